Context: an optimization exercise on an open-source flow, tuned for small area, a short achievable clock period and few clock cycles. The choices shown serve that exercise and are no tape-out recipe. At most, simulation tests tie the RTL to the original design; equivalence was not proved. The runs stand in the order in which they began. Some may have run side by side, so a run need not build on the results above it, and the first need not be the original design. Some runs may be left out. An edit can pass the tests and still lose a function that they never use. The RTL of runs 4 to 7, 10, 13, 14, 18, 20, 21, 23, 25 to 29, 32, 40, 43 and 44 was laid out without a check of its function.

==> flow/design.v <==
module mctp_tx (
    input  wire        clk,
    input  wire        rst,           
    input  wire        start_valid,
    output wire        start_ready,
    input  wire [12:0] cfg_len,       
    input  wire [7:0]  cfg_mtu,       
    input  wire [31:0] cfg_addr,      
    input  wire        cfg_to,        
    input  wire        cfg_pec_xor,   
    input  wire        cfg_mic,       
    input  wire        in_valid,
    output wire        in_ready,
    input  wire [7:0]  in_data,
    output reg         out_valid,
    input  wire        out_ready,
    output reg  [7:0]  out_data,
    output reg         out_sop,       
    output reg         out_eop        
);
    localparam [1:0] S_IDLE = 2'd0, S_HDR = 2'd1, S_PAY = 2'd2, S_PEC = 2'd3;
    function [7:0] crc8_byte(input [7:0] c, input [7:0] b);
        integer i;
        reg [7:0] x;
        begin
            x = c ^ b;
            for (i = 0; i < 8; i = i + 1)
                x = x[7] ? ((x << 1) ^ 8'h07) : (x << 1);
            crc8_byte = x;
        end
    endfunction
    function [31:0] crc32_byte(input [31:0] c, input [7:0] b);
        integer i;
        reg [31:0] x;
        begin
            x = c ^ {24'd0, b};
            for (i = 0; i < 8; i = i + 1)
                x = x[0] ? ((x >> 1) ^ 32'h82F63B78) : (x >> 1);
            crc32_byte = x;
        end
    endfunction
    reg [1:0]  state;
    reg [2:0]  hidx;        
    reg [7:0]  mtu;
    reg [31:0] addr;
    reg        to_bit;
    reg        pec_xor;
    reg [12:0] rem_data;    
    reg [2:0]  mic_left;    
    reg [7:0]  pkt_len;     
    reg [7:0]  pay_left;    
    reg        first_pkt;
    reg        last_pkt;
    reg [1:0]  seq;
    reg [7:0]  crc8;
    reg [31:0] crc32;
    reg [7:0]  first_byte;
    reg        first_taken;
    wire        adv        = !out_valid || out_ready;
    wire [13:0] total_left = {1'b0, rem_data} + {11'd0, mic_left};
    wire        from_in    = (rem_data != 13'd0);
    wire        pay_go     = adv && (!from_in || in_valid);
    wire [7:0]  pay_byte   = from_in ? in_data : ~crc32[7:0];
    wire [7:0]  ctrl_byte  = {first_pkt, last_pkt, seq, to_bit, 3'd3};
    assign start_ready = (state == S_IDLE);
    assign in_ready    = (state == S_PAY) && from_in && adv;
    always @(posedge clk) begin
        if (rst) begin
            state     <= S_IDLE;
            out_valid <= 1'b0;
            out_data  <= 8'd0;
            out_sop   <= 1'b0;
            out_eop   <= 1'b0;
        end else begin
            if (out_valid && out_ready)
                out_valid <= 1'b0;
            case (state)
            S_IDLE: begin
                if (start_valid) begin
                    mtu         <= cfg_mtu;
                    addr        <= cfg_addr;
                    to_bit      <= cfg_to;
                    pec_xor     <= cfg_pec_xor;
                    rem_data    <= cfg_len;
                    mic_left    <= cfg_mic ? 3'd4 : 3'd0;
                    first_pkt   <= 1'b1;
                    seq         <= 2'd0;
                    crc32       <= 32'hFFFFFFFF;
                    first_byte  <= 8'd0;
                    first_taken <= 1'b0;
                    hidx        <= 3'd0;
                    state       <= S_HDR;
                end
            end
            S_HDR: begin
                if (adv) begin
                    out_valid <= 1'b1;
                    out_sop   <= (hidx == 3'd0);
                    out_eop   <= 1'b0;
                    hidx      <= hidx + 3'd1;
                    case (hidx)
                    3'd0: begin
                        out_data <= addr[7:0];
                        if (total_left <= {6'd0, mtu}) begin
                            pkt_len  <= total_left[7:0];
                            last_pkt <= 1'b1;
                        end else begin
                            pkt_len  <= mtu;
                            last_pkt <= 1'b0;
                        end
                    end
                    3'd1: out_data <= 8'h0F;
                    3'd2: out_data <= pkt_len + 8'd5;
                    3'd3: out_data <= addr[15:8];
                    3'd4: begin
                        out_data <= 8'h01;
                        crc8     <= crc8_byte(8'd0, 8'h01);
                    end
                    3'd5: begin
                        out_data <= addr[23:16];
                        crc8     <= crc8_byte(crc8, addr[23:16]);
                    end
                    3'd6: begin
                        out_data <= addr[31:24];
                        crc8     <= crc8_byte(crc8, addr[31:24]);
                    end
                    default: begin
                        out_data <= ctrl_byte;
                        crc8     <= crc8_byte(crc8, ctrl_byte);
                        pay_left <= pkt_len;
                        state    <= (pkt_len == 8'd0) ? S_PEC : S_PAY;
                    end
                    endcase
                end
            end
            S_PAY: begin
                if (pay_go) begin
                    out_valid <= 1'b1;
                    out_sop   <= 1'b0;
                    out_eop   <= 1'b0;
                    out_data  <= pay_byte;
                    crc8      <= crc8_byte(crc8, pay_byte);
                    if (!first_taken) begin
                        first_byte  <= pay_byte;
                        first_taken <= 1'b1;
                    end
                    if (from_in) begin
                        rem_data <= rem_data - 13'd1;
                        crc32    <= crc32_byte(crc32, in_data);
                    end else begin
                        mic_left <= mic_left - 3'd1;
                        crc32    <= {8'd0, crc32[31:8]};
                    end
                    pay_left <= pay_left - 8'd1;
                    if (pay_left == 8'd1)
                        state <= S_PEC;
                end
            end
            default: begin  
                if (adv) begin
                    out_valid <= 1'b1;
                    out_sop   <= 1'b0;
                    out_eop   <= 1'b1;
                    out_data  <= crc8 ^ ((pec_xor && first_pkt && last_pkt) ? first_byte : 8'd0);
                    hidx      <= 3'd0;
                    first_pkt <= 1'b0;
                    seq       <= seq + 2'd1;
                    state     <= last_pkt ? S_IDLE : S_HDR;
                end
            end
            endcase
        end
    end
endmodule
==> flow/run.sh <==
#!/bin/bash
# synth_recipe.tcl (not shown) runs the flow's synth.tcl, then flattens the netlist and writes it again
# the make line also repeats each setting of config.mk as NAME=value (left out here)
make -C /OpenROAD-flow-scripts/flow DESIGN_CONFIG=/design/flow/config.mk WORK_HOME=/design/flow/orfs CLKGATE_MAP_FILE= SYNTH_SCRIPT=/design/flow/synth_recipe.tcl finish
==> flow/config.mk <==
export PLATFORM = sky130hd
export DESIGN_NAME = mctp_tx
export DESIGN_NICKNAME = mctp_tx
export VERILOG_FILES = /design/flow/design.v
export SDC_FILE = /design/flow/constraint.sdc
export NUM_CORES = 4
export LEC_CHECK = 0
export CAP_MARGIN = 20
export CORE_MARGIN = 2
export CORE_UTILIZATION = 40
export SLEW_MARGIN = 20
==> flow/constraint.sdc <==
create_clock -name core_clock -period 5.0 [get_ports {clk}]
set_input_delay 1.0000 -clock core_clock [delete_from_list [all_inputs] [get_ports {clk}]]
set_output_delay 1.0000 -clock core_clock [all_outputs]
set_load 0.01 [all_outputs]
==> results of run 1 <==
sequential cells by signal, summed over array words and instances, names as in the netlist, 8 cells and up:
| signal | count |
|---|---|
| first_byte | 8 |
| mtu | 8 |
| pkt_len | 8 |
| rem_data | 13 |
| crc8 | 8 |
| out_data | 8 |
| crc32 | 32 |
| addr | 32 |
| pay_left | 8 |
how the worst max path moves through the flow:
stage           startpoint         end  slack, ns
4_1_cts        rem_data[1]  pkt_len[6]       0.96
5_1_grt        rem_data[1]  pkt_len[6]       0.68
6_report       rem_data[1]  pkt_len[7]       0.99
2_1_floorplan  rem_data[1]  pkt_len[0]       1.46
3_3_place_gp   rem_data[1]  pkt_len[6]       1.10
3_5_place_dp   rem_data[1]  pkt_len[6]       0.98
worst max-delay path: stages, from the launching register on:
cell and delay, ns:
edfxtp_1 0.42, ha_1 0.31, a21o_1 0.18, a21oi_1 0.30, nor2_1 0.11, nand3_1 0.12, xnor2_1 0.15, ha_1 0.30
a2111oi_0 0.45, a211oi_1 0.17, nor4_2 0.84, mux2_2 0.41
synthesized netlist by cell type (all sizes together), types with 2 or more instances:
library cell / instances / area, sq um
xnor2: 131 / 1200
edfxtp: 130 / 3904
nor2: 67 / 254.0
xor2: 60 / 533.0
a21oi: 55 / 279.0
o21ai: 48 / 240.2
nand2: 45 / 168.9
clkbuf: 42 / 157.7
inv: 29 / 108.9
ha: 26 / 325.3
nand3: 20 / 100.1
or3: 17 / 106.4
a211oi: 15 / 117.6
dfxtp: 13 / 260.3
a22oi: 10 / 75.07
mux2: 9 / 101.4
o221ai: 9 / 78.83
buf: 8 / 52.55
nor3: 8 / 40.04
nor4: 8 / 98.85
and2: 7 / 43.79
and3: 7 / 43.79
nor2b: 7 / 43.79
mux2i: 6 / 60.06
nand4: 6 / 37.54
o2111ai: 6 / 52.55
o211ai: 5 / 51.30
o21a: 5 / 37.54
a222oi: 4 / 40.04
o211a: 4 / 40.04
o22ai: 4 / 25.02
a2111oi: 3 / 26.28
a21o: 3 / 22.52
a221o: 3 / 30.03
a221oi: 3 / 26.28
nand2b: 3 / 18.77
o41ai: 3 / 26.28
and4b: 2 / 20.02
nand3b: 2 / 15.01
nor3b: 2 / 20.02
nor4b: 2 / 17.52
o221a: 2 / 22.52
o31ai: 2 / 15.01
or2: 2 / 12.51
or4: 2 / 18.77
cells by family after synthesis:
group	after synthesis	synth area share, %
adder cells (fa/ha/maj)	27	3.801
flip-flops	143	45.83
AO/OA/AOI/OAI	193	14.14
multiplexers	15	1.777
XOR/XNOR	191	19.07
AND/OR/NAND/NOR	209	11.86
buffers and inverters	79	3.512
metal layers:
metal,up-vias,GRT usage [%],part of all wire [%]
li1,3229,-,-
met5,-,0,0
met1,3204,27.04,46
met4,0,5.688,1.6
met2,189,30.02,46
met3,30,4.315,5.8
stage by stage:
step / instances / util [%] / instance area, sq um / setup WS [ns]
2_1_floorplan: 857 / - / 9085 / 1.463
3_3_place_gp: 1181 / 45.09 / 10120 / 1.104
3_5_place_dp: 1181 / 45.09 / 10120 / 0.9816
4_1_cts: 1213 / 47.70 / 10700 / 0.9648
5_1_grt: 1213 / 47.73 / 10710 / 0.6762
6_report: 1213 / 47.73 / 10710 / 0.9913
area by class of cell:
class / count / area, sq um
multi-input combinational: 635 / 4622
clock buffer: 25 / 539.3
tap: 285 / 356.6
sequential: 143 / 4164
clock inverter: 7 / 46.29
inverter: 29 / 108.9
timing repair buffer: 89 / 870.8
fill: 2096 / 11730
==> flow_summary.yaml, run 1 <==
global_routing:
  grt_pass1_wl_um: 35760
  globalRoute.totalOverflow: 0
  grt_pass1_vias: 6504
  grt_max_degree: 85
  track_usage_pct: 19.30
  antenna_found_initial: 0
sta:
  clock_skew_ns: 0.007497
  maxSlewViolCount: 0
  relSlewSlack_pct: 34.95
  rsz0062_at_grt: "no"
  fmax_ghz: 0.2495
  setup_viol: 0
  finalSetupTns_ns: 0
  worst_pin_slew_ns: 0.9758
  fin_crit_ns: 4.009
  finalHoldViolations: 0
  period_share_pct: 80.17
  hold_slack_ns: 0.4556
clock_network:
  ctsRootBufferMaster: "clkbuf_16"
  cts_hold_buf: 0
  clkLatencyLatePin_ns: 0.43
  cts_sinks: 143
  htreeDepth: 4
  postCtsResizedCells: 0
  cts_tree: "built"
  cts_buffers: 17
  post-cts-setup-buffers: 0
  clk_pin_slew_worst_paths_ns: 0.06
  clockBufferDepth: 2
yosys:
  ys_seq_elements: 143
  async_flop_share_pct: 0
  synthesis.nets: 953
  synthCells: 857
  synth_ff_type: "edfxtp_1"
  syn_area_sq_mm: 0.009085
  synth_cell_types: 70
  seq_area_frac_synth_pct: 45.83
  synth_edf_count: 130
  ys_warn_count: 1
  syn_avg_cell_area_sq_um: 10.60
floorplanning:
  die_area_sq_mm: 0.02393
  dieWidth_um: 154.7
  die_h_um: 154.7
  start_util_pct: 40.50
  rows: 55
  coreArea_sq_mm: 0.02243
  ioPinCount: 82
place:
  io_buffer_count: 81
  place_hpwl_um: 16480
  gp_congestion: 0.9060
routing:
  routed_wl_um: 22610
  firstDrtPassIters: 6
  drc: 0
  ant_nets: 0
  via_count: 6652
  vias_per_cell: 5.484
  post_drt_wl_per_cell_um: 18.64
  drt_iter0_markers: 607
worst_setup_path:
  start_kind: "register"
  r2r_cells: 11
  r2r_end: "pkt_len[7]"
  ff2ff_setup_slack_ns: 0.99
  crit_type: "register to register"
  path_max_fanout: 9
  required_ns: 5.18
  critical_path.endpoint_type: "register"
  r2r-start: "rem_data[1]"
  crit_arrival_ns: 4.19
layout:
  syn_to_final_growth_pct: 17.86
  num-nets-final: 1011
  layout_commonest_cell: "edfxtp_1"
  drive_gt1_share_pct: 7.974
  antenna_cells: 0
  final_cell_mix: "130 x edfxtp_1, 124 x xnor2_1, 81 x clkdlybuf4s50_1"
run_status:
  status: "timing/DRC/antenna clean"
worst_hold_path:
  holdPathStages: 2
  timing.hold.worst_endpoint: "out_sop"
  min_path_type: "register to register"
  min_from: "out_sop"
job:
  cap_violations: 0
Testbench counts, summed over its fixed seeds: cycles 49,716.
Power of run 1 is not shown: the default activity estimate is doubtful for this run.
==> run 2: changes to the inputs <==
==> flow/design.v (replaced) <==
module mctp_tx (
    input  wire        clk,
    input  wire        rst,           
    input  wire        start_valid,
    output wire        start_ready,
    input  wire [12:0] cfg_len,       
    input  wire [7:0]  cfg_mtu,       
    input  wire [31:0] cfg_addr,      
    input  wire        cfg_to,        
    input  wire        cfg_pec_xor,   
    input  wire        cfg_mic,       
    input  wire        in_valid,
    output wire        in_ready,
    input  wire [7:0]  in_data,
    output reg         out_valid,
    input  wire        out_ready,
    output reg  [7:0]  out_data,
    output reg         out_sop,       
    output reg         out_eop        
);
    function [7:0] crc8_lin(input [7:0] b);
        integer i;
        reg [7:0] x;
        begin
            x = b;
            for (i = 0; i < 8; i = i + 1)
                x = x[7] ? ((x << 1) ^ 8'h07) : (x << 1);
            crc8_lin = x;
        end
    endfunction
    function [31:0] crc32_lin(input [7:0] b);
        integer i;
        reg [31:0] x;
        begin
            x = {24'd0, b};
            for (i = 0; i < 8; i = i + 1)
                x = x[0] ? ((x >> 1) ^ 32'h82F63B78) : (x >> 1);
            crc32_lin = x;
        end
    endfunction
    localparam [3:0] S_PAY = 4'd8, S_PEC = 4'd9;
    reg        idle;        
    reg [3:0]  st;          
    reg [31:0] addr;
    reg        to_bit;
    reg        pec_xor;
    reg        mic;
    reg [7:0]  m1;          
    reg [13:0] q;           
    reg [7:0]  p;           
    reg [2:0]  micn;        
    reg        first_pkt;
    reg        last_pkt;
    reg [1:0]  seq;
    reg [7:0]  crc8;
    reg [31:0] crc32;
    reg        fb_pend;     
    reg        fin;         
    reg        in_rdy;
    reg        skid_v;
    reg [7:0]  skid;
    wire        adv      = !out_valid || out_ready;
    wire        acc      = in_valid && in_rdy;
    wire [13:0] d        = q + {6'h3F, ~m1};           
    wire        p_lt     = (p[7:3] == 5'd0) && (p[2:0] <  micn);
    wire        p_le     = (p[7:3] == 5'd0) && (p[2:0] <= micn);
    wire        p_zero   = (p == 8'd0);
    wire        empty    = (p == 8'hFF);
    wire [7:0]  ctrl     = {first_pkt, last_pkt, seq, to_bit, 3'd3};
    wire [7:0]  mic_byte = ~crc32[7:0];
    assign start_ready = idle;
    assign in_ready    = in_rdy;
    always @(posedge clk) begin
        if (rst) begin
            idle      <= 1'b1;
            out_valid <= 1'b0;
            in_rdy    <= 1'b0;
            skid_v    <= 1'b0;
        end else begin
            if (out_valid && out_ready)
                out_valid <= 1'b0;
            if (idle) begin
                if (start_valid) begin
                    idle      <= 1'b0;
                    st        <= 4'd0;
                    addr      <= cfg_addr;
                    to_bit    <= cfg_to;
                    pec_xor   <= cfg_pec_xor;
                    mic       <= cfg_mic;
                    m1        <= cfg_mtu - 8'd1;
                    q         <= {1'b0, cfg_len} + (cfg_mic ? 14'd3 : 14'h3FFF);
                    first_pkt <= 1'b1;
                    seq       <= 2'd0;
                    crc32     <= 32'hFFFFFFFF;
                end
            end else if (!st[3]) begin
                if (adv) begin
                    out_valid <= 1'b1;
                    out_sop   <= (st == 4'd0);
                    out_eop   <= 1'b0;
                    st        <= st + 4'd1;
                    case (st[2:0])
                    3'd0: begin
                        out_data <= addr[7:0];
                        last_pkt <= d[13];
                    end
                    3'd1: begin
                        out_data <= 8'h0F;
                        if (last_pkt) begin
                            p <= q[7:0];
                            q <= 14'h3FFF;
                        end else begin
                            p <= m1;
                            q <= d;
                        end
                        fb_pend <= last_pkt && first_pkt;
                        if (last_pkt && first_pkt)
                            m1 <= 8'd0;
                    end
                    3'd2: begin
                        out_data <= p + 8'd6;
                        micn <= (mic && (q[13] || (q[12:2] == 11'd0 && q[1:0] != 2'd3)))
                                ? 3'd3 - q[2:0] : 3'd0;
                    end
                    3'd3: out_data <= addr[15:8];
                    3'd4: begin
                        out_data <= 8'h01;
                        crc8     <= crc8_lin(8'h01);
                    end
                    3'd5: begin
                        out_data <= addr[23:16];
                        crc8     <= crc8_lin(crc8) ^ crc8_lin(addr[23:16]);
                    end
                    3'd6: begin
                        out_data <= addr[31:24];
                        crc8     <= crc8_lin(crc8) ^ crc8_lin(addr[31:24]);
                    end
                    default: begin
                        out_data <= ctrl;
                        crc8     <= crc8_lin(crc8) ^ crc8_lin(ctrl);
                        st       <= empty ? S_PEC : S_PAY;
                        fin      <= !p_lt;
                        in_rdy   <= !empty && !p_lt;
                    end
                    endcase
                end
            end else if (acc) begin
                crc32 <= {8'd0, crc32[31:8]} ^ crc32_lin(crc32[7:0]) ^ crc32_lin(in_data);
                crc8  <= crc8_lin(crc8) ^ crc8_lin(in_data);
                if (fb_pend) begin
                    m1      <= in_data;
                    fb_pend <= 1'b0;
                end
                if (adv) begin
                    out_valid <= 1'b1;
                    out_sop   <= 1'b0;
                    out_eop   <= 1'b0;
                    out_data  <= in_data;
                end else begin
                    skid   <= in_data;
                    skid_v <= 1'b1;
                end
                p      <= p - 8'd1;
                fin    <= !p_le;
                in_rdy <= adv && !p_zero && !p_le;
                if (p_zero)
                    st <= S_PEC;
            end else if (skid_v) begin
                if (adv) begin
                    out_valid <= 1'b1;
                    out_sop   <= 1'b0;
                    out_eop   <= 1'b0;
                    out_data  <= skid;
                    skid_v    <= 1'b0;
                    in_rdy    <= fin && !st[0];
                end
            end else if (st[0]) begin
                if (adv) begin
                    out_valid <= 1'b1;
                    out_sop   <= 1'b0;
                    out_eop   <= 1'b1;
                    out_data  <= crc8 ^ ((pec_xor && first_pkt && last_pkt) ? m1 : 8'd0);
                    first_pkt <= 1'b0;
                    seq       <= seq + 2'd1;
                    st        <= 4'd0;
                    if (last_pkt)
                        idle <= 1'b1;
                end
            end else if (!fin) begin
                if (adv) begin
                    out_valid <= 1'b1;
                    out_sop   <= 1'b0;
                    out_eop   <= 1'b0;
                    out_data  <= mic_byte;
                    crc32     <= {8'd0, crc32[31:8]};
                    crc8      <= crc8_lin(crc8) ^ crc8_lin(mic_byte);
                    p         <= p - 8'd1;
                    if (p_zero)
                        st <= S_PEC;
                end
            end
        end
    end
endmodule
==> flow_summary.yaml, run 2 <==
run_status:
  status: "timing/DRC/antenna clean"
yosys:
  synth_fa_ha_area_share_pct: 4.463
  synthCells: 1011
  ys_top_cells_by_area: "edfxtp_1 41%, xnor2_1 13%, xor2_1 7.1%"
  ys_seq_elements: 140
  synth_ff_type: "edfxtp_1"
  syn_avg_cell_area_sq_um: 9.871
  synth_compound_area_share_pct: 14.18
  yosysTopAreaCellShare_pct: 40.92
  yosys.area.top_type: "edfxtp_1"
  muxShareOfSynthArea_pct: 1.718
  synth_xor_area_share_pct: 22.29
  synth_most_common_cell: "xnor2_1"
  syn_area_sq_mm: 0.009980
  synth_edf_count: 136
  async_flop_share_pct: 0
  yosys.area_share.simple_pct: 11.56
  synthesis.nets: 1115
  synth_cell_types: 59
  synth_comb_area_leader: "XOR/XNOR gates"
  seq_area_frac_synth_pct: 41.73
  ys_warn_count: 1
  synthTopCellsByCount: "150 x xnor2_1, 136 x edfxtp_1, 83 x nand2_1, 83 x o21ai_0, 81 x xor2_1"
worst_setup_path:
  r2r_end: "in_rdy"
  r2r_cells: 7
  required_ns: 5.14
  start_kind: "input pin"
  crit_type: "input pin to register"
  ff2ff_setup_slack_ns: 1.73
  crit_arrival_ns: 3.56
  r2r-start: "st[2]"
  critical_path.endpoint_type: "register"
  path_max_fanout: 9
clock_network:
  cts_tree: "built"
  cts_sinks: 140
  clkLatencyLatePin_ns: 0.43
  clockBufferDepth: 2
  post-cts-setup-buffers: 0
  cts_hold_buf: 0
  postCtsResizedCells: 0
  htreeDepth: 4
  cts_buffers: 17
  clk_pin_slew_worst_paths_ns: 0.06
  ctsRootBufferMaster: "clkbuf_16"
floorplanning:
  die_h_um: 162.0
  die_area_sq_mm: 0.02623
  ioPinCount: 82
  dieWidth_um: 162.0
  rows: 57
  start_util_pct: 40.92
  coreArea_sq_mm: 0.02439
global_routing:
  track_usage_pct: 20.45
  globalRoute.totalOverflow: 0
  antenna_found_initial: 0
  grt_max_degree: 58
  grt_pass1_vias: 7441
  grt_pass1_wl_um: 41330
routing:
  routed_wl_um: 25910
  post_drt_wl_per_cell_um: 18.57
  drt_iter0_markers: 606
  ant_nets: 0
  via_count: 7539
  drc: 0
  firstDrtPassIters: 5
  vias_per_cell: 5.404
job:
  cap_violations: 0
layout:
  drive_gt1_share_pct: 5.882
  fill_cells: 2341
  layout_commonest_cell: "xnor2_1"
  syn_to_final_growth_pct: 15.87
  final_util_pct: 47.41
  final_cell_mix: "150 x xnor2_1, 136 x edfxtp_1, 83 x o21ai_0"
  num-nets-final: 1162
  reg_top3: "addr x32, crc32 x32, q x14"
  antenna_cells: 0
sta:
  relSlewSlack_pct: 33.68
  fin_crit_ns: 3.419
  fmax_ghz: 0.2925
  period_share_pct: 68.38
  clock_skew_ns: 0.01313
  rsz0062_at_grt: "no"
  worst_pin_slew_ns: 0.9913
  finalHoldViolations: 0
  maxSlewViolCount: 0
  finalSetupTns_ns: 0
  setup_viol: 0
place:
  io_buffer_count: 81
  place_hpwl_um: 19370
  gp_congestion: 0.8564
worst_hold_path:
  min_path_type: "register to register"
  min_from: "crc32[10]"
  timing.hold.worst_endpoint: "crc32[2]"
  holdPathStages: 2
run 2: routing by layer:
metal | share of wire (%) | track usage, % | routed length [um]
met1 | 46 | 28.21 | 11870
met2 | 47 | 32.71 | 12090
met3 | 5.7 | 3.728 | 1483
met4 | 1.8 | 6.476 | 465
met5 | 0 | 0 | 0
run 2: critical path, stage by stage:
cell and delay (ns):
clkdlybuf4s50_1 0.86, xor2_4 0.24, xnor2_1 0.40, xnor2_1 0.19, xnor2_1 0.15, xor2_1 0.26, xnor2_1 0.14, a211oi_1 0.25
a31oi_1 0.07
run 2: how the worst max path moves through the flow:
stage                          start  cells past startpoint         to
after CTS                 in_data[2]                      9   crc32[8]
after detailed placement  in_data[2]                      9  crc32[11]
final                     in_data[2]                      9   crc32[8]
after global placement    in_data[2]                      9  crc32[11]
after floorplan             in_valid                      5   crc32[0]
after global routing           st[2]                      7     in_rdy
run 2: stage by stage:
step           cell area [sq um]  cells  hold slack (ns)  setup slack, ns
6_report                   11560   1395           0.5699            1.581
5_1_grt                    11560   1395           0.6052            1.283
4_1_cts                    11560   1395           0.5769            1.589
3_5_place_dp               11020   1363           0.5514            1.150
3_3_place_gp               11020   1363           0.5447            1.192
2_1_floorplan               9980   1011           0.5288           0.3695
run 2: kinds of logic after synthesis:
| family | Yosys count |
|---|---|
| DFF | 140 |
| muxes | 16 |
| xor gates and xnor gates | 241 |
| AOI/OAI and AO/OA | 233 |
| and+or+nand+nor | 249 |
| adders and majority gates | 35 |
| buffers and inverters | 97 |
run 2: layout make-up:
type / instances / area, sq um / share of cell area (%)
Multi-Input combinational cell: 774 / 5429 / 46.95
Sequential cell: 140 / 4165 / 36.02
Timing Repair Buffer: 92 / 893.4 / 7.726
Clock buffer: 17 / 425.4 / 3.679
Tap cell: 324 / 405.4 / 3.506
Inverter: 33 / 123.9 / 1.071
Clock inverter: 15 / 121.4 / 1.050
Testbench counts for the RTL of run 2, summed over its fixed seeds: cycles 49,716.
Power of run 2 is not shown: the default activity estimate is doubtful for this run.
==> run 3: changes to the inputs <==
--- a/flow/config.mk
+++ b/flow/config.mk
@@ -7,5 +7,7 @@
 export LEC_CHECK = 0
+export ABC_CLOCK_PERIOD_IN_PS = 2000
 export CAP_MARGIN = 20
 export CORE_MARGIN = 2
-export CORE_UTILIZATION = 40
+export CORE_UTILIZATION = 55
+export SETUP_SLACK_MARGIN = 2.8
 export SLEW_MARGIN = 20
==> flow_summary.yaml, run 3 <==
run_status:
  status: "timing/DRC/antenna clean"
layout:
  num-nets-final: 1308
  final_util_pct: 80.26
  syn_to_final_growth_pct: 43.97
  layout_commonest_cell: "edfxtp_1"
  reg_top3: "addr x32, crc32 x32, q x14"
  drive_gt1_share_pct: 31.96
  antenna_cells: 0
  final_cell_mix: "136 x edfxtp_1, 117 x buf_4, 100 x xnor2_1"
routing:
  vias_per_cell: 6.206
  via_count: 8974
  drc: 0
  ant_nets: 0
  firstDrtPassIters: 5
  post_drt_wl_per_cell_um: 23.20
  drt_iter0_markers: 1016
  routed_wl_um: 33550
yosys:
  ys_warn_count: 1
  syn_avg_cell_area_sq_um: 9.871
  synth_edf_count: 136
  yosys.area.top_type: "edfxtp_1"
  seq_area_frac_synth_pct: 41.73
  synthTopCellsByCount: "150 x xnor2_1, 136 x edfxtp_1, 83 x nand2_1, 83 x o21ai_0, 81 x xor2_1"
  synthesis.nets: 1115
  ys_top_cells_by_area: "edfxtp_1 41%, xnor2_1 13%, xor2_1 7.1%"
  yosysTopAreaCellShare_pct: 40.92
  ys_seq_elements: 140
  synth_cell_types: 59
  async_flop_share_pct: 0
  synth_most_common_cell: "xnor2_1"
  synth_ff_type: "edfxtp_1"
  syn_area_sq_mm: 0.009980
  synthCells: 1011
floorplanning:
  rows: 49
  dieWidth_um: 138.7
  die_area_sq_mm: 0.01924
  start_util_pct: 55.75
  ioPinCount: 82
  die_h_um: 138.7
  coreArea_sq_mm: 0.01790
worst_setup_path:
  r2r-start: "crc32[3]"
  required_ns: 5.19
  worstSetupStartpoint: "cfg_mic"
  crit_type: "input pin to register"
  crit_arrival_ns: 2.84
  critical_path.endpoint_type: "register"
  path_max_fanout: 6
  start_kind: "input pin"
global_routing:
  globalRoute.totalOverflow: 0
  grt_max_degree: 56
  grt_pass1_vias: 8260
  track_usage_pct: 31.67
  antenna_found_initial: 0
  grt_pass1_wl_um: 46660
sta:
  relSlewSlack_pct: 31.54
  rsz0062_at_grt: "yes"
  finalSetupTns_ns: 0
  period_share_pct: 53.07
  fmax_ghz: 0.3769
  hold_slack_ns: 0.5568
  setup_viol: 0
  finalHoldViolations: 0
  setup_slack_ns: 2.347
  maxSlewViolCount: 0
  fin_crit_ns: 2.653
  clock_skew_ns: 0.01033
  worst_pin_slew_ns: 1.025
place:
  io_buffer_count: 81
  place_hpwl_um: 18960
  gp_congestion: 0.8820
  post-place-ws_ns: 1.169
clock_network:
  clk_pin_slew_worst_paths_ns: 0.06
  cts_buffers: 17
  clockBufferDepth: 2
  cts_tree: "built"
  cts_hold_buf: 0
  htreeDepth: 4
  cts_sinks: 140
  ctsRootBufferMaster: "clkbuf_16"
  clkLatencyLatePin_ns: 0.43
worst_hold_path:
  min_path_type: "register to register"
  min_from: "crc32[10]"
job:
  cap_violations: 0
## run 3: cell counts after synthesis
No cell type changed its count.
## run 3: logic make-up after synthesis
family	after synthesis	share of synthesized area (%)
AOI/OAI and AO/OA	233	14.18
buffers and inverters	97	4.062
and+or+nand+nor	249	11.56
adders and majority gates	35	4.463
muxes	16	1.718
xor gates and xnor gates	241	22.29
DFF	140	41.73
## run 3: final timing paths
kind / slack [ns] / endpoint / cells past startpoint
hold reg to reg: 0.56 / crc32[2] / 2
setup / recovery: 2.35 / q[13] / 9
setup reg to reg: 2.36 / crc32[11] / 8
hold / removal: 0.56 / crc32[2] / 2
## run 3: metal layers
metal	share of wire (%)	wire length, um	GRT usage [%]	vias to the layer above
met5	0	0	0	-
li1	-	-	-	3965
met3	8.9	2970	5.732	109
met4	4.1	1384	9.942	0
met1	39	12970	42.51	4395
met2	48	16230	52.76	505
## run 3: worst max-delay path, cell delays in order
cell and delay, ns:
buf_8 0.08, clkinvlp_4 0.12, buf_4 0.18, ha_4 0.17
a21o_1 0.18, a21o_1 0.19, or4_1 0.49, mux2_4 0.26
and3_4 0.17
## run 3: repair_timing
| item | 4_1_cts | 5_1_grt |
|---|---|---|
| pin swaps | 63 | 66 |
| gates resized for setup | 197 | 126 |
| gates cloned | 1 | 2 |
| setup buffers | 94 | 53 |
| endpoints found under the setup margin | 214 | 154 |
## run 3: area by class of cell
cell class | instances | area, sq um
Clock buffer | 19 | 432.9
Clock inverter | 13 | 162.7
Fill cell | 1039 | 3535
Inverter | 33 | 127.6
Multi-Input combinational cell | 776 | 6915
Sequential cell | 140 | 4170
Tap cell | 229 | 286.5
Timing Repair Buffer | 236 | 2272
## run 3: per-stage QoR
step	area, sq um	cells
after floorplan	10540	1011
after CTS	13330	1391
after global placement	11290	1264
after detailed placement	11290	1264
final	14370	1446
after global routing	14370	1446
Power of run 3 is not shown: the default activity estimate is doubtful for this run.
==> run 4: changes to the inputs <==
==> flow/design.v (replaced) <==
module mctp_tx (
    input  wire        clk,
    input  wire        rst,           
    input  wire        start_valid,
    output wire        start_ready,
    input  wire [12:0] cfg_len,       
    input  wire [7:0]  cfg_mtu,       
    input  wire [31:0] cfg_addr,      
    input  wire        cfg_to,        
    input  wire        cfg_pec_xor,   
    input  wire        cfg_mic,       
    input  wire        in_valid,
    output wire        in_ready,
    input  wire [7:0]  in_data,
    output reg         out_valid,
    input  wire        out_ready,
    output reg  [7:0]  out_data,
    output reg         out_sop,       
    output reg         out_eop        
);
    function [7:0] crc8_byte(input [7:0] c, input [7:0] b);
        integer i;
        reg [7:0] x;
        begin
            x = c ^ b;
            for (i = 0; i < 8; i = i + 1)
                x = x[7] ? ((x << 1) ^ 8'h07) : (x << 1);
            crc8_byte = x;
        end
    endfunction
    function [31:0] crc32_byte(input [31:0] c, input [7:0] b);
        integer i;
        reg [31:0] x;
        begin
            x = c ^ {24'd0, b};
            for (i = 0; i < 8; i = i + 1)
                x = x[0] ? ((x >> 1) ^ 32'h82F63B78) : (x >> 1);
            crc32_byte = x;
        end
    endfunction
    localparam [3:0] S_PAY = 4'd8, S_PEC = 4'd9;
    reg        idle;        
    reg [3:0]  st;          
    reg [31:0] addr;
    reg        to_bit;
    reg        pec_xor;
    reg        mic;
    reg [7:0]  m1;          
    reg [13:0] q;           
    reg [7:0]  p;           
    reg [2:0]  micn;        
    reg        first_pkt;
    reg        last_pkt;
    reg [1:0]  seq;
    reg [7:0]  crc8;
    reg [31:0] crc32;
    reg        fb_pend;     
    reg        fin;         
    reg        in_rdy;
    reg        skid_v;
    reg [7:0]  skid;
    reg        skid_sop;
    reg        skid_eop;
    wire        adv      = !out_valid || out_ready;
    wire        acc      = in_valid && in_rdy;
    wire [13:0] d        = q + {6'h3F, ~m1};           
    wire        p_lt     = (p[7:3] == 5'd0) && (p[2:0] <  micn);
    wire        p_le     = (p[7:3] == 5'd0) && (p[2:0] <= micn);
    wire        p_zero   = (p == 8'd0);
    wire        empty    = (p == 8'hFF);
    wire [7:0]  ctrl     = {first_pkt, last_pkt, seq, to_bit, 3'd3};
    wire [7:0]  mic_byte = ~crc32[7:0];
    wire        hdr      = !idle && !st[3];
    wire        pay      = !idle && st[3] && !st[0];
    wire        pec      = !idle && st[3] && st[0];
    reg         prod;
    reg  [7:0]  pb;
    reg         psop, peop;
    always @(*) begin
        prod = 1'b0;
        pb   = 8'h00;
        psop = 1'b0;
        peop = 1'b0;
        if (!skid_v) begin
            if (hdr) begin
                prod = 1'b1;
                psop = (st[2:0] == 3'd0);
                case (st[2:0])
                3'd0: pb = addr[7:0];
                3'd1: pb = 8'h0F;
                3'd2: pb = p + 8'd6;
                3'd3: pb = addr[15:8];
                3'd4: pb = 8'h01;
                3'd5: pb = addr[23:16];
                3'd6: pb = addr[31:24];
                default: pb = ctrl;
                endcase
            end else if (pay) begin
                prod = acc || !fin;
                pb   = fin ? in_data : mic_byte;
            end else if (pec) begin
                prod = 1'b1;
                peop = 1'b1;
                pb   = crc8 ^ ((pec_xor && first_pkt && last_pkt) ? m1 : 8'd0);
            end
        end
    end
    assign start_ready = idle;
    assign in_ready    = in_rdy;
    always @(posedge clk) begin
        if (rst) begin
            out_valid <= 1'b0;
            skid_v    <= 1'b0;
        end else if (adv) begin
            if (skid_v) begin
                out_valid <= 1'b1;
                out_data  <= skid;
                out_sop   <= skid_sop;
                out_eop   <= skid_eop;
                skid_v    <= 1'b0;
            end else begin
                out_valid <= prod;
                out_data  <= pb;
                out_sop   <= psop;
                out_eop   <= peop;
            end
        end else if (prod) begin
            skid     <= pb;
            skid_sop <= psop;
            skid_eop <= peop;
            skid_v   <= 1'b1;
        end
    end
    always @(posedge clk) begin
        if (rst) begin
            idle   <= 1'b1;
            in_rdy <= 1'b0;
        end else begin
            if (idle) begin
                if (start_valid) begin
                    idle      <= 1'b0;
                    st        <= 4'd0;
                    addr      <= cfg_addr;
                    to_bit    <= cfg_to;
                    pec_xor   <= cfg_pec_xor;
                    mic       <= cfg_mic;
                    m1        <= cfg_mtu - 8'd1;
                    q         <= {1'b0, cfg_len} + (cfg_mic ? 14'd3 : 14'h3FFF);
                    first_pkt <= 1'b1;
                    seq       <= 2'd0;
                    crc32     <= 32'hFFFFFFFF;
                end
            end else if (prod) begin
                if (hdr) begin
                    st <= st + 4'd1;
                    case (st[2:0])
                    3'd0: last_pkt <= d[13];
                    3'd1: begin
                        if (last_pkt) begin
                            p <= q[7:0];
                            q <= 14'h3FFF;
                        end else begin
                            p <= m1;
                            q <= d;
                        end
                        fb_pend <= last_pkt && first_pkt;
                        if (last_pkt && first_pkt)
                            m1 <= 8'd0;
                    end
                    3'd2: micn <= (mic && (q[13] || (q[12:2] == 11'd0 && q[1:0] != 2'd3)))
                                  ? 3'd3 - q[2:0] : 3'd0;
                    3'd4: crc8 <= crc8_byte(8'd0, 8'h01);
                    3'd5: crc8 <= crc8_byte(crc8, addr[23:16]);
                    3'd6: crc8 <= crc8_byte(crc8, addr[31:24]);
                    3'd7: begin
                        crc8 <= crc8_byte(crc8, ctrl);
                        st   <= empty ? S_PEC : S_PAY;
                        fin  <= !p_lt;
                    end
                    default: ;
                    endcase
                end else if (pay) begin
                    crc8 <= crc8_byte(crc8, pb);
                    if (fin) begin
                        crc32 <= crc32_byte(crc32, in_data);
                        if (fb_pend) begin
                            m1      <= in_data;
                            fb_pend <= 1'b0;
                        end
                    end else begin
                        crc32 <= {8'd0, crc32[31:8]};
                    end
                    p   <= p - 8'd1;
                    fin <= fin && !p_le;
                    if (p_zero)
                        st <= S_PEC;
                end else begin
                    first_pkt <= 1'b0;
                    seq       <= seq + 2'd1;
                    st        <= 4'd0;
                    if (last_pkt)
                        idle <= 1'b1;
                end
            end
            in_rdy <= !(skid_v ? !adv : (prod && !adv)) &&
                      (pay ? (prod ? (fin && !p_le && !p_zero) : fin)
                           : (hdr && st[2:0] == 3'd7 && prod && !empty && !p_lt));
        end
    end
endmodule
--- a/flow/config.mk
+++ b/flow/config.mk
@@ -7,7 +7,5 @@
 export LEC_CHECK = 0
-export ABC_CLOCK_PERIOD_IN_PS = 2000
 export CAP_MARGIN = 20
 export CORE_MARGIN = 2
-export CORE_UTILIZATION = 55
-export SETUP_SLACK_MARGIN = 2.8
+export CORE_UTILIZATION = 40
 export SLEW_MARGIN = 20
==> flow_summary.yaml, run 4 <==
worst_setup_path:
  max_stage_delay_ns: 0.52
  crit_arrival_ns: 3.59
  worstSetupStartpoint: "st[0]"
  critical_path.endpoint_type: "register"
  start_kind: "register"
  r2r-start: "st[0]"
  cpMaxStageDelayCell: "and2_1"
  cp.depth: 10
  path_max_fanout: 12
  cp_top_family: "XOR/XNOR gates"
  required_ns: 5.15
  crit_type: "register to register"
  ff2ff_setup_slack_ns: 1.56
  r2r_end: "crc8[1]"
  r2r_cells: 10
  cp_cell_sequence: "inv_1 -> ha_1 -> and2_1 -> a22oi_1 -> o2111ai_1 -> o2111ai_1 -> xor2_1 -> xnor2_1 -> xor2_1 -> a32oi_1"
  worst-path-buf-inv: 1
  crit_path_end: "crc8[1]"
layout:
  syn_to_final_growth_pct: 17.47
  reg_top3: "addr x32, crc32 x32, q x14"
  num-nets-final: 1083
  final_cell_mix: "138 x edfxtp_1, 117 x xnor2_1, 81 x clkdlybuf4s50_1"
  antenna_cells: 0
  fill_cells: 2149
  drive_gt1_share_pct: 7.258
  layout_commonest_cell: "edfxtp_1"
sta:
  period_share_pct: 68.84
  fin_crit_ns: 3.442
  worst_pin_slew_ns: 0.9871
  finalHoldViolations: 0
  maxSlewViolCount: 0
  fmax_ghz: 0.2905
  finalSetupTns_ns: 0
  rsz0062_at_grt: "no"
  relSlewSlack_pct: 34.19
  clock_skew_ns: 0.01329
  setup_viol: 0
yosys:
  syn_area_sq_mm: 0.009570
  synthCells: 913
  synth_ff_type: "edfxtp_1"
  ys_top_cells_by_area: "edfxtp_1 43%, xnor2_1 11%, xor2_1 5.3%"
  synth_edf_count: 138
  yosysTopAreaCellShare_pct: 43.30
  synth_cell_types: 73
  syn_avg_cell_area_sq_um: 10.48
  ys_seq_elements: 142
  seq_area_frac_synth_pct: 44.14
  synthesis.nets: 1017
  synthTopCellsByCount: "138 x edfxtp_1, 117 x xnor2_1, 78 x a21oi_1"
  async_flop_share_pct: 0
  ys_warn_count: 1
  synth_most_common_cell: "edfxtp_1"
  yosys.area.top_type: "edfxtp_1"
clock_network:
  postCtsResizedCells: 0
  clockBufferDepth: 2
  cts_buffers: 17
  post-cts-setup-buffers: 0
  clkLatencyLatePin_ns: 0.44
  cts_sinks: 142
  cts_tree: "built"
  clk_pin_slew_worst_paths_ns: 0.06
  ctsRootBufferMaster: "clkbuf_16"
  cts_hold_buf: 0
  htreeDepth: 4
floorplanning:
  rows: 56
  die_area_sq_mm: 0.02518
  dieWidth_um: 158.7
  ioPinCount: 82
  coreArea_sq_mm: 0.02347
  die_h_um: 158.7
  start_util_pct: 40.77
routing:
  wl_met2_um: 11460
  wl_met1_um: 11290
  drt_iter0_markers: 487
  firstDrtPassIters: 5
  vias_per_cell: 5.368
  route.met3.wl_um: 1220
  routed_wl_um: 24410
  top_layer_used: "met4"
  ant_nets: 0
  via_count: 7037
  drc: 0
  post_drt_wl_per_cell_um: 18.62
global_routing:
  globalRoute.totalOverflow: 0
  grt_pass1_wl_um: 37730
  antenna_found_initial: 0
  track_usage_pct: 19.81
  grt_max_degree: 55
  grt_pass1_vias: 6770
place:
  gp_congestion: 0.9012
  io_buffer_count: 81
  place_hpwl_um: 18190
job:
  cap_violations: 0
run_status:
  status: "timing/DRC/antenna clean"
worst_hold_path:
  min_path_type: "register to register"
run 4: how the worst min path moves through the flow:
stage                  from     endpoint  slack [ns]  cells after the start
floorplan              idle    first_pkt        0.49                      0
global placement    skid[4]  out_data[4]        0.50                      2
detailed placement  skid[6]  out_data[6]        0.51                      2
CTS                 skid[6]  out_data[6]        0.53                      2
global route        skid[4]  out_data[4]        0.54                      2
finish              skid[5]  out_data[5]        0.52                      2
run 4: layer usage:
layer | vias up | GRT usage [%]
met5 | - | 0
met4 | 0 | 5.277
met3 | 28 | 3.865
met2 | 182 | 32.12
met1 | 3389 | 27.13
li1 | 3438 | -
run 4: final cells by class:
| type | count | area (sq um) | share of cell area (%) |
|---|---|---|---|
| timing repair buffer | 90 | 890.9 | 7.924 |
| clock buffer | 18 | 429.2 | 3.817 |
| tap | 319 | 399.1 | 3.550 |
| clock inverter | 14 | 145.1 | 1.291 |
| multi-input combinational | 695 | 5030 | 44.74 |
| inverter | 33 | 123.9 | 1.102 |
| sequential | 142 | 4224 | 37.57 |
run 4: cells by family (layout without fill, tap and decap cells):
group | Yosys count | after routing | share of synthesized area (%)
buf+inv | 76 | 155 | 3.438
fa+ha+maj | 35 | 35 | 4.654
xor+xnor | 190 | 190 | 19.81
compound gates | 237 | 237 | 15.62
mux | 7 | 7 | 0.7583
simple gates | 226 | 226 | 11.58
flops | 142 | 142 | 44.14
run 4: stage by stage:
stage | instances | hold WS, ns | cell area (sq um) | worst slack [ns] | utilization, %
after floorplan | 913 | 0.4941 | 9570 | 1.884 | -
after global placement | 1278 | 0.5018 | 10640 | 1.263 | 45.34
after detailed placement | 1278 | 0.5097 | 10640 | 1.184 | 45.34
after CTS | 1310 | 0.5251 | 11220 | 1.586 | 47.79
after global routing | 1311 | 0.5430 | 11240 | 1.303 | 47.89
final | 1311 | 0.5243 | 11240 | 1.558 | 47.89
run 4: worst reg2reg max path, delay by kind of cell, from the launching register on:
family                   cells  cell delay [ns]
flip-flops                   1             0.48
AO/OA/AOI/OAI                4             0.77
AND/OR/NAND/NOR              1             0.52
adder cells (fa/ha/maj)      1             0.41
XOR/XNOR                     3             0.85
buffers and inverters        1             0.14
Power of run 4 is not shown: the default activity estimate is doubtful for this run.
==> run 5: changes to the inputs <==
--- a/flow/config.mk
+++ b/flow/config.mk
@@ -10,2 +10,3 @@
 export CORE_UTILIZATION = 40
+export SETUP_SLACK_MARGIN = 2.6
 export SLEW_MARGIN = 20
==> flow_summary.yaml, run 5 <==
run_status:
  status: "timing/DRC/antenna clean"
global_routing:
  grt_pass1_wl_um: 42040
  grt_pass1_vias: 7678
  track_usage_pct: 22.23
  antenna_found_initial: 0
  grt_max_degree: 55
  globalRoute.totalOverflow: 0
worst_hold_path:
  min_path_type: "register to register"
  holdPathStages: 2
worst_setup_path:
  r2r_cells: 9
  crit_type: "register to register"
  cp_top_family: "simple AND/OR/NAND/NOR gates"
  max_stage_delay_ns: 0.46
  cpMaxStageDelayCell: "edfxtp_1"
  start_kind: "register"
  cp_cell_sequence: "buf_4 -> nor2b_2 -> and2_0 -> a21oi_1 -> nand3_1 -> o311ai_4 -> xnor2_2 -> xnor3_1 -> o22ai_1"
  crit_arrival_ns: 2.91
  critical_path.endpoint_type: "register"
  worst-path-buf-inv: 1
  required_ns: 5.13
  path_max_fanout: 6
  cp.depth: 9
routing:
  post_drt_wl_per_cell_um: 19.73
  drt_iter0_markers: 562
  vias_per_cell: 5.427
  routed_wl_um: 28220
  firstDrtPassIters: 4
  ant_nets: 0
  drc: 0
  via_count: 7760
layout:
  num-nets-final: 1204
  layout_commonest_cell: "edfxtp_1"
  ff_latch_area_sq_mm: 0.004225
  stdcell_count: 1430
  final_area_sq_mm: 0.01354
  multi_input_area_sq_mm: 0.006131
  fill_cells: 1925
  syn_to_final_growth_pct: 41.46
  reg_top3: "addr x32, crc32 x32, q x14"
  antenna_cells: 0
  final_cell_mix: "138 x edfxtp_1, 84 x buf_4, 83 x xnor2_1"
  drive_gt1_share_pct: 28.89
place:
  place_hpwl_um: 18430
  placed_area_sq_mm: 0.01094
  dp_cells: 1275
  io_buffer_count: 81
  gp_congestion: 0.8763
yosys:
  synth_cell_types: 73
  synth_most_common_cell: "edfxtp_1"
  ys_seq_elements: 142
  synthTopCellsByCount: "138 x edfxtp_1, 117 x xnor2_1, 78 x a21oi_1"
  syn_avg_cell_area_sq_um: 10.48
  seq_area_frac_synth_pct: 44.14
  synth_ff_type: "edfxtp_1"
  yosysTopAreaCellShare_pct: 43.30
  synth_edf_count: 138
  yosys.area.top_type: "edfxtp_1"
  ys_top_cells_by_area: "edfxtp_1 43%, xnor2_1 11%, xor2_1 5.3%"
  async_flop_share_pct: 0
  synthCells: 913
  syn_area_sq_mm: 0.009570
  synthesis.nets: 1017
  ys_warn_count: 1
sta:
  relSlewSlack_pct: 27.90
  clock_skew_ns: 0.01130
  fin_crit_ns: 2.780
  maxSlewViolCount: 0
  setup_viol: 0
  period_share_pct: 55.60
  fmax_ghz: 0.3597
  hold_slack_ns: 0.5203
  worst_pin_slew_ns: 1.072
  finalHoldViolations: 0
  finalSetupTns_ns: 0
  rsz0062_at_grt: "yes"
floorplanning:
  rows: 56
  dieWidth_um: 158.7
  coreArea_sq_mm: 0.02347
  start_util_pct: 40.77
  die_area_sq_mm: 0.02518
  ioPinCount: 82
  die_h_um: 158.7
clock_network:
  ctsRootBufferMaster: "clkbuf_16"
  cts_tree: "built"
  clk_pin_slew_worst_paths_ns: 0.06
  cts_sinks: 142
  cts_hold_buf: 0
  cts_buffers: 17
  htreeDepth: 4
  clkLatencyLatePin_ns: 0.43
  clockBufferDepth: 2
job:
  cap_violations: 0
[run 5: cell counts after synthesis]
Identical to the previous run, type by type.
[run 5: path summary, 6_finish.rpt]
kind	slack (ns)	endpoint	from
max	2.22	crc8[3]	st[0]
min reg2reg	0.52	out_data[5]	skid[5]
max reg2reg	2.22	crc8[3]	st[0]
min	0.52	out_data[5]	skid[5]
[run 5: area by class of cell]
type,instances,area share (%)
multi-input combinational,697,45.29
sequential,142,31.21
timing repair buffer,209,15.41
clock buffer,21,3.253
tap,319,2.948
inverter,33,1.007
clock inverter,9,0.8872
[run 5: logic make-up (layout without fill, tap and decap cells)]
| logic type | count (synthesis) | after routing | synth area share (%) |
|---|---|---|---|
| compound gates | 237 | 238 | 15.62 |
| xor+xnor | 190 | 190 | 19.81 |
| fa+ha+maj | 35 | 35 | 4.654 |
| buf+inv | 76 | 272 | 3.438 |
| flops | 142 | 142 | 44.14 |
| mux | 7 | 7 | 0.7583 |
| simple gates | 226 | 227 | 11.58 |
[run 5: tightest hold or removal path: stages (launching register included)]
cell and delay [ns]:
edfxtp_1 0.32, nand2_1 0.05, nand2_1 0.05
[run 5: layer usage]
layer	track usage (%)	wire length, um	share of wire, %	up-vias
met3	4.736	1404	5.0	50
met2	37.41	14030	50	245
met1	28.94	12140	43	3792
li1	-	-	-	3673
met5	0	0	0	-
met4	6.221	644	2.3	0
[run 5: what timing repair did]
action / 4_1_cts / 5_1_grt
setup endpoints to repair: 199 / 135
gates resized for setup: 166 / 71
cloned: 3 / 0
pin swaps: 77 / 63
setup buffers: 86 / 36
[run 5: stage by stage]
stage / setup slack (ns) / util [%]
after floorplan: 2.134 / -
after detailed placement: 1.173 / 46.59
final: 2.220 / 57.68
after global placement: 1.272 / 46.59
after CTS: 2.189 / 54.87
after global routing: 2.099 / 57.68
Power of run 5 is not shown: the default activity estimate is doubtful for this run.
==> run 6: changes to the inputs <==
==> flow/flow/run.sh (new file) <==
#!/bin/bash
# The standard layout (standard.sh: the standard flow's synthesis and ORFS flow), with the
# port buffers made of sky130_fd_sc_hd__buf_2 cells instead of the default
# delay-buffer cells. make's full output goes to flow_make.log.
set -euo pipefail
export BUFFER_PORTS_ARGS="-buffer_cell sky130_fd_sc_hd__buf_2"
bash standard.sh > flow_make.log 2>&1
==> flow/standard.sh (new file) <==
#!/bin/bash
# synth_recipe.tcl (not shown) runs the flow's synth.tcl, then flattens the netlist and writes it again
# the make line also repeats each setting of config.mk as NAME=value (left out here)
make -C /OpenROAD-flow-scripts/flow DESIGN_CONFIG=/design/flow/config.mk WORK_HOME=/design/flow/orfs CLKGATE_MAP_FILE= SYNTH_SCRIPT=/design/flow/synth_recipe.tcl "${@:-finish}"
--- a/flow/config.mk
+++ b/flow/config.mk
@@ -10,3 +10,2 @@
 export CORE_UTILIZATION = 40
-export SETUP_SLACK_MARGIN = 2.6
 export SLEW_MARGIN = 20
removed: flow/run.sh
==> flow_summary.yaml, run 6 <==
place:
  io_buffer_count: 81
  post-place-ws_ns: 1.428
  place_hpwl_um: 18440
  gp_congestion: 0.9197
  dp_cells: 1278
sta:
  finalSetupTns_ns: 0
  hold_slack_ns: 0.5290
  setup_viol: 0
  setup_slack_ns: 1.379
  worst_pin_slew_ns: 1.100
  fin_crit_ns: 3.621
  clock_skew_ns: 0.008905
  rsz0062_at_grt: "no"
  maxSlewViolCount: 0
  relSlewSlack_pct: 26.05
  period_share_pct: 72.42
  fmax_ghz: 0.2762
  finalHoldViolations: 0
run_status:
  status: "timing/DRC/antenna clean"
worst_setup_path:
  worstSetupStartpoint: "st[2]"
  crit_type: "register to register"
  r2r_cells: 10
  crit_path_end: "crc8[3]"
  r2r_end: "crc8[3]"
  critical_path.endpoint_type: "register"
  r2r-start: "st[2]"
  ff2ff_setup_slack_ns: 1.38
  start_kind: "register"
  crit_arrival_ns: 3.90
  required_ns: 5.28
  path_max_fanout: 21
layout:
  reg_top3: "addr x32, crc32 x32, q x14"
  final_cell_mix: "138 x edfxtp_1, 117 x xnor2_1, 81 x buf_2"
  drive_gt1_share_pct: 15.52
  stdcell_count: 1311
  syn_to_final_growth_pct: 13.56
  num-nets-final: 1083
  layout_commonest_cell: "edfxtp_1"
  antenna_cells: 0
global_routing:
  track_usage_pct: 20.55
  grt_max_degree: 54
  globalRoute.totalOverflow: 0
  grt_pass1_vias: 6959
  antenna_found_initial: 0
  grt_pass1_wl_um: 38590
routing:
  via_count: 7069
  firstDrtPassIters: 5
  vias_per_cell: 5.392
  routed_wl_um: 24800
  post_drt_wl_per_cell_um: 18.91
  drt_iter0_markers: 591
  drc: 0
  ant_nets: 0
clock_network:
  cts_tree: "built"
  ctsRootBufferMaster: "clkbuf_16"
  htreeDepth: 4
  cts_buffers: 17
  clkLatencyLatePin_ns: 0.44
  cts_hold_buf: 0
  clk_pin_slew_worst_paths_ns: 0.07
  clockBufferDepth: 2
  cts_sinks: 142
  post-cts-setup-buffers: 0
  postCtsResizedCells: 0
yosys:
  synthCells: 913
  synthTopCellsByCount: "138 x edfxtp_1, 117 x xnor2_1, 78 x a21oi_1"
  seq_area_frac_synth_pct: 44.14
  syn_area_sq_mm: 0.009570
  yosysTopAreaCellShare_pct: 43.30
  ys_top_cells_by_area: "edfxtp_1 43%, xnor2_1 11%, xor2_1 5.3%"
  ys_seq_elements: 142
  yosys.area.top_type: "edfxtp_1"
  synth_most_common_cell: "edfxtp_1"
  ys_warn_count: 1
  syn_avg_cell_area_sq_um: 10.48
  synth_cell_types: 73
  synth_ff_type: "edfxtp_1"
  synthesis.nets: 1017
  async_flop_share_pct: 0
  synth_edf_count: 138
floorplanning:
  coreArea_sq_mm: 0.02347
  die_area_sq_mm: 0.02518
  ioPinCount: 82
  rows: 56
  start_util_pct: 40.77
  die_h_um: 158.7
  dieWidth_um: 158.7
job:
  cap_violations: 0
worst_hold_path:
  min_path_type: "register to register"
-- run 6: cell counts after synthesis --
Identical to the previous run, type by type.
-- run 6: worst min path at each step --
stage / from / endpoint / slack (ns) / cells past startpoint
5_1_grt: skid[7] / out_data[7] / 0.56 / 1
2_1_floorplan: idle / first_pkt / 0.49 / 0
3_5_place_dp: skid[4] / out_data[4] / 0.52 / 2
6_report: skid[6] / out_data[6] / 0.53 / 2
3_3_place_gp: skid[2] / out_data[2] / 0.50 / 1
4_1_cts: skid[4] / out_data[4] / 0.54 / 2
-- run 6: critical path: stages (launching register included) --
cell and delay, ns:
edfxtp_1 0.73, inv_1 0.22, ha_1 0.38, nor4_2 0.41, or2b_1 0.24, a211o_1 0.15, nand2_1 0.07, o311ai_1 0.46
xnor2_1 0.21, xnor3_1 0.43, o22ai_1 0.15
-- run 6: routing by layer --
metal	track usage [%]	vias up	routed length, um
met5	0	-	0
met4	7.465	0	620
met3	4.409	33	1412
met2	32.30	209	11460
met1	27.94	3393	11310
li1	-	3434	-
-- run 6: cells by family (layout without fill, tap and decap cells) --
group,count (synthesis),count (layout),share of synthesized area (%)
AND/OR/NAND/NOR,226,226,11.58
XOR/XNOR,190,190,19.81
flip-flops,142,142,44.14
adder cells (fa/ha/maj),35,35,4.654
buffers and inverters,76,155,3.438
AO/OA/AOI/OAI,237,237,15.62
multiplexers,7,7,0.7583
-- run 6: cell type report --
cell class	instances	area (sq um)
Clock buffer	17	425.4
Multi-Input combinational cell	695	5025
Clock inverter	15	177.7
Inverter	33	123.9
Sequential cell	142	4224
Fill cell	2199	12600
Timing Repair Buffer	90	493.0
Tap cell	319	399.1
-- run 6: stage by stage --
stage	cell area, sq um	util, %
final	10870	46.30
after global routing	10870	46.30
after CTS	10840	46.18
after detailed placement	10240	43.61
after global placement	10240	43.61
after floorplan	9570	-
Power of run 6 is not shown: the default activity estimate is doubtful for this run.
==> run 7: changes to the inputs <==
--- a/flow/config.mk
+++ b/flow/config.mk
@@ -10,2 +10,4 @@
 export CORE_UTILIZATION = 40
+export SETUP_SLACK_MARGIN = 2.7
 export SLEW_MARGIN = 20
+export TNS_END_PERCENT = 10
==> flow_summary.yaml, run 7 <==
run_status:
  status: "timing/DRC/antenna clean"
global_routing:
  grt_pass1_vias: 6927
  track_usage_pct: 20.51
  antenna_found_initial: 0
  grt_pass1_wl_um: 38580
  grt_max_degree: 55
  globalRoute.totalOverflow: 0
layout:
  reg_top3: "addr x32, crc32 x32, q x14"
  antenna_cells: 0
  layout_commonest_cell: "edfxtp_1"
  final_cell_mix: "138 x edfxtp_1, 112 x xnor2_1, 80 x buf_2"
  syn_to_final_growth_pct: 20.96
  drive_gt1_share_pct: 23.98
  num-nets-final: 1125
routing:
  route.met3.wl_um: 1249
  ant_nets: 0
  post_drt_wl_per_cell_um: 18.80
  wl_met1_um: 11630
  via_count: 7351
  top_layer_used: "met4"
  routed_wl_um: 25430
  firstDrtPassIters: 5
  wl_met2_um: 12020
  vias_per_cell: 5.433
  drc: 0
  drt_iter0_markers: 642
yosys:
  yosysTopAreaCellShare_pct: 43.30
  synth_edf_count: 138
  synthTopCellsByCount: "138 x edfxtp_1, 117 x xnor2_1, 78 x a21oi_1"
  synth_ff_type: "edfxtp_1"
  synthesis.nets: 1017
  yosys.area.top_type: "edfxtp_1"
  synth_cell_types: 73
  synthCells: 913
  ys_top_cells_by_area: "edfxtp_1 43%, xnor2_1 11%, xor2_1 5.3%"
  synth_most_common_cell: "edfxtp_1"
  syn_avg_cell_area_sq_um: 10.48
  seq_area_frac_synth_pct: 44.14
  syn_area_sq_mm: 0.009570
  async_flop_share_pct: 0
  ys_seq_elements: 142
  ys_warn_count: 1
sta:
  period_share_pct: 57.31
  rsz0062_at_grt: "yes"
  finalSetupTns_ns: 0
  setup_viol: 0
  worst_pin_slew_ns: 0.9971
  fin_crit_ns: 2.865
  finalHoldViolations: 0
  clock_skew_ns: 0.01162
  fmax_ghz: 0.3490
  maxSlewViolCount: 0
  relSlewSlack_pct: 32.96
floorplanning:
  rows: 56
  die_h_um: 158.7
  ioPinCount: 82
  start_util_pct: 40.77
  dieWidth_um: 158.7
  coreArea_sq_mm: 0.02347
  die_area_sq_mm: 0.02518
worst_setup_path:
  worst-path-buf-inv: 4
  cp_cell_sequence: "buf_6 -> buf_6 -> ha_4 -> nor4_4 -> nand2_2 -> o221a_2 -> o211ai_1 -> xnor2_1 -> buf_4 -> buf_4 -> xnor2_1 -> o22ai_1"
  start_kind: "register"
  path_max_fanout: 7
  cpMaxStageDelayCell: "edfxtp_1"
  critical_path.endpoint_type: "register"
  cp_top_family: "compound AO/OA/AOI/OAI gates"
  max_stage_delay_ns: 0.41
  required_ns: 5.14
  crit_arrival_ns: 3.01
  crit_type: "register to register"
clock_network:
  cts_sinks: 142
  cts_tree: "built"
  ctsRootBufferMaster: "clkbuf_16"
  htreeDepth: 4
  clkLatencyLatePin_ns: 0.43
  cts_buffers: 17
  clk_pin_slew_worst_paths_ns: 0.07
  clockBufferDepth: 2
worst_hold_path:
  min_path_type: "register to register"
place:
  gp_congestion: 0.8937
  place_hpwl_um: 18430
  io_buffer_count: 81
job:
  cap_violations: 0
-- run 7: logic make-up after synthesis --
logic type	after synthesis	share of synthesized area (%)
xor gates and xnor gates	190	19.81
DFF	142	44.14
adders and majority gates	35	4.654
buffers and inverters	76	3.438
muxes	7	0.7583
and+or+nand+nor	226	11.58
AOI/OAI and AO/OA	237	15.62
-- run 7: per-stage QoR --
stage | utilization (%) | setup WS (ns) | hold slack [ns] | std cells | cell area [sq um]
after floorplan | - | 2.133 | 0.4941 | 913 | 9651
after global placement | 43.92 | 1.498 | 0.5052 | 1278 | 10310
after detailed placement | 44.01 | 1.469 | 0.5094 | 1279 | 10330
after CTS | 48.45 | 2.255 | 0.5241 | 1341 | 11370
after global routing | 49.32 | 2.062 | 0.5467 | 1353 | 11580
final | 49.32 | 2.135 | 0.5252 | 1353 | 11580
-- run 7: final cells by class --
| cell class | count | area, sq um |
|---|---|---|
| fill | 2164 | 11900 |
| multi-input combinational | 695 | 5385 |
| sequential | 142 | 4225 |
| timing repair buffer | 132 | 858.3 |
| clock buffer | 17 | 425.4 |
| tap | 319 | 399.1 |
| clock inverter | 15 | 151.4 |
| inverter | 33 | 131.4 |
-- run 7: layer usage --
layer / track usage (%) / up-vias
li1: - / 3511
met1: 28.34 / 3594
met2: 32.67 / 211
met3: 3.838 / 35
met4: 6.349 / 0
met5: 0 / -
-- run 7: timing repair --
| action | in CTS | in global routing |
|---|---|---|
| pin swaps | 20 | 15 |
| hold buffers | 0 | 0 |
| endpoints found under the setup margin | 128 | 131 |
| setup buffers | 30 | 12 |
| gates resized for setup | 52 | 21 |
| cloned | 0 | 0 |
-- run 7: worst paths after layout --
kind,slack [ns],endpoint,cells past startpoint,startpoint
worst max-delay path,2.13,crc8[5],12,st[0]
worst min-delay path,0.53,out_data[1],1,skid[1]
worst min register to register,0.53,out_data[1],1,skid[1]
worst max register to register,2.13,crc8[5],12,st[0]
Power of run 7 is not shown: the default activity estimate is doubtful for this run.
==> run 8: changes to the inputs <==
--- a/flow/design.v
+++ b/flow/design.v
@@ -20,22 +20,2 @@
 );
-    function [7:0] crc8_byte(input [7:0] c, input [7:0] b);
-        integer i;
-        reg [7:0] x;
-        begin
-            x = c ^ b;
-            for (i = 0; i < 8; i = i + 1)
-                x = x[7] ? ((x << 1) ^ 8'h07) : (x << 1);
-            crc8_byte = x;
-        end
-    endfunction
-    function [31:0] crc32_byte(input [31:0] c, input [7:0] b);
-        integer i;
-        reg [31:0] x;
-        begin
-            x = c ^ {24'd0, b};
-            for (i = 0; i < 8; i = i + 1)
-                x = x[0] ? ((x >> 1) ^ 32'h82F63B78) : (x >> 1);
-            crc32_byte = x;
-        end
-    endfunction
     localparam [3:0] S_PAY = 4'd8, S_PEC = 4'd9;
@@ -61,4 +41,2 @@
     reg [7:0]  skid;
-    reg        skid_sop;
-    reg        skid_eop;
     wire        adv      = !out_valid || out_ready;
@@ -75,2 +53,85 @@
     wire        pec      = !idle && st[3] && st[0];
+    wire [7:0]  c32x = fin ? (crc32[7:0] ^ in_data) : 8'd0;
+    wire [31:0] c32t;
+    wire [31:0] c32n = {8'd0, crc32[31:8]} ^ c32t;
+    reg  [7:0]  c8b;
+    always @(*) begin
+        if (st[3])
+            c8b = fin ? in_data : mic_byte;
+        else if (st[2:0] == 3'd5)
+            c8b = addr[23:16];
+        else if (st[2:0] == 3'd6)
+            c8b = addr[31:24];
+        else
+            c8b = ctrl;
+    end
+    wire [7:0]  c8x = crc8 ^ c8b;
+    wire [7:0]  c8n;
+    wire c32_t8, c32_t9, c32_t10, c32_t11, c32_t12, c32_t13, c32_t14, c32_t15, c32_t16, c32_t17, c32_t18, c32_t19, c32_t20, c32_t21, c32_t22, c32_t23, c32_t24, c32_t25, c32_t26, c32_t27;
+    mctp_x2 c32_x0 (.a(c32x[1]), .b(c32x[6]), .y(c32_t8));
+    mctp_x2 c32_x1 (.a(c32x[2]), .b(c32x[4]), .y(c32_t9));
+    mctp_x2 c32_x2 (.a(c32x[3]), .b(c32x[5]), .y(c32_t10));
+    mctp_x2 c32_x3 (.a(c32x[0]), .b(c32x[7]), .y(c32_t11));
+    mctp_x2 c32_x4 (.a(c32x[7]), .b(c32_t10), .y(c32_t12));
+    mctp_x2 c32_x5 (.a(c32x[0]), .b(c32_t9), .y(c32_t13));
+    mctp_x2 c32_x6 (.a(c32x[2]), .b(c32_t8), .y(c32_t14));
+    mctp_x2 c32_x7 (.a(c32_t8), .b(c32_t10), .y(c32_t15));
+    mctp_x2 c32_x8 (.a(c32x[1]), .b(c32x[3]), .y(c32_t16));
+    mctp_x2 c32_x9 (.a(c32x[6]), .b(c32_t9), .y(c32_t17));
+    mctp_x2 c32_x10 (.a(c32x[2]), .b(c32_t11), .y(c32_t18));
+    mctp_x2 c32_x11 (.a(c32x[4]), .b(c32x[7]), .y(c32_t19));
+    mctp_x2 c32_x12 (.a(c32x[5]), .b(c32_t11), .y(c32_t20));
+    mctp_x2 c32_x13 (.a(c32x[7]), .b(c32_t14), .y(c32_t21));
+    mctp_x2 c32_x14 (.a(c32_t8), .b(c32_t9), .y(c32_t22));
+    mctp_x2 c32_x15 (.a(c32_t13), .b(c32_t16), .y(c32t[0]));
+    mctp_x2 c32_x16 (.a(c32x[1]), .b(c32_t10), .y(c32_t23));
+    mctp_x2 c32_x17 (.a(c32_t23), .b(c32_t13), .y(c32t[1]));
+    mctp_x2 c32_x18 (.a(c32_t9), .b(c32_t15), .y(c32t[2]));
+    mctp_x2 c32_x19 (.a(c32_t12), .b(c32_t17), .y(c32t[3]));
+    mctp_x2 c32_x20 (.a(c32x[5]), .b(c32_t21), .y(c32t[4]));
+    mctp_x2 c32_x21 (.a(c32_t8), .b(c32_t19), .y(c32t[5]));
+    mctp_x2 c32_x22 (.a(c32x[1]), .b(c32x[4]), .y(c32_t24));
+    mctp_x2 c32_x23 (.a(c32_t24), .b(c32_t12), .y(c32t[6]));
+    mctp_x2 c32_x24 (.a(c32_t11), .b(c32_t17), .y(c32t[8]));
+    mctp_x2 c32_x25 (.a(c32_t9), .b(c32_t20), .y(c32t[9]));
+    mctp_x2 c32_x26 (.a(c32x[5]), .b(c32_t17), .y(c32t[10]));
+    mctp_x2 c32_x27 (.a(c32x[6]), .b(c32_t12), .y(c32t[11]));
+    mctp_x2 c32_x28 (.a(c32x[3]), .b(c32_t21), .y(c32t[12]));
+    mctp_x2 c32_x29 (.a(c32x[1]), .b(c32x[7]), .y(c32t[13]));
+    mctp_x2 c32_x30 (.a(c32x[4]), .b(c32_t16), .y(c32t[14]));
+    mctp_x2 c32_x31 (.a(c32x[5]), .b(c32_t13), .y(c32t[15]));
+    mctp_x2 c32_x32 (.a(c32x[0]), .b(c32_t15), .y(c32t[16]));
+    mctp_x2 c32_x33 (.a(c32_t11), .b(c32_t22), .y(c32t[17]));
+    mctp_x2 c32_x34 (.a(c32x[5]), .b(c32_t19), .y(c32t[18]));
+    mctp_x2 c32_x35 (.a(c32_t13), .b(c32_t15), .y(c32t[19]));
+    mctp_x2 c32_x36 (.a(c32_t12), .b(c32_t22), .y(c32t[20]));
+    mctp_x2 c32_x37 (.a(c32_t8), .b(c32_t20), .y(c32t[21]));
+    mctp_x2 c32_x38 (.a(c32x[3]), .b(c32x[4]), .y(c32_t25));
+    mctp_x2 c32_x39 (.a(c32_t25), .b(c32x[6]), .y(c32_t26));
+    mctp_x2 c32_x40 (.a(c32_t26), .b(c32_t11), .y(c32t[22]));
+    mctp_x2 c32_x41 (.a(c32x[2]), .b(c32_t12), .y(c32t[23]));
+    mctp_x2 c32_x42 (.a(c32x[3]), .b(c32_t18), .y(c32t[25]));
+    mctp_x2 c32_x43 (.a(c32x[0]), .b(c32x[4]), .y(c32t[28]));
+    mctp_x2 c32_x44 (.a(c32x[0]), .b(c32x[1]), .y(c32_t27));
+    mctp_x2 c32_x45 (.a(c32_t27), .b(c32x[5]), .y(c32t[29]));
+    mctp_x2 c32_x46 (.a(c32x[0]), .b(c32_t14), .y(c32t[30]));
+    mctp_x2 c32_x47 (.a(c32_t16), .b(c32_t18), .y(c32t[31]));
+    assign c32t[7] = c32_t15;
+    assign c32t[24] = c32_t14;
+    assign c32t[26] = c32x[2];
+    assign c32t[27] = c32x[3];
+    wire c8_t8, c8_t9, c8_t10, c8_t11, c8_t12;
+    mctp_x2 c8_x0 (.a(c8x[0]), .b(c8x[6]), .y(c8_t8));
+    mctp_x2 c8_x1 (.a(c8x[1]), .b(c8x[2]), .y(c8_t9));
+    mctp_x2 c8_x2 (.a(c8x[3]), .b(c8x[4]), .y(c8_t10));
+    mctp_x2 c8_x3 (.a(c8x[5]), .b(c8x[6]), .y(c8_t11));
+    mctp_x2 c8_x4 (.a(c8x[7]), .b(c8_t8), .y(c8n[0]));
+    mctp_x2 c8_x5 (.a(c8x[1]), .b(c8_t8), .y(c8n[1]));
+    mctp_x2 c8_x6 (.a(c8_t8), .b(c8_t9), .y(c8n[2]));
+    mctp_x2 c8_x7 (.a(c8x[3]), .b(c8x[7]), .y(c8_t12));
+    mctp_x2 c8_x8 (.a(c8_t12), .b(c8_t9), .y(c8n[3]));
+    mctp_x2 c8_x9 (.a(c8x[2]), .b(c8_t10), .y(c8n[4]));
+    mctp_x2 c8_x10 (.a(c8x[5]), .b(c8_t10), .y(c8n[5]));
+    mctp_x2 c8_x11 (.a(c8x[4]), .b(c8_t11), .y(c8n[6]));
+    mctp_x2 c8_x12 (.a(c8x[7]), .b(c8_t11), .y(c8n[7]));
     reg         prod;
@@ -117,4 +178,4 @@
                 out_data  <= skid;
-                out_sop   <= skid_sop;
-                out_eop   <= skid_eop;
+                out_sop   <= !idle && st == 4'd1;
+                out_eop   <= idle || st == 4'd0;
                 skid_v    <= 1'b0;
@@ -128,4 +189,2 @@
             skid     <= pb;
-            skid_sop <= psop;
-            skid_eop <= peop;
             skid_v   <= 1'b1;
@@ -171,7 +230,7 @@
                                   ? 3'd3 - q[2:0] : 3'd0;
-                    3'd4: crc8 <= crc8_byte(8'd0, 8'h01);
-                    3'd5: crc8 <= crc8_byte(crc8, addr[23:16]);
-                    3'd6: crc8 <= crc8_byte(crc8, addr[31:24]);
+                    3'd4: crc8 <= 8'h07;    
+                    3'd5: crc8 <= c8n;
+                    3'd6: crc8 <= c8n;
                     3'd7: begin
-                        crc8 <= crc8_byte(crc8, ctrl);
+                        crc8 <= c8n;
                         st   <= empty ? S_PEC : S_PAY;
@@ -182,11 +241,7 @@
                 end else if (pay) begin
-                    crc8 <= crc8_byte(crc8, pb);
-                    if (fin) begin
-                        crc32 <= crc32_byte(crc32, in_data);
-                        if (fb_pend) begin
-                            m1      <= in_data;
-                            fb_pend <= 1'b0;
-                        end
-                    end else begin
-                        crc32 <= {8'd0, crc32[31:8]};
+                    crc8 <= c8n;
+                    crc32 <= c32n;
+                    if (fin && fb_pend) begin
+                        m1      <= in_data;
+                        fb_pend <= 1'b0;
                     end
@@ -210 +265,8 @@
 endmodule
+module mctp_x2 (
+    input  wire a,
+    input  wire b,
+    output wire y
+);
+    assign y = a ^ b;
+endmodule
--- a/flow/config.mk
+++ b/flow/config.mk
@@ -10,4 +10,3 @@
 export CORE_UTILIZATION = 40
-export SETUP_SLACK_MARGIN = 2.7
 export SLEW_MARGIN = 20
-export TNS_END_PERCENT = 10
+export SYNTH_HIERARCHICAL = 1
==> flow_summary.yaml, run 8 <==
run_status:
  status: "timing/DRC/antenna clean"
floorplanning:
  start_util_pct: 40.34
  die_h_um: 151.7
  die_area_sq_mm: 0.02300
  coreArea_sq_mm: 0.02162
  rows: 54
  dieWidth_um: 151.7
  ioPinCount: 82
yosys:
  synth_edf_count: 136
  seq_area_frac_synth_pct: 47.75
  syn_area_sq_mm: 0.008721
  ys_seq_elements: 140
  yosys.area.top_type: "edfxtp_1"
  synth_cell_types: 64
  synth_ff_type: "edfxtp_1"
  yosysTopAreaCellShare_pct: 46.83
  synthesis.nets: 934
  synthTopCellsByCount: "136 x edfxtp_1, 101 x xor2_1, 78 x nand2_1"
  synth_most_common_cell: "edfxtp_1"
  ys_warn_count: 7
  ys_top_cells_by_area: "edfxtp_1 47%, xor2_1 10%, ha_1 5.0%"
  synthCells: 829
  async_flop_share_pct: 0
  syn_avg_cell_area_sq_um: 10.52
clock_network:
  post-cts-setup-buffers: 0
  cts_sinks: 140
  cts_hold_buf: 0
  postCtsResizedCells: 0
  ctsRootBufferMaster: "clkbuf_16"
  clk_pin_slew_worst_paths_ns: 0.06
  clockBufferDepth: 2
  cts_tree: "built"
  htreeDepth: 4
  clkLatencyLatePin_ns: 0.43
  cts_buffers: 17
worst_setup_path:
  crit_arrival_ns: 4.10
  cp_top_family: "simple AND/OR/NAND/NOR gates"
  cp_cell_sequence: "clkinv_1 -> ha_1 -> nor4_1 -> nand2b_1 -> a21oi_1 -> o21ai_0 -> o2111a_1 -> a21o_1"
  r2r_cells: 8
  worst-path-buf-inv: 1
  ff2ff_setup_slack_ns: 1.20
  start_kind: "register"
  path_max_fanout: 24
  cpMaxStageDelayCell: "edfxtp_1"
  cp.depth: 8
  crit_type: "register to register"
  required_ns: 5.30
  max_stage_delay_ns: 0.88
  critical_path.endpoint_type: "register"
sta:
  setup_viol: 0
  maxSlewViolCount: 0
  worst_pin_slew_ns: 0.9473
  relSlewSlack_pct: 36.85
  rsz0062_at_grt: "no"
  clock_skew_ns: 0.008421
  finalSetupTns_ns: 0
  finalHoldViolations: 0
  fmax_ghz: 0.2632
  period_share_pct: 75.99
  fin_crit_ns: 3.800
layout:
  layout_commonest_cell: "edfxtp_1"
  fill_cells: 2045
  drive_gt1_share_pct: 15.10
  syn_to_final_growth_pct: 14.89
  antenna_cells: 0
  final_cell_mix: "136 x edfxtp_1, 101 x xor2_1, 81 x buf_2"
  num-nets-final: 1006
  reg_top3: "addr x32, crc32 x32, q x14"
global_routing:
  track_usage_pct: 19.45
  grt_pass1_vias: 6102
  grt_pass1_wl_um: 33440
  grt_max_degree: 51
  globalRoute.totalOverflow: 0
  antenna_found_initial: 0
routing:
  via_count: 6390
  vias_per_cell: 5.352
  ant_nets: 0
  drc: 0
  routed_wl_um: 21620
  firstDrtPassIters: 5
  post_drt_wl_per_cell_um: 18.10
  drt_iter0_markers: 570
job:
  cap_violations: 0
place:
  io_buffer_count: 81
  place_hpwl_um: 15920
  gp_congestion: 0.8197
worst_hold_path:
  min_path_type: "register to register"
  holdPathStages: 1
==> run 8: area by class of cell <==
class | count | area [sq um] | area share [%]
repair buffers | 90 | 473.0 | 4.720
clock buffers | 19 | 432.9 | 4.321
well taps | 280 | 350.3 | 3.497
clock inverters | 13 | 167.7 | 1.673
flip-flops and latches | 140 | 4165 | 41.57
multi-input cells | 615 | 4292 | 42.83
inverters | 37 | 138.9 | 1.386
==> run 8: final timing paths <==
path                 endpoint  startpoint
setup / recovery  out_data[6]       st[2]
hold / removal    out_data[7]     skid[7]
setup reg to reg  out_data[6]       st[2]
hold reg to reg   out_data[7]     skid[7]
==> run 8: cells by family (layout without fill, tap and decap cells) <==
family                     Yosys count  in the layout  synth area share [%]
buffers and inverters               74            159                 3.300
xor gates and xnor gates           147            147                 14.76
AOI/OAI and AO/OA                  183            183                 14.38
muxes                               14             14                 1.607
adders and majority gates           36             36                 5.251
and+or+nand+nor                    235            235                 12.96
DFF                                140            140                 47.75
==> run 8: stage by stage <==
stage / cells / utilization (%) / worst slack, ns / cell area, sq um / hold slack, ns
after floorplan: 829 / - / 0.5013 / 8731 / 0.4984
after global placement: 1162 / 43.56 / 1.402 / 9419 / 0.5073
after detailed placement: 1162 / 43.56 / 1.414 / 9419 / 0.5052
after CTS: 1194 / 46.34 / 1.406 / 10020 / 0.5258
after global routing: 1194 / 46.34 / 1.099 / 10020 / 0.5472
final: 1194 / 46.34 / 1.200 / 10020 / 0.5236
==> run 8: per-layer routing <==
metal / track usage [%] / routed length, um
met1: 27.39 / 10130
met2: 30.52 / 10010
met3: 3.922 / 1180
met4: 5.463 / 298
met5: 0 / 0
==> run 8: per-module statistics from Yosys (local to each module, per instance) <==
module | times used | cells
mctp_x2 | 61 | 1
mctp_tx | 1 | 768
Testbench counts for the RTL of run 8, summed over its fixed seeds: cycles 49,716.
Power of run 8 is not shown: the default activity estimate is doubtful for this run.
==> run 9: changes to the inputs <==
--- a/flow/config.mk
+++ b/flow/config.mk
@@ -10,3 +10,5 @@
 export CORE_UTILIZATION = 40
+export SETUP_SLACK_MARGIN = 2.8
 export SLEW_MARGIN = 20
 export SYNTH_HIERARCHICAL = 1
+export TNS_END_PERCENT = 10
==> flow_summary.yaml, run 9 <==
yosys:
  ys_seq_elements: 140
  synth_cell_types: 64
  yosysTopAreaCellShare_pct: 46.83
  synth_edf_count: 136
  synthesis.nets: 934
  yosys.area.top_type: "edfxtp_1"
  ys_top_cells_by_area: "edfxtp_1 47%, xor2_1 10%, ha_1 5.0%"
  synth_compound_area_share_pct: 14.38
  synth_comb_area_leader: "XOR/XNOR gates"
  synth_xor_area_share_pct: 14.76
  syn_avg_cell_area_sq_um: 10.52
  synthTopCellsByCount: "136 x edfxtp_1, 101 x xor2_1, 78 x nand2_1"
  ys_warn_count: 7
  muxShareOfSynthArea_pct: 1.607
  synth_ff_type: "edfxtp_1"
  syn_area_sq_mm: 0.008721
  synth_most_common_cell: "edfxtp_1"
  yosys.area_share.simple_pct: 12.96
  async_flop_share_pct: 0
  seq_area_frac_synth_pct: 47.75
  synthCells: 829
  synth_fa_ha_area_share_pct: 5.251
routing:
  via_count: 6845
  vias_per_cell: 5.390
  drc: 0
  firstDrtPassIters: 4
  drt_iter0_markers: 567
  routed_wl_um: 24250
  post_drt_wl_per_cell_um: 19.10
  ant_nets: 0
floorplanning:
  coreArea_sq_mm: 0.02162
  ioPinCount: 82
  die_h_um: 151.7
  rows: 54
  start_util_pct: 40.34
  die_area_sq_mm: 0.02300
  dieWidth_um: 151.7
sta:
  maxSlewViolCount: 0
  fin_crit_ns: 2.662
  setup_viol: 0
  worst_pin_slew_ns: 0.8410
  period_share_pct: 53.23
  setup_slack_ns: 2.338
  rsz0062_at_grt: "yes"
  finalHoldViolations: 0
  fmax_ghz: 0.3757
  finalSetupTns_ns: 0
  relSlewSlack_pct: 43.82
  clock_skew_ns: 0.009175
worst_setup_path:
  r2r-start: "st[0]"
  r2r_end: "crc8[1]"
  worstSetupStartpoint: "in_data[7]"
  path_max_fanout: 5
  crit_arrival_ns: 2.84
  crit_path_end: "crc32[21]"
  critical_path.endpoint_type: "register"
  crit_type: "input pin to register"
  ff2ff_setup_slack_ns: 2.43
  start_kind: "input pin"
  r2r_cells: 10
  required_ns: 5.18
layout:
  final_cell_mix: "136 x edfxtp_1, 83 x xor2_1, 77 x nand2_1"
  layout_commonest_cell: "edfxtp_1"
  final_area_sq_mm: 0.01132
  antenna_cells: 0
  drive_gt1_share_pct: 29.39
  reg_top3: "addr x32, crc32 x32, q x14"
  fill_cells: 1864
  num-nets-final: 1082
  syn_to_final_growth_pct: 29.83
clock_network:
  cts_buffers: 17
  htreeDepth: 4
  cts_tree: "built"
  cts_sinks: 140
  clockBufferDepth: 2
  ctsRootBufferMaster: "clkbuf_16"
  cts_hold_buf: 0
  clk_pin_slew_worst_paths_ns: 0.07
  clkLatencyLatePin_ns: 0.44
run_status:
  status: "timing/DRC/antenna clean"
worst_hold_path:
  min_from: "skid[6]"
  min_path_type: "register to register"
place:
  io_buffer_count: 81
  post-place-ws_ns: 1.380
  placed_area_sq_mm: 0.009427
  place_hpwl_um: 16030
  gp_congestion: 0.8876
global_routing:
  grt_max_degree: 51
  grt_pass1_wl_um: 35140
  globalRoute.totalOverflow: 0
  antenna_found_initial: 1
  grt_pass1_vias: 6392
  track_usage_pct: 20.39
job:
  cap_violations: 0
## run 9: worst min-delay path by stage
stage / slack (ns) / cells past startpoint / to
finish: 0.52 / 1 / out_data[6]
global route: 0.53 / 1 / out_data[2]
CTS: 0.53 / 1 / out_data[4]
detailed placement: 0.51 / 1 / out_data[4]
global placement: 0.50 / 1 / out_data[7]
floorplan: 0.50 / 2 / out_data[0]
## run 9: what timing repair did
action,4_1_cts,5_1_grt
pin swaps,25,43
setup endpoints to repair,151,149
resized for setup,71,68
setup buffers,21,55
## run 9: logic make-up (layout without fill, tap and decap cells)
family                   count (synthesis)  in the layout
flip-flops                             140            140
AND/OR/NAND/NOR                        235            235
buffers and inverters                   74            235
multiplexers                            14             14
adder cells (fa/ha/maj)                 36             36
XOR/XNOR                               147            147
AO/OA/AOI/OAI                          183            183
## run 9: critical path, stage by stage
cell and delay (ns):
buf_2 0.14, xor2_1 0.16, and2_2 0.39, xor2_4 0.35, xor2_1 0.30, xor2_1 0.27
xnor2_1 0.16, nand2_1 0.07
## run 9: area by class of cell
class | instances | area [sq um] | share of cell area [%]
inverters | 37 | 145.1 | 1.282
clock inverters | 15 | 153.9 | 1.359
flip-flops and latches | 140 | 4165 | 36.79
multi-input cells | 615 | 4883 | 43.13
clock buffers | 17 | 425.4 | 3.757
repair buffers | 166 | 1199 | 10.59
well taps | 280 | 350.3 | 3.094
## run 9: through the flow
step | hold WS [ns] | util, % | std cells
CTS | 0.5276 | 48.63 | 1215
detailed placement | 0.5121 | 43.60 | 1162
finish | 0.5231 | 52.37 | 1270
global route | 0.5295 | 52.37 | 1270
global placement | 0.5049 | 43.60 | 1162
floorplan | 0.4984 | - | 829
## run 9: modules after synthesis, one instance, submodules excluded
| module | cells | copies in the design | flops+latches |
|---|---|---|---|
| mctp_tx | 768 | 1 | 140 |
| mctp_x2 | 1 | 61 | 0 |
## run 9: layer usage
layer	wire length, um	part of all wire (%)	vias up	GRT usage (%)
met4	689	2.8	2	6.806
met3	1472	6.1	50	4.521
met5	15	0.062	-	0
li1	-	-	3275	-
met1	10430	43	3288	27.48
met2	11640	48	230	32.66
Power of run 9 is not shown: the default activity estimate is doubtful for this run.
==> run 10: changes to the inputs <==
==> flow/design.v (replaced) <==
module mctp_tx (
    input  wire        clk,
    input  wire        rst,           
    input  wire        start_valid,
    output wire        start_ready,
    input  wire [12:0] cfg_len,       
    input  wire [7:0]  cfg_mtu,       
    input  wire [31:0] cfg_addr,      
    input  wire        cfg_to,        
    input  wire        cfg_pec_xor,   
    input  wire        cfg_mic,       
    input  wire        in_valid,
    output wire        in_ready,
    input  wire [7:0]  in_data,
    output reg         out_valid,
    input  wire        out_ready,
    output reg  [7:0]  out_data,
    output reg         out_sop,       
    output reg         out_eop        
);
    reg        idle, hd, py, pc;
    reg [2:0]  hidx;        
    reg [31:0] addr;
    reg        to_bit;
    reg        pec_xor;
    reg        mic;
    reg [7:0]  m1;          
    reg [13:0] q;           
    reg        cfl;         
    reg [7:0]  p;           
    reg [2:0]  micn;        
    reg        first_pkt;
    reg        last_pkt;
    reg [1:0]  seq;
    reg [7:0]  crc8;
    reg [31:0] crc32;
    reg        fb_pend;     
    reg        fin;         
    reg        in_rdy;      
    reg        skid_v;
    reg [7:0]  skid;
    wire        adv      = !out_valid || out_ready;
    wire        acc      = in_valid && in_rdy;
    wire        mic_go   = py && !fin && !skid_v;
    wire        prod     = acc || mic_go || (!skid_v && (hd || pc));
    wire [8:0]  lo       = {1'b0, q[7:0]} + {1'b0, ~m1};
    wire [5:0]  hi       = q[13:8] - {5'd0, !cfl};
    wire        last_now = hi[5];
    wire        p_lt     = (p[7:3] == 5'd0) && (p[2:0] <  micn);
    wire        p_le     = (p[7:3] == 5'd0) && (p[2:0] <= micn);
    wire        p_zero   = (p == 8'd0);
    wire        empty    = (p == 8'hFF);
    wire [7:0]  ctrl     = {first_pkt, last_pkt, seq, to_bit, 3'd3};
    wire [7:0]  mic_byte = ~crc32[7:0];
    reg  [7:0]  pb;
    always @(*) begin
        if (py)
            pb = fin ? in_data : mic_byte;
        else if (pc)
            pb = crc8 ^ ((pec_xor && first_pkt && last_pkt) ? m1 : 8'd0);
        else begin
            case (hidx)
            3'd0:    pb = addr[7:0];
            3'd1:    pb = 8'h0F;
            3'd2:    pb = p + 8'd6;
            3'd3:    pb = addr[15:8];
            3'd4:    pb = 8'h01;
            3'd5:    pb = addr[23:16];
            3'd6:    pb = addr[31:24];
            default: pb = ctrl;
            endcase
        end
    end
    wire [7:0]  c32x = fin ? (crc32[7:0] ^ in_data) : 8'd0;
    wire [31:0] c32n;
    reg  [7:0]  c8b;
    always @(*) begin
        if (py)
            c8b = fin ? in_data : mic_byte;
        else if (hidx == 3'd5)
            c8b = addr[23:16];
        else if (hidx == 3'd6)
            c8b = addr[31:24];
        else
            c8b = ctrl;
    end
    wire [7:0]  c8x = crc8 ^ c8b;
    wire [7:0]  c8n;
    wire c32_t8, c32_t9, c32_t10, c32_t11, c32_t12, c32_t13, c32_t14, c32_t15, c32_t16, c32_t17, c32_t18, c32_t19, c32_t20, c32_t21, c32_t22, c32_t23, c32_t24, c32_t25, c32_t26, c32_t27, c32_t28, c32_t29, c32_t30, c32_t31, c32_t32, c32_t33, c32_t34, c32_t35, c32_t36, c32_t37, c32_t38, c32_t39, c32_t40, c32_t41, c32_t42, c32_t43, c32_t44, c32_t45, c32_t46, c32_t47, c32_t48, c32_t49, c32_t50;
    mctp_x2 c32_x0 (.a(c32x[1]), .b(c32x[6]), .y(c32_t8));
    mctp_x2 c32_x1 (.a(c32x[2]), .b(c32x[4]), .y(c32_t9));
    mctp_x2 c32_x2 (.a(c32x[3]), .b(c32x[5]), .y(c32_t10));
    mctp_x2 c32_x3 (.a(c32x[0]), .b(c32x[7]), .y(c32_t11));
    mctp_x2 c32_x4 (.a(c32x[7]), .b(c32_t10), .y(c32_t12));
    mctp_x2 c32_x5 (.a(c32x[0]), .b(c32_t9), .y(c32_t13));
    mctp_x2 c32_x6 (.a(c32x[2]), .b(c32_t8), .y(c32_t14));
    mctp_x2 c32_x7 (.a(c32_t8), .b(c32_t10), .y(c32_t15));
    mctp_x2 c32_x8 (.a(c32x[1]), .b(c32x[3]), .y(c32_t16));
    mctp_x2 c32_x9 (.a(c32x[6]), .b(c32_t9), .y(c32_t17));
    mctp_x2 c32_x10 (.a(c32x[2]), .b(c32_t11), .y(c32_t18));
    mctp_x2 c32_x11 (.a(c32x[4]), .b(c32x[7]), .y(c32_t19));
    mctp_x2 c32_x12 (.a(c32x[5]), .b(c32_t11), .y(c32_t20));
    mctp_x2 c32_x13 (.a(c32x[7]), .b(c32_t14), .y(c32_t21));
    mctp_x2 c32_x14 (.a(c32_t8), .b(c32_t9), .y(c32_t22));
    mctp_x2 c32_x15 (.a(crc32[8]), .b(c32_t16), .y(c32_t23));
    mctp_x2 c32_x16 (.a(c32_t13), .b(c32_t23), .y(c32n[0]));
    mctp_x2 c32_x17 (.a(crc32[9]), .b(c32x[1]), .y(c32_t24));
    mctp_x2 c32_x18 (.a(c32_t10), .b(c32_t24), .y(c32_t25));
    mctp_x2 c32_x19 (.a(c32_t13), .b(c32_t25), .y(c32n[1]));
    mctp_x2 c32_x20 (.a(crc32[10]), .b(c32_t9), .y(c32_t26));
    mctp_x2 c32_x21 (.a(c32_t15), .b(c32_t26), .y(c32n[2]));
    mctp_x2 c32_x22 (.a(crc32[11]), .b(c32_t12), .y(c32_t27));
    mctp_x2 c32_x23 (.a(c32_t17), .b(c32_t27), .y(c32n[3]));
    mctp_x2 c32_x24 (.a(crc32[12]), .b(c32x[5]), .y(c32_t28));
    mctp_x2 c32_x25 (.a(c32_t28), .b(c32_t21), .y(c32n[4]));
    mctp_x2 c32_x26 (.a(crc32[13]), .b(c32_t19), .y(c32_t29));
    mctp_x2 c32_x27 (.a(c32_t8), .b(c32_t29), .y(c32n[5]));
    mctp_x2 c32_x28 (.a(crc32[14]), .b(c32x[1]), .y(c32_t30));
    mctp_x2 c32_x29 (.a(c32x[4]), .b(c32_t30), .y(c32_t31));
    mctp_x2 c32_x30 (.a(c32_t12), .b(c32_t31), .y(c32n[6]));
    mctp_x2 c32_x31 (.a(crc32[15]), .b(c32_t15), .y(c32n[7]));
    mctp_x2 c32_x32 (.a(crc32[16]), .b(c32_t11), .y(c32_t32));
    mctp_x2 c32_x33 (.a(c32_t17), .b(c32_t32), .y(c32n[8]));
    mctp_x2 c32_x34 (.a(crc32[17]), .b(c32_t9), .y(c32_t33));
    mctp_x2 c32_x35 (.a(c32_t20), .b(c32_t33), .y(c32n[9]));
    mctp_x2 c32_x36 (.a(crc32[18]), .b(c32x[5]), .y(c32_t34));
    mctp_x2 c32_x37 (.a(c32_t34), .b(c32_t17), .y(c32n[10]));
    mctp_x2 c32_x38 (.a(crc32[19]), .b(c32x[6]), .y(c32_t35));
    mctp_x2 c32_x39 (.a(c32_t35), .b(c32_t12), .y(c32n[11]));
    mctp_x2 c32_x40 (.a(crc32[20]), .b(c32x[3]), .y(c32_t36));
    mctp_x2 c32_x41 (.a(c32_t36), .b(c32_t21), .y(c32n[12]));
    mctp_x2 c32_x42 (.a(crc32[21]), .b(c32x[1]), .y(c32_t37));
    mctp_x2 c32_x43 (.a(c32x[7]), .b(c32_t37), .y(c32n[13]));
    mctp_x2 c32_x44 (.a(crc32[22]), .b(c32x[4]), .y(c32_t38));
    mctp_x2 c32_x45 (.a(c32_t16), .b(c32_t38), .y(c32n[14]));
    mctp_x2 c32_x46 (.a(crc32[23]), .b(c32x[5]), .y(c32_t39));
    mctp_x2 c32_x47 (.a(c32_t39), .b(c32_t13), .y(c32n[15]));
    mctp_x2 c32_x48 (.a(crc32[24]), .b(c32x[0]), .y(c32_t40));
    mctp_x2 c32_x49 (.a(c32_t40), .b(c32_t15), .y(c32n[16]));
    mctp_x2 c32_x50 (.a(crc32[25]), .b(c32_t11), .y(c32_t41));
    mctp_x2 c32_x51 (.a(c32_t22), .b(c32_t41), .y(c32n[17]));
    mctp_x2 c32_x52 (.a(crc32[26]), .b(c32x[5]), .y(c32_t42));
    mctp_x2 c32_x53 (.a(c32_t19), .b(c32_t42), .y(c32n[18]));
    mctp_x2 c32_x54 (.a(crc32[27]), .b(c32_t13), .y(c32_t43));
    mctp_x2 c32_x55 (.a(c32_t15), .b(c32_t43), .y(c32n[19]));
    mctp_x2 c32_x56 (.a(crc32[28]), .b(c32_t12), .y(c32_t44));
    mctp_x2 c32_x57 (.a(c32_t22), .b(c32_t44), .y(c32n[20]));
    mctp_x2 c32_x58 (.a(crc32[29]), .b(c32_t8), .y(c32_t45));
    mctp_x2 c32_x59 (.a(c32_t20), .b(c32_t45), .y(c32n[21]));
    mctp_x2 c32_x60 (.a(crc32[30]), .b(c32x[3]), .y(c32_t46));
    mctp_x2 c32_x61 (.a(c32x[4]), .b(c32x[6]), .y(c32_t47));
    mctp_x2 c32_x62 (.a(c32_t11), .b(c32_t46), .y(c32_t48));
    mctp_x2 c32_x63 (.a(c32_t47), .b(c32_t48), .y(c32n[22]));
    mctp_x2 c32_x64 (.a(crc32[31]), .b(c32x[2]), .y(c32_t49));
    mctp_x2 c32_x65 (.a(c32_t49), .b(c32_t12), .y(c32n[23]));
    mctp_x2 c32_x66 (.a(c32x[3]), .b(c32_t18), .y(c32n[25]));
    mctp_x2 c32_x67 (.a(c32x[0]), .b(c32x[4]), .y(c32n[28]));
    mctp_x2 c32_x68 (.a(c32x[0]), .b(c32x[1]), .y(c32_t50));
    mctp_x2 c32_x69 (.a(c32x[5]), .b(c32_t50), .y(c32n[29]));
    mctp_x2 c32_x70 (.a(c32x[0]), .b(c32_t14), .y(c32n[30]));
    mctp_x2 c32_x71 (.a(c32_t16), .b(c32_t18), .y(c32n[31]));
    assign c32n[24] = c32_t14;
    assign c32n[26] = c32x[2];
    assign c32n[27] = c32x[3];
    wire c8_t8, c8_t9, c8_t10, c8_t11, c8_t12;
    mctp_x2 c8_x0 (.a(c8x[0]), .b(c8x[6]), .y(c8_t8));
    mctp_x2 c8_x1 (.a(c8x[1]), .b(c8x[2]), .y(c8_t9));
    mctp_x2 c8_x2 (.a(c8x[3]), .b(c8x[4]), .y(c8_t10));
    mctp_x2 c8_x3 (.a(c8x[5]), .b(c8x[6]), .y(c8_t11));
    mctp_x2 c8_x4 (.a(c8x[7]), .b(c8_t8), .y(c8n[0]));
    mctp_x2 c8_x5 (.a(c8x[1]), .b(c8_t8), .y(c8n[1]));
    mctp_x2 c8_x6 (.a(c8_t8), .b(c8_t9), .y(c8n[2]));
    mctp_x2 c8_x7 (.a(c8x[3]), .b(c8x[7]), .y(c8_t12));
    mctp_x2 c8_x8 (.a(c8_t12), .b(c8_t9), .y(c8n[3]));
    mctp_x2 c8_x9 (.a(c8x[2]), .b(c8_t10), .y(c8n[4]));
    mctp_x2 c8_x10 (.a(c8x[5]), .b(c8_t10), .y(c8n[5]));
    mctp_x2 c8_x11 (.a(c8x[4]), .b(c8_t11), .y(c8n[6]));
    mctp_x2 c8_x12 (.a(c8x[7]), .b(c8_t11), .y(c8n[7]));
    assign start_ready = idle;
    assign in_ready    = in_rdy;
    always @(posedge clk) begin
        if (rst) begin
            out_valid <= 1'b0;
            skid_v    <= 1'b0;
        end else if (adv) begin
            if (skid_v) begin
                out_valid <= 1'b1;
                out_data  <= skid;
                out_sop   <= hd && hidx == 3'd1;
                out_eop   <= idle || (hd && hidx == 3'd0);
                skid_v    <= 1'b0;
            end else begin
                out_valid <= prod;
                out_data  <= pb;
                out_sop   <= hd && hidx == 3'd0;
                out_eop   <= pc;
            end
        end else if (prod) begin
            skid   <= pb;
            skid_v <= 1'b1;
        end
    end
    always @(posedge clk) begin
        if (rst) begin
            idle   <= 1'b1;
            hd     <= 1'b0;
            py     <= 1'b0;
            pc     <= 1'b0;
            in_rdy <= 1'b0;
        end else begin
            if (idle) begin
                if (start_valid) begin
                    idle      <= 1'b0;
                    hd        <= 1'b1;
                    hidx      <= 3'd0;
                    addr      <= cfg_addr;
                    to_bit    <= cfg_to;
                    pec_xor   <= cfg_pec_xor;
                    mic       <= cfg_mic;
                    m1        <= cfg_mtu - 8'd1;
                    q         <= {1'b0, cfg_len} + (cfg_mic ? 14'd3 : 14'h3FFF);
                    first_pkt <= 1'b1;
                    seq       <= 2'd0;
                    crc32     <= 32'hFFFFFFFF;
                end
            end
            if (hd && prod) begin
                hidx <= hidx + 3'd1;
                case (hidx)
                3'd0: begin
                    p       <= q[7:0];
                    q[7:0]  <= lo[7:0];
                    cfl     <= lo[8];
                end
                3'd1: begin
                    last_pkt <= last_now;
                    if (last_now) begin
                        q <= 14'h3FFF;
                    end else begin
                        q[13:8] <= hi;
                        p       <= m1;
                    end
                    fb_pend <= last_now && first_pkt;
                    if (last_now && first_pkt)
                        m1 <= 8'd0;
                end
                3'd2: micn <= (mic && (q[13] || (q[12:2] == 11'd0 && q[1:0] != 2'd3)))
                              ? 3'd3 - q[2:0] : 3'd0;
                3'd4: crc8 <= 8'h07;    
                3'd7: begin
                    crc8 <= c8n;
                    hd   <= 1'b0;
                    py   <= !empty;
                    pc   <= empty;
                    fin  <= !p_lt;
                end
                default: crc8 <= c8n;
                endcase
            end
            if (py && prod) begin
                crc8  <= c8n;
                crc32 <= c32n;
                if (fin && fb_pend) begin
                    m1      <= in_data;
                    fb_pend <= 1'b0;
                end
                p   <= p - 8'd1;
                fin <= fin && !p_le;
                if (p_zero) begin
                    py <= 1'b0;
                    pc <= 1'b1;
                end
            end
            if (pc && prod) begin
                first_pkt <= 1'b0;
                seq       <= seq + 2'd1;
                pc        <= 1'b0;
                if (last_pkt)
                    idle <= 1'b1;
                else
                    hd <= 1'b1;
            end
            in_rdy <= !(skid_v ? !adv : (prod && !adv)) &&
                      (py ? (acc ? (!p_le && !p_zero) : fin)
                          : (hd && hidx == 3'd7 && prod && !empty && !p_lt));
        end
    end
endmodule
module mctp_x2 (
    input  wire a,
    input  wire b,
    output wire y
);
    assign y = a ^ b;
endmodule
==> flow_summary.yaml, run 10 <==
sta:
  relSlewSlack_pct: 31.23
  finalHoldViolations: 0
  maxSlewViolCount: 0
  setup_viol: 0
  period_share_pct: 53.79
  finalSetupTns_ns: 0
  worst_pin_slew_ns: 1.029
  fin_crit_ns: 2.690
  clock_skew_ns: 0.009852
  rsz0062_at_grt: "yes"
  fmax_ghz: 0.3718
routing:
  post_drt_wl_per_cell_um: 20.49
  routed_wl_um: 27440
  vias_per_cell: 5.582
  drt_iter0_markers: 570
  ant_nets: 0
  firstDrtPassIters: 7
  drc: 0
  via_count: 7474
clock_network:
  clockBufferDepth: 2
  cts_sinks: 143
  ctsRootBufferMaster: "clkbuf_16"
  htreeDepth: 4
  clk_pin_slew_worst_paths_ns: 0.06
  cts_tree: "built"
  clkLatencyLatePin_ns: 0.44
  cts_buffers: 17
  cts_hold_buf: 0
worst_setup_path:
  critical_path.endpoint_type: "register"
  start_kind: "input pin"
  crit_arrival_ns: 2.87
  crit_type: "input pin to register"
  required_ns: 5.18
  path_max_fanout: 6
global_routing:
  grt_pass1_vias: 7228
  globalRoute.totalOverflow: 0
  grt_pass1_wl_um: 41570
  antenna_found_initial: 0
  track_usage_pct: 22.59
  grt_max_degree: 47
floorplanning:
  start_util_pct: 40.57
  rows: 55
  die_area_sq_mm: 0.02405
  die_h_um: 155.1
  dieWidth_um: 155.1
  ioPinCount: 82
  coreArea_sq_mm: 0.02250
yosys:
  synthCells: 888
  synth_cell_types: 77
  syn_avg_cell_area_sq_um: 10.28
  async_flop_share_pct: 0
  yosysTopAreaCellShare_pct: 44.74
  ys_seq_elements: 143
  ys_warn_count: 7
  yosys.area.top_type: "edfxtp_1"
  synth_most_common_cell: "edfxtp_1"
  synth_ff_type: "edfxtp_1"
  syn_area_sq_mm: 0.009129
  seq_area_frac_synth_pct: 46.27
  synthesis.nets: 995
  synth_edf_count: 136
  synthTopCellsByCount: "136 x edfxtp_1, 116 x xor2_1, 80 x nand2_1"
  ys_top_cells_by_area: "edfxtp_1 45%, xor2_1 11%, ha_1 5.1%"
place:
  gp_congestion: 0.8981
  placed_area_sq_mm: 0.009828
  io_buffer_count: 81
  place_hpwl_um: 18230
layout:
  antenna_cells: 0
  layout_commonest_cell: "edfxtp_1"
  reg_top3: "addr x32, crc32 x32, q x14"
  final_cell_mix: "136 x edfxtp_1, 89 x xor2_1, 76 x nand2_1"
  drive_gt1_share_pct: 33.97
  final_area_sq_mm: 0.01195
  num-nets-final: 1148
  syn_to_final_growth_pct: 30.88
  fill_cells: 1892
run_status:
  status: "timing/DRC/antenna clean"
job:
  cap_violations: 0
worst_hold_path:
  min_path_type: "register to register"
run 10: layout make-up:
type | count | area (sq um) | share of cell area (%)
sequential | 143 | 4225 | 35.36
clock inverter | 15 | 121.4 | 1.016
inverter | 41 | 166.4 | 1.393
clock buffer | 17 | 425.4 | 3.561
multi-input combinational | 665 | 5401 | 45.21
timing repair buffer | 173 | 1251 | 10.47
tap | 285 | 356.6 | 2.985
run 10: repair_timing:
action | in CTS | in global routing
cloned | 1 | 0
setup endpoints to repair | 187 | 175
pin swaps | 65 | 37
setup buffers | 50 | 36
resized for setup | 122 | 65
run 10: kinds of logic after synthesis:
family | count (synthesis) | synth area share (%)
adders and majority gates | 38 | 5.291
and+or+nand+nor | 262 | 14.42
muxes | 13 | 1.562
DFF | 143 | 46.27
buffers and inverters | 81 | 3.550
xor gates and xnor gates | 138 | 13.32
AOI/OAI and AO/OA | 213 | 15.58
run 10: per-stage QoR:
step / setup slack (ns) / std cells / utilization [%] / hold slack, ns
2_1_floorplan: 2.068 / 888 / - / 0.5248
3_3_place_gp: 1.564 / 1220 / 43.68 / 0.5304
3_5_place_dp: 1.559 / 1220 / 43.68 / 0.5335
4_1_cts: 2.336 / 1303 / 50.44 / 0.5516
5_1_grt: 2.219 / 1339 / 53.09 / 0.5757
6_report: 2.311 / 1339 / 53.09 / 0.5500
run 10: routing by layer:
metal	vias to the layer above	global-route usage, %	part of all wire (%)
li1	3507	-	-
met1	3600	30.46	44
met2	314	35.68	46
met3	53	4.150	6.2
met4	0	9.921	3.0
met5	-	0	0
run 10: worst paths after layout:
| check | slack [ns] | to | startpoint | depth (start not counted) |
|---|---|---|---|---|
| worst max register to register | 2.42 | crc8[4] | hidx[0] | 12 |
| worst min-delay path | 0.55 | out_data[1] | skid[1] | 1 |
| worst max-delay path | 2.31 | q[13] | cfg_mic | 10 |
| worst min register to register | 0.55 | out_data[1] | skid[1] | 1 |
run 10: Yosys stat by module, one instance, submodules excluded:
| module | cells | flops+latches |
|---|---|---|
| mctp_tx | 803 | 143 |
| mctp_x2 | 1 | 0 |
run 10: critical path, stage by stage:
cell,delay (ns)
buf_8,0.08
clkinvlp_4,0.09
buf_12,0.15
ha_4,0.28
o211ai_1,0.10
o21a_1,0.20
a2111o_1,0.46
a211o_1,0.29
a21oi_2,0.13
o31ai_1,0.08
Power of run 10 is not shown: the default activity estimate is doubtful for this run.
==> run 11: changes to the inputs <==
==> flow/design.v: back to that of run 8 <==
--- a/flow/config.mk
+++ b/flow/config.mk
@@ -10,5 +10,5 @@
 export CORE_UTILIZATION = 40
-export SETUP_SLACK_MARGIN = 2.8
+export SETUP_SLACK_MARGIN = 3.0
 export SLEW_MARGIN = 20
 export SYNTH_HIERARCHICAL = 1
-export TNS_END_PERCENT = 10
+export TNS_END_PERCENT = 100
==> flow_summary.yaml, run 11 <==
run_status:
  status: "timing/DRC/antenna clean"
sta:
  maxSlewViolCount: 0
  finalHoldViolations: 0
  relSlewSlack_pct: 64.27
  fin_crit_ns: 2.536
  worst_pin_slew_ns: 0.5339
  finalSetupTns_ns: 0
  period_share_pct: 50.72
  fmax_ghz: 0.3943
  clock_skew_ns: 0.01664
  setup_viol: 0
  rsz0062_at_grt: "yes"
  hold_slack_ns: 0.5224
yosys:
  ys_warn_count: 7
  async_flop_share_pct: 0
  synth_edf_count: 136
  syn_area_sq_mm: 0.008721
  synth_ff_type: "edfxtp_1"
  muxShareOfSynthArea_pct: 1.607
  synthCells: 829
  yosys.area.top_type: "edfxtp_1"
  seq_area_frac_synth_pct: 47.75
  yosysTopAreaCellShare_pct: 46.83
  ys_top_cells_by_area: "edfxtp_1 47%, xor2_1 10%, ha_1 5.0%"
  synth_most_common_cell: "edfxtp_1"
  synthesis.nets: 934
  syn_avg_cell_area_sq_um: 10.52
  synth_cell_types: 64
  synth_xor_area_share_pct: 14.76
  yosys.area_share.simple_pct: 12.96
  synth_comb_area_leader: "XOR/XNOR gates"
  synthTopCellsByCount: "136 x edfxtp_1, 101 x xor2_1, 78 x nand2_1"
  ys_seq_elements: 140
  synth_compound_area_share_pct: 14.38
  synth_fa_ha_area_share_pct: 5.251
worst_setup_path:
  required_ns: 5.18
  r2r_end: "crc8[6]"
  r2r-start: "st[0]"
  path_max_fanout: 6
  critical_path.endpoint_type: "register"
  start_kind: "register"
  ff2ff_setup_slack_ns: 2.46
  crit_arrival_ns: 2.72
  r2r_cells: 11
  crit_type: "register to register"
place:
  io_buffer_count: 81
  placed_area_sq_mm: 0.009887
  place_hpwl_um: 16480
  gp_congestion: 0.8133
  dp_cells: 1161
clock_network:
  clkLatencyLatePin_ns: 0.44
  ctsRootBufferMaster: "clkbuf_16"
  cts_tree: "built"
  htreeDepth: 4
  cts_buffers: 17
  cts_hold_buf: 0
  clk_pin_slew_worst_paths_ns: 0.06
  clockBufferDepth: 2
  cts_sinks: 140
routing:
  route.met3.wl_um: 1724
  drc: 0
  wl_met2_um: 13240
  top_layer_used: "met4"
  drt_iter0_markers: 581
  via_count: 7241
  ant_nets: 0
  post_drt_wl_per_cell_um: 20.38
  vias_per_cell: 5.444
  wl_met1_um: 11320
  firstDrtPassIters: 8
  routed_wl_um: 27100
floorplanning:
  ioPinCount: 82
  dieWidth_um: 151.7
  coreArea_sq_mm: 0.02162
  die_area_sq_mm: 0.02300
  rows: 54
  die_h_um: 151.7
  start_util_pct: 40.34
layout:
  syn_to_final_growth_pct: 45.60
  fill_cells: 1731
  layout_commonest_cell: "edfxtp_1"
  final_area_sq_mm: 0.01270
  drive_gt1_share_pct: 40.71
  stdcell_count: 1330
  multi_input_area_sq_mm: 0.005455
  final_cell_mix: "136 x edfxtp_1, 85 x buf_4, 72 x nand2_1"
  ff_latch_area_sq_mm: 0.004169
  num-nets-final: 1143
  reg_top3: "addr x32, crc32 x32, q x14"
job:
  cap_violations: 0
worst_hold_path:
  holdPathStages: 1
  timing.hold.worst_endpoint: "out_data[4]"
  min_from: "skid[4]"
  min_path_type: "register to register"
global_routing:
  grt_max_degree: 38
  globalRoute.totalOverflow: 0
  track_usage_pct: 23.52
  antenna_found_initial: 1
  grt_pass1_wl_um: 40160
  grt_pass1_vias: 7243
run 11: worst max-delay path, stage by stage, from the launching register on:
cell	delay, ns
edfxtp_1	0.44
buf_12	0.17
ha_4	0.20
buf_6	0.15
a22o_1	0.22
a221oi_2	0.27
nor2b_2	0.09
xor2_2	0.17
buf_4	0.16
xor2_4	0.15
xor2_1	0.14
and2_1	0.13
run 11: how the worst max path moves through the flow:
| stage | from | endpoint | slack, ns | depth (start not counted) |
|---|---|---|---|---|
| final | st[0] | crc8[6] | 2.46 | 11 |
| after global routing | st[0] | crc8[4] | 2.40 | 11 |
| after CTS | cfg_mic | q[10] | 2.48 | 9 |
| after detailed placement | cfg_mic | q[10] | 1.74 | 8 |
| after global placement | cfg_mic | q[10] | 1.79 | 8 |
| after floorplan | start_valid | crc32[0] | 1.55 | 3 |
run 11: metrics by stage:
stage,utilization [%],worst slack (ns)
4_1_cts,56.06,2.483
6_report,58.73,2.464
3_5_place_dp,45.73,1.742
3_3_place_gp,45.73,1.788
2_1_floorplan,-,1.550
5_1_grt,58.73,2.400
run 11: modules after synthesis, one instance, submodules excluded:
module,flip-flops and latches,cell area (sq um),cells inside
mctp_x2,0,8.758,1
mctp_tx,140,8187,768
run 11: layer usage:
metal | global-route usage [%] | vias up
met4 | 8.704 | 0
met5 | 0 | -
met3 | 4.760 | 47
li1 | - | 3364
met1 | 31.18 | 3571
met2 | 38.24 | 259
run 11: layout make-up:
cell class                      instances  area share, %
Clock buffer                           19          3.410
Timing Repair Buffer                  227          15.65
Sequential cell                       140          32.83
Antenna cell                            1        0.01971
Inverter                               37          1.212
Clock inverter                         11          1.153
Multi-Input combinational cell        615          42.96
Tap cell                              280          2.759
run 11: kinds of logic (layout without fill, tap and decap cells):
logic type,count (synthesis),count (layout)
compound gates,183,183
xor+xnor,147,147
fa+ha+maj,36,36
buf+inv,74,294
flops,140,140
mux,14,14
other cells,0,1
simple gates,235,235
run 11: timing repair:
| action | in CTS | in global routing |
|---|---|---|
| cloned | 3 | 1 |
| endpoints found under the setup margin | 210 | 174 |
| pin swaps | 99 | 81 |
| setup buffers | 106 | 28 |
| gates resized for setup | 144 | 66 |
Testbench counts for the RTL of run 11, summed over its fixed seeds: cycles 49,716.
Power of run 11 is not shown: the default activity estimate is doubtful for this run.
==> run 12: changes to the inputs <==
--- a/flow/config.mk
+++ b/flow/config.mk
@@ -10,5 +10,7 @@
 export CORE_UTILIZATION = 40
-export SETUP_SLACK_MARGIN = 3.0
+export CTS_BUF_LIST = sky130_fd_sc_hd__clkbuf_8
+export CTS_CLUSTER_SIZE = 30
+export SETUP_SLACK_MARGIN = 2.8
 export SLEW_MARGIN = 20
 export SYNTH_HIERARCHICAL = 1
-export TNS_END_PERCENT = 100
+export TNS_END_PERCENT = 10
==> flow_summary.yaml, run 12 <==
yosys:
  syn_area_sq_mm: 0.008721
  synth_cell_types: 64
  yosys.area.top_type: "edfxtp_1"
  async_flop_share_pct: 0
  synth_edf_count: 136
  synth_most_common_cell: "edfxtp_1"
  ys_seq_elements: 140
  synthTopCellsByCount: "136 x edfxtp_1, 101 x xor2_1, 78 x nand2_1"
  yosysTopAreaCellShare_pct: 46.83
  syn_avg_cell_area_sq_um: 10.52
  synthCells: 829
  seq_area_frac_synth_pct: 47.75
  synth_ff_type: "edfxtp_1"
  synthesis.nets: 934
  ys_warn_count: 7
  ys_top_cells_by_area: "edfxtp_1 47%, xor2_1 10%, ha_1 5.0%"
global_routing:
  grt_max_degree: 51
  track_usage_pct: 20.47
  grt_pass1_wl_um: 35240
  grt_pass1_vias: 6432
  antenna_found_initial: 1
  globalRoute.totalOverflow: 0
worst_setup_path:
  cpMaxStageDelayCell: "a2111o_1"
  r2r_cells: 10
  required_ns: 5.19
  path_max_fanout: 7
  r2r-start: "st[0]"
  crit_arrival_ns: 2.79
  max_stage_delay_ns: 0.37
  ff2ff_setup_slack_ns: 2.42
  start_kind: "input pin"
  crit_path_end: "q[10]"
  crit_type: "input pin to register"
  worstSetupStartpoint: "cfg_mic"
  cp_cell_sequence: "buf_8 -> clkinvlp_4 -> ha_4 -> buf_4 -> a2111o_1 -> o211ai_1 -> nor4b_2 -> o41a_1 -> a21oi_1"
  critical_path.endpoint_type: "register"
  r2r_end: "crc8[4]"
clock_network:
  cts_sinks: 140
  htreeDepth: 4
  cts_buffers: 17
  clkLatencyLatePin_ns: 0.46
  ctsRootBufferMaster: "clkbuf_8"
  cts_hold_buf: 0
  cts_tree: "built"
  clockBufferDepth: 2
  clk_pin_slew_worst_paths_ns: 0.09
routing:
  top_layer_used: "met5"
  wl_met2_um: 11170
  wl_met1_um: 10240
  ant_nets: 0
  drt_iter0_markers: 677
  route.met3.wl_um: 1671
  vias_per_cell: 5.399
  routed_wl_um: 23830
  post_drt_wl_per_cell_um: 18.91
  drc: 0
  via_count: 6803
  firstDrtPassIters: 5
run_status:
  status: "timing/DRC/antenna clean"
worst_hold_path:
  min_path_type: "register to register"
  holdPathStages: 1
sta:
  finalHoldViolations: 0
  period_share_pct: 52.04
  fin_crit_ns: 2.602
  clock_skew_ns: 0.01503
  relSlewSlack_pct: 41.85
  fmax_ghz: 0.3844
  maxSlewViolCount: 0
  worst_pin_slew_ns: 0.8705
  rsz0062_at_grt: "yes"
  setup_viol: 0
  finalSetupTns_ns: 0
job:
  cap_violations: 0
layout:
  syn_to_final_growth_pct: 26.10
  drive_gt1_share_pct: 27.65
  reg_top3: "addr x32, crc32 x32, q x14"
  num-nets-final: 1072
  layout_commonest_cell: "edfxtp_1"
  antenna_cells: 0
  final_cell_mix: "136 x edfxtp_1, 87 x xor2_1, 77 x nand2_1"
floorplanning:
  ioPinCount: 82
  rows: 54
  die_h_um: 151.7
  start_util_pct: 40.34
  die_area_sq_mm: 0.02300
  coreArea_sq_mm: 0.02162
  dieWidth_um: 151.7
place:
  place_hpwl_um: 16030
  io_buffer_count: 81
  gp_congestion: 0.8876
[run 12: changes by cell type in the layout (fill, tap and decap cells not counted), sizes merged]
cell / change
inv: +9
buf: -73
bufinv: -2
diode: -1
clkinvlp: -4
clkinv: +1
[run 12: per-stage QoR]
step	setup WS (ns)	cell area [sq um]	instances	hold slack [ns]	util, %
2_1_floorplan	1.550	8751	829	0.4984	-
3_3_place_gp	1.466	9427	1162	0.5049	43.60
3_5_place_dp	1.380	9427	1162	0.5121	43.60
4_1_cts	2.476	10510	1228	0.5332	48.59
5_1_grt	2.322	11000	1260	0.5367	50.86
6_report	2.398	11000	1260	0.5293	50.86
[run 12: worst min-delay path by stage]
| stage | endpoint | from |
|---|---|---|
| global placement | out_data[7] | skid[7] |
| finish | out_data[6] | skid[6] |
| CTS | out_data[4] | skid[4] |
| floorplan | out_data[0] | skid[0] |
| detailed placement | out_data[4] | skid[4] |
| global route | out_data[2] | skid[2] |
[run 12: per-module statistics from Yosys, one instance, submodules excluded]
module   times used  flops+latches
mctp_tx           1            140
mctp_x2          61              0
[run 12: layer usage]
metal | global-route usage, % | vias to the layer above
li1 | - | 3257
met1 | 27.98 | 3226
met2 | 31.60 | 263
met3 | 4.910 | 55
met4 | 7.731 | 2
met5 | 0 | -
[run 12: final cells by class]
| cell class | count | area, sq um |
|---|---|---|
| tap | 280 | 350.3 |
| timing repair buffer | 156 | 1162 |
| sequential | 140 | 4167 |
| clock buffer | 17 | 234.0 |
| multi-input combinational | 615 | 4780 |
| clock inverter | 15 | 153.9 |
| inverter | 37 | 150.1 |
| fill | 1918 | 10620 |
[run 12: cells by family after synthesis]
group / after synthesis / synth area share, %
compound gates: 183 / 14.38
xor+xnor: 147 / 14.76
fa+ha+maj: 36 / 5.251
buf+inv: 74 / 3.300
flops: 140 / 47.75
mux: 14 / 1.607
simple gates: 235 / 12.96
[run 12: worst max-delay path: cells and delay by family]
family,cells,cell delay (ns)
adder cells (fa/ha/maj),1,0.26
AO/OA/AOI/OAI,4,0.86
buffers and inverters,3,0.43
AND/OR/NAND/NOR,1,0.25
[run 12: repair_timing]
action                     4_1_cts  5_1_grt
setup buffers                   34       29
cloned                           0        3
pin swaps                       25       22
setup endpoints to repair      150      148
gates resized for setup         91       43
Power of run 12 is not shown: the default activity estimate is doubtful for this run.
==> run 13: changes to the inputs <==
==> flow/design.v (replaced) <==
module mctp_tx (
    input  wire        clk,
    input  wire        rst,           
    input  wire        start_valid,
    output wire        start_ready,
    input  wire [12:0] cfg_len,       
    input  wire [7:0]  cfg_mtu,       
    input  wire [31:0] cfg_addr,      
    input  wire        cfg_to,        
    input  wire        cfg_pec_xor,   
    input  wire        cfg_mic,       
    input  wire        in_valid,
    output wire        in_ready,
    input  wire [7:0]  in_data,
    output reg         out_valid,
    input  wire        out_ready,
    output reg  [7:0]  out_data,
    output reg         out_sop,       
    output reg         out_eop        
);
    reg        idle, hd, py, pc;
    reg [7:0]  h;           
    reg [31:0] addr;
    reg        to_bit;
    reg        pec_xor;
    reg        mic;
    reg [7:0]  m1;          
    reg [13:0] q;           
    reg        cfl;         
    reg [7:0]  p;           
    reg [2:0]  micn;        
    reg        first_pkt;
    reg        last_pkt;
    reg [1:0]  seq;
    reg [7:0]  crc8;
    reg [31:0] crc32;
    reg        fb_pend;     
    reg        fin;         
    reg        in_rdy;      
    reg        skid_v;
    reg [7:0]  skid;
    wire        adv      = !out_valid || out_ready;
    wire        acc      = in_valid && in_rdy;
    wire        mic_go   = py && !fin && !skid_v;
    wire        prod     = acc || mic_go || (!skid_v && (hd || pc));
    wire [8:0]  lo       = {1'b0, q[7:0]} + {1'b0, ~m1};
    wire [5:0]  hi       = q[13:8] - {5'd0, !cfl};
    wire        last_now = q[13] || (q[12:8] == 5'd0 && !cfl);    
    wire        p_lt     = (p[7:3] == 5'd0) && (p[2:0] <  micn);
    wire        p_le     = (p[7:3] == 5'd0) && (p[2:0] <= micn);
    wire        p_zero   = (p == 8'd0);
    wire        empty    = (p == 8'hFF);
    wire [7:0]  ctrl     = {first_pkt, last_pkt, seq, to_bit, 3'd3};
    wire [7:0]  mic_byte = ~crc32[7:0];
    wire [7:0]  mtu_m1;
    wire [13:0] len_q;
    wire        len_b   = (cfg_len[1:0] == 2'd0);
    wire        len_inc = cfg_mic && !len_b;
    wire        len_dec = !cfg_mic && len_b;
    genvar gi;
    generate
        for (gi = 0; gi < 8; gi = gi + 1) begin : g_m1
            if (gi == 0)
                assign mtu_m1[gi] = !cfg_mtu[gi];
            else
                assign mtu_m1[gi] = cfg_mtu[gi] ^ (cfg_mtu[gi-1:0] == {gi{1'b0}});
        end
        assign len_q[1:0] = cfg_len[1:0] - 2'd1;
        for (gi = 2; gi < 13; gi = gi + 1) begin : g_lq
            if (gi == 2)
                assign len_q[gi] = cfg_len[gi] ^ len_inc ^ len_dec;
            else
                assign len_q[gi] = cfg_len[gi]
                    ^ (len_inc && cfg_len[gi-1:2] == {(gi-2){1'b1}})
                    ^ (len_dec && cfg_len[gi-1:2] == {(gi-2){1'b0}});
        end
        assign len_q[13] = len_dec && cfg_len[12:2] == 11'd0;
    endgenerate
    reg  [7:0]  pb;
    always @(*) begin
        if (py)
            pb = fin ? in_data : mic_byte;
        else if (pc)
            pb = crc8 ^ ((pec_xor && first_pkt && last_pkt) ? m1 : 8'd0);
        else
            pb = ({8{h[0]}} & addr[7:0])   | ({8{h[1]}} & 8'h0F)
               | ({8{h[2]}} & (p + 8'd6))  | ({8{h[3]}} & addr[15:8])
               | ({8{h[4]}} & 8'h01)       | ({8{h[5]}} & addr[23:16])
               | ({8{h[6]}} & addr[31:24]) | ({8{h[7]}} & ctrl);
    end
    wire [7:0]  c32x = fin ? (crc32[7:0] ^ in_data) : 8'd0;
    wire [31:0] c32n;
    reg  [7:0]  c8b;
    always @(*) begin
        if (py)
            c8b = fin ? in_data : mic_byte;
        else
            c8b = ({8{h[5]}} & addr[23:16]) | ({8{h[6]}} & addr[31:24])
                | ({8{h[7]}} & ctrl);
    end
    wire [7:0]  c8x = crc8 ^ c8b;
    wire [7:0]  c8n;
    wire c32_t8, c32_t9, c32_t10, c32_t11, c32_t12, c32_t13, c32_t14, c32_t15, c32_t16, c32_t17, c32_t18, c32_t19, c32_t20, c32_t21, c32_t22, c32_t23, c32_t24, c32_t25, c32_t26, c32_t27, c32_t28, c32_t29, c32_t30, c32_t31, c32_t32, c32_t33, c32_t34, c32_t35, c32_t36, c32_t37, c32_t38, c32_t39, c32_t40, c32_t41, c32_t42, c32_t43, c32_t44, c32_t45, c32_t46, c32_t47, c32_t48, c32_t49, c32_t50;
    mctp_x2 c32_x0 (.a(c32x[1]), .b(c32x[6]), .y(c32_t8));
    mctp_x2 c32_x1 (.a(c32x[2]), .b(c32x[4]), .y(c32_t9));
    mctp_x2 c32_x2 (.a(c32x[3]), .b(c32x[5]), .y(c32_t10));
    mctp_x2 c32_x3 (.a(c32x[0]), .b(c32x[7]), .y(c32_t11));
    mctp_x2 c32_x4 (.a(c32x[7]), .b(c32_t10), .y(c32_t12));
    mctp_x2 c32_x5 (.a(c32x[0]), .b(c32_t9), .y(c32_t13));
    mctp_x2 c32_x6 (.a(c32x[2]), .b(c32_t8), .y(c32_t14));
    mctp_x2 c32_x7 (.a(c32_t8), .b(c32_t10), .y(c32_t15));
    mctp_x2 c32_x8 (.a(c32x[1]), .b(c32x[3]), .y(c32_t16));
    mctp_x2 c32_x9 (.a(c32x[6]), .b(c32_t9), .y(c32_t17));
    mctp_x2 c32_x10 (.a(c32x[2]), .b(c32_t11), .y(c32_t18));
    mctp_x2 c32_x11 (.a(c32x[4]), .b(c32x[7]), .y(c32_t19));
    mctp_x2 c32_x12 (.a(c32x[5]), .b(c32_t11), .y(c32_t20));
    mctp_x2 c32_x13 (.a(c32x[7]), .b(c32_t14), .y(c32_t21));
    mctp_x2 c32_x14 (.a(c32_t8), .b(c32_t9), .y(c32_t22));
    mctp_x2 c32_x15 (.a(crc32[8]), .b(c32_t16), .y(c32_t23));
    mctp_x2 c32_x16 (.a(c32_t13), .b(c32_t23), .y(c32n[0]));
    mctp_x2 c32_x17 (.a(crc32[9]), .b(c32x[1]), .y(c32_t24));
    mctp_x2 c32_x18 (.a(c32_t10), .b(c32_t24), .y(c32_t25));
    mctp_x2 c32_x19 (.a(c32_t13), .b(c32_t25), .y(c32n[1]));
    mctp_x2 c32_x20 (.a(crc32[10]), .b(c32_t9), .y(c32_t26));
    mctp_x2 c32_x21 (.a(c32_t15), .b(c32_t26), .y(c32n[2]));
    mctp_x2 c32_x22 (.a(crc32[11]), .b(c32_t12), .y(c32_t27));
    mctp_x2 c32_x23 (.a(c32_t17), .b(c32_t27), .y(c32n[3]));
    mctp_x2 c32_x24 (.a(crc32[12]), .b(c32x[5]), .y(c32_t28));
    mctp_x2 c32_x25 (.a(c32_t28), .b(c32_t21), .y(c32n[4]));
    mctp_x2 c32_x26 (.a(crc32[13]), .b(c32_t19), .y(c32_t29));
    mctp_x2 c32_x27 (.a(c32_t8), .b(c32_t29), .y(c32n[5]));
    mctp_x2 c32_x28 (.a(crc32[14]), .b(c32x[1]), .y(c32_t30));
    mctp_x2 c32_x29 (.a(c32x[4]), .b(c32_t30), .y(c32_t31));
    mctp_x2 c32_x30 (.a(c32_t12), .b(c32_t31), .y(c32n[6]));
    mctp_x2 c32_x31 (.a(crc32[15]), .b(c32_t15), .y(c32n[7]));
    mctp_x2 c32_x32 (.a(crc32[16]), .b(c32_t11), .y(c32_t32));
    mctp_x2 c32_x33 (.a(c32_t17), .b(c32_t32), .y(c32n[8]));
    mctp_x2 c32_x34 (.a(crc32[17]), .b(c32_t9), .y(c32_t33));
    mctp_x2 c32_x35 (.a(c32_t20), .b(c32_t33), .y(c32n[9]));
    mctp_x2 c32_x36 (.a(crc32[18]), .b(c32x[5]), .y(c32_t34));
    mctp_x2 c32_x37 (.a(c32_t34), .b(c32_t17), .y(c32n[10]));
    mctp_x2 c32_x38 (.a(crc32[19]), .b(c32x[6]), .y(c32_t35));
    mctp_x2 c32_x39 (.a(c32_t35), .b(c32_t12), .y(c32n[11]));
    mctp_x2 c32_x40 (.a(crc32[20]), .b(c32x[3]), .y(c32_t36));
    mctp_x2 c32_x41 (.a(c32_t36), .b(c32_t21), .y(c32n[12]));
    mctp_x2 c32_x42 (.a(crc32[21]), .b(c32x[1]), .y(c32_t37));
    mctp_x2 c32_x43 (.a(c32x[7]), .b(c32_t37), .y(c32n[13]));
    mctp_x2 c32_x44 (.a(crc32[22]), .b(c32x[4]), .y(c32_t38));
    mctp_x2 c32_x45 (.a(c32_t16), .b(c32_t38), .y(c32n[14]));
    mctp_x2 c32_x46 (.a(crc32[23]), .b(c32x[5]), .y(c32_t39));
    mctp_x2 c32_x47 (.a(c32_t39), .b(c32_t13), .y(c32n[15]));
    mctp_x2 c32_x48 (.a(crc32[24]), .b(c32x[0]), .y(c32_t40));
    mctp_x2 c32_x49 (.a(c32_t40), .b(c32_t15), .y(c32n[16]));
    mctp_x2 c32_x50 (.a(crc32[25]), .b(c32_t11), .y(c32_t41));
    mctp_x2 c32_x51 (.a(c32_t22), .b(c32_t41), .y(c32n[17]));
    mctp_x2 c32_x52 (.a(crc32[26]), .b(c32x[5]), .y(c32_t42));
    mctp_x2 c32_x53 (.a(c32_t19), .b(c32_t42), .y(c32n[18]));
    mctp_x2 c32_x54 (.a(crc32[27]), .b(c32_t13), .y(c32_t43));
    mctp_x2 c32_x55 (.a(c32_t15), .b(c32_t43), .y(c32n[19]));
    mctp_x2 c32_x56 (.a(crc32[28]), .b(c32_t12), .y(c32_t44));
    mctp_x2 c32_x57 (.a(c32_t22), .b(c32_t44), .y(c32n[20]));
    mctp_x2 c32_x58 (.a(crc32[29]), .b(c32_t8), .y(c32_t45));
    mctp_x2 c32_x59 (.a(c32_t20), .b(c32_t45), .y(c32n[21]));
    mctp_x2 c32_x60 (.a(crc32[30]), .b(c32x[3]), .y(c32_t46));
    mctp_x2 c32_x61 (.a(c32x[4]), .b(c32x[6]), .y(c32_t47));
    mctp_x2 c32_x62 (.a(c32_t11), .b(c32_t46), .y(c32_t48));
    mctp_x2 c32_x63 (.a(c32_t47), .b(c32_t48), .y(c32n[22]));
    mctp_x2 c32_x64 (.a(crc32[31]), .b(c32x[2]), .y(c32_t49));
    mctp_x2 c32_x65 (.a(c32_t49), .b(c32_t12), .y(c32n[23]));
    mctp_x2 c32_x66 (.a(c32x[3]), .b(c32_t18), .y(c32n[25]));
    mctp_x2 c32_x67 (.a(c32x[0]), .b(c32x[4]), .y(c32n[28]));
    mctp_x2 c32_x68 (.a(c32x[0]), .b(c32x[1]), .y(c32_t50));
    mctp_x2 c32_x69 (.a(c32x[5]), .b(c32_t50), .y(c32n[29]));
    mctp_x2 c32_x70 (.a(c32x[0]), .b(c32_t14), .y(c32n[30]));
    mctp_x2 c32_x71 (.a(c32_t16), .b(c32_t18), .y(c32n[31]));
    assign c32n[24] = c32_t14;
    assign c32n[26] = c32x[2];
    assign c32n[27] = c32x[3];
    wire c8_t8, c8_t9, c8_t10, c8_t11, c8_t12;
    mctp_x2 c8_x0 (.a(c8x[0]), .b(c8x[6]), .y(c8_t8));
    mctp_x2 c8_x1 (.a(c8x[1]), .b(c8x[2]), .y(c8_t9));
    mctp_x2 c8_x2 (.a(c8x[3]), .b(c8x[4]), .y(c8_t10));
    mctp_x2 c8_x3 (.a(c8x[5]), .b(c8x[6]), .y(c8_t11));
    mctp_x2 c8_x4 (.a(c8x[7]), .b(c8_t8), .y(c8n[0]));
    mctp_x2 c8_x5 (.a(c8x[1]), .b(c8_t8), .y(c8n[1]));
    mctp_x2 c8_x6 (.a(c8_t8), .b(c8_t9), .y(c8n[2]));
    mctp_x2 c8_x7 (.a(c8x[3]), .b(c8x[7]), .y(c8_t12));
    mctp_x2 c8_x8 (.a(c8_t12), .b(c8_t9), .y(c8n[3]));
    mctp_x2 c8_x9 (.a(c8x[2]), .b(c8_t10), .y(c8n[4]));
    mctp_x2 c8_x10 (.a(c8x[5]), .b(c8_t10), .y(c8n[5]));
    mctp_x2 c8_x11 (.a(c8x[4]), .b(c8_t11), .y(c8n[6]));
    mctp_x2 c8_x12 (.a(c8x[7]), .b(c8_t11), .y(c8n[7]));
    assign start_ready = idle;
    assign in_ready    = in_rdy;
    always @(posedge clk) begin
        if (rst) begin
            out_valid <= 1'b0;
            skid_v    <= 1'b0;
        end else if (adv) begin
            if (skid_v) begin
                out_valid <= 1'b1;
                out_data  <= skid;
                out_sop   <= h[1];
                out_eop   <= idle || h[0];
                skid_v    <= 1'b0;
            end else begin
                out_valid <= prod;
                out_data  <= pb;
                out_sop   <= h[0];
                out_eop   <= pc;
            end
        end else if (prod) begin
            skid   <= pb;
            skid_v <= 1'b1;
        end
    end
    always @(posedge clk) begin
        if (rst) begin
            idle   <= 1'b1;
            hd     <= 1'b0;
            h      <= 8'd0;
            py     <= 1'b0;
            pc     <= 1'b0;
            in_rdy <= 1'b0;
        end else begin
            if (idle) begin
                if (start_valid) begin
                    idle      <= 1'b0;
                    hd        <= 1'b1;
                    h         <= 8'd1;
                    addr      <= cfg_addr;
                    to_bit    <= cfg_to;
                    pec_xor   <= cfg_pec_xor;
                    mic       <= cfg_mic;
                    m1        <= mtu_m1;
                    q         <= len_q;
                    first_pkt <= 1'b1;
                    seq       <= 2'd0;
                    crc32     <= 32'hFFFFFFFF;
                end
            end
            if (hd && prod) begin
                h <= {h[6:0], 1'b0};
                if (h[0]) begin
                    p       <= q[7:0];
                    q[7:0]  <= lo[7:0];
                    cfl     <= lo[8];
                end
                if (h[1]) begin
                    last_pkt <= last_now;
                    if (last_now) begin
                        q <= 14'h3FFF;
                    end else begin
                        q[13:8] <= hi;
                        p       <= m1;
                    end
                    fb_pend <= last_now && first_pkt;
                    if (last_now && first_pkt)
                        m1 <= 8'd0;
                end
                if (h[2])
                    micn <= (mic && (q[13] || (q[12:2] == 11'd0 && q[1:0] != 2'd3)))
                            ? 3'd3 - q[2:0] : 3'd0;
                if (h[4])
                    crc8 <= 8'h07;    
                if (h[5] || h[6] || h[7])
                    crc8 <= c8n;
                if (h[7]) begin
                    hd   <= 1'b0;
                    py   <= !empty;
                    pc   <= empty;
                    fin  <= !p_lt;
                end
            end
            if (py && prod) begin
                crc8  <= c8n;
                crc32 <= c32n;
                if (fin && fb_pend) begin
                    m1      <= in_data;
                    fb_pend <= 1'b0;
                end
                p   <= p - 8'd1;
                fin <= fin && !p_le;
                if (p_zero) begin
                    py <= 1'b0;
                    pc <= 1'b1;
                end
            end
            if (pc && prod) begin
                first_pkt <= 1'b0;
                seq       <= seq + 2'd1;
                pc        <= 1'b0;
                if (last_pkt)
                    idle <= 1'b1;
                else begin
                    hd <= 1'b1;
                    h  <= 8'd1;
                end
            end
            in_rdy <= !(skid_v ? !adv : (prod && !adv)) &&
                      (py ? (acc ? (!p_le && !p_zero) : fin)
                          : (h[7] && prod && !empty && !p_lt));
        end
    end
endmodule
module mctp_x2 (
    input  wire a,
    input  wire b,
    output wire y
);
    assign y = a ^ b;
endmodule
==> flow_summary.yaml, run 13 <==
worst_setup_path:
  cp_top_family: "simple AND/OR/NAND/NOR gates"
  crit_arrival_ns: 2.55
  r2r-start: "m1[0]"
  path_max_fanout: 7
  crit_type: "input pin to register"
  r2r_cells: 8
  cp_cell_sequence: "buf_6 -> inv_4 -> ha_4 -> or4b_4 -> nor4_4 -> a21oi_1 -> xor2_1 -> a31oi_1"
  ff2ff_setup_slack_ns: 2.68
  cpMaxStageDelayCell: "or4b_4"
  worst-path-buf-inv: 2
  critical_path.endpoint_type: "register"
  max_stage_delay_ns: 0.53
  r2r_end: "q[6]"
  required_ns: 5.21
  start_kind: "input pin"
global_routing:
  grt_pass1_vias: 6460
  antenna_found_initial: 0
  track_usage_pct: 20.01
  grt_pass1_wl_um: 36360
  globalRoute.totalOverflow: 0
  grt_max_degree: 58
layout:
  fill_cells: 2003
  antenna_cells: 0
  syn_to_final_growth_pct: 23.60
  final_cell_mix: "133 x edfxtp_1, 97 x xor2_1, 76 x nand2_1"
  num-nets-final: 1057
  layout_commonest_cell: "edfxtp_1"
  drive_gt1_share_pct: 29.79
  stdcell_count: 1257
  reg_top3: "addr x32, crc32 x32, q x14"
  final_area_sq_mm: 0.01093
place:
  io_buffer_count: 81
  gp_congestion: 0.8309
  dp_cells: 1161
  placed_area_sq_mm: 0.009644
  place_hpwl_um: 16070
clock_network:
  cts_sinks: 148
  ctsRootBufferMaster: "clkbuf_8"
  clockBufferDepth: 2
  htreeDepth: 4
  cts_tree: "built"
  clkLatencyLatePin_ns: 0.47
  cts_buffers: 17
  cts_hold_buf: 0
  clk_pin_slew_worst_paths_ns: 0.09
yosys:
  ys_warn_count: 7
  syn_avg_cell_area_sq_um: 10.58
  synth_edf_count: 133
  synthTopCellsByCount: "133 x edfxtp_1, 112 x xor2_1, 77 x nand2_1"
  ys_top_cells_by_area: "edfxtp_1 45%, xor2_1 11%, dfxtp_1 3.4%"
  async_flop_share_pct: 0
  synth_cell_types: 68
  synth_ff_type: "edfxtp_1"
  ys_seq_elements: 148
  yosys.area.top_type: "edfxtp_1"
  seq_area_frac_synth_pct: 48.55
  synth_most_common_cell: "edfxtp_1"
  synthCells: 836
  yosysTopAreaCellShare_pct: 45.15
  synthesis.nets: 929
  syn_area_sq_mm: 0.008845
floorplanning:
  die_h_um: 152.7
  coreArea_sq_mm: 0.02176
  dieWidth_um: 152.7
  die_area_sq_mm: 0.02332
  start_util_pct: 40.65
  rows: 54
  ioPinCount: 82
sta:
  maxSlewViolCount: 0
  finalHoldViolations: 0
  fmax_ghz: 0.4259
  finalSetupTns_ns: 0
  relSlewSlack_pct: 55.58
  rsz0062_at_grt: "yes"
  setup_viol: 0
  clock_skew_ns: 0.01317
  fin_crit_ns: 2.348
  period_share_pct: 46.96
  worst_pin_slew_ns: 0.6663
run_status:
  status: "timing/DRC/antenna clean"
routing:
  via_count: 6829
  post_drt_wl_per_cell_um: 19.30
  drt_iter0_markers: 616
  drc: 0
  firstDrtPassIters: 5
  routed_wl_um: 24260
  vias_per_cell: 5.433
  ant_nets: 0
job:
  cap_violations: 0
worst_hold_path:
  timing.hold.worst_endpoint: "h[5]"
  holdPathStages: 2
  min_from: "h[4]"
  min_path_type: "register to register"
-- run 13: cell count changes in the layout (fill, tap and decap cells not counted), moves of 8 or more --
cell | before | now
xnor2_1 | 46 | 23
nor2_1 | 50 | 32
a22oi_1 | 11 | 3
o211ai_1 | 9 | 17
or2_2 | 8 | 30
xor2_1 | 87 | 97
mux2_2 | 0 | 9
and3_1 | 3 | 11
nor2b_1 | 13 | 3
nand3_1 | 6 | 15
-- run 13: worst max path at each step --
stage / from / endpoint / slack [ns] / cells after the start
after floorplan: in_data[4] / crc32[19] / 2.37 / 7
after global placement: in_valid / m1[6] / 1.90 / 7
after detailed placement: in_valid / crc32[17] / 1.89 / 5
after CTS: in_data[2] / crc32[19] / 2.49 / 8
after global routing: m1[0] / q[6] / 2.54 / 8
final: cfg_len[0] / q[11] / 2.65 / 8
-- run 13: kinds of logic (layout without fill, tap and decap cells) --
logic type                 Yosys count  count (layout)  synth area share (%)
muxes                               31              31                 3.636
xor gates and xnor gates           135             135                 13.37
AOI/OAI and AO/OA                  163             164                 12.58
and+or+nand+nor                    255             256                 14.81
adders and majority gates           24              24                 3.480
buffers and inverters               80             219                 3.579
DFF                                148             148                 48.55
-- run 13: Yosys stat by module, one instance, submodules excluded --
module | cell area (sq um) | flops+latches
mctp_tx | 8100 | 148
mctp_x2 | 8.758 | 0
-- run 13: worst register-to-register path: cells and delay by family, from the launching register on --
kind,cells,cell delay (ns)
adder cells (fa/ha/maj),2,0.68
AO/OA/AOI/OAI,3,0.53
AND/OR/NAND/NOR,2,0.48
flip-flops,1,0.41
buffers and inverters,1,0.07
-- run 13: stage by stage --
step	utilization (%)	worst slack (ns)	hold slack (ns)
floorplan	-	2.367	0.4577
global placement	44.31	1.897	0.5009
detailed placement	44.33	1.888	0.5030
CTS	46.83	2.488	0.5226
global route	50.25	2.541	0.5646
finish	50.25	2.652	0.5307
-- run 13: final cells by class --
class / count / area, sq um / share of cell area, %
Multi-Input combinational cell: 610 / 4636 / 42.41
Tap cell: 280 / 350.3 / 3.205
Inverter: 38 / 157.7 / 1.442
Clock buffer: 19 / 261.5 / 2.392
Clock inverter: 13 / 147.6 / 1.351
Sequential cell: 148 / 4304 / 39.37
Timing Repair Buffer: 149 / 1075 / 9.832
-- run 13: metal layers --
layer	wire length, um	up-vias	global-route usage [%]
met1	10810	3331	27.10
li1	-	3267	-
met5	0	-	0
met2	11760	198	32.50
met3	1285	33	4.437
met4	413	0	5.467
-- run 13: what timing repair did --
action | 4_1_cts | 5_1_grt
setup buffers | 6 | 54
endpoints found under the hold margin | 0 | 0
cloned | 2 | 2
setup endpoints to repair | 171 | 139
pin swaps | 3 | 32
resized for setup | 10 | 65
Power of run 13 is not shown: the default activity estimate is doubtful for this run.
==> run 14: changes to the inputs <==
--- a/flow/config.mk
+++ b/flow/config.mk
@@ -12,5 +12,5 @@
 export CTS_CLUSTER_SIZE = 30
-export SETUP_SLACK_MARGIN = 2.8
+export SETUP_SLACK_MARGIN = 3.0
 export SLEW_MARGIN = 20
 export SYNTH_HIERARCHICAL = 1
-export TNS_END_PERCENT = 10
+export TNS_END_PERCENT = 5
==> flow_summary.yaml, run 14 <==
run_status:
  status: "timing/DRC/antenna clean"
yosys:
  synth_edf_count: 133
  yosys.area.top_type: "edfxtp_1"
  synth_ff_type: "edfxtp_1"
  yosysTopAreaCellShare_pct: 45.15
  ys_seq_elements: 148
  synth_most_common_cell: "edfxtp_1"
  syn_area_sq_mm: 0.008845
  async_flop_share_pct: 0
  synthesis.nets: 929
  synthTopCellsByCount: "133 x edfxtp_1, 112 x xor2_1, 77 x nand2_1"
  seq_area_frac_synth_pct: 48.55
  synthCells: 836
  syn_avg_cell_area_sq_um: 10.58
  ys_warn_count: 7
  synth_cell_types: 68
  ys_top_cells_by_area: "edfxtp_1 45%, xor2_1 11%, dfxtp_1 3.4%"
global_routing:
  grt_pass1_wl_um: 38050
  antenna_found_initial: 0
  grt_max_degree: 29
  globalRoute.totalOverflow: 0
  grt_pass1_vias: 6762
  track_usage_pct: 21.12
worst_setup_path:
  r2r-start: "fin"
  crit_type: "input pin to register"
  path_max_fanout: 3
  r2r_end: "crc32[4]"
  cp_cell_sequence: "buf_8 -> xor2_1 -> and2_4 -> xor2_4 -> buf_12 -> xor2_4 -> xor2_2 -> xor2_1 -> or2_4"
  worst-path-buf-inv: 2
  ff2ff_setup_slack_ns: 2.75
  cpMaxStageDelayCell: "or2_4"
  cp_top_family: "XOR/XNOR gates"
  crit_arrival_ns: 2.56
  r2r_cells: 8
  start_kind: "input pin"
  critical_path.endpoint_type: "register"
  max_stage_delay_ns: 0.24
  required_ns: 5.23
sta:
  fin_crit_ns: 2.336
  maxSlewViolCount: 0
  setup_viol: 0
  finalHoldViolations: 0
  fmax_ghz: 0.4281
  worst_pin_slew_ns: 0.9514
  clock_skew_ns: 0.01432
  rsz0062_at_grt: "yes"
  relSlewSlack_pct: 36.58
  period_share_pct: 46.71
  finalSetupTns_ns: 0
routing:
  firstDrtPassIters: 4
  vias_per_cell: 5.485
  wl_met1_um: 10900
  via_count: 6938
  drt_iter0_markers: 604
  drc: 0
  wl_met2_um: 11960
  post_drt_wl_per_cell_um: 19.77
  route.met3.wl_um: 1625
  ant_nets: 0
  routed_wl_um: 25000
  top_layer_used: "met4"
worst_hold_path:
  holdPathStages: 2
  min_path_type: "register to register"
  timing.hold.worst_endpoint: "h[5]"
  min_from: "h[4]"
clock_network:
  clk_pin_slew_worst_paths_ns: 0.09
  cts_hold_buf: 0
  clockBufferDepth: 2
  cts_buffers: 17
  ctsRootBufferMaster: "clkbuf_8"
  clkLatencyLatePin_ns: 0.48
  cts_tree: "built"
  htreeDepth: 4
  cts_sinks: 148
place:
  place_hpwl_um: 16070
  io_buffer_count: 81
  gp_congestion: 0.8309
floorplanning:
  ioPinCount: 82
  die_h_um: 152.7
  rows: 54
  start_util_pct: 40.65
  dieWidth_um: 152.7
  coreArea_sq_mm: 0.02176
  die_area_sq_mm: 0.02332
job:
  cap_violations: 0
layout:
  num-nets-final: 1065
  syn_to_final_growth_pct: 26.95
  multi_input_area_sq_mm: 0.004780
  ff_latch_area_sq_mm: 0.004304
  antenna_cells: 0
  layout_commonest_cell: "edfxtp_1"
  drive_gt1_share_pct: 32.69
  reg_top3: "addr x32, crc32 x32, q x14"
  final_cell_mix: "133 x edfxtp_1, 90 x xor2_1, 75 x nand2_1, 75 x buf_2, 55 x buf_4"
  fill_cells: 1956
-- run 14: cell count changes in the layout (fill, tap and decap cells not counted), sizes merged --
cell and delta:
buf +7, clkbuf +1, clkinv +1, clkinvlp -1
-- run 14: routing by layer --
metal,vias up,global-route usage (%)
met1,3389,28.18
met2,236,33.97
met5,-,0
met3,35,5.176
li1,3278,-
met4,0,6.746
-- run 14: repair_timing --
action / CTS / global route
gates cloned: 5 / 1
endpoints found under the setup margin: 203 / 202
endpoints found under the hold margin: 0 / 0
gates resized for setup: 52 / 58
setup buffers: 39 / 27
pin swaps: 24 / 28
-- run 14: logic make-up after synthesis --
kind of cell / count (synthesis) / share of synthesized area (%)
muxes: 31 / 3.636
AOI/OAI and AO/OA: 163 / 12.58
xor gates and xnor gates: 135 / 13.37
DFF: 148 / 48.55
and+or+nand+nor: 255 / 14.81
adders and majority gates: 24 / 3.480
buffers and inverters: 80 / 3.579
-- run 14: Yosys stat by module (local to each module, per instance) --
module,flip-flops and latches,copies in the design
mctp_x2,0,85
mctp_tx,148,1
-- run 14: layout make-up --
type	count	area share, %
Clock buffer	19	2.329
Clock inverter	13	1.315
Inverter	38	1.382
Multi-Input combinational cell	610	42.57
Sequential cell	148	38.33
Tap cell	280	3.120
Timing Repair Buffer	157	10.95
-- run 14: how the worst max path moves through the flow --
stage / from / endpoint / slack, ns / cells past startpoint
floorplan: in_data[4] / crc32[19] / 2.37 / 7
global placement: in_valid / m1[6] / 1.90 / 7
detailed placement: in_valid / crc32[17] / 1.89 / 5
CTS: in_data[4] / crc32[19] / 2.72 / 9
global route: in_data[3] / crc32[3] / 2.65 / 8
finish: in_data[1] / crc32[4] / 2.66 / 9
-- run 14: through the flow --
| stage | cells | util (%) | setup WS (ns) | cell area, sq um | hold slack [ns] |
|---|---|---|---|---|---|
| global route | 1265 | 51.61 | 2.648 | 11230 | 0.5613 |
| global placement | 1160 | 44.31 | 1.897 | 9639 | 0.5009 |
| CTS | 1237 | 49.22 | 2.717 | 10710 | 0.5226 |
| finish | 1265 | 51.61 | 2.664 | 11230 | 0.5341 |
| floorplan | 836 | - | 2.367 | 9039 | 0.4577 |
| detailed placement | 1161 | 44.33 | 1.888 | 9644 | 0.5030 |
-- run 14: worst register-to-register path, stage by stage, from the launching register on --
cell,delay [ns]
edfxtp_1,0.51
buf_12,0.20
and2_4,0.18
xor2_4,0.19
buf_12,0.14
xor2_4,0.19
xor2_2,0.20
xor2_1,0.17
or2_4,0.24
Power of run 14 is not shown: the default activity estimate is doubtful for this run.
==> run 15: changes to the inputs <==
--- a/flow/design.v
+++ b/flow/design.v
@@ -90,4 +90,5 @@
     end
-    wire [7:0]  c32x = fin ? (crc32[7:0] ^ in_data) : 8'd0;
+    wire [7:0]  c32x = (py && fin) ? (crc32[7:0] ^ in_data) : 8'd0;
     wire [31:0] c32n;
+    wire        c32_ini = first_pkt && (h[0] || h[1] || h[2] || h[3]);
     reg  [7:0]  c8b;
@@ -238,3 +239,2 @@
                     seq       <= 2'd0;
-                    crc32     <= 32'hFFFFFFFF;
                 end
@@ -243,2 +243,4 @@
                 h <= {h[6:0], 1'b0};
+                if (c32_ini)
+                    crc32 <= {8'hFF, c32n[23:0]};
                 if (h[0]) begin
--- a/flow/config.mk
+++ b/flow/config.mk
@@ -12,5 +12,5 @@
 export CTS_CLUSTER_SIZE = 30
-export SETUP_SLACK_MARGIN = 3.0
+export SETUP_SLACK_MARGIN = 2.8
 export SLEW_MARGIN = 20
 export SYNTH_HIERARCHICAL = 1
-export TNS_END_PERCENT = 5
+export TNS_END_PERCENT = 10
==> flow_summary.yaml, run 15 <==
global_routing:
  track_usage_pct: 19.99
  globalRouteMet2Util_pct: 32.52
  grt_util_met1_pct: 27.38
  top_usage_layer: "met2"
  grt.met3_usage_pct: 4.107
  globalRoute.totalOverflow: 0
  grt_pass1_vias: 6400
  antenna_found_initial: 0
  grt_max_degree: 36
  grt_pass1_wl_um: 36070
clock_network:
  clk_pin_slew_worst_paths_ns: 0.08
  ctsRootBufferMaster: "clkbuf_8"
  htreeDepth: 4
  cts_tree: "built"
  cts_buffers: 17
  cts_hold_buf: 0
  cts_sinks: 148
  clockBufferDepth: 2
  clkLatencyLatePin_ns: 0.47
layout:
  num-nets-final: 1005
  multi_input_area_sq_mm: 0.004482
  final_area_sq_mm: 0.01045
  reg_top3: "addr x32, crc32 x32, q x14"
  stdcell_count: 1205
  layout_commonest_cell: "edfxtp_1"
  antenna_cells: 0
  syn_to_final_growth_pct: 19.52
  final_cell_mix: "133 x edfxtp_1, 86 x xor2_1, 79 x buf_2"
  ff_latch_area_sq_mm: 0.004300
  drive_gt1_share_pct: 23.89
  final_util_pct: 48.34
  fill_cells: 2019
routing:
  routed_wl_um: 23070
  via_count: 6552
  ant_nets: 0
  firstDrtPassIters: 5
  vias_per_cell: 5.437
  drt_iter0_markers: 583
  drc: 0
  post_drt_wl_per_cell_um: 19.15
yosys:
  synth_cell_types: 65
  synth_xor_area_share_pct: 13.52
  synth_ff_type: "edfxtp_1"
  synthesis.nets: 910
  async_flop_share_pct: 0
  yosys.area_share.simple_pct: 13.22
  synthTopCellsByCount: "133 x edfxtp_1, 98 x xor2_1, 67 x nand2_1"
  synth_most_common_cell: "edfxtp_1"
  seq_area_frac_synth_pct: 49.11
  synth_compound_area_share_pct: 12.68
  muxShareOfSynthArea_pct: 4.164
  ys_seq_elements: 148
  yosysTopAreaCellShare_pct: 45.67
  syn_avg_cell_area_sq_um: 10.70
  yosys.area.top_type: "edfxtp_1"
  synth_edf_count: 133
  ys_top_cells_by_area: "edfxtp_1 46%, xor2_1 9.8%, xnor2_1 3.7%"
  ys_warn_count: 7
  syn_area_sq_mm: 0.008745
  synthCells: 817
  synth_fa_ha_area_share_pct: 3.520
  synth_comb_area_leader: "XOR/XNOR gates"
sta:
  finalSetupTns_ns: 0
  relSlewSlack_pct: 32.23
  finalHoldViolations: 0
  maxSlewViolCount: 0
  clock_skew_ns: 0.01342
  period_share_pct: 46.23
  fin_crit_ns: 2.311
  worst_pin_slew_ns: 1.014
  fmax_ghz: 0.4327
  rsz0062_at_grt: "yes"
  setup_viol: 0
floorplanning:
  rows: 54
  coreArea_sq_mm: 0.02162
  ioPinCount: 82
  die_h_um: 151.9
  start_util_pct: 40.45
  die_area_sq_mm: 0.02306
  dieWidth_um: 151.9
worst_setup_path:
  start_kind: "register"
  crit_type: "register to register"
  required_ns: 5.10
  path_max_fanout: 14
  crit_arrival_ns: 2.41
  critical_path.endpoint_type: "register"
place:
  placed_area_sq_mm: 0.009527
  gp_congestion: 0.8526
  dp_cells: 1139
  io_buffer_count: 81
  place_hpwl_um: 15960
worst_hold_path:
  min_path_type: "register to register"
job:
  cap_violations: 0
run_status:
  status: "timing/DRC/antenna clean"
-- run 15: logic make-up (layout without fill, tap and decap cells) --
group                    count (synthesis)  count (layout)
buffers and inverters                   82             189
flip-flops                             148             148
multiplexers                            35              35
AND/OR/NAND/NOR                        231             231
XOR/XNOR                               135             135
AO/OA/AOI/OAI                          162             163
adder cells (fa/ha/maj)                 24              24
-- run 15: final cells by class --
cell class                 instances  area share, %
multi-input combinational        588          42.88
tap                              280          3.352
timing repair buffer             118          6.848
inverter                          39          1.461
clock inverter                    15          2.071
clock buffer                      17          2.239
sequential                       148          41.15
-- run 15: stage by stage --
stage / hold slack, ns / worst slack (ns)
5_1_grt: 0.5122 / 2.609
2_1_floorplan: 0.4577 / 2.460
4_1_cts: 0.4998 / 2.662
3_5_place_dp: 0.4975 / 1.899
6_report: 0.5132 / 2.689
3_3_place_gp: 0.5078 / 1.948
-- run 15: modules after synthesis (local to each module, per instance) --
module,times used,cells
mctp_tx,1,732
mctp_x2,85,1
-- run 15: critical path, cell delays in order (launching register included) --
cell	delay (ns)
dfxtp_1	0.82
a211oi_2	0.12
a21boi_4	0.30
nand2_4	0.17
a21oi_2	0.54
-- run 15: repair_timing --
action	4_1_cts	5_1_grt
setup buffers	29	4
cloned	1	0
resized for setup	21	24
setup endpoints to repair	123	108
pin swaps	14	10
-- run 15: worst paths after layout --
kind | start | cells past startpoint | to | slack [ns]
max reg2reg | pc | 4 | crc8[2] | 2.69
min reg2reg | h[4] | 2 | h[5] | 0.51
min | h[4] | 2 | h[5] | 0.51
max | pc | 4 | crc8[2] | 2.69
-- run 15: metal layers --
| metal | wire, um | share of wire, % |
|---|---|---|
| met1 | 10430 | 45 |
| met2 | 11190 | 49 |
| met3 | 1163 | 5.0 |
| met4 | 286 | 1.2 |
| met5 | 0 | 0 |
Testbench counts for the RTL of run 15, summed over its fixed seeds: cycles 49,716.
Power of run 15 is not shown: the default activity estimate is doubtful for this run.
==> run 16: changes to the inputs <==
==> flow/flow/run.sh (replaced) <==
#!/bin/bash
# The standard layout (standard.sh: the standard flow's synthesis and ORFS flow), with the
# port buffers made of sky130_fd_sc_hd__buf_1 cells instead of the default
# delay-buffer cells, and clock tree synthesis without dummy loads.
# make's full output goes to flow_make.log.
set -euo pipefail
export BUFFER_PORTS_ARGS="-buffer_cell sky130_fd_sc_hd__buf_1"
export CTS_ARGS="-sink_clustering_enable -repair_clock_nets -dont_use_dummy_load -buf_list sky130_fd_sc_hd__clkbuf_8 -sink_clustering_size 30"
bash standard.sh > flow_make.log 2>&1
==> flow_summary.yaml, run 16 <==
worst_setup_path:
  max_stage_delay_ns: 0.34
  worst-path-buf-inv: 2
  r2r_cells: 7
  start_kind: "input pin"
  critical_path.endpoint_type: "register"
  required_ns: 5.19
  r2r-start: "fin"
  crit_arrival_ns: 2.57
  worstSetupStartpoint: "in_data[5]"
  crit_type: "input pin to register"
  ff2ff_setup_slack_ns: 2.68
  path_max_fanout: 3
  cp.depth: 8
  cp_cell_sequence: "buf_1 -> inv_1 -> mux2i_1 -> o21a_1 -> xor2_1 -> xor2_2 -> xor2_1 -> and2_1"
  cp_common_cell: "xor2_1"
  cp_top_family: "XOR/XNOR gates"
  r2r_end: "crc8[7]"
  cpMaxStageDelayCell: "xor2_1"
sta:
  finalSetupTns_ns: 0
  period_share_pct: 47.62
  rsz0062_at_grt: "yes"
  maxSlewViolCount: 0
  finalHoldViolations: 0
  fmax_ghz: 0.4200
  relSlewSlack_pct: 31.64
  worst_pin_slew_ns: 1.023
  clock_skew_ns: 0.03447
  setup_viol: 0
  fin_crit_ns: 2.381
yosys:
  synth_edf_count: 133
  ys_seq_elements: 148
  async_flop_share_pct: 0
  yosys.area.top_type: "edfxtp_1"
  synth_ff_type: "edfxtp_1"
  syn_area_sq_mm: 0.008745
  ys_warn_count: 7
  seq_area_frac_synth_pct: 49.11
  ys_top_cells_by_area: "edfxtp_1 46%, xor2_1 9.8%, xnor2_1 3.7%"
  synthCells: 817
  yosysTopAreaCellShare_pct: 45.67
  synthTopCellsByCount: "133 x edfxtp_1, 98 x xor2_1, 67 x nand2_1"
  synth_cell_types: 65
  synthesis.nets: 910
  syn_avg_cell_area_sq_um: 10.70
  synth_most_common_cell: "edfxtp_1"
floorplanning:
  start_util_pct: 40.45
  dieWidth_um: 151.9
  rows: 54
  ioPinCount: 82
  die_h_um: 151.9
  die_area_sq_mm: 0.02306
  coreArea_sq_mm: 0.02162
routing:
  drt_iter0_markers: 474
  post_drt_wl_per_cell_um: 19.38
  routed_wl_um: 23220
  firstDrtPassIters: 5
  vias_per_cell: 5.442
  via_count: 6520
  drc: 0
  ant_nets: 0
worst_hold_path:
  holdPathStages: 2
  min_path_type: "register to register"
  timing.hold.worst_endpoint: "h[5]"
  min_from: "h[4]"
layout:
  final_cell_mix: "133 x edfxtp_1, 85 x xor2_1, 79 x buf_1"
  antenna_cells: 0
  syn_to_final_growth_pct: 17.81
  num-nets-final: 1013
  layout_commonest_cell: "edfxtp_1"
  final_area_sq_mm: 0.01030
  drive_gt1_share_pct: 15.69
  fill_cells: 2035
  reg_top3: "addr x32, crc32 x32, q x14"
clock_network:
  cts_sinks: 148
  clockBufferDepth: 2
  clkLatencyLatePin_ns: 0.46
  cts_tree: "built"
  cts_buffers: 17
  ctsRootBufferMaster: "clkbuf_8"
  clk_pin_slew_worst_paths_ns: 0.09
  htreeDepth: 4
global_routing:
  track_usage_pct: 20.11
  antenna_found_initial: 0
  grt_pass1_vias: 6380
  grt_pass1_wl_um: 36170
  grt_max_degree: 36
  globalRoute.totalOverflow: 0
run_status:
  status: "timing/DRC/antenna clean"
place:
  io_buffer_count: 81
  placed_area_sq_mm: 0.009429
  gp_congestion: 0.8915
  place_hpwl_um: 16200
job:
  cap_violations: 0
run 16: cell counts after synthesis:
Identical to the previous run, type by type.
run 16: how the worst max path moves through the flow:
stage	end	slack [ns]
floorplan	crc32[0]	2.46
global route	q[7]	2.60
detailed placement	crc32[11]	1.87
global placement	crc32[25]	1.92
CTS	crc8[5]	2.57
finish	crc8[7]	2.62
run 16: through the flow:
step                cells  hold slack, ns  util, %  setup WS, ns
finish               1198          0.5177    47.65         2.619
global route         1198          0.5562    47.65         2.598
CTS                  1179          0.5199    46.23         2.566
detailed placement   1139          0.5072    43.61         1.867
global placement     1139          0.5113    43.59         1.917
floorplan             817          0.4577        -         2.460
run 16: per-module statistics from Yosys (local to each module, per instance):
module | cell area (sq um) | flops+latches
mctp_tx | 8000 | 148
mctp_x2 | 8.758 | 0
run 16: final cells by class:
cell class	count	area, sq um	share of cell area, %
multi-input cells	588	4574	44.40
flip-flops and latches	148	4302	41.75
repair buffers	126	691.9	6.716
clock buffers	17	234.0	2.271
well taps	280	350.3	3.401
inverters	39	150.1	1.457
run 16: kinds of logic after synthesis:
family,after synthesis,share of synthesized area (%)
multiplexers,35,4.164
AND/OR/NAND/NOR,231,13.22
buffers and inverters,82,3.791
adder cells (fa/ha/maj),24,3.520
XOR/XNOR,135,13.52
flip-flops,148,49.11
AO/OA/AOI/OAI,162,12.68
run 16: repair_timing:
item,4_1_cts,5_1_grt
pin swaps,12,17
gates resized for setup,23,32
cloned,1,0
hold buffers,0,0
setup buffers,22,19
setup endpoints to repair,182,139
run 16: per-layer routing:
metal	wire, um	track usage, %
met4	379	5.874
met3	982	4.450
met5	0	0
met2	11160	31.66
met1	10700	28.01
run 16: tightest hold or removal path: cells and delay by family (launching register included):
family,cells,cell delay [ns]
flip-flops,1,0.36
AO/OA/AOI/OAI,1,0.06
AND/OR/NAND/NOR,1,0.07
Power of run 16 is not shown: the default activity estimate is doubtful for this run.
==> run 17: changes to the inputs <==
--- a/flow/config.mk
+++ b/flow/config.mk
@@ -9,3 +9,3 @@
 export CORE_MARGIN = 2
-export CORE_UTILIZATION = 40
+export CORE_UTILIZATION = 65
 export CTS_BUF_LIST = sky130_fd_sc_hd__clkbuf_8
==> flow_summary.yaml, run 17 <==
routing:
  post_drt_wl_per_cell_um: 20.70
  routed_wl_um: 22670
  drc: 0
  drt_iter0_markers: 709
  firstDrtPassIters: 5
  ant_nets: 0
  vias_per_cell: 6.315
  via_count: 6915
yosys:
  synth_compound_area_share_pct: 12.68
  seq_area_frac_synth_pct: 49.11
  synth_comb_area_leader: "XOR/XNOR gates"
  synthesis.nets: 910
  ys_warn_count: 7
  synth_fa_ha_area_share_pct: 3.520
  synth_most_common_cell: "edfxtp_1"
  synth_cell_types: 65
  muxShareOfSynthArea_pct: 4.164
  synth_ff_type: "edfxtp_1"
  syn_avg_cell_area_sq_um: 10.70
  synth_edf_count: 133
  ys_top_cells_by_area: "edfxtp_1 46%, xor2_1 9.8%, xnor2_1 3.7%"
  ys_seq_elements: 148
  synthTopCellsByCount: "133 x edfxtp_1, 98 x xor2_1, 67 x nand2_1"
  synthCells: 817
  yosys.area_share.simple_pct: 13.22
  yosys.area.top_type: "edfxtp_1"
  async_flop_share_pct: 0
  syn_area_sq_mm: 0.008745
  synth_xor_area_share_pct: 13.52
  yosysTopAreaCellShare_pct: 45.67
run_status:
  status: "timing/DRC/antenna clean"
worst_hold_path:
  min_from: "h[4]"
  min_path_type: "register to register"
  holdPathStages: 2
  timing.hold.worst_endpoint: "h[5]"
job:
  cap_violations: 0
place:
  gp_congestion: 0.9440
  place_hpwl_um: 15030
  io_buffer_count: 81
clock_network:
  clk_pin_slew_worst_paths_ns: 0.08
  clkLatencyLatePin_ns: 0.47
  clockBufferDepth: 2
  htreeDepth: 4
  ctsRootBufferMaster: "clkbuf_8"
  cts_hold_buf: 0
  cts_sinks: 148
  cts_tree: "built"
  cts_buffers: 17
worst_setup_path:
  required_ns: 5.20
  path_max_fanout: 3
  ff2ff_setup_slack_ns: 2.67
  crit_type: "input pin to register"
  r2r_cells: 3
  start_kind: "input pin"
  r2r_end: "out_data[0]"
  crit_arrival_ns: 2.64
  r2r-start: "pc"
  critical_path.endpoint_type: "register"
sta:
  setup_viol: 0
  relSlewSlack_pct: 30.93
  finalHoldViolations: 0
  fmax_ghz: 0.4100
  worst_pin_slew_ns: 1.035
  fin_crit_ns: 2.439
  clock_skew_ns: 0.02703
  maxSlewViolCount: 0
  rsz0062_at_grt: "yes"
  finalSetupTns_ns: 0
  hold_slack_ns: 0.5034
  period_share_pct: 48.78
floorplanning:
  start_util_pct: 66.30
  coreArea_sq_mm: 0.01319
  die_h_um: 120.0
  ioPinCount: 82
  rows: 42
  die_area_sq_mm: 0.01440
  dieWidth_um: 120.0
layout:
  syn_to_final_growth_pct: 15.58
  ff_latch_area_sq_mm: 0.004304
  reg_top3: "addr x32, crc32 x32, q x14"
  layout_commonest_cell: "edfxtp_1"
  fill_cells: 919
  multi_input_area_sq_mm: 0.004528
  antenna_cells: 0
  final_cell_mix: "133 x edfxtp_1, 87 x xor2_1, 80 x buf_1"
  num-nets-final: 1014
  drive_gt1_share_pct: 15.23
global_routing:
  track_usage_pct: 31.75
  grt_pass1_vias: 6546
  grt_pass1_wl_um: 34640
  antenna_found_initial: 0
  globalRoute.totalOverflow: 0
  grt_max_degree: 36
run 17: cell counts after synthesis:
No cell type changed its count.
run 17: logic make-up after synthesis:
| kind of cell | Yosys count |
|---|---|
| AO/OA/AOI/OAI | 162 |
| buffers and inverters | 82 |
| flip-flops | 148 |
| AND/OR/NAND/NOR | 231 |
| multiplexers | 35 |
| XOR/XNOR | 135 |
| adder cells (fa/ha/maj) | 24 |
run 17: how the worst max path moves through the flow:
stage / endpoint / depth (start not counted) / slack [ns] / from
6_report: crc8[4] / 8 / 2.56 / in_data[3]
3_3_place_gp: out_data[0] / 3 / 1.84 / rst
2_1_floorplan: crc32[0] / 6 / 2.46 / in_valid
4_1_cts: crc8[6] / 7 / 2.61 / fin
3_5_place_dp: out_data[0] / 3 / 1.78 / rst
5_1_grt: crc32[3] / 6 / 2.55 / in_data[2]
run 17: per-layer routing:
metal / wire, um / vias up / share of wire [%] / GRT usage, %
met4: 706 / 0 / 3.1 / 12.28
met1: 8903 / 3337 / 39 / 41.94
met2: 11110 / 362 / 49 / 51.88
li1: - / 3163 / - / -
met3: 1941 / 53 / 8.6 / 6.321
met5: 0 / - / 0 / 0
run 17: modules after synthesis (local to each module, per instance):
module / cell area [sq um] / flops+latches / cells / copies in the design
mctp_x2: 8.758 / 0 / 1 / 85
mctp_tx: 8000 / 148 / 732 / 1
run 17: worst max-delay path, cell delays in order:
cell	delay, ns
buf_1	0.21
inv_1	0.06
mux2i_1	0.29
o21a_1	0.18
xor2_1	0.32
xor2_1	0.29
xor2_1	0.13
and2_1	0.16
run 17: timing repair:
item | CTS | global route
gates resized for setup | 16 | 30
setup buffers | 17 | 25
cloned | 2 | 2
pin swaps | 6 | 16
endpoints found under the setup margin | 210 | 172
run 17: area by class of cell:
class	count	share of cell area, %
Clock buffer	17	2.315
Timing Repair inverter	1	0.07428
Tap cell	176	2.179
Sequential cell	148	42.58
Inverter	39	1.486
Multi-Input combinational cell	590	44.80
Timing Repair Buffer	124	6.561
run 17: metrics by stage:
step | std cells | util, % | cell area [sq um] | setup WS [ns]
finish | 1095 | 76.63 | 10110 | 2.561
CTS | 1068 | 73.90 | 9748 | 2.611
global route | 1095 | 76.63 | 10110 | 2.547
global placement | 1032 | 70.30 | 9273 | 1.838
floorplan | 817 | - | 8937 | 2.460
detailed placement | 1032 | 70.30 | 9273 | 1.776
Power of run 17 is not shown: the default activity estimate is doubtful for this run.
==> run 18: changes to the inputs <==
--- a/flow/design.v
+++ b/flow/design.v
@@ -41,5 +41,7 @@
     reg [7:0]  skid;
+    reg        pend8;       
+    reg        pend32;      
     wire        adv      = !out_valid || out_ready;
     wire        acc      = in_valid && in_rdy;
-    wire        mic_go   = py && !fin && !skid_v;
+    wire        mic_go   = py && !fin && !skid_v && !pend32;
     wire        prod     = acc || mic_go || (!skid_v && (hd || pc));
@@ -54,2 +56,3 @@
     wire [7:0]  mic_byte = ~crc32[7:0];
+    wire [7:0]  ab       = skid_v ? skid : out_data;
     wire [7:0]  mtu_m1;
@@ -78,26 +81,6 @@
     endgenerate
-    reg  [7:0]  pb;
-    always @(*) begin
-        if (py)
-            pb = fin ? in_data : mic_byte;
-        else if (pc)
-            pb = crc8 ^ ((pec_xor && first_pkt && last_pkt) ? m1 : 8'd0);
-        else
-            pb = ({8{h[0]}} & addr[7:0])   | ({8{h[1]}} & 8'h0F)
-               | ({8{h[2]}} & (p + 8'd6))  | ({8{h[3]}} & addr[15:8])
-               | ({8{h[4]}} & 8'h01)       | ({8{h[5]}} & addr[23:16])
-               | ({8{h[6]}} & addr[31:24]) | ({8{h[7]}} & ctrl);
-    end
-    wire [7:0]  c32x = (py && fin) ? (crc32[7:0] ^ in_data) : 8'd0;
+    wire [7:0]  c32x = pend32 ? (crc32[7:0] ^ ab) : 8'd0;
     wire [31:0] c32n;
     wire        c32_ini = first_pkt && (h[0] || h[1] || h[2] || h[3]);
-    reg  [7:0]  c8b;
-    always @(*) begin
-        if (py)
-            c8b = fin ? in_data : mic_byte;
-        else
-            c8b = ({8{h[5]}} & addr[23:16]) | ({8{h[6]}} & addr[31:24])
-                | ({8{h[7]}} & ctrl);
-    end
-    wire [7:0]  c8x = crc8 ^ c8b;
+    wire [7:0]  c8x = crc8 ^ ab;
     wire [7:0]  c8n;
@@ -193,2 +176,14 @@
     mctp_x2 c8_x12 (.a(c8x[7]), .b(c8_t11), .y(c8n[7]));
+    reg  [7:0]  pb;
+    always @(*) begin
+        if (py)
+            pb = fin ? in_data : mic_byte;
+        else if (pc)
+            pb = (pend8 ? c8n : crc8) ^ ((pec_xor && first_pkt && last_pkt) ? m1 : 8'd0);
+        else
+            pb = ({8{h[0]}} & addr[7:0])   | ({8{h[1]}} & 8'h0F)
+               | ({8{h[2]}} & (p + 8'd6))  | ({8{h[3]}} & addr[15:8])
+               | ({8{h[4]}} & 8'h01)       | ({8{h[5]}} & addr[23:16])
+               | ({8{h[6]}} & addr[31:24]) | ({8{h[7]}} & ctrl);
+    end
     assign start_ready = idle;
@@ -225,22 +220,28 @@
             in_rdy <= 1'b0;
+            pend8  <= 1'b0;
+            pend32 <= 1'b0;
         end else begin
             if (idle) begin
+                addr      <= cfg_addr;
+                to_bit    <= cfg_to;
+                pec_xor   <= cfg_pec_xor;
+                mic       <= cfg_mic;
+                m1        <= mtu_m1;
+                q         <= len_q;
+                first_pkt <= 1'b1;
+                seq       <= 2'd0;
+                h         <= 8'd1;
                 if (start_valid) begin
-                    idle      <= 1'b0;
-                    hd        <= 1'b1;
-                    h         <= 8'd1;
-                    addr      <= cfg_addr;
-                    to_bit    <= cfg_to;
-                    pec_xor   <= cfg_pec_xor;
-                    mic       <= cfg_mic;
-                    m1        <= mtu_m1;
-                    q         <= len_q;
-                    first_pkt <= 1'b1;
-                    seq       <= 2'd0;
+                    idle <= 1'b0;
+                    hd   <= 1'b1;
                 end
             end
+            pend8  <= prod && (h[5] || h[6] || h[7] || py);
+            pend32 <= acc;
+            if (pend8)
+                crc8 <= c8n;
+            if (pend32 || mic_go || (hd && prod && c32_ini))
+                crc32 <= {c32n[31:24] | {8{hd && c32_ini}}, c32n[23:0]};
             if (hd && prod) begin
                 h <= {h[6:0], 1'b0};
-                if (c32_ini)
-                    crc32 <= {8'hFF, c32n[23:0]};
                 if (h[0]) begin
@@ -267,4 +268,2 @@
                     crc8 <= 8'h07;    
-                if (h[5] || h[6] || h[7])
-                    crc8 <= c8n;
                 if (h[7]) begin
@@ -277,4 +276,2 @@
             if (py && prod) begin
-                crc8  <= c8n;
-                crc32 <= c32n;
                 if (fin && fb_pend) begin
--- a/flow/config.mk
+++ b/flow/config.mk
@@ -9,3 +9,3 @@
 export CORE_MARGIN = 2
-export CORE_UTILIZATION = 65
+export CORE_UTILIZATION = 40
 export CTS_BUF_LIST = sky130_fd_sc_hd__clkbuf_8
==> flow_summary.yaml, run 18 <==
yosys:
  syn_area_sq_mm: 0.008832
  synth_most_common_cell: "edfxtp_1"
  ys_seq_elements: 150
  async_flop_share_pct: 0
  ys_warn_count: 7
  yosysTopAreaCellShare_pct: 45.22
  yosys.area.top_type: "edfxtp_1"
  synthTopCellsByCount: "133 x edfxtp_1, 97 x xor2_1, 62 x nand2_1"
  synth_ff_type: "edfxtp_1"
  syn_avg_cell_area_sq_um: 10.86
  ys_top_cells_by_area: "edfxtp_1 45%, xor2_1 9.6%, xnor2_1 4.0%"
  seq_area_frac_synth_pct: 49.07
  synthCells: 813
  synth_edf_count: 133
  synthesis.nets: 906
  synth_cell_types: 72
layout:
  final_cell_mix: "133 x edfxtp_1, 82 x xor2_1, 78 x buf_1"
  num-nets-final: 1023
  drive_gt1_share_pct: 17.24
  reg_top3: "addr x32, crc32 x32, q x14"
  antenna_cells: 0
  syn_to_final_growth_pct: 19.78
  layout_commonest_cell: "edfxtp_1"
routing:
  via_count: 6646
  firstDrtPassIters: 5
  routed_wl_um: 23960
  drc: 0
  vias_per_cell: 5.502
  ant_nets: 0
  drt_iter0_markers: 362
  post_drt_wl_per_cell_um: 19.83
sta:
  finalSetupTns_ns: 0
  relSlewSlack_pct: 29.77
  period_share_pct: 53.86
  worst_pin_slew_ns: 1.050
  rsz0062_at_grt: "yes"
  fin_crit_ns: 2.693
  clock_skew_ns: 0.03128
  finalHoldViolations: 0
  fmax_ghz: 0.3713
  setup_viol: 0
  maxSlewViolCount: 0
floorplanning:
  die_h_um: 152.6
  coreArea_sq_mm: 0.02176
  ioPinCount: 82
  start_util_pct: 40.60
  dieWidth_um: 152.6
  die_area_sq_mm: 0.02329
  rows: 54
worst_setup_path:
  cpMaxStageDelayCell: "dfxtp_4"
  crit_type: "register to register"
  start_kind: "register"
  cp_cell_sequence: "mux2i_4 -> xnor2_2 -> xor2_1 -> buf_4 -> buf_4 -> xor2_1 -> mux2i_1 -> xnor2_1 -> nand2_1 -> a22o_1 -> mux2_2"
  max_stage_delay_ns: 0.44
  required_ns: 5.21
  cp_top_family: "multiplexers"
  crit_arrival_ns: 2.90
  worst-path-buf-inv: 2
  path_max_fanout: 5
  critical_path.endpoint_type: "register"
place:
  io_buffer_count: 81
  gp_congestion: 0.8472
  place_hpwl_um: 16650
clock_network:
  ctsRootBufferMaster: "clkbuf_8"
  htreeDepth: 4
  cts_tree: "built"
  cts_hold_buf: 0
  clk_pin_slew_worst_paths_ns: 0.08
  cts_sinks: 150
  clockBufferDepth: 2
  clkLatencyLatePin_ns: 0.46
  cts_buffers: 17
run_status:
  status: "timing/DRC/antenna clean"
job:
  cap_violations: 0
global_routing:
  track_usage_pct: 20.73
  antenna_found_initial: 0
  grt_pass1_wl_um: 37460
  globalRoute.totalOverflow: 0
  grt_pass1_vias: 6599
  grt_max_degree: 40
worst_hold_path:
  min_path_type: "register to register"
[run 18: worst paths after layout]
kind / slack [ns] / cells after the start / end / start
worst max register to register: 2.31 / 11 / out_data[0] / skid_v
worst max-delay path: 2.31 / 11 / out_data[0] / skid_v
worst min-delay path: 0.56 / 1 / crc32[7] / crc32[15]
worst min register to register: 0.56 / 1 / crc32[7] / crc32[15]
[run 18: per-module statistics from Yosys (local to each module, per instance)]
module	area (sq um)	times used	cells
mctp_tx	8088	1	728
mctp_x2	8.758	85	1
[run 18: area by class of cell]
| type | instances | area (sq um) |
|---|---|---|
| Tap cell | 280 | 350.3 |
| Inverter | 35 | 158.9 |
| Fill cell | 1979 | 11180 |
| Timing Repair Buffer | 137 | 809.5 |
| Clock buffer | 17 | 234.0 |
| Sequential cell | 150 | 4339 |
| Multi-Input combinational cell | 589 | 4687 |
[run 18: metrics by stage]
stage          worst slack (ns)  hold WS, ns  instance area [sq um]  util (%)  instances
2_1_floorplan             2.360       0.5136                   8955         -        813
6_report                  2.307       0.5589                  10580     48.63       1208
3_3_place_gp              1.584       0.5419                   9467     43.51       1140
3_5_place_dp              1.456       0.5429                   9467     43.51       1140
5_1_grt                   2.226       0.5897                  10580     48.63       1208
4_1_cts                   2.361       0.5602                  10380     47.73       1198
[run 18: cells by family (layout without fill, tap and decap cells)]
family	after synthesis	count (layout)	synth area share [%]
AND/OR/NAND/NOR	223	223	12.66
AO/OA/AOI/OAI	173	173	14.17
flip-flops	150	150	49.07
XOR/XNOR	137	137	13.59
buffers and inverters	74	189	3.329
multiplexers	32	32	3.697
adder cells (fa/ha/maj)	24	24	3.485
[run 18: what timing repair did]
| action | 4_1_cts | 5_1_grt |
|---|---|---|
| gates resized for setup | 64 | 35 |
| endpoints found under the setup margin | 202 | 215 |
| setup buffers | 41 | 10 |
| pin swaps | 12 | 17 |
| hold endpoints to repair | 0 | 0 |
[run 18: routing by layer]
layer | vias to the layer above | wire length [um] | global-route usage [%]
met5 | - | 0 | 0
met4 | 0 | 273 | 5.291
met3 | 20 | 804 | 3.470
met2 | 125 | 12090 | 35.81
met1 | 3311 | 10790 | 27.14
li1 | 3190 | - | -
Power of run 18 is not shown: the default activity estimate is doubtful for this run.
==> run 19: changes to the inputs <==
--- a/flow/design.v
+++ b/flow/design.v
@@ -41,7 +41,5 @@
     reg [7:0]  skid;
-    reg        pend8;       
-    reg        pend32;      
     wire        adv      = !out_valid || out_ready;
     wire        acc      = in_valid && in_rdy;
-    wire        mic_go   = py && !fin && !skid_v && !pend32;
+    wire        mic_go   = py && !fin && !skid_v;
     wire        prod     = acc || mic_go || (!skid_v && (hd || pc));
@@ -56,3 +54,2 @@
     wire [7:0]  mic_byte = ~crc32[7:0];
-    wire [7:0]  ab       = skid_v ? skid : out_data;
     wire [7:0]  mtu_m1;
@@ -81,6 +78,26 @@
     endgenerate
-    wire [7:0]  c32x = pend32 ? (crc32[7:0] ^ ab) : 8'd0;
+    reg  [7:0]  pb;
+    always @(*) begin
+        if (py)
+            pb = fin ? in_data : mic_byte;
+        else if (pc)
+            pb = crc8 ^ ((pec_xor && first_pkt && last_pkt) ? m1 : 8'd0);
+        else
+            pb = ({8{h[0]}} & addr[7:0])   | ({8{h[1]}} & 8'h0F)
+               | ({8{h[2]}} & (p + 8'd6))  | ({8{h[3]}} & addr[15:8])
+               | ({8{h[4]}} & 8'h01)       | ({8{h[5]}} & addr[23:16])
+               | ({8{h[6]}} & addr[31:24]) | ({8{h[7]}} & ctrl);
+    end
+    wire [7:0]  c32x = (py && fin) ? (crc32[7:0] ^ in_data) : 8'd0;
     wire [31:0] c32n;
     wire        c32_ini = first_pkt && (h[0] || h[1] || h[2] || h[3]);
-    wire [7:0]  c8x = crc8 ^ ab;
+    reg  [7:0]  c8b;
+    always @(*) begin
+        if (py)
+            c8b = fin ? in_data : mic_byte;
+        else
+            c8b = ({8{h[5]}} & addr[23:16]) | ({8{h[6]}} & addr[31:24])
+                | ({8{h[7]}} & ctrl);
+    end
+    wire [7:0]  c8x = crc8 ^ c8b;
     wire [7:0]  c8n;
@@ -176,14 +193,2 @@
     mctp_x2 c8_x12 (.a(c8x[7]), .b(c8_t11), .y(c8n[7]));
-    reg  [7:0]  pb;
-    always @(*) begin
-        if (py)
-            pb = fin ? in_data : mic_byte;
-        else if (pc)
-            pb = (pend8 ? c8n : crc8) ^ ((pec_xor && first_pkt && last_pkt) ? m1 : 8'd0);
-        else
-            pb = ({8{h[0]}} & addr[7:0])   | ({8{h[1]}} & 8'h0F)
-               | ({8{h[2]}} & (p + 8'd6))  | ({8{h[3]}} & addr[15:8])
-               | ({8{h[4]}} & 8'h01)       | ({8{h[5]}} & addr[23:16])
-               | ({8{h[6]}} & addr[31:24]) | ({8{h[7]}} & ctrl);
-    end
     assign start_ready = idle;
@@ -220,4 +225,2 @@
             in_rdy <= 1'b0;
-            pend8  <= 1'b0;
-            pend32 <= 1'b0;
         end else begin
@@ -238,10 +241,6 @@
             end
-            pend8  <= prod && (h[5] || h[6] || h[7] || py);
-            pend32 <= acc;
-            if (pend8)
-                crc8 <= c8n;
-            if (pend32 || mic_go || (hd && prod && c32_ini))
-                crc32 <= {c32n[31:24] | {8{hd && c32_ini}}, c32n[23:0]};
             if (hd && prod) begin
                 h <= {h[6:0], 1'b0};
+                if (c32_ini)
+                    crc32 <= {8'hFF, c32n[23:0]};
                 if (h[0]) begin
@@ -268,2 +267,4 @@
                     crc8 <= 8'h07;    
+                if (h[5] || h[6] || h[7])
+                    crc8 <= c8n;
                 if (h[7]) begin
@@ -276,2 +277,4 @@
             if (py && prod) begin
+                crc8  <= c8n;
+                crc32 <= c32n;
                 if (fin && fb_pend) begin
==> flow/flow/run.sh (replaced) <==
#!/bin/bash
# The standard layout (standard.sh: the standard flow's synthesis and ORFS flow), with the
# port buffers made of sky130_fd_sc_hd__buf_2 cells instead of the default
# delay-buffer cells. make's full output goes to flow_make.log.
set -euo pipefail
export BUFFER_PORTS_ARGS="-buffer_cell sky130_fd_sc_hd__buf_2"
bash standard.sh > flow_make.log 2>&1
==> flow_summary.yaml, run 19 <==
yosys:
  synth_edf_count: 133
  seq_area_frac_synth_pct: 49.40
  ys_warn_count: 7
  async_flop_share_pct: 0
  synth_ff_type: "edfxtp_1"
  syn_area_sq_mm: 0.008693
  yosys.area.top_type: "edfxtp_1"
  synthTopCellsByCount: "133 x edfxtp_1, 103 x xor2_1, 64 x nand2_1"
  ys_seq_elements: 148
  synth_cell_types: 70
  yosysTopAreaCellShare_pct: 45.94
  syn_avg_cell_area_sq_um: 10.79
  synthCells: 806
  ys_top_cells_by_area: "edfxtp_1 46%, xor2_1 10%, dfxtp_1 3.5%"
  synthesis.nets: 899
  synth_most_common_cell: "edfxtp_1"
clock_network:
  clk_pin_slew_worst_paths_ns: 0.09
  cts_hold_buf: 0
  htreeDepth: 4
  cts_buffers: 17
  ctsRootBufferMaster: "clkbuf_8"
  cts_tree: "built"
  clockBufferDepth: 2
  clkLatencyLatePin_ns: 0.46
  cts_sinks: 148
layout:
  final_cell_mix: "133 x edfxtp_1, 87 x xor2_1, 81 x buf_2"
  ff_latch_area_sq_mm: 0.004303
  reg_top3: "addr x32, crc32 x32, q x14"
  antenna_cells: 0
  fill_cells: 1903
  num-nets-final: 1004
  drive_gt1_share_pct: 26.08
  syn_to_final_growth_pct: 22.34
  multi_input_area_sq_mm: 0.004636
  layout_commonest_cell: "edfxtp_1"
sta:
  relSlewSlack_pct: 34.53
  maxSlewViolCount: 0
  clock_skew_ns: 0.01248
  finalHoldViolations: 0
  rsz0062_at_grt: "yes"
  finalSetupTns_ns: 0
  setup_viol: 0
  fin_crit_ns: 2.293
  worst_pin_slew_ns: 0.9797
  fmax_ghz: 0.4361
  period_share_pct: 45.86
worst_setup_path:
  r2r_end: "out_data[7]"
  r2r-start: "h[0]"
  crit_arrival_ns: 2.50
  worstSetupStartpoint: "h[0]"
  path_max_fanout: 14
  r2r_cells: 6
  required_ns: 5.21
  ff2ff_setup_slack_ns: 2.71
  crit_type: "register to register"
  critical_path.endpoint_type: "register"
  start_kind: "register"
worst_hold_path:
  min_from: "h[4]"
  holdPathStages: 2
  min_path_type: "register to register"
  timing.hold.worst_endpoint: "h[5]"
routing:
  vias_per_cell: 5.528
  via_count: 6628
  post_drt_wl_per_cell_um: 19.97
  ant_nets: 0
  drc: 0
  firstDrtPassIters: 5
  drt_iter0_markers: 556
  routed_wl_um: 23950
global_routing:
  grt_max_degree: 38
  grt_pass1_wl_um: 36400
  antenna_found_initial: 0
  grt_pass1_vias: 6375
  track_usage_pct: 21.58
  globalRoute.totalOverflow: 0
place:
  place_hpwl_um: 17020
  io_buffer_count: 81
  gp_congestion: 0.9430
job:
  cap_violations: 0
floorplanning:
  rows: 53
  die_area_sq_mm: 0.02293
  dieWidth_um: 151.4
  die_h_um: 151.4
  start_util_pct: 41.10
  ioPinCount: 82
  coreArea_sq_mm: 0.02115
run_status:
  status: "timing/DRC/antenna clean"
-- run 19: worst max-delay path by stage --
stage             endpoint  slack [ns]  depth (start not counted)
5_1_grt            addr[3]        2.62                          2
3_5_place_dp       crc8[5]        1.93                          6
6_report       out_data[7]        2.71                          6
2_1_floorplan    crc32[12]        2.48                          6
3_3_place_gp       crc8[5]        1.98                          6
4_1_cts            crc8[1]        2.67                          7
-- run 19: critical path, stage by stage, from the launching register on --
cell      delay [ns]
dfxtp_1         0.47
buf_4           0.29
a221oi_1        0.32
nand2_1         0.10
nor3_1          0.28
o21ai_0         0.26
mux2_2          0.32
-- run 19: cell type report --
class	count	area share [%]
clock buffer	17	2.200
sequential	148	40.46
inverter	33	1.235
multi-input combinational	586	43.59
clock inverter	15	2.141
timing repair buffer	125	7.141
tap	275	3.235
-- run 19: per-module statistics from Yosys (local to each module, per instance) --
| module | flip-flops and latches | cell area (sq um) |
|---|---|---|
| mctp_x2 | 0 | 8.758 |
| mctp_tx | 148 | 7949 |
-- run 19: repair_timing --
| action | 4_1_cts | 5_1_grt |
|---|---|---|
| pin swaps | 21 | 17 |
| resized for setup | 35 | 42 |
| setup endpoints to repair | 142 | 115 |
| setup buffers | 28 | 10 |
| cloned | 1 | 0 |
-- run 19: cells by family after synthesis --
logic type / Yosys count / synth area share (%)
AND/OR/NAND/NOR: 233 / 13.57
AO/OA/AOI/OAI: 165 / 13.20
buffers and inverters: 73 / 3.368
multiplexers: 27 / 3.224
flip-flops: 148 / 49.40
adder cells (fa/ha/maj): 24 / 3.541
XOR/XNOR: 136 / 13.70
-- run 19: metal layers --
metal	wire length [um]	track usage [%]	vias to the layer above
li1	-	-	3139
met1	10160	28.49	3177
met2	11390	35.09	260
met3	1541	4.217	52
met4	850	8.271	0
met5	0	0	-
-- run 19: metrics by stage --
stage	hold WS (ns)	std cells	util (%)	instance area [sq um]	setup slack, ns
after floorplan	0.4452	806	-	8848	2.478
after global placement	0.4733	1128	44.73	9463	1.983
after detailed placement	0.4661	1128	44.73	9463	1.927
after CTS	0.4788	1189	48.91	10350	2.666
after global routing	0.5123	1199	50.28	10640	2.617
final	0.4792	1199	50.28	10640	2.707
Testbench counts for the RTL of run 19, summed over its fixed seeds: cycles 49,716.
Power of run 19 is not shown: the default activity estimate is doubtful for this run.
==> run 20: changes to the inputs <==
--- a/flow/design.v
+++ b/flow/design.v
@@ -21,2 +21,3 @@
     reg        idle, hd, py, pc;
+    reg        busy;        
     reg [7:0]  h;           
@@ -193,3 +194,3 @@
     mctp_x2 c8_x12 (.a(c8x[7]), .b(c8_t11), .y(c8n[7]));
-    assign start_ready = idle;
+    assign start_ready = !busy;
     assign in_ready    = in_rdy;
@@ -220,2 +221,3 @@
             idle   <= 1'b1;
+            busy   <= 1'b0;
             hd     <= 1'b0;
@@ -238,2 +240,3 @@
                     idle <= 1'b0;
+                    busy <= 1'b1;
                     hd   <= 1'b1;
@@ -241,2 +244,4 @@
             end
+            if (fb_pend && in_rdy)
+                m1 <= in_data;
             if (hd && prod) begin
@@ -279,6 +284,4 @@
                 crc32 <= c32n;
-                if (fin && fb_pend) begin
-                    m1      <= in_data;
+                if (fb_pend)
                     fb_pend <= 1'b0;
-                end
                 p   <= p - 8'd1;
@@ -294,5 +297,6 @@
                 pc        <= 1'b0;
-                if (last_pkt)
+                if (last_pkt) begin
                     idle <= 1'b1;
-                else begin
+                    busy <= 1'b0;
+                end else begin
                     hd <= 1'b1;
==> flow/flow/run.sh (replaced) <==
#!/bin/bash
# The standard layout (standard.sh: the standard flow's synthesis and ORFS flow), with the
# port buffers made of sky130_fd_sc_hd__buf_1 cells instead of the default
# delay-buffer cells, and clock tree synthesis without dummy loads.
# make's full output goes to flow_make.log.
set -euo pipefail
export BUFFER_PORTS_ARGS="-buffer_cell sky130_fd_sc_hd__buf_1"
export CTS_ARGS="-sink_clustering_enable -repair_clock_nets -dont_use_dummy_load -buf_list sky130_fd_sc_hd__clkbuf_8 -sink_clustering_size 30"
bash standard.sh > flow_make.log 2>&1
==> flow_summary.yaml, run 20 <==
layout:
  layout_commonest_cell: "edfxtp_1"
  antenna_cells: 0
  ff_latch_area_sq_mm: 0.004320
  drive_gt1_share_pct: 19.87
  multi_input_area_sq_mm: 0.004696
  reg_top3: "addr x32, crc32 x32, q x14"
  num-nets-final: 1041
  fill_cells: 2046
  final_cell_mix: "133 x edfxtp_1, 99 x xor2_1, 72 x buf_1"
  syn_to_final_growth_pct: 20.99
  stdcell_count: 1226
yosys:
  yosysTopAreaCellShare_pct: 45.31
  synth_cell_types: 72
  syn_avg_cell_area_sq_um: 10.74
  yosys.area.top_type: "edfxtp_1"
  seq_area_frac_synth_pct: 48.94
  synthTopCellsByCount: "133 x edfxtp_1, 109 x xor2_1, 66 x nand2_1"
  async_flop_share_pct: 0
  ys_warn_count: 7
  synth_most_common_cell: "edfxtp_1"
  synth_ff_type: "edfxtp_1"
  ys_top_cells_by_area: "edfxtp_1 45%, xor2_1 11%, dfxtp_1 3.6%"
  synth_edf_count: 133
  synthCells: 821
  ys_seq_elements: 149
  synthesis.nets: 914
  syn_area_sq_mm: 0.008815
routing:
  vias_per_cell: 5.449
  via_count: 6680
  drt_iter0_markers: 617
  routed_wl_um: 23520
  firstDrtPassIters: 5
  drc: 0
  post_drt_wl_per_cell_um: 19.18
  ant_nets: 0
floorplanning:
  die_area_sq_mm: 0.02324
  ioPinCount: 82
  rows: 54
  coreArea_sq_mm: 0.02176
  start_util_pct: 40.52
  die_h_um: 152.4
  dieWidth_um: 152.4
clock_network:
  clkLatencyLatePin_ns: 0.46
  clockBufferDepth: 2
  ctsRootBufferMaster: "clkbuf_8"
  cts_tree: "built"
  cts_sinks: 149
  cts_hold_buf: 0
  cts_buffers: 17
  htreeDepth: 4
  clk_pin_slew_worst_paths_ns: 0.09
global_routing:
  antenna_found_initial: 0
  grt_max_degree: 38
  globalRoute.totalOverflow: 0
  grt_pass1_wl_um: 35370
  track_usage_pct: 19.49
  grt_pass1_vias: 6242
sta:
  fin_crit_ns: 2.348
  setup_viol: 0
  finalHoldViolations: 0
  period_share_pct: 46.95
  relSlewSlack_pct: 46.50
  fmax_ghz: 0.4259
  worst_pin_slew_ns: 0.7976
  clock_skew_ns: 0.03733
  rsz0062_at_grt: "yes"
  finalSetupTns_ns: 0
  maxSlewViolCount: 0
run_status:
  status: "timing/DRC/antenna clean"
job:
  cap_violations: 0
place:
  dp_cells: 1144
  gp_congestion: 0.8513
  io_buffer_count: 81
  place_hpwl_um: 15940
worst_setup_path:
  ff2ff_setup_slack_ns: 2.65
  critical_path.endpoint_type: "register"
  cp_top_family: "compound AO/OA/AOI/OAI gates"
  cpMaxStageDelayCell: "edfxtp_1"
  crit_type: "register to register"
  worst-path-buf-inv: 1
  cp_cell_sequence: "inv_1 -> ha_1 -> xnor2_1 -> a221oi_1 -> a221oi_1 -> a21o_1 -> mux2_2"
  required_ns: 5.22
  crit_arrival_ns: 2.57
  cp_common_cell: "a221oi_1"
  path_max_fanout: 6
  max_stage_delay_ns: 0.51
  start_kind: "register"
worst_hold_path:
  min_path_type: "register to register"
[run 20: cell types whose count changed in the layout (fill, tap and decap cells not counted), moves of 6 or more]
| cell | delta |
|---|---|
| buf_2 | -80 |
| buf_1 | +72 |
| buf_4 | +23 |
| xor2_1 | +12 |
| a21oi_1 | -10 |
| o21ai_0 | +9 |
| a22o_1 | -8 |
| o211ai_1 | +7 |
| xnor2_1 | -7 |
| inv_1 | +6 |
| nand2_1 | +6 |
| nor2_1 | -6 |
[run 20: tightest hold or removal path, cell delays in order (launching register included)]
cell     delay, ns
dfxtp_1       0.33
nand2_1       0.06
a21oi_1       0.05
[run 20: kinds of logic after synthesis]
| family | share of synthesized area [%] |
|---|---|
| AO/OA/AOI/OAI | 13.49 |
| buffers and inverters | 3.889 |
| multiplexers | 3.648 |
| XOR/XNOR | 13.41 |
| flip-flops | 48.94 |
| adder cells (fa/ha/maj) | 3.492 |
| AND/OR/NAND/NOR | 13.13 |
[run 20: metal layers]
layer / track usage (%) / routed length, um / vias up
met5: 0 / 0 / -
met4: 4.365 / 270 / 0
li1: - / - / 3216
met3: 5.944 / 1636 / 25
met1: 26.17 / 10310 / 3246
met2: 31.27 / 11300 / 193
[run 20: area by class of cell]
| cell class | count | share of cell area [%] |
|---|---|---|
| tap | 280 | 3.285 |
| multi-input combinational | 590 | 44.03 |
| timing repair buffer | 148 | 8.271 |
| clock buffer | 17 | 2.194 |
| inverter | 42 | 1.713 |
| sequential | 149 | 40.51 |
[run 20: final timing paths]
kind | cells after the start | start | to
max | 7 | p[2] | out_data[3]
max reg2reg | 7 | p[2] | out_data[3]
min reg2reg | 2 | h[4] | h[5]
min | 2 | h[4] | h[5]
[run 20: repair_timing]
action	CTS	global route
gates cloned	1	1
resized for setup	25	66
setup buffers	13	50
pin swaps	6	32
endpoints found under the setup margin	195	152
[run 20: through the flow]
stage          area [sq um]  setup WS (ns)  hold WS, ns  utilization, %
2_1_floorplan          9014          2.370       0.4452               -
3_3_place_gp           9489          1.788       0.4616           43.62
3_5_place_dp           9489          1.716       0.4712           43.62
4_1_cts                9985          2.498       0.4821           45.89
5_1_grt               10670          2.557       0.5001           49.02
6_report              10670          2.652       0.4712           49.02
[run 20: Yosys stat by module (local to each module, per instance)]
module / flops+latches / times used / cell area, sq um / cells
mctp_tx: 149 / 1 / 8070 / 736
mctp_x2: 0 / 85 / 8.758 / 1
Power of run 20 is not shown: the default activity estimate is doubtful for this run.
==> run 21: changes to the inputs <==
--- a/flow/config.mk
+++ b/flow/config.mk
@@ -12,3 +12,3 @@
 export CTS_CLUSTER_SIZE = 30
-export SETUP_SLACK_MARGIN = 2.8
+export SETUP_SLACK_MARGIN = 3.0
 export SLEW_MARGIN = 20
==> flow_summary.yaml, run 21 <==
layout:
  antenna_cells: 0
  syn_to_final_growth_pct: 23.90
  ff_latch_area_sq_mm: 0.004327
  drive_gt1_share_pct: 22.34
  layout_commonest_cell: "edfxtp_1"
  final_util_pct: 50.20
  reg_top3: "addr x32, crc32 x32, q x14"
  final_cell_mix: "133 x edfxtp_1, 93 x xor2_1, 69 x buf_1"
  num-nets-final: 1044
  fill_cells: 2001
  multi_input_area_sq_mm: 0.004876
global_routing:
  antenna_found_initial: 0
  grt_pass1_vias: 6512
  globalRoute.totalOverflow: 0
  grt_pass1_wl_um: 36740
  track_usage_pct: 20.41
  grt_max_degree: 38
worst_setup_path:
  r2r-start: "p[2]"
  ff2ff_setup_slack_ns: 2.77
  crit_type: "input pin to register"
  critical_path.endpoint_type: "register"
  worstSetupStartpoint: "cfg_len[0]"
  required_ns: 5.19
  crit_arrival_ns: 2.50
  r2r_end: "out_data[3]"
  path_max_fanout: 7
  r2r_cells: 7
  start_kind: "input pin"
clock_network:
  htreeDepth: 4
  cts_buffers: 17
  clk_pin_slew_worst_paths_ns: 0.07
  clkLatencyLatePin_ns: 0.46
  cts_sinks: 149
  ctsRootBufferMaster: "clkbuf_8"
  cts_hold_buf: 0
  clockBufferDepth: 2
  cts_tree: "built"
routing:
  post_drt_wl_per_cell_um: 19.60
  routed_wl_um: 24090
  ant_nets: 0
  drt_iter0_markers: 724
  firstDrtPassIters: 5
  vias_per_cell: 5.480
  via_count: 6735
  drc: 0
yosys:
  yosys.area.top_type: "edfxtp_1"
  synth_most_common_cell: "edfxtp_1"
  yosysTopAreaCellShare_pct: 45.31
  synthCells: 821
  async_flop_share_pct: 0
  synth_edf_count: 133
  syn_avg_cell_area_sq_um: 10.74
  synth_ff_type: "edfxtp_1"
  ys_warn_count: 7
  seq_area_frac_synth_pct: 48.94
  synth_cell_types: 72
  synthesis.nets: 914
  syn_area_sq_mm: 0.008815
  synthTopCellsByCount: "133 x edfxtp_1, 109 x xor2_1, 66 x nand2_1"
  ys_seq_elements: 149
  ys_top_cells_by_area: "edfxtp_1 45%, xor2_1 11%, dfxtp_1 3.6%"
worst_hold_path:
  min_path_type: "register to register"
  holdPathStages: 2
  min_from: "h[4]"
  timing.hold.worst_endpoint: "h[5]"
sta:
  hold_slack_ns: 0.4789
  period_share_pct: 46.19
  finalHoldViolations: 0
  fin_crit_ns: 2.310
  relSlewSlack_pct: 48.23
  maxSlewViolCount: 0
  clock_skew_ns: 0.03671
  rsz0062_at_grt: "yes"
  finalSetupTns_ns: 0
  worst_pin_slew_ns: 0.7717
  fmax_ghz: 0.4330
  setup_viol: 0
floorplanning:
  start_util_pct: 40.52
  coreArea_sq_mm: 0.02176
  ioPinCount: 82
  dieWidth_um: 152.4
  rows: 54
  die_h_um: 152.4
  die_area_sq_mm: 0.02324
place:
  place_hpwl_um: 15940
  io_buffer_count: 81
  gp_congestion: 0.8513
job:
  cap_violations: 0
run_status:
  status: "timing/DRC/antenna clean"
[run 21: cell counts after synthesis]
No cell type changed its count.
[run 21: repair_timing]
item	CTS	global route
pin swaps	34	30
gates resized for setup	72	62
setup endpoints to repair	216	193
setup buffers	44	20
gates cloned	2	2
[run 21: cell families (layout without fill, tap and decap cells)]
family	count (synthesis)	count (layout)	share of synthesized area (%)
and+or+nand+nor	229	232	13.13
AOI/OAI and AO/OA	169	170	13.49
DFF	149	149	48.94
xor gates and xnor gates	135	135	13.41
buffers and inverters	84	208	3.889
muxes	31	31	3.648
adders and majority gates	24	24	3.492
[run 21: worst max-delay path by stage]
stage,endpoint,cells after the start,slack (ns)
floorplan,q[12],8,2.37
global placement,crc32[28],5,1.79
detailed placement,crc8[1],6,1.72
CTS,q[12],8,2.73
global route,q[12],8,2.64
finish,q[11],9,2.69
[run 21: modules after synthesis, one instance, submodules excluded]
module   copies in the design  flops+latches  area (sq um)  cells
mctp_tx                     1            149          8070    736
mctp_x2                    85              0         8.758      1
[run 21: cell type report]
cell class,instances,share of cell area [%]
Multi-Input combinational cell,592,44.64
Sequential cell,149,39.62
Timing Repair Buffer,149,8.718
Tap cell,280,3.208
Clock buffer,17,2.142
Inverter,42,1.673
[run 21: through the flow]
step	std cells	cell area, sq um	worst slack (ns)
floorplan	821	9014	2.370
global placement	1144	9489	1.788
detailed placement	1144	9489	1.716
CTS	1207	10470	2.730
global route	1229	10920	2.635
finish	1229	10920	2.690
[run 21: routing by layer]
| metal | GRT usage [%] | part of all wire (%) | up-vias |
|---|---|---|---|
| met2 | 33.46 | 48 | 202 |
| met4 | 4.497 | 1.3 | 0 |
| met5 | 0 | 0 | - |
| met3 | 5.603 | 6.9 | 22 |
| met1 | 27.23 | 44 | 3291 |
| li1 | - | - | 3220 |
[run 21: worst max-delay path, cell delays in order]
cell,delay (ns)
buf_8,0.10
inv_6,0.04
ha_4,0.14
or4b_4,0.55
buf_4,0.17
nor4_2,0.12
a21oi_1,0.08
mux2i_1,0.16
o211a_1,0.12
Power of run 21 is not shown: the default activity estimate is doubtful for this run.
==> run 22: changes to the inputs <==
--- a/flow/design.v
+++ b/flow/design.v
@@ -21,3 +21,2 @@
     reg        idle, hd, py, pc;
-    reg        busy;        
     reg [7:0]  h;           
@@ -194,3 +193,3 @@
     mctp_x2 c8_x12 (.a(c8x[7]), .b(c8_t11), .y(c8n[7]));
-    assign start_ready = !busy;
+    assign start_ready = idle;
     assign in_ready    = in_rdy;
@@ -221,3 +220,2 @@
             idle   <= 1'b1;
-            busy   <= 1'b0;
             hd     <= 1'b0;
@@ -240,3 +238,2 @@
                     idle <= 1'b0;
-                    busy <= 1'b1;
                     hd   <= 1'b1;
@@ -244,4 +241,2 @@
             end
-            if (fb_pend && in_rdy)
-                m1 <= in_data;
             if (hd && prod) begin
@@ -284,4 +279,6 @@
                 crc32 <= c32n;
-                if (fb_pend)
+                if (fin && fb_pend) begin
+                    m1      <= in_data;
                     fb_pend <= 1'b0;
+                end
                 p   <= p - 8'd1;
@@ -297,6 +294,5 @@
                 pc        <= 1'b0;
-                if (last_pkt) begin
+                if (last_pkt)
                     idle <= 1'b1;
-                    busy <= 1'b0;
-                end else begin
+                else begin
                     hd <= 1'b1;
--- a/flow/config.mk
+++ b/flow/config.mk
@@ -12,3 +12,3 @@
 export CTS_CLUSTER_SIZE = 30
-export SETUP_SLACK_MARGIN = 3.0
+export SETUP_SLACK_MARGIN = 2.8
 export SLEW_MARGIN = 20
==> flow_summary.yaml, run 22 <==
worst_setup_path:
  r2r-start: "p[1]"
  path_max_fanout: 37
  start_kind: "register"
  crit_type: "register to primary output"
  cpMaxStageDelayCell: "dfxtp_1"
  r2r_end: "out_data[3]"
  worstSetupStartpoint: "idle"
  crit_arrival_ns: 1.27
  cp_cell_sequence: "buf_8 -> buf_1"
  r2r_cells: 7
  critical_path.endpoint_type: "primary output"
  max_stage_delay_ns: 0.37
  crit_path_end: "start_ready"
  ff2ff_setup_slack_ns: 2.80
  required_ns: 4.00
clock_network:
  cts_hold_buf: 0
  cts_tree: "built"
  htreeDepth: 4
  ctsRootBufferMaster: "clkbuf_8"
  clk_pin_slew_worst_paths_ns: 0.08
  clkLatencyLatePin_ns: 0.47
  clockBufferDepth: 2
  cts_sinks: 148
  cts_buffers: 17
floorplanning:
  die_area_sq_mm: 0.02293
  rows: 53
  dieWidth_um: 151.4
  start_util_pct: 41.10
  die_h_um: 151.4
  coreArea_sq_mm: 0.02115
  ioPinCount: 82
sta:
  setup_viol: 0
  clock_skew_ns: 0.03230
  finalHoldViolations: 0
  relSlewSlack_pct: 41.95
  fmax_ghz: 0.4407
  rsz0062_at_grt: "yes"
  fin_crit_ns: 2.269
  worst_pin_slew_ns: 0.8698
  finalSetupTns_ns: 0
  period_share_pct: 45.38
  maxSlewViolCount: 0
layout:
  layout_commonest_cell: "edfxtp_1"
  ff_latch_area_sq_mm: 0.004303
  final_cell_mix: "133 x edfxtp_1, 86 x xor2_1, 73 x buf_1"
  num-nets-final: 1030
  reg_top3: "addr x32, crc32 x32, q x14"
  fill_cells: 1902
  multi_input_area_sq_mm: 0.004642
  syn_to_final_growth_pct: 21.36
  antenna_cells: 0
  drive_gt1_share_pct: 19.47
job:
  cap_violations: 0
place:
  gp_congestion: 0.9085
  place_hpwl_um: 17000
  io_buffer_count: 81
run_status:
  status: "timing/DRC/antenna clean"
yosys:
  ys_seq_elements: 148
  synthTopCellsByCount: "133 x edfxtp_1, 103 x xor2_1, 64 x nand2_1"
  synthesis.nets: 899
  syn_area_sq_mm: 0.008693
  synth_ff_type: "edfxtp_1"
  yosysTopAreaCellShare_pct: 45.94
  syn_avg_cell_area_sq_um: 10.79
  seq_area_frac_synth_pct: 49.40
  yosys.area.top_type: "edfxtp_1"
  synthCells: 806
  synth_cell_types: 70
  synth_edf_count: 133
  synth_most_common_cell: "edfxtp_1"
  async_flop_share_pct: 0
  ys_top_cells_by_area: "edfxtp_1 46%, xor2_1 10%, dfxtp_1 3.5%"
  ys_warn_count: 7
global_routing:
  antenna_found_initial: 0
  globalRoute.totalOverflow: 0
  grt_pass1_vias: 6513
  grt_pass1_wl_um: 36910
  grt_max_degree: 38
  track_usage_pct: 21.65
worst_hold_path:
  min_path_type: "register to register"
routing:
  vias_per_cell: 5.579
  post_drt_wl_per_cell_um: 20.25
  ant_nets: 0
  via_count: 6750
  drt_iter0_markers: 635
  routed_wl_um: 24500
  drc: 0
  firstDrtPassIters: 5
==> run 22: cell types whose count changed after synthesis, moves of 4 or more <==
cell,change
a21oi_1,+12
inv_1,-10
a22o_1,+8
buf_2,+8
a211oi_1,-7
nor2_1,+7
o211ai_1,-7
xnor2_1,+7
o21ai_0,-6
xor2_1,-6
buf_1,-4
==> run 22: logic make-up (layout without fill, tap and decap cells) <==
group / after synthesis / count (layout) / share of synthesized area, %
fa+ha+maj: 24 / 24 / 3.541
flops: 148 / 148 / 49.40
xor+xnor: 136 / 136 / 13.70
simple gates: 233 / 234 / 13.57
compound gates: 165 / 166 / 13.20
buf+inv: 73 / 200 / 3.368
mux: 27 / 27 / 3.224
==> run 22: Yosys stat by module (local to each module, per instance) <==
| module | times used | flops+latches |
|---|---|---|
| mctp_tx | 1 | 148 |
| mctp_x2 | 85 | 0 |
==> run 22: layout make-up <==
cell class                 count  share of cell area (%)
multi-input combinational    587                   44.00
sequential                   148                   40.79
timing repair buffer         150                   8.432
tap                          275                   3.261
clock buffer                  17                   2.218
inverter                      33                   1.305
==> run 22: how the worst min path moves through the flow <==
stage	slack (ns)	start	end	cells after the start
6_report	0.50	h[4]	h[5]	2
5_1_grt	0.51	h[4]	h[4]	2
4_1_cts	0.48	h[4]	h[5]	2
3_5_place_dp	0.47	h[4]	h[5]	2
3_3_place_gp	0.48	h[4]	h[5]	2
2_1_floorplan	0.45	h[4]	h[5]	2
==> run 22: through the flow <==
stage          worst slack (ns)  hold WS [ns]  cell area, sq um  instances  utilization [%]
6_report                  2.731        0.4993             10550       1210            49.87
5_1_grt                   2.663        0.5080             10550       1210            49.87
4_1_cts                   2.633        0.4842              9891       1163            46.76
3_5_place_dp              1.868        0.4741              9369       1129            44.29
3_3_place_gp              1.879        0.4830              9369       1129            44.29
2_1_floorplan             2.478        0.4452              8848        806                -
==> run 22: what timing repair did <==
item,in CTS,in global routing
setup buffers,16,46
cloned,1,1
endpoints found under the setup margin,123,142
pin swaps,9,31
resized for setup,29,68
==> run 22: metal layers <==
metal	vias up	wire length (um)	track usage [%]
met2	260	11630	34.93
met4	0	724	8.458
met5	-	0	0
met3	37	1512	3.825
met1	3294	10630	29.00
li1	3159	-	-
==> run 22: worst max-delay path: cells and delay by family (launching register included) <==
| kind | cells | cell delay, ns |
|---|---|---|
| flops | 1 | 0.37 |
| buf+inv | 2 | 0.43 |
Testbench counts for the RTL of run 22, summed over its fixed seeds: cycles 49,716.
Power of run 22 is not shown: the default activity estimate is doubtful for this run.
==> run 23: changes to the inputs <==
--- a/flow/design.v
+++ b/flow/design.v
@@ -21,2 +21,3 @@
     reg        idle, hd, py, pc;
+    reg        busy;        
     reg [7:0]  h;           
@@ -93,11 +94,6 @@
     wire        c32_ini = first_pkt && (h[0] || h[1] || h[2] || h[3]);
-    reg  [7:0]  c8b;
-    always @(*) begin
-        if (py)
-            c8b = fin ? in_data : mic_byte;
-        else
-            c8b = ({8{h[5]}} & addr[23:16]) | ({8{h[6]}} & addr[31:24])
-                | ({8{h[7]}} & ctrl);
-    end
-    wire [7:0]  c8x = crc8 ^ c8b;
+    wire [7:0]  c8b = ({8{h[5]}} & addr[23:16]) | ({8{h[6]}} & addr[31:24])
+                    | ({8{h[7]}} & ctrl)         | ({8{py}} & mic_byte);
+    wire [7:0]  c8r = h[5] ? 8'h07 : crc8;
+    wire [7:0]  c8x = (py && fin) ? (crc8 ^ in_data) : (c8r ^ c8b);
     wire [7:0]  c8n;
@@ -193,3 +189,3 @@
     mctp_x2 c8_x12 (.a(c8x[7]), .b(c8_t11), .y(c8n[7]));
-    assign start_ready = idle;
+    assign start_ready = !busy;
     assign in_ready    = in_rdy;
@@ -220,2 +216,3 @@
             idle   <= 1'b1;
+            busy   <= 1'b0;
             hd     <= 1'b0;
@@ -238,2 +235,3 @@
                     idle <= 1'b0;
+                    busy <= 1'b1;
                     hd   <= 1'b1;
@@ -241,2 +239,4 @@
             end
+            if (fb_pend && in_rdy)
+                m1 <= in_data;
             if (hd && prod) begin
@@ -265,4 +265,2 @@
                             ? 3'd3 - q[2:0] : 3'd0;
-                if (h[4])
-                    crc8 <= 8'h07;    
                 if (h[5] || h[6] || h[7])
@@ -279,6 +277,4 @@
                 crc32 <= c32n;
-                if (fin && fb_pend) begin
-                    m1      <= in_data;
+                if (fb_pend)
                     fb_pend <= 1'b0;
-                end
                 p   <= p - 8'd1;
@@ -294,5 +290,6 @@
                 pc        <= 1'b0;
-                if (last_pkt)
+                if (last_pkt) begin
                     idle <= 1'b1;
-                else begin
+                    busy <= 1'b0;
+                end else begin
                     hd <= 1'b1;
==> flow_summary.yaml, run 23 <==
floorplanning:
  die_h_um: 152.2
  rows: 54
  die_area_sq_mm: 0.02317
  dieWidth_um: 152.2
  ioPinCount: 82
  coreArea_sq_mm: 0.02169
  start_util_pct: 40.51
yosys:
  ys_warn_count: 7
  yosysTopAreaCellShare_pct: 45.46
  ys_top_cells_by_area: "edfxtp_1 45%, xor2_1 10%, a21oi_1 3.7%"
  synth_cell_types: 64
  synthCells: 842
  synth_most_common_cell: "edfxtp_1"
  seq_area_frac_synth_pct: 49.10
  async_flop_share_pct: 0
  yosys.area.top_type: "edfxtp_1"
  syn_area_sq_mm: 0.008786
  synth_ff_type: "edfxtp_1"
  synthTopCellsByCount: "133 x edfxtp_1, 105 x xor2_1, 71 x nor2_1"
  syn_avg_cell_area_sq_um: 10.43
  ys_seq_elements: 149
  synth_edf_count: 133
  synthesis.nets: 935
worst_setup_path:
  cpMaxStageDelayCell: "or4_4"
  ff2ff_setup_slack_ns: 2.62
  path_max_fanout: 4
  start_kind: "input pin"
  crit_arrival_ns: 2.63
  cp_cell_sequence: "buf_8 -> inv_12 -> ha_4 -> or4b_4 -> or4_4 -> o2bb2ai_4 -> xnor2_1 -> a21oi_1"
  worst-path-buf-inv: 2
  required_ns: 5.18
  critical_path.endpoint_type: "register"
  cp_top_family: "simple AND/OR/NAND/NOR gates"
  max_stage_delay_ns: 0.52
  crit_type: "input pin to register"
layout:
  syn_to_final_growth_pct: 18.76
  antenna_cells: 0
  layout_commonest_cell: "edfxtp_1"
  reg_top3: "addr x32, crc32 x32, q x14"
  final_cell_mix: "133 x edfxtp_1, 92 x xor2_1, 75 x buf_1"
  drive_gt1_share_pct: 16.65
  num-nets-final: 1050
  fill_cells: 2021
sta:
  finalHoldViolations: 0
  fmax_ghz: 0.4087
  relSlewSlack_pct: 31.11
  clock_skew_ns: 0.04546
  rsz0062_at_grt: "yes"
  finalSetupTns_ns: 0
  fin_crit_ns: 2.447
  maxSlewViolCount: 0
  worst_pin_slew_ns: 1.031
  period_share_pct: 48.93
  setup_viol: 0
clock_network:
  cts_sinks: 149
  ctsRootBufferMaster: "clkbuf_8"
  cts_tree: "built"
  clk_pin_slew_worst_paths_ns: 0.08
  clockBufferDepth: 2
  cts_hold_buf: 0
  clkLatencyLatePin_ns: 0.47
  cts_buffers: 17
  htreeDepth: 4
global_routing:
  antenna_found_initial: 0
  track_usage_pct: 21.52
  grt_pass1_vias: 6557
  globalRoute.totalOverflow: 0
  grt_pass1_wl_um: 38310
  grt_max_degree: 37
routing:
  via_count: 6938
  vias_per_cell: 5.618
  drc: 0
  ant_nets: 0
  firstDrtPassIters: 5
  post_drt_wl_per_cell_um: 20.35
  routed_wl_um: 25130
  drt_iter0_markers: 768
place:
  io_buffer_count: 81
  gp_congestion: 0.9440
  place_hpwl_um: 17450
run_status:
  status: "timing/DRC/antenna clean"
job:
  cap_violations: 0
worst_hold_path:
  min_path_type: "register to register"
-- run 23: layer usage --
layer,vias up,wire (um),GRT usage [%]
met4,0,714,7.121
li1,3283,-,-
met1,3327,11400,31.26
met2,278,11290,32.28
met5,-,0,0
met3,50,1719,4.437
-- run 23: worst paths after layout --
kind              startpoint  endpoint  depth (start not counted)
setup reg to reg       m1[0]       cfl                          9
hold / removal          h[4]      h[5]                          2
setup / recovery  cfg_len[1]     q[12]                          8
hold reg to reg         h[4]      h[5]                          2
-- run 23: layout make-up --
cell class	instances	area (sq um)	share of cell area, %
clock buffer	17	234.0	2.242
multi-input combinational	615	4581	43.90
sequential	149	4325	41.46
tap	280	350.3	3.358
inverter	34	145.1	1.391
timing repair buffer	140	798.3	7.651
-- run 23: per-stage QoR --
step / instance area, sq um / utilization, % / hold slack (ns) / cells / setup slack [ns]
3_5_place_dp: 9449 / 43.57 / 0.4639 / 1167 / 1.802
4_1_cts: 10050 / 46.32 / 0.4747 / 1207 / 2.529
5_1_grt: 10430 / 48.11 / 0.4824 / 1235 / 2.505
6_report: 10430 / 48.11 / 0.4643 / 1235 / 2.553
3_3_place_gp: 9449 / 43.57 / 0.4639 / 1167 / 1.834
2_1_floorplan: 8917 / - / 0.4455 / 842 / 2.179
-- run 23: cell families after synthesis --
group / Yosys count / share of synthesized area, %
AND/OR/NAND/NOR: 235 / 12.89
flip-flops: 149 / 49.10
XOR/XNOR: 129 / 12.86
AO/OA/AOI/OAI: 191 / 14.07
buffers and inverters: 79 / 3.475
adder cells (fa/ha/maj): 24 / 3.503
multiplexers: 35 / 4.101
-- run 23: Yosys stat by module (local to each module, per instance) --
module / flip-flops and latches / area [sq um] / copies in the design
mctp_tx: 149 / 8041 / 1
mctp_x2: 0 / 8.758 / 85
-- run 23: timing repair --
action / 4_1_cts / 5_1_grt
cloned: 1 / 0
setup endpoints to repair: 128 / 167
setup buffers: 22 / 28
gates resized for setup: 39 / 46
pin swaps: 16 / 34
-- run 23: worst reg2reg max path, delay by kind of cell (launching register included) --
family | cells | cell delay (ns)
DFF | 1 | 0.48
buffers and inverters | 2 | 0.21
AOI/OAI and AO/OA | 3 | 0.54
adders and majority gates | 2 | 0.57
and+or+nand+nor | 2 | 0.29
Power of run 23 is not shown: the default activity estimate is doubtful for this run.
==> run 24: changes to the inputs <==
--- a/flow/design.v
+++ b/flow/design.v
@@ -192,6 +192,3 @@
     always @(posedge clk) begin
-        if (rst) begin
-            out_valid <= 1'b0;
-            skid_v    <= 1'b0;
-        end else if (adv) begin
+        if (adv) begin
             if (skid_v) begin
@@ -212,13 +209,9 @@
         end
+        if (rst) begin
+            out_valid <= 1'b0;
+            skid_v    <= 1'b0;
+        end
     end
     always @(posedge clk) begin
-        if (rst) begin
-            idle   <= 1'b1;
-            busy   <= 1'b0;
-            hd     <= 1'b0;
-            h      <= 8'd0;
-            py     <= 1'b0;
-            pc     <= 1'b0;
-            in_rdy <= 1'b0;
-        end else begin
+        begin
             if (idle) begin
@@ -302,2 +295,10 @@
         end
+        if (rst) begin
+            idle   <= 1'b1;
+            busy   <= 1'b0;
+            hd     <= 1'b0;
+            py     <= 1'b0;
+            pc     <= 1'b0;
+            in_rdy <= 1'b0;
+        end
     end
==> flow_summary.yaml, run 24 <==
yosys:
  synthesis.nets: 942
  ys_warn_count: 7
  yosys.area.top_type: "edfxtp_1"
  async_flop_share_pct: 0
  synth_edf_count: 109
  synth_fa_ha_area_share_pct: 3.587
  syn_avg_cell_area_sq_um: 10.11
  synth_xor_area_share_pct: 12.96
  synthCells: 849
  seq_area_frac_synth_pct: 47.47
  synthTopCellsByCount: "109 x edfxtp_1, 102 x xor2_1, 73 x nand2_1"
  synth_ff_type: "edfxtp_1"
  synth_most_common_cell: "edfxtp_1"
  ys_seq_elements: 149
  synth_cell_types: 71
  syn_area_sq_mm: 0.008582
  synth_comb_area_leader: "compound AO/OA/AOI/OAI gates"
  yosys.area_share.simple_pct: 13.41
  synth_compound_area_share_pct: 14.71
  yosysTopAreaCellShare_pct: 38.14
  muxShareOfSynthArea_pct: 4.097
  ys_top_cells_by_area: "edfxtp_1 38%, xor2_1 10%, dfxtp_1 9.3%"
worst_setup_path:
  cp_cell_sequence: "clkbuf_2 -> inv_12 -> ha_4 -> or4b_4 -> o22ai_2 -> xor2_1 -> mux2_4 -> a211o_1"
  start_kind: "input pin"
  ff2ff_setup_slack_ns: 2.71
  required_ns: 5.34
  cpMaxStageDelayCell: "or4b_4"
  max_stage_delay_ns: 0.52
  crit_arrival_ns: 2.66
  critical_path.endpoint_type: "register"
  r2r-start: "h[6]"
  r2r_end: "out_data[1]"
  path_max_fanout: 7
  crit_type: "input pin to register"
  r2r_cells: 5
clock_network:
  ctsRootBufferMaster: "clkbuf_8"
  cts_tree: "built"
  clockBufferDepth: 2
  clkLatencyLatePin_ns: 0.46
  clk_pin_slew_worst_paths_ns: 0.07
  cts_buffers: 17
  htreeDepth: 4
  cts_sinks: 149
  cts_hold_buf: 0
routing:
  firstDrtPassIters: 5
  post_drt_wl_per_cell_um: 18.92
  vias_per_cell: 5.505
  drc: 0
  ant_nets: 0
  via_count: 6699
  drt_iter0_markers: 560
  routed_wl_um: 23020
place:
  gp_congestion: 0.9093
  io_buffer_count: 81
  place_hpwl_um: 16750
  placed_area_sq_mm: 0.009288
worst_hold_path:
  min_from: "h[4]"
  timing.hold.worst_endpoint: "h[5]"
  holdPathStages: 2
  min_path_type: "register to register"
sta:
  hold_slack_ns: 0.4658
  finalSetupTns_ns: 0
  maxSlewViolCount: 0
  fmax_ghz: 0.4309
  period_share_pct: 46.41
  clock_skew_ns: 0.04137
  setup_viol: 0
  worst_pin_slew_ns: 0.8307
  rsz0062_at_grt: "yes"
  finalHoldViolations: 0
  relSlewSlack_pct: 44.02
  fin_crit_ns: 2.321
global_routing:
  grt_pass1_vias: 6344
  globalRoute.totalOverflow: 0
  grt_max_degree: 44
  track_usage_pct: 21.06
  grt_pass1_wl_um: 35780
  antenna_found_initial: 0
layout:
  num-nets-final: 1036
  reg_top3: "addr x32, crc32 x32, q x14"
  final_cell_mix: "109 x edfxtp_1, 90 x xor2_1, 73 x buf_1"
  layout_commonest_cell: "edfxtp_1"
  drive_gt1_share_pct: 14.03
  syn_to_final_growth_pct: 16.12
  final_util_pct: 47.41
  final_area_sq_mm: 0.009966
floorplanning:
  rows: 53
  ioPinCount: 82
  coreArea_sq_mm: 0.02102
  start_util_pct: 40.82
  dieWidth_um: 150.5
  die_area_sq_mm: 0.02264
  die_h_um: 150.5
run_status:
  status: "timing/DRC/antenna clean"
job:
  cap_violations: 0
-- run 24: changes by cell type after synthesis, moves of 5 or more --
cell and change:
o211ai_1 -7, clkbuf_1 -5, nand2_1 +7, buf_2 +5
dfxtp_1 +24, edfxtp_1 -24, o21ai_0 +6
-- run 24: cells by family (layout without fill, tap and decap cells) --
kind of cell,count (synthesis),count (layout)
buffers and inverters,82,173
AND/OR/NAND/NOR,237,237
adder cells (fa/ha/maj),24,24
XOR/XNOR,127,127
AO/OA/AOI/OAI,196,197
other,0,1
flip-flops,149,149
multiplexers,34,34
-- run 24: through the flow --
step	instances	worst slack, ns
floorplan	849	2.432
global placement	1166	1.946
detailed placement	1166	1.906
CTS	1213	2.654
global route	1216	2.629
finish	1217	2.679
-- run 24: worst max path at each step --
stage                           from   endpoint  slack (ns)  cells after the start
after floorplan           cfg_len[1]       q[6]        2.43                      8
after global placement    in_data[1]   crc32[4]        1.95                      7
after detailed placement  in_data[7]  crc32[31]        1.91                      7
after CTS                         pc    skid[5]        2.65                      4
after global routing            idle       q[8]        2.63                      5
final                     cfg_len[1]       q[6]        2.68                      8
-- run 24: timing repair --
action | in CTS | in global routing
cloned | 1 | 0
pin swaps | 20 | 1
resized for setup | 38 | 12
setup endpoints to repair | 138 | 129
setup buffers | 29 | 3
-- run 24: area by class of cell --
cell class	count	area, sq um
Tap cell	275	344.1
Multi-Input combinational cell	619	4533
Antenna cell	1	2.502
Fill cell	1963	11060
Timing Repair Buffer	118	603.1
Clock buffer	17	234.0
Inverter	38	163.9
Sequential cell	149	4085
-- run 24: worst max-delay path, delay by kind of cell --
kind	cells	cell delay, ns
compound gates	2	0.42
xor+xnor	1	0.09
fa+ha+maj	1	0.13
buf+inv	2	0.21
mux	1	0.27
simple gates	1	0.52
-- run 24: layer usage --
metal,GRT usage (%),part of all wire [%],vias to the layer above
met5,0,0,-
met4,6.321,1.6,0
met3,3.242,6.7,27
met2,31.66,44,251
met1,31.28,48,3174
li1,-,-,3247
-- run 24: per-module statistics from Yosys (local to each module, per instance) --
module	cell area [sq um]	flops+latches
mctp_tx	7838	149
mctp_x2	8.758	0
Testbench counts for the RTL of run 24, summed over its fixed seeds: cycles 49,716.
Power of run 24 is not shown: the default activity estimate is doubtful for this run.
==> run 25: changes to the inputs <==
--- a/flow/design.v
+++ b/flow/design.v
@@ -79,10 +79,12 @@
     endgenerate
-    reg  [7:0]  pb;
+    wire        take_in = py && fin;
+    reg  [7:0]  pbo;
+    wire [7:0]  pb = take_in ? in_data : pbo;
     always @(*) begin
         if (py)
-            pb = fin ? in_data : mic_byte;
+            pbo = mic_byte;
         else if (pc)
-            pb = crc8 ^ ((pec_xor && first_pkt && last_pkt) ? m1 : 8'd0);
+            pbo = crc8 ^ ((pec_xor && first_pkt && last_pkt) ? m1 : 8'd0);
         else
-            pb = ({8{h[0]}} & addr[7:0])   | ({8{h[1]}} & 8'h0F)
+            pbo = ({8{h[0]}} & addr[7:0])   | ({8{h[1]}} & 8'h0F)
                | ({8{h[2]}} & (p + 8'd6))  | ({8{h[3]}} & addr[15:8])
@@ -201,3 +203,3 @@
                 out_valid <= prod;
-                out_data  <= pb;
+                out_data  <= take_in ? in_data : pbo;
                 out_sop   <= h[0];
==> flow_summary.yaml, run 25 <==
place:
  post-place-ws_ns: 1.895
  io_buffer_count: 81
  place_hpwl_um: 15950
  gp_congestion: 0.8274
worst_setup_path:
  required_ns: 5.30
  crit_arrival_ns: 2.65
  max_stage_delay_ns: 0.38
  critical_path.endpoint_type: "register"
  crit_type: "input pin to register"
  path_max_fanout: 4
  start_kind: "input pin"
  cpMaxStageDelayCell: "or3_1"
  cp_cell_sequence: "buf_6 -> inv_12 -> ha_4 -> buf_4 -> and4b_2 -> nand3_2 -> or3_1 -> mux2i_1 -> xnor2_1 -> a31oi_1"
global_routing:
  antenna_found_initial: 0
  grt_max_degree: 40
  grt_pass1_vias: 6129
  track_usage_pct: 20.92
  globalRoute.totalOverflow: 0
  grt_pass1_wl_um: 34630
clock_network:
  htreeDepth: 4
  cts_tree: "built"
  clkLatencyLatePin_ns: 0.46
  cts_hold_buf: 0
  clockBufferDepth: 2
  ctsRootBufferMaster: "clkbuf_8"
  cts_buffers: 17
  cts_sinks: 149
  clk_pin_slew_worst_paths_ns: 0.07
floorplanning:
  die_h_um: 148.9
  dieWidth_um: 148.9
  ioPinCount: 82
  coreArea_sq_mm: 0.02082
  start_util_pct: 40.33
  die_area_sq_mm: 0.02217
  rows: 53
yosys:
  synthTopCellsByCount: "109 x edfxtp_1, 101 x xor2_1, 78 x nand2_1"
  yosys.area.top_type: "edfxtp_1"
  async_flop_share_pct: 0
  synth_cell_types: 64
  synth_ff_type: "edfxtp_1"
  synthCells: 827
  syn_avg_cell_area_sq_um: 10.15
  syn_area_sq_mm: 0.008397
  ys_warn_count: 7
  yosysTopAreaCellShare_pct: 38.98
  seq_area_frac_synth_pct: 48.52
  synthesis.nets: 920
  ys_seq_elements: 149
  synth_most_common_cell: "edfxtp_1"
  ys_top_cells_by_area: "edfxtp_1 39%, xor2_1 11%, dfxtp_1 9.5%"
  synth_edf_count: 109
job:
  cap_violations: 0
sta:
  fin_crit_ns: 2.345
  setup_slack_ns: 2.655
  clock_skew_ns: 0.02367
  fmax_ghz: 0.4264
  worst_pin_slew_ns: 0.8803
  maxSlewViolCount: 0
  setup_viol: 0
  rsz0062_at_grt: "yes"
  period_share_pct: 46.91
  finalHoldViolations: 0
  finalSetupTns_ns: 0
  relSlewSlack_pct: 40.67
layout:
  ff_latch_area_sq_mm: 0.004081
  reg_top3: "addr x32, crc32 x32, q x14"
  antenna_cells: 0
  multi_input_area_sq_mm: 0.004362
  fill_cells: 1986
  num-nets-final: 1024
  drive_gt1_share_pct: 14.32
  syn_to_final_growth_pct: 17.55
  final_cell_mix: "109 x edfxtp_1, 91 x xor2_1, 72 x nand2_1, 72 x buf_1, 57 x nor2_1"
  layout_commonest_cell: "edfxtp_1"
routing:
  drc: 0
  ant_nets: 0
  route.met3.wl_um: 1141
  firstDrtPassIters: 5
  post_drt_wl_per_cell_um: 18.92
  top_layer_used: "met4"
  wl_met2_um: 10670
  wl_met1_um: 10630
  vias_per_cell: 5.419
  via_count: 6525
  routed_wl_um: 22780
  drt_iter0_markers: 518
run_status:
  status: "timing/DRC/antenna clean"
worst_hold_path:
  min_path_type: "register to register"
run 25: changes by cell type in the layout (fill, tap and decap cells not counted), moves of 3 or more:
| cell | before | now |
|---|---|---|
| nand2_2 | 0 | 4 |
| a211oi_1 | 13 | 18 |
| or2_2 | 8 | 0 |
| nand2b_1 | 7 | 11 |
| nand4_1 | 13 | 3 |
| o21ai_0 | 30 | 34 |
| and2_1 | 8 | 5 |
| nor4_1 | 7 | 1 |
| o211ai_1 | 11 | 24 |
| buf_4 | 35 | 41 |
| mux2i_1 | 25 | 15 |
| xnor2_1 | 25 | 32 |
| a21oi_1 | 60 | 54 |
| o21ai_1 | 6 | 10 |
run 25: cells by family after synthesis:
group | share of synthesized area (%)
AOI/OAI and AO/OA | 16.00
adders and majority gates | 3.666
muxes | 2.727
xor gates and xnor gates | 13.87
and+or+nand+nor | 11.58
DFF | 48.52
buffers and inverters | 3.636
run 25: final timing paths:
path               from      end  slack (ns)  depth (start not counted)
max          cfg_len[1]    q[11]        2.65                         10
min             fb_pend  fb_pend        0.45                          1
max reg2reg         fin  crc8[0]        2.68                         10
min reg2reg     fb_pend  fb_pend        0.45                          1
run 25: repair_timing:
action / in CTS / in global routing
resized for setup: 48 / 19
setup buffers: 28 / 10
setup endpoints to repair: 118 / 113
pin swaps: 21 / 1
gates cloned: 1 / 0
run 25: area by class of cell:
type,instances,area share (%)
clock buffers,17,2.370
flip-flops and latches,149,41.35
multi-input cells,599,44.19
inverters,40,1.775
repair buffers,124,6.832
well taps,275,3.486
run 25: critical path: cells and delay by family:
kind | cells | cell delay (ns)
compound gates | 1 | 0.10
mux | 1 | 0.17
buf+inv | 3 | 0.26
simple gates | 3 | 0.80
fa+ha+maj | 1 | 0.14
xor+xnor | 1 | 0.17
run 25: metal layers:
layer,GRT usage (%),up-vias
met2,32.44,180
met5,0,-
li1,-,3169
met1,29.46,3152
met4,6.238,0
met3,4.526,24
run 25: stage by stage:
step / hold slack, ns / instance area [sq um] / util [%] / cells
after floorplan: 0.4217 / 8537 / - / 827
after global placement: 0.4420 / 9064 / 43.53 / 1148
after detailed placement: 0.4432 / 9064 / 43.53 / 1148
after CTS: 0.4535 / 9733 / 46.74 / 1194
after global routing: 0.4735 / 9871 / 47.40 / 1204
final: 0.4530 / 9871 / 47.40 / 1204
run 25: per-module statistics from Yosys (local to each module, per instance):
| module | flops+latches | cells inside | times used | area (sq um) |
|---|---|---|---|---|
| mctp_tx | 149 | 742 | 1 | 7652 |
| mctp_x2 | 0 | 1 | 85 | 8.758 |
Power of run 25 is not shown: the default activity estimate is doubtful for this run.
==> run 26: changes to the inputs <==
--- a/flow/design.v
+++ b/flow/design.v
@@ -30,2 +30,3 @@
     reg        cfl;         
+    reg        hinc, hdec;  
     reg [7:0]  p;           
@@ -56,3 +57,3 @@
     wire [7:0]  mtu_m1;
-    wire [13:0] len_q;
+    wire [7:0]  len_q;
     wire        len_b   = (cfg_len[1:0] == 2'd0);
@@ -60,2 +61,3 @@
     wire        len_dec = !cfg_mic && len_b;
+    wire        len_hinc, len_hdec;
     genvar gi;
@@ -69,3 +71,3 @@
         assign len_q[1:0] = cfg_len[1:0] - 2'd1;
-        for (gi = 2; gi < 13; gi = gi + 1) begin : g_lq
+        for (gi = 2; gi < 8; gi = gi + 1) begin : g_lq
             if (gi == 2)
@@ -77,3 +79,4 @@
         end
-        assign len_q[13] = len_dec && cfg_len[12:2] == 11'd0;
+        assign len_hinc = len_inc && cfg_len[7:2] == 6'h3F;
+        assign len_hdec = len_dec && cfg_len[7:2] == 6'h00;
     endgenerate
@@ -224,3 +227,5 @@
                 m1        <= mtu_m1;
-                q         <= len_q;
+                q         <= {1'b0, cfg_len[12:8], len_q};
+                hinc      <= len_hinc;
+                hdec      <= len_hdec;
                 first_pkt <= 1'b1;
@@ -244,2 +249,5 @@
                     cfl     <= lo[8];
+                    q[13:8] <= q[13:8] + (hinc ? 6'd1 : hdec ? 6'h3F : 6'd0);
+                    hinc    <= 1'b0;
+                    hdec    <= 1'b0;
                 end
==> flow_summary.yaml, run 26 <==
yosys:
  synth_cell_types: 71
  yosysTopAreaCellShare_pct: 37.47
  ys_seq_elements: 151
  async_flop_share_pct: 0
  synthTopCellsByCount: "109 x edfxtp_1, 103 x xor2_1, 76 x nand2_1"
  synthCells: 857
  ys_top_cells_by_area: "edfxtp_1 37%, xor2_1 10%, dfxtp_1 9.6%"
  yosys.area.top_type: "edfxtp_1"
  syn_area_sq_mm: 0.008735
  synth_ff_type: "edfxtp_1"
  synth_most_common_cell: "edfxtp_1"
  synth_edf_count: 109
  synthesis.nets: 956
  syn_avg_cell_area_sq_um: 10.19
  ys_warn_count: 7
  seq_area_frac_synth_pct: 47.10
clock_network:
  clockBufferDepth: 2
  cts_hold_buf: 0
  ctsRootBufferMaster: "clkbuf_8"
  cts_buffers: 17
  clkLatencyLatePin_ns: 0.47
  htreeDepth: 4
  clk_pin_slew_worst_paths_ns: 0.06
  cts_sinks: 151
  cts_tree: "built"
layout:
  layout_commonest_cell: "edfxtp_1"
  antenna_cells: 0
  final_cell_mix: "109 x edfxtp_1, 91 x xor2_1, 73 x nand2_1"
  stdcell_count: 1245
  drive_gt1_share_pct: 16.17
  final_util_pct: 47.84
  reg_top3: "addr x32, crc32 x32, q x14"
  num-nets-final: 1066
  syn_to_final_growth_pct: 18.42
worst_setup_path:
  cp_cell_sequence: "buf_6 -> inv_12 -> ha_4 -> or4b_4 -> nor3_4 -> nor4_2 -> or4_4 -> o211ai_2"
  ff2ff_setup_slack_ns: 2.82
  start_kind: "input pin"
  crit_type: "input pin to register"
  path_max_fanout: 4
  max_stage_delay_ns: 0.51
  required_ns: 5.36
  worst-path-buf-inv: 2
  cpMaxStageDelayCell: "or4b_4"
  critical_path.endpoint_type: "register"
  crit_arrival_ns: 2.63
  cp_top_family: "simple AND/OR/NAND/NOR gates"
global_routing:
  grt_pass1_wl_um: 35490
  globalRoute.totalOverflow: 0
  grt_pass1_vias: 6417
  track_usage_pct: 20.67
  antenna_found_initial: 0
  grt_max_degree: 42
place:
  post-place-ws_ns: 1.936
  io_buffer_count: 81
  place_hpwl_um: 16390
  gp_congestion: 0.8468
  dp_cells: 1183
sta:
  maxSlewViolCount: 0
  rsz0062_at_grt: "yes"
  finalSetupTns_ns: 0
  setup_slack_ns: 2.732
  worst_pin_slew_ns: 0.8304
  clock_skew_ns: 0.04116
  setup_viol: 0
  fmax_ghz: 0.4410
  relSlewSlack_pct: 44.64
  fin_crit_ns: 2.268
  period_share_pct: 45.35
  finalHoldViolations: 0
run_status:
  status: "timing/DRC/antenna clean"
floorplanning:
  coreArea_sq_mm: 0.02162
  dieWidth_um: 151.8
  ioPinCount: 82
  rows: 54
  start_util_pct: 40.40
  die_h_um: 151.8
  die_area_sq_mm: 0.02303
routing:
  firstDrtPassIters: 7
  post_drt_wl_per_cell_um: 19.11
  routed_wl_um: 23790
  drt_iter0_markers: 514
  ant_nets: 0
  via_count: 6954
  drc: 0
  vias_per_cell: 5.586
worst_hold_path:
  min_path_type: "register to register"
job:
  cap_violations: 0
==> run 26: changes by cell type in the layout (fill, tap and decap cells not counted), sizes merged, moves of 5 or more <==
cell     previous run  this run
o21ai              47        33
nor4                2         7
or2                 0         7
o211a               0         5
a2111oi             2         7
ha                 23        28
and3                2         7
xnor2              32        25
nand4               3        12
a31oi              10         2
o211ai             24        17
buf               124       129
==> run 26: cell type report <==
cell class                      count  area, sq um
Inverter                           40        173.9
Multi-Input combinational cell    625         4684
Timing Repair Buffer              132        765.7
Fill cell                        2015        11280
Clock buffer                       17        234.0
Tap cell                          280        350.3
Sequential cell                   151         4135
==> run 26: repair_timing <==
action	4_1_cts	5_1_grt
pin swaps	19	21
cloned	1	2
setup endpoints to repair	133	114
gates resized for setup	36	47
setup buffers	24	18
==> run 26: through the flow <==
stage	area [sq um]	hold slack, ns
3_5_place_dp	9409	0.4663
3_3_place_gp	9409	0.4597
5_1_grt	10340	0.4961
2_1_floorplan	8885	0.4421
4_1_cts	10020	0.4753
6_report	10340	0.4726
==> run 26: logic make-up after synthesis <==
family | share of synthesized area, %
AND/OR/NAND/NOR | 13.34
AO/OA/AOI/OAI | 15.59
flip-flops | 47.10
XOR/XNOR | 12.83
buffers and inverters | 3.696
adder cells (fa/ha/maj) | 4.469
multiplexers | 2.980
==> run 26: worst paths after layout <==
check | start | end | cells past startpoint
worst max register to register | p[2] | out_data[2] | 7
worst max-delay path | cfg_len[1] | q[7] | 8
worst min-delay path | hinc | hinc | 2
worst min register to register | hinc | hinc | 2
==> run 26: modules after synthesis, one instance, submodules excluded <==
module,copies in the design,cells,area (sq um)
mctp_tx,1,772,7990
mctp_x2,85,1,8.758
==> run 26: tightest hold or removal path, delay by kind of cell (launching register included) <==
kind	cells	cell delay, ns
flip-flops	1	0.31
AO/OA/AOI/OAI	1	0.05
AND/OR/NAND/NOR	1	0.06
==> run 26: routing by layer <==
metal,GRT usage [%],wire (um),up-vias
met5,0,0,-
met4,5.509,367,0
met3,4.671,1494,27
met2,33.18,11080,200
met1,28.24,10850,3412
li1,-,-,3315
Power of run 26 is not shown: the default activity estimate is doubtful for this run.
==> run 27: changes to the inputs <==
--- a/flow/design.v
+++ b/flow/design.v
@@ -30,3 +30,2 @@
     reg        cfl;         
-    reg        hinc, hdec;  
     reg [7:0]  p;           
@@ -57,3 +56,3 @@
     wire [7:0]  mtu_m1;
-    wire [7:0]  len_q;
+    wire [13:0] len_q;
     wire        len_b   = (cfg_len[1:0] == 2'd0);
@@ -61,3 +60,2 @@
     wire        len_dec = !cfg_mic && len_b;
-    wire        len_hinc, len_hdec;
     genvar gi;
@@ -71,3 +69,3 @@
         assign len_q[1:0] = cfg_len[1:0] - 2'd1;
-        for (gi = 2; gi < 8; gi = gi + 1) begin : g_lq
+        for (gi = 2; gi < 13; gi = gi + 1) begin : g_lq
             if (gi == 2)
@@ -79,4 +77,3 @@
         end
-        assign len_hinc = len_inc && cfg_len[7:2] == 6'h3F;
-        assign len_hdec = len_dec && cfg_len[7:2] == 6'h00;
+        assign len_q[13] = len_dec && cfg_len[12:2] == 11'd0;
     endgenerate
@@ -227,5 +224,3 @@
                 m1        <= mtu_m1;
-                q         <= {1'b0, cfg_len[12:8], len_q};
-                hinc      <= len_hinc;
-                hdec      <= len_hdec;
+                q         <= len_q;
                 first_pkt <= 1'b1;
@@ -249,5 +244,2 @@
                     cfl     <= lo[8];
-                    q[13:8] <= q[13:8] + (hinc ? 6'd1 : hdec ? 6'h3F : 6'd0);
-                    hinc    <= 1'b0;
-                    hdec    <= 1'b0;
                 end
--- a/flow/config.mk
+++ b/flow/config.mk
@@ -10,7 +10,5 @@
 export CORE_UTILIZATION = 40
-export CTS_BUF_LIST = sky130_fd_sc_hd__clkbuf_8
-export CTS_CLUSTER_SIZE = 30
-export SETUP_SLACK_MARGIN = 2.8
+export SETUP_SLACK_MARGIN = 3.0
 export SLEW_MARGIN = 20
 export SYNTH_HIERARCHICAL = 1
-export TNS_END_PERCENT = 10
+export TNS_END_PERCENT = 20
==> flow_summary.yaml, run 27 <==
run_status:
  status: "timing/DRC/antenna clean"
layout:
  final_cell_mix: "109 x edfxtp_1, 86 x xor2_1, 72 x nand2_1, 72 x buf_4, 71 x buf_1"
  multi_input_area_sq_mm: 0.004708
  drive_gt1_share_pct: 22.75
  antenna_cells: 0
  fill_cells: 1897
  layout_commonest_cell: "edfxtp_1"
  ff_latch_area_sq_mm: 0.004096
  syn_to_final_growth_pct: 26.72
  reg_top3: "addr x32, crc32 x32, q x14"
  num-nets-final: 1062
floorplanning:
  die_h_um: 148.9
  dieWidth_um: 148.9
  ioPinCount: 82
  rows: 53
  die_area_sq_mm: 0.02217
  start_util_pct: 40.33
  coreArea_sq_mm: 0.02082
place:
  gp_congestion: 0.8274
  place_hpwl_um: 15950
  io_buffer_count: 81
global_routing:
  globalRoute.totalOverflow: 0
  antenna_found_initial: 0
  top_usage_layer: "met2"
  grt_max_degree: 40
  grt.met3_usage_pct: 4.679
  grt_pass1_vias: 6297
  grt_util_met1_pct: 30.71
  globalRouteMet2Util_pct: 33.00
  track_usage_pct: 21.56
  grt_pass1_wl_um: 35630
routing:
  ant_nets: 0
  post_drt_wl_per_cell_um: 19.15
  routed_wl_um: 23780
  drc: 0
  firstDrtPassIters: 5
  drt_iter0_markers: 647
  vias_per_cell: 5.450
  via_count: 6769
yosys:
  synthCells: 827
  synthesis.nets: 920
  yosys.area.top_type: "edfxtp_1"
  synthTopCellsByCount: "109 x edfxtp_1, 101 x xor2_1, 78 x nand2_1"
  ys_seq_elements: 149
  yosysTopAreaCellShare_pct: 38.98
  synth_cell_types: 64
  ys_warn_count: 7
  syn_avg_cell_area_sq_um: 10.15
  async_flop_share_pct: 0
  synth_edf_count: 109
  synth_most_common_cell: "edfxtp_1"
  seq_area_frac_synth_pct: 48.52
  synth_ff_type: "edfxtp_1"
  syn_area_sq_mm: 0.008397
  ys_top_cells_by_area: "edfxtp_1 39%, xor2_1 11%, dfxtp_1 9.5%"
worst_setup_path:
  path_max_fanout: 3
  crit_arrival_ns: 2.63
  crit_type: "input pin to register"
  critical_path.endpoint_type: "register"
  required_ns: 5.30
  start_kind: "input pin"
  ff2ff_setup_slack_ns: 2.81
clock_network:
  htreeDepth: 4
  clockBufferDepth: 2
  ctsRootBufferMaster: "clkbuf_8"
  clk_pin_slew_worst_paths_ns: 0.07
  cts_buffers: 17
  cts_hold_buf: 0
  cts_sinks: 149
  cts_tree: "built"
  clkLatencyLatePin_ns: 0.46
sta:
  setup_viol: 0
  rsz0062_at_grt: "yes"
  period_share_pct: 46.58
  maxSlewViolCount: 0
  finalHoldViolations: 0
  fmax_ghz: 0.4294
  worst_pin_slew_ns: 0.8054
  finalSetupTns_ns: 0
  relSlewSlack_pct: 46.31
  clock_skew_ns: 0.02696
  fin_crit_ns: 2.329
worst_hold_path:
  min_path_type: "register to register"
job:
  cap_violations: 0
-- run 27: changes by cell type after synthesis, sizes merged, moves of 7 or more --
cell	before	now
nand4	12	3
a31oi	2	10
o211ai	17	24
or2	7	0
o21ai	32	46
xnor2	25	32
-- run 27: path summary, 6_finish.rpt --
kind | from | to | cells past startpoint
min reg2reg | h[4] | h[5] | 2
min | h[4] | h[5] | 2
max | cfg_len[1] | q[11] | 10
max reg2reg | last_pkt | crc8[7] | 8
-- run 27: repair_timing --
item                                    CTS  global route
setup buffers                            47            25
pin swaps                                42            20
endpoints found under the setup margin  152           154
gates cloned                              3             2
gates resized for setup                 100            59
-- run 27: cells by family after synthesis --
| logic type | share of synthesized area, % |
|---|---|
| and+or+nand+nor | 11.58 |
| AOI/OAI and AO/OA | 16.00 |
| muxes | 2.727 |
| DFF | 48.52 |
| adders and majority gates | 3.666 |
| buffers and inverters | 3.636 |
| xor gates and xnor gates | 13.87 |
-- run 27: area by class of cell --
cell class              count  area share [%]
repair buffers            159           10.01
clock buffers              17           2.199
inverters                  40           1.670
well taps                 275           3.234
flip-flops and latches    149           38.50
multi-input cells         600           44.25
repair inverters            2          0.1411
-- run 27: stage by stage --
stage                     setup slack (ns)  utilization, %  std cells  hold slack, ns  cell area, sq um
final                                2.671           51.10       1242          0.4619             10640
after CTS                            2.630           49.02       1215          0.4535             10210
after global routing                 2.605           51.10       1242          0.4805             10640
after detailed placement             1.895           43.53       1148          0.4432              9064
after global placement               1.941           43.53       1148          0.4420              9064
after floorplan                      2.410               -        827          0.4217              8537
-- run 27: Yosys stat by module (local to each module, per instance) --
module | flip-flops and latches | copies in the design | cells | cell area (sq um)
mctp_x2 | 0 | 85 | 1 | 8.758
mctp_tx | 149 | 1 | 742 | 7652
-- run 27: per-layer routing --
layer,vias up,wire length [um]
li1,3245,-
met1,3274,10590
met2,219,11150
met3,31,1576
met4,0,461
met5,-,0
-- run 27: critical path, stage by stage --
cell,delay [ns]
buf_8,0.09
inv_12,0.03
ha_4,0.14
buf_4,0.13
and4b_2,0.32
nand3_4,0.08
or3_4,0.40
mux2i_1,0.17
xnor2_1,0.17
a31oi_1,0.10
Power of run 27 is not shown: the default activity estimate is doubtful for this run.
==> run 28: changes to the inputs <==
--- a/flow/config.mk
+++ b/flow/config.mk
@@ -10,5 +10,6 @@
 export CORE_UTILIZATION = 40
-export SETUP_SLACK_MARGIN = 3.0
+export PLACE_DENSITY = 0.8
+export SETUP_SLACK_MARGIN = 2.8
 export SLEW_MARGIN = 20
 export SYNTH_HIERARCHICAL = 1
-export TNS_END_PERCENT = 20
+export TNS_END_PERCENT = 10
==> flow_summary.yaml, run 28 <==
worst_setup_path:
  critical_path.endpoint_type: "register"
  cp_cell_sequence: "clkbuf_2 -> xnor2_2 -> nor2_4 -> xor2_4 -> buf_4 -> xor2_1 -> xor2_1"
  path_max_fanout: 5
  max_stage_delay_ns: 0.36
  cpMaxStageDelayCell: "xor2_1"
  crit_type: "input pin to register"
  cp_common_cell: "xor2_1"
  crit_arrival_ns: 2.61
  ff2ff_setup_slack_ns: 2.68
  start_kind: "input pin"
  required_ns: 5.21
yosys:
  yosys.area.top_type: "edfxtp_1"
  synth_cell_types: 64
  synthesis.nets: 920
  ys_warn_count: 7
  synth_most_common_cell: "edfxtp_1"
  ys_seq_elements: 149
  seq_area_frac_synth_pct: 48.52
  synth_edf_count: 109
  syn_avg_cell_area_sq_um: 10.15
  async_flop_share_pct: 0
  ys_top_cells_by_area: "edfxtp_1 39%, xor2_1 11%, dfxtp_1 9.5%"
  syn_area_sq_mm: 0.008397
  synth_ff_type: "edfxtp_1"
  synthCells: 827
  yosysTopAreaCellShare_pct: 38.98
  synthTopCellsByCount: "109 x edfxtp_1, 101 x xor2_1, 78 x nand2_1"
routing:
  ant_nets: 0
  vias_per_cell: 5.663
  drt_iter0_markers: 709
  drc: 0
  routed_wl_um: 23100
  via_count: 6846
  firstDrtPassIters: 5
  post_drt_wl_per_cell_um: 19.10
sta:
  fin_crit_ns: 2.399
  setup_viol: 0
  finalSetupTns_ns: 0
  fmax_ghz: 0.4169
  relSlewSlack_pct: 40.86
  maxSlewViolCount: 0
  clock_skew_ns: 0.03908
  period_share_pct: 47.98
  finalHoldViolations: 0
  rsz0062_at_grt: "yes"
  worst_pin_slew_ns: 0.8775
global_routing:
  grt_pass1_wl_um: 33960
  grt_max_degree: 39
  antenna_found_initial: 0
  grt_pass1_vias: 6361
  globalRoute.totalOverflow: 0
  track_usage_pct: 20.03
clock_network:
  cts_hold_buf: 0
  ctsRootBufferMaster: "clkbuf_8"
  htreeDepth: 4
  clockBufferDepth: 2
  cts_tree: "built"
  clk_pin_slew_worst_paths_ns: 0.08
  cts_sinks: 149
  clkLatencyLatePin_ns: 0.48
  cts_buffers: 17
layout:
  antenna_cells: 0
  drive_gt1_share_pct: 14.13
  syn_to_final_growth_pct: 17.88
  reg_top3: "addr x32, crc32 x32, q x14"
  final_cell_mix: "109 x edfxtp_1, 89 x xor2_1, 77 x buf_1"
  layout_commonest_cell: "edfxtp_1"
  num-nets-final: 1029
place:
  io_buffer_count: 81
  gp_congestion: 0.9225
  place_hpwl_um: 15830
floorplanning:
  die_h_um: 148.9
  start_util_pct: 40.33
  ioPinCount: 82
  dieWidth_um: 148.9
  rows: 53
  die_area_sq_mm: 0.02217
  coreArea_sq_mm: 0.02082
worst_hold_path:
  min_path_type: "register to register"
job:
  cap_violations: 0
run_status:
  status: "timing/DRC/antenna clean"
run 28: cell counts after synthesis:
Identical to the previous run, type by type.
run 28: timing repair:
action                                  in CTS  in global routing
cloned                                       0                  2
endpoints found under the setup margin     117                111
pin swaps                                   12                 11
resized for setup                           21                 40
setup buffers                               21                 23
endpoints found under the hold margin        0                  0
run 28: worst max-delay path, delay by kind of cell:
| family | cells | cell delay [ns] |
|---|---|---|
| xor+xnor | 4 | 1.01 |
| buf+inv | 2 | 0.33 |
| simple gates | 1 | 0.26 |
run 28: worst paths after layout:
path,start,end,cells after the start
worst min register to register,fb_pend,fb_pend,1
worst max register to register,pc,crc32[26],4
worst min-delay path,fb_pend,fb_pend,1
worst max-delay path,in_data[2],crc32[17],7
run 28: cells by family (layout without fill, tap and decap cells):
group,after synthesis,count (layout),share of synthesized area (%)
adders and majority gates,24,24,3.666
buffers and inverters,80,186,3.636
muxes,22,22,2.727
xor gates and xnor gates,133,133,13.87
and+or+nand+nor,210,210,11.58
DFF,149,149,48.52
AOI/OAI and AO/OA,209,210,16.00
run 28: final cells by class:
cell class,instances,area (sq um)
tap,275,344.1
fill,1888,10920
timing repair inverter,1,5.005
inverter,40,175.2
multi-input combinational,599,4352
clock buffer,17,234.0
sequential,149,4085
timing repair buffer,128,703.2
run 28: stage by stage:
step / hold slack (ns) / instances / util, % / area (sq um) / setup slack [ns]
after global routing: 0.4896 / 1209 / 47.54 / 9898 / 2.554
after global placement: 0.4303 / 1146 / 43.46 / 9049 / 2.080
after floorplan: 0.4217 / 827 / - / 8537 / 2.410
final: 0.4491 / 1209 / 47.54 / 9898 / 2.601
after detailed placement: 0.4427 / 1146 / 43.46 / 9049 / 2.012
after CTS: 0.4507 / 1184 / 45.83 / 9543 / 2.627
run 28: layer usage:
layer | vias up | global-route usage [%] | routed length (um)
li1 | 3172 | - | -
met1 | 3277 | 26.29 | 9501
met2 | 348 | 32.95 | 11140
met3 | 49 | 3.639 | 1828
met4 | 0 | 7.810 | 626
met5 | - | 0 | 0
run 28: per-module statistics from Yosys (local to each module, per instance):
module   flops+latches  cells
mctp_tx            149    742
mctp_x2              0      1
Power of run 28 is not shown: the default activity estimate is doubtful for this run.
==> run 29: changes to the inputs <==
--- a/flow/config.mk
+++ b/flow/config.mk
@@ -10,3 +10,3 @@
 export CORE_UTILIZATION = 40
-export PLACE_DENSITY = 0.8
+export PLACE_DENSITY = 0.45
 export SETUP_SLACK_MARGIN = 2.8
==> flow_summary.yaml, run 29 <==
layout:
  final_util_pct: 48.62
  layout_commonest_cell: "edfxtp_1"
  syn_to_final_growth_pct: 20.58
  stdcell_count: 1222
  antenna_cells: 0
  final_cell_mix: "109 x edfxtp_1, 88 x xor2_1, 72 x buf_1"
  drive_gt1_share_pct: 17.42
  num-nets-final: 1042
  reg_top3: "addr x32, crc32 x32, q x14"
sta:
  hold_slack_ns: 0.4482
  relSlewSlack_pct: 28.43
  maxSlewViolCount: 0
  period_share_pct: 45.78
  fin_crit_ns: 2.289
  clock_skew_ns: 0.03629
  finalHoldViolations: 0
  rsz0062_at_grt: "yes"
  worst_pin_slew_ns: 1.062
  fmax_ghz: 0.4369
  setup_viol: 0
  finalSetupTns_ns: 0
yosys:
  ys_seq_elements: 149
  synthesis.nets: 920
  synthCells: 827
  ys_warn_count: 7
  async_flop_share_pct: 0
  synth_cell_types: 64
  yosys.area.top_type: "edfxtp_1"
  yosysTopAreaCellShare_pct: 38.98
  seq_area_frac_synth_pct: 48.52
  synth_ff_type: "edfxtp_1"
  synthTopCellsByCount: "109 x edfxtp_1, 101 x xor2_1, 78 x nand2_1"
  synth_edf_count: 109
  synth_most_common_cell: "edfxtp_1"
  syn_avg_cell_area_sq_um: 10.15
  ys_top_cells_by_area: "edfxtp_1 39%, xor2_1 11%, dfxtp_1 9.5%"
  syn_area_sq_mm: 0.008397
floorplanning:
  rows: 53
  dieWidth_um: 148.9
  ioPinCount: 82
  die_area_sq_mm: 0.02217
  start_util_pct: 40.33
  die_h_um: 148.9
  coreArea_sq_mm: 0.02082
worst_hold_path:
  holdPathStages: 1
  min_path_type: "register to register"
place:
  dp_cells: 1146
  io_buffer_count: 81
  gp_congestion: 0.8658
  place_hpwl_um: 18330
worst_setup_path:
  required_ns: 5.32
  crit_type: "input pin to register"
  max_stage_delay_ns: 0.51
  path_max_fanout: 4
  start_kind: "input pin"
  cpMaxStageDelayCell: "or4_4"
  cp_cell_sequence: "buf_8 -> inv_12 -> ha_4 -> nor4b_4 -> nand4b_1 -> or4_4 -> o31a_1 -> xor2_1 -> o221ai_2"
  critical_path.endpoint_type: "register"
  crit_arrival_ns: 2.61
  r2r_cells: 7
routing:
  firstDrtPassIters: 5
  via_count: 6813
  vias_per_cell: 5.575
  ant_nets: 0
  post_drt_wl_per_cell_um: 21.27
  routed_wl_um: 26000
  drt_iter0_markers: 490
  drc: 0
global_routing:
  globalRoute.totalOverflow: 0
  grt_pass1_wl_um: 38450
  grt_max_degree: 55
  track_usage_pct: 23.41
  grt_pass1_vias: 6585
  antenna_found_initial: 0
clock_network:
  cts_sinks: 149
  clkLatencyLatePin_ns: 0.46
  htreeDepth: 4
  clk_pin_slew_worst_paths_ns: 0.07
  clockBufferDepth: 2
  ctsRootBufferMaster: "clkbuf_8"
  cts_buffers: 17
  cts_tree: "built"
  cts_hold_buf: 0
job:
  cap_violations: 0
run_status:
  status: "timing/DRC/antenna clean"
[run 29: per-stage QoR]
stage          worst slack (ns)  area, sq um
6_report                  2.711        10120
2_1_floorplan             2.410         8537
5_1_grt                   2.623        10120
4_1_cts                   2.653         9676
3_3_place_gp              2.011         9049
3_5_place_dp              1.918         9049
[run 29: critical path: cells and delay by family]
kind,cells,cell delay [ns]
and+or+nand+nor,3,0.88
AOI/OAI and AO/OA,2,0.24
xor gates and xnor gates,1,0.21
buffers and inverters,2,0.15
adders and majority gates,1,0.14
[run 29: cell type report]
class / instances / area [sq um]
Clock buffer: 17 / 234.0
Fill cell: 1947 / 10700
Inverter: 40 / 175.2
Multi-Input combinational cell: 599 / 4441
Sequential cell: 149 / 4095
Tap cell: 275 / 344.1
Timing Repair Buffer: 142 / 835.8
[run 29: routing by layer]
layer  global-route usage (%)  vias up  share of wire (%)
met2                    38.16      240                 49
li1                         -     3202                  -
met1                    30.83     3327                 43
met4                    8.857        0                3.1
met3                    4.771       44                5.3
met5                        0        -                  0
[run 29: modules after synthesis, one instance, submodules excluded]
module | times used | area [sq um] | cells inside | flops+latches
mctp_tx | 1 | 7652 | 742 | 149
mctp_x2 | 85 | 8.758 | 1 | 0
[run 29: timing repair]
action,4_1_cts,5_1_grt
gates cloned,1,1
endpoints found under the setup margin,145,128
resized for setup,40,50
pin swaps,14,28
setup buffers,26,31
[run 29: logic make-up (layout without fill, tap and decap cells)]
family | count (synthesis) | count (layout) | share of synthesized area (%)
and+or+nand+nor | 210 | 210 | 11.58
AOI/OAI and AO/OA | 209 | 210 | 16.00
DFF | 149 | 149 | 48.52
xor gates and xnor gates | 133 | 133 | 13.87
buffers and inverters | 80 | 199 | 3.636
adders and majority gates | 24 | 24 | 3.666
muxes | 22 | 22 | 2.727
[run 29: path summary, 6_finish.rpt]
check / from / end / slack, ns
max: cfg_len[1] / q[12] / 2.71
min: fb_pend / fb_pend / 0.45
max reg2reg: p[2] / out_data[2] / 2.75
min reg2reg: fb_pend / fb_pend / 0.45
Power of run 29 is not shown: the default activity estimate is doubtful for this run.
==> run 30: changes to the inputs <==
--- a/flow/design.v
+++ b/flow/design.v
@@ -30,2 +30,3 @@
     reg        cfl;         
+    reg        hinc;        
     reg [7:0]  p;           
@@ -46,35 +47,15 @@
     wire        prod     = acc || mic_go || (!skid_v && (hd || pc));
-    wire [8:0]  lo       = {1'b0, q[7:0]} + {1'b0, ~m1};
+    wire [8:0]  lo       = {1'b0, q[7:0]} - {1'b0, m1};
     wire [5:0]  hi       = q[13:8] - {5'd0, !cfl};
-    wire        last_now = q[13] || (q[12:8] == 5'd0 && !cfl);    
-    wire        p_lt     = (p[7:3] == 5'd0) && (p[2:0] <  micn);
-    wire        p_le     = (p[7:3] == 5'd0) && (p[2:0] <= micn);
-    wire        p_zero   = (p == 8'd0);
-    wire        empty    = (p == 8'hFF);
+    wire        qh0      = (q[13:8] == 6'd0);
+    wire        last_now = (qh0 && !cfl) ||
+                           (q[7:0] == 8'd0 && ((qh0 && cfl) || (q[13:8] == 6'd1 && !cfl)));
+    wire        p_lt     = (p[7:3] == 5'd0) && (p[2:0] <= micn);                
+    wire        p_le     = (p[7:3] == 5'd0) && ({1'b0, p[2:0]} <= {1'b0, micn} + 4'd1);  
+    wire        p_zero   = (p == 8'd1);     
+    wire        empty    = (p == 8'd0);
     wire [7:0]  ctrl     = {first_pkt, last_pkt, seq, to_bit, 3'd3};
     wire [7:0]  mic_byte = ~crc32[7:0];
-    wire [7:0]  mtu_m1;
-    wire [13:0] len_q;
-    wire        len_b   = (cfg_len[1:0] == 2'd0);
-    wire        len_inc = cfg_mic && !len_b;
-    wire        len_dec = !cfg_mic && len_b;
-    genvar gi;
-    generate
-        for (gi = 0; gi < 8; gi = gi + 1) begin : g_m1
-            if (gi == 0)
-                assign mtu_m1[gi] = !cfg_mtu[gi];
-            else
-                assign mtu_m1[gi] = cfg_mtu[gi] ^ (cfg_mtu[gi-1:0] == {gi{1'b0}});
-        end
-        assign len_q[1:0] = cfg_len[1:0] - 2'd1;
-        for (gi = 2; gi < 13; gi = gi + 1) begin : g_lq
-            if (gi == 2)
-                assign len_q[gi] = cfg_len[gi] ^ len_inc ^ len_dec;
-            else
-                assign len_q[gi] = cfg_len[gi]
-                    ^ (len_inc && cfg_len[gi-1:2] == {(gi-2){1'b1}})
-                    ^ (len_dec && cfg_len[gi-1:2] == {(gi-2){1'b0}});
-        end
-        assign len_q[13] = len_dec && cfg_len[12:2] == 11'd0;
-    endgenerate
+    wire [5:0]  len_l4   = cfg_len[7:2] + {5'd0, cfg_mic};
+    wire        len_hinc = cfg_mic && cfg_len[7:2] == 6'h3F;
     wire        take_in = py && fin;
@@ -89,3 +70,3 @@
             pbo = ({8{h[0]}} & addr[7:0])   | ({8{h[1]}} & 8'h0F)
-               | ({8{h[2]}} & (p + 8'd6))  | ({8{h[3]}} & addr[15:8])
+               | ({8{h[2]}} & (p + 8'd5))  | ({8{h[3]}} & addr[15:8])
                | ({8{h[4]}} & 8'h01)       | ({8{h[5]}} & addr[23:16])
@@ -223,4 +204,5 @@
                 mic       <= cfg_mic;
-                m1        <= mtu_m1;
-                q         <= len_q;
+                m1        <= cfg_mtu;
+                q         <= {1'b0, cfg_len[12:8], len_l4, cfg_len[1:0]};
+                hinc      <= len_hinc;
                 first_pkt <= 1'b1;
@@ -243,3 +225,5 @@
                     q[7:0]  <= lo[7:0];
-                    cfl     <= lo[8];
+                    cfl     <= !lo[8];
+                    q[13:8] <= q[13:8] + {5'd0, hinc};
+                    hinc    <= 1'b0;
                 end
@@ -248,3 +232,3 @@
                     if (last_now) begin
-                        q <= 14'h3FFF;
+                        q <= 14'd0;
                     end else begin
@@ -258,4 +242,3 @@
                 if (h[2])
-                    micn <= (mic && (q[13] || (q[12:2] == 11'd0 && q[1:0] != 2'd3)))
-                            ? 3'd3 - q[2:0] : 3'd0;
+                    micn <= (mic && q[13:2] == 12'd0) ? {q[1:0] == 2'd0, 2'd0 - q[1:0]} : 3'd0;
                 if (h[5] || h[6] || h[7])
--- a/flow/config.mk
+++ b/flow/config.mk
@@ -10,3 +10,4 @@
 export CORE_UTILIZATION = 40
-export PLACE_DENSITY = 0.45
+export CTS_BUF_LIST = sky130_fd_sc_hd__clkbuf_8
+export CTS_CLUSTER_SIZE = 30
 export SETUP_SLACK_MARGIN = 2.8
==> flow_summary.yaml, run 30 <==
run_status:
  status: "timing/DRC/antenna clean"
layout:
  reg_top3: "addr x32, crc32 x32, q x14"
  num-nets-final: 1031
  fill_cells: 2021
  ff_latch_area_sq_mm: 0.004110
  stdcell_count: 1208
  final_cell_mix: "109 x edfxtp_1, 85 x xor2_1, 81 x buf_1"
  layout_commonest_cell: "edfxtp_1"
  antenna_cells: 0
  syn_to_final_growth_pct: 16.40
  multi_input_area_sq_mm: 0.004571
  drive_gt1_share_pct: 13.29
routing:
  post_drt_wl_per_cell_um: 19.72
  routed_wl_um: 23820
  via_count: 6700
  drt_iter0_markers: 555
  firstDrtPassIters: 5
  vias_per_cell: 5.546
  drc: 0
  ant_nets: 0
worst_hold_path:
  min_path_type: "register to register"
  min_from: "h[4]"
  timing.hold.worst_endpoint: "h[5]"
  holdPathStages: 2
clock_network:
  cts_tree: "built"
  cts_hold_buf: 0
  cts_sinks: 150
  clockBufferDepth: 2
  htreeDepth: 4
  ctsRootBufferMaster: "clkbuf_8"
  cts_buffers: 17
  clkLatencyLatePin_ns: 0.46
  clk_pin_slew_worst_paths_ns: 0.07
worst_setup_path:
  max_stage_delay_ns: 0.37
  crit_type: "register to register"
  r2r_cells: 9
  cp_top_family: "compound AO/OA/AOI/OAI gates"
  path_max_fanout: 3
  critical_path.endpoint_type: "register"
  cp_cell_sequence: "inv_1 -> ha_2 -> inv_1 -> fa_2 -> a211oi_2 -> o21ai_0 -> a21o_1 -> a21o_1 -> a21o_1"
  cp_common_cell: "a21o_1"
  r2r_end: "cfl"
  crit_arrival_ns: 2.46
  cpMaxStageDelayCell: "fa_2"
  r2r-start: "q[0]"
  ff2ff_setup_slack_ns: 2.74
  start_kind: "register"
  required_ns: 5.20
  worst-path-buf-inv: 2
sta:
  clock_skew_ns: 0.03753
  finalHoldViolations: 0
  relSlewSlack_pct: 32.94
  finalSetupTns_ns: 0
  maxSlewViolCount: 0
  fin_crit_ns: 2.258
  worst_pin_slew_ns: 1.006
  period_share_pct: 45.15
  setup_viol: 0
  fmax_ghz: 0.4430
  setup_slack_ns: 2.742
  rsz0062_at_grt: "yes"
yosys:
  synth_xor_area_share_pct: 12.43
  syn_area_sq_mm: 0.008596
  muxShareOfSynthArea_pct: 4.818
  synth_edf_count: 109
  synth_cell_types: 70
  yosysTopAreaCellShare_pct: 38.08
  synthesis.nets: 933
  synthCells: 837
  synth_fa_ha_area_share_pct: 4.017
  synth_comb_area_leader: "compound AO/OA/AOI/OAI gates"
  ys_seq_elements: 150
  syn_avg_cell_area_sq_um: 10.27
  synthTopCellsByCount: "109 x edfxtp_1, 98 x xor2_1, 73 x nand2_1"
  synth_compound_area_share_pct: 14.93
  yosys.area.top_type: "edfxtp_1"
  synth_ff_type: "edfxtp_1"
  synth_most_common_cell: "edfxtp_1"
  ys_warn_count: 7
  async_flop_share_pct: 0
  yosys.area_share.simple_pct: 12.59
  seq_area_frac_synth_pct: 47.63
  ys_top_cells_by_area: "edfxtp_1 38%, xor2_1 10%, dfxtp_1 9.5%"
global_routing:
  grt_pass1_vias: 6416
  antenna_found_initial: 0
  grt_pass1_wl_um: 36600
  track_usage_pct: 21.57
  globalRoute.totalOverflow: 0
  grt_max_degree: 41
place:
  place_hpwl_um: 17030
  io_buffer_count: 81
  post-place-ws_ns: 2.039
  dp_cells: 1158
  gp_congestion: 0.8748
floorplanning:
  start_util_pct: 40.76
  rows: 53
  die_area_sq_mm: 0.02268
  dieWidth_um: 150.6
  die_h_um: 150.6
  ioPinCount: 82
  coreArea_sq_mm: 0.02109
job:
  cap_violations: 0
run 30: changes by cell type in the layout (fill, tap and decap cells not counted), sizes merged, moves of 5 or more:
cell / before / now
buf: 137 / 116
xnor2: 32 / 24
nand2: 79 / 73
nand4: 3 / 9
nand3: 13 / 21
o211ai: 24 / 7
clkbuf: 22 / 17
o21ai: 47 / 35
nor2: 66 / 71
mux2i: 15 / 29
run 30: what timing repair did:
item,4_1_cts,5_1_grt
gates cloned,1,0
setup buffers,30,2
endpoints found under the setup margin,127,116
pin swaps,22,1
gates resized for setup,28,9
run 30: area by class of cell:
class / instances / area share [%]
sequential: 150 / 41.08
tap: 275 / 3.439
inverter: 38 / 1.476
clock buffer: 17 / 2.338
timing repair buffer: 116 / 5.990
multi-input combinational: 612 / 45.68
run 30: through the flow:
step | area, sq um | hold WS (ns) | util [%]
after floorplan | 8847 | 0.4296 | -
after global placement | 9348 | 0.4628 | 44.33
after detailed placement | 9348 | 0.4589 | 44.33
after CTS | 9965 | 0.4655 | 47.25
after global routing | 10010 | 0.4799 | 47.45
final | 10010 | 0.4612 | 47.45
run 30: logic make-up after synthesis:
family / after synthesis
compound gates: 190
xor+xnor: 122
buf+inv: 76
flops: 150
mux: 40
simple gates: 232
fa+ha+maj: 27
run 30: tightest hold or removal path: stages, from the launching register on:
cell and delay [ns]:
dfxtp_1 0.32, nand2_1 0.06, a21oi_1 0.05
run 30: how the worst max path moves through the flow:
stage          startpoint         to  cells after the start
4_1_cts              q[0]        cfl                      9
6_report             q[0]        cfl                      9
3_3_place_gp     in_valid      q[13]                      6
2_1_floorplan  in_data[1]  crc32[12]                      6
3_5_place_dp     in_valid      q[13]                      6
5_1_grt        in_data[4]   crc32[5]                      7
run 30: modules after synthesis (local to each module, per instance):
module | cells inside | area, sq um
mctp_tx | 752 | 7851
mctp_x2 | 1 | 8.758
run 30: layer usage:
metal	vias up	track usage [%]	routed length [um]
met3	29	3.727	1467
met5	-	0	0
met4	0	6.168	482
met1	3224	30.99	11100
met2	234	33.50	10770
li1	3213	-	-
Testbench counts for the RTL of run 30, summed over its fixed seeds: cycles 49,716.
Power of run 30 is not shown: the default activity estimate is doubtful for this run.
==> run 31: changes to the inputs <==
--- a/flow/flow/run.sh
+++ b/flow/flow/run.sh
@@ -7,3 +7,3 @@
 export BUFFER_PORTS_ARGS="-buffer_cell sky130_fd_sc_hd__buf_1"
-export CTS_ARGS="-sink_clustering_enable -repair_clock_nets -dont_use_dummy_load -buf_list sky130_fd_sc_hd__clkbuf_8 -sink_clustering_size 30"
+export CTS_ARGS="-sink_clustering_enable -repair_clock_nets -dont_use_dummy_load -buf_list sky130_fd_sc_hd__clkbuf_8 -sink_clustering_size 50 -sink_clustering_max_diameter 120"
 bash standard.sh > flow_make.log 2>&1
==> flow_summary.yaml, run 31 <==
clock_network:
  ctsRootBufferMaster: "clkbuf_8"
  htreeDepth: 4
  cts_tree: "built"
  cts_sinks: 150
  clkLatencyLatePin_ns: 0.46
  clk_pin_slew_worst_paths_ns: 0.07
  clockBufferDepth: 2
  cts_buffers: 17
routing:
  routed_wl_um: 23820
  drt_iter0_markers: 555
  via_count: 6700
  drc: 0
  vias_per_cell: 5.546
  ant_nets: 0
  firstDrtPassIters: 5
  post_drt_wl_per_cell_um: 19.72
global_routing:
  globalRoute.totalOverflow: 0
  top_usage_layer: "met2"
  track_usage_pct: 21.57
  grt_pass1_vias: 6416
  grt_max_degree: 41
  antenna_found_initial: 0
  grt_pass1_wl_um: 36600
  globalRouteMet2Util_pct: 33.50
  grt.met3_usage_pct: 3.727
  grt_util_met1_pct: 30.99
yosys:
  syn_area_sq_mm: 0.008596
  syn_avg_cell_area_sq_um: 10.27
  synth_cell_types: 70
  yosysTopAreaCellShare_pct: 38.08
  ys_top_cells_by_area: "edfxtp_1 38%, xor2_1 10%, dfxtp_1 9.5%"
  synthTopCellsByCount: "109 x edfxtp_1, 98 x xor2_1, 73 x nand2_1"
  ys_warn_count: 7
  synthesis.nets: 933
  seq_area_frac_synth_pct: 47.63
  synthCells: 837
  synth_most_common_cell: "edfxtp_1"
  yosys.area.top_type: "edfxtp_1"
  synth_edf_count: 109
  ys_seq_elements: 150
  async_flop_share_pct: 0
  synth_ff_type: "edfxtp_1"
place:
  place_hpwl_um: 17030
  dp_cells: 1158
  gp_congestion: 0.8748
  post-place-ws_ns: 2.039
  io_buffer_count: 81
floorplanning:
  rows: 53
  coreArea_sq_mm: 0.02109
  dieWidth_um: 150.6
  die_h_um: 150.6
  die_area_sq_mm: 0.02268
  ioPinCount: 82
  start_util_pct: 40.76
job:
  cap_violations: 0
sta:
  worst_pin_slew_ns: 1.006
  period_share_pct: 45.15
  fmax_ghz: 0.4430
  relSlewSlack_pct: 32.94
  clock_skew_ns: 0.03753
  hold_slack_ns: 0.4612
  setup_slack_ns: 2.742
  finalSetupTns_ns: 0
  finalHoldViolations: 0
  maxSlewViolCount: 0
  fin_crit_ns: 2.258
  rsz0062_at_grt: "yes"
  setup_viol: 0
layout:
  final_cell_mix: "109 x edfxtp_1, 85 x xor2_1, 81 x buf_1"
  stdcell_count: 1208
  num-nets-final: 1031
  syn_to_final_growth_pct: 16.40
  drive_gt1_share_pct: 13.29
  reg_top3: "addr x32, crc32 x32, q x14"
  antenna_cells: 0
  layout_commonest_cell: "edfxtp_1"
  fill_cells: 2021
worst_setup_path:
  cp_common_cell: "a21o_1"
  path_max_fanout: 3
  start_kind: "register"
  crit_arrival_ns: 2.46
  cp_cell_sequence: "inv_1 -> ha_2 -> inv_1 -> fa_2 -> a211oi_2 -> o21ai_0 -> a21o_1 -> a21o_1 -> a21o_1"
  max_stage_delay_ns: 0.37
  required_ns: 5.20
  cpMaxStageDelayCell: "fa_2"
  critical_path.endpoint_type: "register"
  crit_type: "register to register"
worst_hold_path:
  min_path_type: "register to register"
run_status:
  status: "timing/DRC/antenna clean"
-- run 31: cell counts after synthesis --
No cell type changed its count.
-- run 31: path summary, 6_finish.rpt --
kind,from,end,slack (ns),cells past startpoint
setup / recovery,q[0],cfl,2.74,9
hold / removal,h[4],h[5],0.46,2
setup reg to reg,q[0],cfl,2.74,9
hold reg to reg,h[4],h[5],0.46,2
-- run 31: layout make-up --
| cell class | instances | area (sq um) | share of cell area [%] |
|---|---|---|---|
| inverter | 38 | 147.6 | 1.476 |
| multi-input combinational | 612 | 4571 | 45.68 |
| sequential | 150 | 4110 | 41.08 |
| tap | 275 | 344.1 | 3.439 |
| clock buffer | 17 | 234.0 | 2.338 |
| timing repair buffer | 116 | 599.3 | 5.990 |
-- run 31: layer usage --
metal  share of wire [%]  routed length [um]
met1                  47               11100
met4                 2.0                 482
met3                 6.2                1467
met2                  45               10770
met5                   0                   0
-- run 31: kinds of logic after synthesis --
kind of cell	share of synthesized area, %
compound gates	14.93
buf+inv	3.581
flops	47.63
fa+ha+maj	4.017
xor+xnor	12.43
mux	4.818
simple gates	12.59
-- run 31: repair_timing --
action	CTS	global route
resized for setup	28	9
setup buffers	30	2
cloned	1	0
setup endpoints to repair	127	116
hold buffers	0	0
pin swaps	22	1
-- run 31: per-stage QoR --
| step | util [%] | cell area, sq um |
|---|---|---|
| 2_1_floorplan | - | 8847 |
| 3_3_place_gp | 44.33 | 9348 |
| 3_5_place_dp | 44.33 | 9348 |
| 4_1_cts | 47.25 | 9965 |
| 5_1_grt | 47.45 | 10010 |
| 6_report | 47.45 | 10010 |
-- run 31: per-module statistics from Yosys (local to each module, per instance) --
module / area, sq um / times used / flops+latches / cells
mctp_tx: 7851 / 1 / 150 / 752
mctp_x2: 8.758 / 85 / 0 / 1
-- run 31: critical path: cells and delay by family (launching register included) --
| kind | cells | cell delay (ns) |
|---|---|---|
| buffers and inverters | 2 | 0.17 |
| DFF | 1 | 0.32 |
| adders and majority gates | 2 | 0.59 |
| AOI/OAI and AO/OA | 5 | 0.94 |
Power of run 31 is not shown: the default activity estimate is doubtful for this run.
==> run 32: changes to the inputs <==
--- a/flow/design.v
+++ b/flow/design.v
@@ -21,3 +21,4 @@
     reg        idle, hd, py, pc;
-    reg        busy;        
+    reg        sr;          
+    reg        nld;         
     reg [7:0]  h;           
@@ -60,2 +61,6 @@
     wire        len_hinc = cfg_mic && cfg_len[7:2] == 6'h3F;
+    wire        skid_vn  = skid_v ? !adv : (prod && !adv);
+    wire        idle_n   = (idle || (pc && prod && last_pkt)) && !start_valid;
+    wire        pc_n     = (pc && !prod) || (py && prod && p_zero) || (h[7] && prod && empty);
+    wire        sr_n     = idle_n || (pc_n && last_pkt && !skid_vn);
     wire        take_in = py && fin;
@@ -172,3 +177,3 @@
     mctp_x2 c8_x12 (.a(c8x[7]), .b(c8_t11), .y(c8n[7]));
-    assign start_ready = !busy;
+    assign start_ready = sr;
     assign in_ready    = in_rdy;
@@ -199,19 +204,2 @@
         begin
-            if (idle) begin
-                addr      <= cfg_addr;
-                to_bit    <= cfg_to;
-                pec_xor   <= cfg_pec_xor;
-                mic       <= cfg_mic;
-                m1        <= cfg_mtu;
-                q         <= {1'b0, cfg_len[12:8], len_l4, cfg_len[1:0]};
-                hinc      <= len_hinc;
-                first_pkt <= 1'b1;
-                seq       <= 2'd0;
-                h         <= 8'd1;
-                if (start_valid) begin
-                    idle <= 1'b0;
-                    busy <= 1'b1;
-                    hd   <= 1'b1;
-                end
-            end
             if (fb_pend && in_rdy)
@@ -270,3 +258,2 @@
                     idle <= 1'b1;
-                    busy <= 1'b0;
                 end else begin
@@ -276,2 +263,20 @@
             end
+            if (!nld) begin
+                addr      <= cfg_addr;
+                to_bit    <= cfg_to;
+                pec_xor   <= cfg_pec_xor;
+                mic       <= cfg_mic;
+                m1        <= cfg_mtu;
+                q         <= {1'b0, cfg_len[12:8], len_l4, cfg_len[1:0]};
+                hinc      <= len_hinc;
+                first_pkt <= 1'b1;
+                seq       <= 2'd0;
+                h         <= 8'd1;
+                if (start_valid) begin
+                    idle <= 1'b0;
+                    hd   <= 1'b1;
+                end
+            end
+            sr  <= sr_n;
+            nld <= !sr_n;
             in_rdy <= !(skid_v ? !adv : (prod && !adv)) &&
@@ -282,3 +287,4 @@
             idle   <= 1'b1;
-            busy   <= 1'b0;
+            sr     <= 1'b1;
+            nld    <= 1'b0;
             hd     <= 1'b0;
--- a/flow/flow/run.sh
+++ b/flow/flow/run.sh
@@ -7,3 +7,3 @@
 export BUFFER_PORTS_ARGS="-buffer_cell sky130_fd_sc_hd__buf_1"
-export CTS_ARGS="-sink_clustering_enable -repair_clock_nets -dont_use_dummy_load -buf_list sky130_fd_sc_hd__clkbuf_8 -sink_clustering_size 50 -sink_clustering_max_diameter 120"
+export CTS_ARGS="-sink_clustering_enable -repair_clock_nets -dont_use_dummy_load -buf_list sky130_fd_sc_hd__clkbuf_8 -sink_clustering_size 30"
 bash standard.sh > flow_make.log 2>&1
==> flow_summary.yaml, run 32 <==
routing:
  drt_iter0_markers: 601
  wl_met1_um: 10960
  vias_per_cell: 5.551
  routed_wl_um: 23790
  top_layer_used: "met4"
  post_drt_wl_per_cell_um: 19.44
  wl_met2_um: 10670
  ant_nets: 0
  drc: 0
  via_count: 6794
  route.met3.wl_um: 1738
  firstDrtPassIters: 5
worst_setup_path:
  crit_type: "register to register"
  r2r-start: "p[0]"
  start_kind: "register"
  path_max_fanout: 5
  crit_arrival_ns: 2.54
  required_ns: 5.23
  ff2ff_setup_slack_ns: 2.70
  critical_path.endpoint_type: "register"
  r2r_cells: 7
  r2r_end: "out_data[1]"
floorplanning:
  ioPinCount: 82
  rows: 54
  die_h_um: 151.7
  coreArea_sq_mm: 0.02162
  dieWidth_um: 151.7
  die_area_sq_mm: 0.02301
  start_util_pct: 40.35
layout:
  fill_cells: 2048
  num-nets-final: 1042
  syn_to_final_growth_pct: 16.93
  reg_top3: "addr x32, crc32 x32, q x14"
  final_util_pct: 47.18
  antenna_cells: 0
  layout_commonest_cell: "edfxtp_1"
  final_cell_mix: "121 x edfxtp_1, 94 x nand2_1, 89 x xor2_1"
  drive_gt1_share_pct: 13.67
global_routing:
  globalRoute.totalOverflow: 0
  antenna_found_initial: 0
  grt_pass1_wl_um: 36400
  track_usage_pct: 21.27
  grt_max_degree: 48
  grt_pass1_vias: 6280
yosys:
  synth_cell_types: 63
  yosysTopAreaCellShare_pct: 41.65
  ys_seq_elements: 151
  async_flop_share_pct: 0
  synth_ff_type: "edfxtp_1"
  yosys.area.top_type: "edfxtp_1"
  synthCells: 845
  synth_most_common_cell: "edfxtp_1"
  ys_top_cells_by_area: "edfxtp_1 42%, xor2_1 10%, dfxtp_1 6.9%"
  ys_warn_count: 7
  seq_area_frac_synth_pct: 48.54
  synthesis.nets: 941
  syn_area_sq_mm: 0.008723
  synthTopCellsByCount: "121 x edfxtp_1, 102 x xor2_1, 97 x nand2_1"
  syn_avg_cell_area_sq_um: 10.32
  synth_edf_count: 121
worst_hold_path:
  holdPathStages: 2
  min_from: "h[4]"
  timing.hold.worst_endpoint: "h[5]"
  min_path_type: "register to register"
sta:
  fmax_ghz: 0.4343
  setup_viol: 0
  fin_crit_ns: 2.302
  setup_slack_ns: 2.698
  period_share_pct: 46.05
  rsz0062_at_grt: "yes"
  relSlewSlack_pct: 43.66
  worst_pin_slew_ns: 0.8381
  finalHoldViolations: 0
  clock_skew_ns: 0.04287
  finalSetupTns_ns: 0
  maxSlewViolCount: 0
place:
  post-place-ws_ns: 1.930
  io_buffer_count: 81
  gp_congestion: 0.9257
  place_hpwl_um: 16800
clock_network:
  clockBufferDepth: 2
  ctsRootBufferMaster: "clkbuf_8"
  cts_sinks: 151
  cts_buffers: 17
  cts_tree: "built"
  clkLatencyLatePin_ns: 0.47
  htreeDepth: 4
  clk_pin_slew_worst_paths_ns: 0.10
job:
  cap_violations: 0
run_status:
  status: "timing/DRC/antenna clean"
==> run 32: layout make-up <==
cell class	count	area, sq um	area share, %
inverters	35	135.1	1.325
clock buffers	17	234.0	2.294
flip-flops and latches	151	4242	41.58
well taps	280	350.3	3.435
repair buffers	126	721.9	7.078
repair inverters	2	10.01	0.09814
multi-input cells	613	4507	44.19
==> run 32: modules after synthesis (local to each module, per instance) <==
module	flops+latches	times used	cells
mctp_tx	151	1	760
mctp_x2	0	85	1
==> run 32: cells by family after synthesis <==
kind of cell	Yosys count	synth area share, %
AO/OA/AOI/OAI	185	14.43
AND/OR/NAND/NOR	247	13.42
buffers and inverters	82	3.873
XOR/XNOR	129	12.95
adder cells (fa/ha/maj)	27	3.959
multiplexers	24	2.826
flip-flops	151	48.54
==> run 32: through the flow <==
stage / cell area [sq um] / hold WS [ns] / instances
6_report: 10200 / 0.4777 / 1224
5_1_grt: 10200 / 0.5134 / 1224
4_1_cts: 9997 / 0.4737 / 1210
3_5_place_dp: 9415 / 0.4702 / 1166
3_3_place_gp: 9415 / 0.4669 / 1166
2_1_floorplan: 8925 / 0.4454 / 845
==> run 32: worst max-delay path, cell delays in order (launching register included) <==
cell,delay (ns)
edfxtp_1,0.41
inv_1,0.21
ha_1,0.30
a22oi_1,0.17
and3_1,0.22
a221o_1,0.18
o21ai_0,0.25
mux2_2,0.36
==> run 32: worst max-delay path by stage <==
| stage | startpoint | end |
|---|---|---|
| 2_1_floorplan | in_data[0] | crc32[31] |
| 3_3_place_gp | in_valid | crc8[1] |
| 3_5_place_dp | in_valid | crc8[0] |
| 4_1_cts | pc | crc8[5] |
| 5_1_grt | in_data[3] | crc32[3] |
| 6_report | p[0] | out_data[1] |
==> run 32: layer usage <==
layer / global-route usage (%) / vias to the layer above
met5: 0 / -
met4: 6.019 / 0
li1: - / 3252
met1: 30.79 / 3249
met3: 4.820 / 27
met2: 32.00 / 266
==> run 32: timing repair <==
| item | in CTS | in global routing |
|---|---|---|
| gates resized for setup | 33 | 20 |
| pin swaps | 18 | 9 |
| hold buffers | 0 | 0 |
| endpoints found under the hold margin | 0 | 0 |
| setup endpoints to repair | 122 | 127 |
| setup buffers | 24 | 14 |
| cloned | 3 | 0 |
Power of run 32 is not shown: the default activity estimate is doubtful for this run.
==> run 33: changes to the inputs <==
--- a/flow/design.v
+++ b/flow/design.v
@@ -21,4 +21,3 @@
     reg        idle, hd, py, pc;
-    reg        sr;          
-    reg        nld;         
+    reg        busy;        
     reg [7:0]  h;           
@@ -29,3 +28,3 @@
     reg [7:0]  m1;          
-    reg [13:0] q;           
+    reg [12:0] q;           
     reg        cfl;         
@@ -49,6 +48,6 @@
     wire [8:0]  lo       = {1'b0, q[7:0]} - {1'b0, m1};
-    wire [5:0]  hi       = q[13:8] - {5'd0, !cfl};
-    wire        qh0      = (q[13:8] == 6'd0);
+    wire [4:0]  hi       = q[12:8] - {4'd0, !cfl};
+    wire        qh0      = (q[12:8] == 5'd0);
     wire        last_now = (qh0 && !cfl) ||
-                           (q[7:0] == 8'd0 && ((qh0 && cfl) || (q[13:8] == 6'd1 && !cfl)));
+                           (q[7:0] == 8'd0 && ((qh0 && cfl) || (q[12:8] == 5'd1 && !cfl)));
     wire        p_lt     = (p[7:3] == 5'd0) && (p[2:0] <= micn);                
@@ -61,6 +60,2 @@
     wire        len_hinc = cfg_mic && cfg_len[7:2] == 6'h3F;
-    wire        skid_vn  = skid_v ? !adv : (prod && !adv);
-    wire        idle_n   = (idle || (pc && prod && last_pkt)) && !start_valid;
-    wire        pc_n     = (pc && !prod) || (py && prod && p_zero) || (h[7] && prod && empty);
-    wire        sr_n     = idle_n || (pc_n && last_pkt && !skid_vn);
     wire        take_in = py && fin;
@@ -177,3 +172,3 @@
     mctp_x2 c8_x12 (.a(c8x[7]), .b(c8_t11), .y(c8n[7]));
-    assign start_ready = sr;
+    assign start_ready = !busy;
     assign in_ready    = in_rdy;
@@ -204,2 +199,19 @@
         begin
+            if (idle) begin
+                addr      <= cfg_addr;
+                to_bit    <= cfg_to;
+                pec_xor   <= cfg_pec_xor;
+                mic       <= cfg_mic;
+                m1        <= cfg_mtu;
+                q         <= {cfg_len[12:8], len_l4, cfg_len[1:0]};
+                hinc      <= len_hinc;
+                first_pkt <= 1'b1;
+                seq       <= 2'd0;
+                h         <= 8'd1;
+                if (start_valid) begin
+                    idle <= 1'b0;
+                    busy <= 1'b1;
+                    hd   <= 1'b1;
+                end
+            end
             if (fb_pend && in_rdy)
@@ -214,3 +226,3 @@
                     cfl     <= !lo[8];
-                    q[13:8] <= q[13:8] + {5'd0, hinc};
+                    q[12:8] <= q[12:8] + {4'd0, hinc};
                     hinc    <= 1'b0;
@@ -220,5 +232,5 @@
                     if (last_now) begin
-                        q <= 14'd0;
+                        q <= 13'd0;
                     end else begin
-                        q[13:8] <= hi;
+                        q[12:8] <= hi;
                         p       <= m1;
@@ -230,3 +242,3 @@
                 if (h[2])
-                    micn <= (mic && q[13:2] == 12'd0) ? {q[1:0] == 2'd0, 2'd0 - q[1:0]} : 3'd0;
+                    micn <= (mic && q[12:2] == 11'd0) ? {q[1:0] == 2'd0, 2'd0 - q[1:0]} : 3'd0;
                 if (h[5] || h[6] || h[7])
@@ -258,2 +270,3 @@
                     idle <= 1'b1;
+                    busy <= 1'b0;
                 end else begin
@@ -263,20 +276,2 @@
             end
-            if (!nld) begin
-                addr      <= cfg_addr;
-                to_bit    <= cfg_to;
-                pec_xor   <= cfg_pec_xor;
-                mic       <= cfg_mic;
-                m1        <= cfg_mtu;
-                q         <= {1'b0, cfg_len[12:8], len_l4, cfg_len[1:0]};
-                hinc      <= len_hinc;
-                first_pkt <= 1'b1;
-                seq       <= 2'd0;
-                h         <= 8'd1;
-                if (start_valid) begin
-                    idle <= 1'b0;
-                    hd   <= 1'b1;
-                end
-            end
-            sr  <= sr_n;
-            nld <= !sr_n;
             in_rdy <= !(skid_v ? !adv : (prod && !adv)) &&
@@ -287,4 +282,3 @@
             idle   <= 1'b1;
-            sr     <= 1'b1;
-            nld    <= 1'b0;
+            busy   <= 1'b0;
             hd     <= 1'b0;
==> flow_summary.yaml, run 33 <==
sta:
  finalSetupTns_ns: 0
  fin_crit_ns: 2.231
  finalHoldViolations: 0
  rsz0062_at_grt: "yes"
  clock_skew_ns: 0.02461
  hold_slack_ns: 0.4701
  setup_slack_ns: 2.769
  setup_viol: 0
  relSlewSlack_pct: 43.40
  period_share_pct: 44.62
  maxSlewViolCount: 0
  fmax_ghz: 0.4482
  worst_pin_slew_ns: 0.8490
worst_setup_path:
  worstSetupStartpoint: "h[5]"
  critical_path.endpoint_type: "register"
  path_max_fanout: 15
  cp_top_family: "compound AO/OA/AOI/OAI gates"
  start_kind: "register"
  required_ns: 5.21
  r2r-start: "h[5]"
  r2r_end: "out_data[0]"
  crit_arrival_ns: 2.44
  max_stage_delay_ns: 0.51
  ff2ff_setup_slack_ns: 2.77
  r2r_cells: 5
  crit_type: "register to register"
  cp_cell_sequence: "a221o_1 -> or4_4 -> a2111oi_4 -> a221oi_2 -> mux2_2"
  cpMaxStageDelayCell: "or4_4"
  worst-path-buf-inv: 0
place:
  io_buffer_count: 81
  gp_congestion: 0.8673
  placed_area_sq_mm: 0.009049
  post-place-ws_ns: 1.869
  place_hpwl_um: 16130
yosys:
  syn_area_sq_mm: 0.008358
  async_flop_share_pct: 0
  synth_ff_type: "edfxtp_1"
  ys_seq_elements: 149
  yosysTopAreaCellShare_pct: 39.16
  seq_area_frac_synth_pct: 48.74
  synthCells: 813
  synth_most_common_cell: "edfxtp_1"
  yosys.area.top_type: "edfxtp_1"
  syn_avg_cell_area_sq_um: 10.28
  ys_top_cells_by_area: "edfxtp_1 39%, xor2_1 11%, dfxtp_1 9.6%"
  synth_cell_types: 55
  synthTopCellsByCount: "109 x edfxtp_1, 102 x xor2_1, 79 x nand2_1"
  synth_edf_count: 109
  synthesis.nets: 909
  ys_warn_count: 7
clock_network:
  cts_sinks: 149
  clk_pin_slew_worst_paths_ns: 0.07
  htreeDepth: 4
  cts_buffers: 17
  ctsRootBufferMaster: "clkbuf_8"
  cts_hold_buf: 0
  clkLatencyLatePin_ns: 0.46
  cts_tree: "built"
  clockBufferDepth: 2
layout:
  final_area_sq_mm: 0.009985
  final_cell_mix: "109 x edfxtp_1, 91 x xor2_1, 74 x buf_1"
  reg_top3: "addr x32, crc32 x32, q x13"
  layout_commonest_cell: "edfxtp_1"
  antenna_cells: 0
  syn_to_final_growth_pct: 19.46
  drive_gt1_share_pct: 16.94
  num-nets-final: 1025
floorplanning:
  ioPinCount: 82
  start_util_pct: 41.04
  die_area_sq_mm: 0.02207
  dieWidth_um: 148.6
  rows: 52
  die_h_um: 148.6
  coreArea_sq_mm: 0.02036
global_routing:
  grt_max_degree: 36
  antenna_found_initial: 0
  globalRoute.totalOverflow: 0
  track_usage_pct: 21.20
  grt_pass1_vias: 6310
  grt_pass1_wl_um: 35450
worst_hold_path:
  timing.hold.worst_endpoint: "fb_pend"
  holdPathStages: 1
  min_path_type: "register to register"
  min_from: "fb_pend"
job:
  cap_violations: 0
routing:
  via_count: 6548
  ant_nets: 0
  drt_iter0_markers: 629
  post_drt_wl_per_cell_um: 19.03
  firstDrtPassIters: 5
  routed_wl_um: 22770
  drc: 0
  vias_per_cell: 5.470
run_status:
  status: "timing/DRC/antenna clean"
[run 33: changes by cell type after synthesis, sizes merged, moves of 7 or more]
| cell | before | now |
|---|---|---|
| nand4 | 14 | 6 |
| dfxtp | 30 | 40 |
| o211ai | 8 | 21 |
| inv | 35 | 28 |
| a211oi | 5 | 17 |
| edfxtp | 121 | 109 |
| a311oi | 13 | 0 |
| buf | 21 | 11 |
| nand2 | 97 | 79 |
| nor2 | 58 | 68 |
| mux2i | 19 | 26 |
| nor3 | 11 | 3 |
| nand2b | 4 | 11 |
[run 33: repair_timing]
action                                  4_1_cts  5_1_grt
endpoints found under the setup margin      130      126
gates resized for setup                      32       46
pin swaps                                    23       15
setup buffers                                31       19
cloned                                        1        1
[run 33: worst register-to-register path, stage by stage, from the launching register on]
cell	delay (ns)
dfxtp_4	0.41
a221o_1	0.41
or4_4	0.51
a2111oi_4	0.29
a221oi_2	0.10
mux2_2	0.27
[run 33: layer usage]
layer | wire [um] | track usage, % | up-vias
li1 | - | - | 3148
met1 | 10070 | 29.23 | 3118
met2 | 10470 | 33.06 | 241
met3 | 1514 | 4.172 | 41
met4 | 724 | 8.238 | 0
met5 | 0 | 0 | -
[run 33: per-stage QoR]
step	util, %	std cells
after floorplan	-	813
final	49.03	1197
after global routing	49.03	1197
after CTS	47.45	1176
after detailed placement	44.43	1127
after global placement	44.43	1127
[run 33: cell families (layout without fill, tap and decap cells)]
family          count (synthesis)  after routing  synth area share (%)
xor+xnor                      127            127                 13.31
buf+inv                        71            184                 3.263
simple gates                  216            216                 11.68
fa+ha+maj                      27             27                 4.132
compound gates                191            192                 14.96
mux                            32             32                 3.922
flops                         149            149                 48.74
[run 33: worst max-delay path by stage]
stage | slack, ns | cells past startpoint | to
after CTS | 2.73 | 5 | crc32[27]
after floorplan | 2.53 | 6 | crc32[12]
after global routing | 2.72 | 5 | crc8[5]
final | 2.77 | 5 | out_data[0]
after global placement | 1.94 | 5 | crc32[26]
after detailed placement | 1.87 | 5 | crc32[20]
[run 33: final cells by class]
class                      instances  area (sq um)
timing repair buffer             137         767.0
multi-input combinational        594          4434
tap                              270         337.8
inverter                          29         116.4
clock buffer                      17         234.0
timing repair inverter             1         7.507
fill                            1868         10380
sequential                       149          4088
[run 33: per-module statistics from Yosys, one instance, submodules excluded]
module / cells / flip-flops and latches / times used
mctp_tx: 728 / 149 / 1
mctp_x2: 1 / 0 / 85
Testbench counts for the RTL of run 33, summed over its fixed seeds: cycles 49,716.
Power of run 33 is not shown: the default activity estimate is doubtful for this run.
==> run 34: changes to the inputs <==
--- a/flow/design.v
+++ b/flow/design.v
@@ -28,3 +28,3 @@
     reg [7:0]  m1;          
-    reg [12:0] q;           
+    reg [13:0] q;           
     reg        cfl;         
@@ -48,6 +48,6 @@
     wire [8:0]  lo       = {1'b0, q[7:0]} - {1'b0, m1};
-    wire [4:0]  hi       = q[12:8] - {4'd0, !cfl};
-    wire        qh0      = (q[12:8] == 5'd0);
+    wire [5:0]  hi       = q[13:8] - {5'd0, !cfl};
+    wire        qh0      = (q[13:8] == 6'd0);
     wire        last_now = (qh0 && !cfl) ||
-                           (q[7:0] == 8'd0 && ((qh0 && cfl) || (q[12:8] == 5'd1 && !cfl)));
+                           (q[7:0] == 8'd0 && ((qh0 && cfl) || (q[13:8] == 6'd1 && !cfl)));
     wire        p_lt     = (p[7:3] == 5'd0) && (p[2:0] <= micn);                
@@ -205,3 +205,3 @@
                 m1        <= cfg_mtu;
-                q         <= {cfg_len[12:8], len_l4, cfg_len[1:0]};
+                q         <= {1'b0, cfg_len[12:8], len_l4, cfg_len[1:0]};
                 hinc      <= len_hinc;
@@ -226,3 +226,3 @@
                     cfl     <= !lo[8];
-                    q[12:8] <= q[12:8] + {4'd0, hinc};
+                    q[13:8] <= q[13:8] + {5'd0, hinc};
                     hinc    <= 1'b0;
@@ -232,5 +232,5 @@
                     if (last_now) begin
-                        q <= 13'd0;
+                        q <= 14'd0;
                     end else begin
-                        q[12:8] <= hi;
+                        q[13:8] <= hi;
                         p       <= m1;
@@ -242,3 +242,3 @@
                 if (h[2])
-                    micn <= (mic && q[12:2] == 11'd0) ? {q[1:0] == 2'd0, 2'd0 - q[1:0]} : 3'd0;
+                    micn <= (mic && q[13:2] == 12'd0) ? {q[1:0] == 2'd0, 2'd0 - q[1:0]} : 3'd0;
                 if (h[5] || h[6] || h[7])
--- a/flow/config.mk
+++ b/flow/config.mk
@@ -12,3 +12,3 @@
 export CTS_CLUSTER_SIZE = 30
-export SETUP_SLACK_MARGIN = 2.8
+export SETUP_SLACK_MARGIN = 2.7
 export SLEW_MARGIN = 20
==> flow_summary.yaml, run 34 <==
clock_network:
  ctsRootBufferMaster: "clkbuf_8"
  cts_buffers: 17
  clk_pin_slew_worst_paths_ns: 0.09
  htreeDepth: 4
  clkLatencyLatePin_ns: 0.47
  cts_tree: "built"
  clockBufferDepth: 2
  cts_sinks: 150
routing:
  ant_nets: 0
  drc: 0
  routed_wl_um: 23110
  drt_iter0_markers: 650
  vias_per_cell: 5.490
  post_drt_wl_per_cell_um: 19.45
  firstDrtPassIters: 6
  via_count: 6522
yosys:
  synthCells: 837
  yosys.area.top_type: "edfxtp_1"
  synth_ff_type: "edfxtp_1"
  ys_warn_count: 7
  seq_area_frac_synth_pct: 47.63
  synthTopCellsByCount: "109 x edfxtp_1, 98 x xor2_1, 73 x nand2_1"
  synth_edf_count: 109
  yosysTopAreaCellShare_pct: 38.08
  synth_most_common_cell: "edfxtp_1"
  ys_seq_elements: 150
  async_flop_share_pct: 0
  synth_cell_types: 70
  syn_avg_cell_area_sq_um: 10.27
  ys_top_cells_by_area: "edfxtp_1 38%, xor2_1 10%, dfxtp_1 9.5%"
  synthesis.nets: 933
  syn_area_sq_mm: 0.008596
worst_setup_path:
  max_stage_delay_ns: 0.32
  critical_path.endpoint_type: "register"
  start_kind: "input pin"
  path_max_fanout: 7
  crit_type: "input pin to register"
  cp_cell_sequence: "buf_1 -> xnor2_1 -> nor2_4 -> xor2_4 -> xor2_4 -> xor2_1 -> xor2_1"
  crit_arrival_ns: 2.62
  cpMaxStageDelayCell: "nor2_4"
  required_ns: 5.21
place:
  place_hpwl_um: 16940
  io_buffer_count: 81
  dp_cells: 1161
  gp_congestion: 0.8582
sta:
  rsz0062_at_grt: "yes"
  fin_crit_ns: 2.412
  relSlewSlack_pct: 37.36
  setup_viol: 0
  period_share_pct: 48.24
  fmax_ghz: 0.4146
  clock_skew_ns: 0.02703
  finalSetupTns_ns: 0
  maxSlewViolCount: 0
  finalHoldViolations: 0
  worst_pin_slew_ns: 0.9394
floorplanning:
  rows: 53
  die_area_sq_mm: 0.02268
  start_util_pct: 40.76
  die_h_um: 150.6
  ioPinCount: 82
  dieWidth_um: 150.6
  coreArea_sq_mm: 0.02109
layout:
  multi_input_area_sq_mm: 0.004483
  stdcell_count: 1188
  num-nets-final: 1011
  layout_commonest_cell: "edfxtp_1"
  antenna_cells: 0
  reg_top3: "addr x32, crc32 x32, q x14"
  ff_latch_area_sq_mm: 0.004096
  final_cell_mix: "109 x edfxtp_1, 90 x xor2_1, 77 x buf_1"
  syn_to_final_growth_pct: 13.16
  fill_cells: 2043
  drive_gt1_share_pct: 9.858
job:
  cap_violations: 0
global_routing:
  track_usage_pct: 20.94
  grt_pass1_wl_um: 35330
  antenna_found_initial: 0
  grt_pass1_vias: 6217
  grt_max_degree: 37
  globalRoute.totalOverflow: 0
worst_hold_path:
  min_path_type: "register to register"
run_status:
  status: "timing/DRC/antenna clean"
[run 34: path summary, 6_finish.rpt]
check                  start        end  slack, ns  cells after the start
hold / removal          h[4]       h[5]       0.47                      2
setup reg to reg          py    skid[3]       2.61                      5
hold reg to reg         h[4]       h[5]       0.47                      2
setup / recovery  in_data[5]  crc32[20]       2.59                      7
[run 34: per-module statistics from Yosys, one instance, submodules excluded]
module   copies in the design  cells inside
mctp_x2                    85             1
mctp_tx                     1           752
[run 34: cell families (layout without fill, tap and decap cells)]
| kind of cell | after synthesis | count (layout) | synth area share [%] |
|---|---|---|---|
| compound gates | 190 | 191 | 14.93 |
| fa+ha+maj | 27 | 27 | 4.017 |
| xor+xnor | 122 | 122 | 12.43 |
| buf+inv | 76 | 151 | 3.581 |
| simple gates | 232 | 232 | 12.59 |
| mux | 40 | 40 | 4.818 |
| flops | 150 | 150 | 47.63 |
[run 34: stage by stage]
stage / hold slack (ns) / utilization, % / setup WS [ns] / cell area, sq um
2_1_floorplan: 0.4296 / - / 2.563 / 8847
3_3_place_gp: 0.4528 / 44.43 / 2.006 / 9370
3_5_place_dp: 0.4650 / 44.43 / 1.956 / 9370
4_1_cts: 0.4668 / 46.04 / 2.603 / 9708
5_1_grt: 0.5053 / 46.13 / 2.455 / 9727
6_report: 0.4654 / 46.13 / 2.588 / 9727
[run 34: final cells by class]
class | count | area share (%)
clock buffers | 17 | 2.405
inverters | 38 | 1.518
multi-input cells | 612 | 46.09
flip-flops and latches | 150 | 42.11
well taps | 275 | 3.537
repair buffers | 96 | 4.335
[run 34: routing by layer]
layer	GRT usage [%]	wire length, um	vias up	part of all wire [%]
li1	-	-	3173	-
met1	31.12	11040	3075	48
met2	30.64	10070	241	44
met3	3.818	1446	33	6.3
met4	7.009	559	0	2.4
met5	0	0	-	0
[run 34: worst max-delay path: cells and delay by family]
kind / cells / cell delay, ns
xor gates and xnor gates: 5 / 1.05
and+or+nand+nor: 1 / 0.32
buffers and inverters: 1 / 0.24
[run 34: repair_timing]
action,CTS,global route
setup buffers,9,0
cloned,0,1
endpoints found under the setup margin,91,100
resized for setup,10,3
pin swaps,9,0
hold buffers,0,0
Testbench counts for the RTL of run 34, summed over its fixed seeds: cycles 49,716.
Power of run 34 is not shown: the default activity estimate is doubtful for this run.
==> run 35: changes to the inputs <==
--- a/flow/design.v
+++ b/flow/design.v
@@ -28,3 +28,3 @@
     reg [7:0]  m1;          
-    reg [13:0] q;           
+    reg [12:0] q;           
     reg        cfl;         
@@ -48,6 +48,6 @@
     wire [8:0]  lo       = {1'b0, q[7:0]} - {1'b0, m1};
-    wire [5:0]  hi       = q[13:8] - {5'd0, !cfl};
-    wire        qh0      = (q[13:8] == 6'd0);
+    wire [4:0]  hi       = q[12:8] - {4'd0, !cfl};
+    wire        qh0      = (q[12:8] == 5'd0);
     wire        last_now = (qh0 && !cfl) ||
-                           (q[7:0] == 8'd0 && ((qh0 && cfl) || (q[13:8] == 6'd1 && !cfl)));
+                           (q[7:0] == 8'd0 && ((qh0 && cfl) || (q[12:8] == 5'd1 && !cfl)));
     wire        p_lt     = (p[7:3] == 5'd0) && (p[2:0] <= micn);                
@@ -205,3 +205,3 @@
                 m1        <= cfg_mtu;
-                q         <= {1'b0, cfg_len[12:8], len_l4, cfg_len[1:0]};
+                q         <= {cfg_len[12:8], len_l4, cfg_len[1:0]};
                 hinc      <= len_hinc;
@@ -226,3 +226,3 @@
                     cfl     <= !lo[8];
-                    q[13:8] <= q[13:8] + {5'd0, hinc};
+                    q[12:8] <= q[12:8] + {4'd0, hinc};
                     hinc    <= 1'b0;
@@ -232,5 +232,5 @@
                     if (last_now) begin
-                        q <= 14'd0;
+                        q <= 13'd0;
                     end else begin
-                        q[13:8] <= hi;
+                        q[12:8] <= hi;
                         p       <= m1;
@@ -242,3 +242,3 @@
                 if (h[2])
-                    micn <= (mic && q[13:2] == 12'd0) ? {q[1:0] == 2'd0, 2'd0 - q[1:0]} : 3'd0;
+                    micn <= (mic && q[12:2] == 11'd0) ? {q[1:0] == 2'd0, 2'd0 - q[1:0]} : 3'd0;
                 if (h[5] || h[6] || h[7])
--- a/flow/config.mk
+++ b/flow/config.mk
@@ -12,3 +12,3 @@
 export CTS_CLUSTER_SIZE = 30
-export SETUP_SLACK_MARGIN = 2.7
+export SETUP_SLACK_MARGIN = 2.9
 export SLEW_MARGIN = 20
==> flow_summary.yaml, run 35 <==
place:
  io_buffer_count: 81
  post-place-ws_ns: 1.912
  place_hpwl_um: 15950
  gp_congestion: 0.8580
routing:
  firstDrtPassIters: 5
  ant_nets: 0
  drt_iter0_markers: 501
  vias_per_cell: 5.470
  routed_wl_um: 22750
  via_count: 6564
  drc: 0
  post_drt_wl_per_cell_um: 18.96
worst_setup_path:
  crit_arrival_ns: 2.38
  path_max_fanout: 5
  critical_path.endpoint_type: "register"
  required_ns: 5.18
  crit_type: "input pin to register"
  start_kind: "input pin"
sta:
  setup_slack_ns: 2.796
  period_share_pct: 44.09
  fmax_ghz: 0.4537
  finalHoldViolations: 0
  relSlewSlack_pct: 45.00
  rsz0062_at_grt: "yes"
  fin_crit_ns: 2.204
  finalSetupTns_ns: 0
  maxSlewViolCount: 0
  worst_pin_slew_ns: 0.8182
  clock_skew_ns: 0.02972
  setup_viol: 0
layout:
  final_cell_mix: "109 x edfxtp_1, 89 x xor2_1, 74 x buf_1"
  reg_top3: "addr x32, crc32 x32, q x13"
  drive_gt1_share_pct: 17.74
  layout_commonest_cell: "edfxtp_1"
  antenna_cells: 0
  num-nets-final: 1028
  syn_to_final_growth_pct: 21.50
job:
  cap_violations: 0
yosys:
  synthTopCellsByCount: "109 x edfxtp_1, 102 x xor2_1, 79 x nand2_1"
  synthCells: 813
  yosys.area.top_type: "edfxtp_1"
  synth_ff_type: "edfxtp_1"
  synth_edf_count: 109
  seq_area_frac_synth_pct: 48.74
  async_flop_share_pct: 0
  ys_warn_count: 7
  syn_area_sq_mm: 0.008358
  ys_seq_elements: 149
  ys_top_cells_by_area: "edfxtp_1 39%, xor2_1 11%, dfxtp_1 9.6%"
  synth_cell_types: 55
  yosysTopAreaCellShare_pct: 39.16
  synthesis.nets: 909
  synth_most_common_cell: "edfxtp_1"
  syn_avg_cell_area_sq_um: 10.28
worst_hold_path:
  min_path_type: "register to register"
clock_network:
  cts_buffers: 17
  htreeDepth: 4
  clockBufferDepth: 2
  clk_pin_slew_worst_paths_ns: 0.07
  ctsRootBufferMaster: "clkbuf_8"
  cts_tree: "built"
  clkLatencyLatePin_ns: 0.45
  cts_hold_buf: 0
  cts_sinks: 149
floorplanning:
  coreArea_sq_mm: 0.02036
  ioPinCount: 82
  die_area_sq_mm: 0.02207
  rows: 52
  die_h_um: 148.6
  start_util_pct: 41.04
  dieWidth_um: 148.6
global_routing:
  grt_pass1_wl_um: 35090
  track_usage_pct: 21.05
  antenna_found_initial: 0
  globalRoute.totalOverflow: 0
  grt_pass1_vias: 6246
  grt_max_degree: 37
run_status:
  status: "timing/DRC/antenna clean"
## run 35: cell count changes in the layout (fill, tap and decap cells not counted), moves of 5 or more
cell	delta
a21oi_1	-9
a21oi_2	+5
buf_4	+38
dfxtp_1	-9
dfxtp_4	+5
inv_1	-9
mux2_2	-5
nor2_1	-5
nor3_1	-9
o211ai_1	+14
## run 35: Yosys stat by module, one instance, submodules excluded
module	cell area (sq um)	times used
mctp_tx	7614	1
mctp_x2	8.758	85
## run 35: repair_timing
item | in CTS | in global routing
resized for setup | 28 | 66
pin swaps | 15 | 23
setup buffers | 26 | 27
setup endpoints to repair | 137 | 126
cloned | 2 | 1
## run 35: routing by layer
metal	wire [um]	GRT usage, %	vias to the layer above
met5	0	0	-
met4	744	8.048	0
met3	1397	4.202	47
met2	10270	32.52	217
met1	10340	29.30	3140
li1	-	-	3160
## run 35: cell families after synthesis
| group | after synthesis | share of synthesized area, % |
|---|---|---|
| AND/OR/NAND/NOR | 216 | 11.68 |
| AO/OA/AOI/OAI | 191 | 14.96 |
| flip-flops | 149 | 48.74 |
| XOR/XNOR | 127 | 13.31 |
| buffers and inverters | 71 | 3.263 |
| multiplexers | 32 | 3.922 |
| adder cells (fa/ha/maj) | 27 | 4.132 |
## run 35: path summary, 6_finish.rpt
kind	from	endpoint	slack, ns	cells past startpoint
worst max-delay path	in_data[4]	crc32[19]	2.80	7
worst min-delay path	fb_pend	fb_pend	0.46	1
worst max register to register	h[6]	out_data[0]	2.80	5
worst min register to register	fb_pend	fb_pend	0.46	1
## run 35: cell type report
cell class,count,area [sq um]
flip-flops and latches,149,4099
fillers,1897,10210
multi-input cells,594,4521
repair inverters,1,7.507
repair buffers,140,839.6
inverters,29,116.4
well taps,270,337.8
clock buffers,17,234.0
## run 35: critical path, cell delays in order
cell      delay (ns)
clkbuf_2        0.14
xnor2_1         0.18
nor2_4          0.21
xor2_4          0.32
xor2_4          0.24
xor2_1          0.20
xor2_1          0.09
## run 35: metrics by stage
| step | hold WS [ns] | utilization [%] | instance area, sq um | std cells |
|---|---|---|---|---|
| 2_1_floorplan | 0.4296 | - | 8615 | 813 |
| 3_3_place_gp | 0.4438 | 44.81 | 9126 | 1127 |
| 3_5_place_dp | 0.4488 | 44.81 | 9126 | 1127 |
| 4_1_cts | 0.4577 | 47.48 | 9669 | 1172 |
| 5_1_grt | 0.4964 | 49.86 | 10150 | 1200 |
| 6_report | 0.4595 | 49.86 | 10150 | 1200 |
Testbench counts for the RTL of run 35, summed over its fixed seeds: cycles 49,716.
Power of run 35 is not shown: the default activity estimate is doubtful for this run.
==> run 36: changes to the inputs <==
--- a/flow/config.mk
+++ b/flow/config.mk
@@ -12,5 +12,5 @@
 export CTS_CLUSTER_SIZE = 30
-export SETUP_SLACK_MARGIN = 2.9
+export SETUP_SLACK_MARGIN = 2.8
 export SLEW_MARGIN = 20
 export SYNTH_HIERARCHICAL = 1
-export TNS_END_PERCENT = 10
+export TNS_END_PERCENT = 25
==> flow_summary.yaml, run 36 <==
global_routing:
  antenna_found_initial: 0
  globalRouteMet2Util_pct: 33.06
  track_usage_pct: 21.20
  grt_pass1_wl_um: 35450
  grt_util_met1_pct: 29.23
  grt.met3_usage_pct: 4.172
  globalRoute.totalOverflow: 0
  top_usage_layer: "met2"
  grt_pass1_vias: 6310
  grt_max_degree: 36
sta:
  finalHoldViolations: 0
  relSlewSlack_pct: 43.87
  rsz0062_at_grt: "yes"
  fin_crit_ns: 2.222
  finalSetupTns_ns: 0
  period_share_pct: 44.44
  worst_pin_slew_ns: 0.8419
  maxSlewViolCount: 0
  fmax_ghz: 0.4501
  clock_skew_ns: 0.02613
  setup_viol: 0
yosys:
  synth_cell_types: 55
  syn_avg_cell_area_sq_um: 10.28
  synth_most_common_cell: "edfxtp_1"
  yosys.area.top_type: "edfxtp_1"
  synth_edf_count: 109
  synthesis.nets: 909
  async_flop_share_pct: 0
  synthTopCellsByCount: "109 x edfxtp_1, 102 x xor2_1, 79 x nand2_1"
  ys_top_cells_by_area: "edfxtp_1 39%, xor2_1 11%, dfxtp_1 9.6%"
  ys_seq_elements: 149
  syn_area_sq_mm: 0.008358
  seq_area_frac_synth_pct: 48.74
  yosysTopAreaCellShare_pct: 39.16
  synthCells: 813
  synth_ff_type: "edfxtp_1"
  ys_warn_count: 7
routing:
  post_drt_wl_per_cell_um: 19.04
  drc: 0
  routed_wl_um: 22830
  drt_iter0_markers: 591
  ant_nets: 0
  vias_per_cell: 5.505
  via_count: 6601
  firstDrtPassIters: 5
layout:
  drive_gt1_share_pct: 17.22
  reg_top3: "addr x32, crc32 x32, q x13"
  num-nets-final: 1027
  final_cell_mix: "109 x edfxtp_1, 91 x xor2_1, 74 x buf_1"
  final_util_pct: 49.12
  fill_cells: 1868
  layout_commonest_cell: "edfxtp_1"
  antenna_cells: 0
  syn_to_final_growth_pct: 19.67
floorplanning:
  coreArea_sq_mm: 0.02036
  ioPinCount: 82
  die_area_sq_mm: 0.02207
  start_util_pct: 41.04
  dieWidth_um: 148.6
  rows: 52
  die_h_um: 148.6
worst_setup_path:
  crit_type: "register to register"
  path_max_fanout: 11
  required_ns: 5.21
  critical_path.endpoint_type: "register"
  start_kind: "register"
  crit_arrival_ns: 2.43
clock_network:
  cts_sinks: 149
  ctsRootBufferMaster: "clkbuf_8"
  clkLatencyLatePin_ns: 0.46
  clk_pin_slew_worst_paths_ns: 0.07
  cts_buffers: 17
  htreeDepth: 4
  clockBufferDepth: 2
  cts_tree: "built"
run_status:
  status: "timing/DRC/antenna clean"
job:
  cap_violations: 0
place:
  place_hpwl_um: 16130
  gp_congestion: 0.8673
  io_buffer_count: 81
worst_hold_path:
  min_path_type: "register to register"
[run 36: layout make-up]
type                       count  area, sq um  share of cell area (%)
multi-input combinational    594         4437                   44.36
timing repair buffer         139        782.0                   7.818
inverter                      29        116.4                   1.163
sequential                   149         4088                   40.87
clock buffer                  17        234.0                   2.339
timing repair inverter         1        7.507                 0.07506
tap                          270        337.8                   3.378
[run 36: path summary, 6_finish.rpt]
path              startpoint     endpoint  slack [ns]  cells after the start
setup / recovery        h[6]  out_data[0]        2.78                      5
hold / removal       fb_pend      fb_pend        0.47                      1
setup reg to reg        h[6]  out_data[0]        2.78                      5
hold reg to reg      fb_pend      fb_pend        0.47                      1
[run 36: logic make-up after synthesis]
group | after synthesis | share of synthesized area, %
buffers and inverters | 71 | 3.263
XOR/XNOR | 127 | 13.31
adder cells (fa/ha/maj) | 27 | 4.132
AND/OR/NAND/NOR | 216 | 11.68
AO/OA/AOI/OAI | 191 | 14.96
multiplexers | 32 | 3.922
flip-flops | 149 | 48.74
[run 36: per-stage QoR]
step	cells	hold slack, ns	setup WS [ns]	cell area [sq um]
final	1199	0.4746	2.778	10000
after global routing	1199	0.4848	2.719	10000
after CTS	1176	0.4721	2.733	9663
after detailed placement	1127	0.4617	1.869	9049
after global placement	1127	0.4531	1.938	9049
after floorplan	813	0.4296	2.527	8537
[run 36: metal layers]
| layer | vias up | part of all wire (%) |
|---|---|---|
| li1 | 3156 | - |
| met1 | 3134 | 44 |
| met2 | 267 | 46 |
| met3 | 44 | 7.4 |
| met4 | 0 | 3.3 |
| met5 | - | 0 |
[run 36: repair_timing]
| action | 4_1_cts | 5_1_grt |
|---|---|---|
| endpoints found under the setup margin | 130 | 126 |
| cloned | 1 | 1 |
| pin swaps | 23 | 16 |
| setup buffers | 31 | 21 |
| hold buffers | 0 | 0 |
| endpoints found under the hold margin | 0 | 0 |
| gates resized for setup | 32 | 47 |
[run 36: critical path: stages, from the launching register on]
cell and delay [ns]:
dfxtp_2 0.40, a221o_1 0.42, or4_4 0.51, a2111oi_4 0.28, a221oi_2 0.09, mux2_2 0.27
[run 36: Yosys stat by module (local to each module, per instance)]
module   cells  flip-flops and latches  copies in the design  cell area, sq um
mctp_x2      1                       0                    85             8.758
mctp_tx    728                     149                     1              7614
Power of run 36 is not shown: the default activity estimate is doubtful for this run.
==> run 37: changes to the inputs <==
--- a/flow/config.mk
+++ b/flow/config.mk
@@ -12,3 +12,3 @@
 export CTS_CLUSTER_SIZE = 30
-export SETUP_SLACK_MARGIN = 2.8
+export SETUP_SLACK_MARGIN = 2.9
 export SLEW_MARGIN = 20
==> flow_summary.yaml, run 37 <==
clock_network:
  cts_hold_buf: 0
  ctsRootBufferMaster: "clkbuf_8"
  cts_tree: "built"
  htreeDepth: 4
  clkLatencyLatePin_ns: 0.45
  clk_pin_slew_worst_paths_ns: 0.08
  cts_sinks: 149
  clockBufferDepth: 2
  cts_buffers: 17
yosys:
  synth_most_common_cell: "edfxtp_1"
  synthCells: 813
  syn_area_sq_mm: 0.008358
  ys_warn_count: 7
  synthTopCellsByCount: "109 x edfxtp_1, 102 x xor2_1, 79 x nand2_1"
  synth_cell_types: 55
  synth_edf_count: 109
  synth_fa_ha_area_share_pct: 4.132
  async_flop_share_pct: 0
  ys_top_cells_by_area: "edfxtp_1 39%, xor2_1 11%, dfxtp_1 9.6%"
  syn_avg_cell_area_sq_um: 10.28
  muxShareOfSynthArea_pct: 3.922
  ys_seq_elements: 149
  yosysTopAreaCellShare_pct: 39.16
  seq_area_frac_synth_pct: 48.74
  synth_ff_type: "edfxtp_1"
  yosys.area_share.simple_pct: 11.68
  yosys.area.top_type: "edfxtp_1"
  synthesis.nets: 909
  synth_xor_area_share_pct: 13.31
  synth_comb_area_leader: "compound AO/OA/AOI/OAI gates"
  synth_compound_area_share_pct: 14.96
global_routing:
  grt_pass1_vias: 6260
  globalRoute.totalOverflow: 0
  antenna_found_initial: 0
  grt_max_degree: 37
  track_usage_pct: 21.12
  grt_pass1_wl_um: 35220
worst_setup_path:
  required_ns: 5.20
  path_max_fanout: 7
  ff2ff_setup_slack_ns: 2.80
  critical_path.endpoint_type: "register"
  crit_arrival_ns: 2.40
  crit_type: "register to register"
  start_kind: "register"
sta:
  maxSlewViolCount: 0
  rsz0062_at_grt: "yes"
  period_share_pct: 44.02
  relSlewSlack_pct: 41.01
  finalHoldViolations: 0
  setup_viol: 0
  clock_skew_ns: 0.02547
  finalSetupTns_ns: 0
  fmax_ghz: 0.4543
  fin_crit_ns: 2.201
  worst_pin_slew_ns: 0.8775
floorplanning:
  dieWidth_um: 148.6
  start_util_pct: 41.04
  die_h_um: 148.6
  die_area_sq_mm: 0.02207
  rows: 52
  coreArea_sq_mm: 0.02036
  ioPinCount: 82
layout:
  antenna_cells: 0
  syn_to_final_growth_pct: 25.30
  layout_commonest_cell: "edfxtp_1"
  final_util_pct: 51.43
  num-nets-final: 1045
  reg_top3: "addr x32, crc32 x32, q x13"
  final_cell_mix: "109 x edfxtp_1, 87 x xor2_1, 73 x buf_1"
  ff_latch_area_sq_mm: 0.004104
  multi_input_area_sq_mm: 0.004676
  drive_gt1_share_pct: 20.91
  final_area_sq_mm: 0.01047
  stdcell_count: 1217
  fill_cells: 1871
place:
  gp_congestion: 0.8580
  placed_area_sq_mm: 0.009126
  dp_cells: 1127
  place_hpwl_um: 15950
  io_buffer_count: 81
routing:
  ant_nets: 0
  vias_per_cell: 5.437
  post_drt_wl_per_cell_um: 19.21
  drc: 0
  routed_wl_um: 23380
  firstDrtPassIters: 5
  via_count: 6617
  drt_iter0_markers: 461
job:
  cap_violations: 0
run_status:
  status: "timing/DRC/antenna clean"
worst_hold_path:
  min_path_type: "register to register"
## run 37: Yosys stat by module, one instance, submodules excluded
module / flops+latches / cell area, sq um / times used
mctp_x2: 0 / 8.758 / 85
mctp_tx: 149 / 7614 / 1
## run 37: worst paths after layout
kind / endpoint / cells past startpoint / from
setup / recovery: out_data[0] / 5 / h[6]
hold / removal: fb_pend / 1 / fb_pend
setup reg to reg: out_data[0] / 5 / h[6]
hold reg to reg: fb_pend / 1 / fb_pend
## run 37: final cells by class
cell class              count  area share (%)
multi-input cells         594           44.65
flip-flops and latches    149           39.19
repair inverters            2          0.1434
well taps                 270           3.226
repair buffers            156           9.450
inverters                  29           1.111
clock buffers              17           2.234
## run 37: cells by family after synthesis
| family | after synthesis |
|---|---|
| AO/OA/AOI/OAI | 191 |
| adder cells (fa/ha/maj) | 27 |
| flip-flops | 149 |
| buffers and inverters | 71 |
| multiplexers | 32 |
| AND/OR/NAND/NOR | 216 |
| XOR/XNOR | 127 |
## run 37: per-layer routing
metal  vias up  routed length, um  GRT usage (%)
li1       3186                  -              -
met1      3168              10580          29.40
met2       213              10710          32.78
met3        50               1409          4.264
met4         0                680          7.714
met5         -                  0              0
## run 37: what timing repair did
item,CTS,global route
endpoints found under the setup margin,137,116
setup buffers,28,41
gates resized for setup,30,110
hold endpoints to repair,0,0
pin swaps,16,46
cloned,2,2
## run 37: critical path, cell delays in order (launching register included)
cell and delay (ns):
dfxtp_4 0.38, a221o_1 0.39, or4_4 0.45, a2111oi_4 0.35, a221oi_2 0.10, mux2_4 0.28
## run 37: metrics by stage
step	worst slack (ns)	hold slack (ns)
floorplan	2.564	0.4296
global placement	1.960	0.4438
detailed placement	1.912	0.4488
CTS	2.745	0.4577
global route	2.771	0.4964
finish	2.799	0.4602
Power of run 37 is not shown: the default activity estimate is doubtful for this run.
==> run 38: changes to the inputs <==
--- a/flow/config.mk
+++ b/flow/config.mk
@@ -12,5 +12,5 @@
 export CTS_CLUSTER_SIZE = 30
-export SETUP_SLACK_MARGIN = 2.9
+export SETUP_SLACK_MARGIN = 2.8
 export SLEW_MARGIN = 20
 export SYNTH_HIERARCHICAL = 1
-export TNS_END_PERCENT = 25
+export TNS_END_PERCENT = 40
==> flow_summary.yaml, run 38 <==
routing:
  via_count: 6412
  drt_iter0_markers: 554
  firstDrtPassIters: 5
  ant_nets: 0
  post_drt_wl_per_cell_um: 18.85
  routed_wl_um: 22320
  drc: 0
  vias_per_cell: 5.416
yosys:
  synth_cell_types: 55
  syn_area_sq_mm: 0.008358
  synth_most_common_cell: "edfxtp_1"
  syn_avg_cell_area_sq_um: 10.28
  yosysTopAreaCellShare_pct: 39.16
  yosys.area.top_type: "edfxtp_1"
  ys_warn_count: 7
  ys_top_cells_by_area: "edfxtp_1 39%, xor2_1 11%, dfxtp_1 9.6%"
  seq_area_frac_synth_pct: 48.74
  synth_ff_type: "edfxtp_1"
  ys_seq_elements: 149
  synthCells: 813
  synth_edf_count: 109
  synthesis.nets: 909
  async_flop_share_pct: 0
  synthTopCellsByCount: "109 x edfxtp_1, 102 x xor2_1, 79 x nand2_1"
sta:
  relSlewSlack_pct: 44.37
  clock_skew_ns: 0.03602
  setup_viol: 0
  period_share_pct: 44.68
  worst_pin_slew_ns: 0.8276
  rsz0062_at_grt: "yes"
  fmax_ghz: 0.4476
  finalHoldViolations: 0
  finalSetupTns_ns: 0
  maxSlewViolCount: 0
  fin_crit_ns: 2.234
  setup_slack_ns: 2.766
worst_setup_path:
  path_max_fanout: 5
  ff2ff_setup_slack_ns: 2.78
  cpMaxStageDelayCell: "xor2_4"
  critical_path.endpoint_type: "register"
  cp_top_family: "XOR/XNOR gates"
  worst-path-buf-inv: 1
  worstSetupStartpoint: "in_data[6]"
  crit_type: "input pin to register"
  r2r_cells: 6
  cp_common_cell: "xor2_1"
  r2r-start: "py"
  start_kind: "input pin"
  crit_arrival_ns: 2.44
  required_ns: 5.20
  cp.depth: 7
  cp_cell_sequence: "buf_2 -> xnor2_1 -> nor2_4 -> xor2_4 -> xor2_2 -> xor2_1 -> xor2_1"
  r2r_end: "crc8[7]"
  max_stage_delay_ns: 0.29
layout:
  final_cell_mix: "109 x edfxtp_1, 92 x xor2_1, 75 x buf_1"
  reg_top3: "addr x32, crc32 x32, q x13"
  layout_commonest_cell: "edfxtp_1"
  syn_to_final_growth_pct: 18.19
  antenna_cells: 0
  fill_cells: 1881
  num-nets-final: 1012
  drive_gt1_share_pct: 14.77
floorplanning:
  dieWidth_um: 148.6
  ioPinCount: 82
  coreArea_sq_mm: 0.02036
  rows: 52
  start_util_pct: 41.04
  die_h_um: 148.6
  die_area_sq_mm: 0.02207
place:
  io_buffer_count: 81
  place_hpwl_um: 16000
  post-place-ws_ns: 1.481
  gp_congestion: 0.8703
worst_hold_path:
  min_path_type: "register to register"
  min_from: "fb_pend"
  holdPathStages: 1
  timing.hold.worst_endpoint: "fb_pend"
clock_network:
  ctsRootBufferMaster: "clkbuf_8"
  cts_tree: "built"
  clkLatencyLatePin_ns: 0.47
  clockBufferDepth: 2
  cts_sinks: 149
  clk_pin_slew_worst_paths_ns: 0.07
  htreeDepth: 4
  cts_buffers: 17
global_routing:
  antenna_found_initial: 0
  grt_max_degree: 38
  track_usage_pct: 20.87
  globalRoute.totalOverflow: 0
  grt_pass1_vias: 6228
  grt_pass1_wl_um: 34870
job:
  cap_violations: 0
run_status:
  status: "timing/DRC/antenna clean"
-- run 38: changes by cell type in the layout (fill, tap and decap cells not counted), sizes merged --
cell / before / now
clkbuf: 20 / 17
buf: 153 / 125
clkinvlp: 4 / 2
-- run 38: layout make-up --
class                   instances  area [sq um]  area share (%)
multi-input cells             594          4431           44.85
flip-flops and latches        149          4089           41.39
repair buffers                125         670.6           6.789
well taps                     270         337.8           3.420
clock buffers                  17         234.0           2.369
inverters                      29         116.4           1.178
-- run 38: worst reg2reg max path: cells and delay by family (launching register included) --
kind / cells / cell delay [ns]
xor gates and xnor gates: 2 / 0.38
muxes: 1 / 0.15
DFF: 1 / 0.49
AOI/OAI and AO/OA: 2 / 0.70
buffers and inverters: 1 / 0.24
-- run 38: what timing repair did --
item	in CTS	in global routing
cloned	1	0
hold buffers	0	0
setup buffers	29	11
gates resized for setup	33	25
setup endpoints to repair	129	104
pin swaps	19	13
-- run 38: worst max-delay path by stage --
stage	to	slack (ns)
after floorplan	crc32[12]	2.53
after global placement	crc32[31]	1.62
after detailed placement	crc32[2]	1.48
after CTS	p[1]	2.70
after global routing	crc8[6]	2.68
final	crc32[12]	2.77
-- run 38: cells by family (layout without fill, tap and decap cells) --
group	Yosys count	after routing	synth area share [%]
flip-flops	149	149	48.74
AND/OR/NAND/NOR	216	216	11.68
AO/OA/AOI/OAI	191	192	14.96
adder cells (fa/ha/maj)	27	27	4.132
XOR/XNOR	127	127	13.31
buffers and inverters	71	171	3.263
multiplexers	32	32	3.922
-- run 38: modules after synthesis, one instance, submodules excluded --
module   flops+latches  cells inside  times used
mctp_tx            149           728           1
mctp_x2              0             1          85
-- run 38: through the flow --
step	instance area [sq um]	hold slack [ns]	instances	utilization, %
detailed placement	9090	0.4698	1126	44.64
global route	9878	0.5010	1184	48.51
global placement	9090	0.4534	1126	44.64
floorplan	8586	0.4296	813	-
CTS	9702	0.4813	1173	47.64
finish	9878	0.4877	1184	48.51
-- run 38: per-layer routing --
metal | global-route usage (%) | wire length (um) | vias up
met1 | 28.58 | 10220 | 3053
li1 | - | - | 3115
met2 | 33.43 | 10320 | 212
met4 | 6.810 | 495 | 0
met3 | 4.049 | 1280 | 32
met5 | 0 | 0 | -
Power of run 38 is not shown: the default activity estimate is doubtful for this run.
==> run 39: changes to the inputs <==
--- a/flow/config.mk
+++ b/flow/config.mk
@@ -15,2 +15,2 @@
 export SYNTH_HIERARCHICAL = 1
-export TNS_END_PERCENT = 40
+export TNS_END_PERCENT = 70
==> flow_summary.yaml, run 39 <==
run_status:
  status: "timing/DRC/antenna clean"
yosys:
  async_flop_share_pct: 0
  ys_warn_count: 7
  synthCells: 813
  synth_xor_area_share_pct: 13.31
  ys_seq_elements: 149
  synth_compound_area_share_pct: 14.96
  synth_edf_count: 109
  synthTopCellsByCount: "109 x edfxtp_1, 102 x xor2_1, 79 x nand2_1"
  synth_ff_type: "edfxtp_1"
  yosysTopAreaCellShare_pct: 39.16
  synthesis.nets: 909
  ys_top_cells_by_area: "edfxtp_1 39%, xor2_1 11%, dfxtp_1 9.6%"
  seq_area_frac_synth_pct: 48.74
  syn_area_sq_mm: 0.008358
  syn_avg_cell_area_sq_um: 10.28
  synth_cell_types: 55
  yosys.area.top_type: "edfxtp_1"
  synth_fa_ha_area_share_pct: 4.132
  muxShareOfSynthArea_pct: 3.922
  synth_comb_area_leader: "compound AO/OA/AOI/OAI gates"
  synth_most_common_cell: "edfxtp_1"
  yosys.area_share.simple_pct: 11.68
layout:
  final_cell_mix: "109 x edfxtp_1, 90 x xor2_1, 73 x nand2_1, 73 x buf_1, 60 x nor2_1"
  drive_gt1_share_pct: 17.74
  layout_commonest_cell: "edfxtp_1"
  num-nets-final: 1028
  syn_to_final_growth_pct: 21.00
  antenna_cells: 0
  reg_top3: "addr x32, crc32 x32, q x13"
clock_network:
  cts_sinks: 149
  cts_buffers: 17
  clk_pin_slew_worst_paths_ns: 0.07
  htreeDepth: 4
  cts_tree: "built"
  clockBufferDepth: 2
  ctsRootBufferMaster: "clkbuf_8"
  clkLatencyLatePin_ns: 0.46
worst_hold_path:
  timing.hold.worst_endpoint: "fb_pend"
  min_path_type: "register to register"
  holdPathStages: 1
  min_from: "fb_pend"
place:
  place_hpwl_um: 15990
  gp_congestion: 0.8859
  io_buffer_count: 81
  post-place-ws_ns: 1.746
floorplanning:
  ioPinCount: 82
  rows: 52
  start_util_pct: 41.04
  die_h_um: 148.6
  coreArea_sq_mm: 0.02036
  dieWidth_um: 148.6
  die_area_sq_mm: 0.02207
routing:
  vias_per_cell: 5.453
  drt_iter0_markers: 635
  via_count: 6544
  ant_nets: 0
  routed_wl_um: 22960
  firstDrtPassIters: 6
  post_drt_wl_per_cell_um: 19.13
  drc: 0
sta:
  maxSlewViolCount: 0
  relSlewSlack_pct: 43.19
  finalSetupTns_ns: 0
  fmax_ghz: 0.4505
  finalHoldViolations: 0
  period_share_pct: 44.40
  clock_skew_ns: 0.02820
  setup_viol: 0
  worst_pin_slew_ns: 0.8521
  rsz0062_at_grt: "yes"
  setup_slack_ns: 2.780
  fin_crit_ns: 2.220
global_routing:
  grt_pass1_wl_um: 34960
  track_usage_pct: 21.01
  globalRoute.totalOverflow: 0
  globalRouteMet2Util_pct: 32.96
  antenna_found_initial: 0
  grt.met3_usage_pct: 4.202
  top_usage_layer: "met2"
  grt_util_met1_pct: 29.21
  grt_max_degree: 62
  grt_pass1_vias: 6117
worst_setup_path:
  crit_type: "register to register"
  required_ns: 5.19
  critical_path.endpoint_type: "register"
  r2r-start: "py"
  r2r_cells: 8
  start_kind: "register"
  ff2ff_setup_slack_ns: 2.78
  crit_arrival_ns: 2.41
  r2r_end: "crc8[2]"
  path_max_fanout: 11
job:
  cap_violations: 0
[run 39: cell counts after synthesis]
Identical to the previous run, type by type.
[run 39: stage by stage]
stage                     instance area [sq um]  hold WS, ns  utilization, %  cells
after global placement                     9140       0.4640           44.88   1127
final                                     10110       0.5000           49.66   1200
after global routing                      10110       0.5146           49.66   1200
after floorplan                            8626       0.4296               -    813
after detailed placement                   9140       0.4794           44.88   1127
after CTS                                  9688       0.4905           47.57   1171
[run 39: kinds of logic after synthesis]
family	after synthesis
adders and majority gates	27
muxes	32
and+or+nand+nor	216
xor gates and xnor gates	127
buffers and inverters	71
DFF	149
AOI/OAI and AO/OA	191
[run 39: worst max-delay path, cell delays in order (launching register included)]
cell and delay [ns]:
dfxtp_4 0.45, buf_12 0.17, clkinvlp_4 0.21, o21a_1 0.28
a21oi_1 0.18, o22ai_1 0.12, a21oi_2 0.16, xor2_1 0.27
xor2_1 0.11
[run 39: worst max path at each step]
stage | start | endpoint | cells past startpoint
floorplan | in_data[5] | crc32[3] | 6
global placement | in_valid | crc32[9] | 5
detailed placement | fin | crc32[12] | 6
CTS | h[6] | out_data[0] | 5
global route | py | crc8[3] | 8
finish | py | crc8[2] | 8
[run 39: timing repair]
item	in CTS	in global routing
pin swaps	18	21
hold buffers	0	0
setup endpoints to repair	134	50
resized for setup	33	46
setup buffers	26	27
gates cloned	1	2
[run 39: routing by layer]
metal  wire length, um  share of wire [%]  vias up
li1                  -                  -     3163
met1             10390                 45     3108
met2             10570                 46      242
met3              1534                6.7       31
met4               468                2.0        0
met5                 0                  0        -
[run 39: layout make-up]
cell class / count / area (sq um)
fill: 1883 / 10250
multi-input combinational: 595 / 4528
sequential: 149 / 4096
timing repair buffer: 140 / 800.8
tap: 270 / 337.8
clock buffer: 17 / 234.0
inverter: 29 / 116.4
[run 39: Yosys stat by module, one instance, submodules excluded]
module / cells inside / flip-flops and latches / copies in the design / cell area (sq um)
mctp_tx: 728 / 149 / 1 / 7614
mctp_x2: 1 / 0 / 85 / 8.758
Power of run 39 is not shown: the default activity estimate is doubtful for this run.
==> run 40: changes to the inputs <==
--- a/flow/design.v
+++ b/flow/design.v
@@ -21,3 +21,4 @@
     reg        idle, hd, py, pc;
-    reg        busy;        
+    reg        sr;          
+    reg        nld;         
     reg [7:0]  h;           
@@ -60,2 +61,6 @@
     wire        len_hinc = cfg_mic && cfg_len[7:2] == 6'h3F;
+    wire        skid_vn  = skid_v ? !adv : (prod && !adv);
+    wire        idle_n   = (idle || (pc && prod && last_pkt)) && !start_valid;
+    wire        pc_n     = (pc && !prod) || (py && prod && p_zero) || (h[7] && prod && empty);
+    wire        sr_n     = idle_n || (pc_n && last_pkt && !skid_vn);
     wire        take_in = py && fin;
@@ -172,3 +177,3 @@
     mctp_x2 c8_x12 (.a(c8x[7]), .b(c8_t11), .y(c8n[7]));
-    assign start_ready = !busy;
+    assign start_ready = sr;
     assign in_ready    = in_rdy;
@@ -199,19 +204,2 @@
         begin
-            if (idle) begin
-                addr      <= cfg_addr;
-                to_bit    <= cfg_to;
-                pec_xor   <= cfg_pec_xor;
-                mic       <= cfg_mic;
-                m1        <= cfg_mtu;
-                q         <= {cfg_len[12:8], len_l4, cfg_len[1:0]};
-                hinc      <= len_hinc;
-                first_pkt <= 1'b1;
-                seq       <= 2'd0;
-                h         <= 8'd1;
-                if (start_valid) begin
-                    idle <= 1'b0;
-                    busy <= 1'b1;
-                    hd   <= 1'b1;
-                end
-            end
             if (fb_pend && in_rdy)
@@ -270,3 +258,2 @@
                     idle <= 1'b1;
-                    busy <= 1'b0;
                 end else begin
@@ -276,2 +263,20 @@
             end
+            if (!nld) begin
+                addr      <= cfg_addr;
+                to_bit    <= cfg_to;
+                pec_xor   <= cfg_pec_xor;
+                mic       <= cfg_mic;
+                m1        <= cfg_mtu;
+                q         <= {cfg_len[12:8], len_l4, cfg_len[1:0]};
+                hinc      <= len_hinc;
+                first_pkt <= 1'b1;
+                seq       <= 2'd0;
+                h         <= 8'd1;
+                if (start_valid) begin
+                    idle <= 1'b0;
+                    hd   <= 1'b1;
+                end
+            end
+            sr  <= sr_n;
+            nld <= !sr_n;
             in_rdy <= !(skid_v ? !adv : (prod && !adv)) &&
@@ -282,3 +287,4 @@
             idle   <= 1'b1;
-            busy   <= 1'b0;
+            sr     <= 1'b1;
+            nld    <= 1'b0;
             hd     <= 1'b0;
--- a/flow/config.mk
+++ b/flow/config.mk
@@ -15,2 +15,2 @@
 export SYNTH_HIERARCHICAL = 1
-export TNS_END_PERCENT = 70
+export TNS_END_PERCENT = 40
==> flow_summary.yaml, run 40 <==
run_status:
  status: "timing/DRC/antenna clean"
sta:
  period_share_pct: 44.76
  maxSlewViolCount: 0
  fin_crit_ns: 2.238
  rsz0062_at_grt: "yes"
  fmax_ghz: 0.4468
  relSlewSlack_pct: 48.51
  hold_slack_ns: 0.4674
  worst_pin_slew_ns: 0.7713
  clock_skew_ns: 0.03607
  finalSetupTns_ns: 0
  setup_viol: 0
  finalHoldViolations: 0
floorplanning:
  coreArea_sq_mm: 0.02115
  start_util_pct: 40.99
  die_h_um: 151.2
  dieWidth_um: 151.2
  rows: 53
  die_area_sq_mm: 0.02287
  ioPinCount: 82
yosys:
  synth_cell_types: 69
  synthCells: 815
  syn_area_sq_mm: 0.008672
  ys_top_cells_by_area: "edfxtp_1 42%, xor2_1 11%, dfxtp_1 6.7%"
  syn_avg_cell_area_sq_um: 10.64
  ys_seq_elements: 150
  synthTopCellsByCount: "121 x edfxtp_1, 105 x xor2_1, 91 x nand2_1"
  async_flop_share_pct: 0
  synth_edf_count: 121
  synth_most_common_cell: "edfxtp_1"
  synth_ff_type: "edfxtp_1"
  yosysTopAreaCellShare_pct: 41.90
  ys_warn_count: 7
  seq_area_frac_synth_pct: 48.59
  yosys.area.top_type: "edfxtp_1"
  synthesis.nets: 911
worst_setup_path:
  crit_arrival_ns: 2.56
  r2r-start: "p[0]"
  cp_top_family: "compound AO/OA/AOI/OAI gates"
  max_stage_delay_ns: 0.51
  path_max_fanout: 4
  required_ns: 5.33
  cpMaxStageDelayCell: "o31ai_1"
  worst-path-buf-inv: 1
  cp_cell_sequence: "buf_4 -> ha_1 -> o21ai_0 -> xnor2_1 -> a21oi_1 -> o31ai_1 -> mux2_2"
  ff2ff_setup_slack_ns: 2.76
  r2r_end: "out_data[4]"
  start_kind: "register"
  r2r_cells: 7
  critical_path.endpoint_type: "register"
  crit_type: "register to register"
routing:
  drc: 0
  firstDrtPassIters: 5
  routed_wl_um: 24110
  vias_per_cell: 5.505
  post_drt_wl_per_cell_um: 20.09
  ant_nets: 0
  via_count: 6606
  drt_iter0_markers: 605
place:
  gp_congestion: 0.8706
  place_hpwl_um: 17010
  io_buffer_count: 81
layout:
  antenna_cells: 0
  layout_commonest_cell: "edfxtp_1"
  drive_gt1_share_pct: 17.62
  fill_cells: 1939
  num-nets-final: 1023
  final_util_pct: 48.52
  final_cell_mix: "121 x edfxtp_1, 96 x xor2_1, 88 x nand2_1"
  ff_latch_area_sq_mm: 0.004227
  syn_to_final_growth_pct: 18.37
  reg_top3: "addr x32, crc32 x32, q x13"
  multi_input_area_sq_mm: 0.004544
clock_network:
  cts_buffers: 17
  htreeDepth: 4
  cts_tree: "built"
  clk_pin_slew_worst_paths_ns: 0.08
  cts_sinks: 150
  clockBufferDepth: 2
  clkLatencyLatePin_ns: 0.46
  ctsRootBufferMaster: "clkbuf_8"
global_routing:
  globalRoute.totalOverflow: 0
  track_usage_pct: 21.70
  grt_max_degree: 56
  grt_pass1_vias: 6411
  antenna_found_initial: 1
  grt_pass1_wl_um: 36760
worst_hold_path:
  timing.hold.worst_endpoint: "fb_pend"
  min_from: "fb_pend"
  min_path_type: "register to register"
  holdPathStages: 1
job:
  cap_violations: 0
run 40: cell types whose count changed after synthesis, moves of 11 or more:
cell / previous run / this run
clkbuf_1: 31 / 19
dfxtp_1: 40 / 29
edfxtp_1: 109 / 121
mux2_2: 6 / 18
nand2_1: 79 / 91
nor2_1: 68 / 46
o211ai_1: 21 / 8
run 40: what timing repair did:
action / in CTS / in global routing
endpoints found under the setup margin: 106 / 123
hold buffers: 0 / 0
resized for setup: 19 / 26
setup buffers: 34 / 10
gates cloned: 1 / 1
pin swaps: 19 / 9
run 40: worst max path at each step:
stage	start	endpoint	slack (ns)	depth (start not counted)
after floorplan	in_valid	crc32[0]	2.50	6
after CTS	q[3]	p[4]	2.57	5
after global routing	pc	skid[4]	2.68	3
after global placement	in_valid	crc32[15]	2.10	5
final	p[0]	out_data[4]	2.76	7
after detailed placement	in_valid	crc32[24]	2.05	5
run 40: per-layer routing:
metal	GRT usage [%]	routed length [um]	up-vias
met5	0	7	-
met4	6.308	379	2
met3	3.675	1453	25
met2	35.29	11770	204
met1	29.81	10500	3219
li1	-	-	3156
run 40: cell families after synthesis:
kind of cell,Yosys count,share of synthesized area [%]
simple gates,211,11.48
compound gates,177,13.85
flops,150,48.59
xor+xnor,127,12.83
buf+inv,80,4.040
mux,43,5.223
fa+ha+maj,27,3.982
run 40: area by class of cell:
cell class | count | share of cell area, %
Clock buffer | 17 | 2.279
Tap cell | 275 | 3.352
Inverter | 38 | 1.426
Sequential cell | 150 | 41.18
Timing Repair Buffer | 134 | 7.496
Multi-Input combinational cell | 586 | 44.27
run 40: through the flow:
stage | setup slack, ns | cell area (sq um) | std cells
6_report | 2.762 | 10260 | 1200
5_1_grt | 2.685 | 10260 | 1200
4_1_cts | 2.574 | 10040 | 1189
3_5_place_dp | 2.052 | 9490 | 1137
3_3_place_gp | 2.098 | 9487 | 1137
2_1_floorplan | 2.503 | 8994 | 815
run 40: per-module statistics from Yosys, one instance, submodules excluded:
module	copies in the design	cells inside
mctp_x2	85	1
mctp_tx	1	730
Power of run 40 is not shown: the default activity estimate is doubtful for this run.
==> run 41: changes to the inputs <==
==> flow/design.v: back to that of run 33 <==
--- a/flow/config.mk
+++ b/flow/config.mk
@@ -12,2 +12,3 @@
 export CTS_CLUSTER_SIZE = 30
+export GPL_ROUTABILITY_DRIVEN = 0
 export SETUP_SLACK_MARGIN = 2.8
==> flow_summary.yaml, run 41 <==
yosys:
  ys_seq_elements: 149
  ys_warn_count: 7
  yosys.area.top_type: "edfxtp_1"
  syn_area_sq_mm: 0.008358
  synthTopCellsByCount: "109 x edfxtp_1, 102 x xor2_1, 79 x nand2_1"
  seq_area_frac_synth_pct: 48.74
  synth_ff_type: "edfxtp_1"
  synth_cell_types: 55
  synth_edf_count: 109
  yosysTopAreaCellShare_pct: 39.16
  synthesis.nets: 909
  synthCells: 813
  synth_most_common_cell: "edfxtp_1"
  syn_avg_cell_area_sq_um: 10.28
  ys_top_cells_by_area: "edfxtp_1 39%, xor2_1 11%, dfxtp_1 9.6%"
  async_flop_share_pct: 0
clock_network:
  clockBufferDepth: 2
  cts_tree: "built"
  htreeDepth: 4
  clkLatencyLatePin_ns: 0.47
  cts_sinks: 149
  ctsRootBufferMaster: "clkbuf_8"
  clk_pin_slew_worst_paths_ns: 0.07
  cts_buffers: 17
  cts_hold_buf: 0
routing:
  routed_wl_um: 22320
  firstDrtPassIters: 5
  via_count: 6412
  ant_nets: 0
  vias_per_cell: 5.416
  post_drt_wl_per_cell_um: 18.85
  drt_iter0_markers: 554
  drc: 0
global_routing:
  antenna_found_initial: 0
  grt_max_degree: 38
  globalRoute.totalOverflow: 0
  grt_pass1_vias: 6228
  track_usage_pct: 20.87
  grt_pass1_wl_um: 34870
layout:
  drive_gt1_share_pct: 14.77
  final_cell_mix: "109 x edfxtp_1, 92 x xor2_1, 75 x buf_1"
  reg_top3: "addr x32, crc32 x32, q x13"
  layout_commonest_cell: "edfxtp_1"
  antenna_cells: 0
  syn_to_final_growth_pct: 18.19
  num-nets-final: 1012
sta:
  rsz0062_at_grt: "yes"
  worst_pin_slew_ns: 0.8276
  setup_slack_ns: 2.766
  period_share_pct: 44.68
  finalSetupTns_ns: 0
  clock_skew_ns: 0.03602
  fmax_ghz: 0.4476
  setup_viol: 0
  fin_crit_ns: 2.234
  relSlewSlack_pct: 44.37
  finalHoldViolations: 0
  maxSlewViolCount: 0
worst_setup_path:
  cp_cell_sequence: "buf_2 -> xnor2_1 -> nor2_4 -> xor2_4 -> xor2_2 -> xor2_1 -> xor2_1"
  required_ns: 5.20
  worstSetupStartpoint: "in_data[6]"
  cp_common_cell: "xor2_1"
  critical_path.endpoint_type: "register"
  path_max_fanout: 5
  cpMaxStageDelayCell: "xor2_4"
  start_kind: "input pin"
  crit_type: "input pin to register"
  crit_arrival_ns: 2.44
  max_stage_delay_ns: 0.29
  r2r-start: "py"
run_status:
  status: "timing/DRC/antenna clean"
place:
  post-place-ws_ns: 1.481
  io_buffer_count: 81
  place_hpwl_um: 16000
floorplanning:
  coreArea_sq_mm: 0.02036
  start_util_pct: 41.04
  die_h_um: 148.6
  ioPinCount: 82
  die_area_sq_mm: 0.02207
  dieWidth_um: 148.6
  rows: 52
job:
  cap_violations: 0
worst_hold_path:
  min_path_type: "register to register"
  min_from: "fb_pend"
run 41: cell count changes after synthesis, moves of 11 or more:
cell / delta
mux2_2: -12
o211ai_1: +13
dfxtp_1: +11
clkbuf_1: +12
nand2_1: -12
nor2_1: +22
edfxtp_1: -12
run 41: per-stage QoR:
step | cells | hold WS (ns) | area, sq um | utilization (%)
after floorplan | 813 | 0.4296 | 8586 | -
after global placement | 1126 | 0.4534 | 9090 | 44.64
after detailed placement | 1126 | 0.4698 | 9090 | 44.64
after CTS | 1173 | 0.4813 | 9702 | 47.64
after global routing | 1184 | 0.5010 | 9878 | 48.51
final | 1184 | 0.4877 | 9878 | 48.51
run 41: modules after synthesis, one instance, submodules excluded:
| module | flip-flops and latches | times used | cells | cell area, sq um |
|---|---|---|---|---|
| mctp_tx | 149 | 1 | 728 | 7614 |
| mctp_x2 | 0 | 85 | 1 | 8.758 |
run 41: worst paths after layout:
kind / endpoint / slack [ns] / cells past startpoint
max reg2reg: crc8[7] / 2.78 / 6
max: crc32[12] / 2.77 / 7
min: fb_pend / 0.49 / 1
min reg2reg: fb_pend / 0.49 / 1
run 41: final cells by class:
class                           instances  area (sq um)
Fill cell                            1881         10490
Multi-Input combinational cell        594          4431
Sequential cell                       149          4089
Timing Repair Buffer                  125         670.6
Tap cell                              270         337.8
Clock buffer                           17         234.0
Inverter                               29         116.4
run 41: timing repair:
action                     4_1_cts  5_1_grt
setup buffers                   29       11
pin swaps                       19       13
gates cloned                     1        0
gates resized for setup         33       25
setup endpoints to repair      129      104
run 41: per-layer routing:
layer,track usage [%],vias up,wire length [um]
li1,-,3115,-
met3,4.049,32,1280
met5,0,-,0
met4,6.810,0,495
met2,33.43,212,10320
met1,28.58,3053,10220
run 41: critical path, delay by kind of cell:
| family | cells | cell delay (ns) |
|---|---|---|
| XOR/XNOR | 5 | 1.06 |
| AND/OR/NAND/NOR | 1 | 0.23 |
| buffers and inverters | 1 | 0.15 |
run 41: cell families (layout without fill, tap and decap cells):
family                     count (synthesis)  in the layout  synth area share, %
and+or+nand+nor                          216            216                11.68
AOI/OAI and AO/OA                        191            192                14.96
DFF                                      149            149                48.74
xor gates and xnor gates                 127            127                13.31
buffers and inverters                     71            171                3.263
muxes                                     32             32                3.922
adders and majority gates                 27             27                4.132
Testbench counts for the RTL of run 41, summed over its fixed seeds: cycles 49,716.
Power of run 41 is not shown: the default activity estimate is doubtful for this run.
==> run 42: changes to the inputs <==
--- a/flow/config.mk
+++ b/flow/config.mk
@@ -12,4 +12,3 @@
 export CTS_CLUSTER_SIZE = 30
-export GPL_ROUTABILITY_DRIVEN = 0
-export SETUP_SLACK_MARGIN = 2.8
+export SETUP_SLACK_MARGIN = 2.85
 export SLEW_MARGIN = 20
==> flow_summary.yaml, run 42 <==
run_status:
  status: "timing/DRC/antenna clean"
yosys:
  synth_cell_types: 55
  synthTopCellsByCount: "109 x edfxtp_1, 102 x xor2_1, 79 x nand2_1"
  yosys.area.top_type: "edfxtp_1"
  async_flop_share_pct: 0
  ys_warn_count: 7
  synthCells: 813
  ys_top_cells_by_area: "edfxtp_1 39%, xor2_1 11%, dfxtp_1 9.6%"
  ys_seq_elements: 149
  synth_edf_count: 109
  syn_area_sq_mm: 0.008358
  synth_ff_type: "edfxtp_1"
  syn_avg_cell_area_sq_um: 10.28
  seq_area_frac_synth_pct: 48.74
  synth_most_common_cell: "edfxtp_1"
  synthesis.nets: 909
  yosysTopAreaCellShare_pct: 39.16
layout:
  layout_commonest_cell: "edfxtp_1"
  drive_gt1_share_pct: 19.49
  final_cell_mix: "109 x edfxtp_1, 91 x xor2_1, 74 x buf_1"
  num-nets-final: 1037
  syn_to_final_growth_pct: 22.25
  fill_cells: 1835
  ff_latch_area_sq_mm: 0.004099
  reg_top3: "addr x32, crc32 x32, q x13"
  multi_input_area_sq_mm: 0.004578
  antenna_cells: 0
sta:
  maxSlewViolCount: 0
  fmax_ghz: 0.4541
  clock_skew_ns: 0.02385
  worst_pin_slew_ns: 0.9169
  finalHoldViolations: 0
  setup_viol: 0
  period_share_pct: 44.05
  fin_crit_ns: 2.202
  rsz0062_at_grt: "yes"
  finalSetupTns_ns: 0
  relSlewSlack_pct: 38.36
global_routing:
  track_usage_pct: 21.04
  grt_max_degree: 37
  globalRouteMet2Util_pct: 32.06
  grt_pass1_wl_um: 35190
  grt.met3_usage_pct: 4.172
  top_usage_layer: "met2"
  grt_pass1_vias: 6218
  globalRoute.totalOverflow: 0
  antenna_found_initial: 0
  grt_util_met1_pct: 29.93
floorplanning:
  dieWidth_um: 148.6
  die_area_sq_mm: 0.02207
  rows: 52
  start_util_pct: 41.04
  die_h_um: 148.6
  coreArea_sq_mm: 0.02036
  ioPinCount: 82
worst_hold_path:
  min_from: "fb_pend"
  holdPathStages: 1
  timing.hold.worst_endpoint: "fb_pend"
  min_path_type: "register to register"
worst_setup_path:
  worstSetupStartpoint: "in_data[6]"
  r2r_end: "q[11]"
  crit_type: "input pin to register"
  required_ns: 5.18
  critical_path.endpoint_type: "register"
  ff2ff_setup_slack_ns: 2.83
  path_max_fanout: 5
  r2r-start: "h[0]"
  r2r_cells: 7
  start_kind: "input pin"
  crit_arrival_ns: 2.38
clock_network:
  ctsRootBufferMaster: "clkbuf_8"
  cts_sinks: 149
  clockBufferDepth: 2
  clk_pin_slew_worst_paths_ns: 0.08
  htreeDepth: 4
  clkLatencyLatePin_ns: 0.45
  cts_buffers: 17
  cts_hold_buf: 0
  cts_tree: "built"
routing:
  drc: 0
  routed_wl_um: 23240
  drt_iter0_markers: 470
  vias_per_cell: 5.475
  firstDrtPassIters: 5
  post_drt_wl_per_cell_um: 19.22
  ant_nets: 0
  via_count: 6619
job:
  cap_violations: 0
place:
  io_buffer_count: 81
  gp_congestion: 0.8802
  place_hpwl_um: 15890
run 42: cell types whose count changed in the layout (fill, tap and decap cells not counted), sizes merged:
cell,before,now
buf,125,148
clkinvlp,2,3
clkbuf,17,18
run 42: logic make-up after synthesis:
logic type / Yosys count / share of synthesized area [%]
DFF: 149 / 48.74
xor gates and xnor gates: 127 / 13.31
AOI/OAI and AO/OA: 191 / 14.96
and+or+nand+nor: 216 / 11.68
adders and majority gates: 27 / 4.132
muxes: 32 / 3.922
buffers and inverters: 71 / 3.263
run 42: worst max-delay path by stage:
stage / end / slack [ns] / cells past startpoint
5_1_grt: q[11] / 2.71 / 7
2_1_floorplan: crc32[25] / 2.53 / 6
3_5_place_dp: crc32[16] / 1.54 / 6
4_1_cts: out_data[0] / 2.70 / 5
3_3_place_gp: crc32[7] / 1.63 / 6
6_report: crc32[12] / 2.80 / 7
run 42: cell type report:
cell class / instances / share of cell area [%]
repair buffers: 149 / 8.266
inverters: 29 / 1.139
flip-flops and latches: 149 / 40.12
repair inverters: 1 / 0.07348
multi-input cells: 594 / 44.81
well taps: 270 / 3.306
clock buffers: 17 / 2.290
run 42: Yosys stat by module, one instance, submodules excluded:
module	cells	flops+latches	area [sq um]
mctp_x2	1	0	8.758
mctp_tx	728	149	7614
run 42: through the flow:
stage | utilization, % | cell area, sq um | instances | worst slack (ns) | hold WS, ns
final | 50.17 | 10220 | 1209 | 2.798 | 0.4965
after global routing | 50.17 | 10220 | 1209 | 2.708 | 0.5075
after CTS | 48.04 | 9783 | 1178 | 2.705 | 0.4940
after detailed placement | 44.79 | 9121 | 1126 | 1.540 | 0.4764
after global placement | 44.79 | 9121 | 1126 | 1.628 | 0.4536
after floorplan | - | 8617 | 813 | 2.533 | 0.4296
run 42: what timing repair did:
action,in CTS,in global routing
gates resized for setup,35,65
setup buffers,34,30
gates cloned,1,1
pin swaps,21,32
endpoints found under the setup margin,140,73
run 42: layer usage:
layer  routed length (um)  vias up
met1                10550     3177
met2                10590      242
met5                    0        -
met4                  629        0
met3                 1462       38
li1                     -     3162
run 42: worst max-delay path, stage by stage:
cell and delay (ns):
buf_2 0.15, xnor2_2 0.16, nor2_4 0.19, xor2_4 0.21, xor2_2 0.27, xor2_1 0.29, xor2_1 0.10
Power of run 42 is not shown: the default activity estimate is doubtful for this run.
==> run 43: changes to the inputs <==
--- a/flow/design.v
+++ b/flow/design.v
@@ -77,6 +77,7 @@
     wire        c32_ini = first_pkt && (h[0] || h[1] || h[2] || h[3]);
-    wire [7:0]  c8b = ({8{h[5]}} & addr[23:16]) | ({8{h[6]}} & addr[31:24])
-                    | ({8{h[7]}} & ctrl)         | ({8{py}} & mic_byte);
+    wire [7:0]  c8b = (py && fin) ? in_data
+                    : (({8{h[5]}} & addr[23:16]) | ({8{h[6]}} & addr[31:24])
+                     | ({8{h[7]}} & ctrl)         | ({8{py}} & mic_byte));
     wire [7:0]  c8r = h[5] ? 8'h07 : crc8;
-    wire [7:0]  c8x = (py && fin) ? (crc8 ^ in_data) : (c8r ^ c8b);
+    wire [7:0]  c8x = c8r ^ c8b;
     wire [7:0]  c8n;
--- a/flow/config.mk
+++ b/flow/config.mk
@@ -12,3 +12,3 @@
 export CTS_CLUSTER_SIZE = 30
-export SETUP_SLACK_MARGIN = 2.85
+export SETUP_SLACK_MARGIN = 2.8
 export SLEW_MARGIN = 20
==> flow_summary.yaml, run 43 <==
place:
  io_buffer_count: 81
  place_hpwl_um: 15890
  gp_congestion: 0.9058
yosys:
  synth_cell_types: 57
  syn_avg_cell_area_sq_um: 10.45
  async_flop_share_pct: 0
  synth_ff_type: "edfxtp_1"
  seq_area_frac_synth_pct: 49.30
  synthesis.nets: 887
  synthTopCellsByCount: "109 x edfxtp_1, 102 x xor2_1, 75 x nor2_1"
  synth_edf_count: 109
  ys_top_cells_by_area: "edfxtp_1 40%, xor2_1 11%, dfxtp_1 9.7%"
  syn_area_sq_mm: 0.008263
  yosys.area.top_type: "edfxtp_1"
  yosysTopAreaCellShare_pct: 39.61
  synthCells: 791
  ys_seq_elements: 149
  synth_most_common_cell: "edfxtp_1"
  ys_warn_count: 7
layout:
  num-nets-final: 991
  layout_commonest_cell: "edfxtp_1"
  syn_to_final_growth_pct: 18.00
  fill_cells: 1870
  final_cell_mix: "109 x edfxtp_1, 92 x xor2_1, 74 x buf_1"
  multi_input_area_sq_mm: 0.004322
  antenna_cells: 0
  reg_top3: "addr x32, crc32 x32, q x13"
  drive_gt1_share_pct: 14.89
  ff_latch_area_sq_mm: 0.004091
floorplanning:
  start_util_pct: 40.84
  dieWidth_um: 147.7
  coreArea_sq_mm: 0.02023
  rows: 52
  die_h_um: 147.7
  ioPinCount: 82
  die_area_sq_mm: 0.02182
clock_network:
  cts_tree: "built"
  cts_buffers: 17
  cts_hold_buf: 0
  clockBufferDepth: 2
  cts_sinks: 149
  clk_pin_slew_worst_paths_ns: 0.07
  ctsRootBufferMaster: "clkbuf_8"
  clkLatencyLatePin_ns: 0.44
  htreeDepth: 4
worst_setup_path:
  critical_path.endpoint_type: "register"
  cp_cell_sequence: "buf_4 -> inv_2 -> a211oi_1 -> o21ai_2 -> nor2b_1"
  start_kind: "register"
  r2r_cells: 5
  worstSetupStartpoint: "fin"
  crit_path_end: "skid[6]"
  crit_type: "register to register"
  cpMaxStageDelayCell: "nor2b_1"
  path_max_fanout: 10
  r2r_end: "skid[6]"
  r2r-start: "fin"
  max_stage_delay_ns: 0.66
  crit_arrival_ns: 2.34
  ff2ff_setup_slack_ns: 2.72
  required_ns: 5.06
sta:
  rsz0062_at_grt: "yes"
  worst_pin_slew_ns: 0.8896
  finalHoldViolations: 0
  maxSlewViolCount: 0
  fmax_ghz: 0.4390
  finalSetupTns_ns: 0
  fin_crit_ns: 2.278
  setup_viol: 0
  period_share_pct: 45.56
  clock_skew_ns: 0.03054
  relSlewSlack_pct: 40.20
routing:
  vias_per_cell: 5.342
  firstDrtPassIters: 5
  drt_iter0_markers: 435
  via_count: 6213
  post_drt_wl_per_cell_um: 19.05
  routed_wl_um: 22160
  drc: 0
  ant_nets: 0
global_routing:
  grt_pass1_vias: 5953
  track_usage_pct: 20.71
  antenna_found_initial: 0
  grt_pass1_wl_um: 34340
  grt_max_degree: 42
  globalRoute.totalOverflow: 0
job:
  cap_violations: 0
run_status:
  status: "timing/DRC/antenna clean"
worst_hold_path:
  min_path_type: "register to register"
==> run 43: changes by cell type after synthesis, sizes merged, moves of 10 or more <==
| cell | previous run | this run |
|---|---|---|
| a21oi | 53 | 43 |
| clkbuf | 31 | 19 |
| nand2 | 79 | 65 |
| nor2b | 7 | 17 |
==> run 43: cell type report <==
cell class,count,share of cell area (%)
inverter,29,1.155
tap,270,3.465
sequential,149,41.96
clock buffer,17,2.400
timing repair buffer,123,6.698
multi-input combinational,575,44.32
==> run 43: metal layers <==
metal / GRT usage (%) / wire [um] / up-vias
met5: 0 / 0 / -
li1: - / - / 3003
met2: 34.19 / 10950 / 177
met4: 5.096 / 291 / 0
met3: 3.704 / 965 / 28
met1: 28.41 / 9950 / 3005
==> run 43: how the worst min path moves through the flow <==
stage,start,to,slack (ns),cells after the start
4_1_cts,fb_pend,fb_pend,0.46,1
3_5_place_dp,fb_pend,fb_pend,0.45,1
2_1_floorplan,fb_pend,fb_pend,0.43,1
5_1_grt,fb_pend,fb_pend,0.49,1
3_3_place_gp,fb_pend,fb_pend,0.44,1
6_report,fb_pend,fb_pend,0.47,1
==> run 43: cell families (layout without fill, tap and decap cells) <==
logic type	count (synthesis)	after routing	share of synthesized area, %
AND/OR/NAND/NOR	210	210	11.54
adder cells (fa/ha/maj)	27	27	4.179
AO/OA/AOI/OAI	173	174	13.67
flip-flops	149	149	49.30
buffers and inverters	68	169	3.407
multiplexers	28	28	3.483
XOR/XNOR	136	136	14.42
==> run 43: modules after synthesis, one instance, submodules excluded <==
| module | flops+latches | area [sq um] | copies in the design | cells |
|---|---|---|---|---|
| mctp_tx | 149 | 7518 | 1 | 706 |
| mctp_x2 | 0 | 8.758 | 85 | 1 |
==> run 43: metrics by stage <==
stage	setup slack, ns	util [%]	hold slack (ns)	cell area [sq um]	std cells
after floorplan	2.564	-	0.4296	8532	791
after detailed placement	1.787	44.57	0.4500	9019	1106
after global routing	2.638	48.19	0.4855	9751	1163
final	2.722	48.19	0.4701	9751	1163
after global placement	1.828	44.57	0.4431	9019	1106
after CTS	2.711	47.18	0.4591	9547	1147
==> run 43: timing repair <==
action                     4_1_cts  5_1_grt
setup endpoints to repair      119       89
pin swaps                       16       12
gates cloned                     1        0
setup buffers                   23       16
resized for setup               24       25
==> run 43: worst max-delay path: cells and delay by family, from the launching register on <==
kind | cells | cell delay [ns]
AO/OA/AOI/OAI | 2 | 0.44
buffers and inverters | 2 | 0.33
flip-flops | 1 | 0.47
AND/OR/NAND/NOR | 1 | 0.66
Power of run 43 is not shown: the default activity estimate is doubtful for this run.
==> run 44: changes to the inputs <==
--- a/flow/config.mk
+++ b/flow/config.mk
@@ -15,2 +15,2 @@
 export SYNTH_HIERARCHICAL = 1
-export TNS_END_PERCENT = 40
+export TNS_END_PERCENT = 10
==> flow_summary.yaml, run 44 <==
run_status:
  status: "timing/DRC/antenna clean"
yosys:
  synth_edf_count: 109
  synth_most_common_cell: "edfxtp_1"
  syn_area_sq_mm: 0.008263
  synthesis.nets: 887
  synthTopCellsByCount: "109 x edfxtp_1, 102 x xor2_1, 75 x nor2_1"
  ys_seq_elements: 149
  async_flop_share_pct: 0
  yosys.area.top_type: "edfxtp_1"
  synth_ff_type: "edfxtp_1"
  syn_avg_cell_area_sq_um: 10.45
  synth_cell_types: 57
  synthCells: 791
  seq_area_frac_synth_pct: 49.30
  ys_top_cells_by_area: "edfxtp_1 40%, xor2_1 11%, dfxtp_1 9.7%"
  yosysTopAreaCellShare_pct: 39.61
  ys_warn_count: 7
routing:
  drc: 0
  firstDrtPassIters: 4
  routed_wl_um: 22390
  via_count: 6174
  vias_per_cell: 5.364
  post_drt_wl_per_cell_um: 19.45
  drt_iter0_markers: 408
  ant_nets: 0
clock_network:
  ctsRootBufferMaster: "clkbuf_8"
  clkLatencyLatePin_ns: 0.45
  htreeDepth: 4
  cts_tree: "built"
  clockBufferDepth: 2
  cts_buffers: 17
  clk_pin_slew_worst_paths_ns: 0.08
  cts_hold_buf: 0
  cts_sinks: 149
sta:
  fin_crit_ns: 2.286
  setup_viol: 0
  maxSlewViolCount: 0
  finalHoldViolations: 0
  hold_slack_ns: 0.4892
  fmax_ghz: 0.4374
  relSlewSlack_pct: 42.23
  worst_pin_slew_ns: 0.8594
  clock_skew_ns: 0.03022
  period_share_pct: 45.72
  rsz0062_at_grt: "yes"
  finalSetupTns_ns: 0
layout:
  drive_gt1_share_pct: 12.83
  num-nets-final: 979
  layout_commonest_cell: "edfxtp_1"
  reg_top3: "addr x32, crc32 x32, q x13"
  final_cell_mix: "109 x edfxtp_1, 93 x xor2_1, 76 x buf_1"
  syn_to_final_growth_pct: 16.54
  stdcell_count: 1151
  antenna_cells: 0
  final_util_pct: 47.59
place:
  gp_congestion: 0.9063
  place_hpwl_um: 15930
  dp_cells: 1106
  io_buffer_count: 81
worst_setup_path:
  required_ns: 5.21
  crit_type: "input pin to register"
  r2r-start: "micn[0]"
  critical_path.endpoint_type: "register"
  crit_arrival_ns: 2.50
  cp.depth: 7
  start_kind: "input pin"
  worst-path-buf-inv: 1
  ff2ff_setup_slack_ns: 2.77
  cp_common_cell: "xor2_1"
  cpMaxStageDelayCell: "xor2_1"
  cp_cell_sequence: "buf_1 -> xnor2_1 -> nor2_4 -> xor2_4 -> xor2_1 -> xor2_1 -> nand2b_1"
  crit_path_end: "crc32[31]"
  max_stage_delay_ns: 0.29
  path_max_fanout: 5
  worstSetupStartpoint: "in_data[7]"
  cp_top_family: "XOR/XNOR gates"
  r2r_cells: 9
  r2r_end: "in_rdy"
global_routing:
  antenna_found_initial: 0
  grt_pass1_wl_um: 34870
  grt_pass1_vias: 6174
  globalRoute.totalOverflow: 0
  grt_max_degree: 39
  track_usage_pct: 21.03
floorplanning:
  rows: 52
  ioPinCount: 82
  die_area_sq_mm: 0.02182
  coreArea_sq_mm: 0.02023
  dieWidth_um: 147.7
  die_h_um: 147.7
  start_util_pct: 40.84
job:
  cap_violations: 0
worst_hold_path:
  min_path_type: "register to register"
  min_from: "fb_pend"
-- run 44: cell types whose count changed in the layout (fill, tap and decap cells not counted), moves of 2 or more --
cell     previous run  this run
o21ai_1            14        12
buf_4              40        29
xnor2_1            28        30
xor2_4              5         7
xor2_2              5         2
xnor2_2             3         1
o21ai_0            23        25
dfxtp_2             5         8
dfxtp_4             3         1
buf_1              74        76
-- run 44: per-stage QoR --
stage               instance area [sq um]  setup slack [ns]
global route                         9629             2.633
CTS                                  9507             2.593
detailed placement                   9019             1.790
global placement                     9019             1.831
finish                               9629             2.714
floorplan                            8532             2.564
-- run 44: worst reg2reg max path: cells and delay by family (launching register included) --
family,cells,cell delay (ns)
flops,1,0.43
fa+ha+maj,2,0.59
compound gates,5,0.92
buf+inv,1,0.04
simple gates,1,0.13
-- run 44: worst min path at each step --
stage	end	slack, ns	cells past startpoint
6_report	fb_pend	0.49	1
3_3_place_gp	fb_pend	0.44	1
5_1_grt	busy	0.54	2
4_1_cts	fb_pend	0.50	1
2_1_floorplan	fb_pend	0.43	1
3_5_place_dp	fb_pend	0.48	1
-- run 44: repair_timing --
action | 4_1_cts | 5_1_grt
gates cloned | 1 | 0
setup buffers | 20 | 7
resized for setup | 19 | 19
endpoints found under the hold margin | 0 | 0
setup endpoints to repair | 120 | 121
pin swaps | 11 | 5
-- run 44: layout make-up --
type                            count  area (sq um)
Sequential cell                   149          4088
Tap cell                          270         337.8
Inverter                           29         112.6
Fill cell                        1918         10610
Multi-Input combinational cell    575          4309
Timing Repair Buffer              111         548.0
Clock buffer                       17         234.0
-- run 44: per-layer routing --
layer  global-route usage (%)  vias to the layer above  wire length, um  part of all wire (%)
li1                         -                     2988                -                     -
met1                    28.13                     2982            10010                    45
met2                    34.40                      168            10780                    48
met3                    3.735                       36              960                   4.3
met4                    7.596                        0              636                   2.8
met5                        0                        -                0                     0
-- run 44: cells by family (layout without fill, tap and decap cells) --
kind of cell	Yosys count	count (layout)	synth area share (%)
DFF	149	149	49.30
and+or+nand+nor	210	210	11.54
adders and majority gates	27	27	4.179
muxes	28	28	3.483
xor gates and xnor gates	136	136	14.42
AOI/OAI and AO/OA	173	174	13.67
buffers and inverters	68	157	3.407
-- run 44: modules after synthesis, one instance, submodules excluded --
module   times used  cells inside  flip-flops and latches
mctp_tx           1           706                     149
mctp_x2          85             1                       0
Power of run 44 is not shown: the default activity estimate is doubtful for this run.

## separate check: timing with driven ports
In the flow no input, the clock included, has a driving cell. The finished layouts below were timed again as built, in two steps.
Step 1 (the two cells are an assumption about what drives the block):
set clk [get_ports {clk}]
set_driving_cell -lib_cell sky130_fd_sc_hd__clkbuf_16 $clk
set_driving_cell -lib_cell sky130_fd_sc_hd__buf_2 [delete_from_list [all_inputs] $clk]
Step 2 also shifts input and output timing later by t, the mid clock arrival at the registers, as if the neighbouring blocks saw the same clock.
a / b / c = ideal ports / drivers / drivers and shift; a / b = the first two.
| run | t (ns) | slack for setup (ns) | worst setup path after step 2 |
|---|---|---|---|
| run 1 | 0.469 | 0.991 / 0.991 / 0.991 | register to register |
| run 2 | 0.472 | 1.581 / 1.587 / 1.115 | input to register |
| run 3 | 0.475 | 2.347 / 2.343 / 1.868 | input to register |
| run 4 | 0.472 | 1.558 / 1.558 / 1.158 | input to register |
| run 5 | 0.462 | 2.220 / 2.220 / 1.882 | input to register |
| run 6 | 0.487 | 1.379 / 1.379 / 1.379 | register to register |
| run 7 | 0.471 | 2.135 / 2.135 / 1.750 | input to register |
| run 8 | 0.471 | 1.200 / 1.200 / 1.200 | register to register |
| run 9 | 0.480 | 2.338 / 2.366 / 1.886 | input to register |
| run 10 | 0.480 | 2.311 / 2.306 / 1.826 | input to register |
| run 11 | 0.480 | 2.464 / 2.464 / 1.992 | input to register |
| run 12 | 0.494 | 2.398 / 2.383 / 1.888 | input to register |
| run 13 | 0.509 | 2.652 / 2.664 / 2.155 | input to register |
| run 14 | 0.512 | 2.664 / 2.667 / 2.154 | input to register |
| run 15 | 0.508 | 2.689 / 2.689 / 2.197 | input to register |
| run 16 | 0.488 | 2.619 / 2.618 / 2.129 | input to register |
| run 17 | 0.488 | 2.561 / 2.574 / 2.086 | input to register |
| run 18 | 0.492 | 2.307 / 2.307 / 2.064 | input to register |
| run 19 | 0.493 | 2.707 / 2.678 / 2.241 | input to register |
| run 20 | 0.486 | 2.652 / 2.652 / 2.178 | input to register |
| run 21 | 0.486 | 2.690 / 2.693 / 2.208 | input to register |
| run 22 | 0.494 | 2.731 / 2.688 / 2.281 | input to register |
| run 23 | 0.494 | 2.553 / 2.556 / 2.062 | input to register |
| run 24 | 0.486 | 2.679 / 2.701 / 2.215 | input to register |
| run 25 | 0.490 | 2.655 / 2.659 / 2.169 | input to register |
| run 26 | 0.487 | 2.732 / 2.736 / 2.250 | input to register |
| run 27 | 0.491 | 2.671 / 2.664 / 2.173 | input to register |
| run 28 | 0.502 | 2.601 / 2.616 / 2.114 | input to register |
| run 29 | 0.487 | 2.711 / 2.714 / 2.227 | input to register |
| run 30 | 0.486 | 2.742 / 2.742 / 2.269 | input to register |
| run 31 | 0.486 | 2.742 / 2.742 / 2.269 | input to register |
| run 32 | 0.489 | 2.698 / 2.698 / 2.251 | input to register |
| run 33 | 0.487 | 2.769 / 2.751 / 2.263 | input to register |
| run 34 | 0.492 | 2.588 / 2.603 / 2.110 | input to register |
| run 35 | 0.476 | 2.796 / 2.804 / 2.337 | input to register |
| run 36 | 0.488 | 2.778 / 2.769 / 2.281 | input to register |
| run 37 | 0.478 | 2.799 / 2.799 / 2.402 | input to register |
| run 38 | 0.495 | 2.766 / 2.770 / 2.275 | input to register |
| run 39 | 0.490 | 2.780 / 2.780 / 2.356 | input to register |
| run 40 | 0.489 | 2.762 / 2.762 / 2.310 | input to register |
| run 41 | 0.495 | 2.766 / 2.770 / 2.275 | input to register |
| run 42 | 0.483 | 2.798 / 2.823 / 2.340 | input to register |
| run 43 | 0.469 | 2.722 / 2.722 / 2.276 | input to register |
| run 44 | 0.482 | 2.714 / 2.695 / 2.213 | input to register |
After both steps every run listed still meets setup and hold.
